This is an optimization exercise on Yosys and OpenROAD, whose aim is small area and a short achievable clock period, not a production implementation. At most, simulation tests tie the RTL to the original design; equivalence was not proved. Runs are listed by start time; runs that overlapped did not see each other's results, and the first one shown may already differ from the original design. The series may have gaps, and a smaller design here may also do less where the tests do not look. Only the layout flow was run in runs 1 to 8, 11 to 13, 19, 21, 24 and 28; the RTL was not checked for function there. No driver is modelled on the clock port, so clocking that relies on it looks cheaper here than on a real chip.

==> flow/design.v <==
module scp_crc8_byte (
    input  wire [7:0] acc,
    input  wire [7:0] data,
    output reg  [7:0] next
);
    integer i;
    always @(*) begin
        next = acc ^ data;
        for (i = 0; i < 8; i = i + 1)
            next = next[0] ? ((next >> 1) ^ 8'h8C) : (next >> 1);
    end
endmodule
module scp_crc16_byte (
    input  wire [15:0] acc,
    input  wire [7:0]  data,
    output reg  [15:0] next
);
    integer i;
    always @(*) begin
        next = acc ^ {8'h00, data};
        for (i = 0; i < 8; i = i + 1)
            next = next[0] ? ((next >> 1) ^ 16'h8408) : (next >> 1);
    end
endmodule
module scp_rx #(
    parameter BUF_BYTES = 64
) (
    input  wire                   clk,
    input  wire                   rst,
    input  wire [7:0]             cfg_sof,
    input  wire                   cfg_dup_suppress,
    input  wire [15:0]            cfg_max_dlen,
    input  wire [7:0]             cfg_prev_seq_reset,
    input  wire [63:0]            cfg_sub_ids,
    input  wire [3:0]             cfg_sub_en,
    input  wire                   in_valid,
    input  wire [7:0]             in_byte,
    input  wire                   abort,
    output reg                    ev_valid,
    output reg  [2:0]             ev_code,
    output reg  [15:0]            ev_cmd,
    output reg  [15:0]            ev_dlen,
    output wire [8*BUF_BYTES-1:0] ev_payload
);
    localparam [2:0] S_SOF = 3'd0, S_DLEN = 3'd1, S_SEQ = 3'd2, S_CRC8 = 3'd3,
                     S_CMD = 3'd4, S_DATA = 3'd5, S_CRC16 = 3'd6;
    localparam [2:0] EV_NONE = 3'd0, EV_BAD_SOF = 3'd1, EV_DLEN_OVERFLOW = 3'd2,
                     EV_CRC8_MISMATCH = 3'd3, EV_CRC16_MISMATCH = 3'd4,
                     EV_DUPLICATE = 3'd5, EV_UNKNOWN_CMD = 3'd6, EV_DISPATCH = 3'd7;
    reg [2:0]  rx_state;
    reg [15:0] rx_offset;
    reg [15:0] rx_dlen;
    reg [7:0]  rx_seq;
    reg [7:0]  rx_prev_seq;
    reg        rx_abandon;
    reg [15:0] rx_cmd;
    reg [15:0] rx_crc16_value;
    reg [7:0]  rx_c8_acc;       
    reg [15:0] rx_c16_acc;      
    reg [7:0]  rx_buf [0:BUF_BYTES-1];
    wire [7:0]  c8_fed;
    wire [15:0] c16_fed;
    wire [7:0]  c8_seeded;
    wire [15:0] c16_seeded;
    scp_crc8_byte  u_c8       (.acc(rx_c8_acc),  .data(in_byte), .next(c8_fed));
    scp_crc16_byte u_c16      (.acc(rx_c16_acc), .data(in_byte), .next(c16_fed));
    scp_crc8_byte  u_c8_seed  (.acc(8'hFF),      .data(in_byte), .next(c8_seeded));
    scp_crc16_byte u_c16_seed (.acc(16'hFFFF),   .data(in_byte), .next(c16_seeded));
    wire [15:0] dlen_full  = {in_byte, rx_dlen[7:0]};
    wire [15:0] crc16_full = {in_byte, rx_crc16_value[7:0]};
    wire        dlen_too_big = (dlen_full > cfg_max_dlen) || (dlen_full > BUF_BYTES);
    reg subscribed;
    integer k;
    always @(*) begin
        subscribed = 1'b0;
        for (k = 0; k < 4; k = k + 1)
            if (cfg_sub_en[k] && cfg_sub_ids[16*k +: 16] == rx_cmd)
                subscribed = 1'b1;
    end
    genvar g;
    generate
        for (g = 0; g < BUF_BYTES; g = g + 1) begin : g_payload
            assign ev_payload[8*g +: 8] = rx_buf[g];
        end
    endgenerate
    always @(posedge clk) begin
        if (!rst && !abort && in_valid && rx_state == S_DATA)
            rx_buf[rx_offset[5:0]] <= in_byte;
    end
    always @(posedge clk) begin
        if (rst) begin
            rx_state       <= S_SOF;
            rx_offset      <= 16'd0;
            rx_dlen        <= 16'd0;
            rx_seq         <= 8'h00;
            rx_prev_seq    <= cfg_prev_seq_reset;
            rx_abandon     <= 1'b0;
            rx_cmd         <= 16'd0;
            rx_crc16_value <= 16'd0;
            rx_c8_acc      <= 8'hFF;
            rx_c16_acc     <= 16'hFFFF;
            ev_valid       <= 1'b0;
            ev_code        <= EV_NONE;
            ev_cmd         <= 16'd0;
            ev_dlen        <= 16'd0;
        end else begin
            ev_valid <= 1'b0;
            if (abort) begin
                rx_state       <= S_SOF;
                rx_offset      <= 16'd0;
                rx_dlen        <= 16'd0;
                rx_cmd         <= 16'd0;
                rx_crc16_value <= 16'd0;
                rx_abandon     <= 1'b0;
            end else if (in_valid) begin
                ev_valid <= 1'b1;
                ev_code  <= EV_NONE;
                case (rx_state)
                    S_SOF: begin
                        if (in_byte == cfg_sof) begin
                            rx_offset      <= 16'd0;
                            rx_dlen        <= 16'd0;
                            rx_cmd         <= 16'd0;
                            rx_crc16_value <= 16'd0;
                            rx_abandon     <= 1'b0;
                            rx_c8_acc      <= c8_seeded;
                            rx_c16_acc     <= c16_seeded;
                            rx_state       <= S_DLEN;
                        end else begin
                            ev_code <= EV_BAD_SOF;
                        end
                    end
                    S_DLEN: begin
                        rx_c8_acc  <= c8_fed;
                        rx_c16_acc <= c16_fed;
                        if (rx_offset == 16'd0) begin
                            rx_dlen   <= {8'h00, in_byte};
                            rx_offset <= 16'd1;
                        end else begin
                            rx_offset <= 16'd0;
                            if (dlen_too_big) begin
                                rx_dlen        <= 16'd0;
                                rx_cmd         <= 16'd0;
                                rx_crc16_value <= 16'd0;
                                rx_abandon     <= 1'b0;
                                rx_state       <= S_SOF;
                                ev_code        <= EV_DLEN_OVERFLOW;
                            end else begin
                                rx_dlen  <= dlen_full;
                                rx_state <= S_SEQ;
                            end
                        end
                    end
                    S_SEQ: begin
                        rx_c8_acc  <= c8_fed;
                        rx_c16_acc <= c16_fed;
                        rx_seq     <= in_byte;
                        if (cfg_dup_suppress) begin
                            if (in_byte == rx_prev_seq)
                                rx_abandon <= 1'b1;
                            else
                                rx_prev_seq <= in_byte;
                        end
                        rx_state <= S_CRC8;
                    end
                    S_CRC8: begin
                        if (in_byte == rx_c8_acc) begin
                            rx_c16_acc <= c16_fed;
                            rx_state   <= S_CMD;
                        end else begin
                            rx_offset      <= 16'd0;
                            rx_dlen        <= 16'd0;
                            rx_cmd         <= 16'd0;
                            rx_crc16_value <= 16'd0;
                            rx_abandon     <= 1'b0;
                            rx_state       <= S_SOF;
                            ev_code        <= EV_CRC8_MISMATCH;
                        end
                    end
                    S_CMD: begin
                        rx_c8_acc  <= c8_fed;
                        rx_c16_acc <= c16_fed;
                        if (rx_offset == 16'd0) begin
                            rx_cmd    <= {8'h00, in_byte};
                            rx_offset <= 16'd1;
                        end else begin
                            rx_cmd    <= {in_byte, rx_cmd[7:0]};
                            rx_offset <= 16'd0;
                            rx_state  <= (rx_dlen == 16'd0) ? S_CRC16 : S_DATA;
                        end
                    end
                    S_DATA: begin
                        rx_c8_acc  <= c8_fed;
                        rx_c16_acc <= c16_fed;
                        if (rx_offset + 16'd1 == rx_dlen) begin
                            rx_offset <= 16'd0;
                            rx_state  <= S_CRC16;
                        end else begin
                            rx_offset <= rx_offset + 16'd1;
                        end
                    end
                    S_CRC16: begin
                        if (rx_offset == 16'd0) begin
                            rx_crc16_value <= {8'h00, in_byte};
                            rx_offset      <= 16'd1;
                        end else begin
                            if (rx_c16_acc != crc16_full)
                                ev_code <= EV_CRC16_MISMATCH;
                            else if (rx_abandon)
                                ev_code <= EV_DUPLICATE;
                            else if (!subscribed)
                                ev_code <= EV_UNKNOWN_CMD;
                            else
                                ev_code <= EV_DISPATCH;
                            ev_cmd         <= rx_cmd;
                            ev_dlen        <= rx_dlen;
                            rx_offset      <= 16'd0;
                            rx_dlen        <= 16'd0;
                            rx_cmd         <= 16'd0;
                            rx_crc16_value <= 16'd0;
                            rx_abandon     <= 1'b0;
                            rx_state       <= S_SOF;
                        end
                    end
                    default: begin
                        rx_state <= S_SOF;
                    end
                endcase
            end
        end
    end
endmodule
==> flow/run.sh <==
#!/bin/bash
# synth_recipe.tcl (not shown) runs the flow's synth.tcl, then flattens the netlist and writes it again
# the make line also repeats each setting of config.mk as NAME=value (left out here)
make -C /OpenROAD-flow-scripts/flow DESIGN_CONFIG=/design/flow/config.mk WORK_HOME=/design/flow/orfs CLKGATE_MAP_FILE= SYNTH_SCRIPT=/design/flow/synth_recipe.tcl finish
==> flow/config.mk <==
export PLATFORM = sky130hd
export DESIGN_NAME = scp_rx
export DESIGN_NICKNAME = scp_rx
export VERILOG_FILES = /design/flow/design.v
export SDC_FILE = /design/flow/constraint.sdc
export NUM_CORES = 4
export LEC_CHECK = 0
export CAP_MARGIN = 20
export CORE_MARGIN = 2
export CORE_UTILIZATION = 40
export SLEW_MARGIN = 20
==> flow/constraint.sdc <==
create_clock -name core_clock -period 5.0 [get_ports {clk}]
set_input_delay 1.0000 -clock core_clock [delete_from_list [all_inputs] [get_ports {clk}]]
set_output_delay 1.0000 -clock core_clock [all_outputs]
set_load 0.01 [all_outputs]
==> impl_summary.log, run 1 <==
[metrics] Req. time, crit path: 5.23 ns
[metrics] average cell area after synthesis: 14.64 sq um
[metrics] Bufs on Longest Clock Path: 3
[metrics] main combinational cell family by area after synthesis: simple AND/OR/NAND/NOR gates
[metrics] drc violations: 0
[metrics] sum of negative setup slack: 0 ns
[metrics] cells resized by post-CTS repair: 0
[metrics] standard-cell rows: 90
[metrics] count of cell types in the netlist: 70
[metrics] via count of the first global-routing pass: 16,080
[metrics] #FFs+latches synth: 640
[metrics] core area: 0.06002 sq mm
[metrics] count of buffers inserted at the top-level ports: 660
[metrics] ys flop type: sky130_fd_sc_hd__edfxtp_1
[metrics] slew at the pin with the worst max-slew slack: 0.8951 ns
[metrics] grt total ovfl: 0
[metrics] clock latency of the later-clocked register in the worst-skew pair: 0.61 ns
[metrics] achievable frequency: 280.7 MHz
[metrics] aggregate global-route resource usage: 0.2659
[metrics] yosys synthesis warning count: 3
[metrics] run status: timing/DRC/antenna clean
[metrics] post-DR vias/cell: 5.204
[metrics] number of enable-type register cells in the synthesized netlist: 520
[metrics] final weighted congestion of routability-driven global placement: 0.9005
[metrics] post-synthesis compound-gate area fraction: 0.05756
[metrics] Top Usage Layer GRT: met2
[metrics] drt wl/cell: 26.80 um
[metrics] x dimension of the die: 249.8 um
[metrics] dpl hpwl: 60,110 um
[metrics] Hold Path Stages: 2
[metrics] Setup Viol. Count Final: 0
[metrics] largest clock skew in the final design: 0.02276 ns
[metrics] launch instance of the worst min-delay path: ev_cmd[6]
[metrics] CTS Hold Buffers Added: 0
[metrics] largest net degree at the start of global routing: 56
[metrics] Seq/Total Area, Yosys: 0.7454
[metrics] number of clock buffers inserted by TritonCTS: 67
[metrics] initial core utilization: 0.4027
[metrics] die boundary height: 249.8 um
[metrics] fraction of synthesis flops using an asynchronous set or reset pin: 0
[metrics] CP Launch Type: register
[metrics] global-route wire length before repair: 119,400 um
[metrics] floorplan die area: 0.06241 sq mm
[metrics] met1 GRT Util: 0.3227
[metrics] crit path time final: 3.563 ns
[metrics] number of slew-limit violations in the final report: 0
[metrics] setup bufs post-CTS: 0
[metrics] net count reported at finish: 2,448
[metrics] startpoint-to-endpoint class of the critical path: register to register
[metrics] synthesized-area fraction occupied by adder cells: 0.009318
[metrics] number of search-and-repair iterations in the first detailed-routing pass: 5
[metrics] Area Overhead vs Synth: 39.48%
[metrics] number of top-level pins: 661
[metrics] clock sink count: 640
[metrics] met2 global-route usage: 0.4627
[metrics] total wire length: 84,410 um
[metrics] count of maximum capacitance violations: 0
[metrics] unrepaired setup endpoints after global routing: false
[metrics] first element of the critical path: rx_state[0]
[metrics] number of instances in the synthesized netlist: 1,651
[metrics] fraction of layout instances using a drive strength above 1: 0.06760
[metrics] area share of and/or/nand/nor cells after synthesis: 0.08945
[metrics] share of the cycle needed by the critical path after routing: 0.7125
[metrics] clock transition at the registers of the reported paths: 0.06 ns
[metrics] DP Area: 0.03155 sq mm
[metrics] parity-gate share of the synthesized area counting xor and xnor cells: 0.06849
[metrics] global-route met3 utilization: 0.06946
[metrics] worst-case setup slack after placement: 0.9901 ns
[metrics] Final WS setup: 1.437 ns
[metrics] share of cell area taken by muxes after synthesis: 0.008852
[metrics] vias after detailed routing: 16,390
[metrics] synthesized area: 0.02417 sq mm
[metrics] Non-Filler Cell Area, Final: 0.03371 sq mm
[metrics] Final Hold Fails: 0
[metrics] count of H-tree levels built during CTS: 3
[metrics] reg-to-reg critical path startpoint: rx_state[0]
[metrics] Post-DRT Antenna Nets: 0
[metrics] antenna violations before repair: 5
[metrics] CP Max Fanout: 16
[metrics] cells on worst reg2reg path: 5
[metrics] First DRT Iteration DRCs: 1,174
[metrics] Slew Limit Headroom: 0.4033
[metrics] clock tree from TritonCTS: done
[metrics] Worst Setup End Kind: register
[metrics] kind of path behind the tightest hold check: register to register
[metrics] clock tree root driver cell: sky130_fd_sc_hd__clkbuf_16
[metrics] Data arrival, critical path: 3.79 ns
[metrics] final core utilization: 0.5617
==> state kept, by name (all words and copies together) (netlist names) <==
name / flops
ev_cmd: 16
ev_code: 3
ev_dlen: 16
ev_valid: 1
rx_abandon: 1
rx_buf: 512
rx_c16_acc: 16
rx_c8_acc: 8
rx_cmd: 16
rx_crc16_value: 8
rx_dlen: 16
rx_offset: 16
rx_prev_seq: 8
rx_state: 3
==> cell usage in the layout (no fill, tap or decap), drive strengths merged, types with 7 or more instances in the layout <==
cell	synthesis	routed
a211o	23	23
clkdlybuf4s50	0	651
buf	31	36
or3	9	9
o21a	9	9
edfxtp	520	520
o21ai	36	36
nand2	171	171
a21oi	58	58
nor2b	15	15
nand3	32	32
a21o	8	8
a22o	9	9
nor2	125	125
clkbuf	59	78
ha	18	18
nand4	24	24
xnor2	111	111
mux2i	18	18
o22ai	12	12
dfxtp	120	120
nor4	32	32
a31o	9	9
nand2b	7	7
nor3	17	17
xor2	78	78
clkinv	0	30
inv	30	33
==> cells by family (layout without fill, tap and decap cells) <==
| kind of cell | count (synthesis) | count (layout) |
|---|---|---|
| AOI/OAI and AO/OA | 205 | 205 |
| xor gates and xnor gates | 189 | 189 |
| adders and majority gates | 18 | 18 |
| buffers and inverters | 120 | 836 |
| DFF | 640 | 640 |
| muxes | 21 | 21 |
| other | 0 | 1 |
| and+or+nand+nor | 458 | 458 |
==> layer usage <==
layer,wire (um),share of wire,up-vias
li1,-,-,7355
met1,32760,0.39,8157
met2,42630,0.50,758
met3,6772,0.080,114
met4,2200,0.026,8
met5,56,0.00066,-
==> synthesized netlist by cell type, drive strengths merged, types with 30 or more instances <==
master	number	area [sq um]
edfxtp	520	15610
nand2	171	641.9
nor2	125	469.2
dfxtp	120	2402
xnor2	111	972.2
xor2	78	683.2
clkbuf	59	221.5
a21oi	58	290.3
o21ai	36	183.9
nand3	32	165.2
nor4	32	221.5
buf	31	171.4
inv	30	112.6
==> per-stage QoR <==
step                hold slack (ns)  std cells
floorplan                    0.4495       1651
global placement             0.4459       3030
detailed placement           0.4489       3030
CTS                          0.4547       3149
global route                 0.4789       3150
finish                       0.4535       3150
==> final timing paths <==
path | end | slack, ns
worst max-delay path | rx_buf[12][0] | 1.44
worst min-delay path | ev_cmd[6] | 0.45
worst max register to register | rx_buf[12][0] | 1.44
worst min register to register | ev_cmd[6] | 0.45
==> area by class of cell <==
class,count,area (sq um)
Tap cell,782,978.4
Clock buffer,78,1760
Sequential cell,640,18020
Inverter,30,112.6
Multi-Input combinational cell,891,5660
Fill cell,4904,26310
Antenna cell,1,2.502
Clock inverter,41,405.4
Timing Repair Buffer,687,6777
==> worst max-delay path, stage by stage, from the launching register on <==
cell and delay [ns]:
sky130_fd_sc_hd__dfxtp_1 0.63, sky130_fd_sc_hd__nor2b_1 0.40, sky130_fd_sc_hd__nand2_1 0.22, sky130_fd_sc_hd__nor3_2 0.46, sky130_fd_sc_hd__nand3_1 0.61, sky130_fd_sc_hd__nor2_1 0.84
Power of run 1 is not shown: the default activity estimate is doubtful for this run.
==> run 2, diff against run 1 <==
==> flow/design.v (replaced) <==
module scp_crc8_byte (
    input  wire [7:0] acc,
    input  wire [7:0] data,
    output reg  [7:0] next
);
    integer i;
    always @(*) begin
        next = acc ^ data;
        for (i = 0; i < 8; i = i + 1)
            next = next[0] ? ((next >> 1) ^ 8'h8C) : (next >> 1);
    end
endmodule
module scp_crc16_byte (
    input  wire [15:0] acc,
    input  wire [7:0]  data,
    output reg  [15:0] next
);
    integer i;
    always @(*) begin
        next = acc ^ {8'h00, data};
        for (i = 0; i < 8; i = i + 1)
            next = next[0] ? ((next >> 1) ^ 16'h8408) : (next >> 1);
    end
endmodule
module scp_rx #(
    parameter BUF_BYTES = 64
) (
    input  wire                   clk,
    input  wire                   rst,
    input  wire [7:0]             cfg_sof,
    input  wire                   cfg_dup_suppress,
    input  wire [15:0]            cfg_max_dlen,
    input  wire [7:0]             cfg_prev_seq_reset,
    input  wire [63:0]            cfg_sub_ids,
    input  wire [3:0]             cfg_sub_en,
    input  wire                   in_valid,
    input  wire [7:0]             in_byte,
    input  wire                   abort,
    output reg                    ev_valid,
    output reg  [2:0]             ev_code,
    output wire [15:0]            ev_cmd,
    output wire [15:0]            ev_dlen,
    output wire [8*BUF_BYTES-1:0] ev_payload
);
    localparam [2:0] EV_NONE = 3'd0, EV_BAD_SOF = 3'd1, EV_DLEN_OVERFLOW = 3'd2,
                     EV_CRC8_MISMATCH = 3'd3, EV_CRC16_MISMATCH = 3'd4,
                     EV_DUPLICATE = 3'd5, EV_UNKNOWN_CMD = 3'd6, EV_DISPATCH = 3'd7;
    reg st_sof, st_dlen0, st_dlen1, st_seq, st_crc8, st_cmd0, st_cmd1, st_data,
        st_c16a, st_c16b;
    reg [6:0]  rx_dlen;         
    reg        rx_dlen_big;     
    reg [7:0]  rx_prev_seq;
    reg        rx_abandon;
    reg [15:0] rx_cmd;
    reg        rx_sub;          
    reg        rx_c16_lo_ok;    
    reg [5:0]  rx_offset;       
    reg        rx_last;         
    reg [7:0]  rx_c8_acc;
    reg [15:0] rx_c16_acc;
    reg [7:0]  rx_buf [0:BUF_BYTES-1];
    assign ev_cmd  = rx_cmd;
    assign ev_dlen = {9'd0, rx_dlen};
    genvar g;
    generate
        for (g = 0; g < BUF_BYTES; g = g + 1) begin : g_payload
            assign ev_payload[8*g +: 8] = rx_buf[g];
        end
    endgenerate
    wire [7:0]  c8_fed;
    wire [15:0] c16_fed;
    scp_crc8_byte  u_c8  (.acc(st_sof ? 8'hFF : rx_c8_acc),     .data(in_byte), .next(c8_fed));
    scp_crc16_byte u_c16 (.acc(st_sof ? 16'hFFFF : rx_c16_acc), .data(in_byte), .next(c16_fed));
    wire take      = in_valid;
    wire is_sof    = (in_byte == cfg_sof);
    wire dlen_big  = rx_dlen_big || (in_byte != 8'd0);
    wire c8_ok     = (in_byte == rx_c8_acc);
    wire c16_ok    = rx_c16_lo_ok && (in_byte == rx_c16_acc[15:8]);
    reg subscribed;
    integer k;
    always @(*) begin
        subscribed = 1'b0;
        for (k = 0; k < 4; k = k + 1)
            if (cfg_sub_en[k] && cfg_sub_ids[16*k +: 16] == rx_cmd)
                subscribed = 1'b1;
    end
    always @(posedge clk) begin
        if (take && st_data)
            rx_buf[rx_offset] <= in_byte;
    end
    always @(posedge clk) begin
        rx_sub <= subscribed;
        if (take) begin
            rx_c8_acc <= c8_fed;
            if (!(st_c16a || st_c16b))
                rx_c16_acc <= c16_fed;
        end
        if (take && st_dlen0) begin
            rx_dlen     <= in_byte[6:0];
            rx_dlen_big <= (in_byte > 8'd64) ||
                           (cfg_max_dlen[15:8] == 8'd0 && in_byte > cfg_max_dlen[7:0]);
        end
        if (take && st_seq)
            rx_abandon <= cfg_dup_suppress && (in_byte == rx_prev_seq);
        if (take && st_cmd0) rx_cmd[7:0]  <= in_byte;
        if (take && st_cmd1) rx_cmd[15:8] <= in_byte;
        if (take && st_c16a) rx_c16_lo_ok <= (in_byte == rx_c16_acc[7:0]);
        if (!st_data)
            rx_offset <= 6'd0;
        else if (take)
            rx_offset <= rx_offset + 6'd1;
        if (take && st_cmd1)
            rx_last <= (rx_dlen == 7'd1);
        else if (take && st_data)
            rx_last <= ({1'b0, rx_offset} + 7'd2 == rx_dlen);
        if (rst) begin
            rx_prev_seq <= cfg_prev_seq_reset;
        end else if (take && st_seq && cfg_dup_suppress) begin
            rx_prev_seq <= in_byte;
        end
        if (rst) begin
            {st_sof, st_dlen0, st_dlen1, st_seq, st_crc8, st_cmd0, st_cmd1, st_data,
             st_c16a, st_c16b} <= 10'b1000000000;
            ev_valid <= 1'b0;
        end else begin
            ev_valid <= take;
            if (abort) begin
                {st_sof, st_dlen0, st_dlen1, st_seq, st_crc8, st_cmd0, st_cmd1, st_data,
                 st_c16a, st_c16b} <= 10'b1000000000;
            end else if (take) begin
                st_sof   <= (st_sof && !is_sof) || (st_dlen1 && dlen_big) ||
                            (st_crc8 && !c8_ok) || st_c16b;
                st_dlen0 <= st_sof && is_sof;
                st_dlen1 <= st_dlen0;
                st_seq   <= st_dlen1 && !dlen_big;
                st_crc8  <= st_seq;
                st_cmd0  <= st_crc8 && c8_ok;
                st_cmd1  <= st_cmd0;
                st_data  <= (st_cmd1 && rx_dlen != 7'd0) || (st_data && !rx_last);
                st_c16a  <= (st_cmd1 && rx_dlen == 7'd0) || (st_data && rx_last);
                st_c16b  <= st_c16a;
            end
        end
        if (st_sof && !is_sof)
            ev_code <= EV_BAD_SOF;
        else if (st_dlen1 && dlen_big)
            ev_code <= EV_DLEN_OVERFLOW;
        else if (st_crc8 && !c8_ok)
            ev_code <= EV_CRC8_MISMATCH;
        else if (st_c16b)
            ev_code <= !c16_ok    ? EV_CRC16_MISMATCH :
                       rx_abandon ? EV_DUPLICATE :
                       !rx_sub    ? EV_UNKNOWN_CMD : EV_DISPATCH;
        else
            ev_code <= EV_NONE;
    end
endmodule
==> flow/flow/run.sh (new file) <==
#!/bin/bash
# The standard ORFS layout (standard.sh), with the port buffers that
# global placement inserts made sky130_fd_sc_hd__buf_1 instead of the delay
# buffer buffer_ports picks by itself. Every input and output port still gets
# its buffer; nothing else in the flow changes.
set -euo pipefail
export BUFFER_PORTS_ARGS="-buffer_cell sky130_fd_sc_hd__buf_1"
bash standard.sh > orfs_make.log 2>&1
==> flow/standard.sh (new file) <==
#!/bin/bash
# synth_recipe.tcl (not shown) runs the flow's synth.tcl, then flattens the netlist and writes it again
# the make line also repeats each setting of config.mk as NAME=value (left out here)
make -C /OpenROAD-flow-scripts/flow DESIGN_CONFIG=/design/flow/config.mk WORK_HOME=/design/flow/orfs CLKGATE_MAP_FILE= SYNTH_SCRIPT=/design/flow/synth_recipe.tcl "${@:-finish}"
removed: flow/run.sh
==> run 2 against run 1 <==
- still clean on timing, DRC and antenna
- final area is 23% lower
- setup slack better by 1.0 ns
- sequential share of layout area up 14 points
- cell count decreased by 20%
- synthesized area decreased by 13%
- clock skew shrank 0.0060 ns
- routed wire length down 25%
- sequential cell count is 48 lower
- die area is 13% lower
- non-clock buffer count fell by 24
- core utilization down 5.7 points
- global-route usage shrank 4.2 points
- largest cell class unchanged
==> impl_summary.log, run 2 <==
[metrics] run status: timing/DRC/antenna clean
[metrics] top library cells by usage in the layout, fill and taps aside: sky130_fd_sc_hd__buf_1, sky130_fd_sc_hd__edfxtp_1, sky130_fd_sc_hd__xnor2_1, sky130_fd_sc_hd__nor2_1, sky130_fd_sc_hd__clkbuf_16
[metrics] Setup Viol. Count Final: 0 (unchanged)
[metrics] global-route wire length before repair: 86,390 um (-28%)
[metrics] antenna violations before repair: 0 (-5)
[metrics] Synth area leaders: sky130_fd_sc_hd__edfxtp_1, sky130_fd_sc_hd__xnor2_1, sky130_fd_sc_hd__dfxtp_1
[metrics] Worst R2R Setup Slack: 2.48 ns (+1.05 ns)
[metrics] number of search-and-repair iterations in the first detailed-routing pass: 5 (unchanged)
[metrics] post-DR vias/cell: 4.954 (-4.8%)
[metrics] fraction of synthesis flops using an asynchronous set or reset pin: 0 (unchanged)
[metrics] drc violations: 0 (unchanged)
[metrics] total wire length: 63,130 um (-25%)
[metrics] startpoint-to-endpoint class of the critical path: register to register
[metrics] reg-to-reg critical path startpoint: rx_offset[2]
[metrics] clock latency of the later-clocked register in the worst-skew pair: 0.61 ns (about the same)
[metrics] drt wl/cell: 25.15 um (-6.1%)
[metrics] initial core utilization: 0.4062 (+0.003510)
[metrics] x dimension of the die: 232.9 um (-6.8%)
[metrics] biggest area consumer among synthesized cells: sky130_fd_sc_hd__edfxtp_1
[metrics] final weighted congestion of routability-driven global placement: 0.8743 (-2.9%)
[metrics] biggest registers after layout: rx_buf (512), rx_c16_acc (16), rx_cmd (16)
[metrics] cells resized by post-CTS repair: 0 (unchanged)
[metrics] yosys synthesis warning count: 3 (unchanged)
[metrics] ant diodes: 0 (-1)
[metrics] grt total ovfl: 0 (unchanged)
[metrics] average cell area after synthesis: 19.22 sq um (+31%)
[metrics] slowest cell delay on critical path: 0.80 ns (-0.04 ns)
[metrics] die boundary height: 232.9 um (-6.8%)
[metrics] Largest register FFs: 512 (unchanged)
[metrics] kind of path behind the tightest hold check: register to register
[metrics] Data arrival, critical path: 2.76 ns (-1.03 ns)
[metrics] aggregate global-route resource usage: 0.2239 (-0.04198)
[metrics] largest clock skew in the final design: 0.01673 ns (-0.006028 ns)
[metrics] crit path time final: 2.516 ns (-1.047 ns)
[metrics] count of cell types in the netlist: 56 (-20%)
[metrics] number of instances in the synthesized netlist: 1,091 (-34%)
[metrics] area fraction of the dominant cell type after synthesis: 0.8178 (+0.1718)
[metrics] number of clock buffers inserted by TritonCTS: 58 (-13%)
[metrics] count of H-tree levels built during CTS: 2 (-1)
[metrics] synthesized area: 0.02097 sq mm (-13%)
[metrics] dpl hpwl: 42,780 um (-29%)
[metrics] unrepaired setup endpoints after global routing: false
[metrics] DP Area: 0.02417 sq mm (-23%)
[metrics] CP Launch Type: register
[metrics] net count reported at finish: 1,910 (-22%)
[metrics] First DRT Iteration DRCs: 985 (-16%)
[metrics] Worst Setup End Kind: register
[metrics] vias after detailed routing: 12,440 (-24%)
[metrics] Final Hold Fails: 0 (unchanged)
[metrics] fraction of layout instances using a drive strength above 1: 0.06831 (+0.0007099)
[metrics] clock tree from TritonCTS: done
[metrics] Non-Filler Cell Area, Final: 0.02602 sq mm (-23%)
[metrics] Seq/Total Area, Yosys: 0.8379 (+0.09244)
[metrics] clock tree root driver cell: sky130_fd_sc_hd__clkbuf_16
[metrics] number of top-level pins: 661 (unchanged)
[metrics] cell-by-cell trace of the critical path: ha_1, nand2_1, nor2_1
[metrics] Area Overhead vs Synth: 24.12%
[metrics] count of buffers inserted at the top-level ports: 651 (-1.4%)
[metrics] floorplan die area: 0.05426 sq mm (-13%)
[metrics] clock transition at the registers of the reported paths: 0.06 ns (about the same)
[metrics] largest net degree at the start of global routing: 61 (+8.9%)
[metrics] CTS Hold Buffers Added: 0 (unchanged)
[metrics] Bufs on Longest Clock Path: 3 (unchanged)
[metrics] most common library cell in the layout ignoring fill and taps: sky130_fd_sc_hd__buf_1
[metrics] #FFs+latches synth: 592 (-7.5%)
[metrics] achievable frequency: 397.4 MHz (+42%)
[metrics] standard-cell rows: 83 (-7.8%)
[metrics] Post-DRT Antenna Nets: 0 (unchanged)
[metrics] crit path max-delay cell type: sky130_fd_sc_hd__nor2_1
[metrics] launch instance of the worst min-delay path: st_seq
[metrics] ys flop type: sky130_fd_sc_hd__edfxtp_1
[metrics] number of slew-limit violations in the final report: 0 (unchanged)
[metrics] Slew Limit Headroom: 0.4195 (+0.01620)
[metrics] clock sink count: 592 (-7.5%)
[metrics] Req. time, crit path: 5.24 ns (about the same)
[metrics] endpoint of the worst register-to-register path: rx_buf[31][2]
[metrics] setup bufs post-CTS: 0 (unchanged)
[metrics] most instantiated library cell after synthesis: sky130_fd_sc_hd__edfxtp_1
[metrics] slew at the pin with the worst max-slew slack: 0.8687 ns (-0.02641 ns)
[metrics] sum of negative setup slack: 0 ns (unchanged)
[metrics] Post-synth top cells: sky130_fd_sc_hd__edfxtp_1, sky130_fd_sc_hd__xnor2_1, sky130_fd_sc_hd__nor2_1
[metrics] CP Max Fanout: 8 (-8)
[metrics] Hold Path Stages: 2 (unchanged)
[metrics] via count of the first global-routing pass: 12,190 (-24%)
[metrics] share of the cycle needed by the critical path after routing: 0.5032 (-0.2093)
[metrics] end point of the worst hold path: st_seq
[metrics] cells on worst reg2reg path: 3 (-2)
[metrics] number of enable-type register cells in the synthesized netlist: 571 (+9.8%)
[metrics] core area: 0.05161 sq mm (-14%)
[metrics] count of maximum capacitance violations: 0 (unchanged)
-- run 2: cell types whose count changed after synthesis, moves of 27 or more --
cell,previous run,this run
sky130_fd_sc_hd__clkbuf_1,59,9
sky130_fd_sc_hd__a21oi_1,58,11
sky130_fd_sc_hd__edfxtp_1,520,571
sky130_fd_sc_hd__xor2_1,78,41
sky130_fd_sc_hd__dfxtp_1,120,21
sky130_fd_sc_hd__nand2_1,171,32
sky130_fd_sc_hd__o21ai_0,32,5
-- run 2: cell families (layout without fill, tap and decap cells) --
family	after synthesis	after routing	share of synthesized area
AOI/OAI and AO/OA	36	36	0.01140
DFF	592	592	0.8379
muxes	8	8	0.004237
adders and majority gates	13	13	0.007758
xor gates and xnor gates	168	168	0.07358
and+or+nand+nor	222	222	0.05090
other	1	9	0.0001789
buffers and inverters	51	782	0.01408
-- run 2: cell type report --
class,instances,area (sq um)
Tap cell,680,850.8
Timing Repair Buffer,663,2564
Inverter,13,48.80
Sequential cell,592,17570
Multi-Input combinational cell,456,3139
Fill cell,4405,25590
Clock inverter,37,361.6
Clock buffer,69,1493
-- run 2: routing by layer --
layer	track usage	part of all wire	wire (um)	vias up
li1	-	-	-	5429
met1	0.2863	0.39	24800	6324
met2	0.3836	0.51	32020	593
met3	0.04988	0.075	4719	89
met4	0.06330	0.025	1586	0
met5	0	0	0	-
-- run 2: how the worst max path moves through the flow --
stage | end | cells after the start | slack (ns) | start
floorplan | rx_c16_acc[0] | 4 | 1.97 | in_valid
global placement | rx_buf[46][5] | 5 | 1.86 | in_valid
detailed placement | rx_buf[46][2] | 5 | 1.85 | in_valid
CTS | rx_buf[47][5] | 3 | 2.40 | rx_offset[2]
global route | rx_buf[31][6] | 3 | 2.29 | rx_offset[2]
finish | rx_buf[31][2] | 3 | 2.48 | rx_offset[2]
-- run 2: critical path, delay by kind of cell, from the launching register on --
family                   cells  cell delay, ns
adder cells (fa/ha/maj)      1            0.33
AND/OR/NAND/NOR              2            1.33
flip-flops                   1            0.49
-- run 2: through the flow --
step,utilization,worst slack (ns),hold WS [ns],cells
2_1_floorplan,-,1.966,0.4365,1099
3_3_place_gp,0.4683,1.864,0.4464,2404
3_5_place_dp,0.4683,1.847,0.4493,2404
6_report,0.5042,2.484,0.4595,2510
4_1_cts,0.5042,2.404,0.4588,2510
5_1_grt,0.5042,2.293,0.4786,2510
Power of run 2 is not shown: the default activity estimate is doubtful for this run.
==> run 3, diff against run 2 <==
--- a/flow/config.mk
+++ b/flow/config.mk
@@ -8,4 +8,7 @@
 export CAP_MARGIN = 20
 export CORE_MARGIN = 2
 export CORE_UTILIZATION = 40
+export CTS_CLUSTER_DIAMETER = 100
+export CTS_CLUSTER_SIZE = 30
+export SETUP_SLACK_MARGIN = 2.7
 export SLEW_MARGIN = 20
==> run 3 against run 2 <==
- core utilization is 1.4 points lower
- synthesized area stayed put
- via count is 0.64% lower
- largest cell class unchanged
- die area stayed put
- setup slack better by 0.013 ns
- non-clock buffer count is 27 higher
==> impl_summary.log, run 3 <==
[metrics] CP dominant cell by count: sky130_fd_sc_hd__nand2_1
[metrics] largest clock skew in the final design: 0.02282 ns (+0.006094 ns)
[metrics] yosys synthesis warning count: 3 (unchanged)
[metrics] top library cells by usage in the layout, fill and taps aside: sky130_fd_sc_hd__buf_1, sky130_fd_sc_hd__edfxtp_1, sky130_fd_sc_hd__xnor2_1, sky130_fd_sc_hd__nor2_1, sky130_fd_sc_hd__nor2_2
[metrics] most common library cell in the layout ignoring fill and taps: sky130_fd_sc_hd__buf_1
[metrics] die boundary height: 232.9 um (unchanged)
[metrics] fraction of synthesis flops using an asynchronous set or reset pin: 0 (unchanged)
[metrics] Req. time, crit path: 5.24 ns (about the same)
[metrics] clock tree root driver cell: sky130_fd_sc_hd__clkbuf_16
[metrics] drt wl/cell: 26.29 um (+4.5%)
[metrics] via count of the first global-routing pass: 11,880 (-2.5%)
[metrics] aggregate global-route resource usage: 0.2284 (+0.004465)
[metrics] clock tree from TritonCTS: done
[metrics] #FFs+latches synth: 592 (unchanged)
[metrics] clock transition at the registers of the reported paths: 0.12 ns (+0.06 ns)
[metrics] number of clock buffers inserted by TritonCTS: 24 (-59%)
[metrics] Synth area leaders: sky130_fd_sc_hd__edfxtp_1, sky130_fd_sc_hd__xnor2_1, sky130_fd_sc_hd__dfxtp_1
[metrics] most instantiated library cell after synthesis: sky130_fd_sc_hd__edfxtp_1
[metrics] kind of path behind the tightest hold check: register to register
[metrics] CP Launch Type: input pin
[metrics] total wire length: 64,850 um (+2.7%)
[metrics] cell-by-cell trace of the critical path: buf_2, nand2_1, nor2_1, nand2_1, nor2_2
[metrics] number of top-level pins: 661 (unchanged)
[metrics] antenna violations before repair: 3 (+3)
[metrics] count of H-tree levels built during CTS: 1 (-1)
[metrics] core area: 0.05161 sq mm (unchanged)
[metrics] fill cell instance count of the final layout: 4,435 (+0.68%)
[metrics] Post-DRT Antenna Nets: 0 (unchanged)
[metrics] startpoint-to-endpoint class of the critical path: input pin to register
[metrics] reg-to-reg critical path startpoint: st_data
[metrics] slew at the pin with the worst max-slew slack: 0.9807 ns (+0.1121 ns)
[metrics] drc violations: 0 (unchanged)
[metrics] number of instances in the synthesized netlist: 1,091 (unchanged)
[metrics] crit path time final: 2.503 ns (-0.01324 ns)
[metrics] dpl hpwl: 45,260 um (+5.8%)
[metrics] number of search-and-repair iterations in the first detailed-routing pass: 5 (unchanged)
[metrics] endpoint of the worst register-to-register path: rx_buf[58][0]
[metrics] count of buffers inserted at the top-level ports: 651 (unchanged)
[metrics] post-DR vias/cell: 5.008 (+1.1%)
[metrics] Seq/Total Area, Yosys: 0.8379 (unchanged)
[metrics] Slew Limit Headroom: 0.3446 (-0.07488)
[metrics] final weighted congestion of routability-driven global placement: 0.8790 (+0.54%)
[metrics] area fraction of the dominant cell type after synthesis: 0.8178 (unchanged)
[metrics] Setup Viol. Count Final: 0 (unchanged)
[metrics] floorplan die area: 0.05426 sq mm (unchanged)
[metrics] Hold Path Stages: 2 (unchanged)
[metrics] largest net degree at the start of global routing: 58 (-4.9%)
[metrics] Bufs on Longest Clock Path: 3 (unchanged)
[metrics] biggest registers after layout: rx_buf (512), rx_c16_acc (16), rx_cmd (16)
[metrics] clock sink count: 592 (unchanged)
[metrics] Worst R2R Setup Slack: 2.55 ns (+0.07 ns)
[metrics] achievable frequency: 399.5 MHz (+0.53%)
[metrics] biggest area consumer among synthesized cells: sky130_fd_sc_hd__edfxtp_1
[metrics] Largest register FFs: 512 (unchanged)
[metrics] ys flop type: sky130_fd_sc_hd__edfxtp_1
[metrics] run status: timing/DRC/antenna clean
[metrics] end point of the worst hold path: st_cmd0
[metrics] vias after detailed routing: 12,360 (-0.64%)
[metrics] number of enable-type register cells in the synthesized netlist: 571 (unchanged)
[metrics] fraction of layout instances using a drive strength above 1: 0.09748 (+0.02917)
[metrics] CP Max Fanout: 8 (unchanged)
[metrics] share of the cycle needed by the critical path after routing: 0.5006 (-0.002648)
[metrics] cells on worst reg2reg path: 4 (+1)
[metrics] standard-cell rows: 83 (unchanged)
[metrics] First DRT Iteration DRCs: 1,008 (+2.3%)
[metrics] initial core utilization: 0.4062 (unchanged)
[metrics] count of maximum capacitance violations: 0 (unchanged)
[metrics] sum of negative setup slack: 0 ns (unchanged)
[metrics] launch instance of the worst min-delay path: st_cmd0
[metrics] x dimension of the die: 232.9 um (unchanged)
[metrics] grt total ovfl: 0 (unchanged)
[metrics] global-route wire length before repair: 87,400 um (+1.2%)
[metrics] slowest cell delay on critical path: 0.63 ns (-0.17 ns)
[metrics] Area Overhead vs Synth: 20.68%
[metrics] average cell area after synthesis: 19.22 sq um (unchanged)
[metrics] unrepaired setup endpoints after global routing: true
[metrics] crit path max-delay cell type: sky130_fd_sc_hd__nand2_1
[metrics] clock latency of the later-clocked register in the worst-skew pair: 0.59 ns (-0.02 ns)
[metrics] Post-synth top cells: sky130_fd_sc_hd__edfxtp_1, sky130_fd_sc_hd__xnor2_1, sky130_fd_sc_hd__nor2_1
[metrics] synthesized area: 0.02097 sq mm (unchanged)
[metrics] Final Hold Fails: 0 (unchanged)
[metrics] number of slew-limit violations in the final report: 0 (unchanged)
[metrics] area taken by multi-input logic gates: 0.003364 sq mm (+7.2%)
[metrics] area occupied by registers: 0.01757 sq mm (unchanged)
[metrics] Worst Setup End Kind: register
[metrics] Data arrival, critical path: 2.74 ns (-0.02 ns)
[metrics] count of cell types in the netlist: 56 (unchanged)
[metrics] net count reported at finish: 1,903 (-0.37%)
-- run 3: cell types whose count changed in the layout (fill, tap and decap cells not counted), sizes merged --
cell,delta
clkbuf,-36
buf,+23
clkinv,-17
diode,+2
bufinv,-5
inv,-3
clkinvlp,-7
-- run 3: through the flow --
step / instances / hold slack, ns / util / worst slack (ns) / area, sq um
final: 2467 / 0.4687 / 0.4902 / 2.497 / 25300
after global routing: 2466 / 0.4972 / 0.4902 / 2.388 / 25300
after CTS: 2459 / 0.4706 / 0.4873 / 2.413 / 25150
after detailed placement: 2406 / 0.4530 / 0.4691 / 1.655 / 24210
after global placement: 2406 / 0.4549 / 0.4691 / 1.712 / 24210
after floorplan: 1099 / 0.4365 / - / 2.650 / 21040
-- run 3: layer usage --
layer,global-route usage,vias up,part of all wire,wire (um)
met3,0.05600,88,0.078,5080
met2,0.3837,593,0.50,32130
met4,0.06748,4,0.031,2001
li1,-,5387,-,-
met5,0,-,0.00049,32
met1,0.2941,6283,0.39,25610
-- run 3: what timing repair did --
item	CTS	global route
pin swaps	0	2
hold buffers	0	0
setup buffers	19	6
resized for setup	43	37
endpoints found under the setup margin	555	516
-- run 3: kinds of logic (layout without fill, tap and decap cells) --
logic type               Yosys count  in the layout  synth area share
flip-flops                       592            592            0.8379
buffers and inverters             51            737           0.01408
other                              1             11         0.0001789
multiplexers                       8              8          0.004237
AO/OA/AOI/OAI                     36             36           0.01140
AND/OR/NAND/NOR                  222            222           0.05090
XOR/XNOR                         168            168           0.07358
adder cells (fa/ha/maj)           13             13          0.007758
-- run 3: final cells by class --
class,count,area share
diodes,2,0.0001978
inverters,13,0.001978
clock buffers,29,0.02448
flip-flops and latches,592,0.6943
clock inverters,5,0.002472
repair buffers,690,0.1100
multi-input cells,456,0.1330
well taps,680,0.03363
-- run 3: worst max path at each step --
stage / startpoint / to
after global placement: in_valid / rx_buf[62][5]
after detailed placement: in_valid / rx_buf[9][7]
after floorplan: in_valid / rx_buf[48][0]
final: in_valid / rx_buf[58][0]
after CTS: rx_offset[3] / rx_buf[45][1]
after global routing: st_data / rx_buf[58][4]
-- run 3: worst max-delay path: cells and delay by family --
family,cells,cell delay (ns)
buf+inv,1,0.20
simple gates,4,1.53
Power of run 3 is not shown: the default activity estimate is doubtful for this run.
==> run 4, diff against run 3 <==
--- a/flow/config.mk
+++ b/flow/config.mk
@@ -8,7 +8,5 @@
 export CAP_MARGIN = 20
 export CORE_MARGIN = 2
 export CORE_UTILIZATION = 40
-export CTS_CLUSTER_DIAMETER = 100
-export CTS_CLUSTER_SIZE = 30
 export SETUP_SLACK_MARGIN = 2.7
 export SLEW_MARGIN = 20
==> run 4 against run 3 <==
- synthesized area unchanged
- setup slack improved by 0.037 ns
- critical path depth unchanged
- highest routed layer unchanged
- critical endpoint is now rx_buf[50][4]
- via count increased by 2.4%
==> impl_summary.log, run 4 <==
[metrics] number of search-and-repair iterations in the first detailed-routing pass: 6 (+1)
[metrics] most instantiated library cell after synthesis: sky130_fd_sc_hd__edfxtp_1
[metrics] #FFs+latches synth: 592 (unchanged)
[metrics] via count of the first global-routing pass: 12,280 (+3.3%)
[metrics] met1 GRT Util: 0.2999 (+0.005779)
[metrics] standard-cell rows: 83 (unchanged)
[metrics] kind of path behind the tightest hold check: register to register
[metrics] count of maximum capacitance violations: 0 (unchanged)
[metrics] vias after detailed routing: 12,650 (+2.4%)
[metrics] fraction of layout instances using a drive strength above 1: 0.1260 (+0.02853)
[metrics] clock sink count: 592 (unchanged)
[metrics] Post-DRT Antenna Nets: 0 (unchanged)
[metrics] largest clock skew in the final design: 0.02830 ns (+0.005479 ns)
[metrics] CP Launch Type: input pin
[metrics] floorplan die area: 0.05426 sq mm (unchanged)
[metrics] Setup Viol. Count Final: 0 (unchanged)
[metrics] Hold Path Stages: 2 (unchanged)
[metrics] final weighted congestion of routability-driven global placement: 0.8790 (unchanged)
[metrics] die boundary height: 232.9 um (unchanged)
[metrics] share of the cycle needed by the critical path after routing: 0.4932 (-0.007370)
[metrics] Final Hold Fails: 0 (unchanged)
[metrics] count of buffers inserted at the top-level ports: 651 (unchanged)
[metrics] category of cells accounting for the largest share of critical-path delay: simple AND/OR/NAND/NOR gates
[metrics] Slew Limit Headroom: 0.3553 (+0.01068)
[metrics] slew at the pin with the worst max-slew slack: 0.9648 ns (-0.01597 ns)
[metrics] drt wl/cell: 25.97 um (-1.2%)
[metrics] run status: timing/DRC/antenna clean
[metrics] global-route met3 utilization: 0.06091 (+0.004902)
[metrics] post-DR vias/cell: 4.984 (-0.48%)
[metrics] dpl hpwl: 45,260 um (unchanged)
[metrics] crit path time final: 2.466 ns (-0.03685 ns)
[metrics] sum of negative setup slack: 0 ns (unchanged)
[metrics] Seq/Total Area, Yosys: 0.8379 (unchanged)
[metrics] CP dominant cell by count: sky130_fd_sc_hd__nand2_1
[metrics] total wire length: 65,920 um (+1.6%)
[metrics] aggregate global-route resource usage: 0.2358 (+0.007463)
[metrics] most common library cell in the layout ignoring fill and taps: sky130_fd_sc_hd__buf_1
[metrics] depth of the critical timing path with buffers and inverters included: 5 (unchanged)
[metrics] initial core utilization: 0.4062 (unchanged)
[metrics] Worst R2R Setup Slack: 2.58 ns (+0.03 ns)
[metrics] slowest cell delay on critical path: 0.62 ns (about the same)
[metrics] Final WS setup: 2.534 ns (+0.03685 ns)
[metrics] last element of the critical path: rx_buf[50][4]
[metrics] Worst Setup End Kind: register
[metrics] area fraction of the dominant cell type after synthesis: 0.8178 (unchanged)
[metrics] Final Instance Count excl. Fillers: 2,538 (+2.9%)
[metrics] Req. time, crit path: 5.25 ns (about the same)
[metrics] clock tree root driver cell: sky130_fd_sc_hd__clkbuf_16
[metrics] synthesized area: 0.02097 sq mm (unchanged)
[metrics] DP Area: 0.02421 sq mm (unchanged)
[metrics] first element of the critical path: in_valid
[metrics] Area Overhead vs Synth: 26.50%
[metrics] Synth area leaders: sky130_fd_sc_hd__edfxtp_1, sky130_fd_sc_hd__xnor2_1, sky130_fd_sc_hd__dfxtp_1
[metrics] biggest area consumer among synthesized cells: sky130_fd_sc_hd__edfxtp_1
[metrics] top library cells by usage in the layout, fill and taps aside: sky130_fd_sc_hd__buf_1, sky130_fd_sc_hd__edfxtp_1, sky130_fd_sc_hd__xnor2_1, sky130_fd_sc_hd__clkbuf_16, sky130_fd_sc_hd__nor2_2
[metrics] number of enable-type register cells in the synthesized netlist: 571 (unchanged)
[metrics] drc violations: 0 (unchanged)
[metrics] Largest register FFs: 512 (unchanged)
[metrics] crit path max-delay cell type: sky130_fd_sc_hd__nand2_1
[metrics] CP Max Fanout: 8 (unchanged)
[metrics] grt total ovfl: 0 (unchanged)
[metrics] clock transition at the registers of the reported paths: 0.06 ns (-0.06 ns)
[metrics] met2 global-route usage: 0.3891 (+0.005394)
[metrics] count of cell types in the netlist: 56 (unchanged)
[metrics] average cell area after synthesis: 19.22 sq um (unchanged)
[metrics] cell-by-cell trace of the critical path: buf_2, nand2_1, nor2_1, nand2_1, nor2_2
[metrics] antenna violations before repair: 3 (unchanged)
[metrics] number of slew-limit violations in the final report: 0 (unchanged)
[metrics] number of top-level pins: 661 (unchanged)
[metrics] number of clock buffers inserted by TritonCTS: 59 (+150%)
[metrics] worst-case setup slack after placement: 1.655 ns (unchanged)
[metrics] endpoint of the worst register-to-register path: rx_buf[50][4]
[metrics] global-route wire length before repair: 89,680 um (+2.6%)
[metrics] First DRT Iteration DRCs: 1,036 (+2.8%)
[metrics] Post-synth top cells: sky130_fd_sc_hd__edfxtp_1, sky130_fd_sc_hd__xnor2_1, sky130_fd_sc_hd__nor2_1
[metrics] x dimension of the die: 232.9 um (unchanged)
[metrics] core area: 0.05161 sq mm (unchanged)
[metrics] clock latency of the later-clocked register in the worst-skew pair: 0.62 ns (+0.03 ns)
[metrics] achievable frequency: 405.5 MHz (+1.5%)
[metrics] count of H-tree levels built during CTS: 2 (+1)
[metrics] fraction of synthesis flops using an asynchronous set or reset pin: 0 (unchanged)
[metrics] Inst Count DP: 2,406 (unchanged)
[metrics] Data arrival, critical path: 2.71 ns (-0.03 ns)
[metrics] largest net degree at the start of global routing: 58 (unchanged)
[metrics] clock tree from TritonCTS: done
[metrics] reg-to-reg critical path startpoint: st_data
[metrics] fill cell instance count of the final layout: 4,332 (-2.3%)
[metrics] ys flop type: sky130_fd_sc_hd__edfxtp_1
[metrics] yosys synthesis warning count: 3 (unchanged)
[metrics] WP buf/inv: 1 (unchanged)
[metrics] net count reported at finish: 1,937 (+1.8%)
[metrics] Non-Filler Cell Area, Final: 0.02652 sq mm (+4.8%)
[metrics] Top Usage Layer GRT: met2
[metrics] number of instances in the synthesized netlist: 1,091 (unchanged)
[metrics] Bufs on Longest Clock Path: 3 (unchanged)
[metrics] cells on worst reg2reg path: 4 (unchanged)
[metrics] biggest registers after layout: rx_buf (512), rx_c16_acc (16), rx_cmd (16)
[metrics] unrepaired setup endpoints after global routing: true
[metrics] startpoint-to-endpoint class of the critical path: input pin to register
## run 4: cell counts after synthesis
No cell type changed its count.
## run 4: cell families (layout without fill, tap and decap cells)
group                      Yosys count  count (layout)  share of synthesized area
xor gates and xnor gates           168             168                    0.07358
DFF                                592             592                     0.8379
adders and majority gates           13              13                   0.007758
buffers and inverters               51             809                    0.01408
AOI/OAI and AO/OA                   36              36                    0.01140
other                                1              10                  0.0001789
muxes                                8               8                   0.004237
and+or+nand+nor                    222             222                    0.05090
## run 4: what timing repair did
action                                  4_1_cts  5_1_grt
pin swaps                                     0        1
resized for setup                            50       33
hold buffers                                  0        0
endpoints found under the setup margin      560      512
setup buffers                                23        1
## run 4: cell type report
cell class / count / area, sq um / share of cell area
clock inverters: 31 / 322.8 / 0.01217
multi-input cells: 456 / 3369 / 0.1270
diodes: 1 / 2.502 / 0.00009435
clock buffers: 76 / 1583 / 0.05968
flip-flops and latches: 592 / 17570 / 0.6623
inverters: 13 / 48.80 / 0.001840
well taps: 680 / 850.8 / 0.03208
repair buffers: 689 / 2779 / 0.1048
## run 4: layer usage
metal	vias to the layer above	wire [um]
met5	-	32
met4	4	2216
met3	111	5493
met2	673	32620
met1	6358	25560
li1	5503	-
## run 4: how the worst min path moves through the flow
stage | startpoint | to | slack, ns
global placement | st_cmd0 | st_cmd0 | 0.45
global route | st_seq | st_seq | 0.49
detailed placement | st_cmd0 | st_cmd0 | 0.45
finish | st_cmd0 | st_cmd0 | 0.46
CTS | st_cmd0 | st_cmd0 | 0.46
floorplan | st_cmd0 | st_cmd0 | 0.44
## run 4: worst reg2reg max path, cell delays in order, from the launching register on
cell	delay [ns]
sky130_fd_sc_hd__dfxtp_1	0.52
sky130_fd_sc_hd__nand2_1	0.10
sky130_fd_sc_hd__nor2_1	0.21
sky130_fd_sc_hd__nand2_1	0.62
sky130_fd_sc_hd__nor2_2	0.61
## run 4: through the flow
stage / utilization / hold slack [ns]
after floorplan: - / 0.4365
after global placement: 0.4691 / 0.4549
after detailed placement: 0.4691 / 0.4530
after CTS: 0.5118 / 0.4622
after global routing: 0.5139 / 0.4923
final: 0.5139 / 0.4627
Power of run 4 is not shown: the default activity estimate is doubtful for this run.
==> run 5, diff against run 4 <==
--- a/flow/design.v
+++ b/flow/design.v
@@ -84,9 +84,13 @@
             if (cfg_sub_en[k] && cfg_sub_ids[16*k +: 16] == rx_cmd)
                 subscribed = 1'b1;
     end
+    wire [7:0] wr_col = (take && st_data) ? (8'd1 << rx_offset[2:0]) : 8'd0;
+    wire [7:0] wr_row = 8'd1 << rx_offset[5:3];
+    integer b;
     always @(posedge clk) begin
-        if (take && st_data)
-            rx_buf[rx_offset] <= in_byte;
+        for (b = 0; b < BUF_BYTES; b = b + 1)
+            if (wr_row[b / 8] && wr_col[b % 8])
+                rx_buf[b] <= in_byte;
     end
     always @(posedge clk) begin
         rx_sub <= subscribed;
--- a/flow/config.mk
+++ b/flow/config.mk
@@ -7,6 +7,6 @@
 export LEC_CHECK = 0
 export CAP_MARGIN = 20
 export CORE_MARGIN = 2
-export CORE_UTILIZATION = 40
+export CORE_UTILIZATION = 60
 export SETUP_SLACK_MARGIN = 2.7
 export SLEW_MARGIN = 20
==> run 5 against run 4 <==
- register-to-register slack gained 0.04 ns
- via count increased by 3.2%
- routed wire length is 0.47% higher
- core utilization is 25 points higher
- clock-buffer cell count down 7
- sequential share of layout area increased by 0.57 points
- sequential cell count unchanged
- non-clock buffer count is 4 higher
- synthesized cell count grew 0.18%
- critical path type is now register to register
- largest cell class unchanged
==> impl_summary.log, run 5 <==
[metrics] aggregate global-route resource usage: 0.3626 (+0.1267)
[metrics] launch instance of the worst min-delay path: st_cmd0
[metrics] fraction of layout instances using a drive strength above 1: 0.1185 (-0.007539)
[metrics] #FFs+latches synth: 592 (unchanged)
[metrics] fraction of synthesis flops using an asynchronous set or reset pin: 0 (unchanged)
[metrics] clock sink count: 592 (unchanged)
[metrics] slew at the pin with the worst max-slew slack: 1.003 ns (+0.03844 ns)
[metrics] CP Max Fanout: 8 (unchanged)
[metrics] CP Launch Type: register
[metrics] Post-DRT Antenna Nets: 0 (unchanged)
[metrics] First DRT Iteration DRCs: 1,441 (+39%)
[metrics] dpl hpwl: 46,230 um (+2.1%)
[metrics] last element of the critical path: rx_buf[47][3]
[metrics] Data arrival, critical path: 2.61 ns (-0.10 ns)
[metrics] ys flop type: sky130_fd_sc_hd__edfxtp_1
[metrics] count of maximum capacitance violations: 0 (unchanged)
[metrics] clock transition at the registers of the reported paths: 0.07 ns (about the same)
[metrics] number of enable-type register cells in the synthesized netlist: 571 (unchanged)
[metrics] run status: timing/DRC/antenna clean
[metrics] Slew Limit Headroom: 0.3303 (-0.02498)
[metrics] biggest registers after layout: rx_buf (512), rx_c16_acc (16), rx_cmd (16)
[metrics] endpoint of the worst register-to-register path: rx_buf[47][3]
[metrics] Hold Worst Slack: 0.4634 ns (+0.0007130 ns)
[metrics] standard-cell rows: 68 (-18%)
[metrics] first element of the critical path: rx_offset[1]
[metrics] total wire length: 66,230 um (+0.47%)
[metrics] clock tree root driver cell: sky130_fd_sc_hd__clkbuf_16
[metrics] number of slew-limit violations in the final report: 0 (unchanged)
[metrics] area fraction of the dominant cell type after synthesis: 0.8192 (+0.001418)
[metrics] Synth area leaders: sky130_fd_sc_hd__edfxtp_1, sky130_fd_sc_hd__xnor2_1, sky130_fd_sc_hd__dfxtp_1
[metrics] final weighted congestion of routability-driven global placement: 1.081 (+23%)
[metrics] ant diodes: 0 (-1)
[metrics] largest clock skew in the final design: 0.02370 ns (-0.004602 ns)
[metrics] drt wl/cell: 28.65 um (+10%)
[metrics] Worst R2R Setup Slack: 2.62 ns (+0.04 ns)
[metrics] worst-case setup slack after placement: 1.494 ns (-0.1611 ns)
[metrics] crit path time final: 2.377 ns (-0.08882 ns)
[metrics] yosys synthesis warning count: 4 (+1)
[metrics] Seq/Total Area, Yosys: 0.8393 (+0.001453)
[metrics] clock tree from TritonCTS: done
[metrics] reg-to-reg critical path startpoint: rx_offset[1]
[metrics] floorplan die area: 0.03639 sq mm (-33%)
[metrics] achievable frequency: 420.7 MHz (+3.7%)
[metrics] unrepaired setup endpoints after global routing: true
[metrics] Req. time, crit path: 5.23 ns (-0.02 ns)
[metrics] die boundary height: 190.8 um (-18%)
[metrics] Post-synth top cells: sky130_fd_sc_hd__edfxtp_1, sky130_fd_sc_hd__xnor2_1, sky130_fd_sc_hd__nor2_1
[metrics] post-DR vias/cell: 5.645 (+13%)
[metrics] clock latency of the later-clocked register in the worst-skew pair: 0.59 ns (-0.03 ns)
[metrics] startpoint-to-endpoint class of the critical path: register to register
[metrics] Area Overhead vs Synth: 25.65%
[metrics] grt total ovfl: 0 (unchanged)
[metrics] largest net degree at the start of global routing: 57 (-1.7%)
[metrics] count of cell types in the netlist: 59 (+5.4%)
[metrics] biggest area consumer among synthesized cells: sky130_fd_sc_hd__edfxtp_1
[metrics] antenna violations before repair: 1 (-2)
[metrics] vias after detailed routing: 13,050 (+3.2%)
[metrics] count of buffers inserted at the top-level ports: 651 (unchanged)
[metrics] number of clock buffers inserted by TritonCTS: 54 (-8.5%)
[metrics] Worst Setup End Kind: register
[metrics] core area: 0.03446 sq mm (-33%)
[metrics] final core utilization: 0.7632 (+0.2493)
[metrics] number of top-level pins: 661 (unchanged)
[metrics] most common library cell in the layout ignoring fill and taps: sky130_fd_sc_hd__buf_1
[metrics] number of search-and-repair iterations in the first detailed-routing pass: 5 (-1)
[metrics] sum of negative setup slack: 0 ns (unchanged)
[metrics] synthesized area: 0.02093 sq mm (-0.17%)
[metrics] cells on worst reg2reg path: 4 (unchanged)
[metrics] Final WS setup: 2.623 ns (+0.08882 ns)
[metrics] Largest register FFs: 512 (unchanged)
[metrics] global-route wire length before repair: 91,160 um (+1.6%)
[metrics] Final Hold Fails: 0 (unchanged)
[metrics] fill cell instance count of the final layout: 2,097 (-52%)
[metrics] drc violations: 0 (unchanged)
[metrics] net count reported at finish: 1,943 (+0.31%)
[metrics] via count of the first global-routing pass: 12,520 (+2.0%)
[metrics] top library cells by usage in the layout, fill and taps aside: sky130_fd_sc_hd__buf_1, sky130_fd_sc_hd__edfxtp_1, sky130_fd_sc_hd__xnor2_1, sky130_fd_sc_hd__clkbuf_16, sky130_fd_sc_hd__nor2_4
[metrics] Setup Viol. Count Final: 0 (unchanged)
[metrics] Bufs on Longest Clock Path: 3 (unchanged)
[metrics] kind of path behind the tightest hold check: register to register
[metrics] initial core utilization: 0.6074 (+0.2012)
[metrics] x dimension of the die: 190.8 um (-18%)
[metrics] share of the cycle needed by the critical path after routing: 0.4754 (-0.01776)
[metrics] average cell area after synthesis: 19.15 sq um (-0.36%)
[metrics] count of H-tree levels built during CTS: 2 (unchanged)
[metrics] number of instances in the synthesized netlist: 1,093 (+0.18%)
[metrics] most instantiated library cell after synthesis: sky130_fd_sc_hd__edfxtp_1
-- run 5: cell count changes after synthesis, moves of 3 or more --
cell                       before  now
sky130_fd_sc_hd__buf_4         10   13
sky130_fd_sc_hd__nor2_1       107  110
sky130_fd_sc_hd__xnor2_1      120  127
sky130_fd_sc_hd__nand2_1       32   26
sky130_fd_sc_hd__buf_6          7    3
sky130_fd_sc_hd__xor2_1        41   35
sky130_fd_sc_hd__o21ai_0        5    8
sky130_fd_sc_hd__inv_1         12   15
sky130_fd_sc_hd__clkbuf_1       9    6
-- run 5: cell families after synthesis --
kind of cell	synth area share
fa+ha+maj	0.008967
compound gates	0.01363
flops	0.8393
xor+xnor	0.07144
simple gates	0.04854
mux	0.004723
buf+inv	0.01321
other cells	0.0001792
-- run 5: layout make-up --
cell class                 count  area [sq um]  share of cell area
sequential                   592         17570              0.6680
clock inverter                29         229.0            0.008707
tap                          455         569.3             0.02165
clock buffer                  69          1429             0.05433
timing repair buffer         693          2854              0.1085
inverter                      16         60.06            0.002284
multi-input combinational    458          3590              0.1365
-- run 5: per-layer routing --
metal  up-vias  global-route usage  wire (um)
met4         0              0.1234       2250
met3       113             0.08576       6666
met2       871              0.5902      33030
met5         -                   0          0
li1       5518                   -          -
met1      6550              0.4870      24280
-- run 5: repair_timing --
action | in CTS | in global routing
setup endpoints to repair | 563 | 398
pin swaps | 3 | 1
gates resized for setup | 85 | 49
hold buffers | 0 | 0
setup buffers | 25 | 2
-- run 5: through the flow --
step	std cells	instance area, sq um
2_1_floorplan	1101	21000
3_3_place_gp	2187	23930
3_5_place_dp	2187	23930
4_1_cts	2310	26050
5_1_grt	2312	26300
6_report	2312	26300
-- run 5: how the worst min path moves through the flow --
stage / endpoint / slack (ns) / cells past startpoint
after floorplan: st_cmd0 / 0.44 / 2
after global routing: st_cmd0 / 0.49 / 2
after CTS: st_cmd0 / 0.46 / 2
after detailed placement: st_cmd0 / 0.45 / 2
after global placement: st_cmd0 / 0.45 / 2
final: st_cmd0 / 0.46 / 2
-- run 5: critical path: stages, from the launching register on --
cell	delay, ns
sky130_fd_sc_hd__dfxtp_1	0.50
sky130_fd_sc_hd__ha_1	0.26
sky130_fd_sc_hd__ha_1	0.17
sky130_fd_sc_hd__nand3_2	0.50
sky130_fd_sc_hd__nor2_2	0.59
Power of run 5 is not shown: the default activity estimate is doubtful for this run.
==> run 6, diff against run 5 <==
--- a/flow/config.mk
+++ b/flow/config.mk
@@ -8,5 +8,7 @@
 export CAP_MARGIN = 20
 export CORE_MARGIN = 2
 export CORE_UTILIZATION = 60
+export CTS_CLUSTER_DIAMETER = 60
+export CTS_CLUSTER_SIZE = 25
 export SETUP_SLACK_MARGIN = 2.7
 export SLEW_MARGIN = 20
==> run 6 against run 5 <==
- cell count is 1.6% lower
- sequential share of layout area up 1.5 points
- global-route usage is 0.66 points lower
- die area unchanged
- clock-buffer cell count shrank 31
- core utilization fell by 1.6 points
==> impl_summary.log, run 6 <==
[metrics] clock sink count: 592 (unchanged)
[metrics] CP Launch Type: register
[metrics] Bufs on Longest Clock Path: 3 (unchanged)
[metrics] count of buffers inserted at the top-level ports: 651 (unchanged)
[metrics] Highest Signal Layer: met4
[metrics] slew at the pin with the worst max-slew slack: 1.037 ns (+0.03420 ns)
[metrics] initial core utilization: 0.6074 (unchanged)
[metrics] most instantiated library cell after synthesis: sky130_fd_sc_hd__edfxtp_1
[metrics] Worst Setup End Kind: register
[metrics] clock latency of the later-clocked register in the worst-skew pair: 0.54 ns (-0.05 ns)
[metrics] number of search-and-repair iterations in the first detailed-routing pass: 5 (unchanged)
[metrics] Post-synth top cells: sky130_fd_sc_hd__edfxtp_1, sky130_fd_sc_hd__xnor2_1, sky130_fd_sc_hd__nor2_1
[metrics] yosys synthesis warning count: 4 (unchanged)
[metrics] reg-to-reg critical path startpoint: rx_offset[1]
[metrics] routed wl met2: 32,030 um (-3.0%)
[metrics] startpoint-to-endpoint class of the critical path: register to register
[metrics] #FFs+latches synth: 592 (unchanged)
[metrics] crit path max-delay cell type: sky130_fd_sc_hd__nor2_2
[metrics] achievable frequency: 421.6 MHz (+0.22%)
[metrics] drc violations: 0 (unchanged)
[metrics] biggest area consumer among synthesized cells: sky130_fd_sc_hd__edfxtp_1
[metrics] Req. time, crit path: 5.19 ns (-0.04 ns)
[metrics] total wire length: 65,170 um (-1.6%)
[metrics] share of the cycle needed by the critical path after routing: 0.4744 (-0.001028)
[metrics] Final Hold Fails: 0 (unchanged)
[metrics] fill cell instance count of the final layout: 2,187 (+4.3%)
[metrics] largest clock skew in the final design: 0.02773 ns (+0.004029 ns)
[metrics] cell-by-cell trace of the critical path: ha_1, ha_1, nand3_2, nor2_2
[metrics] Largest register FFs: 512 (unchanged)
[metrics] post-DR vias/cell: 5.668 (+0.40%)
[metrics] dpl hpwl: 46,230 um (unchanged)
[metrics] biggest registers after layout: rx_buf (512), rx_c16_acc (16), rx_cmd (16)
[metrics] floorplan die area: 0.03639 sq mm (unchanged)
[metrics] standard-cell rows: 68 (unchanged)
[metrics] count of maximum capacitance violations: 0 (unchanged)
[metrics] Hold Worst Slack: 0.4633 ns (-0.00009800 ns)
[metrics] first element of the critical path: rx_offset[1]
[metrics] ant diodes: 0 (unchanged)
[metrics] fraction of synthesis flops using an asynchronous set or reset pin: 0 (unchanged)
[metrics] Area Overhead vs Synth: 22.97%
[metrics] grt total ovfl: 0 (unchanged)
[metrics] clock transition at the registers of the reported paths: 0.09 ns (+0.02 ns)
[metrics] kind of path behind the tightest hold check: register to register
[metrics] Setup Viol. Count Final: 0 (unchanged)
[metrics] antenna violations before repair: 1 (unchanged)
[metrics] Data arrival, critical path: 2.56 ns (-0.05 ns)
[metrics] number of slew-limit violations in the final report: 0 (unchanged)
[metrics] Seq/Total Area, Yosys: 0.8393 (unchanged)
[metrics] CTS Hold Buffers Added: 0 (unchanged)
[metrics] final weighted congestion of routability-driven global placement: 1.081 (unchanged)
[metrics] launch instance of the worst min-delay path: st_cmd0
[metrics] vias after detailed routing: 12,890 (-1.2%)
[metrics] average cell area after synthesis: 19.15 sq um (unchanged)
[metrics] net count reported at finish: 1,926 (-0.87%)
[metrics] Synth area leaders: sky130_fd_sc_hd__edfxtp_1, sky130_fd_sc_hd__xnor2_1, sky130_fd_sc_hd__dfxtp_1
[metrics] number of enable-type register cells in the synthesized netlist: 571 (unchanged)
[metrics] count of H-tree levels built during CTS: 2 (unchanged)
[metrics] fraction of layout instances using a drive strength above 1: 0.1132 (-0.005222)
[metrics] slowest cell delay on critical path: 0.59 ns (about the same)
[metrics] most common library cell in the layout ignoring fill and taps: sky130_fd_sc_hd__buf_1
[metrics] synthesized area: 0.02093 sq mm (unchanged)
[metrics] CP dominant cell by count: sky130_fd_sc_hd__ha_1
[metrics] number of clock buffers inserted by TritonCTS: 36 (-33%)
[metrics] x dimension of the die: 190.8 um (unchanged)
[metrics] number of instances in the synthesized netlist: 1,093 (unchanged)
[metrics] clock tree from TritonCTS: done
[metrics] largest net degree at the start of global routing: 57 (unchanged)
[metrics] area fraction of the dominant cell type after synthesis: 0.8192 (unchanged)
[metrics] die boundary height: 190.8 um (unchanged)
[metrics] met3 layer wire length in the routed design: 6564 um (-1.5%)
[metrics] Post-DRT Antenna Nets: 0 (unchanged)
[metrics] Slew Limit Headroom: 0.3074 (-0.02283)
[metrics] CP Max Fanout: 8 (unchanged)
[metrics] ys flop type: sky130_fd_sc_hd__edfxtp_1
[metrics] clock tree root driver cell: sky130_fd_sc_hd__clkbuf_16
[metrics] global-route wire length before repair: 89,530 um (-1.8%)
[metrics] drt wl/cell: 28.66 um (about the same)
[metrics] met1 WL: 23,960 um (-1.3%)
[metrics] number of top-level pins: 661 (unchanged)
[metrics] via count of the first global-routing pass: 12,250 (-2.2%)
[metrics] sum of negative setup slack: 0 ns (unchanged)
[metrics] unrepaired setup endpoints after global routing: true
[metrics] top library cells by usage in the layout, fill and taps aside: sky130_fd_sc_hd__buf_1, sky130_fd_sc_hd__edfxtp_1, sky130_fd_sc_hd__xnor2_1, sky130_fd_sc_hd__nor2_1, sky130_fd_sc_hd__nor2_4
[metrics] final core utilization: 0.7469 (-0.01627)
[metrics] run status: timing/DRC/antenna clean
[metrics] count of cell types in the netlist: 59 (unchanged)
[metrics] aggregate global-route resource usage: 0.3560 (-0.006559)
[metrics] core area: 0.03446 sq mm (unchanged)
[metrics] crit path time final: 2.372 ns (-0.005140 ns)
[metrics] First DRT Iteration DRCs: 1,293 (-10%)
-- run 6: critical path: cells and delay by family (launching register included) --
kind          cells  cell delay [ns]
fa+ha+maj         2             0.44
flops             1             0.51
simple gates      2             1.07
-- run 6: logic make-up after synthesis --
| group | Yosys count | synth area share |
|---|---|---|
| AO/OA/AOI/OAI | 41 | 0.01363 |
| XOR/XNOR | 166 | 0.07144 |
| adder cells (fa/ha/maj) | 15 | 0.008967 |
| buffers and inverters | 51 | 0.01321 |
| flip-flops | 592 | 0.8393 |
| multiplexers | 9 | 0.004723 |
| other | 1 | 0.0001792 |
| AND/OR/NAND/NOR | 218 | 0.04854 |
-- run 6: path summary, 6_finish.rpt --
| check | end | slack, ns | cells after the start |
|---|---|---|---|
| setup / recovery | rx_buf[27][2] | 2.63 | 4 |
| hold / removal | st_cmd0 | 0.46 | 2 |
| setup reg to reg | rx_buf[27][2] | 2.63 | 4 |
| hold reg to reg | st_cmd0 | 0.46 | 2 |
-- run 6: what timing repair did --
| action | 4_1_cts | 5_1_grt |
|---|---|---|
| pin swaps | 2 | 2 |
| endpoints found under the setup margin | 551 | 353 |
| hold endpoints to repair | 0 | 0 |
| setup buffers | 11 | 17 |
| resized for setup | 79 | 43 |
-- run 6: area by class of cell --
type,count,area [sq um],share of cell area
tap,455,569.3,0.02212
multi-input combinational,458,3527,0.1370
inverter,16,60.06,0.002333
clock buffer,38,929.6,0.03612
sequential,592,17570,0.6825
timing repair buffer,694,2870,0.1115
clock inverter,21,214.0,0.008313
-- run 6: routing by layer --
metal  global-route usage  up-vias
met4               0.1327        0
li1                     -     5455
met3              0.08539      128
met1               0.4772     6451
met5                    0        -
met2               0.5744      855
-- run 6: through the flow --
stage	instances	cell area [sq um]	setup WS (ns)
after floorplan	1101	21000	2.638
after global placement	2187	23930	1.573
after detailed placement	2187	23930	1.494
after CTS	2257	25410	2.577
after global routing	2274	25740	2.578
final	2274	25740	2.628
Power of run 6 is not shown: the default activity estimate is doubtful for this run.
==> run 7, diff against run 6 <==
--- a/flow/design.v
+++ b/flow/design.v
@@ -84,7 +84,7 @@
             if (cfg_sub_en[k] && cfg_sub_ids[16*k +: 16] == rx_cmd)
                 subscribed = 1'b1;
     end
-    wire [7:0] wr_col = (take && st_data) ? (8'd1 << rx_offset[2:0]) : 8'd0;
+    wire [7:0] wr_col = st_data ? (8'd1 << rx_offset[2:0]) : 8'd0;
     wire [7:0] wr_row = 8'd1 << rx_offset[5:3];
     integer b;
     always @(posedge clk) begin
==> run 7 against run 6 <==
- still clean on timing, DRC and antenna
- synthesized area up 0.30%
- via count is 1.9% lower
- clock skew shrank 0.0027 ns
- sequential cell count is the same
- highest routed layer is now met5
==> impl_summary.log, run 7 <==
[metrics] run status: timing/DRC/antenna clean
[metrics] most common library cell in the layout ignoring fill and taps: sky130_fd_sc_hd__buf_1
[metrics] crit path max-delay cell type: sky130_fd_sc_hd__nor2_1
[metrics] vias after detailed routing: 12,650 (-1.9%)
[metrics] biggest area consumer among synthesized cells: sky130_fd_sc_hd__edfxtp_1
[metrics] count of H-tree levels built during CTS: 2 (unchanged)
[metrics] number of instances in the synthesized netlist: 1,102 (+0.82%)
[metrics] Seq/Total Area, Yosys: 0.8368 (-0.002501)
[metrics] slowest cell delay on critical path: 0.78 ns (+0.19 ns)
[metrics] area fraction of the dominant cell type after synthesis: 0.8168 (-0.002441)
[metrics] die boundary height: 191.1 um (+0.15%)
[metrics] average cell area after synthesis: 19.05 sq um (-0.52%)
[metrics] sum of negative setup slack: 0 ns (unchanged)
[metrics] WP buf/inv: 0 (unchanged)
[metrics] cells on worst reg2reg path: 2 (-2)
[metrics] launch instance of the worst min-delay path: st_seq
[metrics] Final Hold Fails: 0 (unchanged)
[metrics] CP Launch Type: register
[metrics] category of cells accounting for the largest share of critical-path delay: simple AND/OR/NAND/NOR gates
[metrics] dpl hpwl: 44,840 um (-3.0%)
[metrics] unrepaired setup endpoints after global routing: true
[metrics] largest clock skew in the final design: 0.02500 ns (-0.002726 ns)
[metrics] startpoint-to-endpoint class of the critical path: register to register
[metrics] slew at the pin with the worst max-slew slack: 0.8888 ns (-0.1486 ns)
[metrics] Largest register FFs: 512 (unchanged)
[metrics] Setup Viol. Count Final: 0 (unchanged)
[metrics] standard-cell rows: 68 (unchanged)
[metrics] kind of path behind the tightest hold check: register to register
[metrics] Bufs on Longest Clock Path: 3 (unchanged)
[metrics] floorplan die area: 0.03650 sq mm (+0.29%)
[metrics] Worst R2R Setup Slack: 2.58 ns (-0.05 ns)
[metrics] clock tree root driver cell: sky130_fd_sc_hd__clkbuf_16
[metrics] count of maximum capacitance violations: 0 (unchanged)
[metrics] count of cell types in the netlist: 50 (-15%)
[metrics] grt total ovfl: 0 (unchanged)
[metrics] x dimension of the die: 191.1 um (+0.15%)
[metrics] fill cell instance count of the final layout: 2,244 (+2.6%)
[metrics] Slew Limit Headroom: 0.4058 (+0.09837)
[metrics] most instantiated library cell after synthesis: sky130_fd_sc_hd__edfxtp_1
[metrics] met2 global-route usage: 0.5231 (-0.05128)
[metrics] Data arrival, critical path: 2.60 ns (+0.04 ns)
[metrics] number of search-and-repair iterations in the first detailed-routing pass: 5 (unchanged)
[metrics] depth of the critical timing path with buffers and inverters included: 2 (-2)
[metrics] drc violations: 0 (unchanged)
[metrics] Area Overhead vs Synth: 21.24%
[metrics] Req. time, crit path: 5.18 ns (about the same)
[metrics] global-route wire length before repair: 84,880 um (-5.2%)
[metrics] synthesized area: 0.02099 sq mm (+0.30%)
[metrics] count of buffers inserted at the top-level ports: 651 (unchanged)
[metrics] First DRT Iteration DRCs: 1,073 (-17%)
[metrics] fraction of layout instances using a drive strength above 1: 0.09537 (-0.01788)
[metrics] clock transition at the registers of the reported paths: 0.09 ns (about the same)
[metrics] total wire length: 61,780 um (-5.2%)
[metrics] yosys synthesis warning count: 4 (unchanged)
[metrics] CP Max Fanout: 15 (+7)
[metrics] via count of the first global-routing pass: 12,210 (-0.30%)
[metrics] ys flop type: sky130_fd_sc_hd__edfxtp_1
[metrics] number of enable-type register cells in the synthesized netlist: 571 (unchanged)
[metrics] Post-DRT Antenna Nets: 0 (unchanged)
[metrics] crit path time final: 2.420 ns (+0.04821 ns)
[metrics] met1 GRT Util: 0.4380 (-0.03923)
[metrics] biggest registers after layout: rx_buf (512), rx_c16_acc (16), rx_cmd (16)
[metrics] net count reported at finish: 1,921 (-0.26%)
[metrics] share of the cycle needed by the critical path after routing: 0.4841 (+0.009642)
[metrics] final weighted congestion of routability-driven global placement: 1.122 (+3.8%)
[metrics] Worst Setup End Kind: register
[metrics] drt wl/cell: 27.22 um (-5.0%)
[metrics] Post-synth top cells: sky130_fd_sc_hd__edfxtp_1, sky130_fd_sc_hd__xnor2_1, sky130_fd_sc_hd__nor2_1
[metrics] first element of the critical path: st_data
[metrics] antenna violations before repair: 1 (unchanged)
[metrics] achievable frequency: 413.2 MHz (-2.0%)
[metrics] number of clock buffers inserted by TritonCTS: 35 (-2.8%)
[metrics] Synth area leaders: sky130_fd_sc_hd__edfxtp_1, sky130_fd_sc_hd__xnor2_1, sky130_fd_sc_hd__dfxtp_1
[metrics] clock sink count: 592 (unchanged)
[metrics] largest net degree at the start of global routing: 48 (-16%)
[metrics] CTS Hold Buffers Added: 0 (unchanged)
[metrics] #FFs+latches synth: 592 (unchanged)
[metrics] top library cells by usage in the layout, fill and taps aside: sky130_fd_sc_hd__buf_1, sky130_fd_sc_hd__edfxtp_1, sky130_fd_sc_hd__xnor2_1, sky130_fd_sc_hd__nor2_1
[metrics] last element of the critical path: rx_buf[37][1]
[metrics] cell-by-cell trace of the critical path: nand3_1, nor2_1
[metrics] clock tree from TritonCTS: done
[metrics] clock latency of the later-clocked register in the worst-skew pair: 0.55 ns (about the same)
[metrics] post-DR vias/cell: 5.571 (-1.7%)
[metrics] number of slew-limit violations in the final report: 0 (unchanged)
[metrics] Top Usage Layer GRT: met2
[metrics] initial core utilization: 0.6092 (+0.001816)
[metrics] number of top-level pins: 661 (unchanged)
[metrics] reg-to-reg critical path startpoint: st_data
[metrics] core area: 0.03446 sq mm (unchanged)
[metrics] global-route met3 utilization: 0.1085 (+0.02311)
[metrics] endpoint of the worst register-to-register path: rx_buf[37][1]
[metrics] aggregate global-route resource usage: 0.3331 (-0.02289)
[metrics] fraction of synthesis flops using an asynchronous set or reset pin: 0 (unchanged)
==> run 7: layout make-up <==
class | count | area, sq um | area share
flip-flops and latches | 592 | 17570 | 0.6902
multi-input cells | 462 | 3374 | 0.1326
repair buffers | 686 | 2744 | 0.1078
clock buffers | 36 | 879.6 | 0.03456
well taps | 455 | 569.3 | 0.02237
clock inverters | 22 | 250.2 | 0.009832
inverters | 16 | 63.81 | 0.002507
diodes | 1 | 2.502 | 0.00009832
==> run 7: cells by family (layout without fill, tap and decap cells) <==
kind of cell               after synthesis  after routing  share of synthesized area
DFF                                    592            592                     0.8368
and+or+nand+nor                        218            218                    0.04858
xor gates and xnor gates               175            175                    0.07480
buffers and inverters                   56            760                    0.01430
AOI/OAI and AO/OA                       36             36                    0.01168
adders and majority gates               15             15                   0.008940
muxes                                    9              9                   0.004709
other                                    1             10                  0.0001786
==> run 7: worst min-delay path by stage <==
stage	cells after the start	endpoint	slack, ns
6_report	2	st_seq	0.47
5_1_grt	2	st_seq	0.50
4_1_cts	2	st_seq	0.46
3_5_place_dp	2	st_seq	0.45
3_3_place_gp	2	st_seq	0.44
2_1_floorplan	2	st_seq	0.44
==> run 7: metrics by stage <==
| step | std cells | area (sq um) | setup WS (ns) | hold WS, ns | utilization |
|---|---|---|---|---|---|
| 6_report | 2270 | 25450 | 2.580 | 0.4689 | 0.7386 |
| 5_1_grt | 2270 | 25450 | 2.469 | 0.5049 | 0.7386 |
| 4_1_cts | 2261 | 25250 | 2.553 | 0.4647 | 0.7327 |
| 3_5_place_dp | 2192 | 23940 | 2.046 | 0.4521 | 0.6947 |
| 3_3_place_gp | 2192 | 23940 | 2.070 | 0.4434 | 0.6947 |
| 2_1_floorplan | 1110 | 21030 | 2.730 | 0.4365 | - |
==> run 7: metal layers <==
| layer | vias to the layer above | wire length (um) |
|---|---|---|
| met4 | 2 | 2660 |
| li1 | 5431 | - |
| met5 | - | 92 |
| met1 | 6274 | 22940 |
| met2 | 801 | 29240 |
| met3 | 138 | 6841 |
==> run 7: worst min-delay path, stage by stage (launching register included) <==
cell	delay (ns)
sky130_fd_sc_hd__dfxtp_1	0.31
sky130_fd_sc_hd__nand2_1	0.06
sky130_fd_sc_hd__a21oi_1	0.05
==> run 7: repair_timing <==
item | 4_1_cts | 5_1_grt
setup endpoints to repair | 284 | 501
pin swaps | 0 | 2
gates resized for setup | 37 | 37
setup buffers | 11 | 8
Power of run 7 is not shown: the default activity estimate is doubtful for this run.
==> run 8, diff against run 7 <==
--- a/flow/flow/run.sh
+++ b/flow/flow/run.sh
@@ -5,4 +5,5 @@
 # its buffer; nothing else in the flow changes.
 set -euo pipefail
 export BUFFER_PORTS_ARGS="-buffer_cell sky130_fd_sc_hd__buf_1"
+export CTS_ARGS="-sink_clustering_enable -repair_clock_nets -dont_use_dummy_load -sink_clustering_size 30 -sink_clustering_max_diameter 80 -buf_list {sky130_fd_sc_hd__clkbuf_8 sky130_fd_sc_hd__clkbuf_16}"
 bash standard.sh > orfs_make.log 2>&1
--- a/flow/config.mk
+++ b/flow/config.mk
@@ -8,7 +8,5 @@
 export CAP_MARGIN = 20
 export CORE_MARGIN = 2
 export CORE_UTILIZATION = 60
-export CTS_CLUSTER_DIAMETER = 60
-export CTS_CLUSTER_SIZE = 25
 export SETUP_SLACK_MARGIN = 2.7
 export SLEW_MARGIN = 20
==> run 8 against run 7 <==
- first-iteration DRC count increased by 0.56%
- setup slack got worse by 0.0021 ns
- synthesized area unchanged
- clock-buffer cell count decreased by 12
- global-route usage decreased by 0.24 points
- final area decreased by 1.8%
- critical path type unchanged
- critical endpoint is now rx_buf[62][3]
- largest cell class unchanged
==> impl_summary.log, run 8 <==
[metrics] run status: timing/DRC/antenna clean
[metrics] clock tree from TritonCTS: done
[metrics] standard-cell rows: 68 (unchanged)
[metrics] endpoint of the worst register-to-register path: rx_buf[62][3]
[metrics] most common library cell in the layout ignoring fill and taps: sky130_fd_sc_hd__buf_1
[metrics] reg-to-reg critical path startpoint: rx_offset[1]
[metrics] top library cells by usage in the layout, fill and taps aside: sky130_fd_sc_hd__buf_1, sky130_fd_sc_hd__edfxtp_1, sky130_fd_sc_hd__xnor2_1, sky130_fd_sc_hd__nor2_1, sky130_fd_sc_hd__nor2_2
[metrics] Inst Count DP: 2,192 (unchanged)
[metrics] Worst R2R Setup Slack: 2.58 ns (about the same)
[metrics] number of slew-limit violations in the final report: 0 (unchanged)
[metrics] fraction of synthesis flops using an asynchronous set or reset pin: 0 (unchanged)
[metrics] CTS Hold Buffers Added: 0 (unchanged)
[metrics] unrepaired setup endpoints after global routing: true
[metrics] startpoint-to-endpoint class of the critical path: register to register
[metrics] dpl hpwl: 44,840 um (unchanged)
[metrics] end point of the worst hold path: st_seq
[metrics] die boundary height: 191.1 um (unchanged)
[metrics] largest net degree at the start of global routing: 48 (unchanged)
[metrics] total wire length: 61,750 um (about the same)
[metrics] drc violations: 0 (unchanged)
[metrics] ys flop type: sky130_fd_sc_hd__edfxtp_1
[metrics] vias after detailed routing: 12,450 (-1.5%)
[metrics] Data arrival, critical path: 2.62 ns (+0.02 ns)
[metrics] Synth area leaders: sky130_fd_sc_hd__edfxtp_1, sky130_fd_sc_hd__xnor2_1, sky130_fd_sc_hd__dfxtp_1
[metrics] Req. time, crit path: 5.20 ns (+0.02 ns)
[metrics] Final WS setup: 2.578 ns (-0.002080 ns)
[metrics] Final Hold Fails: 0 (unchanged)
[metrics] Post-synth top cells: sky130_fd_sc_hd__edfxtp_1, sky130_fd_sc_hd__xnor2_1, sky130_fd_sc_hd__nor2_1
[metrics] achievable frequency: 412.8 MHz (about the same)
[metrics] clock sink count: 592 (unchanged)
[metrics] Slew Limit Headroom: 0.4077 (+0.001897)
[metrics] final weighted congestion of routability-driven global placement: 1.122 (unchanged)
[metrics] yosys synthesis warning count: 4 (unchanged)
[metrics] Worst Setup End Kind: register
[metrics] number of enable-type register cells in the synthesized netlist: 571 (unchanged)
[metrics] Setup Viol. Count Final: 0 (unchanged)
[metrics] fraction of layout instances using a drive strength above 1: 0.08933 (-0.006044)
[metrics] number of top-level pins: 661 (unchanged)
[metrics] share of the cycle needed by the critical path after routing: 0.4845 (about the same)
[metrics] aggregate global-route resource usage: 0.3307 (-0.002418)
[metrics] average cell area after synthesis: 19.05 sq um (unchanged)
[metrics] number of search-and-repair iterations in the first detailed-routing pass: 5 (unchanged)
[metrics] area fraction of the dominant cell type after synthesis: 0.8168 (unchanged)
[metrics] count of maximum capacitance violations: 0 (unchanged)
[metrics] crit path time final: 2.422 ns (+0.002080 ns)
[metrics] clock latency of the later-clocked register in the worst-skew pair: 0.58 ns (+0.03 ns)
[metrics] initial core utilization: 0.6092 (unchanged)
[metrics] Area Overhead vs Synth: 19.03%
[metrics] Bufs on Longest Clock Path: 3 (unchanged)
[metrics] slew at the pin with the worst max-slew slack: 0.8859 ns (-0.002838 ns)
[metrics] kind of path behind the tightest hold check: register to register
[metrics] #FFs+latches synth: 592 (unchanged)
[metrics] Post-DRT Antenna Nets: 0 (unchanged)
[metrics] final core utilization: 0.7252 (-0.01347)
[metrics] number of clock buffers inserted by TritonCTS: 24 (-31%)
[metrics] grt total ovfl: 0 (unchanged)
[metrics] x dimension of the die: 191.1 um (unchanged)
[metrics] First DRT Iteration DRCs: 1,079 (+0.56%)
[metrics] Largest register FFs: 512 (unchanged)
[metrics] core area: 0.03446 sq mm (unchanged)
[metrics] ant diodes: 0 (-1)
[metrics] clock tree root driver cell: sky130_fd_sc_hd__clkbuf_16
[metrics] synthesized area: 0.02099 sq mm (unchanged)
[metrics] count of H-tree levels built during CTS: 1 (-1)
[metrics] post-DR vias/cell: 5.572 (about the same)
[metrics] CP Launch Type: register
[metrics] most instantiated library cell after synthesis: sky130_fd_sc_hd__edfxtp_1
[metrics] net count reported at finish: 1,910 (-0.57%)
[metrics] cells on worst reg2reg path: 3 (+1)
[metrics] count of buffers inserted at the top-level ports: 651 (unchanged)
[metrics] sum of negative setup slack: 0 ns (unchanged)
[metrics] worst-case setup slack after placement: 2.046 ns (unchanged)
[metrics] antenna violations before repair: 3 (+2)
[metrics] drt wl/cell: 27.63 um (+1.5%)
[metrics] biggest registers after layout: rx_buf (512), rx_c16_acc (16), rx_cmd (16)
[metrics] Final Instance Count excl. Fillers: 2,235 (-1.5%)
[metrics] launch instance of the worst min-delay path: st_seq
[metrics] floorplan die area: 0.03650 sq mm (unchanged)
[metrics] global-route wire length before repair: 84,540 um (-0.41%)
[metrics] Hold Path Stages: 2 (unchanged)
[metrics] Seq/Total Area, Yosys: 0.8368 (unchanged)
[metrics] clock transition at the registers of the reported paths: 0.11 ns (+0.02 ns)
[metrics] CP Max Fanout: 9 (-6)
[metrics] biggest area consumer among synthesized cells: sky130_fd_sc_hd__edfxtp_1
[metrics] number of instances in the synthesized netlist: 1,102 (unchanged)
[metrics] largest clock skew in the final design: 0.03333 ns (+0.008330 ns)
[metrics] via count of the first global-routing pass: 12,120 (-0.72%)
[metrics] count of cell types in the netlist: 50 (unchanged)
[run 8: cell counts after synthesis]
No cell type changed its count.
[run 8: cell type report]
| cell class | count | area [sq um] |
|---|---|---|
| multi-input combinational | 462 | 3445 |
| inverter | 16 | 63.81 |
| clock buffer | 24 | 600.6 |
| timing repair buffer | 686 | 2741 |
| fill | 2302 | 9470 |
| sequential | 592 | 17570 |
| tap | 455 | 569.3 |
[run 8: metal layers]
layer	up-vias	GRT usage	wire length [um]
met4	8	0.1234	2811
met3	145	0.1089	7054
met5	-	0	56
li1	5370	-	-
met1	6148	0.4299	22450
met2	783	0.5262	29370
[run 8: through the flow]
stage | instance area (sq um) | hold WS (ns)
final | 24990 | 0.4737
after floorplan | 21030 | 0.4365
after detailed placement | 23940 | 0.4521
after CTS | 24750 | 0.4683
after global placement | 23940 | 0.4434
after global routing | 24990 | 0.5102
[run 8: worst max path at each step]
stage                                to    startpoint  cells past startpoint  slack, ns
after CTS                 rx_buf[47][2]  rx_offset[1]                      4       2.53
final                     rx_buf[62][3]  rx_offset[1]                      3       2.58
after global placement       ev_code[0]    in_byte[0]                      7       2.07
after floorplan           rx_c16_acc[0]      in_valid                      4       2.73
after detailed placement   rx_c8_acc[6]    in_byte[0]                      6       2.05
after global routing       rx_buf[1][6]       st_data                      3       2.47
[run 8: critical path, stage by stage (launching register included)]
cell and delay (ns):
sky130_fd_sc_hd__dfxtp_1 0.51, sky130_fd_sc_hd__ha_1 0.27, sky130_fd_sc_hd__nand3_1 0.56, sky130_fd_sc_hd__nor2_2 0.71
[run 8: logic make-up after synthesis]
group	synth area share
XOR/XNOR	0.07480
flip-flops	0.8368
multiplexers	0.004709
other	0.0001786
buffers and inverters	0.01430
adder cells (fa/ha/maj)	0.008940
AND/OR/NAND/NOR	0.04858
AO/OA/AOI/OAI	0.01168
[run 8: repair_timing]
action	CTS	global route
pin swaps	0	4
setup buffers	15	4
setup endpoints to repair	387	531
gates resized for setup	40	56
gates cloned	0	0
Power of run 8 is not shown: the default activity estimate is doubtful for this run.
==> run 9, diff against run 8 <==
--- a/flow/design.v
+++ b/flow/design.v
@@ -54,7 +54,9 @@
     reg [15:0] rx_cmd;
     reg        rx_sub;          
     reg        rx_c16_lo_ok;    
-    reg [5:0]  rx_offset;       
+    reg [7:0]  rx_row;          
+    reg [7:0]  rx_col;          
+    reg [6:0]  rx_rem;          
     reg        rx_last;         
     reg [7:0]  rx_c8_acc;
     reg [15:0] rx_c16_acc;
@@ -84,12 +86,10 @@
             if (cfg_sub_en[k] && cfg_sub_ids[16*k +: 16] == rx_cmd)
                 subscribed = 1'b1;
     end
-    wire [7:0] wr_col = st_data ? (8'd1 << rx_offset[2:0]) : 8'd0;
-    wire [7:0] wr_row = 8'd1 << rx_offset[5:3];
     integer b;
     always @(posedge clk) begin
         for (b = 0; b < BUF_BYTES; b = b + 1)
-            if (wr_row[b / 8] && wr_col[b % 8])
+            if (rx_row[b / 8] && rx_col[b % 8])
                 rx_buf[b] <= in_byte;
     end
     always @(posedge clk) begin
@@ -109,14 +109,21 @@
         if (take && st_cmd0) rx_cmd[7:0]  <= in_byte;
         if (take && st_cmd1) rx_cmd[15:8] <= in_byte;
         if (take && st_c16a) rx_c16_lo_ok <= (in_byte == rx_c16_acc[7:0]);
-        if (!st_data)
-            rx_offset <= 6'd0;
-        else if (take)
-            rx_offset <= rx_offset + 6'd1;
-        if (take && st_cmd1)
+        if (take && st_cmd1) begin
+            rx_col  <= 8'd1;
+            rx_rem  <= rx_dlen;
             rx_last <= (rx_dlen == 7'd1);
+        end else if (take && st_data) begin
+            rx_col  <= {rx_col[6:0], rx_col[7]};
+            rx_rem  <= rx_rem - 7'd1;
+            rx_last <= (rx_rem == 7'd2);
+        end
+        if (rst || abort)
+            rx_row <= 8'd0;
+        else if (take && st_cmd1)
+            rx_row <= (rx_dlen != 7'd0) ? 8'd1 : 8'd0;
         else if (take && st_data)
-            rx_last <= ({1'b0, rx_offset} + 7'd2 == rx_dlen);
+            rx_row <= rx_last ? 8'd0 : rx_col[7] ? {rx_row[6:0], 1'b0} : rx_row;
         if (rst) begin
             rx_prev_seq <= cfg_prev_seq_reset;
         end else if (take && st_seq && cfg_dup_suppress) begin
==> flow/flow/run.sh (replaced) <==
#!/bin/bash
# The standard ORFS layout (standard.sh), with the port buffers that
# global placement inserts made sky130_fd_sc_hd__buf_1 instead of the delay
# buffer buffer_ports picks by itself. Every input and output port still gets
# its buffer; nothing else in the flow changes.
set -euo pipefail
export BUFFER_PORTS_ARGS="-buffer_cell sky130_fd_sc_hd__buf_1"
bash standard.sh > orfs_make.log 2>&1
--- a/flow/config.mk
+++ b/flow/config.mk
@@ -8,5 +8,7 @@
 export CAP_MARGIN = 20
 export CORE_MARGIN = 2
 export CORE_UTILIZATION = 60
+export CTS_CLUSTER_DIAMETER = 60
+export CTS_CLUSTER_SIZE = 25
 export SETUP_SLACK_MARGIN = 2.7
 export SLEW_MARGIN = 20
==> run 9 against run 8 <==
- final area grew 4.0%
- hold slack lost 0.0054 ns
- sequential share of layout area shrank 1.1 points
- highest routed layer unchanged
- via count grew 2.5%
- core utilization grew 0.91 points
- maximum frequency grew 8.3%
- largest cell class unchanged
==> impl_summary.log, run 9 <==
[metrics] run status: timing/DRC/antenna clean
[metrics] clock tree root driver cell: sky130_fd_sc_hd__clkbuf_16
[metrics] count of buffers inserted at the top-level ports: 651 (unchanged)
[metrics] CTS Hold Buffers Added: 0 (unchanged)
[metrics] Setup Viol. Count Final: 0 (unchanged)
[metrics] biggest area consumer among synthesized cells: sky130_fd_sc_hd__edfxtp_1
[metrics] WP buf/inv: 1 (+1)
[metrics] top library cells by usage in the layout, fill and taps aside: sky130_fd_sc_hd__buf_1, sky130_fd_sc_hd__edfxtp_1, sky130_fd_sc_hd__xnor2_1, sky130_fd_sc_hd__and2_1, sky130_fd_sc_hd__xor2_1
[metrics] Final Hold Fails: 0 (unchanged)
[metrics] post-DR vias/cell: 5.541 (-0.56%)
[metrics] initial core utilization: 0.6056 (-0.003638)
[metrics] slowest cell delay on critical path: 0.51 ns (-0.20 ns)
[metrics] dpl hpwl: 44,240 um (-1.3%)
[metrics] standard-cell rows: 69 (+1.5%)
[metrics] area taken by multi-input logic gates: 0.003242 sq mm (-5.9%)
[metrics] main combinational cell family by area after synthesis: XOR/XNOR gates
[metrics] count of maximum capacitance violations: 0 (unchanged)
[metrics] ys flop type: sky130_fd_sc_hd__edfxtp_1
[metrics] sum of negative setup slack: 0 ns (unchanged)
[metrics] Worst Setup End Kind: output port
[metrics] final weighted congestion of routability-driven global placement: 0.8653 (-23%)
[metrics] grt total ovfl: 0 (unchanged)
[metrics] area occupied by registers: 0.01798 sq mm (+2.3%)
[metrics] share of cell area taken by muxes after synthesis: 0.003677 (-0.001031)
[metrics] clock latency of the later-clocked register in the worst-skew pair: 0.55 ns (-0.03 ns)
[metrics] number of instances in the synthesized netlist: 1,120 (+1.6%)
[metrics] most common library cell in the layout ignoring fill and taps: sky130_fd_sc_hd__buf_1
[metrics] share of the cycle needed by the critical path after routing: 0.4473 (-0.03713)
[metrics] core area: 0.03540 sq mm (+2.7%)
[metrics] x dimension of the die: 193.0 um (+1.0%)
[metrics] Bufs on Longest Clock Path: 3 (unchanged)
[metrics] fill cell instance count of the final layout: 2,372 (+3.0%)
[metrics] Data arrival, critical path: 1.24 ns (-1.38 ns)
[metrics] count of H-tree levels built during CTS: 2 (+1)
[metrics] Seq/Total Area, Yosys: 0.8387 (+0.001854)
[metrics] global-route wire length before repair: 84,620 um (about the same)
[metrics] CP Launch Type: register
[metrics] kind of path behind the tightest hold check: register to register
[metrics] Synth area leaders: sky130_fd_sc_hd__edfxtp_1, sky130_fd_sc_hd__xnor2_1, sky130_fd_sc_hd__dfxtp_1
[metrics] clock sink count: 609 (+2.9%)
[metrics] clock transition at the registers of the reported paths: 0.08 ns (-0.03 ns)
[metrics] Post-synth top cells: sky130_fd_sc_hd__edfxtp_1, sky130_fd_sc_hd__xnor2_1, sky130_fd_sc_hd__and2_1
[metrics] yosys synthesis warning count: 4 (unchanged)
[metrics] First DRT Iteration DRCs: 1,057 (-2.0%)
[metrics] slew at the pin with the worst max-slew slack: 0.7268 ns (-0.1592 ns)
[metrics] achievable frequency: 447.1 MHz (+8.3%)
[metrics] total wire length: 61,840 um (+0.16%)
[metrics] number of enable-type register cells in the synthesized netlist: 578 (+1.2%)
[metrics] post-synthesis compound-gate area fraction: 0.01664 (+0.004954)
[metrics] net count reported at finish: 1,939 (+1.5%)
[metrics] Area Overhead vs Synth: 21.25%
[metrics] drt wl/cell: 26.85 um (-2.8%)
[metrics] #FFs+latches synth: 609 (+2.9%)
[metrics] Req. time, crit path: 4.00 ns (-1.20 ns)
[metrics] floorplan die area: 0.03725 sq mm (+2.1%)
[metrics] synthesized area: 0.02144 sq mm (+2.1%)
[metrics] count of cell types in the netlist: 43 (-14%)
[metrics] area fraction of the dominant cell type after synthesis: 0.8097 (-0.007071)
[metrics] clock tree from TritonCTS: done
[metrics] via count of the first global-routing pass: 11,970 (-1.3%)
[metrics] synthesized-area fraction occupied by adder cells: 0.005837 (-0.003103)
[metrics] die boundary height: 193.0 um (+1.0%)
[metrics] unrepaired setup endpoints after global routing: false
[metrics] vias after detailed routing: 12,760 (+2.5%)
[metrics] fraction of synthesis flops using an asynchronous set or reset pin: 0 (unchanged)
[metrics] average cell area after synthesis: 19.14 sq um (+0.47%)
[metrics] largest clock skew in the final design: 0.02144 ns (-0.01189 ns)
[metrics] drc violations: 0 (unchanged)
[metrics] largest net degree at the start of global routing: 52 (+8.3%)
[metrics] fraction of layout instances using a drive strength above 1: 0.06681 (-0.02251)
[metrics] most instantiated library cell after synthesis: sky130_fd_sc_hd__edfxtp_1
[metrics] area share of and/or/nand/nor cells after synthesis: 0.05318 (+0.004600)
[metrics] number of slew-limit violations in the final report: 0 (unchanged)
[metrics] crit path time final: 2.237 ns (-0.1856 ns)
[metrics] Post-DRT Antenna Nets: 0 (unchanged)
[metrics] biggest registers after layout: rx_buf (512), rx_c16_acc (16), rx_cmd (16)
[metrics] cell-by-cell trace of the critical path: buf_1
[metrics] category of cells accounting for the largest share of critical-path delay: flip-flops
[metrics] number of search-and-repair iterations in the first detailed-routing pass: 5 (unchanged)
[metrics] Slew Limit Headroom: 0.5155 (+0.1078)
[metrics] aggregate global-route resource usage: 0.3217 (-0.009033)
[metrics] parity-gate share of the synthesized area counting xor and xnor cells: 0.06940 (-0.005398)
[metrics] Largest register FFs: 512 (unchanged)
[metrics] number of clock buffers inserted by TritonCTS: 38 (+58%)
[metrics] CP Max Fanout: 5 (-4)
[metrics] antenna violations before repair: 2 (-1)
[metrics] crit path max-delay cell type: sky130_fd_sc_hd__edfxtp_1
[metrics] startpoint-to-endpoint class of the critical path: register to output port
[metrics] number of top-level pins: 661 (unchanged)
## run 9: cell types whose count changed in the layout (fill, tap and decap cells not counted), sizes merged, moves of 6 or more
cell	change
xnor2	-25
clkbuf	+19
nand2	+10
a21oi	+14
dfxtp	+10
inv	+6
clkinv	+11
nor2	-74
and2	+64
xor2	+15
edfxtp	+7
o21ai	+7
## run 9: metrics by stage
step | hold slack [ns] | instances | area, sq um | util | worst slack, ns
after floorplan | 0.4365 | 1128 | 21480 | - | 2.744
after global placement | 0.4485 | 2212 | 24400 | 0.6892 | 1.665
after detailed placement | 0.4566 | 2212 | 24400 | 0.6892 | 1.531
after CTS | 0.4670 | 2287 | 25830 | 0.7298 | 2.685
after global routing | 0.4728 | 2303 | 25990 | 0.7343 | 2.701
final | 0.4683 | 2303 | 25990 | 0.7343 | 2.763
## run 9: per-layer routing
| metal | up-vias | part of all wire | track usage |
|---|---|---|---|
| met5 | - | 0.0020 | 0.02255 |
| met4 | 6 | 0.043 | 0.1267 |
| met3 | 139 | 0.10 | 0.1041 |
| li1 | 5520 | - | - |
| met2 | 693 | 0.48 | 0.5084 |
| met1 | 6403 | 0.37 | 0.4183 |
## run 9: cell families (layout without fill, tap and decap cells)
| group | count (synthesis) | count (layout) |
|---|---|---|
| other cells | 1 | 10 |
| fa+ha+maj | 10 | 10 |
| mux | 7 | 7 |
| compound gates | 58 | 58 |
| buf+inv | 55 | 768 |
| xor+xnor | 166 | 166 |
| simple gates | 214 | 214 |
| flops | 609 | 609 |
## run 9: cell type report
type	count	share of cell area
diodes	1	0.00009628
clock buffers	44	0.04029
clock inverters	21	0.01078
inverters	14	0.002022
multi-input cells	464	0.1247
flip-flops and latches	609	0.6917
well taps	461	0.02219
repair buffers	689	0.1082
## run 9: final timing paths
path	startpoint	to	slack, ns	cells after the start
worst max-delay path	rx_cmd[5]	ev_cmd[5]	2.76	1
worst min-delay path	st_cmd0	st_cmd0	0.47	2
worst max register to register	rx_cmd[15]	rx_sub	2.92	6
worst min register to register	st_cmd0	st_cmd0	0.47	2
## run 9: timing repair
action | in CTS | in global routing
gates resized for setup | 9 | 15
setup buffers | 10 | 15
endpoints found under the setup margin | 50 | 12
pin swaps | 1 | 0
Power of run 9 is not shown: the default activity estimate is doubtful for this run.
==> run 10, diff against run 9 <==
--- a/flow/flow/run.sh
+++ b/flow/flow/run.sh
@@ -5,4 +5,5 @@
 # its buffer; nothing else in the flow changes.
 set -euo pipefail
 export BUFFER_PORTS_ARGS="-buffer_cell sky130_fd_sc_hd__buf_1"
+export CTS_ARGS="-sink_clustering_enable -repair_clock_nets -dont_use_dummy_load -sink_clustering_size 30 -sink_clustering_max_diameter 80 -buf_list {sky130_fd_sc_hd__clkbuf_8 sky130_fd_sc_hd__clkbuf_16}"
 bash standard.sh > orfs_make.log 2>&1
--- a/flow/config.mk
+++ b/flow/config.mk
@@ -8,7 +8,5 @@
 export CAP_MARGIN = 20
 export CORE_MARGIN = 2
 export CORE_UTILIZATION = 60
-export CTS_CLUSTER_DIAMETER = 60
-export CTS_CLUSTER_SIZE = 25
 export SETUP_SLACK_MARGIN = 2.7
 export SLEW_MARGIN = 20
==> run 10 against run 9 <==
- still clean
- register-to-register slack about the same
- synthesized area did not move
- setup slack got worse by 0.015 ns
- sequential cell count unchanged
- core utilization fell by 2.1 points
- die area is the same
- maximum frequency is 0.65% lower
- clock skew increased by 0.030 ns
- hold slack improved by 0.0083 ns
- synthesized cell count unchanged
- global-route usage decreased by 0.36 points
- critical path depth did not move
- largest cell class unchanged
- highest routed layer unchanged
==> impl_summary.log, run 10 <==
[metrics] total wire length: 61,170 um (-1.1%)
[metrics] fraction of layout instances using a drive strength above 1: 0.04563 (-0.02118)
[metrics] final weighted congestion of routability-driven global placement: 0.8653 (unchanged)
[metrics] slowest cell delay on critical path: 0.51 ns (about the same)
[metrics] dpl hpwl: 44,240 um (unchanged)
[metrics] Inst Count DP: 2,212 (unchanged)
[metrics] Area Overhead vs Synth: 17.84%
[metrics] synthesized area: 0.02144 sq mm (unchanged)
[metrics] Largest register FFs: 512 (unchanged)
[metrics] Post-DRT Antenna Nets: 0 (unchanged)
[metrics] vias after detailed routing: 12,620 (-1.1%)
[metrics] clock sink count: 609 (unchanged)
[metrics] number of top-level pins: 661 (unchanged)
[metrics] Data arrival, critical path: 1.25 ns (about the same)
[metrics] number of clock buffers inserted by TritonCTS: 26 (-32%)
[metrics] count of maximum capacitance violations: 0 (unchanged)
[metrics] number of instances in the synthesized netlist: 1,120 (unchanged)
[metrics] area fraction of the dominant cell type after synthesis: 0.8097 (unchanged)
[metrics] clock tree from TritonCTS: done
[metrics] cell-by-cell trace of the critical path: buf_1
[metrics] average cell area after synthesis: 19.14 sq um (unchanged)
[metrics] x dimension of the die: 193.0 um (unchanged)
[metrics] ant diodes: 0 (-1)
[metrics] met1 GRT Util: 0.4281 (+0.009838)
[metrics] Setup Viol. Count Final: 0 (unchanged)
[metrics] first element of the critical path: rx_cmd[2]
[metrics] biggest registers after layout: rx_buf (512), rx_c16_acc (16), rx_cmd (16)
[metrics] launch instance of the worst min-delay path: st_dlen0
[metrics] met2 global-route usage: 0.5145 (+0.006066)
[metrics] startpoint-to-endpoint class of the critical path: register to output port
[metrics] largest net degree at the start of global routing: 52 (unchanged)
[metrics] count of H-tree levels built during CTS: 1 (-1)
[metrics] initial core utilization: 0.6056 (unchanged)
[metrics] via count of the first global-routing pass: 11,720 (-2.0%)
[metrics] ys flop type: sky130_fd_sc_hd__edfxtp_1
[metrics] top library cells by usage in the layout, fill and taps aside: sky130_fd_sc_hd__buf_1, sky130_fd_sc_hd__edfxtp_1, sky130_fd_sc_hd__xnor2_1, sky130_fd_sc_hd__and2_1, sky130_fd_sc_hd__xor2_1
[metrics] biggest area consumer among synthesized cells: sky130_fd_sc_hd__edfxtp_1
[metrics] CP Launch Type: register
[metrics] drt wl/cell: 27.09 um (+0.88%)
[metrics] Req. time, crit path: 4.00 ns (about the same)
[metrics] die boundary height: 193.0 um (unchanged)
[metrics] fraction of synthesis flops using an asynchronous set or reset pin: 0 (unchanged)
[metrics] Top Usage Layer GRT: met2
[metrics] count of buffers inserted at the top-level ports: 651 (unchanged)
[metrics] antenna violations before repair: 1 (-1)
[metrics] First DRT Iteration DRCs: 1,233 (+17%)
[metrics] Final Instance Count excl. Fillers: 2,258 (-2.0%)
[metrics] category of cells accounting for the largest share of critical-path delay: flip-flops
[metrics] post-DR vias/cell: 5.588 (+0.85%)
[metrics] WP buf/inv: 1 (unchanged)
[metrics] CTS Hold Buffers Added: 0 (unchanged)
[metrics] grt total ovfl: 0 (unchanged)
[metrics] global-route wire length before repair: 83,400 um (-1.4%)
[metrics] Worst Setup End Kind: output port
[metrics] clock transition at the registers of the reported paths: 0.11 ns (+0.03 ns)
[metrics] Post-synth top cells: sky130_fd_sc_hd__edfxtp_1, sky130_fd_sc_hd__xnor2_1, sky130_fd_sc_hd__and2_1
[metrics] count of cell types in the netlist: 43 (unchanged)
[metrics] clock latency of the later-clocked register in the worst-skew pair: 0.59 ns (+0.04 ns)
[metrics] CP Max Fanout: 5 (unchanged)
[metrics] unrepaired setup endpoints after global routing: true
[metrics] sum of negative setup slack: 0 ns (unchanged)
[metrics] achievable frequency: 444.2 MHz (-0.65%)
[metrics] kind of path behind the tightest hold check: register to register
[metrics] net count reported at finish: 1,922 (-0.88%)
[metrics] standard-cell rows: 69 (unchanged)
[metrics] most instantiated library cell after synthesis: sky130_fd_sc_hd__edfxtp_1
[metrics] global-route met3 utilization: 0.08579 (-0.01828)
[metrics] number of enable-type register cells in the synthesized netlist: 578 (unchanged)
[metrics] largest clock skew in the final design: 0.05124 ns (+0.02980 ns)
[metrics] Synth area leaders: sky130_fd_sc_hd__edfxtp_1, sky130_fd_sc_hd__xnor2_1, sky130_fd_sc_hd__dfxtp_1
[metrics] run status: timing/DRC/antenna clean
[metrics] drc violations: 0 (unchanged)
[metrics] number of search-and-repair iterations in the first detailed-routing pass: 5 (unchanged)
[metrics] share of the cycle needed by the critical path after routing: 0.4503 (+0.002918)
[metrics] core area: 0.03540 sq mm (unchanged)
[metrics] clock tree root driver cell: sky130_fd_sc_hd__clkbuf_16
[metrics] crit path max-delay cell type: sky130_fd_sc_hd__edfxtp_1
[metrics] #FFs+latches synth: 609 (unchanged)
[metrics] reg-to-reg critical path startpoint: rx_cmd[15]
[metrics] Slew Limit Headroom: 0.5051 (-0.01043)
[metrics] Final Hold Fails: 0 (unchanged)
[metrics] Seq/Total Area, Yosys: 0.8387 (unchanged)
[metrics] Bufs on Longest Clock Path: 3 (unchanged)
[metrics] floorplan die area: 0.03725 sq mm (unchanged)
[metrics] most common library cell in the layout ignoring fill and taps: sky130_fd_sc_hd__buf_1
[metrics] slew at the pin with the worst max-slew slack: 0.7424 ns (+0.01564 ns)
[metrics] crit path time final: 2.251 ns (+0.01459 ns)
[metrics] aggregate global-route resource usage: 0.3181 (-0.003583)
[metrics] yosys synthesis warning count: 4 (unchanged)
[metrics] number of slew-limit violations in the final report: 0 (unchanged)
-- run 10: stage by stage --
step                worst slack [ns]    util  area, sq um  hold WS, ns
CTS                            2.687  0.7117        25190       0.4688
detailed placement             1.531  0.6892        24400       0.4566
global route                   2.699  0.7136        25260       0.4775
global placement               1.665  0.6892        24400       0.4485
floorplan                      2.744       -        21480       0.4365
finish                         2.749  0.7136        25260       0.4766
-- run 10: layout make-up --
| type | instances | area [sq um] |
|---|---|---|
| clock buffers | 26 | 650.6 |
| flip-flops and latches | 609 | 17980 |
| fillers | 2431 | 10140 |
| multi-input cells | 464 | 3236 |
| well taps | 461 | 576.8 |
| repair buffers | 684 | 2768 |
| inverters | 14 | 52.55 |
-- run 10: metal layers --
layer / wire (um) / up-vias
met4: 2125 / 4
li1: - / 5451
met1: 22420 / 6319
met5: 54 / -
met2: 29990 / 742
met3: 6585 / 102
-- run 10: cell families (layout without fill, tap and decap cells) --
kind of cell	count (synthesis)	count (layout)	share of synthesized area
flip-flops	609	609	0.8387
other	1	9	0.0001749
AO/OA/AOI/OAI	58	58	0.01664
AND/OR/NAND/NOR	214	214	0.05318
multiplexers	7	7	0.003678
adder cells (fa/ha/maj)	10	10	0.005837
buffers and inverters	55	724	0.01243
XOR/XNOR	166	166	0.06940
-- run 10: path summary, 6_finish.rpt --
check | cells past startpoint | slack (ns) | endpoint
worst max-delay path | 1 | 2.75 | ev_cmd[2]
worst min-delay path | 2 | 0.48 | st_dlen0
worst max register to register | 6 | 2.92 | rx_sub
worst min register to register | 2 | 0.48 | st_dlen0
-- run 10: timing repair --
| item | in CTS | in global routing |
|---|---|---|
| setup endpoints to repair | 53 | 8 |
| setup buffers | 15 | 5 |
| gates resized for setup | 8 | 13 |
| pin swaps | 1 | 0 |
Power of run 10 is not shown: the default activity estimate is doubtful for this run.
==> run 11, diff against run 10 <==
--- a/flow/design.v
+++ b/flow/design.v
@@ -54,8 +54,10 @@
     reg [15:0] rx_cmd;
     reg        rx_sub;          
     reg        rx_c16_lo_ok;    
-    reg [7:0]  rx_row;          
-    reg [7:0]  rx_col;          
+    reg [7:0]  wr_byte;         
+    reg        wr_data;         
+    reg [7:0]  wr_row;          
+    reg [7:0]  wr_col;          
     reg [6:0]  rx_rem;          
     reg        rx_last;         
     reg [7:0]  rx_c8_acc;
@@ -89,8 +91,8 @@
     integer b;
     always @(posedge clk) begin
         for (b = 0; b < BUF_BYTES; b = b + 1)
-            if (rx_row[b / 8] && rx_col[b % 8])
-                rx_buf[b] <= in_byte;
+            if (wr_row[b / 8] && wr_col[b % 8])
+                rx_buf[b] <= wr_byte;
     end
     always @(posedge clk) begin
         rx_sub <= subscribed;
@@ -109,21 +111,23 @@
         if (take && st_cmd0) rx_cmd[7:0]  <= in_byte;
         if (take && st_cmd1) rx_cmd[15:8] <= in_byte;
         if (take && st_c16a) rx_c16_lo_ok <= (in_byte == rx_c16_acc[7:0]);
+        wr_byte <= in_byte;
+        wr_data <= take && st_data;
         if (take && st_cmd1) begin
-            rx_col  <= 8'd1;
+            wr_row <= 8'd1;
+            wr_col <= 8'd1;
+        end else if (wr_data) begin
+            wr_col <= {wr_col[6:0], wr_col[7]};
+            if (wr_col[7])
+                wr_row <= {wr_row[6:0], 1'b0};
+        end
+        if (take && st_cmd1) begin
             rx_rem  <= rx_dlen;
             rx_last <= (rx_dlen == 7'd1);
         end else if (take && st_data) begin
-            rx_col  <= {rx_col[6:0], rx_col[7]};
             rx_rem  <= rx_rem - 7'd1;
             rx_last <= (rx_rem == 7'd2);
         end
-        if (rst || abort)
-            rx_row <= 8'd0;
-        else if (take && st_cmd1)
-            rx_row <= (rx_dlen != 7'd0) ? 8'd1 : 8'd0;
-        else if (take && st_data)
-            rx_row <= rx_last ? 8'd0 : rx_col[7] ? {rx_row[6:0], 1'b0} : rx_row;
         if (rst) begin
             rx_prev_seq <= cfg_prev_seq_reset;
         end else if (take && st_seq && cfg_dup_suppress) begin
==> run 11 against run 10 <==
- clock-buffer cell count up 2
- first-iteration DRC count down 16%
- die area rose by 0.52%
- setup slack got worse by 0.014 ns
- via count decreased by 1.8%
- non-clock buffer count grew 1
- register-to-register slack lost 0.02 ns
- critical endpoint is now ev_payload[190]
- highest routed layer is now met4
==> impl_summary.log, run 11 <==
[metrics] ant diodes: 0 (unchanged)
[metrics] number of enable-type register cells in the synthesized netlist: 578 (unchanged)
[metrics] share of the cycle needed by the critical path after routing: 0.4530 (+0.002746)
[metrics] Worst R2R Setup Slack: 2.90 ns (-0.02 ns)
[metrics] Data arrival, critical path: 1.27 ns (+0.02 ns)
[metrics] parity-gate share of the synthesized area counting xor and xnor cells: 0.06857 (-0.0008352)
[metrics] category of cells accounting for the largest share of critical-path delay: flip-flops
[metrics] initial core utilization: 0.6074 (+0.001771)
[metrics] number of search-and-repair iterations in the first detailed-routing pass: 5 (unchanged)
[metrics] dpl hpwl: 41,100 um (-7.1%)
[metrics] Synth area leaders: sky130_fd_sc_hd__edfxtp_1, sky130_fd_sc_hd__xnor2_1, sky130_fd_sc_hd__dfxtp_1
[metrics] yosys synthesis warning count: 4 (unchanged)
[metrics] die boundary height: 193.5 um (+0.26%)
[metrics] Final Hold Fails: 0 (unchanged)
[metrics] antenna violations before repair: 0 (-1)
[metrics] fraction of synthesis flops using an asynchronous set or reset pin: 0 (unchanged)
[metrics] achievable frequency: 441.5 MHz (-0.61%)
[metrics] total wire length: 59,960 um (-2.0%)
[metrics] Worst Setup End Kind: output port
[metrics] vias after detailed routing: 12,390 (-1.8%)
[metrics] number of top-level pins: 661 (unchanged)
[metrics] run status: timing/DRC/antenna clean
[metrics] Setup Viol. Count Final: 0 (unchanged)
[metrics] drt wl/cell: 26.47 um (-2.3%)
[metrics] global-route wire length before repair: 84,340 um (+1.1%)
[metrics] number of instances in the synthesized netlist: 1,119 (-0.089%)
[metrics] count of maximum capacitance violations: 0 (unchanged)
[metrics] ys flop type: sky130_fd_sc_hd__edfxtp_1
[metrics] fraction of layout instances using a drive strength above 1: 0.04823 (+0.002595)
[metrics] crit path time final: 2.265 ns (+0.01373 ns)
[metrics] standard-cell rows: 69 (unchanged)
[metrics] synthesized-area fraction occupied by adder cells: 0.005806 (-0.00003118)
[metrics] clock sink count: 618 (+1.5%)
[metrics] crit path max-delay cell type: sky130_fd_sc_hd__edfxtp_1
[metrics] First DRT Iteration DRCs: 1,041 (-16%)
[metrics] Post-synth top cells: sky130_fd_sc_hd__edfxtp_1, sky130_fd_sc_hd__xnor2_1, sky130_fd_sc_hd__and2_1
[metrics] Post-DRT Antenna Nets: 0 (unchanged)
[metrics] clock transition at the registers of the reported paths: 0.12 ns (about the same)
[metrics] cell-by-cell trace of the critical path: buf_1
[metrics] area share of and/or/nand/nor cells after synthesis: 0.05202 (-0.001155)
[metrics] Bufs on Longest Clock Path: 3 (unchanged)
[metrics] WP buf/inv: 1 (unchanged)
[metrics] drc violations: 0 (unchanged)
[metrics] share of cell area taken by muxes after synthesis: 0.006909 (+0.003232)
[metrics] aggregate global-route resource usage: 0.3118 (-0.006274)
[metrics] count of buffers inserted at the top-level ports: 651 (unchanged)
[metrics] Non-Filler Cell Area, Final: 0.02539 sq mm (+0.51%)
[metrics] clock latency of the later-clocked register in the worst-skew pair: 0.59 ns (about the same)
[metrics] net count reported at finish: 1,929 (+0.36%)
[metrics] fill cell instance count of the final layout: 2,399 (-1.3%)
[metrics] Slew Limit Headroom: 0.3162 (-0.1889)
[metrics] cells on worst reg2reg path: 4 (-2)
[metrics] floorplan die area: 0.03745 sq mm (+0.52%)
[metrics] core area: 0.03548 sq mm (+0.24%)
[metrics] slew at the pin with the worst max-slew slack: 1.026 ns (+0.2833 ns)
[metrics] number of clock buffers inserted by TritonCTS: 28 (+7.7%)
[metrics] CP Max Fanout: 1 (-4)
[metrics] clock tree from TritonCTS: done
[metrics] average cell area after synthesis: 19.26 sq um (+0.63%)
[metrics] DP Area: 0.02452 sq mm (+0.51%)
[metrics] number of slew-limit violations in the final report: 0 (unchanged)
[metrics] area fraction of the dominant cell type after synthesis: 0.8054 (-0.004325)
[metrics] biggest area consumer among synthesized cells: sky130_fd_sc_hd__edfxtp_1
[metrics] top library cells by usage in the layout, fill and taps aside: sky130_fd_sc_hd__buf_1, sky130_fd_sc_hd__edfxtp_1, sky130_fd_sc_hd__xnor2_1, sky130_fd_sc_hd__and2_1, sky130_fd_sc_hd__nand2_1
[metrics] slowest cell delay on critical path: 0.35 ns (-0.16 ns)
[metrics] kind of path behind the tightest hold check: register to register
[metrics] Req. time, crit path: 4.00 ns (about the same)
[metrics] clock tree root driver cell: sky130_fd_sc_hd__clkbuf_16
[metrics] x dimension of the die: 193.5 um (+0.26%)
[metrics] Largest register FFs: 512 (unchanged)
[metrics] Hold Path Stages: 2 (unchanged)
[metrics] largest net degree at the start of global routing: 65 (+25%)
[metrics] count of cell types in the netlist: 39 (-9.3%)
[metrics] biggest registers after layout: rx_buf (512), rx_c16_acc (16), rx_cmd (16)
[metrics] post-DR vias/cell: 5.472 (-2.1%)
[metrics] post-synthesis compound-gate area fraction: 0.01202 (-0.004617)
[metrics] CP Launch Type: register
[metrics] main combinational cell family by area after synthesis: XOR/XNOR gates
[metrics] via count of the first global-routing pass: 11,680 (-0.31%)
[metrics] sum of negative setup slack: 0 ns (unchanged)
[metrics] #FFs+latches synth: 618 (+1.5%)
[metrics] largest clock skew in the final design: 0.05699 ns (+0.005754 ns)
[metrics] depth of the critical timing path with buffers and inverters included: 1 (unchanged)
[metrics] grt total ovfl: 0 (unchanged)
[metrics] startpoint-to-endpoint class of the critical path: register to output port
[metrics] synthesized area: 0.02155 sq mm (+0.54%)
[metrics] most common library cell in the layout ignoring fill and taps: sky130_fd_sc_hd__buf_1
[metrics] most instantiated library cell after synthesis: sky130_fd_sc_hd__edfxtp_1
[metrics] count of H-tree levels built during CTS: 1 (unchanged)
[metrics] Seq/Total Area, Yosys: 0.8425 (+0.003881)
[metrics] final weighted congestion of routability-driven global placement: 0.8689 (+0.42%)
[metrics] unrepaired setup endpoints after global routing: true
[metrics] Area Overhead vs Synth: 17.81% (about the same)
==> run 11: changes by cell type in the layout (fill, tap and decap cells not counted), moves of 6 or more <==
cell	previous run	this run
sky130_fd_sc_hd__nor2_1	35	43
sky130_fd_sc_hd__dfxtp_4	0	6
sky130_fd_sc_hd__buf_1	642	649
sky130_fd_sc_hd__mux2i_1	0	7
sky130_fd_sc_hd__nand2_1	36	46
sky130_fd_sc_hd__nor2b_1	7	1
sky130_fd_sc_hd__nand3_1	11	5
sky130_fd_sc_hd__xor2_1	50	42
==> run 11: layer usage <==
metal / part of all wire / global-route usage / routed length (um)
met3: 0.076 / 0.05213 / 4537
met1: 0.37 / 0.4005 / 21900
met2: 0.52 / 0.5422 / 31220
met4: 0.038 / 0.1111 / 2299
met5: 0 / 0 / 0
==> run 11: cell type report <==
class                   instances  area (sq um)  share of cell area
flip-flops and latches        618         18180              0.7162
multi-input cells             458          3171              0.1249
repair buffers                685          2701              0.1064
clock buffers                  28         700.7             0.02760
well taps                     461         576.8             0.02272
inverters                      15         56.30            0.002218
==> run 11: repair_timing <==
| action | CTS | global route |
|---|---|---|
| cloned | 0 | 0 |
| setup buffers | 17 | 5 |
| setup endpoints to repair | 17 | 13 |
| resized for setup | 0 | 4 |
| hold buffers | 0 | 0 |
==> run 11: path summary, 6_finish.rpt <==
check / endpoint / from
worst max-delay path: ev_payload[190] / rx_buf[23][6]
worst min-delay path: st_cmd0 / st_cmd0
worst max register to register: rx_c16_acc[3] / st_sof
worst min register to register: st_cmd0 / st_cmd0
==> run 11: stage by stage <==
stage	hold WS [ns]	instances	util	setup WS, ns
floorplan	0.4365	1127	-	2.714
global placement	0.4459	2215	0.6910	2.134
detailed placement	0.4561	2215	0.6910	2.109
CTS	0.4707	2260	0.7144	2.701
global route	0.5002	2265	0.7155	2.698
finish	0.4699	2265	0.7155	2.735
==> run 11: cell families (layout without fill, tap and decap cells) <==
family | Yosys count | after routing
and+or+nand+nor | 217 | 217
adders and majority gates | 10 | 10
AOI/OAI and AO/OA | 44 | 44
other | 1 | 9
buffers and inverters | 51 | 728
DFF | 618 | 618
xor gates and xnor gates | 164 | 164
muxes | 14 | 14
Power of run 11 is not shown: the default activity estimate is doubtful for this run.
==> run 12, diff against run 11 <==
--- a/flow/design.v
+++ b/flow/design.v
@@ -45,6 +45,19 @@
     localparam [2:0] EV_NONE = 3'd0, EV_BAD_SOF = 3'd1, EV_DLEN_OVERFLOW = 3'd2,
                      EV_CRC8_MISMATCH = 3'd3, EV_CRC16_MISMATCH = 3'd4,
                      EV_DUPLICATE = 3'd5, EV_UNKNOWN_CMD = 3'd6, EV_DISPATCH = 3'd7;
+    reg        in_take;         
+    reg        in_abort;
+    reg [7:0]  in_b;            
+    reg        in_is_sof;       
+    reg        in_lo_big;       
+    always @(posedge clk) begin
+        in_take   <= in_valid && !rst;
+        in_abort  <= abort && !rst;
+        in_b      <= in_byte;
+        in_is_sof <= (in_byte == cfg_sof);
+        in_lo_big <= (in_byte > 8'd64) ||
+                     (cfg_max_dlen[15:8] == 8'd0 && in_byte > cfg_max_dlen[7:0]);
+    end
     reg st_sof, st_dlen0, st_dlen1, st_seq, st_crc8, st_cmd0, st_cmd1, st_data,
         st_c16a, st_c16b;
     reg [6:0]  rx_dlen;         
@@ -54,10 +67,8 @@
     reg [15:0] rx_cmd;
     reg        rx_sub;          
     reg        rx_c16_lo_ok;    
-    reg [7:0]  wr_byte;         
-    reg        wr_data;         
-    reg [7:0]  wr_row;          
-    reg [7:0]  wr_col;          
+    reg [7:0]  rx_row;          
+    reg [7:0]  rx_col;          
     reg [6:0]  rx_rem;          
     reg        rx_last;         
     reg [7:0]  rx_c8_acc;
@@ -73,13 +84,13 @@
     endgenerate
     wire [7:0]  c8_fed;
     wire [15:0] c16_fed;
-    scp_crc8_byte  u_c8  (.acc(st_sof ? 8'hFF : rx_c8_acc),     .data(in_byte), .next(c8_fed));
-    scp_crc16_byte u_c16 (.acc(st_sof ? 16'hFFFF : rx_c16_acc), .data(in_byte), .next(c16_fed));
-    wire take      = in_valid;
-    wire is_sof    = (in_byte == cfg_sof);
-    wire dlen_big  = rx_dlen_big || (in_byte != 8'd0);
-    wire c8_ok     = (in_byte == rx_c8_acc);
-    wire c16_ok    = rx_c16_lo_ok && (in_byte == rx_c16_acc[15:8]);
+    scp_crc8_byte  u_c8  (.acc(st_sof ? 8'hFF : rx_c8_acc),     .data(in_b), .next(c8_fed));
+    scp_crc16_byte u_c16 (.acc(st_sof ? 16'hFFFF : rx_c16_acc), .data(in_b), .next(c16_fed));
+    wire take      = in_take;
+    wire is_sof    = in_is_sof;
+    wire dlen_big  = rx_dlen_big || (in_b != 8'd0);
+    wire c8_ok     = (in_b == rx_c8_acc);
+    wire c16_ok    = rx_c16_lo_ok && (in_b == rx_c16_acc[15:8]);
     reg subscribed;
     integer k;
     always @(*) begin
@@ -91,8 +102,8 @@
     integer b;
     always @(posedge clk) begin
         for (b = 0; b < BUF_BYTES; b = b + 1)
-            if (wr_row[b / 8] && wr_col[b % 8])
-                rx_buf[b] <= wr_byte;
+            if (rx_row[b / 8] && rx_col[b % 8])
+                rx_buf[b] <= in_b;
     end
     always @(posedge clk) begin
         rx_sub <= subscribed;
@@ -102,36 +113,30 @@
                 rx_c16_acc <= c16_fed;
         end
         if (take && st_dlen0) begin
-            rx_dlen     <= in_byte[6:0];
-            rx_dlen_big <= (in_byte > 8'd64) ||
-                           (cfg_max_dlen[15:8] == 8'd0 && in_byte > cfg_max_dlen[7:0]);
+            rx_dlen     <= in_b[6:0];
+            rx_dlen_big <= in_lo_big;
         end
         if (take && st_seq)
-            rx_abandon <= cfg_dup_suppress && (in_byte == rx_prev_seq);
-        if (take && st_cmd0) rx_cmd[7:0]  <= in_byte;
-        if (take && st_cmd1) rx_cmd[15:8] <= in_byte;
-        if (take && st_c16a) rx_c16_lo_ok <= (in_byte == rx_c16_acc[7:0]);
-        wr_byte <= in_byte;
-        wr_data <= take && st_data;
+            rx_abandon <= cfg_dup_suppress && (in_b == rx_prev_seq);
+        if (take && st_cmd0) rx_cmd[7:0]  <= in_b;
+        if (take && st_cmd1) rx_cmd[15:8] <= in_b;
+        if (take && st_c16a) rx_c16_lo_ok <= (in_b == rx_c16_acc[7:0]);
         if (take && st_cmd1) begin
-            wr_row <= 8'd1;
-            wr_col <= 8'd1;
-        end else if (wr_data) begin
-            wr_col <= {wr_col[6:0], wr_col[7]};
-            if (wr_col[7])
-                wr_row <= {wr_row[6:0], 1'b0};
-        end
-        if (take && st_cmd1) begin
+            rx_row  <= 8'd1;
+            rx_col  <= 8'd1;
             rx_rem  <= rx_dlen;
             rx_last <= (rx_dlen == 7'd1);
         end else if (take && st_data) begin
+            rx_col  <= {rx_col[6:0], rx_col[7]};
+            if (rx_col[7])
+                rx_row <= {rx_row[6:0], 1'b0};
             rx_rem  <= rx_rem - 7'd1;
             rx_last <= (rx_rem == 7'd2);
         end
         if (rst) begin
             rx_prev_seq <= cfg_prev_seq_reset;
         end else if (take && st_seq && cfg_dup_suppress) begin
-            rx_prev_seq <= in_byte;
+            rx_prev_seq <= in_b;
         end
         if (rst) begin
             {st_sof, st_dlen0, st_dlen1, st_seq, st_crc8, st_cmd0, st_cmd1, st_data,
@@ -139,7 +144,7 @@
             ev_valid <= 1'b0;
         end else begin
             ev_valid <= take;
-            if (abort) begin
+            if (in_abort) begin
                 {st_sof, st_dlen0, st_dlen1, st_seq, st_crc8, st_cmd0, st_cmd1, st_data,
                  st_c16a, st_c16b} <= 10'b1000000000;
             end else if (take) begin
--- a/flow/config.mk
+++ b/flow/config.mk
@@ -7,6 +7,6 @@
 export LEC_CHECK = 0
 export CAP_MARGIN = 20
 export CORE_MARGIN = 2
-export CORE_UTILIZATION = 60
+export CORE_UTILIZATION = 70
 export SETUP_SLACK_MARGIN = 2.7
 export SLEW_MARGIN = 20
==> run 12 against run 11 <==
- the run now fails in I/O pin placement
- synthesized cell count up 0.63%
- synthesized area up 0.85%
==> impl_summary.log, run 12 <==
[metrics] count of cell types in the netlist: 44 (+13%)
[metrics] die boundary height: 180.2 um (-6.9%)
[metrics] number of instances in the synthesized netlist: 1,126 (+0.63%)
[metrics] Post-synth top cells: sky130_fd_sc_hd__edfxtp_1, sky130_fd_sc_hd__xnor2_1, sky130_fd_sc_hd__and2_1
[metrics] fraction of synthesis flops using an asynchronous set or reset pin: 0 (unchanged)
[metrics] area fraction of the dominant cell type after synthesis: 0.7986 (-0.006815)
[metrics] #FFs+latches synth: 621 (+0.49%)
[metrics] synthesized area: 0.02173 sq mm (+0.85%)
[metrics] initial core utilization: 0.7105 (+0.1032)
[metrics] standard-cell rows: 64 (-7.2%)
[metrics] stage where the flow stopped: I/O pin placement
[metrics] x dimension of the die: 180.2 um (-6.9%)
[metrics] Synth area leaders: sky130_fd_sc_hd__edfxtp_1, sky130_fd_sc_hd__xnor2_1, sky130_fd_sc_hd__dfxtp_1
[metrics] Seq/Total Area, Yosys: 0.8382 (-0.004367)
[metrics] average cell area after synthesis: 19.30 sq um (+0.23%)
[metrics] yosys synthesis warning count: 4 (unchanged)
[metrics] ys flop type: sky130_fd_sc_hd__edfxtp_1
[metrics] run status: aborted with a tool error
[metrics] most instantiated library cell after synthesis: sky130_fd_sc_hd__edfxtp_1
[metrics] number of enable-type register cells in the synthesized netlist: 578 (unchanged)
[metrics] error text reported by the tool: [ERROR PPL-0024] Number of IO pins (661) exceeds maximum number of available positions (646). Increase the die perimeter from 720.84um to 898.96um.
[metrics] biggest area consumer among synthesized cells: sky130_fd_sc_hd__edfxtp_1
run 12: logic make-up after synthesis:
kind of cell	count (synthesis)	share of synthesized area
flip-flops	621	0.8382
AND/OR/NAND/NOR	211	0.05106
XOR/XNOR	166	0.06931
AO/OA/AOI/OAI	56	0.01779
buffers and inverters	53	0.01359
adder cells (fa/ha/maj)	10	0.005757
multiplexers	8	0.004145
other	1	0.0001725
==> run 13, diff against run 12 <==
--- a/flow/design.v
+++ b/flow/design.v
@@ -67,8 +67,8 @@
     reg [15:0] rx_cmd;
     reg        rx_sub;          
     reg        rx_c16_lo_ok;    
-    reg [7:0]  rx_row;          
-    reg [7:0]  rx_col;          
+    reg [7:0]  rx_row_n;        
+    reg [7:0]  rx_col_n;        
     reg [6:0]  rx_rem;          
     reg        rx_last;         
     reg [7:0]  rx_c8_acc;
@@ -102,7 +102,7 @@
     integer b;
     always @(posedge clk) begin
         for (b = 0; b < BUF_BYTES; b = b + 1)
-            if (rx_row[b / 8] && rx_col[b % 8])
+            if (!rx_row_n[b / 8] && !rx_col_n[b % 8])
                 rx_buf[b] <= in_b;
     end
     always @(posedge clk) begin
@@ -122,14 +122,14 @@
         if (take && st_cmd1) rx_cmd[15:8] <= in_b;
         if (take && st_c16a) rx_c16_lo_ok <= (in_b == rx_c16_acc[7:0]);
         if (take && st_cmd1) begin
-            rx_row  <= 8'd1;
-            rx_col  <= 8'd1;
+            rx_row_n <= 8'hFE;
+            rx_col_n <= 8'hFE;
             rx_rem  <= rx_dlen;
             rx_last <= (rx_dlen == 7'd1);
         end else if (take && st_data) begin
-            rx_col  <= {rx_col[6:0], rx_col[7]};
-            if (rx_col[7])
-                rx_row <= {rx_row[6:0], 1'b0};
+            rx_col_n <= {rx_col_n[6:0], rx_col_n[7]};
+            if (!rx_col_n[7])
+                rx_row_n <= {rx_row_n[6:0], 1'b1};
             rx_rem  <= rx_rem - 7'd1;
             rx_last <= (rx_rem == 7'd2);
         end
--- a/flow/config.mk
+++ b/flow/config.mk
@@ -7,6 +7,6 @@
 export LEC_CHECK = 0
 export CAP_MARGIN = 20
 export CORE_MARGIN = 2
-export CORE_UTILIZATION = 70
+export CORE_UTILIZATION = 60
 export SETUP_SLACK_MARGIN = 2.7
 export SLEW_MARGIN = 20
==> run 13 against run 12 <==
- the run now finishes clean
- synthesized cell count up 2.0%
- synthesized area down 0.91%
==> impl_summary.log, run 13 <==
[metrics] category of cells accounting for the largest share of critical-path delay: flip-flops
[metrics] Worst Setup End Kind: output port
[metrics] die boundary height: 193.5 um (+7.4%)
[metrics] post-DR vias/cell: 5.539
[metrics] floorplan die area: 0.03743 sq mm
[metrics] aggregate global-route resource usage: 0.3196
[metrics] achievable frequency: 438.6 MHz
[metrics] ant diodes: 0
[metrics] Top Usage Layer GRT: met2
[metrics] average cell area after synthesis: 18.76 sq um (-2.8%)
[metrics] yosys synthesis warning count: 4 (unchanged)
[metrics] initial core utilization: 0.6070 (-0.1036)
[metrics] Synth area leaders: sky130_fd_sc_hd__edfxtp_1, sky130_fd_sc_hd__xnor2_1, sky130_fd_sc_hd__dfxtp_1
[metrics] most common library cell in the layout ignoring fill and taps: sky130_fd_sc_hd__buf_1
[metrics] global-route met3 utilization: 0.09379
[metrics] grt total ovfl: 0
[metrics] met2 global-route usage: 0.5271
[metrics] biggest area consumer among synthesized cells: sky130_fd_sc_hd__edfxtp_1
[metrics] unrepaired setup endpoints after global routing: true
[metrics] largest net degree at the start of global routing: 66
[metrics] Req. time, crit path: 4.00 ns
[metrics] share of cell area taken by muxes after synthesis: 0.004183 (+0.00003805)
[metrics] count of buffers inserted at the top-level ports: 651
[metrics] First DRT Iteration DRCs: 1,129
[metrics] slew at the pin with the worst max-slew slack: 1.066 ns
[metrics] clock tree root driver cell: sky130_fd_sc_hd__clkbuf_16
[metrics] number of instances in the synthesized netlist: 1,148 (+2.0%)
[metrics] core area: 0.03548 sq mm
[metrics] count of cell types in the netlist: 42 (-4.5%)
[metrics] main combinational cell family by area after synthesis: XOR/XNOR gates
[metrics] area taken by multi-input logic gates: 0.003050 sq mm
[metrics] Bufs on Longest Clock Path: 3
[metrics] clock latency of the later-clocked register in the worst-skew pair: 0.59 ns
[metrics] startpoint-to-endpoint class of the critical path: register to output port
[metrics] biggest registers after layout: rx_buf (512), rx_c16_acc (16), rx_cmd (16)
[metrics] CP Launch Type: register
[metrics] antenna violations before repair: 0
[metrics] fraction of layout instances using a drive strength above 1: 0.04415
[metrics] net count reported at finish: 1,937
[metrics] via count of the first global-routing pass: 12,120
[metrics] global-route wire length before repair: 86,160 um
[metrics] kind of path behind the tightest hold check: register to register
[metrics] x dimension of the die: 193.5 um (+7.4%)
[metrics] top library cells by usage in the layout, fill and taps aside: sky130_fd_sc_hd__buf_1, sky130_fd_sc_hd__edfxtp_1, sky130_fd_sc_hd__xnor2_1, sky130_fd_sc_hd__nor2_1, sky130_fd_sc_hd__nand2_1
[metrics] count of H-tree levels built during CTS: 1
[metrics] CTS Hold Buffers Added: 0
[metrics] number of top-level pins: 661
[metrics] ys flop type: sky130_fd_sc_hd__edfxtp_1
[metrics] total wire length: 61,320 um
[metrics] dpl hpwl: 42,650 um
[metrics] synthesized area: 0.02154 sq mm (-0.91%)
[metrics] number of search-and-repair iterations in the first detailed-routing pass: 5
[metrics] CP Max Fanout: 5
[metrics] Setup Viol. Count Final: 0
[metrics] drc violations: 0
[metrics] count of maximum capacitance violations: 0
[metrics] clock transition at the registers of the reported paths: 0.11 ns
[metrics] Post-DRT Antenna Nets: 0
[metrics] run status: timing/DRC/antenna clean
[metrics] slowest cell delay on critical path: 0.56 ns
[metrics] number of clock buffers inserted by TritonCTS: 26
[metrics] crit path max-delay cell type: sky130_fd_sc_hd__edfxtp_1
[metrics] post-synthesis compound-gate area fraction: 0.01040 (-0.007389)
[metrics] parity-gate share of the synthesized area counting xor and xnor cells: 0.06861 (-0.0007000)
[metrics] area share of and/or/nand/nor cells after synthesis: 0.05043 (-0.0006351)
[metrics] met1 GRT Util: 0.4122
[metrics] standard-cell rows: 69 (+7.8%)
[metrics] cell-by-cell trace of the critical path: buf_1
[metrics] crit path time final: 2.280 ns
[metrics] clock tree from TritonCTS: done
[metrics] Area Overhead vs Synth: 17.19%
[metrics] final weighted congestion of routability-driven global placement: 0.9159
[metrics] Final Hold Fails: 0
[metrics] sum of negative setup slack: 0 ns
[metrics] fill cell instance count of the final layout: 2,396
[metrics] area occupied by registers: 0.01825 sq mm
[metrics] synthesized-area fraction occupied by adder cells: 0.005810 (+0.00005284)
[metrics] vias after detailed routing: 12,590
[metrics] share of the cycle needed by the critical path after routing: 0.4560
[metrics] #FFs+latches synth: 621 (unchanged)
[metrics] number of enable-type register cells in the synthesized netlist: 578 (unchanged)
[metrics] Largest register FFs: 512
[metrics] clock sink count: 621
[metrics] most instantiated library cell after synthesis: sky130_fd_sc_hd__edfxtp_1
[metrics] Hold Worst Slack: 0.4375 ns
[metrics] WP buf/inv: 1
[metrics] Data arrival, critical path: 1.28 ns
[metrics] number of slew-limit violations in the final report: 0
[metrics] largest clock skew in the final design: 0.06386 ns
[metrics] Slew Limit Headroom: 0.2866
[metrics] Seq/Total Area, Yosys: 0.8459 (+0.007694)
[metrics] drt wl/cell: 26.98 um
[metrics] Post-synth top cells: sky130_fd_sc_hd__edfxtp_1, sky130_fd_sc_hd__xnor2_1, sky130_fd_sc_hd__nor2_1
[metrics] fraction of synthesis flops using an asynchronous set or reset pin: 0 (unchanged)
[metrics] area fraction of the dominant cell type after synthesis: 0.8059 (+0.007330)
## run 13: changes by cell type after synthesis, sizes merged, moves of 4 or more
| cell | delta |
|---|---|
| nand2 | +30 |
| nor2 | +57 |
| a22o | -9 |
| nor2b | -5 |
| a21oi | -8 |
| and2 | -64 |
| o2bb2ai | -5 |
| o21ai | +4 |
| clkbuf | +8 |
| nand3 | +14 |
## run 13: cell type report
| cell class | count | area share |
|---|---|---|
| Clock buffer | 26 | 0.02578 |
| Inverter | 15 | 0.002380 |
| Timing Repair inverter | 1 | 0.0002974 |
| Timing Repair Buffer | 677 | 0.1049 |
| Tap cell | 461 | 0.02285 |
| Sequential cell | 621 | 0.7229 |
| Multi-Input combinational cell | 472 | 0.1209 |
## run 13: path summary, 6_finish.rpt
kind / from / slack [ns] / endpoint / cells past startpoint
worst max-delay path: rx_cmd[7] / 2.72 / ev_cmd[7] / 1
worst min register to register: in_lo_big / 0.44 / rx_dlen_big / 0
worst max register to register: in_b[6] / 2.73 / rx_abandon / 4
worst min-delay path: in_lo_big / 0.44 / rx_dlen_big / 0
## run 13: cell families (layout without fill, tap and decap cells)
group | after synthesis | after routing
buffers and inverters | 63 | 719
AND/OR/NAND/NOR | 246 | 246
adder cells (fa/ha/maj) | 10 | 10
other | 1 | 9
XOR/XNOR | 164 | 164
multiplexers | 8 | 8
flip-flops | 621 | 621
AO/OA/AOI/OAI | 35 | 35
## run 13: repair_timing
| item | CTS | global route |
|---|---|---|
| pin swaps | 1 | 0 |
| resized for setup | 6 | 4 |
| gates cloned | 0 | 1 |
| setup buffers | 13 | 3 |
| hold endpoints to repair | 0 | 0 |
| endpoints found under the setup margin | 58 | 13 |
## run 13: through the flow
stage / std cells / util / worst slack [ns] / cell area [sq um]
global route: 2273 / 0.7113 / 2.599 / 25240
finish: 2273 / 0.7113 / 2.720 / 25240
global placement: 2230 / 0.6885 / 2.199 / 24430
detailed placement: 2230 / 0.6887 / 2.215 / 24440
CTS: 2269 / 0.7103 / 2.701 / 25200
floorplan: 1156 / - / 2.901 / 21580
## run 13: metal layers
layer / up-vias / wire length (um)
met3: 105 / 6466
li1: 5488 / -
met1: 6264 / 22230
met4: 0 / 2248
met5: - / 0
met2: 734 / 30370
Power of run 13 is not shown: the default activity estimate is doubtful for this run.
==> run 14, diff against run 13 <==
==> flow/design.v: back to that of run 9 <==
==> flow/flow/run.sh (replaced) <==
#!/bin/bash
# The standard ORFS layout (standard.sh), with the port buffers that
# global placement inserts made sky130_fd_sc_hd__buf_1 instead of the delay
# buffer buffer_ports picks by itself. Every input and output port still gets
# its buffer; nothing else in the flow changes.
set -euo pipefail
export BUFFER_PORTS_ARGS="-buffer_cell sky130_fd_sc_hd__buf_1"
export CTS_ARGS="-sink_clustering_enable -repair_clock_nets -dont_use_dummy_load -sink_clustering_size 40 -sink_clustering_max_diameter 50 -buf_list {sky130_fd_sc_hd__clkbuf_8 sky130_fd_sc_hd__clkbuf_16}"
bash standard.sh > orfs_make.log 2>&1
==> run 14 against run 13 <==
- cell count grew 0.26%
- clock skew shrank 0.011 ns
- final area grew 1.9%
- still clean
- critical path depth is the same
- maximum frequency shrank 0.11%
- non-clock buffer count grew 12
- critical endpoint is now ev_cmd[6]
- via count grew 1.4%
- synthesized cell count shrank 2.4%
- clock-buffer cell count grew 16
- hold slack gained 0.031 ns
- first-iteration DRC count grew 9.1%
==> impl_summary.log, run 14 <==
[metrics] #FFs+latches synth: 609 (-1.9%)
[metrics] total wire length: 61,270 um (about the same)
[metrics] number of slew-limit violations in the final report: 0 (unchanged)
[metrics] ys flop type: sky130_fd_sc_hd__edfxtp_1
[metrics] floorplan die area: 0.03725 sq mm (-0.46%)
[metrics] kind of path behind the tightest hold check: register to register
[metrics] CTS Hold Buffers Added: 0 (unchanged)
[metrics] core area: 0.03540 sq mm (-0.24%)
[metrics] met1 GRT Util: 0.4295 (+0.01738)
[metrics] met2 global-route usage: 0.5266 (about the same)
[metrics] Worst Setup End Kind: output port
[metrics] biggest area consumer among synthesized cells: sky130_fd_sc_hd__edfxtp_1
[metrics] count of H-tree levels built during CTS: 2 (+1)
[metrics] most common library cell in the layout ignoring fill and taps: sky130_fd_sc_hd__buf_1
[metrics] vias after detailed routing: 12,770 (+1.4%)
[metrics] slew at the pin with the worst max-slew slack: 0.7380 ns (-0.3282 ns)
[metrics] CP Launch Type: register
[metrics] clock latency of the later-clocked register in the worst-skew pair: 0.55 ns (-0.04 ns)
[metrics] run status: timing/DRC/antenna clean
[metrics] Top Usage Layer GRT: met2
[metrics] final weighted congestion of routability-driven global placement: 0.8653 (-5.5%)
[metrics] WP buf/inv: 1 (unchanged)
[metrics] drt wl/cell: 26.89 um (-0.35%)
[metrics] die boundary height: 193.0 um (-0.23%)
[metrics] Worst R2R Setup Slack: 2.91 ns (+0.18 ns)
[metrics] Post-synth top cells: sky130_fd_sc_hd__edfxtp_1, sky130_fd_sc_hd__xnor2_1, sky130_fd_sc_hd__and2_1
[metrics] Data arrival, critical path: 1.28 ns (about the same)
[metrics] unrepaired setup endpoints after global routing: true
[metrics] number of top-level pins: 661 (unchanged)
[metrics] Largest register FFs: 512 (unchanged)
[metrics] largest net degree at the start of global routing: 52 (-21%)
[metrics] slowest cell delay on critical path: 0.55 ns (about the same)
[metrics] count of maximum capacitance violations: 0 (unchanged)
[metrics] post-DR vias/cell: 5.602 (+1.1%)
[metrics] top library cells by usage in the layout, fill and taps aside: sky130_fd_sc_hd__buf_1, sky130_fd_sc_hd__edfxtp_1, sky130_fd_sc_hd__xnor2_1, sky130_fd_sc_hd__and2_1, sky130_fd_sc_hd__xor2_1
[metrics] Seq/Total Area, Yosys: 0.8387 (-0.007208)
[metrics] crit path max-delay cell type: sky130_fd_sc_hd__edfxtp_1
[metrics] via count of the first global-routing pass: 11,850 (-2.2%)
[metrics] area occupied by registers: 0.01798 sq mm (-1.5%)
[metrics] number of enable-type register cells in the synthesized netlist: 578 (unchanged)
[metrics] global-route met3 utilization: 0.08615 (-0.007640)
[metrics] number of search-and-repair iterations in the first detailed-routing pass: 5 (unchanged)
[metrics] cell-by-cell trace of the critical path: buf_1
[metrics] count of buffers inserted at the top-level ports: 651 (unchanged)
[metrics] grt total ovfl: 0 (unchanged)
[metrics] average cell area after synthesis: 19.14 sq um (+2.0%)
[metrics] clock tree root driver cell: sky130_fd_sc_hd__clkbuf_16
[metrics] fraction of synthesis flops using an asynchronous set or reset pin: 0 (unchanged)
[metrics] Synth area leaders: sky130_fd_sc_hd__edfxtp_1, sky130_fd_sc_hd__xnor2_1, sky130_fd_sc_hd__dfxtp_1
[metrics] aggregate global-route resource usage: 0.3194 (about the same)
[metrics] First DRT Iteration DRCs: 1,232 (+9.1%)
[metrics] Slew Limit Headroom: 0.5080 (+0.2214)
[metrics] synthesized area: 0.02144 sq mm (-0.47%)
[metrics] clock sink count: 609 (-1.9%)
[metrics] share of the cycle needed by the critical path after routing: 0.4565 (+0.0004800)
[metrics] yosys synthesis warning count: 4 (unchanged)
[metrics] fill cell instance count of the final layout: 2,391 (-0.21%)
[metrics] antenna violations before repair: 2 (+2)
[metrics] area taken by multi-input logic gates: 0.003242 sq mm (+6.3%)
[metrics] number of clock buffers inserted by TritonCTS: 42 (+62%)
[metrics] area fraction of the dominant cell type after synthesis: 0.8097 (+0.003810)
[metrics] global-route wire length before repair: 83,980 um (-2.5%)
[metrics] achievable frequency: 438.1 MHz (-0.11%)
[metrics] clock transition at the registers of the reported paths: 0.07 ns (-0.04 ns)
[metrics] largest clock skew in the final design: 0.05250 ns (-0.01137 ns)
[metrics] biggest registers after layout: rx_buf (512), rx_c16_acc (16), rx_cmd (16)
[metrics] x dimension of the die: 193.0 um (-0.23%)
[metrics] count of cell types in the netlist: 43 (+2.4%)
[metrics] initial core utilization: 0.6056 (-0.001383)
[metrics] CP Max Fanout: 5 (unchanged)
[metrics] sum of negative setup slack: 0 ns (unchanged)
[metrics] net count reported at finish: 1,943 (+0.31%)
[metrics] most instantiated library cell after synthesis: sky130_fd_sc_hd__edfxtp_1
[metrics] Bufs on Longest Clock Path: 3 (unchanged)
[metrics] dpl hpwl: 44,240 um (+3.7%)
[metrics] Setup Viol. Count Final: 0 (unchanged)
[metrics] drc violations: 0 (unchanged)
[metrics] startpoint-to-endpoint class of the critical path: register to output port
[metrics] crit path time final: 2.283 ns (+0.002400 ns)
[metrics] clock tree from TritonCTS: done
[metrics] Req. time, crit path: 4.00 ns (about the same)
[metrics] standard-cell rows: 69 (unchanged)
[metrics] Post-DRT Antenna Nets: 0 (unchanged)
[metrics] ant diodes: 0 (unchanged)
[metrics] number of instances in the synthesized netlist: 1,120 (-2.4%)
[metrics] Area Overhead vs Synth: 19.95%
[metrics] Final Hold Fails: 0 (unchanged)
[metrics] fraction of layout instances using a drive strength above 1: 0.05721 (+0.01306)
[metrics] category of cells accounting for the largest share of critical-path delay: flip-flops
==> run 14: cell count changes after synthesis, sizes merged, moves of 8 or more <==
cell	previous run	this run
nor2	110	36
and2	5	70
nand2	60	36
xor2	35	50
xnor2	129	115
dfxtp	43	31
a21oi	12	22
nand3	19	11
==> run 14: cell type report <==
class | instances | area share
timing repair buffer | 689 | 0.1094
multi-input combinational | 464 | 0.1261
tap | 461 | 0.02243
inverter | 14 | 0.002044
clock buffer | 42 | 0.04088
sequential | 609 | 0.6992
==> run 14: metrics by stage <==
step	area, sq um	instances	util	setup WS, ns	hold WS (ns)
after global routing	25710	2279	0.7264	2.687	0.4695
after floorplan	21480	1128	-	2.744	0.4365
after global placement	24400	2212	0.6892	1.665	0.4485
after detailed placement	24400	2212	0.6892	1.531	0.4566
final	25710	2279	0.7264	2.717	0.4681
after CTS	25560	2264	0.7221	2.702	0.4632
==> run 14: timing repair <==
action,4_1_cts,5_1_grt
setup buffers,10,15
pin swaps,1,0
endpoints found under the setup margin,50,13
resized for setup,10,14
==> run 14: cells by family (layout without fill, tap and decap cells) <==
logic type,count (synthesis),after routing,synth area share
other,1,9,0.0001749
XOR/XNOR,166,166,0.06940
flip-flops,609,609,0.8387
AO/OA/AOI/OAI,58,58,0.01664
multiplexers,7,7,0.003678
adder cells (fa/ha/maj),10,10,0.005837
buffers and inverters,55,745,0.01243
AND/OR/NAND/NOR,214,214,0.05318
==> run 14: final timing paths <==
kind              cells after the start       start   endpoint
setup / recovery                      1   rx_cmd[6]  ev_cmd[6]
hold / removal                        2    st_dlen0   st_dlen0
setup reg to reg                      6  rx_cmd[15]     rx_sub
hold reg to reg                       2    st_dlen0   st_dlen0
==> run 14: routing by layer <==
| metal | wire length [um] | part of all wire |
|---|---|---|
| met5 | 20 | 0.00033 |
| met4 | 1496 | 0.024 |
| met3 | 6546 | 0.11 |
| met2 | 30600 | 0.50 |
| met1 | 22600 | 0.37 |
Power of run 14 is not shown: the default activity estimate is doubtful for this run.
==> run 15, diff against run 14 <==
==> flow/flow/run.sh (replaced) <==
#!/bin/bash
# The standard ORFS layout (standard.sh), with the port buffers that
# global placement inserts made sky130_fd_sc_hd__buf_1 instead of the delay
# buffer buffer_ports picks by itself. Every input and output port still gets
# its buffer; nothing else in the flow changes.
set -euo pipefail
export BUFFER_PORTS_ARGS="-buffer_cell sky130_fd_sc_hd__buf_1"
export CTS_ARGS="-sink_clustering_enable -repair_clock_nets -dont_use_dummy_load -sink_clustering_size 45 -sink_clustering_max_diameter 40 -buf_list {sky130_fd_sc_hd__clkbuf_8 sky130_fd_sc_hd__clkbuf_16}"
bash standard.sh > orfs_make.log 2>&1
==> run 15 against run 14 <==
- die area did not move
- critical endpoint is now ev_dlen[0]
- register-to-register slack got worse by 0.06 ns
- setup slack improved by 0.034 ns
- sequential cell count did not move
- global-route usage rose by 0.53 points
- clock-buffer cell count rose by 13
- core utilization rose by 0.82 points
- via count rose by 0.51%
- still clean
- non-clock buffer count fell by 3
==> impl_summary.log, run 15 <==
[metrics] Slew Limit Headroom: 0.5197 (+0.01172)
[metrics] clock sink count: 609 (unchanged)
[metrics] share of the cycle needed by the critical path after routing: 0.4498 (-0.006734)
[metrics] cell-by-cell trace of the critical path: buf_1
[metrics] cells on worst reg2reg path: 6 (unchanged)
[metrics] count of H-tree levels built during CTS: 2 (unchanged)
[metrics] clock transition at the registers of the reported paths: 0.04 ns (-0.03 ns)
[metrics] fraction of layout instances using a drive strength above 1: 0.06182 (+0.004610)
[metrics] floorplan die area: 0.03725 sq mm (unchanged)
[metrics] startpoint-to-endpoint class of the critical path: register to output port
[metrics] unrepaired setup endpoints after global routing: false
[metrics] number of top-level pins: 661 (unchanged)
[metrics] x dimension of the die: 193.0 um (unchanged)
[metrics] run status: timing/DRC/antenna clean
[metrics] die boundary height: 193.0 um (unchanged)
[metrics] category of cells accounting for the largest share of critical-path delay: flip-flops
[metrics] final weighted congestion of routability-driven global placement: 0.8653 (unchanged)
[metrics] count of cell types in the netlist: 43 (unchanged)
[metrics] fraction of synthesis flops using an asynchronous set or reset pin: 0 (unchanged)
[metrics] ant diodes: 0 (unchanged)
[metrics] Largest register FFs: 512 (unchanged)
[metrics] top library cells by usage in the layout, fill and taps aside: sky130_fd_sc_hd__buf_1, sky130_fd_sc_hd__edfxtp_1, sky130_fd_sc_hd__xnor2_1, sky130_fd_sc_hd__and2_1, sky130_fd_sc_hd__clkbuf_16
[metrics] total wire length: 62,500 um (+2.0%)
[metrics] Post-DRT Antenna Nets: 0 (unchanged)
[metrics] biggest registers after layout: rx_buf (512), rx_c16_acc (16), rx_cmd (16)
[metrics] Area Overhead vs Synth: 21.31%
[metrics] Final Instance Count excl. Fillers: 2,289 (+0.44%)
[metrics] slew at the pin with the worst max-slew slack: 0.7204 ns (-0.01759 ns)
[metrics] dpl hpwl: 44,240 um (unchanged)
[metrics] synthesized area: 0.02144 sq mm (unchanged)
[metrics] post-DR vias/cell: 5.606 (about the same)
[metrics] Post-synth top cells: sky130_fd_sc_hd__edfxtp_1, sky130_fd_sc_hd__xnor2_1, sky130_fd_sc_hd__and2_1
[metrics] #FFs+latches synth: 609 (unchanged)
[metrics] kind of path behind the tightest hold check: register to register
[metrics] initial core utilization: 0.6056 (unchanged)
[metrics] clock tree from TritonCTS: done
[metrics] Hold Path Stages: 2 (unchanged)
[metrics] drc violations: 0 (unchanged)
[metrics] grt total ovfl: 0 (unchanged)
[metrics] number of slew-limit violations in the final report: 0 (unchanged)
[metrics] clock tree root driver cell: sky130_fd_sc_hd__clkbuf_16
[metrics] crit path time final: 2.249 ns (-0.03367 ns)
[metrics] aggregate global-route resource usage: 0.3246 (+0.005276)
[metrics] Hold Worst Slack: 0.4660 ns (-0.002153 ns)
[metrics] Seq/Total Area, Yosys: 0.8387 (unchanged)
[metrics] net count reported at finish: 1,953 (+0.51%)
[metrics] number of enable-type register cells in the synthesized netlist: 578 (unchanged)
[metrics] count of maximum capacitance violations: 0 (unchanged)
[metrics] First DRT Iteration DRCs: 1,086 (-12%)
[metrics] Bufs on Longest Clock Path: 3 (unchanged)
[metrics] antenna violations before repair: 1 (-1)
[metrics] average cell area after synthesis: 19.14 sq um (unchanged)
[metrics] WP buf/inv: 1 (unchanged)
[metrics] most common library cell in the layout ignoring fill and taps: sky130_fd_sc_hd__buf_1
[metrics] Req. time, crit path: 4.00 ns (about the same)
[metrics] global-route wire length before repair: 84,990 um (+1.2%)
[metrics] Setup Viol. Count Final: 0 (unchanged)
[metrics] ys flop type: sky130_fd_sc_hd__edfxtp_1
[metrics] crit path max-delay cell type: sky130_fd_sc_hd__edfxtp_1
[metrics] yosys synthesis warning count: 4 (unchanged)
[metrics] Non-Filler Cell Area, Final: 0.02600 sq mm (+1.1%)
[metrics] number of search-and-repair iterations in the first detailed-routing pass: 5 (unchanged)
[metrics] CP Launch Type: register
[metrics] Inst Count DP: 2,212 (unchanged)
[metrics] standard-cell rows: 69 (unchanged)
[metrics] biggest area consumer among synthesized cells: sky130_fd_sc_hd__edfxtp_1
[metrics] slowest cell delay on critical path: 0.49 ns (-0.06 ns)
[metrics] number of instances in the synthesized netlist: 1,120 (unchanged)
[metrics] achievable frequency: 444.7 MHz (+1.5%)
[metrics] CP Max Fanout: 4 (-1)
[metrics] depth of the critical timing path with buffers and inverters included: 1 (unchanged)
[metrics] Synth area leaders: sky130_fd_sc_hd__edfxtp_1, sky130_fd_sc_hd__xnor2_1, sky130_fd_sc_hd__dfxtp_1
[metrics] Worst Setup End Kind: output port
[metrics] clock latency of the later-clocked register in the worst-skew pair: 0.58 ns (+0.03 ns)
[metrics] vias after detailed routing: 12,830 (+0.51%)
[metrics] area fraction of the dominant cell type after synthesis: 0.8097 (unchanged)
[metrics] sum of negative setup slack: 0 ns (unchanged)
[metrics] largest clock skew in the final design: 0.03346 ns (-0.01904 ns)
[metrics] via count of the first global-routing pass: 12,090 (+2.0%)
[metrics] most instantiated library cell after synthesis: sky130_fd_sc_hd__edfxtp_1
[metrics] core area: 0.03540 sq mm (unchanged)
[metrics] drt wl/cell: 27.30 um (+1.6%)
[metrics] count of buffers inserted at the top-level ports: 651 (unchanged)
[metrics] Data arrival, critical path: 1.25 ns (-0.03 ns)
[metrics] DP Area: 0.02440 sq mm (unchanged)
[metrics] largest net degree at the start of global routing: 52 (unchanged)
[metrics] Final Hold Fails: 0 (unchanged)
[metrics] number of clock buffers inserted by TritonCTS: 55 (+31%)
==> run 15: cell counts after synthesis <==
No cell type changed its count.
==> run 15: kinds of logic (layout without fill, tap and decap cells) <==
logic type | Yosys count | in the layout | synth area share
xor gates and xnor gates | 166 | 166 | 0.06940
adders and majority gates | 10 | 10 | 0.005837
buffers and inverters | 55 | 755 | 0.01243
DFF | 609 | 609 | 0.8387
AOI/OAI and AO/OA | 58 | 58 | 0.01664
and+or+nand+nor | 214 | 214 | 0.05318
other | 1 | 9 | 0.0001749
muxes | 7 | 7 | 0.003678
==> run 15: metal layers <==
layer / part of all wire / vias to the layer above / global-route usage
met2: 0.49 / 746 / 0.5192
li1: - / 5516 / -
met5: 0.00086 / - / 0.007958
met4: 0.040 / 4 / 0.1230
met3: 0.11 / 125 / 0.1131
met1: 0.36 / 6440 / 0.4143
==> run 15: timing repair <==
action                                  in CTS  in global routing
endpoints found under the setup margin      53                  9
setup buffers                               14                  8
pin swaps                                    1                  0
hold buffers                                 0                  0
gates resized for setup                      9                 12
==> run 15: path summary, 6_finish.rpt <==
| path | start | endpoint | slack (ns) |
|---|---|---|---|
| setup reg to reg | rx_cmd[15] | rx_sub | 2.85 |
| hold / removal | st_dlen0 | st_dlen0 | 0.47 |
| hold reg to reg | st_dlen0 | st_dlen0 | 0.47 |
| setup / recovery | rx_dlen[0] | ev_dlen[0] | 2.75 |
==> run 15: final cells by class <==
type	instances	area, sq um
Tap cell	461	576.8
Fill cell	2347	9393
Clock buffer	55	1376
Multi-Input combinational cell	464	3236
Inverter	14	52.55
Timing Repair Buffer	686	2785
Sequential cell	609	17980
==> run 15: stage by stage <==
stage	setup WS, ns	utilization
after floorplan	2.744	-
after global placement	1.665	0.6892
after detailed placement	1.531	0.6892
after CTS	2.701	0.7321
after global routing	2.704	0.7346
final	2.751	0.7346
Power of run 15 is not shown: the default activity estimate is doubtful for this run.
==> run 16, diff against run 15 <==
--- a/flow/design.v
+++ b/flow/design.v
@@ -54,8 +54,8 @@
     reg [15:0] rx_cmd;
     reg        rx_sub;          
     reg        rx_c16_lo_ok;    
-    reg [7:0]  rx_row;          
-    reg [7:0]  rx_col;          
+    reg [7:0]  rx_row_n;        
+    reg [7:0]  rx_col_n;        
     reg [6:0]  rx_rem;          
     reg        rx_last;         
     reg [7:0]  rx_c8_acc;
@@ -89,7 +89,7 @@
     integer b;
     always @(posedge clk) begin
         for (b = 0; b < BUF_BYTES; b = b + 1)
-            if (rx_row[b / 8] && rx_col[b % 8])
+            if (!rx_row_n[b / 8] && !rx_col_n[b % 8])
                 rx_buf[b] <= in_byte;
     end
     always @(posedge clk) begin
@@ -110,20 +110,17 @@
         if (take && st_cmd1) rx_cmd[15:8] <= in_byte;
         if (take && st_c16a) rx_c16_lo_ok <= (in_byte == rx_c16_acc[7:0]);
         if (take && st_cmd1) begin
-            rx_col  <= 8'd1;
-            rx_rem  <= rx_dlen;
-            rx_last <= (rx_dlen == 7'd1);
+            rx_row_n <= 8'hFE;
+            rx_col_n <= 8'hFE;
+            rx_rem   <= rx_dlen;
+            rx_last  <= (rx_dlen == 7'd1);
         end else if (take && st_data) begin
-            rx_col  <= {rx_col[6:0], rx_col[7]};
-            rx_rem  <= rx_rem - 7'd1;
-            rx_last <= (rx_rem == 7'd2);
+            rx_col_n <= {rx_col_n[6:0], rx_col_n[7]};
+            if (!rx_col_n[7])
+                rx_row_n <= {rx_row_n[6:0], 1'b1};
+            rx_rem   <= rx_rem - 7'd1;
+            rx_last  <= (rx_rem == 7'd2);
         end
-        if (rst || abort)
-            rx_row <= 8'd0;
-        else if (take && st_cmd1)
-            rx_row <= (rx_dlen != 7'd0) ? 8'd1 : 8'd0;
-        else if (take && st_data)
-            rx_row <= rx_last ? 8'd0 : rx_col[7] ? {rx_row[6:0], 1'b0} : rx_row;
         if (rst) begin
             rx_prev_seq <= cfg_prev_seq_reset;
         end else if (take && st_seq && cfg_dup_suppress) begin
==> flow/flow/run.sh (replaced) <==
#!/bin/bash
# The standard ORFS layout (standard.sh), with the port buffers that
# global placement inserts made sky130_fd_sc_hd__buf_1 instead of the delay
# buffer buffer_ports picks by itself. Every input and output port still gets
# its buffer; nothing else in the flow changes.
set -euo pipefail
export BUFFER_PORTS_ARGS="-buffer_cell sky130_fd_sc_hd__buf_1"
export CTS_ARGS="-sink_clustering_enable -repair_clock_nets -dont_use_dummy_load -sink_clustering_size 30 -sink_clustering_max_diameter 80 -buf_list {sky130_fd_sc_hd__clkbuf_8 sky130_fd_sc_hd__clkbuf_16}"
bash standard.sh > orfs_make.log 2>&1
--- a/flow/config.mk
+++ b/flow/config.mk
@@ -7,6 +7,6 @@
 export LEC_CHECK = 0
 export CAP_MARGIN = 20
 export CORE_MARGIN = 2
-export CORE_UTILIZATION = 60
+export CORE_UTILIZATION = 65
 export SETUP_SLACK_MARGIN = 2.7
 export SLEW_MARGIN = 20
==> run 16 against run 15 <==
- still clean
- hold slack improved by 0.0082 ns
- global-route usage rose by 3.0 points
- non-clock buffer count did not move
- register-to-register slack got worse by 0.16 ns
- first-iteration DRC count rose by 28%
- routed wire length fell by 0.80%
- sequential share of layout area rose by 2.8 points
- core utilization rose by 3.8 points
- setup slack got worse by 0.11 ns
- synthesized cell count rose by 0.89%
- clock skew rose by 0.012 ns
- sequential cell count did not move
- critical endpoint is now ev_cmd[11]
- largest cell class unchanged
==> impl_summary.log, run 16 <==
[metrics] depth of the critical timing path with buffers and inverters included: 1 (unchanged)
[metrics] number of search-and-repair iterations in the first detailed-routing pass: 7 (+2)
[metrics] number of slew-limit violations in the final report: 0 (unchanged)
[metrics] slowest cell delay on critical path: 0.58 ns (+0.09 ns)
[metrics] launch instance of the worst min-delay path: st_seq
[metrics] most common library cell in the layout ignoring fill and taps: sky130_fd_sc_hd__buf_1
[metrics] category of cells accounting for the largest share of critical-path delay: flip-flops
[metrics] Final WS setup: 2.638 ns (-0.1127 ns)
[metrics] most instantiated library cell after synthesis: sky130_fd_sc_hd__edfxtp_1
[metrics] Post-synth top cells: sky130_fd_sc_hd__edfxtp_1, sky130_fd_sc_hd__xnor2_1, sky130_fd_sc_hd__nor2_1
[metrics] endpoint of the worst register-to-register path: rx_sub
[metrics] average cell area after synthesis: 18.81 sq um (-1.7%)
[metrics] drt wl/cell: 27.57 um (+0.97%)
[metrics] x dimension of the die: 184.8 um (-4.2%)
[metrics] fraction of synthesis flops using an asynchronous set or reset pin: 0 (unchanged)
[metrics] count of maximum capacitance violations: 0 (unchanged)
[metrics] ys flop type: sky130_fd_sc_hd__edfxtp_1
[metrics] sum of negative setup slack: 0 ns (unchanged)
[metrics] cells on worst reg2reg path: 6 (unchanged)
[metrics] post-DR vias/cell: 5.702 (+1.7%)
[metrics] Post-DRT Antenna Nets: 0 (unchanged)
[metrics] biggest area consumer among synthesized cells: sky130_fd_sc_hd__edfxtp_1
[metrics] crit path time final: 2.362 ns (+0.1127 ns)
[metrics] Worst Setup End Kind: output port
[metrics] number of top-level pins: 661 (unchanged)
[metrics] clock tree root driver cell: sky130_fd_sc_hd__clkbuf_16
[metrics] Slew Limit Headroom: 0.2073 (-0.3124)
[metrics] clock tree from TritonCTS: done
[metrics] clock sink count: 609 (unchanged)
[metrics] count of cell types in the netlist: 40 (-7.0%)
[metrics] Final Hold Fails: 0 (unchanged)
[metrics] biggest registers after layout: rx_buf (512), rx_c16_acc (16), rx_cmd (16)
[metrics] final core utilization: 0.7723 (+0.03766)
[metrics] share of the cycle needed by the critical path after routing: 0.4723 (+0.02254)
[metrics] yosys synthesis warning count: 4 (unchanged)
[metrics] Req. time, crit path: 4.00 ns (about the same)
[metrics] crit path max-delay cell type: sky130_fd_sc_hd__edfxtp_1
[metrics] net count reported at finish: 1,928 (-1.3%)
[metrics] vias after detailed routing: 12,820 (-0.055%)
[metrics] grt total ovfl: 0 (unchanged)
[metrics] Synth area leaders: sky130_fd_sc_hd__edfxtp_1, sky130_fd_sc_hd__xnor2_1, sky130_fd_sc_hd__dfxtp_1
[metrics] reg-to-reg critical path startpoint: rx_cmd[11]
[metrics] clock transition at the registers of the reported paths: 0.11 ns (+0.07 ns)
[metrics] fraction of layout instances using a drive strength above 1: 0.04992 (-0.01190)
[metrics] final weighted congestion of routability-driven global placement: 1.087 (+26%)
[metrics] antenna violations before repair: 2 (+1)
[metrics] Bufs on Longest Clock Path: 3 (unchanged)
[metrics] core area: 0.03237 sq mm (-8.5%)
[metrics] clock latency of the later-clocked register in the worst-skew pair: 0.58 ns (about the same)
[metrics] initial core utilization: 0.6565 (+0.05095)
[metrics] count of H-tree levels built during CTS: 1 (-1)
[metrics] number of enable-type register cells in the synthesized netlist: 578 (unchanged)
[metrics] largest clock skew in the final design: 0.04529 ns (+0.01183 ns)
[metrics] Data arrival, critical path: 1.36 ns (+0.11 ns)
[metrics] synthesized area: 0.02125 sq mm (-0.85%)
[metrics] drc violations: 0 (unchanged)
[metrics] CP Max Fanout: 3 (-1)
[metrics] Seq/Total Area, Yosys: 0.8459 (+0.007209)
[metrics] cell-by-cell trace of the critical path: buf_1
[metrics] aggregate global-route resource usage: 0.3550 (+0.03034)
[metrics] largest net degree at the start of global routing: 50 (-3.8%)
[metrics] Setup Viol. Count Final: 0 (unchanged)
[metrics] unrepaired setup endpoints after global routing: true
[metrics] CP Launch Type: register
[metrics] slew at the pin with the worst max-slew slack: 1.185 ns (+0.4642 ns)
[metrics] Largest register FFs: 512 (unchanged)
[metrics] Inst Count DP: 2,198 (-0.63%)
[metrics] die boundary height: 184.8 um (-4.2%)
[metrics] number of instances in the synthesized netlist: 1,130 (+0.89%)
[metrics] standard-cell rows: 66 (-4.3%)
[metrics] kind of path behind the tightest hold check: register to register
[metrics] end point of the worst hold path: st_seq
[metrics] via count of the first global-routing pass: 12,090 (+0.066%)
[metrics] First DRT Iteration DRCs: 1,394 (+28%)
[metrics] achievable frequency: 423.4 MHz (-4.8%)
[metrics] count of buffers inserted at the top-level ports: 651 (unchanged)
[metrics] startpoint-to-endpoint class of the critical path: register to output port
[metrics] Final Instance Count excl. Fillers: 2,249 (-1.7%)
[metrics] WP buf/inv: 1 (unchanged)
[metrics] total wire length: 62,000 um (-0.80%)
[metrics] number of clock buffers inserted by TritonCTS: 24 (-56%)
[metrics] Worst R2R Setup Slack: 2.69 ns (-0.16 ns)
[metrics] worst-case setup slack after placement: 1.949 ns (+0.4178 ns)
[metrics] global-route wire length before repair: 84,320 um (-0.80%)
[metrics] floorplan die area: 0.03416 sq mm (-8.3%)
[metrics] Area Overhead vs Synth: 17.63%
[metrics] dpl hpwl: 44,140 um (-0.23%)
[metrics] run status: timing/DRC/antenna clean
[metrics] top library cells by usage in the layout, fill and taps aside: sky130_fd_sc_hd__buf_1, sky130_fd_sc_hd__edfxtp_1, sky130_fd_sc_hd__xnor2_1, sky130_fd_sc_hd__nor2_1, sky130_fd_sc_hd__nand2_1
[metrics] Hold Path Stages: 2 (unchanged)
[metrics] #FFs+latches synth: 609 (unchanged)
[metrics] area fraction of the dominant cell type after synthesis: 0.8167 (+0.006960)
[run 16: changes by cell type after synthesis, moves of 6 or more]
cell | previous run | this run
sky130_fd_sc_hd__nor2_1 | 35 | 102
sky130_fd_sc_hd__nand3_1 | 11 | 19
sky130_fd_sc_hd__nor2b_1 | 7 | 1
sky130_fd_sc_hd__nand2_1 | 36 | 63
sky130_fd_sc_hd__and2_1 | 70 | 5
sky130_fd_sc_hd__xor2_1 | 50 | 42
sky130_fd_sc_hd__a21oi_1 | 22 | 12
[run 16: metrics by stage]
step	hold slack (ns)	cell area, sq um
global placement	0.4471	24150
global route	0.4797	24990
finish	0.4742	25000
CTS	0.4706	24910
detailed placement	0.4536	24160
floorplan	0.4365	21290
[run 16: repair_timing]
item                       in CTS  in global routing
gates cloned                    1                  0
setup buffers                  18                  4
setup endpoints to repair      21                 33
pin swaps                       0                  0
hold endpoints to repair        0                  0
hold buffers                    0                  0
gates resized for setup         4                 13
[run 16: layout make-up]
cell class / instances / area (sq um)
sequential: 609 / 17980
multi-input combinational: 468 / 3049
timing repair buffer: 686 / 2743
inverter: 15 / 60.06
timing repair inverter: 1 / 7.507
antenna: 4 / 10.01
tap: 442 / 553.0
clock buffer: 24 / 600.6
fill: 1983 / 7371
[run 16: kinds of logic after synthesis]
family	after synthesis	synth area share
AO/OA/AOI/OAI	36	0.01013
flip-flops	609	0.8459
adder cells (fa/ha/maj)	10	0.005887
buffers and inverters	61	0.01431
XOR/XNOR	164	0.06953
other	1	0.0001764
AND/OR/NAND/NOR	242	0.05040
multiplexers	7	0.003709
[run 16: worst max path at each step]
stage	from	endpoint	slack (ns)
global placement	in_byte[5]	rx_dlen_big	1.97
CTS	rx_cmd[11]	ev_cmd[11]	2.66
global route	rx_cmd[11]	ev_cmd[11]	2.62
floorplan	in_valid	rx_c16_acc[0]	2.71
detailed placement	in_byte[5]	rx_dlen_big	1.95
finish	rx_cmd[11]	ev_cmd[11]	2.64
[run 16: metal layers]
metal | track usage | wire length [um] | part of all wire | vias up
li1 | - | - | - | 5443
met1 | 0.4759 | 22280 | 0.36 | 6435
met2 | 0.5754 | 30450 | 0.49 | 836
met3 | 0.1042 | 7275 | 0.12 | 110
met4 | 0.1032 | 1994 | 0.032 | 0
met5 | 0 | 0 | 0 | -
Power of run 16 is not shown: the default activity estimate is doubtful for this run.
==> run 17, diff against run 16 <==
--- a/flow/config.mk
+++ b/flow/config.mk
@@ -5,8 +5,9 @@
 export SDC_FILE = /design/flow/constraint.sdc
 export NUM_CORES = 4
 export LEC_CHECK = 0
+export ABC_AREA = 1
 export CAP_MARGIN = 20
 export CORE_MARGIN = 2
-export CORE_UTILIZATION = 65
+export CORE_UTILIZATION = 60
 export SETUP_SLACK_MARGIN = 2.7
 export SLEW_MARGIN = 20
==> run 17 against run 16 <==
- non-clock buffer count down 7
- first-iteration DRC count shrank 8.8%
- die area grew 10%
- via count increased by 7.0%
- critical path depth did not move
- cell count up 9.4%
- final area is 1.3% higher
==> impl_summary.log, run 17 <==
[metrics] run status: timing/DRC/antenna clean
[metrics] clock sink count: 609 (unchanged)
[metrics] Synth area leaders: sky130_fd_sc_hd__edfxtp_1, sky130_fd_sc_hd__nand2_1, sky130_fd_sc_hd__dfxtp_1
[metrics] reg-to-reg critical path startpoint: st_sof
[metrics] grt total ovfl: 0 (unchanged)
[metrics] Post-synth top cells: sky130_fd_sc_hd__edfxtp_1, sky130_fd_sc_hd__nand2_1, sky130_fd_sc_hd__nor2_1
[metrics] area occupied by registers: 0.01798 sq mm (unchanged)
[metrics] core area: 0.03557 sq mm (+9.9%)
[metrics] antenna violations before repair: 0 (-2)
[metrics] crit path time final: 2.261 ns (-0.1010 ns)
[metrics] Slew Limit Headroom: 0.3238 (+0.1164)
[metrics] Final Hold Fails: 0 (unchanged)
[metrics] unrepaired setup endpoints after global routing: false
[metrics] number of instances in the synthesized netlist: 1,334 (+18%)
[metrics] endpoint of the worst register-to-register path: rx_c8_acc[2]
[metrics] fill cell instance count of the final layout: 2,407 (+21%)
[metrics] global-route wire length before repair: 91,110 um (+8.1%)
[metrics] total wire length: 63,240 um (+2.0%)
[metrics] number of enable-type register cells in the synthesized netlist: 578 (unchanged)
[metrics] Area Overhead vs Synth: 16.91%
[metrics] achievable frequency: 442.4 MHz (+4.5%)
[metrics] ant diodes: 0 (-4)
[metrics] Setup Viol. Count Final: 0 (unchanged)
[metrics] count of cell types in the netlist: 47 (+18%)
[metrics] die boundary height: 194.0 um (+5.0%)
[metrics] count of H-tree levels built during CTS: 1 (unchanged)
[metrics] Worst Setup End Kind: output port
[metrics] launch instance of the worst min-delay path: st_crc8
[metrics] fraction of synthesis flops using an asynchronous set or reset pin: 0 (unchanged)
[metrics] Worst R2R Setup Slack: 3.06 ns (+0.37 ns)
[metrics] Bufs on Longest Clock Path: 3 (unchanged)
[metrics] sum of negative setup slack: 0 ns (unchanged)
[metrics] WP buf/inv: 1 (unchanged)
[metrics] count of buffers inserted at the top-level ports: 651 (unchanged)
[metrics] ys flop type: sky130_fd_sc_hd__edfxtp_1
[metrics] end point of the worst hold path: st_crc8
[metrics] First DRT Iteration DRCs: 1,272 (-8.8%)
[metrics] cells on worst reg2reg path: 11 (+5)
[metrics] slowest cell delay on critical path: 0.52 ns (-0.06 ns)
[metrics] vias after detailed routing: 13,720 (+7.0%)
[metrics] biggest registers after layout: rx_buf (512), rx_c16_acc (16), rx_cmd (16)
[metrics] top library cells by usage in the layout, fill and taps aside: sky130_fd_sc_hd__buf_1, sky130_fd_sc_hd__edfxtp_1, sky130_fd_sc_hd__nand2_1, sky130_fd_sc_hd__nor2_1, sky130_fd_sc_hd__inv_1
[metrics] post-synthesis compound-gate area fraction: 0.02569 (+0.01557)
[metrics] drc violations: 0 (unchanged)
[metrics] floorplan die area: 0.03765 sq mm (+10%)
[metrics] most common library cell in the layout ignoring fill and taps: sky130_fd_sc_hd__buf_1
[metrics] yosys synthesis warning count: 4 (unchanged)
[metrics] cell-by-cell trace of the critical path: buf_1
[metrics] number of top-level pins: 661 (unchanged)
[metrics] Post-DRT Antenna Nets: 0 (unchanged)
[metrics] share of the cycle needed by the critical path after routing: 0.4521 (-0.02021)
[metrics] average cell area after synthesis: 16.24 sq um (-14%)
[metrics] initial core utilization: 0.6093 (-0.04728)
[metrics] CP Max Fanout: 4 (+1)
[metrics] number of slew-limit violations in the final report: 0 (unchanged)
[metrics] CP Launch Type: register
[metrics] clock latency of the later-clocked register in the worst-skew pair: 0.58 ns (about the same)
[metrics] Seq/Total Area, Yosys: 0.8296 (-0.01631)
[metrics] slew at the pin with the worst max-slew slack: 1.011 ns (-0.1740 ns)
[metrics] Data arrival, critical path: 1.26 ns (-0.10 ns)
[metrics] count of maximum capacitance violations: 0 (unchanged)
[metrics] parity-gate share of the synthesized area counting xor and xnor cells: 0.03233 (-0.03720)
[metrics] synthesized-area fraction occupied by adder cells: 0.005774 (-0.0001135)
[metrics] clock transition at the registers of the reported paths: 0.09 ns (-0.02 ns)
[metrics] standard-cell rows: 69 (+4.5%)
[metrics] Req. time, crit path: 4.00 ns (about the same)
[metrics] fraction of layout instances using a drive strength above 1: 0.05000 (+0.00008319)
[metrics] via count of the first global-routing pass: 13,370 (+11%)
[metrics] x dimension of the die: 194.0 um (+5.0%)
[metrics] dpl hpwl: 46,130 um (+4.5%)
[metrics] category of cells accounting for the largest share of critical-path delay: flip-flops
[metrics] number of clock buffers inserted by TritonCTS: 25 (+4.2%)
[metrics] clock tree from TritonCTS: done
[metrics] post-DR vias/cell: 5.574 (-2.3%)
[metrics] area share of and/or/nand/nor cells after synthesis: 0.07852 (+0.02813)
[metrics] drt wl/cell: 25.70 um (-6.8%)
[metrics] crit path max-delay cell type: sky130_fd_sc_hd__edfxtp_1
[metrics] area fraction of the dominant cell type after synthesis: 0.8009 (-0.01575)
[metrics] biggest area consumer among synthesized cells: sky130_fd_sc_hd__edfxtp_1
[metrics] area taken by multi-input logic gates: 0.003134 sq mm (+2.8%)
[metrics] aggregate global-route resource usage: 0.3308 (-0.02418)
[metrics] most instantiated library cell after synthesis: sky130_fd_sc_hd__edfxtp_1
[metrics] Hold Path Stages: 2 (unchanged)
[metrics] clock tree root driver cell: sky130_fd_sc_hd__clkbuf_16
[metrics] startpoint-to-endpoint class of the critical path: register to output port
[metrics] #FFs+latches synth: 609 (unchanged)
[metrics] final weighted congestion of routability-driven global placement: 0.8977 (-17%)
[metrics] largest clock skew in the final design: 0.03955 ns (-0.005740 ns)
[metrics] kind of path behind the tightest hold check: register to register
[metrics] largest net degree at the start of global routing: 54 (+8.0%)
[metrics] share of cell area taken by muxes after synthesis: 0 (-0.003709)
[metrics] net count reported at finish: 2,125 (+10%)
[metrics] synthesized area: 0.02167 sq mm (+2.0%)
[metrics] main combinational cell family by area after synthesis: simple AND/OR/NAND/NOR gates
[metrics] number of search-and-repair iterations in the first detailed-routing pass: 6 (-1)
[metrics] Largest register FFs: 512 (unchanged)
run 17: cell types whose count changed after synthesis, moves of 8 or more:
cell,change
sky130_fd_sc_hd__nand2_1,+163
sky130_fd_sc_hd__xnor2_1,-97
sky130_fd_sc_hd__inv_1,+62
sky130_fd_sc_hd__o21ai_0,+32
sky130_fd_sc_hd__nor2_1,+23
sky130_fd_sc_hd__nor4_1,-14
sky130_fd_sc_hd__nand3_1,+13
sky130_fd_sc_hd__nand4_1,-11
sky130_fd_sc_hd__o22ai_1,+8
run 17: metrics by stage:
step           utilization  setup WS, ns  instance area [sq um]  cells  hold WS, ns
2_1_floorplan            -         2.776                  21710   1342       0.4411
5_1_grt             0.7123         2.703                  25330   2461       0.5228
6_report            0.7123         2.739                  25330   2461       0.4841
3_3_place_gp        0.6911         1.845                  24580   2425       0.4551
3_5_place_dp        0.6916         1.862                  24600   2427       0.4678
4_1_cts             0.7103         2.704                  25270   2454       0.4835
run 17: final cells by class:
type	count	share of cell area
inverter	84	0.01269
multi-input combinational	603	0.1237
timing repair buffer	679	0.1065
sequential	609	0.7096
clock buffer	25	0.02469
tap	461	0.02277
run 17: metal layers:
metal  up-vias  GRT usage  wire length (um)
met5         -          0                 0
met4         0     0.1080              2377
met3       126    0.07723              6248
met2       875     0.5557             31290
met1      6725     0.4318             23320
li1       5991          -                 -
run 17: what timing repair did:
item / 4_1_cts / 5_1_grt
gates resized for setup: 9 / 4
setup endpoints to repair: 32 / 13
hold buffers: 0 / 0
setup buffers: 2 / 7
run 17: how the worst max path moves through the flow:
stage	startpoint	to	slack, ns	cells after the start
floorplan	in_valid	rx_rem[4]	2.78	5
global placement	in_byte[2]	rx_c8_acc[0]	1.84	12
detailed placement	in_byte[7]	rx_dlen_big	1.86	7
CTS	rx_cmd[15]	ev_cmd[15]	2.70	1
global route	in_byte[0]	ev_code[2]	2.70	10
finish	rx_cmd[5]	ev_cmd[5]	2.74	1
run 17: logic make-up (layout without fill, tap and decap cells):
logic type / count (synthesis) / count (layout)
AND/OR/NAND/NOR: 419 / 419
other: 1 / 9
adder cells (fa/ha/maj): 10 / 10
XOR/XNOR: 74 / 74
AO/OA/AOI/OAI: 91 / 91
buffers and inverters: 130 / 788
flip-flops: 609 / 609
Power of run 17 is not shown: the default activity estimate is doubtful for this run.
==> run 18, diff against run 17 <==
--- a/flow/config.mk
+++ b/flow/config.mk
@@ -5,7 +5,6 @@
 export SDC_FILE = /design/flow/constraint.sdc
 export NUM_CORES = 4
 export LEC_CHECK = 0
-export ABC_AREA = 1
 export CAP_MARGIN = 20
 export CORE_MARGIN = 2
 export CORE_UTILIZATION = 60
==> run 18 against run 17 <==
- still clean
- die area is 1.9% lower
- hold slack worse by 0.014 ns
- first-iteration DRC count decreased by 7.9%
- sequential cell count unchanged
- routed wire length fell by 3.9%
- clock-buffer cell count unchanged
- critical path depth stayed put
- setup slack worse by 0.014 ns
- non-clock buffer count increased by 1
- synthesized area shrank 1.9%
- critical path type unchanged
- critical endpoint is now ev_cmd[14]
==> impl_summary.log, run 18 <==
[metrics] Post-synth top cells: sky130_fd_sc_hd__edfxtp_1, sky130_fd_sc_hd__xnor2_1, sky130_fd_sc_hd__nor2_1
[metrics] startpoint-to-endpoint class of the critical path: register to output port
[metrics] yosys synthesis warning count: 4 (unchanged)
[metrics] cells on worst reg2reg path: 6 (-5)
[metrics] grt total ovfl: 0 (unchanged)
[metrics] CTS Hold Buffers Added: 0 (unchanged)
[metrics] final weighted congestion of routability-driven global placement: 0.9893 (+10%)
[metrics] First DRT Iteration DRCs: 1,171 (-7.9%)
[metrics] Area Overhead vs Synth: 17.41%
[metrics] dpl hpwl: 43,040 um (-6.7%)
[metrics] CP Max Fanout: 5 (+1)
[metrics] synthesized area: 0.02125 sq mm (-1.9%)
[metrics] WP buf/inv: 1 (unchanged)
[metrics] number of clock buffers inserted by TritonCTS: 25 (unchanged)
[metrics] drc violations: 0 (unchanged)
[metrics] initial core utilization: 0.6122 (+0.002982)
[metrics] count of cell types in the netlist: 40 (-15%)
[metrics] die boundary height: 192.2 um (-0.95%)
[metrics] largest net degree at the start of global routing: 57 (+5.6%)
[metrics] count of H-tree levels built during CTS: 1 (unchanged)
[metrics] Data arrival, critical path: 1.27 ns (about the same)
[metrics] sum of negative setup slack: 0 ns (unchanged)
[metrics] biggest registers after layout: rx_buf (512), rx_c16_acc (16), rx_cmd (16)
[metrics] Synth area leaders: sky130_fd_sc_hd__edfxtp_1, sky130_fd_sc_hd__xnor2_1, sky130_fd_sc_hd__dfxtp_1
[metrics] slew at the pin with the worst max-slew slack: 1.149 ns (+0.1382 ns)
[metrics] largest clock skew in the final design: 0.06952 ns (+0.02997 ns)
[metrics] #FFs+latches synth: 609 (unchanged)
[metrics] top library cells by usage in the layout, fill and taps aside: sky130_fd_sc_hd__buf_1, sky130_fd_sc_hd__edfxtp_1, sky130_fd_sc_hd__xnor2_1, sky130_fd_sc_hd__nor2_1, sky130_fd_sc_hd__nand2_1
[metrics] x dimension of the die: 192.2 um (-0.95%)
[metrics] via count of the first global-routing pass: 11,950 (-11%)
[metrics] count of buffers inserted at the top-level ports: 651 (unchanged)
[metrics] Req. time, crit path: 4.00 ns (about the same)
[metrics] aggregate global-route resource usage: 0.3209 (-0.009948)
[metrics] count of maximum capacitance violations: 0 (unchanged)
[metrics] biggest area consumer among synthesized cells: sky130_fd_sc_hd__edfxtp_1
[metrics] clock transition at the registers of the reported paths: 0.11 ns (+0.02 ns)
[metrics] global-route wire length before repair: 83,710 um (-8.1%)
[metrics] Final Hold Fails: 0 (unchanged)
[metrics] antenna violations before repair: 0 (unchanged)
[metrics] category of cells accounting for the largest share of critical-path delay: flip-flops
[metrics] ys flop type: sky130_fd_sc_hd__edfxtp_1
[metrics] Largest register FFs: 512 (unchanged)
[metrics] number of enable-type register cells in the synthesized netlist: 578 (unchanged)
[metrics] achievable frequency: 439.7 MHz (-0.61%)
[metrics] floorplan die area: 0.03694 sq mm (-1.9%)
[metrics] drt wl/cell: 26.97 um (+5.0%)
[metrics] number of search-and-repair iterations in the first detailed-routing pass: 5 (-1)
[metrics] area occupied by registers: 0.01798 sq mm (unchanged)
[metrics] kind of path behind the tightest hold check: register to register
[metrics] depth of the critical timing path with buffers and inverters included: 1 (unchanged)
[metrics] core area: 0.03471 sq mm (-2.4%)
[metrics] area fraction of the dominant cell type after synthesis: 0.8167 (+0.01575)
[metrics] number of slew-limit violations in the final report: 0 (unchanged)
[metrics] total wire length: 60,740 um (-3.9%)
[metrics] fraction of layout instances using a drive strength above 1: 0.04508 (-0.004925)
[metrics] unrepaired setup endpoints after global routing: false
[metrics] most instantiated library cell after synthesis: sky130_fd_sc_hd__edfxtp_1
[metrics] Setup Viol. Count Final: 0 (unchanged)
[metrics] most common library cell in the layout ignoring fill and taps: sky130_fd_sc_hd__buf_1
[metrics] Worst Setup End Kind: output port
[metrics] Seq/Total Area, Yosys: 0.8459 (+0.01631)
[metrics] ant diodes: 0 (unchanged)
[metrics] average cell area after synthesis: 18.81 sq um (+16%)
[metrics] vias after detailed routing: 12,600 (-8.2%)
[metrics] clock sink count: 609 (unchanged)
[metrics] run status: timing/DRC/antenna clean
[metrics] Post-DRT Antenna Nets: 0 (unchanged)
[metrics] cell-by-cell trace of the critical path: buf_1
[metrics] clock latency of the later-clocked register in the worst-skew pair: 0.58 ns (about the same)
[metrics] Slew Limit Headroom: 0.2313 (-0.09247)
[metrics] number of instances in the synthesized netlist: 1,130 (-15%)
[metrics] Bufs on Longest Clock Path: 3 (unchanged)
[metrics] crit path max-delay cell type: sky130_fd_sc_hd__edfxtp_1
[metrics] clock tree root driver cell: sky130_fd_sc_hd__clkbuf_16
[metrics] crit path time final: 2.275 ns (+0.01393 ns)
[metrics] slowest cell delay on critical path: 0.54 ns (+0.02 ns)
[metrics] fraction of synthesis flops using an asynchronous set or reset pin: 0 (unchanged)
[metrics] area taken by multi-input logic gates: 0.003020 sq mm (-3.6%)
[metrics] net count reported at finish: 1,922 (-9.6%)
[metrics] CP Launch Type: register
[metrics] post-DR vias/cell: 5.594 (+0.36%)
[metrics] clock tree from TritonCTS: done
[metrics] Hold Path Stages: 2 (unchanged)
[metrics] number of top-level pins: 661 (unchanged)
[metrics] standard-cell rows: 68 (-1.4%)
[metrics] fill cell instance count of the final layout: 2,272 (-5.6%)
[metrics] share of the cycle needed by the critical path after routing: 0.4549 (+0.002786)
run 18: cell count changes in the layout (fill, tap and decap cells not counted), moves of 11 or more:
cell | previous run | this run
sky130_fd_sc_hd__nand2_1 | 225 | 62
sky130_fd_sc_hd__xnor2_1 | 21 | 118
sky130_fd_sc_hd__inv_1 | 76 | 14
sky130_fd_sc_hd__o21ai_0 | 44 | 12
sky130_fd_sc_hd__nor2_1 | 124 | 102
sky130_fd_sc_hd__nor4_1 | 4 | 18
sky130_fd_sc_hd__nand3_1 | 32 | 19
sky130_fd_sc_hd__nand4_1 | 7 | 18
run 18: final timing paths:
check	start	to	slack, ns
hold / removal	st_dlen0	st_dlen0	0.47
setup reg to reg	rx_cmd[10]	rx_sub	2.92
setup / recovery	rx_cmd[14]	ev_cmd[14]	2.73
hold reg to reg	st_dlen0	st_dlen0	0.47
run 18: metal layers:
| layer | vias up | global-route usage | wire length, um |
|---|---|---|---|
| li1 | 5429 | - | - |
| met1 | 6324 | 0.4320 | 22650 |
| met2 | 747 | 0.5270 | 29940 |
| met3 | 97 | 0.07674 | 6096 |
| met4 | 0 | 0.09630 | 2048 |
| met5 | - | 0 | 0 |
run 18: kinds of logic after synthesis:
family / Yosys count / share of synthesized area
buffers and inverters: 61 / 0.01431
and+or+nand+nor: 242 / 0.05040
other: 1 / 0.0001764
muxes: 7 / 0.003709
DFF: 609 / 0.8459
adders and majority gates: 10 / 0.005887
xor gates and xnor gates: 164 / 0.06953
AOI/OAI and AO/OA: 36 / 0.01013
run 18: layout make-up:
class | count | area share
sequential | 609 | 0.7205
clock buffer | 25 | 0.02507
timing repair buffer | 680 | 0.1082
inverter | 15 | 0.002407
multi-input combinational | 468 | 0.1210
tap | 455 | 0.02282
run 18: worst register-to-register path, delay by kind of cell (launching register included):
family	cells	cell delay (ns)
XOR/XNOR	1	0.19
flip-flops	1	0.49
buffers and inverters	1	0.22
AND/OR/NAND/NOR	4	1.11
run 18: repair_timing:
item                                    in CTS  in global routing
gates cloned                                 0                  0
resized for setup                           11                  3
setup buffers                               14                  3
endpoints found under the setup margin      73                 16
run 18: through the flow:
| step | instances | setup WS [ns] | util | cell area [sq um] | hold WS, ns |
|---|---|---|---|---|---|
| finish | 2252 | 2.725 | 0.7188 | 24950 | 0.4704 |
| global route | 2252 | 2.708 | 0.7188 | 24950 | 0.4954 |
| CTS | 2249 | 2.711 | 0.7179 | 24920 | 0.4692 |
| detailed placement | 2210 | 1.493 | 0.6959 | 24160 | 0.4533 |
| global placement | 2209 | 1.608 | 0.6956 | 24150 | 0.4474 |
| floorplan | 1138 | 2.714 | - | 21290 | 0.4365 |
Power of run 18 is not shown: the default activity estimate is doubtful for this run.
==> run 19, diff against run 18 <==
--- a/flow/design.v
+++ b/flow/design.v
@@ -53,9 +53,14 @@
     reg        rx_abandon;
     reg [15:0] rx_cmd;
     reg        rx_sub;          
+    reg [3:0]  wr_sub_lo;       
     reg        rx_c16_lo_ok;    
-    reg [7:0]  rx_row_n;        
-    reg [7:0]  rx_col_n;        
+    reg [7:0]  wr_byte;         
+    reg        wr_data;         
+    reg        wr_cmd0;         
+    reg        wr_cmd1;         
+    reg [7:0]  wr_row_n;        
+    reg [7:0]  wr_col_n;        
     reg [6:0]  rx_rem;          
     reg        rx_last;         
     reg [7:0]  rx_c8_acc;
@@ -78,22 +83,35 @@
     wire dlen_big  = rx_dlen_big || (in_byte != 8'd0);
     wire c8_ok     = (in_byte == rx_c8_acc);
     wire c16_ok    = rx_c16_lo_ok && (in_byte == rx_c16_acc[15:8]);
-    reg subscribed;
+    reg [3:0] sub_lo_match, sub_hi_match;
     integer k;
     always @(*) begin
-        subscribed = 1'b0;
-        for (k = 0; k < 4; k = k + 1)
-            if (cfg_sub_en[k] && cfg_sub_ids[16*k +: 16] == rx_cmd)
-                subscribed = 1'b1;
+        for (k = 0; k < 4; k = k + 1) begin
+            sub_lo_match[k] = cfg_sub_en[k] && (wr_byte == cfg_sub_ids[16*k +: 8]);
+            sub_hi_match[k] = wr_sub_lo[k] && (wr_byte == cfg_sub_ids[16*k+8 +: 8]);
+        end
     end
     integer b;
     always @(posedge clk) begin
         for (b = 0; b < BUF_BYTES; b = b + 1)
-            if (!rx_row_n[b / 8] && !rx_col_n[b % 8])
-                rx_buf[b] <= in_byte;
+            if (!wr_row_n[b / 8] && !wr_col_n[b % 8])
+                rx_buf[b] <= wr_byte;
     end
     always @(posedge clk) begin
-        rx_sub <= subscribed;
+        wr_byte <= in_byte;
+        wr_data <= take && st_data;
+        wr_cmd0 <= take && st_cmd0;
+        wr_cmd1 <= take && st_cmd1;
+        if (wr_cmd0) wr_sub_lo <= sub_lo_match;
+        if (wr_cmd1) rx_sub    <= |sub_hi_match;
+        if (take && st_cmd1) begin
+            wr_row_n <= 8'hFE;
+            wr_col_n <= 8'hFE;
+        end else if (wr_data) begin
+            wr_col_n <= {wr_col_n[6:0], wr_col_n[7]};
+            if (!wr_col_n[7])
+                wr_row_n <= {wr_row_n[6:0], 1'b1};
+        end
         if (take) begin
             rx_c8_acc <= c8_fed;
             if (!(st_c16a || st_c16b))
@@ -110,14 +128,9 @@
         if (take && st_cmd1) rx_cmd[15:8] <= in_byte;
         if (take && st_c16a) rx_c16_lo_ok <= (in_byte == rx_c16_acc[7:0]);
         if (take && st_cmd1) begin
-            rx_row_n <= 8'hFE;
-            rx_col_n <= 8'hFE;
             rx_rem   <= rx_dlen;
             rx_last  <= (rx_dlen == 7'd1);
         end else if (take && st_data) begin
-            rx_col_n <= {rx_col_n[6:0], rx_col_n[7]};
-            if (!rx_col_n[7])
-                rx_row_n <= {rx_row_n[6:0], 1'b1};
             rx_rem   <= rx_rem - 7'd1;
             rx_last  <= (rx_rem == 7'd2);
         end
==> run 19 against run 18 <==
- still clean on timing, DRC and antenna
- clock-buffer cell count is 1 higher
- sequential cell count up 15
- non-clock buffer count down 16
- maximum frequency up 1.2%
- first-iteration DRC count grew 3.2%
- synthesized area up 1.9%
- critical path depth is the same
- highest routed layer unchanged
==> impl_summary.log, run 19 <==
[metrics] crit path max-delay cell type: sky130_fd_sc_hd__edfxtp_1
[metrics] ant diodes: 0 (unchanged)
[metrics] count of H-tree levels built during CTS: 1 (unchanged)
[metrics] kind of path behind the tightest hold check: register to register
[metrics] synthesized area: 0.02165 sq mm (+1.9%)
[metrics] Slew Limit Headroom: 0.3078 (+0.07648)
[metrics] clock transition at the registers of the reported paths: 0.11 ns (about the same)
[metrics] Bufs on Longest Clock Path: 3 (unchanged)
[metrics] most instantiated library cell after synthesis: sky130_fd_sc_hd__edfxtp_1
[metrics] biggest registers after layout: rx_buf (512), rx_c16_acc (16), rx_cmd (16)
[metrics] run status: timing/DRC/antenna clean
[metrics] category of cells accounting for the largest share of critical-path delay: flip-flops
[metrics] x dimension of the die: 194.0 um (+0.91%)
[metrics] Area Overhead vs Synth: 16.66%
[metrics] Largest register FFs: 512 (unchanged)
[metrics] final weighted congestion of routability-driven global placement: 0.8507 (-14%)
[metrics] Hold Path Stages: 0 (-2)
[metrics] ys flop type: sky130_fd_sc_hd__edfxtp_1
[metrics] count of maximum capacitance violations: 0 (unchanged)
[metrics] net count reported at finish: 1,915 (-0.36%)
[metrics] Synth area leaders: sky130_fd_sc_hd__edfxtp_1, sky130_fd_sc_hd__xnor2_1, sky130_fd_sc_hd__dfxtp_1
[metrics] Hold Worst Slack: 0.4466 ns (-0.02380 ns)
[metrics] vias after detailed routing: 12,490 (-0.87%)
[metrics] First DRT Iteration DRCs: 1,209 (+3.2%)
[metrics] top library cells by usage in the layout, fill and taps aside: sky130_fd_sc_hd__buf_1, sky130_fd_sc_hd__edfxtp_1, sky130_fd_sc_hd__nor2_1, sky130_fd_sc_hd__xnor2_1, sky130_fd_sc_hd__xor2_1
[metrics] die boundary height: 194.0 um (+0.91%)
[metrics] total wire length: 59,670 um (-1.8%)
[metrics] DP Area: 0.02453 sq mm (+1.6%)
[metrics] share of the cycle needed by the critical path after routing: 0.4493 (-0.005564)
[metrics] clock sink count: 624 (+2.5%)
[metrics] clock tree root driver cell: sky130_fd_sc_hd__clkbuf_16
[metrics] number of search-and-repair iterations in the first detailed-routing pass: 8 (+3)
[metrics] clock tree from TritonCTS: done
[metrics] Inst Count DP: 2,223 (+0.59%)
[metrics] fraction of layout instances using a drive strength above 1: 0.04525 (+0.0001763)
[metrics] average cell area after synthesis: 18.94 sq um (+0.71%)
[metrics] Data arrival, critical path: 1.25 ns (-0.02 ns)
[metrics] Final Hold Fails: 0 (unchanged)
[metrics] largest net degree at the start of global routing: 62 (+8.8%)
[metrics] number of enable-type register cells in the synthesized netlist: 583 (+0.87%)
[metrics] Post-synth top cells: sky130_fd_sc_hd__edfxtp_1, sky130_fd_sc_hd__nor2_1, sky130_fd_sc_hd__xnor2_1
[metrics] number of instances in the synthesized netlist: 1,143 (+1.2%)
[metrics] startpoint-to-endpoint class of the critical path: register to output port
[metrics] via count of the first global-routing pass: 12,160 (+1.7%)
[metrics] count of buffers inserted at the top-level ports: 651 (unchanged)
[metrics] Worst Setup End Kind: output port
[metrics] CP Launch Type: register
[metrics] WP buf/inv: 1 (unchanged)
[metrics] largest clock skew in the final design: 0.05333 ns (-0.01619 ns)
[metrics] fraction of synthesis flops using an asynchronous set or reset pin: 0 (unchanged)
[metrics] CP Max Fanout: 3 (-2)
[metrics] Non-Filler Cell Area, Final: 0.02526 sq mm (+1.2%)
[metrics] most common library cell in the layout ignoring fill and taps: sky130_fd_sc_hd__buf_1
[metrics] drc violations: 0 (unchanged)
[metrics] count of cell types in the netlist: 43 (+7.5%)
[metrics] Req. time, crit path: 4.00 ns (about the same)
[metrics] post-DR vias/cell: 5.548 (-0.82%)
[metrics] Post-DRT Antenna Nets: 0 (unchanged)
[metrics] initial core utilization: 0.6087 (-0.003580)
[metrics] aggregate global-route resource usage: 0.3133 (-0.007511)
[metrics] antenna violations before repair: 0 (unchanged)
[metrics] number of slew-limit violations in the final report: 0 (unchanged)
[metrics] floorplan die area: 0.03762 sq mm (+1.8%)
[metrics] core area: 0.03557 sq mm (+2.5%)
[metrics] area occupied by registers: 0.01834 sq mm (+2.0%)
[metrics] Setup Viol. Count Final: 0 (unchanged)
[metrics] achievable frequency: 445.1 MHz (+1.2%)
[metrics] clock latency of the later-clocked register in the worst-skew pair: 0.59 ns (about the same)
[metrics] #FFs+latches synth: 624 (+2.5%)
[metrics] grt total ovfl: 0 (unchanged)
[metrics] fill cell instance count of the final layout: 2,398 (+5.5%)
[metrics] depth of the critical timing path with buffers and inverters included: 1 (unchanged)
[metrics] slew at the pin with the worst max-slew slack: 1.038 ns (-0.1105 ns)
[metrics] Seq/Total Area, Yosys: 0.8466 (about the same)
[metrics] number of clock buffers inserted by TritonCTS: 26 (+4.0%)
[metrics] drt wl/cell: 26.51 um (-1.7%)
[metrics] area fraction of the dominant cell type after synthesis: 0.8086 (-0.008027)
[metrics] sum of negative setup slack: 0 ns (unchanged)
[metrics] biggest area consumer among synthesized cells: sky130_fd_sc_hd__edfxtp_1
[metrics] area taken by multi-input logic gates: 0.003037 sq mm (+0.54%)
[metrics] cell-by-cell trace of the critical path: clkbuf_2
[metrics] number of top-level pins: 661 (unchanged)
[metrics] dpl hpwl: 42,020 um (-2.4%)
[metrics] unrepaired setup endpoints after global routing: false
[metrics] yosys synthesis warning count: 4 (unchanged)
[metrics] Final Instance Count excl. Fillers: 2,251 (-0.044%)
[metrics] standard-cell rows: 69 (+1.5%)
[metrics] cells on worst reg2reg path: 4 (-2)
[metrics] crit path time final: 2.247 ns (-0.02782 ns)
[metrics] slowest cell delay on critical path: 0.47 ns (-0.07 ns)
[metrics] global-route wire length before repair: 85,480 um (+2.1%)
[run 19: cell types whose count changed after synthesis, moves of 8 or more]
cell / delta
sky130_fd_sc_hd__xor2_1: +17
sky130_fd_sc_hd__dfxtp_1: +10
sky130_fd_sc_hd__xnor2_1: -17
sky130_fd_sc_hd__nand2_1: -21
sky130_fd_sc_hd__nor2_1: +8
sky130_fd_sc_hd__buf_2: +10
[run 19: path summary, 6_finish.rpt]
path / start / end / slack [ns]
max reg2reg: wr_byte[2] / wr_sub_lo[3] / 2.87
min: wr_cmd1 / rx_sub / 0.45
min reg2reg: wr_cmd1 / rx_sub / 0.45
max: rx_dlen[1] / ev_dlen[1] / 2.75
[run 19: stage by stage]
step                setup WS (ns)  utilization
finish                      2.753       0.7100
global route                2.710       0.7100
CTS                         2.709       0.7089
detailed placement          1.751       0.6897
global placement            1.806       0.6897
floorplan                   2.802            -
[run 19: area by class of cell]
class | instances | share of cell area
clock buffers | 26 | 0.02576
inverters | 16 | 0.002527
multi-input cells | 459 | 0.1202
flip-flops and latches | 624 | 0.7262
well taps | 461 | 0.02284
repair buffers | 664 | 0.1023
repair inverters | 1 | 0.0001982
[run 19: kinds of logic after synthesis]
| logic type | synth area share |
|---|---|
| adder cells (fa/ha/maj) | 0.005779 |
| multiplexers | 0.006878 |
| buffers and inverters | 0.01566 |
| XOR/XNOR | 0.06825 |
| other | 0.0001732 |
| flip-flops | 0.8466 |
| AO/OA/AOI/OAI | 0.009767 |
| AND/OR/NAND/NOR | 0.04693 |
[run 19: what timing repair did]
item | in CTS | in global routing
pin swaps | 0 | 1
hold buffers | 0 | 0
endpoints found under the hold margin | 0 | 0
resized for setup | 8 | 18
endpoints found under the setup margin | 30 | 32
gates cloned | 1 | 0
setup buffers | 0 | 1
[run 19: layer usage]
layer / track usage / share of wire / vias to the layer above
met5: 0 / 0 / -
met4: 0.1072 / 0.040 / 0
met3: 0.05653 / 0.082 / 113
met2: 0.5389 / 0.51 / 698
met1: 0.4082 / 0.37 / 6250
li1: - / - / 5427
Power of run 19 is not shown: the default activity estimate is doubtful for this run.
==> run 20, diff against run 19 <==
==> flow/design.v: back to that of run 16 <==
--- a/flow/config.mk
+++ b/flow/config.mk
@@ -5,8 +5,8 @@
 export SDC_FILE = /design/flow/constraint.sdc
 export NUM_CORES = 4
 export LEC_CHECK = 0
-export CAP_MARGIN = 20
+export CAP_MARGIN = 10
 export CORE_MARGIN = 2
 export CORE_UTILIZATION = 60
 export SETUP_SLACK_MARGIN = 2.7
-export SLEW_MARGIN = 20
+export SLEW_MARGIN = 10
==> run 20 against run 19 <==
- still clean
- routed wire length increased by 1.7%
- cell count increased by 0.13%
- maximum frequency increased by 0.32%
- hold slack improved by 0.024 ns
- global-route usage increased by 0.55 points
- setup slack improved by 0.0072 ns
- first-iteration DRC count decreased by 11%
- largest cell class unchanged
- highest routed layer unchanged
==> impl_summary.log, run 20 <==
[metrics] cells on worst reg2reg path: 6 (+2)
[metrics] die boundary height: 192.2 um (-0.90%)
[metrics] slew at the pin with the worst max-slew slack: 1.117 ns (+0.07876 ns)
[metrics] Post-synth top cells: sky130_fd_sc_hd__edfxtp_1, sky130_fd_sc_hd__xnor2_1, sky130_fd_sc_hd__nor2_1
[metrics] number of instances in the synthesized netlist: 1,130 (-1.1%)
[metrics] standard-cell rows: 68 (-1.4%)
[metrics] fill cell instance count of the final layout: 2,331 (-2.8%)
[metrics] crit path max-delay cell type: sky130_fd_sc_hd__edfxtp_1
[metrics] most instantiated library cell after synthesis: sky130_fd_sc_hd__edfxtp_1
[metrics] global-route wire length before repair: 83,230 um (-2.6%)
[metrics] count of maximum capacitance violations: 0 (unchanged)
[metrics] category of cells accounting for the largest share of critical-path delay: flip-flops
[metrics] #FFs+latches synth: 609 (-2.4%)
[metrics] Bufs on Longest Clock Path: 3 (unchanged)
[metrics] clock tree root driver cell: sky130_fd_sc_hd__clkbuf_16
[metrics] Seq/Total Area, Yosys: 0.8459 (about the same)
[metrics] largest clock skew in the final design: 0.04359 ns (-0.009741 ns)
[metrics] synthesized area: 0.02125 sq mm (-1.8%)
[metrics] sum of negative setup slack: 0 ns (unchanged)
[metrics] Worst Setup End Kind: output port
[metrics] biggest registers after layout: rx_buf (512), rx_c16_acc (16), rx_cmd (16)
[metrics] floorplan die area: 0.03694 sq mm (-1.8%)
[metrics] run status: timing/DRC/antenna clean
[metrics] CTS Hold Buffers Added: 0 (unchanged)
[metrics] core area: 0.03471 sq mm (-2.4%)
[metrics] clock tree from TritonCTS: done
[metrics] Worst R2R Setup Slack: 2.87 ns (about the same)
[metrics] area occupied by registers: 0.01798 sq mm (-2.0%)
[metrics] Slew Limit Headroom: 0.2525 (-0.05526)
[metrics] number of slew-limit violations in the final report: 0 (unchanged)
[metrics] vias after detailed routing: 12,590 (+0.78%)
[metrics] number of enable-type register cells in the synthesized netlist: 578 (-0.86%)
[metrics] CP Launch Type: register
[metrics] grt total ovfl: 0 (unchanged)
[metrics] net count reported at finish: 1,924 (+0.47%)
[metrics] clock transition at the registers of the reported paths: 0.11 ns (about the same)
[metrics] post-DR vias/cell: 5.583 (+0.64%)
[metrics] share of cell area taken by muxes after synthesis: 0.003709 (-0.003168)
[metrics] total wire length: 60,690 um (+1.7%)
[metrics] Synth area leaders: sky130_fd_sc_hd__edfxtp_1, sky130_fd_sc_hd__xnor2_1, sky130_fd_sc_hd__dfxtp_1
[metrics] biggest area consumer among synthesized cells: sky130_fd_sc_hd__edfxtp_1
[metrics] area share of and/or/nand/nor cells after synthesis: 0.05039 (+0.003466)
[metrics] parity-gate share of the synthesized area counting xor and xnor cells: 0.06953 (+0.001274)
[metrics] top library cells by usage in the layout, fill and taps aside: sky130_fd_sc_hd__buf_1, sky130_fd_sc_hd__edfxtp_1, sky130_fd_sc_hd__xnor2_1, sky130_fd_sc_hd__nor2_1, sky130_fd_sc_hd__nand2_1
[metrics] CP Max Fanout: 2 (-1)
[metrics] aggregate global-route resource usage: 0.3189 (+0.005522)
[metrics] Setup Viol. Count Final: 0 (unchanged)
[metrics] Data arrival, critical path: 1.24 ns (about the same)
[metrics] startpoint-to-endpoint class of the critical path: register to output port
[metrics] fraction of synthesis flops using an asynchronous set or reset pin: 0 (unchanged)
[metrics] First DRT Iteration DRCs: 1,080 (-11%)
[metrics] post-synthesis compound-gate area fraction: 0.01013 (+0.0003589)
[metrics] yosys synthesis warning count: 4 (unchanged)
[metrics] Req. time, crit path: 4.00 ns (about the same)
[metrics] ant diodes: 0 (unchanged)
[metrics] average cell area after synthesis: 18.81 sq um (-0.70%)
[metrics] x dimension of the die: 192.2 um (-0.90%)
[metrics] via count of the first global-routing pass: 12,030 (-1.0%)
[metrics] main combinational cell family by area after synthesis: XOR/XNOR gates
[metrics] number of top-level pins: 661 (unchanged)
[metrics] drt wl/cell: 26.92 um (+1.6%)
[metrics] Area Overhead vs Synth: 17.55%
[metrics] Hold Path Stages: 2 (+2)
[metrics] achievable frequency: 446.5 MHz (+0.32%)
[metrics] Largest register FFs: 512 (unchanged)
[metrics] count of buffers inserted at the top-level ports: 651 (unchanged)
[metrics] drc violations: 0 (unchanged)
[metrics] most common library cell in the layout ignoring fill and taps: sky130_fd_sc_hd__buf_1
[metrics] area taken by multi-input logic gates: 0.003020 sq mm (-0.54%)
[metrics] Hold Worst Slack: 0.4705 ns (+0.02389 ns)
[metrics] clock sink count: 609 (-2.4%)
[metrics] reg-to-reg critical path startpoint: rx_cmd[10]
[metrics] WP buf/inv: 1 (unchanged)
[metrics] number of search-and-repair iterations in the first detailed-routing pass: 5 (-3)
[metrics] Post-DRT Antenna Nets: 0 (unchanged)
[metrics] depth of the critical timing path with buffers and inverters included: 1 (unchanged)
[metrics] fraction of layout instances using a drive strength above 1: 0.04558 (+0.0003295)
[metrics] area fraction of the dominant cell type after synthesis: 0.8167 (+0.008027)
[metrics] initial core utilization: 0.6122 (+0.003580)
[metrics] final weighted congestion of routability-driven global placement: 0.9893 (+16%)
[metrics] ys flop type: sky130_fd_sc_hd__edfxtp_1
[metrics] cell-by-cell trace of the critical path: buf_1
[metrics] Final Hold Fails: 0 (unchanged)
[metrics] number of clock buffers inserted by TritonCTS: 25 (-3.8%)
[metrics] kind of path behind the tightest hold check: register to register
[metrics] endpoint of the worst register-to-register path: rx_sub
[metrics] clock latency of the later-clocked register in the worst-skew pair: 0.55 ns (-0.04 ns)
[metrics] dpl hpwl: 42,970 um (+2.3%)
[metrics] slowest cell delay on critical path: 0.51 ns (+0.04 ns)
[metrics] unrepaired setup endpoints after global routing: false
[metrics] share of the cycle needed by the critical path after routing: 0.4479 (-0.001448)
[metrics] synthesized-area fraction occupied by adder cells: 0.005887 (+0.0001079)
[metrics] largest net degree at the start of global routing: 57 (-8.1%)
[metrics] first element of the critical path: rx_cmd[10]
[metrics] last element of the critical path: ev_cmd[10]
[metrics] antenna violations before repair: 0 (unchanged)
[metrics] crit path time final: 2.239 ns (-0.007240 ns)
[metrics] count of cell types in the netlist: 40 (-7.0%)
[metrics] count of H-tree levels built during CTS: 1 (unchanged)
## run 20: repair_timing
action / in CTS / in global routing
setup endpoints to repair: 74 / 3
resized for setup: 13 / 1
hold endpoints to repair: 0 / 0
cloned: 0 / 0
pin swaps: 1 / 0
setup buffers: 15 / 5
## run 20: cell families (layout without fill, tap and decap cells)
family	Yosys count	in the layout
adders and majority gates	10	10
and+or+nand+nor	242	242
xor gates and xnor gates	164	164
muxes	7	7
buffers and inverters	61	722
other	1	9
AOI/OAI and AO/OA	36	36
DFF	609	609
## run 20: worst min path at each step
stage / to / slack [ns] / from
after floorplan: st_cmd0 / 0.44 / st_cmd0
after global placement: st_cmd0 / 0.45 / st_cmd0
after detailed placement: st_dlen0 / 0.45 / st_dlen0
after CTS: st_dlen0 / 0.47 / st_dlen0
after global routing: st_dlen0 / 0.51 / st_dlen0
final: st_dlen0 / 0.47 / st_dlen0
## run 20: metrics by stage
stage          cells  area (sq um)  worst slack (ns)  utilization
5_1_grt         2254         24980             2.717       0.7197
2_1_floorplan   1138         21290             2.714            -
3_5_place_dp    2209         24150             1.494       0.6956
4_1_cts         2249         24940             2.701       0.7185
3_3_place_gp    2209         24150             1.608       0.6956
6_report        2254         24980             2.761       0.7197
## run 20: final cells by class
| class | instances | share of cell area |
|---|---|---|
| sequential | 609 | 0.7196 |
| tap | 455 | 0.02279 |
| timing repair buffer | 682 | 0.1093 |
| inverter | 15 | 0.002404 |
| clock buffer | 25 | 0.02504 |
| multi-input combinational | 468 | 0.1209 |
## run 20: routing by layer
metal / GRT usage / share of wire / up-vias
met4: 0.09513 / 0.032 / 0
met2: 0.5346 / 0.50 / 687
li1: - / - / 5438
met1: 0.4170 / 0.37 / 6366
met5: 0 / 0 / -
met3: 0.07930 / 0.095 / 94
Power of run 20 is not shown: the default activity estimate is doubtful for this run.
==> run 21, diff against run 20 <==
==> flow/design.v: back to that of run 19 <==
==> run 21 against run 20 <==
- clock skew increased by 0.0097 ns
- critical endpoint is now ev_dlen[1]
- largest cell class unchanged
- die area rose by 1.8%
- global-route usage shrank 0.55 points
- register-to-register slack hardly changed
- cell count fell by 0.13%
==> impl_summary.log, run 21 <==
[metrics] Hold Worst Slack: 0.4466 ns (-0.02389 ns)
[metrics] Synth area leaders: sky130_fd_sc_hd__edfxtp_1, sky130_fd_sc_hd__xnor2_1, sky130_fd_sc_hd__dfxtp_1
[metrics] Post-synth top cells: sky130_fd_sc_hd__edfxtp_1, sky130_fd_sc_hd__nor2_1, sky130_fd_sc_hd__xnor2_1
[metrics] sum of negative setup slack: 0 ns (unchanged)
[metrics] antenna violations before repair: 0 (unchanged)
[metrics] x dimension of the die: 194.0 um (+0.91%)
[metrics] Setup Viol. Count Final: 0 (unchanged)
[metrics] clock sink count: 624 (+2.5%)
[metrics] final weighted congestion of routability-driven global placement: 0.8507 (-14%)
[metrics] Slew Limit Headroom: 0.3078 (+0.05526)
[metrics] slew at the pin with the worst max-slew slack: 1.038 ns (-0.07876 ns)
[metrics] startpoint-to-endpoint class of the critical path: register to output port
[metrics] fraction of synthesis flops using an asynchronous set or reset pin: 0 (unchanged)
[metrics] clock tree root driver cell: sky130_fd_sc_hd__clkbuf_16
[metrics] ant diodes: 0 (unchanged)
[metrics] synthesized area: 0.02165 sq mm (+1.9%)
[metrics] CP Max Fanout: 3 (+1)
[metrics] kind of path behind the tightest hold check: register to register
[metrics] top library cells by usage in the layout, fill and taps aside: sky130_fd_sc_hd__buf_1, sky130_fd_sc_hd__edfxtp_1, sky130_fd_sc_hd__nor2_1, sky130_fd_sc_hd__xnor2_1, sky130_fd_sc_hd__xor2_1
[metrics] cell-by-cell trace of the critical path: clkbuf_2
[metrics] Bufs on Longest Clock Path: 3 (unchanged)
[metrics] net count reported at finish: 1,915 (-0.47%)
[metrics] #FFs+latches synth: 624 (+2.5%)
[metrics] First DRT Iteration DRCs: 1,209 (+12%)
[metrics] global-route wire length before repair: 85,480 um (+2.7%)
[metrics] Seq/Total Area, Yosys: 0.8466 (about the same)
[metrics] number of instances in the synthesized netlist: 1,143 (+1.2%)
[metrics] share of the cycle needed by the critical path after routing: 0.4493 (+0.001448)
[metrics] number of search-and-repair iterations in the first detailed-routing pass: 8 (+3)
[metrics] aggregate global-route resource usage: 0.3133 (-0.005522)
[metrics] biggest registers after layout: rx_buf (512), rx_c16_acc (16), rx_cmd (16)
[metrics] CP Launch Type: register
[metrics] initial core utilization: 0.6087 (-0.003580)
[metrics] clock latency of the later-clocked register in the worst-skew pair: 0.59 ns (+0.04 ns)
[metrics] achievable frequency: 445.1 MHz (-0.32%)
[metrics] Area Overhead vs Synth: 16.66%
[metrics] biggest area consumer among synthesized cells: sky130_fd_sc_hd__edfxtp_1
[metrics] grt total ovfl: 0 (unchanged)
[metrics] via count of the first global-routing pass: 12,160 (+1.0%)
[metrics] number of enable-type register cells in the synthesized netlist: 583 (+0.87%)
[metrics] count of buffers inserted at the top-level ports: 651 (unchanged)
[metrics] number of clock buffers inserted by TritonCTS: 26 (+4.0%)
[metrics] most common library cell in the layout ignoring fill and taps: sky130_fd_sc_hd__buf_1
[metrics] floorplan die area: 0.03762 sq mm (+1.8%)
[metrics] area fraction of the dominant cell type after synthesis: 0.8086 (-0.008027)
[metrics] category of cells accounting for the largest share of critical-path delay: flip-flops
[metrics] average cell area after synthesis: 18.94 sq um (+0.71%)
[metrics] number of slew-limit violations in the final report: 0 (unchanged)
[metrics] Req. time, crit path: 4.00 ns (about the same)
[metrics] crit path time final: 2.247 ns (+0.007240 ns)
[metrics] core area: 0.03557 sq mm (+2.5%)
[metrics] largest net degree at the start of global routing: 62 (+8.8%)
[metrics] count of cell types in the netlist: 43 (+7.5%)
[metrics] Final Hold Fails: 0 (unchanged)
[metrics] slowest cell delay on critical path: 0.47 ns (-0.04 ns)
[metrics] Worst Setup End Kind: output port
[metrics] drt wl/cell: 26.51 um (-1.5%)
[metrics] dpl hpwl: 42,020 um (-2.2%)
[metrics] most instantiated library cell after synthesis: sky130_fd_sc_hd__edfxtp_1
[metrics] clock transition at the registers of the reported paths: 0.11 ns (about the same)
[metrics] Data arrival, critical path: 1.25 ns (about the same)
[metrics] WP buf/inv: 1 (unchanged)
[metrics] clock tree from TritonCTS: done
[metrics] yosys synthesis warning count: 4 (unchanged)
[metrics] crit path max-delay cell type: sky130_fd_sc_hd__edfxtp_1
[metrics] post-DR vias/cell: 5.548 (-0.64%)
[metrics] drc violations: 0 (unchanged)
[metrics] unrepaired setup endpoints after global routing: false
[metrics] Post-DRT Antenna Nets: 0 (unchanged)
[metrics] Largest register FFs: 512 (unchanged)
[metrics] vias after detailed routing: 12,490 (-0.77%)
[metrics] count of H-tree levels built during CTS: 1 (unchanged)
[metrics] number of top-level pins: 661 (unchanged)
[metrics] largest clock skew in the final design: 0.05333 ns (+0.009741 ns)
[metrics] standard-cell rows: 69 (+1.5%)
[metrics] total wire length: 59,670 um (-1.7%)
[metrics] count of maximum capacitance violations: 0 (unchanged)
[metrics] die boundary height: 194.0 um (+0.91%)
[metrics] ys flop type: sky130_fd_sc_hd__edfxtp_1
[metrics] fraction of layout instances using a drive strength above 1: 0.04525 (-0.0003295)
[metrics] run status: timing/DRC/antenna clean
-- run 21: cell count changes after synthesis, sizes merged, moves of 3 or more --
cell,before,now
dfxtp,31,41
nand4,18,13
xor2,42,59
mux2i,0,7
nor2,103,111
buf,20,28
nor2b,1,4
nand2,63,42
edfxtp,578,583
and3,1,4
nor3,8,11
xnor2,122,105
nand3,19,15
-- run 21: cell type report --
cell class / instances / area [sq um]
sequential: 624 / 18340
fill: 2398 / 10310
inverter: 16 / 63.81
clock buffer: 26 / 650.6
multi-input combinational: 459 / 3037
timing repair inverter: 1 / 5.005
tap: 461 / 576.8
timing repair buffer: 664 / 2582
-- run 21: worst paths after layout --
path / start / to / slack [ns] / cells after the start
worst min-delay path: wr_cmd1 / rx_sub / 0.45 / 0
worst max-delay path: rx_dlen[1] / ev_dlen[1] / 2.75 / 1
worst min register to register: wr_cmd1 / rx_sub / 0.45 / 0
worst max register to register: wr_byte[2] / wr_sub_lo[3] / 2.87 / 4
-- run 21: metal layers --
metal,routed length (um),track usage,vias to the layer above,share of wire
met5,0,0,-,0
met4,2373,0.1072,0,0.040
met3,4909,0.05653,113,0.082
met2,30540,0.5389,698,0.51
met1,21850,0.4082,6250,0.37
li1,-,-,5427,-
-- run 21: metrics by stage --
stage                     instance area [sq um]  cells  utilization  setup WS, ns
final                                     25260   2251       0.7100         2.753
after global routing                      25260   2251       0.7100         2.710
after CTS                                 25220   2250       0.7089         2.709
after detailed placement                  24530   2223       0.6897         1.751
after global placement                    24530   2223       0.6897         1.806
after floorplan                           21690   1151            -         2.802
-- run 21: kinds of logic (layout without fill, tap and decap cells) --
family / after synthesis / in the layout / synth area share
flops: 624 / 624 / 0.8466
simple gates: 227 / 227 / 0.04693
xor+xnor: 164 / 164 / 0.06825
buf+inv: 68 / 707 / 0.01566
compound gates: 35 / 35 / 0.009767
mux: 14 / 14 / 0.006878
fa+ha+maj: 10 / 10 / 0.005779
other cells: 1 / 9 / 0.0001732
-- run 21: what timing repair did --
item	4_1_cts	5_1_grt
cloned	1	0
hold buffers	0	0
setup buffers	0	1
resized for setup	8	18
endpoints found under the setup margin	30	32
pin swaps	0	1
Power of run 21 is not shown: the default activity estimate is doubtful for this run.
==> run 22, diff against run 21 <==
==> flow/design.v: back to that of run 16 <==
--- a/flow/config.mk
+++ b/flow/config.mk
@@ -8,5 +8,4 @@
 export CAP_MARGIN = 10
 export CORE_MARGIN = 2
 export CORE_UTILIZATION = 60
-export SETUP_SLACK_MARGIN = 2.7
 export SLEW_MARGIN = 10
==> run 22 against run 21 <==
- still clean on timing, DRC and antenna
- hold slack gained 0.017 ns
- clock-buffer cell count shrank 2
- cell count shrank 0.67%
- synthesized area shrank 1.8%
- critical path depth grew 6
- register-to-register slack is essentially flat
==> impl_summary.log, run 22 <==
[metrics] clock tree root driver cell: sky130_fd_sc_hd__clkbuf_16
[metrics] count of buffers inserted at the top-level ports: 651 (unchanged)
[metrics] Slew Limit Headroom: 0.2261 (-0.08163)
[metrics] final core utilization: 0.7136 (+0.003557)
[metrics] First DRT Iteration DRCs: 984 (-19%)
[metrics] largest net degree at the start of global routing: 43 (-31%)
[metrics] biggest registers after layout: rx_buf (512), rx_c16_acc (16), rx_cmd (16)
[metrics] area fraction of the dominant cell type after synthesis: 0.8167 (+0.008027)
[metrics] clock tree from TritonCTS: done
[metrics] antenna violations before repair: 0 (unchanged)
[metrics] cells resized by post-CTS repair: 0 (-8)
[metrics] top library cells by usage in the layout, fill and taps aside: sky130_fd_sc_hd__buf_1, sky130_fd_sc_hd__edfxtp_1, sky130_fd_sc_hd__xnor2_1, sky130_fd_sc_hd__nor2_1, sky130_fd_sc_hd__nand2_1
[metrics] drt wl/cell: 26.77 um (+1.0%)
[metrics] Top Usage Layer GRT: met2
[metrics] initial core utilization: 0.6122 (+0.003580)
[metrics] CP Max Fanout: 30 (+27)
[metrics] kind of path behind the tightest hold check: register to register
[metrics] area occupied by registers: 0.01798 sq mm (-2.0%)
[metrics] number of top-level pins: 661 (unchanged)
[metrics] most instantiated library cell after synthesis: sky130_fd_sc_hd__edfxtp_1
[metrics] met2 global-route usage: 0.5512 (+0.01230)
[metrics] aggregate global-route resource usage: 0.3175 (+0.004136)
[metrics] Req. time, crit path: 5.49 ns (+1.49 ns)
[metrics] floorplan die area: 0.03694 sq mm (-1.8%)
[metrics] global-route wire length before repair: 83,120 um (-2.8%)
[metrics] met1 GRT Util: 0.4036 (-0.004624)
[metrics] number of enable-type register cells in the synthesized netlist: 578 (-0.86%)
[metrics] via count of the first global-routing pass: 12,030 (-1.0%)
[metrics] fill cell instance count of the final layout: 2,364 (-1.4%)
[metrics] biggest area consumer among synthesized cells: sky130_fd_sc_hd__edfxtp_1
[metrics] Setup Viol. Count Final: 0 (unchanged)
[metrics] fraction of synthesis flops using an asynchronous set or reset pin: 0 (unchanged)
[metrics] Largest register FFs: 512 (unchanged)
[metrics] drc violations: 0 (unchanged)
[metrics] unrepaired setup endpoints after global routing: false
[metrics] Area Overhead vs Synth: 16.56% (about the same)
[metrics] run status: timing/DRC/antenna clean
[metrics] fraction of layout instances using a drive strength above 1: 0.03425 (-0.01100)
[metrics] Final Hold Fails: 0 (unchanged)
[metrics] number of clock buffers inserted by TritonCTS: 24 (-7.7%)
[metrics] count of H-tree levels built during CTS: 1 (unchanged)
[metrics] synthesized area: 0.02125 sq mm (-1.8%)
[metrics] vias after detailed routing: 12,420 (-0.58%)
[metrics] most common library cell in the layout ignoring fill and taps: sky130_fd_sc_hd__buf_1
[metrics] startpoint-to-endpoint class of the critical path: input pin to register
[metrics] clock sink count: 609 (-2.4%)
[metrics] ys flop type: sky130_fd_sc_hd__edfxtp_1
[metrics] slew at the pin with the worst max-slew slack: 1.157 ns (+0.1182 ns)
[metrics] clock latency of the later-clocked register in the worst-skew pair: 0.59 ns (about the same)
[metrics] count of maximum capacitance violations: 0 (unchanged)
[metrics] CP Launch Type: input pin
[metrics] x dimension of the die: 192.2 um (-0.90%)
[metrics] Bufs on Longest Clock Path: 3 (unchanged)
[metrics] number of search-and-repair iterations in the first detailed-routing pass: 5 (-3)
[metrics] net count reported at finish: 1,906 (-0.47%)
[metrics] die boundary height: 192.2 um (-0.90%)
[metrics] post-DR vias/cell: 5.553 (about the same)
[metrics] sum of negative setup slack: 0 ns (unchanged)
[metrics] Post-synth top cells: sky130_fd_sc_hd__edfxtp_1, sky130_fd_sc_hd__xnor2_1, sky130_fd_sc_hd__nor2_1
[metrics] average cell area after synthesis: 18.81 sq um (-0.70%)
[metrics] CTS Hold Buffers Added: 0 (unchanged)
[metrics] standard-cell rows: 68 (-1.4%)
[metrics] grt total ovfl: 0 (unchanged)
[metrics] achievable frequency: 383.5 MHz (-14%)
[metrics] crit path time final: 2.608 ns (+0.3610 ns)
[metrics] number of slew-limit violations in the final report: 0 (unchanged)
[metrics] #FFs+latches synth: 609 (-2.4%)
[metrics] area taken by multi-input logic gates: 0.003007 sq mm (-0.99%)
[metrics] Data arrival, critical path: 3.10 ns (+1.85 ns)
[metrics] core area: 0.03471 sq mm (-2.4%)
[metrics] Synth area leaders: sky130_fd_sc_hd__edfxtp_1, sky130_fd_sc_hd__xnor2_1, sky130_fd_sc_hd__dfxtp_1
[metrics] count of cell types in the netlist: 40 (-7.0%)
[metrics] Seq/Total Area, Yosys: 0.8459 (about the same)
[metrics] total wire length: 59,870 um (+0.33%)
[metrics] Post-DRT Antenna Nets: 0 (unchanged)
[metrics] largest clock skew in the final design: 0.05792 ns (+0.004592 ns)
[metrics] setup bufs post-CTS: 0 (unchanged)
[metrics] global-route met3 utilization: 0.07875 (+0.02222)
[metrics] yosys synthesis warning count: 4 (unchanged)
[metrics] clock transition at the registers of the reported paths: 0.10 ns (about the same)
[metrics] dpl hpwl: 43,300 um (+3.0%)
[metrics] number of instances in the synthesized netlist: 1,130 (-1.1%)
[metrics] Worst Setup End Kind: register
[metrics] share of the cycle needed by the critical path after routing: 0.5215 (+0.07219)
[metrics] ant diodes: 0 (unchanged)
[metrics] final weighted congestion of routability-driven global placement: 0.9250 (+8.7%)
## run 22: cell types whose count changed in the layout (fill, tap and decap cells not counted), moves of 10 or more
cell and change:
sky130_fd_sc_hd__nand2_1 +22, sky130_fd_sc_hd__xnor2_1 +18, sky130_fd_sc_hd__xor2_1 -17, sky130_fd_sc_hd__clkbuf_2 -10
## run 22: per-layer routing
| metal | part of all wire | up-vias |
|---|---|---|
| met5 | 0 | - |
| li1 | - | 5396 |
| met3 | 0.090 | 85 |
| met2 | 0.51 | 626 |
| met1 | 0.37 | 6309 |
| met4 | 0.027 | 0 |
## run 22: cell families (layout without fill, tap and decap cells)
| family | count (synthesis) | in the layout | share of synthesized area |
|---|---|---|---|
| flops | 609 | 609 | 0.8459 |
| simple gates | 242 | 242 | 0.05040 |
| xor+xnor | 164 | 164 | 0.06953 |
| buf+inv | 61 | 704 | 0.01431 |
| compound gates | 36 | 36 | 0.01013 |
| fa+ha+maj | 10 | 10 | 0.005887 |
| mux | 7 | 7 | 0.003709 |
| other cells | 1 | 9 | 0.0001764 |
## run 22: path summary, 6_finish.rpt
check | from | end | slack (ns) | depth (start not counted)
setup / recovery | in_byte[1] | ev_code[2] | 2.39 | 7
setup reg to reg | st_sof | rx_c16_acc[3] | 2.87 | 4
hold / removal | st_dlen0 | st_dlen0 | 0.46 | 2
hold reg to reg | st_dlen0 | st_dlen0 | 0.46 | 2
## run 22: area by class of cell
type / instances / area share
tap: 455 / 0.02298
multi-input combinational: 468 / 0.1214
clock buffer: 24 / 0.02424
inverter: 15 / 0.002273
timing repair buffer: 665 / 0.1034
sequential: 609 / 0.7257
## run 22: worst max-delay path, cell delays in order
cell and delay (ns):
sky130_fd_sc_hd__buf_2 0.52, sky130_fd_sc_hd__buf_4 0.54, sky130_fd_sc_hd__xnor2_1 0.18, sky130_fd_sc_hd__nand2_1 0.09, sky130_fd_sc_hd__o41a_1 0.39, sky130_fd_sc_hd__nor2_1 0.17
sky130_fd_sc_hd__and3_1 0.17
## run 22: metrics by stage
stage	cell area [sq um]	worst slack [ns]	hold WS, ns	instances
after floorplan	21280	2.227	0.4365	1138
after global placement	24170	1.932	0.4473	2212
after detailed placement	24170	1.853	0.4509	2212
after CTS	24770	2.428	0.4631	2236
after global routing	24770	2.260	0.5023	2236
final	24770	2.392	0.4635	2236
Power of run 22 is not shown: the default activity estimate is doubtful for this run.
==> run 23, diff against run 22 <==
--- a/flow/config.mk
+++ b/flow/config.mk
@@ -8,4 +8,5 @@
 export CAP_MARGIN = 10
 export CORE_MARGIN = 2
 export CORE_UTILIZATION = 60
+export SETUP_SLACK_MARGIN = 2.0
 export SLEW_MARGIN = 10
==> run 23 against run 22 <==
- sequential cell count did not move
- clock-buffer cell count did not move
- synthesized cell count did not move
- hold slack did not move
- clock skew did not move
- first-iteration DRC count did not move
- sequential share of layout area did not move
- core utilization did not move
- die area did not move
- non-clock buffer count did not move
==> impl_summary.log, run 23 <==
[metrics] post-synthesis compound-gate area fraction: 0.01013 (unchanged)
[metrics] Seq/Total Area, Yosys: 0.8459 (unchanged)
[metrics] count of maximum capacitance violations: 0 (unchanged)
[metrics] final core utilization: 0.7136 (unchanged)
[metrics] number of top-level pins: 661 (unchanged)
[metrics] Worst Setup End Kind: register
[metrics] die boundary height: 192.2 um (unchanged)
[metrics] Final Hold Fails: 0 (unchanged)
[metrics] CTS Hold Buffers Added: 0 (unchanged)
[metrics] synthesized area: 0.02125 sq mm (unchanged)
[metrics] Hold Worst Slack: 0.4635 ns (unchanged)
[metrics] count of H-tree levels built during CTS: 1 (unchanged)
[metrics] clock transition at the registers of the reported paths: 0.10 ns (about the same)
[metrics] floorplan die area: 0.03694 sq mm (unchanged)
[metrics] Req. time, crit path: 5.49 ns (about the same)
[metrics] dpl hpwl: 43,300 um (unchanged)
[metrics] number of enable-type register cells in the synthesized netlist: 578 (unchanged)
[metrics] Synth area leaders: sky130_fd_sc_hd__edfxtp_1, sky130_fd_sc_hd__xnor2_1, sky130_fd_sc_hd__dfxtp_1
[metrics] aggregate global-route resource usage: 0.3175 (unchanged)
[metrics] ys flop type: sky130_fd_sc_hd__edfxtp_1
[metrics] biggest area consumer among synthesized cells: sky130_fd_sc_hd__edfxtp_1
[metrics] share of the cycle needed by the critical path after routing: 0.5215 (unchanged)
[metrics] main combinational cell family by area after synthesis: XOR/XNOR gates
[metrics] Post-DRT Antenna Nets: 0 (unchanged)
[metrics] Final WS setup: 2.392 ns (unchanged)
[metrics] setup bufs post-CTS: 0 (unchanged)
[metrics] biggest registers after layout: rx_buf (512), rx_c16_acc (16), rx_cmd (16)
[metrics] Data arrival, critical path: 3.10 ns (about the same)
[metrics] fraction of synthesis flops using an asynchronous set or reset pin: 0 (unchanged)
[metrics] First DRT Iteration DRCs: 984 (unchanged)
[metrics] initial core utilization: 0.6122 (unchanged)
[metrics] via count of the first global-routing pass: 12,030 (unchanged)
[metrics] antenna violations before repair: 0 (unchanged)
[metrics] cells resized by post-CTS repair: 0 (unchanged)
[metrics] #FFs+latches synth: 609 (unchanged)
[metrics] clock latency of the later-clocked register in the worst-skew pair: 0.59 ns (about the same)
[metrics] top library cells by usage in the layout, fill and taps aside: sky130_fd_sc_hd__buf_1, sky130_fd_sc_hd__edfxtp_1, sky130_fd_sc_hd__xnor2_1, sky130_fd_sc_hd__nor2_1, sky130_fd_sc_hd__nand2_1
[metrics] sum of negative setup slack: 0 ns (unchanged)
[metrics] post-DR vias/cell: 5.553 (unchanged)
[metrics] number of search-and-repair iterations in the first detailed-routing pass: 5 (unchanged)
[metrics] Area Overhead vs Synth: 16.56% (unchanged)
[metrics] clock tree root driver cell: sky130_fd_sc_hd__clkbuf_16
[metrics] number of clock buffers inserted by TritonCTS: 24 (unchanged)
[metrics] parity-gate share of the synthesized area counting xor and xnor cells: 0.06953 (unchanged)
[metrics] fill cell instance count of the final layout: 2,364 (unchanged)
[metrics] count of cell types in the netlist: 40 (unchanged)
[metrics] Largest register FFs: 512 (unchanged)
[metrics] total wire length: 59,870 um (unchanged)
[metrics] unrepaired setup endpoints after global routing: false
[metrics] drt wl/cell: 26.77 um (unchanged)
[metrics] ant diodes: 0 (unchanged)
[metrics] final weighted congestion of routability-driven global placement: 0.9250 (unchanged)
[metrics] largest net degree at the start of global routing: 43 (unchanged)
[metrics] standard-cell rows: 68 (unchanged)
[metrics] count of buffers inserted at the top-level ports: 651 (unchanged)
[metrics] clock sink count: 609 (unchanged)
[metrics] core area: 0.03471 sq mm (unchanged)
[metrics] slew at the pin with the worst max-slew slack: 1.157 ns (unchanged)
[metrics] achievable frequency: 383.5 MHz (unchanged)
[metrics] clock tree from TritonCTS: done
[metrics] Post-synth top cells: sky130_fd_sc_hd__edfxtp_1, sky130_fd_sc_hd__xnor2_1, sky130_fd_sc_hd__nor2_1
[metrics] number of instances in the synthesized netlist: 1,130 (unchanged)
[metrics] CP Launch Type: input pin
[metrics] net count reported at finish: 1,906 (unchanged)
[metrics] area share of and/or/nand/nor cells after synthesis: 0.05039 (unchanged)
[metrics] crit path time final: 2.608 ns (unchanged)
[metrics] startpoint-to-endpoint class of the critical path: input pin to register
[metrics] average cell area after synthesis: 18.81 sq um (unchanged)
[metrics] most instantiated library cell after synthesis: sky130_fd_sc_hd__edfxtp_1
[metrics] area fraction of the dominant cell type after synthesis: 0.8167 (unchanged)
[metrics] grt total ovfl: 0 (unchanged)
[metrics] vias after detailed routing: 12,420 (unchanged)
[metrics] kind of path behind the tightest hold check: register to register
[metrics] most common library cell in the layout ignoring fill and taps: sky130_fd_sc_hd__buf_1
[metrics] CP Max Fanout: 30 (unchanged)
[metrics] fraction of layout instances using a drive strength above 1: 0.03425 (unchanged)
[metrics] synthesized-area fraction occupied by adder cells: 0.005887 (unchanged)
[metrics] worst-case setup slack after placement: 1.853 ns (unchanged)
[metrics] Slew Limit Headroom: 0.2261 (unchanged)
[metrics] number of slew-limit violations in the final report: 0 (unchanged)
[metrics] yosys synthesis warning count: 4 (unchanged)
[metrics] share of cell area taken by muxes after synthesis: 0.003709 (unchanged)
[metrics] run status: timing/DRC/antenna clean
[metrics] Bufs on Longest Clock Path: 3 (unchanged)
[metrics] largest clock skew in the final design: 0.05792 ns (unchanged)
[metrics] x dimension of the die: 192.2 um (unchanged)
[metrics] drc violations: 0 (unchanged)
[metrics] cells on worst reg2reg path: 4 (unchanged)
[metrics] global-route wire length before repair: 83,120 um (unchanged)
[metrics] Setup Viol. Count Final: 0 (unchanged)
[metrics] Hold Path Stages: 2 (unchanged)
-- run 23: cell counts after synthesis --
Identical to the previous run, type by type.
-- run 23: kinds of logic after synthesis --
logic type      Yosys count
other cells               1
mux                       7
flops                   609
buf+inv                  61
simple gates            242
compound gates           36
fa+ha+maj                10
xor+xnor                164
-- run 23: cell type report --
type,instances,area (sq um),area share
timing repair buffer,665,2561,0.1034
clock buffer,24,600.6,0.02424
multi-input combinational,468,3007,0.1214
sequential,609,17980,0.7257
tap,455,569.3,0.02298
inverter,15,56.30,0.002273
-- run 23: worst max-delay path, cell delays in order --
cell,delay [ns]
sky130_fd_sc_hd__buf_2,0.52
sky130_fd_sc_hd__buf_4,0.54
sky130_fd_sc_hd__xnor2_1,0.18
sky130_fd_sc_hd__nand2_1,0.09
sky130_fd_sc_hd__o41a_1,0.39
sky130_fd_sc_hd__nor2_1,0.17
sky130_fd_sc_hd__and3_1,0.17
-- run 23: worst paths after layout --
path | slack [ns] | from | to
worst max-delay path | 2.39 | in_byte[1] | ev_code[2]
worst max register to register | 2.87 | st_sof | rx_c16_acc[3]
worst min-delay path | 0.46 | st_dlen0 | st_dlen0
worst min register to register | 0.46 | st_dlen0 | st_dlen0
-- run 23: through the flow --
stage               instances  area, sq um
global route             2236        24770
global placement         2212        24170
CTS                      2236        24770
floorplan                1138        21280
finish                   2236        24770
detailed placement       2212        24170
-- run 23: per-layer routing --
layer | GRT usage | vias up | routed length [um]
li1 | - | 5396 | -
met1 | 0.4036 | 6309 | 22080
met2 | 0.5512 | 626 | 30790
met3 | 0.07875 | 85 | 5397
met4 | 0.08103 | 0 | 1599
met5 | 0 | - | 0
Power of run 23 is not shown: the default activity estimate is doubtful for this run.
==> run 24, diff against run 23 <==
==> flow/design.v: back to that of run 19 <==
==> flow/config.mk (replaced) <==
export PLATFORM = sky130hd
export DESIGN_NAME = scp_rx
export DESIGN_NICKNAME = scp_rx
export VERILOG_FILES = /design/flow/design.v
export SDC_FILE = /design/flow/constraint.sdc
export NUM_CORES = 4
export LEC_CHECK = 0
export CAP_MARGIN = 20
export CORE_MARGIN = 2
export CORE_UTILIZATION = 60
export SLEW_MARGIN = 20
==> run 24 against run 23 <==
- synthesized area increased by 1.9%
- non-clock buffer count is 3 higher
- final area grew 1.7%
- critical endpoint is now rx_rem[0]
==> impl_summary.log, run 24 <==
[metrics] run status: timing/DRC/antenna clean
[metrics] Req. time, crit path: 5.27 ns (-0.22 ns)
[metrics] number of enable-type register cells in the synthesized netlist: 583 (+0.87%)
[metrics] Data arrival, critical path: 2.93 ns (-0.17 ns)
[metrics] share of cell area taken by muxes after synthesis: 0.006877 (+0.003168)
[metrics] achievable frequency: 374.7 MHz (-2.3%)
[metrics] met2 global-route usage: 0.5549 (+0.003704)
[metrics] biggest area consumer among synthesized cells: sky130_fd_sc_hd__edfxtp_1
[metrics] Worst Setup End Kind: register
[metrics] setup bufs post-CTS: 0 (unchanged)
[metrics] biggest registers after layout: rx_buf (512), rx_c16_acc (16), rx_cmd (16)
[metrics] share of the cycle needed by the critical path after routing: 0.5337 (+0.01217)
[metrics] startpoint-to-endpoint class of the critical path: input pin to register
[metrics] fraction of synthesis flops using an asynchronous set or reset pin: 0 (unchanged)
[metrics] CP Max Fanout: 25 (-17%)
[metrics] standard-cell rows: 69 (+1.5%)
[metrics] post-synthesis compound-gate area fraction: 0.009767 (-0.0003589)
[metrics] average cell area after synthesis: 18.94 sq um (+0.71%)
[metrics] drc violations: 0 (unchanged)
[metrics] clock sink count: 624 (+2.5%)
[metrics] clock tree from TritonCTS: done
[metrics] aggregate global-route resource usage: 0.3174 (about the same)
[metrics] Final Hold Fails: 0 (unchanged)
[metrics] synthesized area: 0.02165 sq mm (+1.9%)
[metrics] fraction of layout instances using a drive strength above 1: 0.03683 (+0.002580)
[metrics] #FFs+latches synth: 624 (+2.5%)
[metrics] global-route wire length before repair: 86,130 um (+3.6%)
[metrics] dpl hpwl: 43,260 um (about the same)
[metrics] ys flop type: sky130_fd_sc_hd__edfxtp_1
[metrics] area fraction of the dominant cell type after synthesis: 0.8086 (-0.008027)
[metrics] Area Overhead vs Synth: 16.36%
[metrics] total wire length: 60,790 um (+1.5%)
[metrics] crit path time final: 2.669 ns (+0.06086 ns)
[metrics] initial core utilization: 0.6087 (-0.003580)
[metrics] met1 GRT Util: 0.3994 (-0.004189)
[metrics] most common library cell in the layout ignoring fill and taps: sky130_fd_sc_hd__buf_1
[metrics] net count reported at finish: 1,917 (+0.58%)
[metrics] count of cell types in the netlist: 43 (+7.5%)
[metrics] drt wl/cell: 26.97 um (+0.74%)
[metrics] main combinational cell family by area after synthesis: XOR/XNOR gates
[metrics] unrepaired setup endpoints after global routing: false
[metrics] number of slew-limit violations in the final report: 0 (unchanged)
[metrics] largest net degree at the start of global routing: 62 (+44%)
[metrics] antenna violations before repair: 1 (+1)
[metrics] floorplan die area: 0.03762 sq mm (+1.8%)
[metrics] sum of negative setup slack: 0 ns (unchanged)
[metrics] number of top-level pins: 661 (unchanged)
[metrics] count of buffers inserted at the top-level ports: 651 (unchanged)
[metrics] number of instances in the synthesized netlist: 1,143 (+1.2%)
[metrics] count of maximum capacitance violations: 0 (unchanged)
[metrics] Seq/Total Area, Yosys: 0.8466 (about the same)
[metrics] core area: 0.03557 sq mm (+2.5%)
[metrics] x dimension of the die: 194.0 um (+0.91%)
[metrics] Final WS setup: 2.331 ns (-0.06086 ns)
[metrics] slew at the pin with the worst max-slew slack: 1.106 ns (-0.05017 ns)
[metrics] fill cell instance count of the final layout: 2,388 (+1.0%)
[metrics] final weighted congestion of routability-driven global placement: 0.9169 (-0.88%)
[metrics] final core utilization: 0.7082 (-0.005351)
[metrics] parity-gate share of the synthesized area counting xor and xnor cells: 0.06825 (-0.001274)
[metrics] kind of path behind the tightest hold check: register to register
[metrics] post-DR vias/cell: 5.532 (-0.37%)
[metrics] number of search-and-repair iterations in the first detailed-routing pass: 6 (+1)
[metrics] grt total ovfl: 0 (unchanged)
[metrics] worst-case setup slack after placement: 1.786 ns (-0.06689 ns)
[metrics] Setup Viol. Count Final: 0 (unchanged)
[metrics] clock transition at the registers of the reported paths: 0.11 ns (about the same)
[metrics] die boundary height: 194.0 um (+0.91%)
[metrics] CTS Hold Buffers Added: 0 (unchanged)
[metrics] Slew Limit Headroom: 0.2597 (+0.03357)
[metrics] via count of the first global-routing pass: 12,010 (-0.20%)
[metrics] Top Usage Layer GRT: met2
[metrics] vias after detailed routing: 12,470 (+0.43%)
[metrics] Largest register FFs: 512 (unchanged)
[metrics] synthesized-area fraction occupied by adder cells: 0.005779 (-0.0001079)
[metrics] cells resized by post-CTS repair: 0 (unchanged)
[metrics] CP Launch Type: input pin
[metrics] area share of and/or/nand/nor cells after synthesis: 0.04693 (-0.003466)
[metrics] top library cells by usage in the layout, fill and taps aside: sky130_fd_sc_hd__buf_1, sky130_fd_sc_hd__edfxtp_1, sky130_fd_sc_hd__nor2_1, sky130_fd_sc_hd__xnor2_1, sky130_fd_sc_hd__xor2_1
[metrics] global-route met3 utilization: 0.06001 (-0.01874)
[metrics] Bufs on Longest Clock Path: 3 (unchanged)
[metrics] number of clock buffers inserted by TritonCTS: 25 (+4.2%)
[metrics] clock tree root driver cell: sky130_fd_sc_hd__clkbuf_16
[metrics] Post-synth top cells: sky130_fd_sc_hd__edfxtp_1, sky130_fd_sc_hd__nor2_1, sky130_fd_sc_hd__xnor2_1
[metrics] Post-DRT Antenna Nets: 0 (unchanged)
[metrics] yosys synthesis warning count: 4 (unchanged)
[metrics] largest clock skew in the final design: 0.03375 ns (-0.02418 ns)
[metrics] count of H-tree levels built during CTS: 1 (unchanged)
[metrics] Synth area leaders: sky130_fd_sc_hd__edfxtp_1, sky130_fd_sc_hd__xnor2_1, sky130_fd_sc_hd__dfxtp_1
[metrics] most instantiated library cell after synthesis: sky130_fd_sc_hd__edfxtp_1
[metrics] First DRT Iteration DRCs: 1,071 (+8.8%)
[metrics] clock latency of the later-clocked register in the worst-skew pair: 0.57 ns (-0.02 ns)
-- run 24: cells by family after synthesis --
kind of cell	Yosys count
AND/OR/NAND/NOR	227
AO/OA/AOI/OAI	35
multiplexers	14
buffers and inverters	68
adder cells (fa/ha/maj)	10
flip-flops	624
other	1
XOR/XNOR	164
-- run 24: final cells by class --
cell class,count,area (sq um),share of cell area
Antenna cell,1,2.502,0.00009933
Clock buffer,25,625.6,0.02483
Inverter,16,60.06,0.002384
Multi-Input combinational cell,459,3018,0.1198
Sequential cell,624,18340,0.7279
Tap cell,461,576.8,0.02290
Timing Repair Buffer,668,2571,0.1021
-- run 24: worst paths after layout --
path	startpoint	to	slack, ns	cells after the start
max	in_valid	rx_rem[0]	2.33	5
min	wr_cmd1	rx_sub	0.45	0
max reg2reg	wr_byte[5]	rx_sub	2.79	6
min reg2reg	wr_cmd1	rx_sub	0.45	0
-- run 24: critical path, stage by stage --
cell                      delay, ns
sky130_fd_sc_hd__buf_1         0.13
sky130_fd_sc_hd__buf_4         0.27
sky130_fd_sc_hd__nand2_1       0.40
sky130_fd_sc_hd__inv_1         0.78
sky130_fd_sc_hd__or2_2         0.34
-- run 24: layer usage --
metal | up-vias | routed length [um]
li1 | 5434 | -
met3 | 103 | 4917
met4 | 0 | 2474
met2 | 707 | 31620
met1 | 6226 | 21780
met5 | - | 0
-- run 24: metrics by stage --
| step | instances | hold WS (ns) | cell area, sq um |
|---|---|---|---|
| final | 2254 | 0.4482 | 25190 |
| after global routing | 2254 | 0.4475 | 25190 |
| after CTS | 2253 | 0.4440 | 25190 |
| after detailed placement | 2228 | 0.4164 | 24560 |
| after global placement | 2227 | 0.4169 | 24560 |
| after floorplan | 1151 | 0.4128 | 21680 |
Power of run 24 is not shown: the default activity estimate is doubtful for this run.
==> run 25, diff against run 24 <==
==> flow/design.v: back to that of run 16 <==
--- a/flow/config.mk
+++ b/flow/config.mk
@@ -5,7 +5,8 @@
 export SDC_FILE = /design/flow/constraint.sdc
 export NUM_CORES = 4
 export LEC_CHECK = 0
-export CAP_MARGIN = 20
+export CAP_MARGIN = 10
 export CORE_MARGIN = 2
 export CORE_UTILIZATION = 60
-export SLEW_MARGIN = 20
+export SETUP_SLACK_MARGIN = 3.0
+export SLEW_MARGIN = 10
==> run 25 against run 24 <==
- critical endpoint is now ev_payload[3]
- global-route usage up 0.40 points
- clock skew up 0.0029 ns
- synthesized cell count down 1.1%
- core utilization up 5.0 points
- highest routed layer unchanged
- critical path depth down 4
- die area down 1.8%
- synthesized area down 1.8%
- maximum frequency up 19%
- largest cell class unchanged
- hold slack better by 0.016 ns
==> impl_summary.log, run 25 <==
[metrics] endpoint of the worst register-to-register path: rx_sub
[metrics] count of H-tree levels built during CTS: 1 (unchanged)
[metrics] First DRT Iteration DRCs: 1,062 (-0.84%)
[metrics] cells on worst reg2reg path: 6 (unchanged)
[metrics] floorplan die area: 0.03694 sq mm (-1.8%)
[metrics] slowest cell delay on critical path: 0.50 ns (-0.28 ns)
[metrics] number of top-level pins: 661 (unchanged)
[metrics] number of enable-type register cells in the synthesized netlist: 578 (-0.86%)
[metrics] clock sink count: 609 (-2.4%)
[metrics] #FFs+latches synth: 609 (-2.4%)
[metrics] Post-synth top cells: sky130_fd_sc_hd__edfxtp_1, sky130_fd_sc_hd__xnor2_1, sky130_fd_sc_hd__nor2_1
[metrics] unrepaired setup endpoints after global routing: true
[metrics] run status: timing/DRC/antenna clean
[metrics] crit path time final: 2.238 ns (-0.4306 ns)
[metrics] end point of the worst hold path: st_seq
[metrics] clock transition at the registers of the reported paths: 0.10 ns (about the same)
[metrics] crit path max-delay cell type: sky130_fd_sc_hd__edfxtp_1
[metrics] standard-cell rows: 68 (-1.4%)
[metrics] yosys synthesis warning count: 4 (unchanged)
[metrics] CTS Hold Buffers Added: 0 (unchanged)
[metrics] synthesized area: 0.02125 sq mm (-1.8%)
[metrics] share of the cycle needed by the critical path after routing: 0.4476 (-0.08611)
[metrics] x dimension of the die: 192.2 um (-0.90%)
[metrics] count of maximum capacitance violations: 0 (unchanged)
[metrics] net count reported at finish: 1,940 (+1.2%)
[metrics] final weighted congestion of routability-driven global placement: 0.9432 (+2.9%)
[metrics] biggest registers after layout: rx_buf (512), rx_c16_acc (16), rx_cmd (16)
[metrics] number of clock buffers inserted by TritonCTS: 25 (unchanged)
[metrics] number of instances in the synthesized netlist: 1,130 (-1.1%)
[metrics] Area Overhead vs Synth: 23.91%
[metrics] cell-by-cell trace of the critical path: buf_1
[metrics] count of cell types in the netlist: 40 (-7.0%)
[metrics] ys flop type: sky130_fd_sc_hd__edfxtp_1
[metrics] met2 global-route usage: 0.5433 (-0.01159)
[metrics] Slew Limit Headroom: 0.2382 (-0.02155)
[metrics] global-route met3 utilization: 0.07583 (+0.01582)
[metrics] reg-to-reg critical path startpoint: rx_cmd[10]
[metrics] Worst Setup End Kind: output port
[metrics] via count of the first global-routing pass: 12,080 (+0.60%)
[metrics] number of search-and-repair iterations in the first detailed-routing pass: 5 (-1)
[metrics] Hold Path Stages: 2 (+2)
[metrics] number of slew-limit violations in the final report: 0 (unchanged)
[metrics] clock tree from TritonCTS: done
[metrics] Worst R2R Setup Slack: 3.07 ns (+0.28 ns)
[metrics] area fraction of the dominant cell type after synthesis: 0.8167 (+0.008027)
[metrics] launch instance of the worst min-delay path: st_seq
[metrics] CP Launch Type: register
[metrics] Req. time, crit path: 4.00 ns (-1.27 ns)
[metrics] drt wl/cell: 27.16 um (+0.69%)
[metrics] largest net degree at the start of global routing: 67 (+8.1%)
[metrics] slew at the pin with the worst max-slew slack: 1.139 ns (+0.03220 ns)
[metrics] aggregate global-route resource usage: 0.3213 (+0.003968)
[metrics] vias after detailed routing: 12,640 (+1.3%)
[metrics] CP Max Fanout: 1 (-96%)
[metrics] Synth area leaders: sky130_fd_sc_hd__edfxtp_1, sky130_fd_sc_hd__xnor2_1, sky130_fd_sc_hd__dfxtp_1
[metrics] kind of path behind the tightest hold check: register to register
[metrics] met1 GRT Util: 0.4201 (+0.02071)
[metrics] startpoint-to-endpoint class of the critical path: register to output port
[metrics] dpl hpwl: 43,400 um (+0.32%)
[metrics] Post-DRT Antenna Nets: 0 (unchanged)
[metrics] core area: 0.03471 sq mm (-2.4%)
[metrics] top library cells by usage in the layout, fill and taps aside: sky130_fd_sc_hd__edfxtp_1, sky130_fd_sc_hd__clkbuf_2, sky130_fd_sc_hd__buf_2, sky130_fd_sc_hd__buf_1, sky130_fd_sc_hd__xnor2_1
[metrics] ant diodes: 0 (-1)
[metrics] clock latency of the later-clocked register in the worst-skew pair: 0.59 ns (+0.02 ns)
[metrics] clock tree root driver cell: sky130_fd_sc_hd__clkbuf_16
[metrics] Largest register FFs: 512 (unchanged)
[metrics] sum of negative setup slack: 0 ns (unchanged)
[metrics] achievable frequency: 446.8 MHz (+19%)
[metrics] Top Usage Layer GRT: met2
[metrics] Bufs on Longest Clock Path: 3 (unchanged)
[metrics] grt total ovfl: 0 (unchanged)
[metrics] most common library cell in the layout ignoring fill and taps: sky130_fd_sc_hd__edfxtp_1
[metrics] category of cells accounting for the largest share of critical-path delay: flip-flops
[metrics] Data arrival, critical path: 1.24 ns (-1.69 ns)
[metrics] global-route wire length before repair: 83,660 um (-2.9%)
[metrics] Setup Viol. Count Final: 0 (unchanged)
[metrics] fill cell instance count of the final layout: 2,165 (-9.3%)
[metrics] biggest area consumer among synthesized cells: sky130_fd_sc_hd__edfxtp_1
[metrics] drc violations: 0 (unchanged)
[metrics] average cell area after synthesis: 18.81 sq um (-0.70%)
[metrics] total wire length: 61,650 um (+1.4%)
[metrics] fraction of synthesis flops using an asynchronous set or reset pin: 0 (unchanged)
[metrics] antenna violations before repair: 0 (-1)
[metrics] Seq/Total Area, Yosys: 0.8459 (about the same)
[metrics] initial core utilization: 0.6122 (+0.003580)
[metrics] largest clock skew in the final design: 0.03664 ns (+0.002889 ns)
[metrics] Final Hold Fails: 0 (unchanged)
[metrics] post-DR vias/cell: 5.567 (+0.62%)
[metrics] fraction of layout instances using a drive strength above 1: 0.3482 (+0.3114)
[metrics] WP buf/inv: 1 (-2)
[metrics] die boundary height: 192.2 um (-0.90%)
[metrics] count of buffers inserted at the top-level ports: 651 (unchanged)
[metrics] most instantiated library cell after synthesis: sky130_fd_sc_hd__edfxtp_1
==> run 25: kinds of logic after synthesis <==
group,count (synthesis),share of synthesized area
xor+xnor,164,0.06953
other cells,1,0.0001764
flops,609,0.8459
buf+inv,61,0.01431
fa+ha+maj,10,0.005887
compound gates,36,0.01013
simple gates,242,0.05040
mux,7,0.003709
==> run 25: per-layer routing <==
layer	vias up	part of all wire
met4	0	0.032
met1	6356	0.37
li1	5469	-
met3	90	0.096
met2	722	0.51
met5	-	0
==> run 25: cell type report <==
cell class	count	area (sq um)	area share
timing repair buffer	697	3961	0.1504
inverter	15	82.58	0.003136
timing repair inverter	1	7.507	0.0002851
clock buffer	25	625.6	0.02376
sequential	609	17980	0.6829
tap	455	569.3	0.02162
multi-input combinational	468	3104	0.1179
==> run 25: through the flow <==
| step | setup slack (ns) | utilization | hold slack (ns) | cells | area [sq um] |
|---|---|---|---|---|---|
| 6_report | 2.762 | 0.7586 | 0.4639 | 2270 | 26330 |
| 3_5_place_dp | 1.937 | 0.6977 | 0.4489 | 2208 | 24220 |
| 5_1_grt | 2.739 | 0.7586 | 0.4765 | 2270 | 26330 |
| 3_3_place_gp | 1.989 | 0.6977 | 0.4455 | 2208 | 24220 |
| 4_1_cts | 2.747 | 0.7382 | 0.4632 | 2257 | 25620 |
| 2_1_floorplan | 2.820 | - | 0.4345 | 1138 | 21400 |
==> run 25: worst max-delay path by stage <==
stage	startpoint	endpoint	slack, ns	depth (start not counted)
detailed placement	in_byte[0]	ev_code[0]	1.94	7
global placement	in_byte[0]	ev_code[0]	1.99	7
floorplan	in_byte[0]	rx_c8_acc[7]	2.82	6
CTS	rx_buf[0][3]	ev_payload[3]	2.75	1
global route	rx_buf[0][3]	ev_payload[3]	2.74	1
finish	rx_buf[0][3]	ev_payload[3]	2.76	1
==> run 25: repair_timing <==
item,CTS,global route
resized for setup,339,342
setup buffers,23,12
setup endpoints to repair,602,589
pin swaps,3,3
cloned,1,1
Power of run 25 is not shown: the default activity estimate is doubtful for this run.
==> run 26, diff against run 25 <==
--- a/flow/config.mk
+++ b/flow/config.mk
@@ -8,5 +8,6 @@
 export CAP_MARGIN = 10
 export CORE_MARGIN = 2
 export CORE_UTILIZATION = 60
-export SETUP_SLACK_MARGIN = 3.0
+export PLACE_DENSITY = 0.75
+export SETUP_SLACK_MARGIN = 2.7
 export SLEW_MARGIN = 10
==> run 26 against run 25 <==
- register-to-register slack lost 0.16 ns
- hold slack improved by 0.0052 ns
- sequential share of layout area rose by 3.5 points
- first-iteration DRC count grew 5.8%
- core utilization down 3.7 points
- via count increased by 0.32%
- synthesized cell count stayed put
- cell count decreased by 0.26%
- largest cell class unchanged
- highest routed layer unchanged
==> impl_summary.log, run 26 <==
[metrics] run status: timing/DRC/antenna clean
[metrics] share of the cycle needed by the critical path after routing: 0.4548 (+0.007180)
[metrics] x dimension of the die: 192.2 um (unchanged)
[metrics] first element of the critical path: rx_cmd[4]
[metrics] Setup Viol. Count Final: 0 (unchanged)
[metrics] kind of path behind the tightest hold check: register to register
[metrics] yosys synthesis warning count: 4 (unchanged)
[metrics] crit path time final: 2.274 ns (+0.03590 ns)
[metrics] Worst Setup End Kind: output port
[metrics] endpoint of the worst register-to-register path: rx_c16_acc[15]
[metrics] biggest area consumer among synthesized cells: sky130_fd_sc_hd__edfxtp_1
[metrics] floorplan die area: 0.03694 sq mm (unchanged)
[metrics] initial core utilization: 0.6122 (unchanged)
[metrics] slew at the pin with the worst max-slew slack: 1.091 ns (-0.04712 ns)
[metrics] fraction of layout instances using a drive strength above 1: 0.05030 (-0.2979)
[metrics] last element of the critical path: ev_cmd[4]
[metrics] count of cell types in the netlist: 40 (unchanged)
[metrics] most common library cell in the layout ignoring fill and taps: sky130_fd_sc_hd__buf_1
[metrics] main combinational cell family by area after synthesis: XOR/XNOR gates
[metrics] startpoint-to-endpoint class of the critical path: register to output port
[metrics] standard-cell rows: 68 (unchanged)
[metrics] clock latency of the later-clocked register in the worst-skew pair: 0.58 ns (about the same)
[metrics] Bufs on Longest Clock Path: 3 (unchanged)
[metrics] crit path max-delay cell type: sky130_fd_sc_hd__edfxtp_1
[metrics] clock sink count: 609 (unchanged)
[metrics] aggregate global-route resource usage: 0.3207 (-0.0006105)
[metrics] Synth area leaders: sky130_fd_sc_hd__edfxtp_1, sky130_fd_sc_hd__xnor2_1, sky130_fd_sc_hd__dfxtp_1
[metrics] largest net degree at the start of global routing: 80 (+19%)
[metrics] area share of and/or/nand/nor cells after synthesis: 0.05039 (unchanged)
[metrics] Largest register FFs: 512 (unchanged)
[metrics] area fraction of the dominant cell type after synthesis: 0.8167 (unchanged)
[metrics] count of H-tree levels built during CTS: 1 (unchanged)
[metrics] synthesized-area fraction occupied by adder cells: 0.005887 (unchanged)
[metrics] fill cell instance count of the final layout: 2,282 (+5.4%)
[metrics] slowest cell delay on critical path: 0.52 ns (+0.02 ns)
[metrics] most instantiated library cell after synthesis: sky130_fd_sc_hd__edfxtp_1
[metrics] Seq/Total Area, Yosys: 0.8459 (unchanged)
[metrics] First DRT Iteration DRCs: 1,124 (+5.8%)
[metrics] achievable frequency: 439.8 MHz (-1.6%)
[metrics] core area: 0.03471 sq mm (unchanged)
[metrics] cell-by-cell trace of the critical path: buf_1
[metrics] number of enable-type register cells in the synthesized netlist: 578 (unchanged)
[metrics] via count of the first global-routing pass: 12,420 (+2.8%)
[metrics] number of search-and-repair iterations in the first detailed-routing pass: 7 (+2)
[metrics] average cell area after synthesis: 18.81 sq um (unchanged)
[metrics] largest clock skew in the final design: 0.03730 ns (+0.0006610 ns)
[metrics] drt wl/cell: 26.79 um (-1.4%)
[metrics] grt total ovfl: 0 (unchanged)
[metrics] ant diodes: 0 (unchanged)
[metrics] #FFs+latches synth: 609 (unchanged)
[metrics] die boundary height: 192.2 um (unchanged)
[metrics] Slew Limit Headroom: 0.2697 (+0.03153)
[metrics] net count reported at finish: 1,934 (-0.31%)
[metrics] drc violations: 0 (unchanged)
[metrics] depth of the critical timing path with buffers and inverters included: 1 (unchanged)
[metrics] dpl hpwl: 43,160 um (-0.54%)
[metrics] number of slew-limit violations in the final report: 0 (unchanged)
[metrics] reg-to-reg critical path startpoint: st_sof
[metrics] fraction of synthesis flops using an asynchronous set or reset pin: 0 (unchanged)
[metrics] Worst R2R Setup Slack: 2.91 ns (-0.16 ns)
[metrics] Area Overhead vs Synth: 17.79%
[metrics] synthesized area: 0.02125 sq mm (unchanged)
[metrics] final weighted congestion of routability-driven global placement: 0.9087 (-3.7%)
[metrics] number of top-level pins: 661 (unchanged)
[metrics] post-synthesis compound-gate area fraction: 0.01013 (unchanged)
[metrics] Req. time, crit path: 4.00 ns (about the same)
[metrics] unrepaired setup endpoints after global routing: true
[metrics] biggest registers after layout: rx_buf (512), rx_c16_acc (16), rx_cmd (16)
[metrics] CP Launch Type: register
[metrics] category of cells accounting for the largest share of critical-path delay: flip-flops
[metrics] parity-gate share of the synthesized area counting xor and xnor cells: 0.06953 (unchanged)
[metrics] share of cell area taken by muxes after synthesis: 0.003709 (unchanged)
[metrics] final core utilization: 0.7211 (-0.03748)
[metrics] CP Max Fanout: 5 (+4)
[metrics] Data arrival, critical path: 1.27 ns (+0.03 ns)
[metrics] cells on worst reg2reg path: 4 (-2)
[metrics] count of maximum capacitance violations: 0 (unchanged)
[metrics] post-DR vias/cell: 5.599 (+0.58%)
[metrics] clock tree root driver cell: sky130_fd_sc_hd__clkbuf_16
[metrics] ys flop type: sky130_fd_sc_hd__edfxtp_1
[metrics] antenna violations before repair: 0 (unchanged)
[metrics] top library cells by usage in the layout, fill and taps aside: sky130_fd_sc_hd__buf_1, sky130_fd_sc_hd__edfxtp_1, sky130_fd_sc_hd__xnor2_1, sky130_fd_sc_hd__nor2_1, sky130_fd_sc_hd__nand2_1
[metrics] global-route wire length before repair: 84,190 um (+0.63%)
[metrics] total wire length: 60,650 um (-1.6%)
[metrics] Post-synth top cells: sky130_fd_sc_hd__edfxtp_1, sky130_fd_sc_hd__xnor2_1, sky130_fd_sc_hd__nor2_1
[metrics] Post-DRT Antenna Nets: 0 (unchanged)
[metrics] clock transition at the registers of the reported paths: 0.11 ns (about the same)
[metrics] number of instances in the synthesized netlist: 1,130 (unchanged)
[metrics] vias after detailed routing: 12,680 (+0.32%)
[metrics] sum of negative setup slack: 0 ns (unchanged)
[metrics] Final Hold Fails: 0 (unchanged)
[metrics] count of buffers inserted at the top-level ports: 651 (unchanged)
[metrics] clock tree from TritonCTS: done
[metrics] number of clock buffers inserted by TritonCTS: 24 (-4.0%)
[metrics] WP buf/inv: 1 (unchanged)
run 26: worst min-delay path by stage:
stage / slack, ns / cells after the start / end / start
after floorplan: 0.44 / 2 / st_cmd0 / st_cmd0
after global placement: 0.44 / 2 / st_seq / st_seq
after detailed placement: 0.46 / 2 / st_seq / st_seq
after CTS: 0.47 / 2 / st_seq / st_seq
after global routing: 0.50 / 2 / st_cmd0 / st_cmd0
final: 0.47 / 2 / st_cmd0 / st_cmd0
run 26: tightest hold or removal path: stages, from the launching register on:
cell and delay (ns):
sky130_fd_sc_hd__dfxtp_1 0.31, sky130_fd_sc_hd__nand2_1 0.06, sky130_fd_sc_hd__a21oi_1 0.05
run 26: logic make-up after synthesis:
group,count (synthesis)
AO/OA/AOI/OAI,36
XOR/XNOR,164
adder cells (fa/ha/maj),10
buffers and inverters,61
flip-flops,609
multiplexers,7
other,1
AND/OR/NAND/NOR,242
run 26: area by class of cell:
class	instances	area [sq um]	share of cell area
Sequential cell	609	17980	0.7181
Multi-Input combinational cell	468	3015	0.1205
Timing Repair Buffer	693	2810	0.1123
Clock buffer	24	600.6	0.02399
Tap cell	455	569.3	0.02274
Inverter	15	60.06	0.002399
run 26: through the flow:
step / cells / setup slack (ns) / cell area, sq um / hold slack [ns]
2_1_floorplan: 1138 / 2.714 / 21290 / 0.4365
3_3_place_gp: 2213 / 1.834 / 24180 / 0.4446
3_5_place_dp: 2213 / 1.751 / 24180 / 0.4593
4_1_cts: 2247 / 2.702 / 24880 / 0.4705
5_1_grt: 2264 / 2.631 / 25030 / 0.4986
6_report: 2264 / 2.726 / 25030 / 0.4691
run 26: layer usage:
layer  vias up  track usage  part of all wire
met3       127      0.07382             0.097
met4         0       0.1089             0.039
met1      6298       0.4153              0.36
met2       815       0.5401              0.50
met5         -            0                 0
li1       5437            -                 -
run 26: what timing repair did:
| item | 4_1_cts | 5_1_grt |
|---|---|---|
| pin swaps | 0 | 1 |
| hold buffers | 0 | 0 |
| setup endpoints to repair | 51 | 29 |
| resized for setup | 10 | 3 |
| setup buffers | 10 | 17 |
Power of run 26 is not shown: the default activity estimate is doubtful for this run.
==> run 27, diff against run 26 <==
==> flow/flow/run.sh (replaced) <==
#!/bin/bash
# The standard ORFS layout (standard.sh), with the port buffers that
# global placement inserts made sky130_fd_sc_hd__buf_1 instead of the delay
# buffer buffer_ports picks by itself. Every input and output port still gets
# its buffer; nothing else in the flow changes.
set -euo pipefail
export BUFFER_PORTS_ARGS="-buffer_cell sky130_fd_sc_hd__buf_1"
export CTS_ARGS="-sink_clustering_enable -repair_clock_nets -dont_use_dummy_load -sink_clustering_size 25 -sink_clustering_max_diameter 60 -buf_list {sky130_fd_sc_hd__clkbuf_8 sky130_fd_sc_hd__clkbuf_16}"
bash standard.sh > orfs_make.log 2>&1
--- a/flow/config.mk
+++ b/flow/config.mk
@@ -8,6 +8,5 @@
 export CAP_MARGIN = 10
 export CORE_MARGIN = 2
 export CORE_UTILIZATION = 60
-export PLACE_DENSITY = 0.75
 export SETUP_SLACK_MARGIN = 2.7
 export SLEW_MARGIN = 10
==> run 27 against run 26 <==
- clock-buffer cell count grew 12
- register-to-register slack about the same
- critical endpoint is now ev_cmd[9]
- setup slack improved by 0.015 ns
- maximum frequency increased by 0.68%
- critical path depth unchanged
- still clean on timing, DRC and antenna
- clock skew increased by 0.0087 ns
- routed wire length is essentially flat
- first-iteration DRC count shrank 5.9%
==> impl_summary.log, run 27 <==
[metrics] kind of path behind the tightest hold check: register to register
[metrics] post-DR vias/cell: 5.588 (-0.20%)
[metrics] WP buf/inv: 1 (unchanged)
[metrics] Final Instance Count excl. Fillers: 2,263 (-0.044%)
[metrics] crit path max-delay cell type: sky130_fd_sc_hd__edfxtp_1
[metrics] total wire length: 60,610 um (about the same)
[metrics] most instantiated library cell after synthesis: sky130_fd_sc_hd__edfxtp_1
[metrics] fraction of layout instances using a drive strength above 1: 0.05033 (about the same)
[metrics] largest clock skew in the final design: 0.04604 ns (+0.008745 ns)
[metrics] drt wl/cell: 26.78 um (about the same)
[metrics] number of clock buffers inserted by TritonCTS: 36 (+50%)
[metrics] biggest area consumer among synthesized cells: sky130_fd_sc_hd__edfxtp_1
[metrics] number of instances in the synthesized netlist: 1,130 (unchanged)
[metrics] aggregate global-route resource usage: 0.3198 (-0.0008900)
[metrics] final core utilization: 0.7273 (+0.006163)
[metrics] grt total ovfl: 0 (unchanged)
[metrics] cell-by-cell trace of the critical path: buf_1
[metrics] fill cell instance count of the final layout: 2,306 (+1.1%)
[metrics] CP Launch Type: register
[metrics] count of H-tree levels built during CTS: 2 (+1)
[metrics] vias after detailed routing: 12,650 (-0.24%)
[metrics] count of maximum capacitance violations: 0 (unchanged)
[metrics] fraction of synthesis flops using an asynchronous set or reset pin: 0 (unchanged)
[metrics] Final Hold Fails: 0 (unchanged)
[metrics] global-route wire length before repair: 82,740 um (-1.7%)
[metrics] First DRT Iteration DRCs: 1,058 (-5.9%)
[metrics] biggest registers after layout: rx_buf (512), rx_c16_acc (16), rx_cmd (16)
[metrics] area fraction of the dominant cell type after synthesis: 0.8167 (unchanged)
[metrics] number of enable-type register cells in the synthesized netlist: 578 (unchanged)
[metrics] most common library cell in the layout ignoring fill and taps: sky130_fd_sc_hd__buf_1
[metrics] #FFs+latches synth: 609 (unchanged)
[metrics] unrepaired setup endpoints after global routing: false
[metrics] CTS Hold Buffers Added: 0 (unchanged)
[metrics] Bufs on Longest Clock Path: 3 (unchanged)
[metrics] clock tree root driver cell: sky130_fd_sc_hd__clkbuf_16
[metrics] number of slew-limit violations in the final report: 0 (unchanged)
[metrics] core area: 0.03471 sq mm (unchanged)
[metrics] drc violations: 0 (unchanged)
[metrics] ys flop type: sky130_fd_sc_hd__edfxtp_1
[metrics] die boundary height: 192.2 um (unchanged)
[metrics] run status: timing/DRC/antenna clean
[metrics] number of top-level pins: 661 (unchanged)
[metrics] via count of the first global-routing pass: 12,020 (-3.2%)
[metrics] net count reported at finish: 1,933 (-0.052%)
[metrics] count of cell types in the netlist: 40 (unchanged)
[metrics] largest net degree at the start of global routing: 57 (-29%)
[metrics] clock latency of the later-clocked register in the worst-skew pair: 0.55 ns (-0.03 ns)
[metrics] Post-DRT Antenna Nets: 0 (unchanged)
[metrics] Synth area leaders: sky130_fd_sc_hd__edfxtp_1, sky130_fd_sc_hd__xnor2_1, sky130_fd_sc_hd__dfxtp_1
[metrics] final weighted congestion of routability-driven global placement: 0.9893 (+8.9%)
[metrics] Area Overhead vs Synth: 18.79%
[metrics] Slew Limit Headroom: 0.2195 (-0.05015)
[metrics] achievable frequency: 442.8 MHz (+0.68%)
[metrics] clock transition at the registers of the reported paths: 0.07 ns (-0.04 ns)
[metrics] standard-cell rows: 68 (unchanged)
[metrics] Post-synth top cells: sky130_fd_sc_hd__edfxtp_1, sky130_fd_sc_hd__xnor2_1, sky130_fd_sc_hd__nor2_1
[metrics] sum of negative setup slack: 0 ns (unchanged)
[metrics] slowest cell delay on critical path: 0.56 ns (+0.04 ns)
[metrics] Data arrival, critical path: 1.26 ns (about the same)
[metrics] Worst Setup End Kind: output port
[metrics] synthesized area: 0.02125 sq mm (unchanged)
[metrics] startpoint-to-endpoint class of the critical path: register to output port
[metrics] number of search-and-repair iterations in the first detailed-routing pass: 5 (-2)
[metrics] yosys synthesis warning count: 4 (unchanged)
[metrics] x dimension of the die: 192.2 um (unchanged)
[metrics] Hold Worst Slack: 0.4610 ns (-0.008102 ns)
[metrics] clock tree from TritonCTS: done
[metrics] share of the cycle needed by the critical path after routing: 0.4517 (-0.003080)
[metrics] CP Max Fanout: 5 (unchanged)
[metrics] average cell area after synthesis: 18.81 sq um (unchanged)
[metrics] Seq/Total Area, Yosys: 0.8459 (unchanged)
[metrics] floorplan die area: 0.03694 sq mm (unchanged)
[metrics] initial core utilization: 0.6122 (unchanged)
[metrics] ant diodes: 0 (unchanged)
[metrics] antenna violations before repair: 0 (unchanged)
[metrics] Req. time, crit path: 4.00 ns (about the same)
[metrics] top library cells by usage in the layout, fill and taps aside: sky130_fd_sc_hd__buf_1, sky130_fd_sc_hd__edfxtp_1, sky130_fd_sc_hd__xnor2_1, sky130_fd_sc_hd__nor2_1, sky130_fd_sc_hd__nand2_1
[metrics] dpl hpwl: 42,970 um (-0.45%)
[metrics] clock sink count: 609 (unchanged)
[metrics] Largest register FFs: 512 (unchanged)
[metrics] slew at the pin with the worst max-slew slack: 1.166 ns (+0.07495 ns)
[metrics] Setup Viol. Count Final: 0 (unchanged)
[metrics] count of buffers inserted at the top-level ports: 651 (unchanged)
[metrics] category of cells accounting for the largest share of critical-path delay: flip-flops
[metrics] crit path time final: 2.258 ns (-0.01540 ns)
[metrics] Inst Count DP: 2,209 (-0.18%)
[run 27: cell types whose count changed in the layout (fill, tap and decap cells not counted), sizes merged]
cell / delta
buf: -13
clkbuf: +11
clkdlybuf4s15: +1
[run 27: cell type report]
| cell class | count | area [sq um] | area share |
|---|---|---|---|
| clock buffers | 36 | 900.9 | 0.03568 |
| inverters | 15 | 60.06 | 0.002379 |
| multi-input cells | 468 | 3020 | 0.1196 |
| flip-flops and latches | 609 | 17980 | 0.7121 |
| well taps | 455 | 569.3 | 0.02255 |
| repair buffers | 680 | 2719 | 0.1077 |
[run 27: routing by layer]
| metal | wire length, um | track usage | up-vias |
|---|---|---|---|
| met4 | 2673 | 0.1260 | 0 |
| met1 | 21770 | 0.4098 | 6334 |
| met2 | 29640 | 0.5151 | 733 |
| met5 | 0 | 0 | - |
| met3 | 6525 | 0.1001 | 120 |
| li1 | - | - | 5459 |
[run 27: cell families (layout without fill, tap and decap cells)]
kind of cell	after synthesis	in the layout	synth area share
and+or+nand+nor	242	242	0.05040
buffers and inverters	61	731	0.01431
DFF	609	609	0.8459
adders and majority gates	10	10	0.005887
xor gates and xnor gates	164	164	0.06953
AOI/OAI and AO/OA	36	36	0.01013
muxes	7	7	0.003709
other	1	9	0.0001764
[run 27: worst paths after layout]
path	slack, ns	cells after the start	endpoint	from
setup / recovery	2.74	1	ev_cmd[9]	rx_cmd[9]
hold / removal	0.46	2	st_cmd0	st_cmd0
setup reg to reg	2.92	6	rx_sub	rx_cmd[10]
hold reg to reg	0.46	2	st_cmd0	st_cmd0
[run 27: through the flow]
stage | setup WS [ns] | area [sq um]
finish | 2.742 | 25250
global route | 2.706 | 25250
CTS | 2.704 | 25150
detailed placement | 1.494 | 24150
global placement | 1.608 | 24150
floorplan | 2.714 | 21290
[run 27: what timing repair did]
action | CTS | global route
endpoints found under the setup margin | 70 | 10
gates resized for setup | 13 | 2
setup buffers | 6 | 12
pin swaps | 1 | 0
endpoints found under the hold margin | 0 | 0
Power of run 27 is not shown: the default activity estimate is doubtful for this run.
==> run 28, diff against run 27 <==
--- a/flow/design.v
+++ b/flow/design.v
@@ -56,8 +56,6 @@
     reg        rx_c16_lo_ok;    
     reg [7:0]  rx_row_n;        
     reg [7:0]  rx_col_n;        
-    reg [6:0]  rx_rem;          
-    reg        rx_last;         
     reg [7:0]  rx_c8_acc;
     reg [15:0] rx_c16_acc;
     reg [7:0]  rx_buf [0:BUF_BYTES-1];
@@ -73,6 +71,8 @@
     wire [15:0] c16_fed;
     scp_crc8_byte  u_c8  (.acc(st_sof ? 8'hFF : rx_c8_acc),     .data(in_byte), .next(c8_fed));
     scp_crc16_byte u_c16 (.acc(st_sof ? 16'hFFFF : rx_c16_acc), .data(in_byte), .next(c16_fed));
+    wire [5:0] last_pos = rx_dlen[5:0] - 6'd1;
+    wire rx_last   = !rx_row_n[last_pos[5:3]] && !rx_col_n[last_pos[2:0]];
     wire take      = in_valid;
     wire is_sof    = (in_byte == cfg_sof);
     wire dlen_big  = rx_dlen_big || (in_byte != 8'd0);
@@ -112,14 +112,10 @@
         if (take && st_cmd1) begin
             rx_row_n <= 8'hFE;
             rx_col_n <= 8'hFE;
-            rx_rem   <= rx_dlen;
-            rx_last  <= (rx_dlen == 7'd1);
         end else if (take && st_data) begin
             rx_col_n <= {rx_col_n[6:0], rx_col_n[7]};
             if (!rx_col_n[7])
                 rx_row_n <= {rx_row_n[6:0], 1'b1};
-            rx_rem   <= rx_rem - 7'd1;
-            rx_last  <= (rx_rem == 7'd2);
         end
         if (rst) begin
             rx_prev_seq <= cfg_prev_seq_reset;
==> flow/flow/run.sh (replaced) <==
#!/bin/bash
# The standard ORFS layout (standard.sh), with the port buffers that
# global placement inserts made sky130_fd_sc_hd__buf_1 instead of the delay
# buffer buffer_ports picks by itself. Every input and output port still gets
# its buffer; nothing else in the flow changes.
set -euo pipefail
export BUFFER_PORTS_ARGS="-buffer_cell sky130_fd_sc_hd__buf_1"
export CTS_ARGS="-sink_clustering_enable -repair_clock_nets -dont_use_dummy_load -sink_clustering_size 30 -sink_clustering_max_diameter 80 -buf_list {sky130_fd_sc_hd__clkbuf_8 sky130_fd_sc_hd__clkbuf_16}"
bash standard.sh > orfs_make.log 2>&1
==> run 28 against run 27 <==
- still clean
- setup slack got worse by 0.022 ns
- synthesized cell count decreased by 1.9%
- core utilization is 1.1 points lower
- cell count is 2.2% lower
- clock skew grew 0.019 ns
- routed wire length increased by 0.48%
- highest routed layer unchanged
==> impl_summary.log, run 28 <==
[metrics] run status: timing/DRC/antenna clean
[metrics] drt wl/cell: 27.51 um (+2.7%)
[metrics] ant diodes: 0 (unchanged)
[metrics] aggregate global-route resource usage: 0.3264 (+0.006595)
[metrics] share of the cycle needed by the critical path after routing: 0.4561 (+0.004352)
[metrics] x dimension of the die: 191.5 um (-0.38%)
[metrics] CTS Hold Buffers Added: 0 (unchanged)
[metrics] number of instances in the synthesized netlist: 1,108 (-1.9%)
[metrics] net count reported at finish: 1,883 (-2.6%)
[metrics] depth of the critical timing path with buffers and inverters included: 7 (+6)
[metrics] crit path time final: 2.280 ns (+0.02176 ns)
[metrics] DP Area: 0.02396 sq mm (-0.78%)
[metrics] most instantiated library cell after synthesis: sky130_fd_sc_hd__edfxtp_1
[metrics] core area: 0.03454 sq mm (-0.49%)
[metrics] Area Overhead vs Synth: 17.29%
[metrics] Largest register FFs: 512 (unchanged)
[metrics] dpl hpwl: 43,180 um (+0.49%)
[metrics] cells on worst reg2reg path: 8 (+2)
[metrics] initial core utilization: 0.6105 (-0.001765)
[metrics] number of clock buffers inserted by TritonCTS: 24 (-33%)
[metrics] grt total ovfl: 0 (unchanged)
[metrics] number of top-level pins: 661 (unchanged)
[metrics] synthesized area: 0.02109 sq mm (-0.78%)
[metrics] biggest area consumer among synthesized cells: sky130_fd_sc_hd__edfxtp_1
[metrics] crit path max-delay cell type: sky130_fd_sc_hd__buf_4
[metrics] CP Max Fanout: 46 (+41)
[metrics] floorplan die area: 0.03666 sq mm (-0.76%)
[metrics] Synth area leaders: sky130_fd_sc_hd__edfxtp_1, sky130_fd_sc_hd__xnor2_1, sky130_fd_sc_hd__dfxtp_1
[metrics] most common library cell in the layout ignoring fill and taps: sky130_fd_sc_hd__buf_1
[metrics] largest net degree at the start of global routing: 48 (-16%)
[metrics] count of buffers inserted at the top-level ports: 651 (unchanged)
[metrics] slowest cell delay on critical path: 0.53 ns (-0.03 ns)
[metrics] final weighted congestion of routability-driven global placement: 0.9687 (-2.1%)
[metrics] reg-to-reg critical path startpoint: rx_dlen[0]
[metrics] CP Launch Type: input pin
[metrics] first element of the critical path: in_byte[4]
[metrics] unrepaired setup endpoints after global routing: true
[metrics] clock transition at the registers of the reported paths: 0.11 ns (+0.04 ns)
[metrics] area share of and/or/nand/nor cells after synthesis: 0.04373 (-0.006666)
[metrics] number of search-and-repair iterations in the first detailed-routing pass: 5 (unchanged)
[metrics] ys flop type: sky130_fd_sc_hd__edfxtp_1
[metrics] post-DR vias/cell: 5.644 (+0.99%)
[metrics] Data arrival, critical path: 2.72 ns (+1.46 ns)
[metrics] cell-by-cell trace of the critical path: buf_4, xnor2_1, nand4_1, o21ai_1, nand2_1, nor4b_1, o21bai_1
[metrics] largest clock skew in the final design: 0.06457 ns (+0.01853 ns)
[metrics] Slew Limit Headroom: 0.3045 (+0.08495)
[metrics] standard-cell rows: 68 (unchanged)
[metrics] drc violations: 0 (unchanged)
[metrics] Post-synth top cells: sky130_fd_sc_hd__edfxtp_1, sky130_fd_sc_hd__xnor2_1, sky130_fd_sc_hd__nor2_1
[metrics] #FFs+latches synth: 601 (-1.3%)
[metrics] clock latency of the later-clocked register in the worst-skew pair: 0.58 ns (+0.03 ns)
[metrics] count of H-tree levels built during CTS: 1 (-1)
[metrics] sum of negative setup slack: 0 ns (unchanged)
[metrics] clock tree from TritonCTS: done
[metrics] top library cells by usage in the layout, fill and taps aside: sky130_fd_sc_hd__buf_1, sky130_fd_sc_hd__edfxtp_1, sky130_fd_sc_hd__xnor2_1, sky130_fd_sc_hd__nor2_1, sky130_fd_sc_hd__dfxtp_1
[metrics] count of maximum capacitance violations: 0 (unchanged)
[metrics] category of cells accounting for the largest share of critical-path delay: simple AND/OR/NAND/NOR gates
[metrics] First DRT Iteration DRCs: 1,135 (+7.3%)
[metrics] antenna violations before repair: 0 (unchanged)
[metrics] number of enable-type register cells in the synthesized netlist: 570 (-1.4%)
[metrics] Setup Viol. Count Final: 0 (unchanged)
[metrics] clock tree root driver cell: sky130_fd_sc_hd__clkbuf_16
[metrics] kind of path behind the tightest hold check: register to register
[metrics] Bufs on Longest Clock Path: 3 (unchanged)
[metrics] Non-Filler Cell Area, Final: 0.02473 sq mm (-2.0%)
[metrics] share of cell area taken by muxes after synthesis: 0.009197 (+0.005488)
[metrics] slew at the pin with the worst max-slew slack: 1.039 ns (-0.1270 ns)
[metrics] Final Hold Fails: 0 (unchanged)
[metrics] synthesized-area fraction occupied by adder cells: 0.005340 (-0.0005472)
[metrics] global-route wire length before repair: 84,730 um (+2.4%)
[metrics] count of cell types in the netlist: 47 (+18%)
[metrics] Post-DRT Antenna Nets: 0 (unchanged)
[metrics] fraction of layout instances using a drive strength above 1: 0.04775 (-0.002577)
[metrics] clock sink count: 601 (-1.3%)
[metrics] die boundary height: 191.5 um (-0.38%)
[metrics] via count of the first global-routing pass: 12,020 (+0.075%)
[metrics] yosys synthesis warning count: 4 (unchanged)
[metrics] Worst Setup End Kind: register
[metrics] Req. time, crit path: 5.44 ns (+1.44 ns)
[metrics] parity-gate share of the synthesized area counting xor and xnor cells: 0.06960 (+0.00006988)
[metrics] biggest registers after layout: rx_buf (512), rx_c16_acc (16), rx_cmd (16)
[metrics] total wire length: 60,910 um (+0.48%)
[metrics] achievable frequency: 438.5 MHz (-0.95%)
[metrics] post-synthesis compound-gate area fraction: 0.01519 (+0.005063)
[metrics] vias after detailed routing: 12,500 (-1.2%)
[metrics] WP buf/inv: 1 (unchanged)
[metrics] main combinational cell family by area after synthesis: XOR/XNOR gates
[metrics] number of slew-limit violations in the final report: 0 (unchanged)
[metrics] Hold Path Stages: 2 (unchanged)
[metrics] area fraction of the dominant cell type after synthesis: 0.8117 (-0.004996)
[metrics] average cell area after synthesis: 19.03 sq um (+1.2%)
[metrics] fraction of synthesis flops using an asynchronous set or reset pin: 0 (unchanged)
[metrics] startpoint-to-endpoint class of the critical path: input pin to register
[metrics] Seq/Total Area, Yosys: 0.8411 (-0.004767)
[metrics] launch instance of the worst min-delay path: st_cmd0
run 28: cell types whose count changed after synthesis, sizes merged, moves of 4 or more:
cell | previous run | this run
edfxtp | 578 | 570
o21ai | 12 | 7
nor4 | 18 | 9
nand2 | 63 | 24
xor2 | 42 | 14
mux2i | 0 | 7
o22a | 0 | 10
nor3 | 8 | 4
nor2 | 103 | 107
nand4 | 18 | 24
clkbuf | 26 | 39
xnor2 | 122 | 148
run 28: logic make-up (layout without fill, tap and decap cells):
kind of cell | count (synthesis) | count (layout)
xor+xnor | 162 | 162
buf+inv | 73 | 716
mux | 16 | 16
other cells | 1 | 9
compound gates | 45 | 45
simple gates | 201 | 201
flops | 601 | 601
fa+ha+maj | 9 | 9
run 28: cell type report:
cell class	instances	area (sq um)
clock buffers	24	600.6
fillers	2353	9809
inverters	13	48.80
multi-input cells	442	3062
flip-flops and latches	601	17740
well taps	455	569.3
repair buffers	679	2716
run 28: timing repair:
item,in CTS,in global routing
pin swaps,0,1
setup buffers,9,8
gates resized for setup,10,6
endpoints found under the setup margin,27,25
run 28: metal layers:
layer  vias to the layer above  GRT usage  part of all wire
met4                         0    0.08846             0.028
met2                       763     0.5564              0.51
met5                         -          0                 0
met1                      6306     0.4326              0.37
li1                       5337          -                 -
met3                        89    0.06609             0.091
run 28: worst register-to-register path: cells and delay by family (launching register included):
kind                       cells  cell delay, ns
muxes                          2            0.47
AOI/OAI and AO/OA              2            0.40
adders and majority gates      1            0.24
DFF                            1            0.43
and+or+nand+nor                1            0.07
buffers and inverters          2            0.22
run 28: per-stage QoR:
| stage | setup WS [ns] | util | hold slack (ns) | instances |
|---|---|---|---|---|
| after floorplan | 2.739 | - | 0.4360 | 1116 |
| after CTS | 2.575 | 0.7140 | 0.4643 | 2206 |
| after detailed placement | 1.769 | 0.6936 | 0.4476 | 2173 |
| after global placement | 1.863 | 0.6936 | 0.4458 | 2173 |
| after global routing | 2.664 | 0.7160 | 0.4940 | 2214 |
| final | 2.720 | 0.7160 | 0.4674 | 2214 |
run 28: final timing paths:
kind / to / slack, ns
worst max-delay path: st_sof / 2.72
worst min register to register: st_cmd0 / 0.47
worst min-delay path: st_cmd0 / 0.47
worst max register to register: st_data / 3.07
Power of run 28 is not shown: the default activity estimate is doubtful for this run.
==> run 29, diff against run 28 <==
--- a/flow/design.v
+++ b/flow/design.v
@@ -56,6 +56,8 @@
     reg        rx_c16_lo_ok;    
     reg [7:0]  rx_row_n;        
     reg [7:0]  rx_col_n;        
+    reg [6:0]  rx_rem;          
+    reg        rx_last;         
     reg [7:0]  rx_c8_acc;
     reg [15:0] rx_c16_acc;
     reg [7:0]  rx_buf [0:BUF_BYTES-1];
@@ -71,8 +73,6 @@
     wire [15:0] c16_fed;
     scp_crc8_byte  u_c8  (.acc(st_sof ? 8'hFF : rx_c8_acc),     .data(in_byte), .next(c8_fed));
     scp_crc16_byte u_c16 (.acc(st_sof ? 16'hFFFF : rx_c16_acc), .data(in_byte), .next(c16_fed));
-    wire [5:0] last_pos = rx_dlen[5:0] - 6'd1;
-    wire rx_last   = !rx_row_n[last_pos[5:3]] && !rx_col_n[last_pos[2:0]];
     wire take      = in_valid;
     wire is_sof    = (in_byte == cfg_sof);
     wire dlen_big  = rx_dlen_big || (in_byte != 8'd0);
@@ -112,10 +112,14 @@
         if (take && st_cmd1) begin
             rx_row_n <= 8'hFE;
             rx_col_n <= 8'hFE;
+            rx_rem   <= rx_dlen;
+            rx_last  <= (rx_dlen == 7'd1);
         end else if (take && st_data) begin
             rx_col_n <= {rx_col_n[6:0], rx_col_n[7]};
             if (!rx_col_n[7])
                 rx_row_n <= {rx_row_n[6:0], 1'b1};
+            rx_rem   <= rx_rem - 7'd1;
+            rx_last  <= (rx_rem == 7'd2);
         end
         if (rst) begin
             rx_prev_seq <= cfg_prev_seq_reset;
==> flow/flow/run.sh (replaced) <==
#!/bin/bash
# The standard ORFS layout (standard.sh: standard synthesis, floorplan,
# power grid, placement, CTS, routing), with two changes to how it is made:
# * the port buffers that global placement inserts are sky130_fd_sc_hd__buf_1
#   instead of the delay buffer buffer_ports picks by itself (every input and
#   output port still gets its own buffer);
# * clock tree synthesis clusters up to 30 sinks within 80 um per leaf buffer
#   and inserts no dummy loads. The tree stays balanced: every register sees
#   the same clock arrival, as in the standard flow.
# make's full output goes to orfs_make.log; each ORFS step keeps its own log
# under orfs/logs.
set -euo pipefail
export BUFFER_PORTS_ARGS="-buffer_cell sky130_fd_sc_hd__buf_1"
export CTS_ARGS="-sink_clustering_enable -repair_clock_nets -dont_use_dummy_load -sink_clustering_size 30 -sink_clustering_max_diameter 80 -buf_list {sky130_fd_sc_hd__clkbuf_8 sky130_fd_sc_hd__clkbuf_16}"
bash standard.sh > orfs_make.log 2>&1
==> run 29 against run 28 <==
- still clean
- sequential cell count is 8 higher
- maximum frequency is 1.8% higher
- hold slack better by 0.0031 ns
- global-route usage is 0.76 points lower
- clock-buffer cell count is 1 higher
- first-iteration DRC count is 4.8% lower
- synthesized area is 0.78% higher
- die area is 0.76% higher
- via count is 0.72% higher
- highest routed layer unchanged
==> impl_summary.log, run 29 <==
[metrics] run status: timing/DRC/antenna clean
[metrics] Setup Viol. Count Final: 0 (unchanged)
[metrics] fill cell instance count of the final layout: 2,331 (-0.93%)
[metrics] number of top-level pins: 661 (unchanged)
[metrics] ant diodes: 0 (unchanged)
[metrics] Synth area leaders: sky130_fd_sc_hd__edfxtp_1, sky130_fd_sc_hd__xnor2_1, sky130_fd_sc_hd__dfxtp_1
[metrics] First DRT Iteration DRCs: 1,080 (-4.8%)
[metrics] fraction of synthesis flops using an asynchronous set or reset pin: 0 (unchanged)
[metrics] biggest area consumer among synthesized cells: sky130_fd_sc_hd__edfxtp_1
[metrics] number of slew-limit violations in the final report: 0 (unchanged)
[metrics] Area Overhead vs Synth: 17.55%
[metrics] number of clock buffers inserted by TritonCTS: 25 (+4.2%)
[metrics] share of the cycle needed by the critical path after routing: 0.4479 (-0.008156)
[metrics] net count reported at finish: 1,924 (+2.2%)
[metrics] most common library cell in the layout ignoring fill and taps: sky130_fd_sc_hd__buf_1
[metrics] Largest register FFs: 512 (unchanged)
[metrics] slowest cell delay on critical path: 0.51 ns (-0.02 ns)
[metrics] aggregate global-route resource usage: 0.3189 (-0.007566)
[metrics] standard-cell rows: 68 (unchanged)
[metrics] count of buffers inserted at the top-level ports: 651 (unchanged)
[metrics] met2 global-route usage: 0.5346 (-0.02179)
[metrics] cells on worst reg2reg path: 6 (-2)
[metrics] synthesized area: 0.02125 sq mm (+0.78%)
[metrics] CTS Hold Buffers Added: 0 (unchanged)
[metrics] endpoint of the worst register-to-register path: rx_sub
[metrics] Hold Worst Slack: 0.4705 ns (+0.003144 ns)
[metrics] antenna violations before repair: 0 (unchanged)
[metrics] number of search-and-repair iterations in the first detailed-routing pass: 5 (unchanged)
[metrics] drc violations: 0 (unchanged)
[metrics] clock tree from TritonCTS: done
[metrics] dpl hpwl: 42,970 um (-0.49%)
[metrics] Hold Path Stages: 2 (unchanged)
[metrics] count of H-tree levels built during CTS: 1 (unchanged)
[metrics] fraction of layout instances using a drive strength above 1: 0.04558 (-0.002174)
[metrics] clock latency of the later-clocked register in the worst-skew pair: 0.55 ns (-0.03 ns)
[metrics] number of instances in the synthesized netlist: 1,130 (+2.0%)
[metrics] grt total ovfl: 0 (unchanged)
[metrics] last element of the critical path: ev_cmd[10]
[metrics] unrepaired setup endpoints after global routing: false
[metrics] #FFs+latches synth: 609 (+1.3%)
[metrics] x dimension of the die: 192.2 um (+0.38%)
[metrics] first element of the critical path: rx_cmd[10]
[metrics] count of maximum capacitance violations: 0 (unchanged)
[metrics] Final Hold Fails: 0 (unchanged)
[metrics] Bufs on Longest Clock Path: 3 (unchanged)
[metrics] kind of path behind the tightest hold check: register to register
[metrics] final weighted congestion of routability-driven global placement: 0.9893 (+2.1%)
[metrics] vias after detailed routing: 12,590 (+0.72%)
[metrics] depth of the critical timing path with buffers and inverters included: 1 (-6)
[metrics] reg-to-reg critical path startpoint: rx_cmd[10]
[metrics] Req. time, crit path: 4.00 ns (-1.44 ns)
[metrics] initial core utilization: 0.6122 (+0.001765)
[metrics] drt wl/cell: 26.92 um (-2.1%)
[metrics] Post-synth top cells: sky130_fd_sc_hd__edfxtp_1, sky130_fd_sc_hd__xnor2_1, sky130_fd_sc_hd__nor2_1
[metrics] cell-by-cell trace of the critical path: buf_1
[metrics] Worst Setup End Kind: output port
[metrics] met1 GRT Util: 0.4170 (-0.01563)
[metrics] biggest registers after layout: rx_buf (512), rx_c16_acc (16), rx_cmd (16)
[metrics] startpoint-to-endpoint class of the critical path: register to output port
[metrics] area fraction of the dominant cell type after synthesis: 0.8167 (+0.004996)
[metrics] floorplan die area: 0.03694 sq mm (+0.76%)
[metrics] die boundary height: 192.2 um (+0.38%)
[metrics] Seq/Total Area, Yosys: 0.8459 (+0.004767)
[metrics] largest clock skew in the final design: 0.04359 ns (-0.02098 ns)
[metrics] clock tree root driver cell: sky130_fd_sc_hd__clkbuf_16
[metrics] sum of negative setup slack: 0 ns (unchanged)
[metrics] count of cell types in the netlist: 40 (-15%)
[metrics] global-route wire length before repair: 83,230 um (-1.8%)
[metrics] crit path time final: 2.239 ns (-0.04078 ns)
[metrics] slew at the pin with the worst max-slew slack: 1.117 ns (+0.07767 ns)
[metrics] clock sink count: 609 (+1.3%)
[metrics] post-DR vias/cell: 5.583 (-1.1%)
[metrics] Top Usage Layer GRT: met2
[metrics] total wire length: 60,690 um (-0.36%)
[metrics] Worst R2R Setup Slack: 2.87 ns (-0.20 ns)
[metrics] Post-DRT Antenna Nets: 0 (unchanged)
[metrics] most instantiated library cell after synthesis: sky130_fd_sc_hd__edfxtp_1
[metrics] average cell area after synthesis: 18.81 sq um (-1.2%)
[metrics] core area: 0.03471 sq mm (+0.49%)
[metrics] Slew Limit Headroom: 0.2525 (-0.05197)
[metrics] crit path max-delay cell type: sky130_fd_sc_hd__edfxtp_1
[metrics] number of enable-type register cells in the synthesized netlist: 578 (+1.4%)
[metrics] top library cells by usage in the layout, fill and taps aside: sky130_fd_sc_hd__buf_1, sky130_fd_sc_hd__edfxtp_1, sky130_fd_sc_hd__xnor2_1, sky130_fd_sc_hd__nor2_1, sky130_fd_sc_hd__nand2_1
[metrics] category of cells accounting for the largest share of critical-path delay: flip-flops
[metrics] ys flop type: sky130_fd_sc_hd__edfxtp_1
[metrics] via count of the first global-routing pass: 12,030 (+0.075%)
[metrics] CP Max Fanout: 2 (-96%)
[metrics] Data arrival, critical path: 1.24 ns (-1.48 ns)
[metrics] clock transition at the registers of the reported paths: 0.11 ns (about the same)
[metrics] achievable frequency: 446.5 MHz (+1.8%)
[metrics] yosys synthesis warning count: 4 (unchanged)
[metrics] WP buf/inv: 1 (unchanged)
[metrics] CP Launch Type: register
[metrics] global-route met3 utilization: 0.07930 (+0.01321)
[metrics] largest net degree at the start of global routing: 57 (+19%)
==> run 29: cell count changes after synthesis, moves of 8 or more <==
cell,before,now
sky130_fd_sc_hd__xnor2_1,143,118
sky130_fd_sc_hd__nor4_1,9,18
sky130_fd_sc_hd__edfxtp_1,570,578
sky130_fd_sc_hd__nand2_1,24,63
sky130_fd_sc_hd__xor2_1,14,42
sky130_fd_sc_hd__o22a_1,10,0
sky130_fd_sc_hd__clkbuf_1,39,26
==> run 29: repair_timing <==
item,in CTS,in global routing
setup buffers,15,5
gates resized for setup,13,1
pin swaps,1,0
endpoints found under the setup margin,74,3
hold endpoints to repair,0,0
==> run 29: worst min-delay path by stage <==
stage          startpoint        to  slack [ns]
2_1_floorplan     st_cmd0   st_cmd0        0.44
3_3_place_gp      st_cmd0   st_cmd0        0.45
3_5_place_dp     st_dlen0  st_dlen0        0.45
4_1_cts          st_dlen0  st_dlen0        0.47
5_1_grt          st_dlen0  st_dlen0        0.51
6_report         st_dlen0  st_dlen0        0.47
==> run 29: cell families (layout without fill, tap and decap cells) <==
| family | after synthesis | count (layout) | synth area share |
|---|---|---|---|
| flops | 609 | 609 | 0.8459 |
| simple gates | 242 | 242 | 0.05040 |
| xor+xnor | 164 | 164 | 0.06953 |
| buf+inv | 61 | 722 | 0.01431 |
| compound gates | 36 | 36 | 0.01013 |
| fa+ha+maj | 10 | 10 | 0.005887 |
| mux | 7 | 7 | 0.003709 |
| other cells | 1 | 9 | 0.0001764 |
==> run 29: per-layer routing <==
metal | part of all wire | vias to the layer above
met5 | 0 | -
met4 | 0.032 | 0
met3 | 0.095 | 94
met2 | 0.50 | 687
met1 | 0.37 | 6366
li1 | - | 5438
==> run 29: through the flow <==
stage                     cells  utilization  area [sq um]  setup WS (ns)
after floorplan            1138            -         21290          2.714
after global placement     2209       0.6956         24150          1.608
after detailed placement   2209       0.6956         24150          1.494
after CTS                  2249       0.7185         24940          2.701
after global routing       2254       0.7197         24980          2.717
final                      2254       0.7197         24980          2.761
==> run 29: worst register-to-register path, stage by stage, from the launching register on <==
cell,delay [ns]
sky130_fd_sc_hd__edfxtp_1,0.51
sky130_fd_sc_hd__buf_4,0.22
sky130_fd_sc_hd__xor2_1,0.19
sky130_fd_sc_hd__nor4_1,0.32
sky130_fd_sc_hd__nand4_1,0.21
sky130_fd_sc_hd__nor4_1,0.35
sky130_fd_sc_hd__or4_1,0.26
==> run 29: cell type report <==
| type | instances | area [sq um] | area share |
|---|---|---|---|
| timing repair buffer | 682 | 2730 | 0.1093 |
| inverter | 15 | 60.06 | 0.002404 |
| multi-input combinational | 468 | 3020 | 0.1209 |
| tap | 455 | 569.3 | 0.02279 |
| sequential | 609 | 17980 | 0.7196 |
| clock buffer | 25 | 625.6 | 0.02504 |
Power of run 29 is not shown: the default activity estimate is doubtful for this run.
==> run 30, diff against run 29 <==
==> flow/flow/run.sh (replaced) <==
#!/bin/bash
# The standard ORFS layout (standard.sh), with the port buffers that
# global placement inserts made sky130_fd_sc_hd__buf_1 instead of the delay
# buffer buffer_ports picks by itself. Every input and output port still gets
# its buffer; nothing else in the flow changes.
set -euo pipefail
export BUFFER_PORTS_ARGS="-buffer_cell sky130_fd_sc_hd__buf_1"
export CTS_ARGS="-sink_clustering_enable -repair_clock_nets -dont_use_dummy_load -sink_clustering_size 30 -sink_clustering_max_diameter 80 -buf_list {sky130_fd_sc_hd__clkbuf_8 sky130_fd_sc_hd__clkbuf_16}"
bash standard.sh > orfs_make.log 2>&1
--- a/flow/config.mk
+++ b/flow/config.mk
@@ -7,6 +7,6 @@
 export LEC_CHECK = 0
 export CAP_MARGIN = 10
 export CORE_MARGIN = 2
-export CORE_UTILIZATION = 60
+export CORE_UTILIZATION = 55
 export SETUP_SLACK_MARGIN = 2.7
 export SLEW_MARGIN = 10
==> run 30 against run 29 <==
- still clean
- maximum frequency fell by 0.13%
- final area up 0.78%
- global-route usage decreased by 1.2 points
- clock skew rose by 0.013 ns
- first-iteration DRC count shrank 2.1%
- synthesized cell count did not move
- routed wire length rose by 2.4%
- via count is 1.1% lower
- sequential cell count stayed put
- sequential share of layout area decreased by 0.55 points
- cell count grew 3.1%
- non-clock buffer count rose by 6
- largest cell class unchanged
==> impl_summary.log, run 30 <==
[metrics] run status: timing/DRC/antenna clean
[metrics] Data arrival, critical path: 1.24 ns (about the same)
[metrics] parity-gate share of the synthesized area counting xor and xnor cells: 0.06953 (unchanged)
[metrics] global-route wire length before repair: 88,620 um (+6.5%)
[metrics] clock tree from TritonCTS: done
[metrics] vias after detailed routing: 12,440 (-1.1%)
[metrics] grt total ovfl: 0 (unchanged)
[metrics] most instantiated library cell after synthesis: sky130_fd_sc_hd__edfxtp_1
[metrics] slowest cell delay on critical path: 0.50 ns (about the same)
[metrics] synthesized area: 0.02125 sq mm (unchanged)
[metrics] Worst Setup End Kind: output port
[metrics] CP Launch Type: register
[metrics] biggest registers after layout: rx_buf (512), rx_c16_acc (16), rx_cmd (16)
[metrics] sum of negative setup slack: 0 ns (unchanged)
[metrics] area share of and/or/nand/nor cells after synthesis: 0.05039 (unchanged)
[metrics] ant diodes: 0 (unchanged)
[metrics] yosys synthesis warning count: 4 (unchanged)
[metrics] antenna violations before repair: 0 (unchanged)
[metrics] unrepaired setup endpoints after global routing: true
[metrics] #FFs+latches synth: 609 (unchanged)
[metrics] Slew Limit Headroom: 0.3171 (+0.06462)
[metrics] kind of path behind the tightest hold check: register to register
[metrics] x dimension of the die: 200.6 um (+4.4%)
[metrics] Seq/Total Area, Yosys: 0.8459 (unchanged)
[metrics] worst-case setup slack after placement: 1.899 ns (+0.4054 ns)
[metrics] number of top-level pins: 661 (unchanged)
[metrics] aggregate global-route resource usage: 0.3070 (-0.01185)
[metrics] final weighted congestion of routability-driven global placement: 0.9196 (-7.0%)
[metrics] area fraction of the dominant cell type after synthesis: 0.8167 (unchanged)
[metrics] average cell area after synthesis: 18.81 sq um (unchanged)
[metrics] cell-by-cell trace of the critical path: buf_1
[metrics] total wire length: 62,160 um (+2.4%)
[metrics] synthesized-area fraction occupied by adder cells: 0.005887 (unchanged)
[metrics] cells on worst reg2reg path: 4 (-2)
[metrics] post-synthesis compound-gate area fraction: 0.01013 (unchanged)
[metrics] Setup Viol. Count Final: 0 (unchanged)
[metrics] Synth area leaders: sky130_fd_sc_hd__edfxtp_1, sky130_fd_sc_hd__xnor2_1, sky130_fd_sc_hd__dfxtp_1
[metrics] slew at the pin with the worst max-slew slack: 1.021 ns (-0.09658 ns)
[metrics] number of search-and-repair iterations in the first detailed-routing pass: 5 (unchanged)
[metrics] die boundary height: 200.6 um (+4.4%)
[metrics] post-DR vias/cell: 5.352 (-4.1%)
[metrics] drc violations: 0 (unchanged)
[metrics] clock latency of the later-clocked register in the worst-skew pair: 0.60 ns (+0.05 ns)
[metrics] CP Max Fanout: 2 (unchanged)
[metrics] DP Area: 0.02424 sq mm (+0.38%)
[metrics] Final WS setup: 2.758 ns (-0.002980 ns)
[metrics] fraction of layout instances using a drive strength above 1: 0.05036 (+0.004779)
[metrics] startpoint-to-endpoint class of the critical path: register to output port
[metrics] share of cell area taken by muxes after synthesis: 0.003709 (unchanged)
[metrics] Final Instance Count excl. Fillers: 2,325 (+3.1%)
[metrics] Post-DRT Antenna Nets: 0 (unchanged)
[metrics] largest net degree at the start of global routing: 64 (+12%)
[metrics] main combinational cell family by area after synthesis: XOR/XNOR gates
[metrics] drt wl/cell: 26.74 um (-0.70%)
[metrics] biggest area consumer among synthesized cells: sky130_fd_sc_hd__edfxtp_1
[metrics] top library cells by usage in the layout, fill and taps aside: sky130_fd_sc_hd__buf_1, sky130_fd_sc_hd__edfxtp_1, sky130_fd_sc_hd__xnor2_1, sky130_fd_sc_hd__nor2_1, sky130_fd_sc_hd__nand2_1
[metrics] Hold Path Stages: 2 (unchanged)
[metrics] Area Overhead vs Synth: 18.46%
[metrics] Non-Filler Cell Area, Final: 0.02518 sq mm (+0.78%)
[metrics] Post-synth top cells: sky130_fd_sc_hd__edfxtp_1, sky130_fd_sc_hd__xnor2_1, sky130_fd_sc_hd__nor2_1
[metrics] First DRT Iteration DRCs: 1,057 (-2.1%)
[metrics] standard-cell rows: 72 (+5.9%)
[metrics] number of instances in the synthesized netlist: 1,130 (unchanged)
[metrics] clock transition at the registers of the reported paths: 0.09 ns (-0.02 ns)
[metrics] Largest register FFs: 512 (unchanged)
[metrics] count of cell types in the netlist: 40 (unchanged)
[metrics] number of clock buffers inserted by TritonCTS: 27 (+8.0%)
[metrics] WP buf/inv: 1 (unchanged)
[metrics] fraction of synthesis flops using an asynchronous set or reset pin: 0 (unchanged)
[metrics] Inst Count DP: 2,273 (+2.9%)
[metrics] initial core utilization: 0.5538 (-0.05845)
[metrics] ys flop type: sky130_fd_sc_hd__edfxtp_1
[metrics] clock sink count: 609 (unchanged)
[metrics] floorplan die area: 0.04023 sq mm (+8.9%)
[metrics] crit path max-delay cell type: sky130_fd_sc_hd__edfxtp_1
[metrics] number of enable-type register cells in the synthesized netlist: 578 (unchanged)
[metrics] count of maximum capacitance violations: 0 (unchanged)
[metrics] category of cells accounting for the largest share of critical-path delay: flip-flops
[metrics] crit path time final: 2.242 ns (+0.002980 ns)
[metrics] via count of the first global-routing pass: 12,280 (+2.0%)
[metrics] largest clock skew in the final design: 0.05635 ns (+0.01276 ns)
[metrics] most common library cell in the layout ignoring fill and taps: sky130_fd_sc_hd__buf_1
[metrics] share of the cycle needed by the critical path after routing: 0.4485 (+0.0005960)
[metrics] Req. time, crit path: 4.00 ns (about the same)
[metrics] count of H-tree levels built during CTS: 1 (unchanged)
[metrics] count of buffers inserted at the top-level ports: 651 (unchanged)
[metrics] depth of the critical timing path with buffers and inverters included: 1 (unchanged)
[metrics] Bufs on Longest Clock Path: 3 (unchanged)
[metrics] achievable frequency: 445.9 MHz (-0.13%)
[metrics] core area: 0.03838 sq mm (+11%)
[metrics] net count reported at finish: 1,932 (+0.42%)
[metrics] Final Hold Fails: 0 (unchanged)
[metrics] dpl hpwl: 44,410 um (+3.3%)
[metrics] clock tree root driver cell: sky130_fd_sc_hd__clkbuf_16
[metrics] number of slew-limit violations in the final report: 0 (unchanged)
[run 30: cell types whose count changed in the layout (fill, tap and decap cells not counted), sizes merged]
cell / before / now
clkdlybuf4s15: 1 / 0
buf: 680 / 681
clkbuf: 26 / 34
[run 30: cell type report]
type	count	area, sq um
Sequential cell	609	17980
Clock buffer	27	675.6
Timing Repair Buffer	688	2794
Inverter	15	60.06
Tap cell	518	648.1
Fill cell	2807	13200
Multi-Input combinational cell	468	3022
[run 30: per-layer routing]
metal | vias to the layer above | GRT usage | wire length (um)
met5 | - | 0 | 0
met4 | 0 | 0.1029 | 2428
met3 | 96 | 0.09205 | 5949
met2 | 643 | 0.5124 | 30410
met1 | 6263 | 0.3879 | 23370
li1 | 5442 | - | -
[run 30: kinds of logic after synthesis]
| logic type | after synthesis |
|---|---|
| AOI/OAI and AO/OA | 36 |
| xor gates and xnor gates | 164 |
| adders and majority gates | 10 |
| buffers and inverters | 61 |
| DFF | 609 |
| muxes | 7 |
| other | 1 |
| and+or+nand+nor | 242 |
[run 30: metrics by stage]
stage,hold WS (ns),util
final,0.4664,0.6560
after global routing,0.4971,0.6560
after CTS,0.4661,0.6524
after detailed placement,0.4544,0.6316
after global placement,0.4499,0.6316
after floorplan,0.4365,-
[run 30: path summary, 6_finish.rpt]
| kind | from | slack (ns) | endpoint |
|---|---|---|---|
| max | rx_cmd[9] | 2.76 | ev_cmd[9] |
| min | st_cmd0 | 0.47 | st_cmd0 |
| max reg2reg | st_sof | 2.89 | rx_c8_acc[1] |
| min reg2reg | st_cmd0 | 0.47 | st_cmd0 |
[run 30: worst min-delay path, stage by stage, from the launching register on]
cell and delay [ns]:
sky130_fd_sc_hd__dfxtp_1 0.32, sky130_fd_sc_hd__nand2_1 0.06, sky130_fd_sc_hd__a21oi_1 0.05
[run 30: repair_timing]
action,CTS,global route
pin swaps,0,1
setup buffers,12,13
gates resized for setup,8,10
setup endpoints to repair,45,29
hold buffers,0,0
hold endpoints to repair,0,0
Power of run 30 is not shown: the default activity estimate is doubtful for this run.

## afterwards: timing with drivers on the ports
In the flow no input, the clock included, has a driving cell. The finished layouts below were timed again as built, in two steps. Step 1 assumes that a clkbuf_16 drives the clock port and a buf_2 every other input. Step 2 moves the port delays by t, midway between the first and last clock arrival at a register: inputs arrive t later, outputs are due t later. That takes back most of the time a late clock gives input paths. Three values: ideal ports, drivers, drivers and shift; two values: the first two.
run | t, ns | setup slack, ns | worst setup path at the end
run 1 | 0.659 | 1.437 / 1.437 / 0.962 | input to register
run 2 | 0.665 | 2.484 / 2.476 / 1.812 | input to register
run 3 | 0.633 | 2.497 / 2.530 / 1.897 | input to register
run 4 | 0.661 | 2.534 / 2.566 / 1.906 | input to register
run 5 | 0.637 | 2.623 / 2.623 / 2.103 | input to register
run 6 | 0.583 | 2.628 / 2.628 / 2.096 | input to register
run 7 | 0.595 | 2.580 / 2.580 / 2.241 | input to register
run 8 | 0.615 | 2.578 / 2.578 / 2.233 | input to register
run 9 | 0.595 | 2.763 / 2.708 / 2.220 | input to register
run 10 | 0.613 | 2.749 / 2.695 / 2.240 | input to register
run 11 | 0.607 | 2.735 / 2.687 / 2.209 | input to register
run 13 | 0.615 | 2.720 / 2.666 / 2.630 | input to register
run 14 | 0.584 | 2.717 / 2.661 / 2.222 | input to register
run 15 | 0.616 | 2.751 / 2.698 / 2.204 | input to register
run 16 | 0.613 | 2.638 / 2.583 / 2.243 | input to register
run 17 | 0.615 | 2.739 / 2.686 / 2.245 | input to register
run 18 | 0.599 | 2.725 / 2.672 / 2.196 | input to register
run 19 | 0.614 | 2.753 / 2.698 / 2.232 | input to register
run 20 | 0.594 | 2.761 / 2.707 / 2.201 | input to register
run 21 | 0.614 | 2.753 / 2.698 / 2.232 | input to register
run 22 | 0.614 | 2.392 / 2.427 / 1.813 | input to register
run 23 | 0.614 | 2.392 / 2.427 / 1.813 | input to register
run 24 | 0.606 | 2.331 / 2.309 / 1.703 | input to register
run 25 | 0.613 | 2.762 / 2.706 / 2.425 | input to register
run 26 | 0.611 | 2.726 / 2.676 / 2.156 | input to register
run 27 | 0.577 | 2.742 / 2.688 / 2.247 | input to register
run 28 | 0.603 | 2.720 / 2.690 / 2.148 | input to register
run 29 | 0.594 | 2.761 / 2.707 / 2.201 | input to register
run 30 | 0.619 | 2.758 / 2.706 / 2.192 | input to register
After both steps setup and hold are still met in every run listed. For run 2, which loses most, drivers alone change the setup slack by -0.008 ns; drivers and shift together by -0.672 ns.
